This is an optimization exercise on Yosys and OpenROAD, whose aim is a short achievable clock period and few clock cycles per item, not a production implementation.
At most, simulation tests tie the RTL to the original design; equivalence was not proved.
The runs stand in the order in which they began. Some may have run side by side, so a run need not build on the results above it, and the first need not be the original design.
Not every run is shown, and edits may drop behaviour that the tests do not exercise.
The RTL of runs 2 to 8, 11 to 13, 15, 17, 21 and 22 was laid out without a check of its function.

**flow/design.v**
```verilog
module remimo_core (
    input  wire        clk,
    input  wire        rst,         
    output wire        mem_req,
    output wire        mem_we,
    output wire [15:0] mem_addr,
    output wire [15:0] mem_wdata,
    input  wire        mem_ready,
    input  wire [15:0] mem_rdata,
    output wire        halted,
    output wire [1:0]  cause,       
    output wire [15:0] pc,
    output wire [15:0] r0,
    output wire [15:0] r1,
    output wire [15:0] r2,
    output wire [15:0] r3,
    output wire [3:0]  flags        
);
    localparam S_FETCH = 2'd0;
    localparam S_EXEC  = 2'd1;
    localparam S_MEM   = 2'd2;
    localparam S_HALT  = 2'd3;
    localparam CAUSE_PC  = 2'd1;
    localparam CAUSE_OP  = 2'd2;
    localparam CAUSE_EA  = 2'd3;
    reg [1:0]  state;
    reg [1:0]  cause_q;
    reg [15:0] pc_q;
    reg [15:0] ir;
    reg [15:0] ea;
    reg [15:0] x0, x1, x2, x3;
    reg        fc, fn, fv, fz;
    wire [3:0] op       = ir[15:12];
    wire [1:0] rd       = ir[11:10];
    wire [1:0] rs       = ir[9:8];
    wire       imm_form = (rd == rs);
    reg [15:0] xd, xs;
    always @(*) begin
        case (rd)
            2'd0: xd = x0;
            2'd1: xd = x1;
            2'd2: xd = x2;
            default: xd = x3;
        endcase
        case (rs)
            2'd0: xs = x0;
            2'd1: xs = x1;
            2'd2: xs = x2;
            default: xs = x3;
        endcase
    end
    wire [15:0] pc_inc = pc_q + 16'd1;
    wire [15:0] alu_a   = xd;
    wire [15:0] alu_b   = imm_form ? {9'd0, ir[6:0]} : xs;
    wire        alu_cin = ~imm_form & ir[5] & fc;       
    wire        alu_fo  = ~imm_form & ir[4];
    wire        alu_s   = ir[7];
    wire [16:0] sum17 = {1'b0, alu_a} + {1'b0, alu_b} + {16'd0, alu_cin};
    wire [16:0] dif17 = {1'b0, alu_a} - {1'b0, alu_b} - {16'd0, alu_cin};
    reg [15:0] alu_res;
    reg        alu_c, alu_v;
    always @(*) begin
        case (op[1:0])
            2'd0: begin alu_res = alu_a & alu_b; alu_c = 1'b0; alu_v = 1'b0; end
            2'd1: begin alu_res = alu_a | alu_b; alu_c = 1'b0; alu_v = 1'b0; end
            2'd2: begin
                alu_res = sum17[15:0];
                alu_c   = sum17[16];
                alu_v   = (alu_a[15] == alu_b[15]) && (alu_a[15] != sum17[15]);
            end
            default: begin
                alu_res = dif17[15:0];
                alu_c   = dif17[16];
                alu_v   = (alu_a[15] != alu_b[15]) && (alu_a[15] == dif17[15]);
            end
        endcase
    end
    wire [3:0] sh_amt  = ir[3:0];
    wire       sh_neg  = ir[7];
    wire       sh_dir  = ir[6];
    wire       sh_kind = ir[5];
    reg [15:0] sh_val;
    always @(*) begin
        if (sh_amt == 4'd0)
            sh_val = xs;
        else if (!sh_dir)
            sh_val = xs << sh_amt;
        else if (!sh_kind)
            sh_val = xs >> sh_amt;
        else
            sh_val = $unsigned($signed(xs) >>> sh_amt);
        if (sh_neg)
            sh_val = ~sh_val;
    end
    wire [15:0] movi_raw = ir[8] ? {ir[7:0], 8'd0} : {8'd0, ir[7:0]};
    wire [15:0] movi_val = ir[9] ? ~movi_raw : movi_raw;
    reg taken;
    always @(*) begin
        case (ir[11:8])
            4'd0:  taken = fz;
            4'd1:  taken = ~fz;
            4'd2:  taken = fc;
            4'd3:  taken = ~fc;
            4'd4:  taken = fn;
            4'd5:  taken = ~fn;
            4'd6:  taken = fv;
            4'd7:  taken = ~fv;
            4'd8:  taken = fc & ~fz;
            4'd9:  taken = ~fc | fz;
            4'd10: taken = (fn == fv);
            4'd11: taken = (fn != fv);
            4'd12: taken = ~fz & (fn == fv);
            4'd13: taken = fz | (fn != fv);
            4'd14: taken = 1'b0;
            default: taken = 1'b1;
        endcase
    end
    wire [15:0] br_target = pc_inc + {{8{ir[7]}}, ir[7:0]};
    wire [16:0] ea17 = {1'b0, xs} + {9'd0, ir[7:0]};
    assign mem_req   = ((state == S_FETCH) && !pc_q[15]) || (state == S_MEM);
    assign mem_we    = (state == S_MEM) && (op == 4'd5);
    assign mem_addr  = (state == S_MEM) ? ea : pc_q;
    assign mem_wdata = xd;
    reg        wr_en;
    reg [15:0] wr_val;
    always @(*) begin
        wr_en  = 1'b0;
        wr_val = 16'd0;
        if (state == S_EXEC) begin
            case (op)
                4'd0, 4'd1, 4'd2, 4'd3: begin wr_en = ~alu_fo; wr_val = alu_res; end
                4'd6: begin wr_en = 1'b1; wr_val = sh_val; end
                4'd7: begin wr_en = 1'b1; wr_val = movi_val; end
                default: ;
            endcase
        end else if (state == S_MEM) begin
            wr_en  = mem_ready && (op == 4'd4);
            wr_val = mem_rdata;
        end
    end
    always @(posedge clk) begin
        if (rst) begin
            x0 <= 16'd0;
            x1 <= 16'd0;
            x2 <= 16'd0;
            x3 <= 16'd0;
        end else if (wr_en) begin
            case (rd)
                2'd0: x0 <= wr_val;
                2'd1: x1 <= wr_val;
                2'd2: x2 <= wr_val;
                default: x3 <= wr_val;
            endcase
        end
    end
    always @(posedge clk) begin
        if (rst) begin
            state   <= S_FETCH;
            cause_q <= 2'd0;
            pc_q    <= 16'd0;
            ir      <= 16'd0;
            ea      <= 16'd0;
            fc      <= 1'b0;
            fn      <= 1'b0;
            fv      <= 1'b0;
            fz      <= 1'b0;
        end else begin
            case (state)
                S_FETCH: begin
                    if (pc_q[15]) begin
                        state   <= S_HALT;
                        cause_q <= CAUSE_PC;
                    end else if (mem_ready) begin
                        ir    <= mem_rdata;
                        state <= S_EXEC;
                    end
                end
                S_EXEC: begin
                    if (op > 4'd9) begin
                        state   <= S_HALT;
                        cause_q <= CAUSE_OP;
                    end else begin
                        case (op)
                            4'd0, 4'd1, 4'd2, 4'd3: begin
                                if (alu_s) begin
                                    fc <= alu_c;
                                    fn <= alu_res[15];
                                    fv <= alu_v;
                                    fz <= (alu_res == 16'd0);
                                end
                                pc_q  <= pc_inc;
                                state <= S_FETCH;
                            end
                            4'd4, 4'd5: begin
                                if (ea17[16]) begin
                                    state   <= S_HALT;
                                    cause_q <= CAUSE_EA;
                                end else begin
                                    ea    <= ea17[15:0];
                                    state <= S_MEM;
                                end
                            end
                            4'd8: begin
                                pc_q  <= {4'd0, ir[11:0]};
                                state <= S_FETCH;
                            end
                            4'd9: begin
                                pc_q  <= taken ? br_target : pc_inc;
                                state <= S_FETCH;
                            end
                            default: begin    
                                pc_q  <= pc_inc;
                                state <= S_FETCH;
                            end
                        endcase
                    end
                end
                S_MEM: begin
                    if (mem_ready) begin
                        pc_q  <= pc_inc;
                        state <= S_FETCH;
                    end
                end
                default: ;    
            endcase
        end
    end
    assign halted = (state == S_HALT);
    assign cause  = cause_q;
    assign pc     = pc_q;
    assign r0     = x0;
    assign r1     = x1;
    assign r2     = x2;
    assign r3     = x3;
    assign flags  = {fc, fn, fv, fz};
endmodule
```
**flow/run.sh**
```bash
#!/bin/bash
# synth_recipe.tcl (not shown) runs the flow's synth.tcl, then flattens the netlist and writes it again
# the make line also repeats each setting of config.mk as NAME=value (left out here)
make -C /OpenROAD-flow-scripts/flow DESIGN_CONFIG=/design/flow/config.mk WORK_HOME=/design/flow/orfs CLKGATE_MAP_FILE= SYNTH_SCRIPT=/design/flow/synth_recipe.tcl finish
```
**flow/config.mk**
```make
export PLATFORM = sky130hd
export DESIGN_NAME = remimo_core
export DESIGN_NICKNAME = remimo_core
export VERILOG_FILES = /design/flow/design.v
export SDC_FILE = /design/flow/constraint.sdc
export NUM_CORES = 4
export LEC_CHECK = 0
export CAP_MARGIN = 20
export CORE_MARGIN = 2
export CORE_UTILIZATION = 40
export SLEW_MARGIN = 20
```
**flow/constraint.sdc**
```tcl
create_clock -name core_clock -period 7.0 [get_ports {clk}]
set_input_delay 1.4000 -clock core_clock [delete_from_list [all_inputs] [get_ports {clk}]]
set_output_delay 1.4000 -clock core_clock [all_outputs]
set_load 0.01 [all_outputs]
```
==> metrics.cfg, run 1 <==
[setup_path]
worstPathRequired_ns = 7.32
timing.rr.end = x1[15]
timing.reg2reg.worst_path_depth = 17
cp-endpoint = x1[15]
worstReg2RegStart = ir[8]
wp_data_arrival_ns = 6.10
timing.setup.critical_path_class = reg2reg
cp_max_fo = 27
reg2reg_setup_slack_ns = 1.22
startpoint = ir[8]
worstSetupStartpointType = register
timing.critical_path.to_type = register

[sta]
rsz_0062_raised_after_global_routing = no
post-route-period-util_pct = 82.5
timing.final.hold_violations = 0
worst-slew-pin-transition_ns = 1.08
fmaxAchievable_mhz = 173
tns_ns = 0
hold-worst-slack_ns = 0.492
worst_setup_skew_after_layout_ns = 0.0208
setup_viol_count_final = 0
slew-limit-headroom_pct = 27.7
min_period_ns = 5.78
final-max-slew-violation-count = 0

[finish]
multi_input_comb_area_um2 = 9440
areaGrowthSynthToFinish_pct = 17.6
post-route-util_pct = 47.4
num-fill-cells = 3116
layout-drive-gt1-share_pct = 10.3
diodes = 0
ff_latch_area_um2 = 2410
layout.nets = 1819
post-route-cell-area_um2 = 14900

[floorplanning]
initial_util_pct = 40.3
pin_count = 140
die_h_um = 182
core.rowCount = 65
die_w_um = 182
floorplan.core_area_um2 = 31400
area_of_the_die_um2 = 33100

[logic_synthesis]
syn-num-nets = 1749
netlist.top_cell.by_area = sky130_fd_sc_hd__dfxtp_1
synth_top_cells_by_area = sky130_fd_sc_hd__dfxtp_1, sky130_fd_sc_hd__mux4_2, sky130_fd_sc_hd__ha_1
yosys_register_bits = 120
synthesis.area_per_instance_um2 = 7.75
yosys_warnings = 1
synth_flop_cell = sky130_fd_sc_hd__dfxtp_1
synth_cell_type_count = 82
share_of_synthesized_flip_flops_with_an_asynchronous_set_or_reset_pct = 0
top_cells_by_count_synth = sky130_fd_sc_hd__nor2_1, sky130_fd_sc_hd__nand2_1, sky130_fd_sc_hd__dfxtp_1
synth_cells = 1635
synth_seq_area_share_pct = 19.0
number_of_synthesized_flops_with_an_enable_pin = 0
synthesis.area_um2 = 12700
post-synth-top-count-cell = sky130_fd_sc_hd__nor2_1
yosys.area.top_type_share_pct = 19.0

[run]
timing.max_cap.violations = 0

[route]
drt_pass1_iterations = 6
vias = 13200
route.detailed.vias_per_inst = 6.25
detail_route.wirelength_um = 50100
initialDrtViolationCount = 1504
remaining_drc_errors = 0
final_antenna_net_count = 0
wire_per_inst_um = 23.6

[clocking]
clk_transition_reported_paths_ns = 0.07
cts_tree = done
postCtsResizedCells = 0
cts_setup_buffers = 0
cts.path.max_buffers = 2
cts_htree_levels = 4
clock_sink_count = 120
cts_root_buf = sky130_fd_sc_hd__clkbuf_16
numCtsBuffers = 17
worst_skew_pair.late_latency_ns = 0.44
hold_buffers = 0

[place]
gp_routability_congestion = 0.930
detailed_place.area_um2 = 14300
place.detailed.hpwl_um = 36500
port_buffers = 139

[global_route]
first_global_vias = 12400
antenna_found_initial = 1
grt.overflow.total = 0
grt_first_pass_wirelength_um = 76400
track_usage_pct = 29.9
grt_start_max_net_pins = 88

[min_path]
timing.hold.worst.class = reg2reg

[run_status]
outcome = no timing/DRC/antenna violations

## state kept, by name, indices dropped and copies added (netlist names), 2 cells and up
register and cells:
x3 16, x2 16, x1 16, state 2, ea 16, ir 16, pc_q 16, cause_q 2
x0 16
## metrics by stage
stage | setup slack (ns) | std cells
finish | 1.22 | 2120
global route | 0.942 | 2120
CTS | 1.42 | 2120
detailed placement | 1.46 | 2088
global placement | 1.66 | 2088
floorplan | 2.10 | 1635
## cells in the final DEF (no fill, tap or decap), drive strengths merged, types with 20 or more instances in the layout
cell | Yosys | final
mux2i | 38 | 38
mux2 | 34 | 34
a211oi | 65 | 65
o22ai | 23 | 23
ha | 89 | 89
xnor2 | 54 | 54
xor2 | 37 | 37
nand3 | 38 | 38
nand2 | 161 | 161
nor3 | 47 | 47
buf | 32 | 31
a21o | 23 | 23
clkdlybuf4s50 | 0 | 138
o211ai | 20 | 20
inv | 90 | 101
a21oi | 102 | 102
nor2 | 200 | 200
mux4 | 50 | 50
o21ai | 75 | 75
dfxtp | 120 | 120
## final cells by class
| class | count | share of cell area (%) |
|---|---|---|
| Clock inverter | 15 | 1.02 |
| Inverter | 94 | 2.37 |
| Tap cell | 402 | 3.38 |
| Multi-Input combinational cell | 1303 | 63.4 |
| Clock buffer | 17 | 2.86 |
| Timing Repair Buffer | 169 | 10.8 |
| Sequential cell | 120 | 16.2 |
## how the worst min path moves through the flow
stage / cells past startpoint / to / from / slack (ns)
global placement: 2 / ea[5] / ea[5] / 0.48
CTS: 2 / ea[5] / ea[5] / 0.50
global route: 2 / ea[5] / ea[5] / 0.52
finish: 2 / ea[5] / ea[5] / 0.49
detailed placement: 2 / ea[7] / ea[7] / 0.48
floorplan: 2 / ea[1] / ea[1] / 0.45
## cell families after synthesis
kind of cell	after synthesis	synth area share, %
and+or+nand+nor	541	19.0
AOI/OAI and AO/OA	453	24.4
buffers and inverters	212	6.63
muxes	122	14.9
DFF	120	19.0
adders and majority gates	96	9.82
xor gates and xnor gates	91	6.29
## worst max-delay path, stage by stage, from the launching register on
cell and delay, ns:
sky130_fd_sc_hd__dfxtp_2 0.49, sky130_fd_sc_hd__buf_4 0.32, sky130_fd_sc_hd__and2_1 0.19, sky130_fd_sc_hd__o21ai_1 0.75, sky130_fd_sc_hd__buf_4 0.31, sky130_fd_sc_hd__and2_1 0.19
sky130_fd_sc_hd__inv_1 0.06, sky130_fd_sc_hd__ha_1 0.35, sky130_fd_sc_hd__ha_1 0.37, sky130_fd_sc_hd__a21oi_1 0.23, sky130_fd_sc_hd__a21boi_0 0.14, sky130_fd_sc_hd__a311oi_2 0.42
sky130_fd_sc_hd__o211ai_1 0.16, sky130_fd_sc_hd__o21a_1 0.13, sky130_fd_sc_hd__xnor2_1 0.15, sky130_fd_sc_hd__a211oi_1 0.84, sky130_fd_sc_hd__a22oi_2 0.24, sky130_fd_sc_hd__a211oi_1 0.33
## metal layers
metal	part of all wire (%)	vias up	global-route usage (%)
met2	44	797	45.6
met5	0	-	0
met4	4.8	0	13.5
li1	-	6063	-
met3	10	139	7.00
met1	41	6249	40.1
Testbench counts, summed over its fixed seeds: cycles 221,639, instrs 103,265.
Power of run 1 is not shown: the default activity estimate is doubtful for this run.
==> run 2, diff against run 1 <==
==> flow/design.v (replaced) <==
module remimo_core (
    input  wire        clk,
    input  wire        rst,         
    output wire        mem_req,
    output wire        mem_we,
    output wire [15:0] mem_addr,
    output wire [15:0] mem_wdata,
    input  wire        mem_ready,
    input  wire [15:0] mem_rdata,
    output wire        halted,
    output wire [1:0]  cause,       
    output wire [15:0] pc,
    output wire [15:0] r0,
    output wire [15:0] r1,
    output wire [15:0] r2,
    output wire [15:0] r3,
    output wire [3:0]  flags        
);
    localparam CAUSE_PC  = 2'd1;
    localparam CAUSE_OP  = 2'd2;
    localparam CAUSE_EA  = 2'd3;
    reg        halt_q;
    reg [1:0]  cause_q;
    reg [15:0] pc_q;                
    reg [15:0] fpc;                 
    reg        irv;                 
    reg        ir_pcf;              
    reg [15:0] ir;
    reg [15:0] epc1;                
    reg [15:0] epc;                 
    reg        ptk;                 
    reg        dph;                 
    reg        dst;                 
    reg [1:0]  drd;                 
    reg [15:0] ea;
    reg [15:0] wd;
    reg [15:0] x0, x1, x2, x3;
    reg        fc, fn, fv, fz;
    function automatic cond_true(input [3:0] c, input f_c, input f_n, input f_v, input f_z);
        case (c)
            4'd0:  cond_true = f_z;
            4'd1:  cond_true = ~f_z;
            4'd2:  cond_true = f_c;
            4'd3:  cond_true = ~f_c;
            4'd4:  cond_true = f_n;
            4'd5:  cond_true = ~f_n;
            4'd6:  cond_true = f_v;
            4'd7:  cond_true = ~f_v;
            4'd8:  cond_true = f_c & ~f_z;
            4'd9:  cond_true = ~f_c | f_z;
            4'd10: cond_true = (f_n == f_v);
            4'd11: cond_true = (f_n != f_v);
            4'd12: cond_true = ~f_z & (f_n == f_v);
            4'd13: cond_true = f_z | (f_n != f_v);
            4'd14: cond_true = 1'b0;
            default: cond_true = 1'b1;
        endcase
    endfunction
    wire [3:0] op       = ir[15:12];
    wire [1:0] rd       = ir[11:10];
    wire [1:0] rs       = ir[9:8];
    wire       imm_form = (rd == rs);
    reg [15:0] xd, xs;
    always @(*) begin
        case (rd)
            2'd0: xd = x0;
            2'd1: xd = x1;
            2'd2: xd = x2;
            default: xd = x3;
        endcase
        case (rs)
            2'd0: xs = x0;
            2'd1: xs = x1;
            2'd2: xs = x2;
            default: xs = x3;
        endcase
    end
    wire ex     = irv & ~dph & ~halt_q;
    wire ex_ok  = ex & ~ir_pcf;
    wire [15:0] alu_a   = xd;
    wire [15:0] alu_b   = imm_form ? {9'd0, ir[6:0]} : xs;
    wire        alu_cin = ~imm_form & ir[5] & fc;
    wire        alu_fo  = ~imm_form & ir[4];
    wire        alu_s   = ir[7];
    wire [16:0] sum17 = {1'b0, alu_a} + {1'b0, alu_b} + {16'd0, alu_cin};
    wire [16:0] dif17 = {1'b0, alu_a} - {1'b0, alu_b} - {16'd0, alu_cin};
    reg [15:0] alu_res;
    reg        alu_c, alu_v;
    always @(*) begin
        case (op[1:0])
            2'd0: begin alu_res = alu_a & alu_b; alu_c = 1'b0; alu_v = 1'b0; end
            2'd1: begin alu_res = alu_a | alu_b; alu_c = 1'b0; alu_v = 1'b0; end
            2'd2: begin
                alu_res = sum17[15:0];
                alu_c   = sum17[16];
                alu_v   = (alu_a[15] == alu_b[15]) && (alu_a[15] != sum17[15]);
            end
            default: begin
                alu_res = dif17[15:0];
                alu_c   = dif17[16];
                alu_v   = (alu_a[15] != alu_b[15]) && (alu_a[15] == dif17[15]);
            end
        endcase
    end
    wire [3:0] sh_amt  = ir[3:0];
    reg [15:0] sh_val;
    always @(*) begin
        if (sh_amt == 4'd0)
            sh_val = xs;
        else if (!ir[6])
            sh_val = xs << sh_amt;
        else if (!ir[5])
            sh_val = xs >> sh_amt;
        else
            sh_val = $unsigned($signed(xs) >>> sh_amt);
        if (ir[7])
            sh_val = ~sh_val;
    end
    wire [15:0] movi_raw = ir[8] ? {ir[7:0], 8'd0} : {8'd0, ir[7:0]};
    wire [15:0] movi_val = ir[9] ? ~movi_raw : movi_raw;
    wire        ex_tk     = (op == 4'd8) | ((op == 4'd9) & cond_true(ir[11:8], fc, fn, fv, fz));
    wire [15:0] ex_target = (op == 4'd9) ? epc1 + {{8{ir[7]}}, ir[7:0]} : {4'd0, ir[11:0]};
    wire        redirect  = ex_ok & (ex_tk != ptk);
    wire [15:0] redir_pc  = ex_tk ? ex_target : epc1;
    wire        ex_mem  = ex_ok & ((op == 4'd4) | (op == 4'd5));
    wire [16:0] ea17    = {1'b0, xs} + {9'd0, ir[7:0]};
    wire f_pc = ex & ir_pcf;
    wire f_op = ex_ok & (op > 4'd9);
    wire f_ea = ex_mem & ea17[16];
    wire ex_fault = f_pc | f_op | f_ea;
    wire ex_sets_flags = ex_ok & (op[3:2] == 2'b00) & alu_s;
    wire [15:0] w      = mem_rdata;
    wire [15:0] fpc1   = fpc + 16'd1;
    wire        w_b    = (w[15:12] == 4'd8);
    wire        w_bc   = (w[15:12] == 4'd9);
    wire        w_cond = ex_sets_flags ? w[7] : cond_true(w[11:8], fc, fn, fv, fz);
    wire        w_pred = w_b | (w_bc & (w[11:8] == 4'd15 | (w[11:8] != 4'd14 & w_cond)));
    wire [15:0] w_tgt  = w[12] ? fpc1 + {{8{w[7]}}, w[7:0]} : {4'd0, w[11:0]};
    wire if_run  = ~dph & ~halt_q;
    wire if_ok   = if_run & (fpc[15] | mem_ready);
    wire if_keep = if_ok & ~redirect & ~ex_fault;
    wire if_halt = if_keep & ~ex_mem & (fpc[15] | (w[15:12] > 4'd9));
    assign mem_req   = ~halt_q & (dph | ~fpc[15]);
    assign mem_we    = dph & dst;
    assign mem_addr  = dph ? ea : fpc;
    assign mem_wdata = wd;
    wire dp_done  = dph & mem_ready;
    wire dp_patch = dp_done & dst & irv & ~ir_pcf & (ea == epc);
    reg        wr_en;
    reg [1:0]  wr_rd;
    reg [15:0] wr_val;
    always @(*) begin
        wr_en  = 1'b0;
        wr_rd  = rd;
        wr_val = alu_res;
        if (dph) begin
            wr_en  = dp_done & ~dst;
            wr_rd  = drd;
            wr_val = mem_rdata;
        end else if (ex_ok) begin
            case (op)
                4'd0, 4'd1, 4'd2, 4'd3: begin wr_en = ~alu_fo; wr_val = alu_res; end
                4'd6: begin wr_en = 1'b1; wr_val = sh_val; end
                4'd7: begin wr_en = 1'b1; wr_val = movi_val; end
                default: ;
            endcase
        end
    end
    always @(posedge clk) begin
        if (rst) begin
            x0 <= 16'd0;
            x1 <= 16'd0;
            x2 <= 16'd0;
            x3 <= 16'd0;
        end else if (wr_en) begin
            case (wr_rd)
                2'd0: x0 <= wr_val;
                2'd1: x1 <= wr_val;
                2'd2: x2 <= wr_val;
                default: x3 <= wr_val;
            endcase
        end
    end
    always @(posedge clk) begin
        if (rst) begin
            fc <= 1'b0;
            fn <= 1'b0;
            fv <= 1'b0;
            fz <= 1'b0;
        end else if (ex_sets_flags) begin
            fc <= alu_c;
            fn <= alu_res[15];
            fv <= alu_v;
            fz <= (alu_res == 16'd0);
        end
    end
    always @(posedge clk) begin
        if (rst) begin
            halt_q  <= 1'b0;
            cause_q <= 2'd0;
            pc_q    <= 16'd0;
            fpc     <= 16'd0;
            irv     <= 1'b0;
            ir_pcf  <= 1'b0;
            ir      <= 16'd0;
            epc     <= 16'd0;
            epc1    <= 16'd0;
            ptk     <= 1'b0;
            dph     <= 1'b0;
            dst     <= 1'b0;
            drd     <= 2'd0;
            ea      <= 16'd0;
            wd      <= 16'd0;
        end else if (!halt_q) begin
            if (dph) begin
                if (mem_ready)
                    dph <= 1'b0;
                if (dp_patch) begin
                    ir   <= wd;
                    ptk  <= 1'b0;
                    fpc  <= epc1;
                end
            end else begin
                if (ex_fault) begin
                    halt_q  <= 1'b1;
                    cause_q <= f_pc ? CAUSE_PC : f_op ? CAUSE_OP : CAUSE_EA;
                    pc_q    <= epc;
                end else if (if_halt) begin
                    halt_q  <= 1'b1;
                    cause_q <= fpc[15] ? CAUSE_PC : CAUSE_OP;
                    pc_q    <= fpc;
                end
                if (ex_mem) begin
                    dph <= ~f_ea;
                    dst <= op[0];
                    drd <= rd;
                    ea  <= ea17[15:0];
                    wd  <= xd;
                end
                irv <= if_keep;
                if (if_ok) begin
                    ir     <= w;
                    ir_pcf <= fpc[15];
                    epc    <= fpc;
                    epc1   <= fpc1;
                    ptk    <= w_pred;
                end
                if (redirect)
                    fpc <= redir_pc;
                else if (if_ok)
                    fpc <= w_pred ? w_tgt : fpc1;
            end
        end
    end
    assign halted = halt_q;
    assign cause  = cause_q;
    assign pc     = pc_q;
    assign r0     = x0;
    assign r1     = x1;
    assign r2     = x2;
    assign r3     = x3;
    assign flags  = {fc, fn, fv, fz};
endmodule
--- a/flow/config.mk
+++ b/flow/config.mk
@@ -5,7 +5,9 @@
 export SDC_FILE = /design/flow/constraint.sdc
 export NUM_CORES = 4
 export LEC_CHECK = 0
+export ABC_CLOCK_PERIOD_IN_PS = 2500
 export CAP_MARGIN = 20
 export CORE_MARGIN = 2
 export CORE_UTILIZATION = 40
+export SETUP_SLACK_MARGIN = 4.0
 export SLEW_MARGIN = 20
==> run 2 against run 1 <==
- largest cell class unchanged
- maximum frequency is 33% higher
- setup slack better by 1.4 ns
- cell area is 50% higher
- sequential share of layout area is 1.1 points higher
- non-clock buffer count is 174 higher
- register-to-register slack better by 1.4 ns
- worst hold slack worse by 0.015 ns
- first-iteration DRC count is 24% higher
- wire length is 49% higher
- die area is 29% higher
- synthesized area is 30% higher
- final cell count is 34% higher
- critical endpoint is now x2[14]
==> metrics.cfg, run 2 <==
[finish]
layout-drive-gt1-share_pct = 27.6  ; was 10.3%
post-route-util_pct = 54.9  ; was 47.4%
num-fill-cells = 3627  ; was 3,116
diodes = 0  ; unchanged
layout.cells.most_common = sky130_fd_sc_hd__nand2_1  ; was sky130_fd_sc_hd__nor2_1
areaGrowthSynthToFinish_pct = 35.7  ; was 17.6%
most-common-layout-cells = sky130_fd_sc_hd__nand2_1, sky130_fd_sc_hd__nor2_1, sky130_fd_sc_hd__dfxtp_1  ; was sky130_fd_sc_hd__nor2_1, sky130_fd_sc_hd__nand2_1, sky130_fd_sc_hd__clkdlybuf4s50_1
layout.nets = 2430  ; was 1,819
post-route-cell-area_um2 = 22300  ; was 14,900 um^2

[sta]
rsz_0062_raised_after_global_routing = yes  ; was no
fmaxAchievable_mhz = 230  ; was 173 MHz
worst-slew-pin-transition_ns = 0.889  ; was 1.08 ns
tns_ns = 0  ; unchanged
worst_setup_skew_after_layout_ns = 0.0222  ; was 0.0208 ns
min_period_ns = 4.35  ; was 5.78 ns
setup_viol_count_final = 0  ; unchanged
slew-limit-headroom_pct = 40.8  ; was 27.7%
post-route-period-util_pct = 62.2  ; was 82.5%
final-max-slew-violation-count = 0  ; unchanged
timing.final.hold_violations = 0  ; unchanged

[floorplanning]
die_w_um = 207  ; was 182 um
area_of_the_die_um2 = 42700  ; was 33,100 um^2
die_h_um = 207  ; was 182 um
floorplan.core_area_um2 = 40600  ; was 31,400 um^2
pin_count = 140  ; unchanged
core.rowCount = 74  ; was 65
initial_util_pct = 40.4  ; was 40.3%

[run]
timing.max_cap.violations = 0  ; unchanged

[logic_synthesis]
yosys.area.top_type_share_pct = 23.0  ; was 19.0%
synth_cells = 2097  ; was 1,635
netlist.top_cell.by_area = sky130_fd_sc_hd__dfxtp_1  ; unchanged
number_of_synthesized_flops_with_an_enable_pin = 0  ; unchanged
yosys_warnings = 1  ; unchanged
top_cells_by_count_synth = sky130_fd_sc_hd__nand2_1, sky130_fd_sc_hd__nor2_1, sky130_fd_sc_hd__dfxtp_1  ; was sky130_fd_sc_hd__nor2_1, sky130_fd_sc_hd__nand2_1, sky130_fd_sc_hd__dfxtp_1
synth_seq_area_share_pct = 23.0  ; was 19.0%
synth_top_cells_by_area = sky130_fd_sc_hd__dfxtp_1, sky130_fd_sc_hd__ha_1, sky130_fd_sc_hd__mux4_2  ; was sky130_fd_sc_hd__dfxtp_1, sky130_fd_sc_hd__mux4_2, sky130_fd_sc_hd__ha_1
synthesis.area_um2 = 16400  ; was 12,700 um^2
post-synth-top-count-cell = sky130_fd_sc_hd__nand2_1  ; was sky130_fd_sc_hd__nor2_1
share_of_synthesized_flip_flops_with_an_asynchronous_set_or_reset_pct = 0  ; unchanged
synth_cell_type_count = 84  ; was 82
synth_flop_cell = sky130_fd_sc_hd__dfxtp_1  ; unchanged
syn-num-nets = 2223  ; was 1,749
yosys_register_bits = 189  ; was 120
synthesis.area_per_instance_um2 = 7.84  ; was 7.75 um^2

[place]
port_buffers = 139  ; unchanged
gp_routability_congestion = 1.03  ; was 0.930
detailed_place.area_um2 = 18500  ; was 14,300 um^2
place.detailed.hpwl_um = 49900  ; was 36,500 um

[min_path]
hold_start = wd[6]  ; was ea[5]
worst_hold_path.num_cells = 2  ; unchanged
whs_endpoint = wd[6]  ; was ea[5]
timing.hold.worst.class = reg2reg  ; unchanged

[route]
detail_route.wirelength_um = 74600  ; was 50,100 um
wire_per_inst_um = 26.2  ; was 23.6 um
vias = 18100  ; was 13,200
final_antenna_net_count = 0  ; unchanged
drt_pass1_iterations = 6  ; unchanged
route.detailed.vias_per_inst = 6.37  ; was 6.25
remaining_drc_errors = 0  ; unchanged
initialDrtViolationCount = 1866  ; was 1,504

[global_route]
grt.overflow.total = 0  ; unchanged
antenna_found_initial = 0  ; was 1
grt_first_pass_wirelength_um = 109000  ; was 76,400 um
grt_start_max_net_pins = 152  ; was 88
track_usage_pct = 34.5  ; was 29.9%
first_global_vias = 17300  ; was 12,400

[clocking]
cts.path.max_buffers = 2  ; unchanged
worst_skew_pair.late_latency_ns = 0.49  ; was 0.44 ns
numCtsBuffers = 17  ; unchanged
cts_htree_levels = 4  ; unchanged
hold_buffers = 0  ; unchanged
clk_transition_reported_paths_ns = 0.08  ; was 0.07 ns
cts_tree = done  ; unchanged
clock_sink_count = 189  ; was 120
cts_root_buf = sky130_fd_sc_hd__clkbuf_16  ; unchanged

[setup_path]
worstPathRequired_ns = 7.41  ; was 7.32 ns
wp_data_arrival_ns = 4.77  ; was 6.10 ns
cp_max_fo = 5  ; was 27
reg2reg_setup_slack_ns = 2.65  ; was 1.22 ns
timing.critical_path.to_type = register  ; unchanged
worstSetupStartpointType = register  ; unchanged
timing.rr.end = x2[14]  ; was x1[15]
worstReg2RegStart = ir[9]  ; was ir[8]
timing.setup.critical_path_class = reg2reg  ; unchanged
timing.reg2reg.worst_path_depth = 16  ; was 17

[run_status]
outcome = no timing/DRC/antenna violations  ; unchanged

[run 2: cell count changes after synthesis, sizes merged, moves of 13 or more]
cell,previous run,this run
clkbuf,86,117
a21oi,102,167
mux2i,38,73
xnor2,54,69
dfxtp,120,189
nand3,38,70
nand2,161,223
buf,32,45
o21ai,75,142
[run 2: per-stage QoR]
step | setup slack, ns | hold WS (ns) | cells
global route | 2.58 | 0.497 | 2848
CTS | 2.71 | 0.481 | 2818
floorplan | 2.78 | 0.445 | 2097
global placement | 1.88 | 0.466 | 2640
detailed placement | 1.81 | 0.471 | 2640
finish | 2.65 | 0.478 | 2848
[run 2: cells by family (layout without fill, tap and decap cells)]
kind of cell	Yosys count	after routing	share of synthesized area (%)
multiplexers	156	156	13.5
XOR/XNOR	116	116	6.23
AO/OA/AOI/OAI	600	606	23.5
buffers and inverters	257	469	6.40
adder cells (fa/ha/maj)	107	107	8.47
flip-flops	189	189	23.0
AND/OR/NAND/NOR	672	673	18.9
[run 2: worst max-delay path by stage]
stage | cells past startpoint | start | to | slack, ns
6_report | 16 | ir[9] | x2[14] | 2.65
5_1_grt | 16 | ir[9] | x2[14] | 2.58
4_1_cts | 16 | ir[9] | x1[14] | 2.71
3_5_place_dp | 16 | ir[9] | x1[14] | 1.81
3_3_place_gp | 16 | ir[9] | x1[14] | 1.88
2_1_floorplan | 21 | ir[8] | x1[14] | 2.78
[run 2: layer usage]
layer	global-route usage (%)	routed length, um	up-vias
li1	-	-	8048
met1	42.8	29100	8695
met2	54.5	33100	1117
met3	6.56	6730	284
met4	22.7	5640	0
met5	0	0	-
[run 2: repair_timing]
action	4_1_cts	5_1_grt
setup buffers	137	28
resized for setup	388	131
setup endpoints to repair	175	137
cloned	10	1
pin swaps	132	85
[run 2: layout make-up]
type | count | area, um^2 | area share [%]
clock inverter | 12 | 185 | 0.831
multi-input combinational | 1658 | 13400 | 60.1
tap | 532 | 666 | 2.99
timing repair buffer | 343 | 3360 | 15.1
inverter | 95 | 363 | 1.63
clock buffer | 19 | 453 | 2.03
sequential | 189 | 3860 | 17.3
[run 2: critical path, stage by stage, from the launching register on]
cell	delay, ns
sky130_fd_sc_hd__dfxtp_4	0.46
sky130_fd_sc_hd__buf_6	0.13
sky130_fd_sc_hd__buf_6	0.10
sky130_fd_sc_hd__mux4_2	0.52
sky130_fd_sc_hd__mux2_4	0.30
sky130_fd_sc_hd__ha_4	0.30
sky130_fd_sc_hd__ha_4	0.22
sky130_fd_sc_hd__o211ai_1	0.17
sky130_fd_sc_hd__a21oi_4	0.12
sky130_fd_sc_hd__o41ai_4	0.40
sky130_fd_sc_hd__o21ai_2	0.12
sky130_fd_sc_hd__a31o_2	0.27
sky130_fd_sc_hd__xnor2_1	0.13
sky130_fd_sc_hd__a32o_2	0.23
sky130_fd_sc_hd__a22o_1	0.24
sky130_fd_sc_hd__or4_1	0.47
sky130_fd_sc_hd__o21ai_1	0.08
Power of run 2 is not shown: the default activity estimate is doubtful for this run.
==> run 3, diff against run 2 <==
==> flow/design.v (replaced) <==
module remimo_core (
    input  wire        clk,
    input  wire        rst,         
    output wire        mem_req,
    output wire        mem_we,
    output wire [15:0] mem_addr,
    output wire [15:0] mem_wdata,
    input  wire        mem_ready,
    input  wire [15:0] mem_rdata,
    output wire        halted,
    output wire [1:0]  cause,       
    output wire [15:0] pc,
    output wire [15:0] r0,
    output wire [15:0] r1,
    output wire [15:0] r2,
    output wire [15:0] r3,
    output wire [3:0]  flags        
);
    localparam CAUSE_PC  = 2'd1;
    localparam CAUSE_OP  = 2'd2;
    localparam CAUSE_EA  = 2'd3;
    reg        halt_q;
    reg [1:0]  cause_q;
    reg [15:0] pc_q;                
    reg [15:0] fpc;                 
    reg        irv;                 
    reg        ir_pcf;              
    reg [15:0] ir;
    reg [15:0] epc;                 
    reg [15:0] epc1;                
    reg        ptk;                 
    reg [15:0] opa;                 
    reg [15:0] opb;                 
    reg [15:0] opx;                 
    reg [15:0] opm;                 
    reg        c_and, c_or, c_ar, c_sub, c_sh, c_mov, c_mem, c_st;
    reg        c_b, c_bc, c_bad, c_fl, c_cin;
    reg [3:0]  c_we;                
    reg        dph;
    reg        dst;
    reg [3:0]  dwe;                 
    reg [15:0] ea;
    reg [15:0] wd;
    reg [15:0] x0, x1, x2, x3;
    reg        fc, fn, fv, fz;
    function automatic cond_true(input [3:0] c, input f_c, input f_n, input f_v, input f_z);
        case (c)
            4'd0:  cond_true = f_z;
            4'd1:  cond_true = ~f_z;
            4'd2:  cond_true = f_c;
            4'd3:  cond_true = ~f_c;
            4'd4:  cond_true = f_n;
            4'd5:  cond_true = ~f_n;
            4'd6:  cond_true = f_v;
            4'd7:  cond_true = ~f_v;
            4'd8:  cond_true = f_c & ~f_z;
            4'd9:  cond_true = ~f_c | f_z;
            4'd10: cond_true = (f_n == f_v);
            4'd11: cond_true = (f_n != f_v);
            4'd12: cond_true = ~f_z & (f_n == f_v);
            4'd13: cond_true = f_z | (f_n != f_v);
            4'd14: cond_true = 1'b0;
            default: cond_true = 1'b1;
        endcase
    endfunction
    wire ex    = irv & ~dph & ~halt_q;
    wire ex_ok = ex & ~ir_pcf;
    wire        cin   = c_sub ^ (c_cin & fc);
    wire [16:0] sum17 = {1'b0, opa} + {1'b0, opx} + {16'd0, cin};
    wire        ar_c  = sum17[16] ^ c_sub;
    wire        ar_v  = (opa[15] == opx[15]) & ((opa[15] != sum17[15]) ^ c_sub);
    wire [3:0] sh_amt = ir[3:0];
    reg [15:0] sh_val;
    always @(*) begin
        if (sh_amt == 4'd0)
            sh_val = opb;
        else if (!ir[6])
            sh_val = opb << sh_amt;
        else if (!ir[5])
            sh_val = opb >> sh_amt;
        else
            sh_val = $unsigned($signed(opb) >>> sh_amt);
        if (ir[7])
            sh_val = ~sh_val;
    end
    wire [15:0] res = ({16{c_and}} & (opa & opb))
                    | ({16{c_or}}  & (opa | opb))
                    | ({16{c_ar}}  & sum17[15:0])
                    | ({16{c_sh}}  & sh_val)
                    | ({16{c_mov}} & opm);
    wire [3:0] ex_we = c_we & {4{ex_ok}};
    wire       ex_fl = c_fl & ex_ok;
    wire        ex_tk     = c_b | (c_bc & cond_true(ir[11:8], fc, fn, fv, fz));
    wire [15:0] ex_target = c_bc ? epc1 + {{8{ir[7]}}, ir[7:0]} : {4'd0, ir[11:0]};
    wire        redirect  = ex_ok & (ex_tk != ptk);
    wire [15:0] redir_pc  = ex_tk ? ex_target : epc1;
    wire        ex_mem = ex_ok & c_mem;
    wire [16:0] ea17   = {1'b0, opb} + {9'd0, ir[7:0]};
    wire f_pc = ex & ir_pcf;
    wire f_op = ex_ok & c_bad;
    wire f_ea = ex_mem & ea17[16];
    wire ex_fault = f_pc | f_op | f_ea;
    assign mem_req   = ~halt_q & (dph | ~fpc[15]);
    assign mem_we    = dph & dst;
    assign mem_addr  = dph ? ea : fpc;
    assign mem_wdata = wd;
    wire dp_done  = dph & mem_ready;
    wire dp_patch = dp_done & dst & irv & ~ir_pcf & (ea == epc);
    wire [15:0] w    = dph ? (dp_patch ? wd : ir) : mem_rdata;
    wire [15:0] fpc1 = fpc + 16'd1;
    wire [3:0]  fw_we  = dph ? (dwe & {4{dp_done & ~dst}}) : ex_we;
    wire [15:0] fw_val = dph ? mem_rdata : res;
    wire [3:0]  wop   = w[15:12];
    wire [1:0]  wd_r  = w[11:10];
    wire [1:0]  ws_r  = w[9:8];
    wire        wimm  = (wd_r == ws_r);
    wire        w_alu = (wop[3:2] == 2'b00);
    reg [15:0] xd_rd, xs_rd;
    always @(*) begin
        case (wd_r)
            2'd0: xd_rd = fw_we[0] ? fw_val : x0;
            2'd1: xd_rd = fw_we[1] ? fw_val : x1;
            2'd2: xd_rd = fw_we[2] ? fw_val : x2;
            default: xd_rd = fw_we[3] ? fw_val : x3;
        endcase
        case (ws_r)
            2'd0: xs_rd = fw_we[0] ? fw_val : x0;
            2'd1: xs_rd = fw_we[1] ? fw_val : x1;
            2'd2: xs_rd = fw_we[2] ? fw_val : x2;
            default: xs_rd = fw_we[3] ? fw_val : x3;
        endcase
    end
    wire [15:0] w_b   = (w_alu & wimm) ? {9'd0, w[6:0]} : xs_rd;
    wire        w_sub = (wop == 4'd3);
    wire [15:0] w_x   = w_sub ? ~w_b : w_b;
    wire [15:0] w_mr  = w[8] ? {w[7:0], 8'd0} : {8'd0, w[7:0]};
    wire [15:0] w_m   = w[9] ? ~w_mr : w_mr;
    wire        w_wr  = (w_alu & (wimm | ~w[4])) | (wop == 4'd6) | (wop == 4'd7);
    wire [3:0]  w_we  = {4{w_wr}} & (4'b0001 << wd_r);
    wire        ex_sets_flags = ex_fl;
    wire        w_isb  = (wop == 4'd8);
    wire        w_isbc = (wop == 4'd9);
    wire        w_cond = ex_sets_flags ? w[7] : cond_true(w[11:8], fc, fn, fv, fz);
    wire        w_pred = w_isb | (w_isbc & (w[11:8] == 4'd15 | (w[11:8] != 4'd14 & w_cond)));
    wire [15:0] w_tgt  = w[12] ? fpc1 + {{8{w[7]}}, w[7:0]} : {4'd0, w[11:0]};
    wire if_run  = ~dph & ~halt_q;
    wire if_ok   = if_run & (fpc[15] | mem_ready);
    wire if_keep = if_ok & ~redirect & ~ex_fault;
    wire if_halt = if_keep & ~ex_mem & (fpc[15] | (wop > 4'd9));
    wire cap = if_ok | dp_done;
    wire [3:0] x_we = fw_we;
    always @(posedge clk) begin
        if (rst) begin
            x0 <= 16'd0;
            x1 <= 16'd0;
            x2 <= 16'd0;
            x3 <= 16'd0;
        end else begin
            if (x_we[0]) x0 <= fw_val;
            if (x_we[1]) x1 <= fw_val;
            if (x_we[2]) x2 <= fw_val;
            if (x_we[3]) x3 <= fw_val;
        end
    end
    always @(posedge clk) begin
        if (rst) begin
            fc <= 1'b0;
            fn <= 1'b0;
            fv <= 1'b0;
            fz <= 1'b0;
        end else if (ex_fl) begin
            fc <= c_ar & ar_c;
            fn <= res[15];
            fv <= c_ar & ar_v;
            fz <= (res == 16'd0);
        end
    end
    always @(posedge clk) begin
        if (cap) begin
            opa   <= xd_rd;
            opb   <= w_b;
            opx   <= w_x;
            opm   <= w_m;
            c_and <= (wop == 4'd0);
            c_or  <= (wop == 4'd1);
            c_ar  <= (wop[3:1] == 3'b001);
            c_sub <= w_sub;
            c_sh  <= (wop == 4'd6);
            c_mov <= (wop == 4'd7);
            c_mem <= (wop[3:1] == 3'b010);
            c_st  <= (wop == 4'd5);
            c_b   <= w_isb;
            c_bc  <= w_isbc;
            c_bad <= (wop > 4'd9);
            c_fl  <= w_alu & w[7];
            c_cin <= (wop[3:1] == 3'b001) & ~wimm & w[5];
            c_we  <= w_we;
        end
    end
    always @(posedge clk) begin
        if (rst) begin
            halt_q  <= 1'b0;
            cause_q <= 2'd0;
            pc_q    <= 16'd0;
            fpc     <= 16'd0;
            irv     <= 1'b0;
            ir_pcf  <= 1'b0;
            ir      <= 16'd0;
            epc     <= 16'd0;
            epc1    <= 16'd0;
            ptk     <= 1'b0;
            dph     <= 1'b0;
            dst     <= 1'b0;
            dwe     <= 4'd0;
            ea      <= 16'd0;
            wd      <= 16'd0;
        end else if (!halt_q) begin
            if (dph) begin
                if (mem_ready)
                    dph <= 1'b0;
                if (dp_patch) begin
                    ir   <= wd;
                    ptk  <= 1'b0;
                    fpc  <= epc1;
                end
            end else begin
                if (ex_fault) begin
                    halt_q  <= 1'b1;
                    cause_q <= f_pc ? CAUSE_PC : f_op ? CAUSE_OP : CAUSE_EA;
                    pc_q    <= epc;
                end else if (if_halt) begin
                    halt_q  <= 1'b1;
                    cause_q <= fpc[15] ? CAUSE_PC : CAUSE_OP;
                    pc_q    <= fpc;
                end
                if (ex_mem) begin
                    dph <= ~f_ea;
                    dst <= c_st;
                    dwe <= c_we | ({4{~c_st}} & (4'b0001 << ir[11:10]));
                    ea  <= ea17[15:0];
                    wd  <= opa;
                end
                irv <= if_keep;
                if (if_ok) begin
                    ir     <= w;
                    ir_pcf <= fpc[15];
                    epc    <= fpc;
                    epc1   <= fpc1;
                    ptk    <= w_pred;
                end
                if (redirect)
                    fpc <= redir_pc;
                else if (if_ok)
                    fpc <= w_pred ? w_tgt : fpc1;
            end
        end
    end
    assign halted = halt_q;
    assign cause  = cause_q;
    assign pc     = pc_q;
    assign r0     = x0;
    assign r1     = x1;
    assign r2     = x2;
    assign r3     = x3;
    assign flags  = {fc, fn, fv, fz};
endmodule
==> run 3 against run 2 <==
- critical path type unchanged
- global-route usage fell by 1.4 points
- largest cell class unchanged
- final cell count rose by 14%
- still clean
- setup slack got worse by 0.23 ns
==> metrics.cfg, run 3 <==
[run_status]
outcome = no timing/DRC/antenna violations  ; unchanged

[setup_path]
timing.critical_path.to_type = register  ; unchanged
worstSetupStartpointType = register  ; unchanged
worstReg2RegStart = epc[2]  ; was ir[9]
timing.reg2reg.worst_path_depth = 21  ; was 16
timing.rr.end = fpc[15]  ; was x2[14]
timing.setup.critical_path_class = reg2reg  ; unchanged
cp_max_fo = 5  ; unchanged
reg2reg_setup_slack_ns = 2.42  ; was 2.65 ns
worstPathRequired_ns = 7.48  ; was 7.41 ns
wp_data_arrival_ns = 5.06  ; was 4.77 ns

[sta]
final-max-slew-violation-count = 0  ; unchanged
rsz_0062_raised_after_global_routing = yes  ; unchanged
post-route-period-util_pct = 65.5  ; was 62.2%
timing.final.hold_violations = 0  ; unchanged
fmaxAchievable_mhz = 218  ; was 230 MHz
min_period_ns = 4.58  ; was 4.35 ns
tns_ns = 0  ; unchanged
setup_viol_count_final = 0  ; unchanged
worst-slew-pin-transition_ns = 1.12  ; was 0.889 ns
worst_setup_skew_after_layout_ns = 0.0235  ; was 0.0222 ns
slew-limit-headroom_pct = 25.4  ; was 40.8%

[clocking]
numCtsBuffers = 35  ; was 17
worst_skew_pair.late_latency_ns = 0.57  ; was 0.49 ns
cts.path.max_buffers = 3  ; was 2
hold_buffers = 0  ; unchanged
cts_tree = done  ; unchanged
cts_htree_levels = 2  ; was 4
clk_transition_reported_paths_ns = 0.06  ; was 0.08 ns
clock_sink_count = 272  ; was 189
cts_root_buf = sky130_fd_sc_hd__clkbuf_16  ; unchanged

[finish]
layout.nets = 2680  ; was 2,430
layout.cells.most_common = sky130_fd_sc_hd__nand2_1  ; unchanged
ff_latch_area_um2 = 6290  ; was 3860 um^2
post-route-util_pct = 59.6  ; was 54.9%
multi_input_comb_area_um2 = 14300  ; was 13,400 um^2
most-common-layout-cells = sky130_fd_sc_hd__nand2_1, sky130_fd_sc_hd__buf_4, sky130_fd_sc_hd__nor2_1  ; was sky130_fd_sc_hd__nand2_1, sky130_fd_sc_hd__nor2_1, sky130_fd_sc_hd__dfxtp_1
areaGrowthSynthToFinish_pct = 47.7  ; was 35.7%
layout-drive-gt1-share_pct = 34.2  ; was 27.6%
num-fill-cells = 3792  ; was 3,627

[logic_synthesis]
synthesis.area_per_instance_um2 = 8.30  ; was 7.84 um^2
synth_cell_type_count = 88  ; was 84
synth_cells = 2253  ; was 2,097
top_cells_by_count_synth = sky130_fd_sc_hd__nand2_1, sky130_fd_sc_hd__nor2_1, sky130_fd_sc_hd__dfxtp_1  ; unchanged
synth_seq_area_share_pct = 33.5  ; was 23.0%
netlist.top_cell.by_area = sky130_fd_sc_hd__dfxtp_1  ; unchanged
post-synth-top-count-cell = sky130_fd_sc_hd__nand2_1  ; unchanged
syn-num-nets = 2332  ; was 2,223
number_of_synthesized_flops_with_an_enable_pin = 81  ; was 0
yosys_register_bits = 272  ; was 189
synth_top_cells_by_area = sky130_fd_sc_hd__dfxtp_1, sky130_fd_sc_hd__edfxtp_1, sky130_fd_sc_hd__nand2_1  ; was sky130_fd_sc_hd__dfxtp_1, sky130_fd_sc_hd__ha_1, sky130_fd_sc_hd__mux4_2
synth_flop_cell = sky130_fd_sc_hd__dfxtp_1  ; unchanged
yosys.area.top_type_share_pct = 20.4  ; was 23.0%
synthesis.area_um2 = 18700  ; was 16,400 um^2
share_of_synthesized_flip_flops_with_an_asynchronous_set_or_reset_pct = 0  ; unchanged
yosys_warnings = 1  ; unchanged

[global_route]
antenna_found_initial = 2  ; was 0
grt_start_max_net_pins = 97  ; was 152
grt_first_pass_wirelength_um = 121000  ; was 109,000 um
track_usage_pct = 33.1  ; was 34.5%
grt.overflow.total = 0  ; unchanged
first_global_vias = 19400  ; was 17,300

[min_path]
hold_start = ir[15]  ; was wd[6]
timing.hold.worst.class = reg2reg  ; unchanged
whs_endpoint = ir[15]  ; was wd[6]
worst_hold_path.num_cells = 2  ; unchanged

[floorplanning]
initial_util_pct = 40.3  ; was 40.4%
die_w_um = 220  ; was 207 um
core.rowCount = 79  ; was 74
pin_count = 140  ; unchanged
die_h_um = 220  ; was 207 um
area_of_the_die_um2 = 48500  ; was 42,700 um^2
floorplan.core_area_um2 = 46400  ; was 40,600 um^2

[route]
drt_pass1_iterations = 6  ; unchanged
detail_route.wirelength_um = 84400  ; was 74,600 um
route.detailed.vias_per_inst = 6.33  ; was 6.37
final_antenna_net_count = 0  ; unchanged
vias = 20500  ; was 18,100
wire_per_inst_um = 26.1  ; was 26.2 um
initialDrtViolationCount = 2427  ; was 1,866
remaining_drc_errors = 0  ; unchanged

[place]
place.detailed.hpwl_um = 52800  ; was 49,900 um
gp_routability_congestion = 0.944  ; was 1.03
port_buffers = 139  ; unchanged

[run]
timing.max_cap.violations = 0  ; unchanged

## run 3: changes by cell type after synthesis, sizes merged, moves of 22 or more
cell / change
o21ai: -45
nand2: +71
a211oi: -22
ha: -45
nor2: +53
edfxtp: +81
inv: -41
## run 3: logic make-up (layout without fill, tap and decap cells)
logic type,count (synthesis),in the layout,synth area share [%]
mux,164,164,11.1
simple gates,801,803,19.1
other cells,0,2,0
fa+ha+maj,60,60,4.22
xor+xnor,120,120,5.62
compound gates,607,612,21.7
buf+inv,229,595,4.81
flops,272,272,33.5
## run 3: stage by stage
stage               cell area (um^2)  setup WS (ns)  instances  hold slack, ns
floorplan                      19600           2.23       2253           0.435
global placement               21000           1.16       2874           0.442
detailed placement             21000           1.07       2874           0.446
CTS                            25600           2.46       3140           0.467
global route                   27600           2.21       3233           0.490
finish                         27600           2.42       3235           0.473
## run 3: cell type report
type                            instances  share of cell area, %
Sequential cell                       272                   22.8
Inverter                               57                  0.838
Clock inverter                         15                  0.557
Clock buffer                           47                   3.63
Tap cell                              607                   2.75
Timing Repair Buffer                  476                   17.7
Multi-Input combinational cell       1759                   51.7
Antenna cell                            2                 0.0181
## run 3: routing by layer
layer / vias up / share of wire (%) / wire length (um) / track usage (%)
li1: 8939 / - / - / -
met1: 9962 / 39 / 33200 / 43.3
met2: 1237 / 45 / 37900 / 51.8
met3: 339 / 9.4 / 7970 / 6.53
met4: 4 / 6.3 / 5300 / 17.4
met5: - / 0.037 / 31 / 0
## run 3: critical path: stages (launching register included)
cell	delay, ns
sky130_fd_sc_hd__dfxtp_2	0.34
sky130_fd_sc_hd__xor2_2	0.20
sky130_fd_sc_hd__or4_4	0.57
sky130_fd_sc_hd__nor3_4	0.26
sky130_fd_sc_hd__and2_4	0.26
sky130_fd_sc_hd__buf_6	0.12
sky130_fd_sc_hd__buf_4	0.11
sky130_fd_sc_hd__buf_4	0.10
sky130_fd_sc_hd__mux2i_1	0.19
sky130_fd_sc_hd__a21oi_1	0.09
sky130_fd_sc_hd__buf_4	0.16
sky130_fd_sc_hd__ha_4	0.27
sky130_fd_sc_hd__nand2_1	0.07
sky130_fd_sc_hd__o21ai_2	0.22
sky130_fd_sc_hd__a31oi_4	0.15
sky130_fd_sc_hd__a2111oi_4	0.41
sky130_fd_sc_hd__nor3_2	0.08
sky130_fd_sc_hd__o21bai_1	0.14
sky130_fd_sc_hd__a21oi_1	0.09
sky130_fd_sc_hd__xnor2_1	0.16
sky130_fd_sc_hd__a2111o_1	0.38
sky130_fd_sc_hd__a31oi_1	0.15
## run 3: worst max path at each step
stage / start / endpoint / slack (ns) / cells past startpoint
after floorplan: mem_ready / fpc[14] / 2.23 / 20
after global placement: mem_ready / fpc[14] / 1.16 / 20
after detailed placement: mem_ready / fpc[14] / 1.07 / 20
after CTS: epc[11] / fpc[14] / 2.46 / 20
after global routing: epc[2] / fpc[15] / 2.21 / 21
final: epc[2] / fpc[15] / 2.42 / 21
## run 3: timing repair
item,CTS,global route
cloned,13,5
endpoints found under the setup margin,251,212
gates resized for setup,435,270
pin swaps,110,118
setup buffers,191,88
Power of run 3 is not shown: the default activity estimate is doubtful for this run.
==> run 4, diff against run 3 <==
--- a/flow/design.v
+++ b/flow/design.v
@@ -63,10 +63,46 @@
             default: cond_true = 1'b1;
         endcase
     endfunction
+    function automatic [16:0] kadd16(input [15:0] a, input [15:0] b, input ci);
+        reg [15:0] p, g, gg, pp, ng, np;
+        integer i, d;
+        begin
+            p  = a ^ b;
+            g  = a & b;
+            gg = g;
+            gg[0] = g[0] | (p[0] & ci);
+            pp = p;
+            for (d = 1; d < 16; d = d * 2) begin
+                ng = gg;
+                np = pp;
+                for (i = d; i < 16; i = i + 1) begin
+                    ng[i] = gg[i] | (pp[i] & gg[i-d]);
+                    np[i] = pp[i] & pp[i-d];
+                end
+                gg = ng;
+                pp = np;
+            end
+            kadd16 = {gg[15], p ^ {gg[14:0], ci}};
+        end
+    endfunction
+    function automatic [16:0] kinc16(input [15:0] a);
+        reg [15:0] pp, np;
+        integer i, d;
+        begin
+            pp = a;
+            for (d = 1; d < 16; d = d * 2) begin
+                np = pp;
+                for (i = d; i < 16; i = i + 1)
+                    np[i] = pp[i] & pp[i-d];
+                pp = np;
+            end
+            kinc16 = {pp[15], a ^ {pp[14:0], 1'b1}};
+        end
+    endfunction
     wire ex    = irv & ~dph & ~halt_q;
     wire ex_ok = ex & ~ir_pcf;
     wire        cin   = c_sub ^ (c_cin & fc);
-    wire [16:0] sum17 = {1'b0, opa} + {1'b0, opx} + {16'd0, cin};
+    wire [16:0] sum17 = kadd16(opa, opx, cin);
     wire        ar_c  = sum17[16] ^ c_sub;
     wire        ar_v  = (opa[15] == opx[15]) & ((opa[15] != sum17[15]) ^ c_sub);
     wire [3:0] sh_amt = ir[3:0];
@@ -91,11 +127,12 @@
     wire [3:0] ex_we = c_we & {4{ex_ok}};
     wire       ex_fl = c_fl & ex_ok;
     wire        ex_tk     = c_b | (c_bc & cond_true(ir[11:8], fc, fn, fv, fz));
-    wire [15:0] ex_target = c_bc ? epc1 + {{8{ir[7]}}, ir[7:0]} : {4'd0, ir[11:0]};
+    wire [16:0] ex_bt     = kadd16(epc1, {{8{ir[7]}}, ir[7:0]}, 1'b0);
+    wire [15:0] ex_target = c_bc ? ex_bt[15:0] : {4'd0, ir[11:0]};
     wire        redirect  = ex_ok & (ex_tk != ptk);
     wire [15:0] redir_pc  = ex_tk ? ex_target : epc1;
     wire        ex_mem = ex_ok & c_mem;
-    wire [16:0] ea17   = {1'b0, opb} + {9'd0, ir[7:0]};
+    wire [16:0] ea17   = kadd16(opb, {8'd0, ir[7:0]}, 1'b0);
     wire f_pc = ex & ir_pcf;
     wire f_op = ex_ok & c_bad;
     wire f_ea = ex_mem & ea17[16];
@@ -105,10 +142,11 @@
     assign mem_addr  = dph ? ea : fpc;
     assign mem_wdata = wd;
     wire dp_done  = dph & mem_ready;
-    wire dp_patch = dp_done & dst & irv & ~ir_pcf & (ea == epc);
-    wire [15:0] w    = dph ? (dp_patch ? wd : ir) : mem_rdata;
-    wire [15:0] fpc1 = fpc + 16'd1;
-    wire [3:0]  fw_we  = dph ? (dwe & {4{dp_done & ~dst}}) : ex_we;
+    wire dp_hit   = dst & irv & ~ir_pcf & (ea == epc);
+    wire [15:0] w    = dph ? (dp_hit ? wd : ir) : mem_rdata;
+    wire [16:0] fpc1c = kinc16(fpc);
+    wire [15:0] fpc1  = fpc1c[15:0];
+    wire [3:0]  fw_we  = dph ? dwe : ex_we;
     wire [15:0] fw_val = dph ? mem_rdata : res;
     wire [3:0]  wop   = w[15:12];
     wire [1:0]  wd_r  = w[11:10];
@@ -137,18 +175,26 @@
     wire [15:0] w_m   = w[9] ? ~w_mr : w_mr;
     wire        w_wr  = (w_alu & (wimm | ~w[4])) | (wop == 4'd6) | (wop == 4'd7);
     wire [3:0]  w_we  = {4{w_wr}} & (4'b0001 << wd_r);
-    wire        ex_sets_flags = ex_fl;
     wire        w_isb  = (wop == 4'd8);
     wire        w_isbc = (wop == 4'd9);
-    wire        w_cond = ex_sets_flags ? w[7] : cond_true(w[11:8], fc, fn, fv, fz);
-    wire        w_pred = w_isb | (w_isbc & (w[11:8] == 4'd15 | (w[11:8] != 4'd14 & w_cond)));
-    wire [15:0] w_tgt  = w[12] ? fpc1 + {{8{w[7]}}, w[7:0]} : {4'd0, w[11:0]};
+    wire [15:0] r      = mem_rdata;
+    wire        r_cond = ex_fl ? r[7] : cond_true(r[11:8], fc, fn, fv, fz);
+    wire        r_pred = (r[15:12] == 4'd8)
+                       | ((r[15:12] == 4'd9) & (r[11:8] == 4'd15 | (r[11:8] != 4'd14 & r_cond)));
+    wire [16:0] t_lo16 = kadd16({8'd0, fpc1[7:0]}, {8'd0, r[7:0]}, 1'b0);
+    wire [8:0]  t_lo   = t_lo16[8:0];
+    wire [7:0]  t_hi0  = fpc1[15:8];
+    wire [16:0] t_hip16 = kadd16({8'd0, fpc1[15:8]}, 16'd1, 1'b0);
+    wire [16:0] t_him16 = kadd16({8'd0, fpc1[15:8]}, 16'hffff, 1'b0);
+    wire [7:0]  t_hip  = t_hip16[7:0];
+    wire [7:0]  t_him  = t_him16[7:0];
+    wire [7:0]  t_hi   = (t_lo[8] == r[7]) ? t_hi0 : (t_lo[8] ? t_hip : t_him);
+    wire [15:0] r_tgt  = r[12] ? {t_hi, t_lo[7:0]} : {4'd0, r[11:0]};
     wire if_run  = ~dph & ~halt_q;
     wire if_ok   = if_run & (fpc[15] | mem_ready);
     wire if_keep = if_ok & ~redirect & ~ex_fault;
-    wire if_halt = if_keep & ~ex_mem & (fpc[15] | (wop > 4'd9));
-    wire cap = if_ok | dp_done;
-    wire [3:0] x_we = fw_we;
+    wire if_halt = if_keep & ~ex_mem & (fpc[15] | (r[15:12] > 4'd9));
+    wire [3:0] x_we = dph ? (dwe & {4{mem_ready}}) : ex_we;
     always @(posedge clk) begin
         if (rst) begin
             x0 <= 16'd0;
@@ -176,7 +222,8 @@
         end
     end
     always @(posedge clk) begin
-        if (cap) begin
+        begin
+            ir    <= w;
             opa   <= xd_rd;
             opb   <= w_b;
             opx   <= w_x;
@@ -205,7 +252,6 @@
             fpc     <= 16'd0;
             irv     <= 1'b0;
             ir_pcf  <= 1'b0;
-            ir      <= 16'd0;
             epc     <= 16'd0;
             epc1    <= 16'd0;
             ptk     <= 1'b0;
@@ -218,18 +264,16 @@
             if (dph) begin
                 if (mem_ready)
                     dph <= 1'b0;
-                if (dp_patch) begin
-                    ir   <= wd;
+                if (dp_hit) begin
                     ptk  <= 1'b0;
                     fpc  <= epc1;
                 end
             end else begin
-                if (ex_fault) begin
-                    halt_q  <= 1'b1;
-                    cause_q <= f_pc ? CAUSE_PC : f_op ? CAUSE_OP : CAUSE_EA;
+                halt_q <= ex_fault | if_halt;
+                if (ex & (ir_pcf | c_bad | c_mem)) begin
+                    cause_q <= ir_pcf ? CAUSE_PC : c_bad ? CAUSE_OP : CAUSE_EA;
                     pc_q    <= epc;
-                end else if (if_halt) begin
-                    halt_q  <= 1'b1;
+                end else begin
                     cause_q <= fpc[15] ? CAUSE_PC : CAUSE_OP;
                     pc_q    <= fpc;
                 end
@@ -240,18 +284,15 @@
                     ea  <= ea17[15:0];
                     wd  <= opa;
                 end
-                irv <= if_keep;
-                if (if_ok) begin
-                    ir     <= w;
-                    ir_pcf <= fpc[15];
-                    epc    <= fpc;
-                    epc1   <= fpc1;
-                    ptk    <= w_pred;
-                end
+                irv    <= if_keep;
+                ir_pcf <= fpc[15];
+                epc    <= fpc;
+                epc1   <= fpc1;
+                ptk    <= r_pred;
                 if (redirect)
                     fpc <= redir_pc;
                 else if (if_ok)
-                    fpc <= w_pred ? w_tgt : fpc1;
+                    fpc <= r_pred ? r_tgt : fpc1;
             end
         end
     end
==> run 4 against run 3 <==
- non-clock buffer count shrank 26
- final cell count grew 3.7%
- via count grew 5.6%
- clock-buffer cell count shrank 6
- clock skew grew 0.013 ns
==> metrics.cfg, run 4 <==
[logic_synthesis]
syn-num-nets = 2517  ; was 2,332
synthesis.area_um2 = 18800  ; was 18,700 um^2
synth_top_cells_by_area = sky130_fd_sc_hd__dfxtp_1, sky130_fd_sc_hd__nand2_1, sky130_fd_sc_hd__a21oi_1  ; was sky130_fd_sc_hd__dfxtp_1, sky130_fd_sc_hd__edfxtp_1, sky130_fd_sc_hd__nand2_1
post-synth-top-count-cell = sky130_fd_sc_hd__nand2_1  ; unchanged
number_of_synthesized_flops_with_an_enable_pin = 0  ; was 81
yosys_register_bits = 272  ; unchanged
yosys_warnings = 1  ; unchanged
share_of_synthesized_flip_flops_with_an_asynchronous_set_or_reset_pct = 0  ; unchanged
synth_cells = 2442  ; was 2,253
synthesis.area_per_instance_um2 = 7.71  ; was 8.30 um^2
synth_cell_type_count = 103  ; was 88
top_cells_by_count_synth = sky130_fd_sc_hd__nand2_1, sky130_fd_sc_hd__nor2_1, sky130_fd_sc_hd__dfxtp_1  ; unchanged
yosys.area.top_type_share_pct = 28.9  ; was 20.4%
synth_seq_area_share_pct = 28.9  ; was 33.5%
netlist.top_cell.by_area = sky130_fd_sc_hd__dfxtp_1  ; unchanged
synth_flop_cell = sky130_fd_sc_hd__dfxtp_1  ; unchanged

[finish]
areaGrowthSynthToFinish_pct = 45.3  ; was 47.7%
diodes = 0  ; was 2
most-common-layout-cells = sky130_fd_sc_hd__nand2_1, sky130_fd_sc_hd__nor2_1, sky130_fd_sc_hd__dfxtp_1  ; was sky130_fd_sc_hd__nand2_1, sky130_fd_sc_hd__buf_4, sky130_fd_sc_hd__nor2_1
layout.nets = 2799  ; was 2,680
layout.cells.most_common = sky130_fd_sc_hd__nand2_1  ; unchanged
post-route-util_pct = 58.8  ; was 59.6%
layout-drive-gt1-share_pct = 33.7  ; was 34.2%

[place]
port_buffers = 139  ; unchanged
gp_routability_congestion = 0.985  ; was 0.944
place.detailed.hpwl_um = 57300  ; was 52,800 um

[global_route]
grt.overflow.total = 0  ; unchanged
antenna_found_initial = 0  ; was 2
track_usage_pct = 33.7  ; was 33.1%
grt_start_max_net_pins = 79  ; was 97
grt_first_pass_wirelength_um = 129000  ; was 121,000 um
first_global_vias = 20300  ; was 19,400

[route]
wire_per_inst_um = 26.4  ; was 26.1 um
remaining_drc_errors = 0  ; unchanged
vias = 21600  ; was 20,500
final_antenna_net_count = 0  ; unchanged
detail_route.wirelength_um = 88400  ; was 84,400 um
route.detailed.vias_per_inst = 6.45  ; was 6.33
drt_pass1_iterations = 9  ; was 6
initialDrtViolationCount = 2625  ; was 2,427

[floorplanning]
die_h_um = 221  ; was 220 um
floorplan.core_area_um2 = 46600  ; was 46,400 um^2
initial_util_pct = 40.5  ; was 40.3%
area_of_the_die_um2 = 48800  ; was 48,500 um^2
die_w_um = 221  ; was 220 um
core.rowCount = 79  ; unchanged
pin_count = 140  ; unchanged

[clocking]
cts.path.max_buffers = 3  ; unchanged
clk_transition_reported_paths_ns = 0.06  ; about the same
hold_buffers = 0  ; unchanged
numCtsBuffers = 31  ; was 35
clock_sink_count = 272  ; unchanged
cts_root_buf = sky130_fd_sc_hd__clkbuf_16  ; unchanged
cts_htree_levels = 1  ; was 2
cts_tree = done  ; unchanged
worst_skew_pair.late_latency_ns = 0.62  ; was 0.57 ns

[sta]
worst-slew-pin-transition_ns = 1.16  ; was 1.12 ns
timing.final.hold_violations = 0  ; unchanged
hold-worst-slack_ns = 0.483  ; was 0.473 ns
fmaxAchievable_mhz = 271  ; was 218 MHz
min_period_ns = 3.69  ; was 4.58 ns
worst_setup_skew_after_layout_ns = 0.0366  ; was 0.0235 ns
rsz_0062_raised_after_global_routing = yes  ; unchanged
post-route-period-util_pct = 52.6  ; was 65.5%
tns_ns = 0  ; unchanged
setup_viol_count_final = 0  ; unchanged
final-max-slew-violation-count = 0  ; unchanged
slew-limit-headroom_pct = 22.8  ; was 25.4%

[setup_path]
cp_max_fo = 4  ; was 5
worstPathRequired_ns = 7.51  ; was 7.48 ns
wp_data_arrival_ns = 4.20  ; was 5.06 ns
slowest_delay_ns = 0.41  ; was 0.57 ns
timing.critical_path.to_type = register  ; unchanged
worstSetupStartpointType = primary input  ; was register
cpMaxStageDelayCell = sky130_fd_sc_hd__o41a_1  ; was sky130_fd_sc_hd__or4_4
path_cells = buf_8, ha_4, fa_2, a21oi_2, o211ai_1, buf_4, o41a_1, buf_6, xnor2_4, buf_6, nor3_4, xnor2_1, nand3_1, a221oi_2  ; was xor2_2, or4_4, nor3_4, and2_4, buf_6, buf_4, buf_4, mux2i_1, a21oi_1, buf_4, ha_4, nand2_1, o21ai_2, a31oi_4, a2111oi_4, nor3_2, o21bai_1, a21oi_1, xnor2_1, a2111o_1, a31oi_1
critical-path-top-cell-by-count = sky130_fd_sc_hd__buf_6  ; was sky130_fd_sc_hd__buf_4
timing.setup.critical_path_class = in2reg  ; was reg2reg

[min_path]
timing.hold.worst.class = reg2reg  ; unchanged

[run]
timing.max_cap.violations = 0  ; unchanged

[run_status]
outcome = no timing/DRC/antenna violations  ; unchanged

## run 4: kinds of logic (layout without fill, tap and decap cells)
logic type | count (synthesis) | after routing | share of synthesized area, %
AO/OA/AOI/OAI | 693 | 694 | 24.9
XOR/XNOR | 114 | 114 | 5.30
adder cells (fa/ha/maj) | 56 | 56 | 3.92
buffers and inverters | 268 | 572 | 5.91
flip-flops | 272 | 272 | 28.9
multiplexers | 143 | 143 | 9.59
AND/OR/NAND/NOR | 896 | 897 | 21.5
## run 4: path summary, 6_finish.rpt
kind                startpoint         end  slack (ns)  cells after the start
setup reg to reg         c_sub     opb[10]        3.37                     13
setup / recovery  mem_rdata[0]     fpc[13]        3.31                     14
hold reg to reg     cause_q[0]  cause_q[0]        0.48                      1
hold / removal      cause_q[0]  cause_q[0]        0.48                      1
## run 4: routing by layer
layer | global-route usage [%] | vias up | share of wire (%)
met5 | 0 | - | 0
met4 | 18.6 | 0 | 7.0
met3 | 5.63 | 384 | 10
met2 | 52.3 | 1530 | 44
met1 | 44.5 | 10300 | 39
li1 | - | 9419 | -
## run 4: repair_timing
action	4_1_cts	5_1_grt
setup buffers	187	76
endpoints found under the hold margin	0	0
endpoints found under the setup margin	241	217
gates resized for setup	569	336
pin swaps	129	165
cloned	9	3
## run 4: through the flow
stage	setup WS, ns	instance area [um^2]	cells
2_1_floorplan	3.09	19300	2442
3_3_place_gp	2.20	20800	3023
3_5_place_dp	2.09	20800	3023
4_1_cts	3.38	25400	3276
5_1_grt	3.26	27400	3355
6_report	3.31	27400	3355
## run 4: final cells by class
| class | instances | area [um^2] |
|---|---|---|
| repair inverters | 1 | 8.76 |
| clock buffers | 41 | 883 |
| flip-flops and latches | 272 | 5580 |
| repair buffers | 450 | 4630 |
| fillers | 4080 | 19200 |
| clock inverters | 16 | 213 |
| multi-input cells | 1904 | 15000 |
| inverters | 64 | 319 |
| well taps | 607 | 759 |
## run 4: worst max-delay path, delay by kind of cell
kind            cells  cell delay (ns)
compound gates      4             1.01
buf+inv             4             0.58
fa+ha+maj           2             0.51
xor+xnor            2             0.45
simple gates        2             0.22
Power of run 4 is not shown: the default activity estimate is doubtful for this run.
==> run 5, diff against run 4 <==
--- a/flow/design.v
+++ b/flow/design.v
@@ -23,6 +23,8 @@
     reg [1:0]  cause_q;
     reg [15:0] pc_q;                
     reg [15:0] fpc;                 
+    reg        req_q, we_q;         
+    reg [15:0] addr_q;
     reg        irv;                 
     reg        ir_pcf;              
     reg [15:0] ir;
@@ -43,6 +45,10 @@
     reg [15:0] wd;
     reg [15:0] x0, x1, x2, x3;
     reg        fc, fn, fv, fz;
+    localparam BTB_N = 8;
+    reg [BTB_N-1:0] bt_v;
+    reg [15:0]      bt_tag [0:BTB_N-1];
+    reg [15:0]      bt_tgt [0:BTB_N-1];
     function automatic cond_true(input [3:0] c, input f_c, input f_n, input f_v, input f_z);
         case (c)
             4'd0:  cond_true = f_z;
@@ -119,11 +125,15 @@
         if (ir[7])
             sh_val = ~sh_val;
     end
-    wire [15:0] res = ({16{c_and}} & (opa & opb))
-                    | ({16{c_or}}  & (opa | opb))
-                    | ({16{c_ar}}  & sum17[15:0])
-                    | ({16{c_sh}}  & sh_val)
-                    | ({16{c_mov}} & opm);
+    wire [15:0] res_o = ({16{c_and}} & (opa & opb))
+                      | ({16{c_or}}  & (opa | opb))
+                      | ({16{c_sh}}  & sh_val)
+                      | ({16{c_mov}} & opm);
+    wire [15:0] res   = c_ar ? sum17[15:0] : res_o;
+    wire [15:0] z_p    = opa ^ opx;
+    wire [15:0] z_k    = opa | opx;
+    wire        z_ar   = (z_p == {z_k[14:0], cin});
+    wire        z_fast = (c_ar & z_ar) | (c_and & ~|(opa & opb)) | (c_or & ~|(opa | opb));
     wire [3:0] ex_we = c_we & {4{ex_ok}};
     wire       ex_fl = c_fl & ex_ok;
     wire        ex_tk     = c_b | (c_bc & cond_true(ir[11:8], fc, fn, fv, fz));
@@ -137,13 +147,13 @@
     wire f_op = ex_ok & c_bad;
     wire f_ea = ex_mem & ea17[16];
     wire ex_fault = f_pc | f_op | f_ea;
-    assign mem_req   = ~halt_q & (dph | ~fpc[15]);
-    assign mem_we    = dph & dst;
-    assign mem_addr  = dph ? ea : fpc;
+    assign mem_req   = req_q;
+    assign mem_we    = we_q;
+    assign mem_addr  = addr_q;
     assign mem_wdata = wd;
     wire dp_done  = dph & mem_ready;
     wire dp_hit   = dst & irv & ~ir_pcf & (ea == epc);
-    wire [15:0] w    = dph ? (dp_hit ? wd : ir) : mem_rdata;
+    wire [15:0] w     = dph ? (dp_hit ? wd : ir) : mem_rdata;
     wire [16:0] fpc1c = kinc16(fpc);
     wire [15:0] fpc1  = fpc1c[15:0];
     wire [3:0]  fw_we  = dph ? dwe : ex_we;
@@ -175,25 +185,38 @@
     wire [15:0] w_m   = w[9] ? ~w_mr : w_mr;
     wire        w_wr  = (w_alu & (wimm | ~w[4])) | (wop == 4'd6) | (wop == 4'd7);
     wire [3:0]  w_we  = {4{w_wr}} & (4'b0001 << wd_r);
-    wire        w_isb  = (wop == 4'd8);
-    wire        w_isbc = (wop == 4'd9);
     wire [15:0] r      = mem_rdata;
-    wire        r_cond = ex_fl ? r[7] : cond_true(r[11:8], fc, fn, fv, fz);
-    wire        r_pred = (r[15:12] == 4'd8)
-                       | ((r[15:12] == 4'd9) & (r[11:8] == 4'd15 | (r[11:8] != 4'd14 & r_cond)));
-    wire [16:0] t_lo16 = kadd16({8'd0, fpc1[7:0]}, {8'd0, r[7:0]}, 1'b0);
-    wire [8:0]  t_lo   = t_lo16[8:0];
-    wire [7:0]  t_hi0  = fpc1[15:8];
-    wire [16:0] t_hip16 = kadd16({8'd0, fpc1[15:8]}, 16'd1, 1'b0);
-    wire [16:0] t_him16 = kadd16({8'd0, fpc1[15:8]}, 16'hffff, 1'b0);
-    wire [7:0]  t_hip  = t_hip16[7:0];
-    wire [7:0]  t_him  = t_him16[7:0];
-    wire [7:0]  t_hi   = (t_lo[8] == r[7]) ? t_hi0 : (t_lo[8] ? t_hip : t_him);
-    wire [15:0] r_tgt  = r[12] ? {t_hi, t_lo[7:0]} : {4'd0, r[11:0]};
+    wire        r_b    = (r[15:12] == 4'd8);
+    wire        r_bc   = (r[15:12] == 4'd9);
+    wire        r_eqne = (r[11:9] == 3'd0);
+    wire        r_know = ~ex_fl | r_eqne | (r[11:9] == 3'd7);
+    wire        r_cond = ~ex_fl ? cond_true(r[11:8], fc, fn, fv, fz)
+                       : r_eqne ? (z_fast ^ r[8]) : r[8];
+    wire [2:0]  bt_i   = fpc[2:0];
+    wire        bt_hit = bt_v[bt_i] & (bt_tag[bt_i] == fpc);
+    wire        r_btb  = r_bc & bt_hit & (~r_know | r_cond);
+    wire        r_pred = r_b | r_btb;
     wire if_run  = ~dph & ~halt_q;
     wire if_ok   = if_run & (fpc[15] | mem_ready);
     wire if_keep = if_ok & ~redirect & ~ex_fault;
     wire if_halt = if_keep & ~ex_mem & (fpc[15] | (r[15:12] > 4'd9));
+    reg [15:0] fpc_n;
+    always @(*) begin
+        if (dph)
+            fpc_n = dp_hit ? epc1 : fpc;
+        else if (redirect)
+            fpc_n = redir_pc;
+        else if (!if_ok)
+            fpc_n = fpc;
+        else if (r_b)
+            fpc_n = {4'd0, r[11:0]};
+        else if (r_btb)
+            fpc_n = bt_tgt[bt_i];
+        else
+            fpc_n = fpc1;
+    end
+    wire dph_n  = (ex_mem & ~f_ea) | (dph & ~mem_ready);
+    wire halt_n = ex_fault | if_halt;
     wire [3:0] x_we = dph ? (dwe & {4{mem_ready}}) : ex_we;
     always @(posedge clk) begin
         if (rst) begin
@@ -221,35 +244,58 @@
             fz <= (res == 16'd0);
         end
     end
+    wire [2:0] bu_i = dph ? ea[2:0] : epc[2:0];
     always @(posedge clk) begin
-        begin
-            ir    <= w;
-            opa   <= xd_rd;
-            opb   <= w_b;
-            opx   <= w_x;
-            opm   <= w_m;
-            c_and <= (wop == 4'd0);
-            c_or  <= (wop == 4'd1);
-            c_ar  <= (wop[3:1] == 3'b001);
-            c_sub <= w_sub;
-            c_sh  <= (wop == 4'd6);
-            c_mov <= (wop == 4'd7);
-            c_mem <= (wop[3:1] == 3'b010);
-            c_st  <= (wop == 4'd5);
-            c_b   <= w_isb;
-            c_bc  <= w_isbc;
-            c_bad <= (wop > 4'd9);
-            c_fl  <= w_alu & w[7];
-            c_cin <= (wop[3:1] == 3'b001) & ~wimm & w[5];
-            c_we  <= w_we;
+        if (rst) begin
+            bt_v <= {BTB_N{1'b0}};
+        end else if (!halt_q) begin
+            if (dph) begin
+                if (dst && bt_tag[bu_i] == ea)
+                    bt_v[bu_i] <= 1'b0;
+            end else if (ex_ok && c_bc) begin
+                if (ex_tk)
+                    bt_v[bu_i] <= 1'b1;
+                else if (bt_tag[bu_i] == epc)
+                    bt_v[bu_i] <= 1'b0;
+            end
+        end
+    end
+    always @(posedge clk) begin
+        if (!dph && ex_ok && c_bc && ex_tk) begin
+            bt_tag[bu_i] <= epc;
+            bt_tgt[bu_i] <= ex_bt[15:0];
         end
     end
     always @(posedge clk) begin
+        ir    <= w;
+        opa   <= xd_rd;
+        opb   <= w_b;
+        opx   <= w_x;
+        opm   <= w_m;
+        c_and <= (wop == 4'd0);
+        c_or  <= (wop == 4'd1);
+        c_ar  <= (wop[3:1] == 3'b001);
+        c_sub <= w_sub;
+        c_sh  <= (wop == 4'd6);
+        c_mov <= (wop == 4'd7);
+        c_mem <= (wop[3:1] == 3'b010);
+        c_st  <= (wop == 4'd5);
+        c_b   <= (wop == 4'd8);
+        c_bc  <= (wop == 4'd9);
+        c_bad <= (wop > 4'd9);
+        c_fl  <= w_alu & w[7];
+        c_cin <= (wop[3:1] == 3'b001) & ~wimm & w[5];
+        c_we  <= w_we;
+    end
+    always @(posedge clk) begin
         if (rst) begin
             halt_q  <= 1'b0;
             cause_q <= 2'd0;
             pc_q    <= 16'd0;
             fpc     <= 16'd0;
+            req_q   <= 1'b1;
+            we_q    <= 1'b0;
+            addr_q  <= 16'd0;
             irv     <= 1'b0;
             ir_pcf  <= 1'b0;
             epc     <= 16'd0;
@@ -261,15 +307,16 @@
             ea      <= 16'd0;
             wd      <= 16'd0;
         end else if (!halt_q) begin
+            fpc    <= fpc_n;
+            dph    <= dph_n;
+            halt_q <= halt_n;
+            req_q  <= ~halt_n & (dph_n | ~fpc_n[15]);
+            we_q   <= ~halt_n & dph_n & (dph ? dst : c_st);
+            addr_q <= dph_n ? (dph ? ea : ea17[15:0]) : fpc_n;
             if (dph) begin
-                if (mem_ready)
-                    dph <= 1'b0;
-                if (dp_hit) begin
-                    ptk  <= 1'b0;
-                    fpc  <= epc1;
-                end
+                if (dp_hit)
+                    ptk <= 1'b0;
             end else begin
-                halt_q <= ex_fault | if_halt;
                 if (ex & (ir_pcf | c_bad | c_mem)) begin
                     cause_q <= ir_pcf ? CAUSE_PC : c_bad ? CAUSE_OP : CAUSE_EA;
                     pc_q    <= epc;
@@ -278,9 +325,8 @@
                     pc_q    <= fpc;
                 end
                 if (ex_mem) begin
-                    dph <= ~f_ea;
                     dst <= c_st;
-                    dwe <= c_we | ({4{~c_st}} & (4'b0001 << ir[11:10]));
+                    dwe <= {4{~c_st}} & (4'b0001 << ir[11:10]);
                     ea  <= ea17[15:0];
                     wd  <= opa;
                 end
@@ -289,10 +335,6 @@
                 epc    <= fpc;
                 epc1   <= fpc1;
                 ptk    <= r_pred;
-                if (redirect)
-                    fpc <= redir_pc;
-                else if (if_ok)
-                    fpc <= r_pred ? r_tgt : fpc1;
             end
         end
     end
==> run 5 against run 4 <==
- global-route usage down 3.0 points
- non-clock buffer count decreased by 3
- final cell count rose by 42%
- register-to-register slack got worse by 0.31 ns
- sequential share of layout area up 13 points
- clock skew grew 0.00098 ns
- synthesized area increased by 70%
- wire length up 49%
- critical path type is now reg2reg
- largest cell class unchanged
==> metrics.cfg, run 5 <==
[run_status]
outcome = no timing/DRC/antenna violations  ; unchanged

[place]
detailed_place.area_um2 = 34400  ; was 20,800 um^2
gp_routability_congestion = 0.984  ; was 0.985
place.detailed.hpwl_um = 83100  ; was 57,300 um
port_buffers = 139  ; unchanged
dp_slack_ns = 1.91  ; was 2.09 ns
place.detailed.instances = 4413  ; was 3,023

[logic_synthesis]
yosys.area.top_type_share_pct = 24.0  ; was 28.9%
share_of_synthesized_flip_flops_with_an_asynchronous_set_or_reset_pct = 0  ; unchanged
post-synth-top-count-cell = sky130_fd_sc_hd__nand2_1  ; unchanged
yosys_register_bits = 557  ; was 272
synth_seq_area_share_pct = 42.9  ; was 28.9%
synth_cell_type_count = 98  ; was 103
number_of_synthesized_flops_with_an_enable_pin = 256  ; was 0
yosys_warnings = 1  ; unchanged
syn-num-nets = 3493  ; was 2,517
synth_flop_cell = sky130_fd_sc_hd__dfxtp_1  ; unchanged
synthesis.area_um2 = 32000  ; was 18,800 um^2
top_cells_by_count_synth = sky130_fd_sc_hd__nand2_1, sky130_fd_sc_hd__nor2_1, sky130_fd_sc_hd__dfxtp_1  ; unchanged
netlist.top_cell.by_area = sky130_fd_sc_hd__edfxtp_1  ; was sky130_fd_sc_hd__dfxtp_1
synthesis.area_per_instance_um2 = 9.37  ; was 7.71 um^2
synth_top_cells_by_area = sky130_fd_sc_hd__edfxtp_1, sky130_fd_sc_hd__dfxtp_1, sky130_fd_sc_hd__mux4_2  ; was sky130_fd_sc_hd__dfxtp_1, sky130_fd_sc_hd__nand2_1, sky130_fd_sc_hd__a21oi_1
synth_cells = 3412  ; was 2,442

[route]
wire_per_inst_um = 27.8  ; was 26.4 um
initialDrtViolationCount = 3724  ; was 2,625
remaining_drc_errors = 0  ; unchanged
route.detailed.vias_per_inst = 6.35  ; was 6.45
drt_pass1_iterations = 6  ; was 9
detail_route.wirelength_um = 132000  ; was 88,400 um
vias = 30200  ; was 21,600
final_antenna_net_count = 0  ; unchanged

[floorplanning]
pin_count = 140  ; unchanged
die_w_um = 287  ; was 221 um
area_of_the_die_um2 = 82200  ; was 48,800 um^2
die_h_um = 287  ; was 221 um
initial_util_pct = 40.4  ; was 40.5%
floorplan.core_area_um2 = 79100  ; was 46,600 um^2
core.rowCount = 103  ; was 79

[clocking]
cts.path.max_buffers = 3  ; unchanged
cts_htree_levels = 3  ; was 1
clk_transition_reported_paths_ns = 0.06  ; about the same
cts_root_buf = sky130_fd_sc_hd__clkbuf_16  ; unchanged
cts_tree = done  ; unchanged
worst_skew_pair.late_latency_ns = 0.64  ; was 0.62 ns
numCtsBuffers = 66  ; was 31
clock_sink_count = 557  ; was 272

[finish]
layout-drive-gt1-share_pct = 27.6  ; was 33.7%
final_cell_count_no_fill = 4754  ; was 3,355
areaGrowthSynthToFinish_pct = 30.5  ; was 45.3%
layout.cells.most_common = sky130_fd_sc_hd__nand2_1  ; unchanged
post-route-cell-area_um2 = 41700  ; was 27,400 um^2
most-common-layout-cells = sky130_fd_sc_hd__nand2_1, sky130_fd_sc_hd__nor2_1, sky130_fd_sc_hd__edfxtp_1  ; was sky130_fd_sc_hd__nand2_1, sky130_fd_sc_hd__nor2_1, sky130_fd_sc_hd__dfxtp_1
num-fill-cells = 6994  ; was 4,080
diodes = 0  ; unchanged
layout.nets = 3735  ; was 2,799

[sta]
slew-limit-headroom_pct = 24.0  ; was 22.8%
min_period_ns = 3.94  ; was 3.69 ns
setup_viol_count_final = 0  ; unchanged
fmaxAchievable_mhz = 253  ; was 271 MHz
rsz_0062_raised_after_global_routing = yes  ; unchanged
worst_setup_skew_after_layout_ns = 0.0376  ; was 0.0366 ns
worst-slew-pin-transition_ns = 1.14  ; was 1.16 ns
setup_ws_ns = 3.06  ; was 3.31 ns
timing.final.hold_violations = 0  ; unchanged
post-route-period-util_pct = 56.4  ; was 52.6%
final-max-slew-violation-count = 0  ; unchanged
tns_ns = 0  ; unchanged

[setup_path]
wp_data_arrival_ns = 4.49  ; was 4.20 ns
timing.critical_path.to_type = register  ; unchanged
timing.setup.critical_path_class = reg2reg  ; was in2reg
cell_type_group_with_the_largest_total_delay_on_the_critical_path = compound AO/OA/AOI/OAI gates  ; unchanged
cp.buffers_inverters = 5  ; was 4
reg2reg_setup_slack_ns = 3.06  ; was 3.37 ns
worstSetupStartpointType = register  ; was primary input
timing.rr.end = addr_q[3]  ; was opb[10]
cp_max_fo = 5  ; was 4
path_cells = buf_6, buf_4, mux4_2, mux2i_1, nand2_1, o22ai_1, o2111ai_1, nor4b_4, buf_4, buf_6, buf_16, mux2i_2, a22oi_2, a211o_1, a21oi_1  ; was buf_8, ha_4, fa_2, a21oi_2, o211ai_1, buf_4, o41a_1, buf_6, xnor2_4, buf_6, nor3_4, xnor2_1, nand3_1, a221oi_2
cpMaxStageDelayCell = sky130_fd_sc_hd__mux4_2  ; was sky130_fd_sc_hd__o41a_1
slowest_delay_ns = 0.48  ; was 0.41 ns
worstPathRequired_ns = 7.55  ; was 7.51 ns
timing.reg2reg.worst_path_depth = 15  ; was 13

[run]
timing.max_cap.violations = 0  ; unchanged

[global_route]
grt_start_max_net_pins = 86  ; was 79
grt_first_pass_wirelength_um = 188000  ; was 129,000 um
grt.overflow.total = 0  ; unchanged
first_global_vias = 28000  ; was 20,300
track_usage_pct = 30.6  ; was 33.7%
antenna_found_initial = 7  ; was 0

[min_path]
worst_hold_path.num_cells = 2  ; was 1
timing.hold.worst.class = reg2reg  ; unchanged

## run 5: cell count changes after synthesis, sizes merged, moves of 31 or more
cell,delta
nand3,+70
mux4,+58
nand2,+127
a211oi,+62
xor2,+68
buf,+31
mux2i,+43
clkbuf,+39
o21ai,+61
nor2,+35
edfxtp,+256
## run 5: what timing repair did
item | CTS | global route
resized for setup | 541 | 267
gates cloned | 15 | 8
endpoints found under the setup margin | 632 | 464
hold buffers | 0 | 0
setup buffers | 123 | 77
pin swaps | 114 | 124
## run 5: cell families after synthesis
logic type	Yosys count	synth area share [%]
xor+xnor	166	4.55
buf+inv	361	4.64
simple gates	1162	16.4
flops	557	42.9
mux	237	10.7
fa+ha+maj	62	2.52
compound gates	867	18.3
## run 5: tightest hold or removal path, cell delays in order, from the launching register on
cell,delay (ns)
sky130_fd_sc_hd__dfxtp_1,0.30
sky130_fd_sc_hd__nand2_1,0.05
sky130_fd_sc_hd__mux2i_1,0.05
## run 5: how the worst max path moves through the flow
stage / to / slack, ns / cells after the start
floorplan: addr_q[7] / 3.24 / 11
global placement: addr_q[7] / 1.93 / 12
detailed placement: addr_q[7] / 1.91 / 12
CTS: req_q / 3.25 / 13
global route: req_q / 3.00 / 14
finish: addr_q[3] / 3.06 / 15
## run 5: metal layers
metal | up-vias | track usage, % | part of all wire (%)
li1 | 13100 | - | -
met1 | 14500 | 40.5 | 38
met2 | 2113 | 46.5 | 43
met3 | 547 | 6.10 | 11
met4 | 6 | 18.0 | 7.2
met5 | - | 0 | 0.029
## run 5: layout make-up
class	instances	area, um^2	area share [%]
clock buffer	83	1780	4.26
clock inverter	35	283	0.678
inverter	87	375	0.899
multi-input combinational	2494	19200	46.1
sequential	557	13900	33.4
tap	1050	1310	3.15
timing repair buffer	447	4830	11.6
timing repair inverter	1	7.51	0.0180
## run 5: per-stage QoR
step / hold slack, ns / util, %
2_1_floorplan: 0.435 / -
3_3_place_gp: 0.442 / 43.5
3_5_place_dp: 0.453 / 43.5
4_1_cts: 0.460 / 50.2
5_1_grt: 0.480 / 52.7
6_report: 0.455 / 52.7
Power of run 5 is not shown: the default activity estimate is doubtful for this run.
==> run 6, diff against run 5 <==
--- a/flow/design.v
+++ b/flow/design.v
@@ -25,18 +25,21 @@
     reg [15:0] fpc;                 
     reg        req_q, we_q;         
     reg [15:0] addr_q;
+    reg        lk_hit;
+    reg [15:0] lk_tgt;
     reg        irv;                 
     reg        ir_pcf;              
     reg [15:0] ir;
     reg [15:0] epc;                 
     reg [15:0] epc1;                
-    reg        ptk;                 
+    reg [15:0] ir_tgt;              
     reg [15:0] opa;                 
     reg [15:0] opb;                 
     reg [15:0] opx;                 
     reg [15:0] opm;                 
+    reg        cin;                 
     reg        c_and, c_or, c_ar, c_sub, c_sh, c_mov, c_mem, c_st;
-    reg        c_b, c_bc, c_bad, c_fl, c_cin;
+    reg        c_b, c_bc, c_bad, c_fl;
     reg [3:0]  c_we;                
     reg        dph;
     reg        dst;
@@ -107,7 +110,6 @@
     endfunction
     wire ex    = irv & ~dph & ~halt_q;
     wire ex_ok = ex & ~ir_pcf;
-    wire        cin   = c_sub ^ (c_cin & fc);
     wire [16:0] sum17 = kadd16(opa, opx, cin);
     wire        ar_c  = sum17[16] ^ c_sub;
     wire        ar_v  = (opa[15] == opx[15]) & ((opa[15] != sum17[15]) ^ c_sub);
@@ -133,14 +135,14 @@
     wire [15:0] z_p    = opa ^ opx;
     wire [15:0] z_k    = opa | opx;
     wire        z_ar   = (z_p == {z_k[14:0], cin});
-    wire        z_fast = (c_ar & z_ar) | (c_and & ~|(opa & opb)) | (c_or & ~|(opa | opb));
+    wire        z_fast = c_ar ? z_ar : (res_o == 16'd0);
     wire [3:0] ex_we = c_we & {4{ex_ok}};
     wire       ex_fl = c_fl & ex_ok;
-    wire        ex_tk     = c_b | (c_bc & cond_true(ir[11:8], fc, fn, fv, fz));
-    wire [16:0] ex_bt     = kadd16(epc1, {{8{ir[7]}}, ir[7:0]}, 1'b0);
-    wire [15:0] ex_target = c_bc ? ex_bt[15:0] : {4'd0, ir[11:0]};
-    wire        redirect  = ex_ok & (ex_tk != ptk);
-    wire [15:0] redir_pc  = ex_tk ? ex_target : epc1;
+    wire        ex_tk    = c_b | (c_bc & cond_true(ir[11:8], fc, fn, fv, fz));
+    wire        nx_t     = (ir_tgt == fpc);
+    wire        nx_s     = (epc1 == fpc);
+    wire        redirect = ex_ok & (ex_tk ? ~nx_t : ~nx_s);
+    wire [15:0] redir_pc = ex_tk ? ir_tgt : epc1;
     wire        ex_mem = ex_ok & c_mem;
     wire [16:0] ea17   = kadd16(opb, {8'd0, ir[7:0]}, 1'b0);
     wire f_pc = ex & ir_pcf;
@@ -151,40 +153,58 @@
     assign mem_we    = we_q;
     assign mem_addr  = addr_q;
     assign mem_wdata = wd;
-    wire dp_done  = dph & mem_ready;
-    wire dp_hit   = dst & irv & ~ir_pcf & (ea == epc);
+    wire dp_hit = dst & irv & ~ir_pcf & (ea == epc);
     wire [15:0] w     = dph ? (dp_hit ? wd : ir) : mem_rdata;
     wire [16:0] fpc1c = kinc16(fpc);
     wire [15:0] fpc1  = fpc1c[15:0];
-    wire [3:0]  fw_we  = dph ? dwe : ex_we;
-    wire [15:0] fw_val = dph ? mem_rdata : res;
     wire [3:0]  wop   = w[15:12];
     wire [1:0]  wd_r  = w[11:10];
     wire [1:0]  ws_r  = w[9:8];
     wire        wimm  = (wd_r == ws_r);
     wire        w_alu = (wop[3:2] == 2'b00);
-    reg [15:0] xd_rd, xs_rd;
+    wire        w_ar  = (wop[3:1] == 3'b001);
+    wire        w_sub = (wop == 4'd3);
+    wire        w_bc  = (wop == 4'd9);
+    reg [15:0] xa, xb;
     always @(*) begin
         case (wd_r)
-            2'd0: xd_rd = fw_we[0] ? fw_val : x0;
-            2'd1: xd_rd = fw_we[1] ? fw_val : x1;
-            2'd2: xd_rd = fw_we[2] ? fw_val : x2;
-            default: xd_rd = fw_we[3] ? fw_val : x3;
+            2'd0: xa = x0;
+            2'd1: xa = x1;
+            2'd2: xa = x2;
+            default: xa = x3;
         endcase
         case (ws_r)
-            2'd0: xs_rd = fw_we[0] ? fw_val : x0;
-            2'd1: xs_rd = fw_we[1] ? fw_val : x1;
-            2'd2: xs_rd = fw_we[2] ? fw_val : x2;
-            default: xs_rd = fw_we[3] ? fw_val : x3;
+            2'd0: xb = x0;
+            2'd1: xb = x1;
+            2'd2: xb = x2;
+            default: xb = x3;
         endcase
     end
-    wire [15:0] w_b   = (w_alu & wimm) ? {9'd0, w[6:0]} : xs_rd;
-    wire        w_sub = (wop == 4'd3);
-    wire [15:0] w_x   = w_sub ? ~w_b : w_b;
+    wire        fa_ld = dph & dwe[wd_r];
+    wire        fb_ld = dph & dwe[ws_r];
+    wire        fa_ex = ex_we[wd_r];
+    wire        fb_ex = ex_we[ws_r];
+    wire        immb  = w_alu & wimm;
+    wire [15:0] opa_e = fa_ld ? mem_rdata : (fa_ex ? res_o : xa);
+    wire        opa_s = fa_ex & c_ar;
+    wire [15:0] opa_n = opa_s ? sum17[15:0] : opa_e;
+    wire [15:0] opb_e = immb ? {9'd0, w[6:0]} : fb_ld ? mem_rdata : (fb_ex ? res_o : xb);
+    wire        opb_s = ~immb & fb_ex & c_ar;
+    wire [15:0] opb_n = opb_s ? sum17[15:0] : opb_e;
+    wire [15:0] opx_n = opb_s ? (sum17[15:0] ^ {16{w_sub}}) : (opb_e ^ {16{w_sub}});
     wire [15:0] w_mr  = w[8] ? {w[7:0], 8'd0} : {8'd0, w[7:0]};
     wire [15:0] w_m   = w[9] ? ~w_mr : w_mr;
     wire        w_wr  = (w_alu & (wimm | ~w[4])) | (wop == 4'd6) | (wop == 4'd7);
     wire [3:0]  w_we  = {4{w_wr}} & (4'b0001 << wd_r);
+    wire        w_cin = w_ar & ~wimm & w[5];
+    wire        cin_n = (w_cin & ex_fl) ? (w_sub ^ (c_ar & ar_c))
+                                        : (w_sub ^ (w_cin & fc));
+    wire [15:0] tb      = dph ? epc1 : fpc1;
+    wire [16:0] t_lo16  = kadd16({8'd0, tb[7:0]}, {8'd0, w[7:0]}, 1'b0);
+    wire [16:0] t_hip16 = kadd16({8'd0, tb[15:8]}, 16'd1, 1'b0);
+    wire [16:0] t_him16 = kadd16({8'd0, tb[15:8]}, 16'hffff, 1'b0);
+    wire [7:0]  t_hi    = (t_lo16[8] == w[7]) ? tb[15:8] : (t_lo16[8] ? t_hip16[7:0] : t_him16[7:0]);
+    wire [15:0] w_tgt   = w_bc ? {t_hi, t_lo16[7:0]} : {4'd0, w[11:0]};
     wire [15:0] r      = mem_rdata;
     wire        r_b    = (r[15:12] == 4'd8);
     wire        r_bc   = (r[15:12] == 4'd9);
@@ -192,32 +212,21 @@
     wire        r_know = ~ex_fl | r_eqne | (r[11:9] == 3'd7);
     wire        r_cond = ~ex_fl ? cond_true(r[11:8], fc, fn, fv, fz)
                        : r_eqne ? (z_fast ^ r[8]) : r[8];
-    wire [2:0]  bt_i   = fpc[2:0];
-    wire        bt_hit = bt_v[bt_i] & (bt_tag[bt_i] == fpc);
-    wire        r_btb  = r_bc & bt_hit & (~r_know | r_cond);
-    wire        r_pred = r_b | r_btb;
+    wire        r_btb  = r_bc & lk_hit & (~r_know | r_cond);
     wire if_run  = ~dph & ~halt_q;
     wire if_ok   = if_run & (fpc[15] | mem_ready);
     wire if_keep = if_ok & ~redirect & ~ex_fault;
     wire if_halt = if_keep & ~ex_mem & (fpc[15] | (r[15:12] > 4'd9));
-    reg [15:0] fpc_n;
-    always @(*) begin
-        if (dph)
-            fpc_n = dp_hit ? epc1 : fpc;
-        else if (redirect)
-            fpc_n = redir_pc;
-        else if (!if_ok)
-            fpc_n = fpc;
-        else if (r_b)
-            fpc_n = {4'd0, r[11:0]};
-        else if (r_btb)
-            fpc_n = bt_tgt[bt_i];
-        else
-            fpc_n = fpc1;
-    end
+    wire        f_go   = ~dph & ~redirect & if_ok;
+    wire        f_seq  = f_go & ~r_b & ~r_btb;
+    wire        f_hold = dph ? ~dp_hit : (~redirect & ~if_ok);
+    wire [15:0] fpc_e  = dph ? (dp_hit ? epc1 : fpc) : (redirect ? redir_pc : (if_ok ? fpc1 : fpc));
+    wire [15:0] fpc_n  = (f_go & r_b) ? {4'd0, r[11:0]} : (f_go & r_btb) ? lk_tgt : fpc_e;
+    wire [2:0]  bl_i   = fpc1[2:0];
+    wire        bl_hit = bt_v[bl_i] & (bt_tag[bl_i] == fpc1);
     wire dph_n  = (ex_mem & ~f_ea) | (dph & ~mem_ready);
     wire halt_n = ex_fault | if_halt;
-    wire [3:0] x_we = dph ? (dwe & {4{mem_ready}}) : ex_we;
+    wire [3:0] ld_we = dwe & {4{dph & mem_ready}};
     always @(posedge clk) begin
         if (rst) begin
             x0 <= 16'd0;
@@ -225,10 +234,10 @@
             x2 <= 16'd0;
             x3 <= 16'd0;
         end else begin
-            if (x_we[0]) x0 <= fw_val;
-            if (x_we[1]) x1 <= fw_val;
-            if (x_we[2]) x2 <= fw_val;
-            if (x_we[3]) x3 <= fw_val;
+            if (ex_we[0]) x0 <= res; else if (ld_we[0]) x0 <= mem_rdata;
+            if (ex_we[1]) x1 <= res; else if (ld_we[1]) x1 <= mem_rdata;
+            if (ex_we[2]) x2 <= res; else if (ld_we[2]) x2 <= mem_rdata;
+            if (ex_we[3]) x3 <= res; else if (ld_we[3]) x3 <= mem_rdata;
         end
     end
     always @(posedge clk) begin
@@ -241,51 +250,42 @@
             fc <= c_ar & ar_c;
             fn <= res[15];
             fv <= c_ar & ar_v;
-            fz <= (res == 16'd0);
+            fz <= z_fast;
         end
     end
-    wire [2:0] bu_i = dph ? ea[2:0] : epc[2:0];
     always @(posedge clk) begin
-        if (rst) begin
+        if (rst)
             bt_v <= {BTB_N{1'b0}};
-        end else if (!halt_q) begin
-            if (dph) begin
-                if (dst && bt_tag[bu_i] == ea)
-                    bt_v[bu_i] <= 1'b0;
-            end else if (ex_ok && c_bc) begin
-                if (ex_tk)
-                    bt_v[bu_i] <= 1'b1;
-                else if (bt_tag[bu_i] == epc)
-                    bt_v[bu_i] <= 1'b0;
-            end
-        end
+        else if (ex_ok && c_bc)
+            bt_v[epc[2:0]] <= ex_tk;
     end
     always @(posedge clk) begin
-        if (!dph && ex_ok && c_bc && ex_tk) begin
-            bt_tag[bu_i] <= epc;
-            bt_tgt[bu_i] <= ex_bt[15:0];
+        if (ex_ok && c_bc) begin
+            bt_tag[epc[2:0]] <= epc;
+            bt_tgt[epc[2:0]] <= ir_tgt;
         end
     end
     always @(posedge clk) begin
-        ir    <= w;
-        opa   <= xd_rd;
-        opb   <= w_b;
-        opx   <= w_x;
-        opm   <= w_m;
-        c_and <= (wop == 4'd0);
-        c_or  <= (wop == 4'd1);
-        c_ar  <= (wop[3:1] == 3'b001);
-        c_sub <= w_sub;
-        c_sh  <= (wop == 4'd6);
-        c_mov <= (wop == 4'd7);
-        c_mem <= (wop[3:1] == 3'b010);
-        c_st  <= (wop == 4'd5);
-        c_b   <= (wop == 4'd8);
-        c_bc  <= (wop == 4'd9);
-        c_bad <= (wop > 4'd9);
-        c_fl  <= w_alu & w[7];
-        c_cin <= (wop[3:1] == 3'b001) & ~wimm & w[5];
-        c_we  <= w_we;
+        ir     <= w;
+        ir_tgt <= w_tgt;
+        opa    <= opa_n;
+        opb    <= opb_n;
+        opx    <= opx_n;
+        opm    <= w_m;
+        cin    <= cin_n;
+        c_and  <= (wop == 4'd0);
+        c_or   <= (wop == 4'd1);
+        c_ar   <= w_ar;
+        c_sub  <= w_sub;
+        c_sh   <= (wop == 4'd6);
+        c_mov  <= (wop == 4'd7);
+        c_mem  <= (wop[3:1] == 3'b010);
+        c_st   <= (wop == 4'd5);
+        c_b    <= (wop == 4'd8);
+        c_bc   <= w_bc;
+        c_bad  <= (wop > 4'd9);
+        c_fl   <= w_alu & w[7];
+        c_we   <= w_we;
     end
     always @(posedge clk) begin
         if (rst) begin
@@ -293,6 +293,8 @@
             cause_q <= 2'd0;
             pc_q    <= 16'd0;
             fpc     <= 16'd0;
+            lk_hit  <= 1'b0;
+            lk_tgt  <= 16'd0;
             req_q   <= 1'b1;
             we_q    <= 1'b0;
             addr_q  <= 16'd0;
@@ -300,7 +302,6 @@
             ir_pcf  <= 1'b0;
             epc     <= 16'd0;
             epc1    <= 16'd0;
-            ptk     <= 1'b0;
             dph     <= 1'b0;
             dst     <= 1'b0;
             dwe     <= 4'd0;
@@ -313,10 +314,13 @@
             req_q  <= ~halt_n & (dph_n | ~fpc_n[15]);
             we_q   <= ~halt_n & dph_n & (dph ? dst : c_st);
             addr_q <= dph_n ? (dph ? ea : ea17[15:0]) : fpc_n;
-            if (dph) begin
-                if (dp_hit)
-                    ptk <= 1'b0;
-            end else begin
+            if (f_seq) begin
+                lk_hit <= bl_hit;
+                lk_tgt <= bt_tgt[bl_i];
+            end else if (!f_hold) begin
+                lk_hit <= 1'b0;
+            end
+            if (!dph) begin
                 if (ex & (ir_pcf | c_bad | c_mem)) begin
                     cause_q <= ir_pcf ? CAUSE_PC : c_bad ? CAUSE_OP : CAUSE_EA;
                     pc_q    <= epc;
@@ -334,7 +338,6 @@
                 ir_pcf <= fpc[15];
                 epc    <= fpc;
                 epc1   <= fpc1;
-                ptk    <= r_pred;
             end
         end
     end
--- a/flow/config.mk
+++ b/flow/config.mk
@@ -5,9 +5,8 @@
 export SDC_FILE = /design/flow/constraint.sdc
 export NUM_CORES = 4
 export LEC_CHECK = 0
-export ABC_CLOCK_PERIOD_IN_PS = 2500
 export CAP_MARGIN = 20
 export CORE_MARGIN = 2
 export CORE_UTILIZATION = 40
-export SETUP_SLACK_MARGIN = 4.0
+export SETUP_SLACK_MARGIN = 5.0
 export SLEW_MARGIN = 20
==> run 6 against run 5 <==
- sequential share of layout area down 0.92 points
- global-route usage up 1.5 points
- die area down 2.4%
- synthesized cell count down 10%
- setup slack worse by 0.80 ns
- clock-buffer cell count up 1
- wire length up 6.2%
- worst hold slack better by 0.0024 ns
- cell area up 8.9%
- clock skew down 0.0022 ns
- critical path depth down 3
- first-iteration DRC count down 1.1%
- critical endpoint is now fpc[4]
==> metrics.cfg, run 6 <==
[run_status]
outcome = no timing/DRC/antenna violations  ; unchanged

[sta]
worst_setup_skew_after_layout_ns = 0.0353  ; was 0.0376 ns
timing.final.hold_violations = 0  ; unchanged
fmaxAchievable_mhz = 211  ; was 253 MHz
worst-slew-pin-transition_ns = 1.18  ; was 1.14 ns
min_period_ns = 4.74  ; was 3.94 ns
slew-limit-headroom_pct = 21.2  ; was 24.0%
post-route-period-util_pct = 67.7  ; was 56.4%
hold-worst-slack_ns = 0.458  ; was 0.455 ns
setup_ws_ns = 2.26  ; was 3.06 ns
rsz_0062_raised_after_global_routing = yes  ; unchanged
tns_ns = 0  ; unchanged
final-max-slew-violation-count = 0  ; unchanged
setup_viol_count_final = 0  ; unchanged

[logic_synthesis]
synth_flop_cell = sky130_fd_sc_hd__dfxtp_1  ; unchanged
yosys_register_bits = 586  ; was 557
share_of_synthesized_flip_flops_with_an_asynchronous_set_or_reset_pct = 0  ; unchanged
top_cells_by_count_synth = sky130_fd_sc_hd__nand2_1, sky130_fd_sc_hd__dfxtp_1, sky130_fd_sc_hd__nor2_1  ; was sky130_fd_sc_hd__nand2_1, sky130_fd_sc_hd__nor2_1, sky130_fd_sc_hd__dfxtp_1
synth_cell_type_count = 89  ; was 98
syn-num-nets = 3137  ; was 3,493
netlist.top_cell.by_area = sky130_fd_sc_hd__edfxtp_1  ; unchanged
synth_cells = 3061  ; was 3,412
synthesis.area_um2 = 31200  ; was 32,000 um^2
yosys_warnings = 1  ; unchanged
number_of_synthesized_flops_with_an_enable_pin = 256  ; unchanged
synth_seq_area_share_pct = 45.8  ; was 42.9%
synth_top_cells_by_area = sky130_fd_sc_hd__edfxtp_1, sky130_fd_sc_hd__dfxtp_1, sky130_fd_sc_hd__mux4_2  ; unchanged
synthesis.area_per_instance_um2 = 10.2  ; was 9.37 um^2
post-synth-top-count-cell = sky130_fd_sc_hd__nand2_1  ; unchanged
yosys.area.top_type_share_pct = 24.6  ; was 24.0%

[clocking]
cts.path.max_buffers = 3  ; unchanged
cts_root_buf = sky130_fd_sc_hd__clkbuf_16  ; unchanged
hold_buffers = 0  ; unchanged
numCtsBuffers = 66  ; unchanged
cts_htree_levels = 3  ; unchanged
clock_sink_count = 586  ; was 557
clk_transition_reported_paths_ns = 0.06  ; about the same
cts_tree = done  ; unchanged
worst_skew_pair.late_latency_ns = 0.63  ; was 0.64 ns

[min_path]
whs_endpoint = bt_v[5]
worst_hold_path.num_cells = 2  ; unchanged
timing.hold.worst.class = reg2reg  ; unchanged
hold_start = bt_v[5]

[place]
dp_slack_ns = 1.04  ; was 1.91 ns
place.detailed.hpwl_um = 82200  ; was 83,100 um
port_buffers = 139  ; unchanged
gp_routability_congestion = 1.04  ; was 0.984

[global_route]
grt.overflow.total = 0  ; unchanged
track_usage_pct = 32.2  ; was 30.6%
grt_start_max_net_pins = 99  ; was 86
grt_first_pass_wirelength_um = 192000  ; was 188,000 um
antenna_found_initial = 2  ; was 7
first_global_vias = 28000  ; about the same

[finish]
multi_input_comb_area_um2 = 18900  ; was 19,200 um^2
num-fill-cells = 6227  ; was 6,994
layout-drive-gt1-share_pct = 44.6  ; was 27.6%
areaGrowthSynthToFinish_pct = 45.7  ; was 30.5%
post-route-util_pct = 58.8  ; was 52.7%
layout.cells.most_common = sky130_fd_sc_hd__buf_4  ; was sky130_fd_sc_hd__nand2_1
ff_latch_area_um2 = 14700  ; was 13,900 um^2
layout.nets = 3655  ; was 3,735
most-common-layout-cells = sky130_fd_sc_hd__buf_4, sky130_fd_sc_hd__nand2_1, sky130_fd_sc_hd__edfxtp_1  ; was sky130_fd_sc_hd__nand2_1, sky130_fd_sc_hd__nor2_1, sky130_fd_sc_hd__edfxtp_1

[route]
initialDrtViolationCount = 3684  ; was 3,724
wire_per_inst_um = 30.0  ; was 27.8 um
drt_pass1_iterations = 9  ; was 6
route.detailed.vias_per_inst = 6.34  ; was 6.35
vias = 29600  ; was 30,200
remaining_drc_errors = 0  ; unchanged
final_antenna_net_count = 0  ; unchanged
detail_route.wirelength_um = 140000  ; was 132,000 um

[floorplanning]
initial_util_pct = 40.3  ; was 40.4%
die_h_um = 283  ; was 287 um
area_of_the_die_um2 = 80200  ; was 82,200 um^2
core.rowCount = 102  ; was 103
die_w_um = 283  ; was 287 um
pin_count = 140  ; unchanged
floorplan.core_area_um2 = 77300  ; was 79,100 um^2

[setup_path]
reg2reg_setup_slack_ns = 2.26  ; was 3.06 ns
cp_max_fo = 18  ; was 5
wp_data_arrival_ns = 5.22  ; was 4.49 ns
worstPathRequired_ns = 7.48  ; was 7.55 ns
cpMaxStageDelayCell = sky130_fd_sc_hd__dfxtp_2  ; was sky130_fd_sc_hd__mux4_2
cp.buffers_inverters = 2  ; was 5
path_cells = nand2_1, nor4_1, nand4_1, nor3_1, a21oi_1, o21ai_1, o31ai_4, buf_6, buf_4, or3_1, a21oi_2, a2111oi_1  ; was buf_6, buf_4, mux4_2, mux2i_1, nand2_1, o22ai_1, o2111ai_1, nor4b_4, buf_4, buf_6, buf_16, mux2i_2, a22oi_2, a211o_1, a21oi_1
timing.reg2reg.worst_path_depth = 12  ; was 15
worstReg2RegStart = c_ar
cell_type_group_with_the_largest_total_delay_on_the_critical_path = simple AND/OR/NAND/NOR gates  ; was compound AO/OA/AOI/OAI gates
slowest_delay_ns = 0.85  ; was 0.48 ns
timing.setup.critical_path_class = reg2reg  ; unchanged
timing.rr.end = fpc[4]  ; was addr_q[3]
timing.critical_path.to_type = register  ; unchanged
worstSetupStartpointType = register  ; unchanged

[run]
timing.max_cap.violations = 0  ; unchanged

## run 6: cell count changes in the layout (fill, tap and decap cells not counted), moves of 44 or more
cell and delta:
sky130_fd_sc_hd__nand2_1 -145, sky130_fd_sc_hd__dfxtp_1 -47, sky130_fd_sc_hd__buf_6 +159, sky130_fd_sc_hd__nand3_1 -55, sky130_fd_sc_hd__buf_4 +133, sky130_fd_sc_hd__dlygate4sd2_1 -49, sky130_fd_sc_hd__o21ai_0 -44, sky130_fd_sc_hd__nor2_1 -60
sky130_fd_sc_hd__clkdlybuf4s50_1 -61, sky130_fd_sc_hd__a21oi_1 -79, sky130_fd_sc_hd__dfxtp_4 +60
## run 6: kinds of logic after synthesis
| family | synth area share [%] |
|---|---|
| simple gates | 12.9 |
| compound gates | 14.8 |
| flops | 45.8 |
| buf+inv | 4.44 |
| mux | 14.6 |
| xor+xnor | 5.09 |
| fa+ha+maj | 2.38 |
## run 6: stage by stage
step / area, um^2 / instances
after floorplan: 32700 / 3061
after global placement: 34200 / 4054
after detailed placement: 34200 / 4054
after CTS: 42500 / 4521
after global routing: 45500 / 4667
final: 45500 / 4668
## run 6: how the worst max path moves through the flow
stage	startpoint	endpoint	slack, ns	depth (start not counted)
detailed placement	ir[0]	fpc[3]	1.04	13
global route	ir[2]	fpc[5]	2.31	15
floorplan	ir[0]	addr_q[10]	2.87	17
global placement	ir[0]	fpc[3]	1.19	13
CTS	ir[0]	lk_tgt[10]	2.43	15
finish	c_ar	fpc[4]	2.26	12
## run 6: layout make-up
type | instances | area share [%]
Sequential cell | 586 | 32.4
Inverter | 95 | 0.936
Antenna cell | 1 | 0.00550
Multi-Input combinational cell | 2143 | 41.7
Tap cell | 1040 | 2.86
Clock inverter | 32 | 0.900
Timing Repair Buffer | 686 | 17.2
Timing Repair inverter | 1 | 0.0440
Clock buffer | 84 | 3.94
## run 6: per-layer routing
| metal | routed length, um | track usage [%] | vias up | share of wire [%] |
|---|---|---|---|---|
| li1 | - | - | 12300 | - |
| met1 | 51500 | 41.0 | 14600 | 37 |
| met2 | 62600 | 50.7 | 2039 | 45 |
| met3 | 14400 | 6.51 | 594 | 10 |
| met4 | 11700 | 18.8 | 0 | 8.3 |
| met5 | 0 | 0 | - | 0 |
## run 6: tightest hold or removal path, delay by kind of cell, from the launching register on
| kind | cells | cell delay (ns) |
|---|---|---|
| flops | 1 | 0.31 |
| simple gates | 1 | 0.05 |
| compound gates | 1 | 0.05 |
## run 6: what timing repair did
| item | 4_1_cts | 5_1_grt |
|---|---|---|
| endpoints found under the setup margin | 691 | 684 |
| cloned | 36 | 19 |
| pin swaps | 155 | 161 |
| resized for setup | 1315 | 345 |
| setup buffers | 315 | 127 |
Power of run 6 is not shown: the default activity estimate is doubtful for this run.
==> run 7, diff against run 6 <==
--- a/flow/design.v
+++ b/flow/design.v
@@ -135,7 +135,8 @@
     wire [15:0] z_p    = opa ^ opx;
     wire [15:0] z_k    = opa | opx;
     wire        z_ar   = (z_p == {z_k[14:0], cin});
-    wire        z_fast = c_ar ? z_ar : (res_o == 16'd0);
+    wire        z_fast = c_ar ? z_ar : c_and ? ~|(opa & opb) : ~|(opa | opb);
+    wire        n_res  = c_ar ? sum17[15] : c_and ? (opa[15] & opb[15]) : (opa[15] | opb[15]);
     wire [3:0] ex_we = c_we & {4{ex_ok}};
     wire       ex_fl = c_fl & ex_ok;
     wire        ex_tk    = c_b | (c_bc & cond_true(ir[11:8], fc, fn, fv, fz));
@@ -248,7 +249,7 @@
             fz <= 1'b0;
         end else if (ex_fl) begin
             fc <= c_ar & ar_c;
-            fn <= res[15];
+            fn <= n_res;
             fv <= c_ar & ar_v;
             fz <= z_fast;
         end
==> run 7 against run 6 <==
- critical path type unchanged
- sequential share of layout area down 1.8 points
- cell area rose by 7.0%
- non-clock buffer count increased by 103
- setup slack better by 0.48 ns
- critical path depth grew 5
- worst hold slack better by 0.014 ns
- maximum frequency rose by 11%
- clock skew down 0.011 ns
- die area grew 2.1%
==> metrics.cfg, run 7 <==
[logic_synthesis]
synth_cell_type_count = 95  ; was 89
post-synth-top-count-cell = sky130_fd_sc_hd__nand2_1  ; unchanged
yosys_register_bits = 586  ; unchanged
syn-num-nets = 3305  ; was 3,137
synth_top_cells_by_area = sky130_fd_sc_hd__edfxtp_1, sky130_fd_sc_hd__dfxtp_1, sky130_fd_sc_hd__mux4_2  ; unchanged
top_cells_by_count_synth = sky130_fd_sc_hd__nand2_1, sky130_fd_sc_hd__dfxtp_1, sky130_fd_sc_hd__nor2_1  ; unchanged
share_of_synthesized_flip_flops_with_an_asynchronous_set_or_reset_pct = 0  ; unchanged
synth_flop_cell = sky130_fd_sc_hd__dfxtp_1  ; unchanged
synth_seq_area_share_pct = 44.9  ; was 45.8%
yosys_warnings = 1  ; unchanged
synth_cells = 3229  ; was 3,061
yosys.area.top_type_share_pct = 24.1  ; was 24.6%
synthesis.area_um2 = 31800  ; was 31,200 um^2
number_of_synthesized_flops_with_an_enable_pin = 256  ; unchanged
synthesis.area_per_instance_um2 = 9.86  ; was 10.2 um^2
netlist.top_cell.by_area = sky130_fd_sc_hd__edfxtp_1  ; unchanged

[floorplanning]
floorplan.core_area_um2 = 78900  ; was 77,300 um^2
core.rowCount = 103  ; was 102
area_of_the_die_um2 = 81900  ; was 80,200 um^2
die_w_um = 286  ; was 283 um
die_h_um = 286  ; was 283 um
initial_util_pct = 40.4  ; was 40.3%
pin_count = 140  ; unchanged

[route]
vias = 32200  ; was 29,600
wire_per_inst_um = 32.1  ; was 30.0 um
initialDrtViolationCount = 4841  ; was 3,684
drt_pass1_iterations = 7  ; was 9
detail_route.wirelength_um = 158000  ; was 140,000 um
remaining_drc_errors = 0  ; unchanged
final_antenna_net_count = 0  ; unchanged
route.detailed.vias_per_inst = 6.54  ; was 6.34

[setup_path]
startpoint = ea[7]  ; was c_ar
reg2reg_setup_slack_ns = 2.74  ; was 2.26 ns
worstReg2RegStart = ea[7]  ; was c_ar
cp-endpoint = opa[5]  ; was fpc[4]
cpMaxStageDelayCell = sky130_fd_sc_hd__o211ai_1  ; was sky130_fd_sc_hd__dfxtp_2
path_cells = xnor2_4, nand4_1, buf_4, or4_4, buf_12, buf_4, buf_6, buf_6, o221ai_4, buf_6, buf_12, buf_12, mux2_4, o211ai_1, o211ai_1, o211ai_1, o21ai_1  ; was nand2_1, nor4_1, nand4_1, nor3_1, a21oi_1, o21ai_1, o31ai_4, buf_6, buf_4, or3_1, a21oi_2, a2111oi_1
cp_max_fo = 6  ; was 18
timing.reg2reg.worst_path_depth = 17  ; was 12
worstPathRequired_ns = 7.48  ; about the same
timing.critical_path.to_type = register  ; unchanged
worstSetupStartpointType = register  ; unchanged
slowest_delay_ns = 0.74  ; was 0.85 ns
timing.rr.end = opa[5]  ; was fpc[4]
timing.setup.critical_path_class = reg2reg  ; unchanged
wp_data_arrival_ns = 4.73  ; was 5.22 ns

[finish]
post-route-cell-area_um2 = 48700  ; was 45,500 um^2
num-fill-cells = 5956  ; was 6,227
layout.cells.most_common = sky130_fd_sc_hd__buf_4  ; unchanged
areaGrowthSynthToFinish_pct = 52.8  ; was 45.7%
layout-drive-gt1-share_pct = 49.6  ; was 44.6%
layout.nets = 3900  ; was 3,655
most-common-layout-cells = sky130_fd_sc_hd__buf_4, sky130_fd_sc_hd__nand2_1, sky130_fd_sc_hd__edfxtp_1  ; unchanged
final_cell_count_no_fill = 4927  ; was 4,668

[global_route]
first_global_vias = 29600  ; was 28,000
grt_start_max_net_pins = 93  ; was 99
antenna_found_initial = 5  ; was 2
track_usage_pct = 34.9  ; was 32.2%
grt_first_pass_wirelength_um = 209000  ; was 192,000 um
grt.overflow.total = 0  ; unchanged

[clocking]
cts.path.max_buffers = 3  ; unchanged
cts_tree = done  ; unchanged
numCtsBuffers = 66  ; unchanged
clock_sink_count = 586  ; unchanged
worst_skew_pair.late_latency_ns = 0.63  ; about the same
clk_transition_reported_paths_ns = 0.06  ; about the same
cts_root_buf = sky130_fd_sc_hd__clkbuf_16  ; unchanged
hold_buffers = 0  ; unchanged
cts_htree_levels = 3  ; unchanged

[place]
gp_routability_congestion = 1.02  ; was 1.04
place.detailed.hpwl_um = 87600  ; was 82,200 um
place.detailed.instances = 4189  ; was 4,054
detailed_place.area_um2 = 35000  ; was 34,200 um^2
port_buffers = 139  ; unchanged

[sta]
post-route-period-util_pct = 60.8  ; was 67.7%
fmaxAchievable_mhz = 235  ; was 211 MHz
tns_ns = 0  ; unchanged
min_period_ns = 4.26  ; was 4.74 ns
worst_setup_skew_after_layout_ns = 0.0246  ; was 0.0353 ns
worst-slew-pin-transition_ns = 1.07  ; was 1.18 ns
slew-limit-headroom_pct = 26.9  ; was 21.2%
final-max-slew-violation-count = 0  ; unchanged
setup_viol_count_final = 0  ; unchanged
rsz_0062_raised_after_global_routing = yes  ; unchanged
timing.final.hold_violations = 0  ; unchanged

[min_path]
timing.hold.worst.class = reg2reg  ; unchanged

[run]
timing.max_cap.violations = 0  ; unchanged

[run_status]
outcome = no timing/DRC/antenna violations  ; unchanged

[run 7: cell count changes after synthesis, sizes merged, moves of 26 or more]
cell / previous run / this run
mux4: 119 / 77
mux2i: 136 / 174
nand2: 331 / 368
a22oi: 6 / 41
a21oi: 171 / 203
buf: 53 / 82
o21ai: 139 / 113
[run 7: metal layers]
metal	wire [um]	track usage, %	share of wire (%)	vias up
li1	-	-	-	13100
met2	68600	53.7	43	2481
met5	9	0	0.0057	-
met1	57300	44.2	36	15800
met3	17300	7.58	11	787
met4	15200	23.6	9.6	2
[run 7: repair_timing]
item	in CTS	in global routing
endpoints found under the setup margin	706	671
pin swaps	189	207
resized for setup	1531	455
setup buffers	357	200
gates cloned	37	23
[run 7: cell type report]
cell class | instances | area [um^2] | share of cell area (%)
Multi-Input combinational cell | 2282 | 20900 | 43.0
Sequential cell | 586 | 14900 | 30.6
Timing Repair Buffer | 789 | 8800 | 18.1
Tap cell | 1050 | 1310 | 2.70
Clock inverter | 33 | 432 | 0.887
Antenna cell | 3 | 7.51 | 0.0154
Clock buffer | 85 | 1790 | 3.69
Inverter | 98 | 474 | 0.974
Timing Repair inverter | 1 | 20.0 | 0.0411
[run 7: cell families after synthesis]
logic type      Yosys count  share of synthesized area [%]
simple gates            946                           13.5
compound gates          767                           16.5
flops                   586                           44.9
buf+inv                 379                           4.78
mux                     301                           12.7
xor+xnor                192                           5.33
fa+ha+maj                58                           2.36
[run 7: worst min-delay path by stage]
stage,to,depth (start not counted),startpoint,slack (ns)
2_1_floorplan,bt_v[1],2,bt_v[1],0.43
3_3_place_gp,bt_v[1],2,bt_v[1],0.44
3_5_place_dp,bt_v[1],2,bt_v[1],0.46
4_1_cts,bt_v[1],2,bt_v[1],0.47
5_1_grt,bt_v[1],2,bt_v[1],0.49
6_report,bt_v[1],2,bt_v[1],0.47
[run 7: critical path, delay by kind of cell, from the launching register on]
family          cells  cell delay [ns]
compound gates      5             1.40
mux                 1             0.29
flops               1             0.45
simple gates        2             0.72
xor+xnor            1             0.15
buf+inv             8             1.05
[run 7: stage by stage]
stage | worst slack (ns) | hold WS (ns) | utilization (%)
after global placement | 1.86 | 0.444 | 44.4
after detailed placement | 1.86 | 0.461 | 44.4
after floorplan | 3.06 | 0.431 | -
final | 2.74 | 0.472 | 61.7
after global routing | 2.78 | 0.492 | 61.7
after CTS | 3.06 | 0.468 | 56.5
Power of run 7 is not shown: the default activity estimate is doubtful for this run.
==> run 8, diff against run 7 <==
--- a/flow/config.mk
+++ b/flow/config.mk
@@ -10,3 +10,4 @@
 export CORE_UTILIZATION = 40
 export SETUP_SLACK_MARGIN = 5.0
 export SLEW_MARGIN = 20
+export TNS_END_PERCENT = 0
==> run 8 against run 7 <==
- setup slack gained 0.21 ns
- maximum frequency is 5.1% higher
- non-clock buffer count shrank 537
- first-iteration DRC count shrank 27%
- synthesized area is the same
- clock skew grew 0.035 ns
- largest cell class unchanged
- sequential share of layout area increased by 7.9 points
- critical path depth decreased by 6
- sequential cell count did not move
==> metrics.cfg, run 8 <==
[run_status]
outcome = no timing/DRC/antenna violations  ; unchanged

[floorplanning]
initial_util_pct = 40.4  ; unchanged
core.rowCount = 103  ; unchanged
floorplan.core_area_um2 = 78900  ; unchanged
area_of_the_die_um2 = 81900  ; unchanged
die_w_um = 286  ; unchanged
pin_count = 140  ; unchanged
die_h_um = 286  ; unchanged

[logic_synthesis]
top_cells_by_count_synth = sky130_fd_sc_hd__nand2_1, sky130_fd_sc_hd__dfxtp_1, sky130_fd_sc_hd__nor2_1  ; unchanged
synth_flop_cell = sky130_fd_sc_hd__dfxtp_1  ; unchanged
synth_xor_area_share_pct = 5.33  ; unchanged
synth_cells = 3229  ; unchanged
yosys_warnings = 1  ; unchanged
synthMuxAreaShare_pct = 12.7  ; unchanged
post-synth-top-count-cell = sky130_fd_sc_hd__nand2_1  ; unchanged
synth_simple_gate_area_share_pct = 13.5  ; unchanged
synth-compound-area-share_pct = 16.5  ; unchanged
yosys.area.top_type_share_pct = 24.1  ; unchanged
synth_seq_area_share_pct = 44.9  ; unchanged
synthesis.area_um2 = 31800  ; unchanged
synth_adder_area_share_pct = 2.36  ; unchanged
number_of_synthesized_flops_with_an_enable_pin = 256  ; unchanged
netlist.top_cell.by_area = sky130_fd_sc_hd__edfxtp_1  ; unchanged
yosys_register_bits = 586  ; unchanged
syn-num-nets = 3305  ; unchanged
synth_cell_type_count = 95  ; unchanged
synthesis.area_per_instance_um2 = 9.86  ; unchanged
share_of_synthesized_flip_flops_with_an_asynchronous_set_or_reset_pct = 0  ; unchanged
main_combinational_cell_family_by_area_after_synthesis = compound AO/OA/AOI/OAI gates  ; unchanged
synth_top_cells_by_area = sky130_fd_sc_hd__edfxtp_1, sky130_fd_sc_hd__dfxtp_1, sky130_fd_sc_hd__mux4_2  ; unchanged

[sta]
slew-limit-headroom_pct = 27.1  ; was 26.9%
worst-slew-pin-transition_ns = 1.09  ; was 1.07 ns
post-route-period-util_pct = 57.9  ; was 60.8%
fmaxAchievable_mhz = 247  ; was 235 MHz
setup_viol_count_final = 0  ; unchanged
rsz_0062_raised_after_global_routing = yes  ; unchanged
tns_ns = 0  ; unchanged
min_period_ns = 4.05  ; was 4.26 ns
worst_setup_skew_after_layout_ns = 0.0591  ; was 0.0246 ns
final-max-slew-violation-count = 0  ; unchanged
timing.final.hold_violations = 0  ; unchanged

[finish]
most-common-layout-cells = sky130_fd_sc_hd__nand2_1, sky130_fd_sc_hd__dfxtp_1, sky130_fd_sc_hd__nor2_1  ; was sky130_fd_sc_hd__buf_4, sky130_fd_sc_hd__nand2_1, sky130_fd_sc_hd__edfxtp_1
layout-drive-gt1-share_pct = 15.3  ; was 49.6%
layout.nets = 3346  ; was 3,900
post-route-cell-area_um2 = 37400  ; was 48,700 um^2
layout.cells.most_common = sky130_fd_sc_hd__nand2_1  ; was sky130_fd_sc_hd__buf_4
areaGrowthSynthToFinish_pct = 17.3  ; was 52.8%

[place]
port_buffers = 139  ; unchanged
detailed_place.area_um2 = 34100  ; was 35,000 um^2
gp_routability_congestion = 0.973  ; was 1.02
place.detailed.hpwl_um = 81400  ; was 87,600 um

[clocking]
cts_htree_levels = 3  ; unchanged
cts.path.max_buffers = 3  ; unchanged
worst_skew_pair.late_latency_ns = 0.64  ; was 0.63 ns
clk_transition_reported_paths_ns = 0.06  ; about the same
cts_tree = done  ; unchanged
cts_root_buf = sky130_fd_sc_hd__clkbuf_16  ; unchanged
clock_sink_count = 586  ; unchanged
numCtsBuffers = 67  ; was 66

[route]
wire_per_inst_um = 27.3  ; was 32.1 um
final_antenna_net_count = 0  ; unchanged
initialDrtViolationCount = 3527  ; was 4,841
detail_route.wirelength_um = 120000  ; was 158,000 um
remaining_drc_errors = 0  ; unchanged
route.detailed.vias_per_inst = 6.21  ; was 6.54
vias = 27200  ; was 32,200
drt_pass1_iterations = 6  ; was 7

[min_path]
timing.hold.worst.class = reg2reg  ; unchanged

[setup_path]
timing.setup.critical_path_class = reg2reg  ; unchanged
worstSetupStartpointType = register  ; unchanged
worstPathRequired_ns = 7.50  ; was 7.48 ns
cp_max_fo = 15  ; was 6
wp_data_arrival_ns = 4.56  ; was 4.73 ns
timing.critical_path.to_type = register  ; unchanged

[global_route]
first_global_vias = 25800  ; was 29,600
track_usage_pct = 28.7  ; was 34.9%
grt_start_max_net_pins = 78  ; was 93
grt_first_pass_wirelength_um = 175000  ; was 209,000 um
grt.overflow.total = 0  ; unchanged
antenna_found_initial = 4  ; was 5

[run]
timing.max_cap.violations = 0  ; unchanged

[run 8: cell counts after synthesis]
No cell type changed its count.
[run 8: final timing paths]
kind	start	end	slack, ns	cells past startpoint
worst max-delay path	epc[15]	opx[10]	2.95	11
worst min-delay path	bt_v[1]	bt_v[1]	0.46	2
worst max register to register	epc[15]	opx[10]	2.95	11
worst min register to register	bt_v[1]	bt_v[1]	0.46	2
[run 8: area by class of cell]
| class | instances | area [um^2] |
|---|---|---|
| diodes | 4 | 10.0 |
| well taps | 1050 | 1310 |
| clock buffers | 86 | 1840 |
| inverters | 98 | 377 |
| clock inverters | 38 | 485 |
| flip-flops and latches | 586 | 14400 |
| repair inverters | 1 | 5.00 |
| repair buffers | 252 | 2330 |
| multi-input cells | 2264 | 16600 |
| fillers | 7301 | 41500 |
[run 8: kinds of logic after synthesis]
group,Yosys count
simple gates,946
compound gates,767
flops,586
buf+inv,379
mux,301
xor+xnor,192
fa+ha+maj,58
[run 8: routing by layer]
layer | wire length, um | track usage [%]
met1 | 47600 | 38.6
met3 | 12400 | 5.49
met2 | 52400 | 43.6
met4 | 7210 | 15.2
met5 | 0 | 0
[run 8: metrics by stage]
stage / hold slack (ns) / cells / utilization (%) / worst slack (ns)
floorplan: 0.429 / 3229 / - / 3.05
global placement: 0.441 / 4198 / 43.2 / 2.07
detailed placement: 0.452 / 4198 / 43.2 / 1.96
CTS: 0.470 / 4364 / 47.1 / 3.08
global route: 0.484 / 4376 / 47.4 / 2.81
finish: 0.464 / 4379 / 47.4 / 2.95
[run 8: what timing repair did]
item | in CTS | in global routing
resized for setup | 100 | 32
endpoints found under the setup margin | 702 | 701
setup buffers | 41 | 10
hold buffers | 0 | 0
endpoints found under the hold margin | 0 | 0
cloned | 1 | 0
pin swaps | 20 | 12
[run 8: worst max-delay path, stage by stage (launching register included)]
cell and delay (ns):
sky130_fd_sc_hd__dfxtp_4 0.36, sky130_fd_sc_hd__and4bb_2 0.35, sky130_fd_sc_hd__nand4_4 0.17, sky130_fd_sc_hd__nor4_4 0.42, sky130_fd_sc_hd__buf_4 0.18, sky130_fd_sc_hd__buf_4 0.26, sky130_fd_sc_hd__mux2i_1 0.42, sky130_fd_sc_hd__a22o_1 0.77
sky130_fd_sc_hd__nor2_2 0.22, sky130_fd_sc_hd__a32oi_1 0.44, sky130_fd_sc_hd__a221oi_2 0.17, sky130_fd_sc_hd__xnor2_1 0.16
Power of run 8 is not shown: the default activity estimate is doubtful for this run.
==> run 9, diff against run 8 <==
==> flow/design.v (replaced) <==
module remimo_core (
    input  wire        clk,
    input  wire        rst,         
    output wire        mem_req,
    output wire        mem_we,
    output wire [15:0] mem_addr,
    output wire [15:0] mem_wdata,
    input  wire        mem_ready,
    input  wire [15:0] mem_rdata,
    output wire        halted,
    output wire [1:0]  cause,       
    output wire [15:0] pc,
    output wire [15:0] r0,
    output wire [15:0] r1,
    output wire [15:0] r2,
    output wire [15:0] r3,
    output wire [3:0]  flags        
);
    localparam CAUSE_PC  = 2'd1;
    localparam CAUSE_OP  = 2'd2;
    localparam CAUSE_EA  = 2'd3;
    reg        halt_q;
    reg [1:0]  cause_q;
    reg [15:0] pc_q;                
    reg [15:0] fpc;                 
    reg        req_q, we_q;         
    reg [15:0] addr_q;
    reg        irv;                 
    reg        ir_pcf;              
    reg [15:0] ir;
    reg [15:0] epc;                 
    reg [15:0] epc1;                
    reg        ptk;                 
    reg [15:0] opa;                 
    reg [15:0] opb;                 
    reg [15:0] opx;                 
    reg [15:0] opm;                 
    reg        c_and, c_or, c_ar, c_sub, c_sh, c_mov, c_mem, c_st;
    reg        c_b, c_bc, c_bad, c_fl, c_cin;
    reg [3:0]  c_we;                
    reg        dph;
    reg        dst;
    reg [3:0]  dwe;                 
    reg [15:0] ea;
    reg [15:0] wd;
    reg [15:0] x0, x1, x2, x3;
    reg        fc, fn, fv, fz;
    localparam BTB_N = 8;
    reg [BTB_N-1:0] bt_v;
    reg [15:0]      bt_tag [0:BTB_N-1];
    reg [15:0]      bt_tgt [0:BTB_N-1];
    function automatic cond_true(input [3:0] c, input f_c, input f_n, input f_v, input f_z);
        case (c)
            4'd0:  cond_true = f_z;
            4'd1:  cond_true = ~f_z;
            4'd2:  cond_true = f_c;
            4'd3:  cond_true = ~f_c;
            4'd4:  cond_true = f_n;
            4'd5:  cond_true = ~f_n;
            4'd6:  cond_true = f_v;
            4'd7:  cond_true = ~f_v;
            4'd8:  cond_true = f_c & ~f_z;
            4'd9:  cond_true = ~f_c | f_z;
            4'd10: cond_true = (f_n == f_v);
            4'd11: cond_true = (f_n != f_v);
            4'd12: cond_true = ~f_z & (f_n == f_v);
            4'd13: cond_true = f_z | (f_n != f_v);
            4'd14: cond_true = 1'b0;
            default: cond_true = 1'b1;
        endcase
    endfunction
    function automatic [16:0] kadd16(input [15:0] a, input [15:0] b, input ci);
        reg [15:0] p, g, gg, pp, ng, np;
        integer i, d;
        begin
            p  = a ^ b;
            g  = a & b;
            gg = g;
            gg[0] = g[0] | (p[0] & ci);
            pp = p;
            for (d = 1; d < 16; d = d * 2) begin
                ng = gg;
                np = pp;
                for (i = d; i < 16; i = i + 1) begin
                    ng[i] = gg[i] | (pp[i] & gg[i-d]);
                    np[i] = pp[i] & pp[i-d];
                end
                gg = ng;
                pp = np;
            end
            kadd16 = {gg[15], p ^ {gg[14:0], ci}};
        end
    endfunction
    function automatic [16:0] kinc16(input [15:0] a);
        reg [15:0] pp, np;
        integer i, d;
        begin
            pp = a;
            for (d = 1; d < 16; d = d * 2) begin
                np = pp;
                for (i = d; i < 16; i = i + 1)
                    np[i] = pp[i] & pp[i-d];
                pp = np;
            end
            kinc16 = {pp[15], a ^ {pp[14:0], 1'b1}};
        end
    endfunction
    wire ex    = irv & ~dph & ~halt_q;
    wire ex_ok = ex & ~ir_pcf;
    wire        cin   = c_sub ^ (c_cin & fc);
    wire [16:0] sum17 = kadd16(opa, opx, cin);
    wire        ar_c  = sum17[16] ^ c_sub;
    wire        ar_v  = (opa[15] == opx[15]) & ((opa[15] != sum17[15]) ^ c_sub);
    wire [3:0] sh_amt = ir[3:0];
    reg [15:0] sh_val;
    always @(*) begin
        if (sh_amt == 4'd0)
            sh_val = opb;
        else if (!ir[6])
            sh_val = opb << sh_amt;
        else if (!ir[5])
            sh_val = opb >> sh_amt;
        else
            sh_val = $unsigned($signed(opb) >>> sh_amt);
        if (ir[7])
            sh_val = ~sh_val;
    end
    wire [15:0] res_o = ({16{c_and}} & (opa & opb))
                      | ({16{c_or}}  & (opa | opb))
                      | ({16{c_sh}}  & sh_val)
                      | ({16{c_mov}} & opm);
    wire [15:0] res   = c_ar ? sum17[15:0] : res_o;
    wire [15:0] z_p    = opa ^ opx;
    wire [15:0] z_k    = opa | opx;
    wire        z_ar   = (z_p == {z_k[14:0], cin});
    wire        z_fast = (c_ar & z_ar) | (c_and & ~|(opa & opb)) | (c_or & ~|(opa | opb));
    wire [3:0] ex_we = c_we & {4{ex_ok}};
    wire       ex_fl = c_fl & ex_ok;
    wire        ex_tk     = c_b | (c_bc & cond_true(ir[11:8], fc, fn, fv, fz));
    wire [16:0] ex_bt     = kadd16(epc1, {{8{ir[7]}}, ir[7:0]}, 1'b0);
    wire [15:0] ex_target = c_bc ? ex_bt[15:0] : {4'd0, ir[11:0]};
    wire        redirect  = ex_ok & (ex_tk != ptk);
    wire [15:0] redir_pc  = ex_tk ? ex_target : epc1;
    wire        ex_mem = ex_ok & c_mem;
    wire [16:0] ea17   = kadd16(opb, {8'd0, ir[7:0]}, 1'b0);
    wire f_pc = ex & ir_pcf;
    wire f_op = ex_ok & c_bad;
    wire f_ea = ex_mem & ea17[16];
    wire ex_fault = f_pc | f_op | f_ea;
    assign mem_req   = req_q;
    assign mem_we    = we_q;
    assign mem_addr  = addr_q;
    assign mem_wdata = wd;
    wire dp_done  = dph & mem_ready;
    wire dp_hit   = dst & irv & ~ir_pcf & (ea == epc);
    wire [15:0] w     = dph ? (dp_hit ? wd : ir) : mem_rdata;
    wire [16:0] fpc1c = kinc16(fpc);
    wire [15:0] fpc1  = fpc1c[15:0];
    wire [3:0]  fw_we  = dph ? dwe : ex_we;
    wire [15:0] fw_val = dph ? mem_rdata : res;
    wire [3:0]  wop   = w[15:12];
    wire [1:0]  wd_r  = w[11:10];
    wire [1:0]  ws_r  = w[9:8];
    wire        wimm  = (wd_r == ws_r);
    wire        w_alu = (wop[3:2] == 2'b00);
    reg [15:0] xd_rd, xs_rd;
    always @(*) begin
        case (wd_r)
            2'd0: xd_rd = fw_we[0] ? fw_val : x0;
            2'd1: xd_rd = fw_we[1] ? fw_val : x1;
            2'd2: xd_rd = fw_we[2] ? fw_val : x2;
            default: xd_rd = fw_we[3] ? fw_val : x3;
        endcase
        case (ws_r)
            2'd0: xs_rd = fw_we[0] ? fw_val : x0;
            2'd1: xs_rd = fw_we[1] ? fw_val : x1;
            2'd2: xs_rd = fw_we[2] ? fw_val : x2;
            default: xs_rd = fw_we[3] ? fw_val : x3;
        endcase
    end
    wire [15:0] w_b   = (w_alu & wimm) ? {9'd0, w[6:0]} : xs_rd;
    wire        w_sub = (wop == 4'd3);
    wire [15:0] w_x   = w_sub ? ~w_b : w_b;
    wire [15:0] w_mr  = w[8] ? {w[7:0], 8'd0} : {8'd0, w[7:0]};
    wire [15:0] w_m   = w[9] ? ~w_mr : w_mr;
    wire        w_wr  = (w_alu & (wimm | ~w[4])) | (wop == 4'd6) | (wop == 4'd7);
    wire [3:0]  w_we  = {4{w_wr}} & (4'b0001 << wd_r);
    wire [15:0] r      = mem_rdata;
    wire        r_b    = (r[15:12] == 4'd8);
    wire        r_bc   = (r[15:12] == 4'd9);
    wire        r_eqne = (r[11:9] == 3'd0);
    wire        r_know = ~ex_fl | r_eqne | (r[11:9] == 3'd7);
    wire        r_cond = ~ex_fl ? cond_true(r[11:8], fc, fn, fv, fz)
                       : r_eqne ? (z_fast ^ r[8]) : r[8];
    wire [2:0]  bt_i   = fpc[2:0];
    wire        bt_hit = bt_v[bt_i] & (bt_tag[bt_i] == fpc);
    wire        r_btb  = r_bc & bt_hit & (~r_know | r_cond);
    wire        r_pred = r_b | r_btb;
    wire if_run  = ~dph & ~halt_q;
    wire if_ok   = if_run & (fpc[15] | mem_ready);
    wire if_keep = if_ok & ~redirect & ~ex_fault;
    wire if_halt = if_keep & ~ex_mem & (fpc[15] | (r[15:12] > 4'd9));
    reg [15:0] fpc_n;
    always @(*) begin
        if (dph)
            fpc_n = dp_hit ? epc1 : fpc;
        else if (redirect)
            fpc_n = redir_pc;
        else if (!if_ok)
            fpc_n = fpc;
        else if (r_b)
            fpc_n = {4'd0, r[11:0]};
        else if (r_btb)
            fpc_n = bt_tgt[bt_i];
        else
            fpc_n = fpc1;
    end
    wire dph_n  = (ex_mem & ~f_ea) | (dph & ~mem_ready);
    wire halt_n = ex_fault | if_halt;
    wire [3:0] x_we = dph ? (dwe & {4{mem_ready}}) : ex_we;
    always @(posedge clk) begin
        if (rst) begin
            x0 <= 16'd0;
            x1 <= 16'd0;
            x2 <= 16'd0;
            x3 <= 16'd0;
        end else begin
            if (x_we[0]) x0 <= fw_val;
            if (x_we[1]) x1 <= fw_val;
            if (x_we[2]) x2 <= fw_val;
            if (x_we[3]) x3 <= fw_val;
        end
    end
    always @(posedge clk) begin
        if (rst) begin
            fc <= 1'b0;
            fn <= 1'b0;
            fv <= 1'b0;
            fz <= 1'b0;
        end else if (ex_fl) begin
            fc <= c_ar & ar_c;
            fn <= res[15];
            fv <= c_ar & ar_v;
            fz <= (res == 16'd0);
        end
    end
    wire [2:0] bu_i = dph ? ea[2:0] : epc[2:0];
    always @(posedge clk) begin
        if (rst) begin
            bt_v <= {BTB_N{1'b0}};
        end else if (!halt_q) begin
            if (dph) begin
                if (dst && bt_tag[bu_i] == ea)
                    bt_v[bu_i] <= 1'b0;
            end else if (ex_ok && c_bc) begin
                bt_v[bu_i] <= ex_tk;
            end
        end
    end
    always @(posedge clk) begin
        if (!dph && ex_ok && c_bc) begin
            bt_tag[bu_i] <= epc;
            bt_tgt[bu_i] <= ex_bt[15:0];
        end
    end
    always @(posedge clk) begin
        ir    <= w;
        opa   <= xd_rd;
        opb   <= w_b;
        opx   <= w_x;
        opm   <= w_m;
        c_and <= (wop == 4'd0);
        c_or  <= (wop == 4'd1);
        c_ar  <= (wop[3:1] == 3'b001);
        c_sub <= w_sub;
        c_sh  <= (wop == 4'd6);
        c_mov <= (wop == 4'd7);
        c_mem <= (wop[3:1] == 3'b010);
        c_st  <= (wop == 4'd5);
        c_b   <= (wop == 4'd8);
        c_bc  <= (wop == 4'd9);
        c_bad <= (wop > 4'd9);
        c_fl  <= w_alu & w[7];
        c_cin <= (wop[3:1] == 3'b001) & ~wimm & w[5];
        c_we  <= w_we;
    end
    always @(posedge clk) begin
        if (rst) begin
            halt_q  <= 1'b0;
            cause_q <= 2'd0;
            pc_q    <= 16'd0;
            fpc     <= 16'd0;
            req_q   <= 1'b1;
            we_q    <= 1'b0;
            addr_q  <= 16'd0;
            irv     <= 1'b0;
            ir_pcf  <= 1'b0;
            epc     <= 16'd0;
            epc1    <= 16'd0;
            ptk     <= 1'b0;
            dph     <= 1'b0;
            dst     <= 1'b0;
            dwe     <= 4'd0;
            ea      <= 16'd0;
            wd      <= 16'd0;
        end else if (!halt_q) begin
            fpc    <= fpc_n;
            dph    <= dph_n;
            halt_q <= halt_n;
            req_q  <= ~halt_n & (dph_n | ~fpc_n[15]);
            we_q   <= ~halt_n & dph_n & (dph ? dst : c_st);
            addr_q <= dph_n ? (dph ? ea : ea17[15:0]) : fpc_n;
            if (dph) begin
                if (dp_hit)
                    ptk <= 1'b0;
            end else begin
                if (ex & (ir_pcf | c_bad | c_mem)) begin
                    cause_q <= ir_pcf ? CAUSE_PC : c_bad ? CAUSE_OP : CAUSE_EA;
                    pc_q    <= epc;
                end else begin
                    cause_q <= fpc[15] ? CAUSE_PC : CAUSE_OP;
                    pc_q    <= fpc;
                end
                if (ex_mem) begin
                    dst <= c_st;
                    dwe <= {4{~c_st}} & (4'b0001 << ir[11:10]);
                    ea  <= ea17[15:0];
                    wd  <= opa;
                end
                irv    <= if_keep;
                ir_pcf <= fpc[15];
                epc    <= fpc;
                epc1   <= fpc1;
                ptk    <= r_pred;
            end
        end
    end
    assign halted = halt_q;
    assign cause  = cause_q;
    assign pc     = pc_q;
    assign r0     = x0;
    assign r1     = x1;
    assign r2     = x2;
    assign r3     = x3;
    assign flags  = {fc, fn, fv, fz};
endmodule
--- a/flow/config.mk
+++ b/flow/config.mk
@@ -10,4 +10,3 @@
 export CORE_UTILIZATION = 40
 export SETUP_SLACK_MARGIN = 5.0
 export SLEW_MARGIN = 20
-export TNS_END_PERCENT = 0
==> run 9 against run 8 <==
- synthesized area hardly changed
- maximum frequency is 13% higher
- sequential share of layout area is 9.0 points lower
- global-route usage is 4.3 points higher
- wire length is 24% higher
- critical path depth is 1 higher
- register-to-register slack better by 0.46 ns
- largest cell class unchanged
==> metrics.cfg, run 9 <==
[sta]
tns_ns = 0  ; unchanged
worst_setup_skew_after_layout_ns = 0.0847  ; was 0.0591 ns
final-max-slew-violation-count = 0  ; unchanged
rsz_0062_raised_after_global_routing = yes  ; unchanged
setup_viol_count_final = 0  ; unchanged
worst-slew-pin-transition_ns = 0.991  ; was 1.09 ns
timing.final.hold_violations = 0  ; unchanged
fmaxAchievable_mhz = 279  ; was 247 MHz
hold-worst-slack_ns = 0.466  ; was 0.464 ns
min_period_ns = 3.59  ; was 4.05 ns
slew-limit-headroom_pct = 33.3  ; was 27.1%
post-route-period-util_pct = 51.2  ; was 57.9%

[route]
final_antenna_net_count = 0  ; unchanged
route.detailed.vias_per_inst = 6.49  ; was 6.21
remaining_drc_errors = 0  ; unchanged
detail_route.wirelength_um = 148000  ; was 120,000 um
initialDrtViolationCount = 4920  ; was 3,527
vias = 32900  ; was 27,200
drt_pass1_iterations = 8  ; was 6
wire_per_inst_um = 29.3  ; was 27.3 um

[clocking]
cts_tree = done  ; unchanged
clk_transition_reported_paths_ns = 0.06  ; about the same
cts_htree_levels = 2  ; was 3
clock_sink_count = 557  ; was 586
numCtsBuffers = 61  ; was 67
cts_root_buf = sky130_fd_sc_hd__clkbuf_16  ; unchanged
worst_skew_pair.late_latency_ns = 0.71  ; was 0.64 ns
cts.path.max_buffers = 3  ; unchanged
hold_buffers = 0  ; unchanged

[finish]
num-fill-cells = 6156  ; was 7,301
layout-drive-gt1-share_pct = 46.5  ; was 15.3%
layout.cells.most_common = sky130_fd_sc_hd__nand2_1  ; unchanged
final_cell_count_no_fill = 5064  ; was 4,379
diodes = 0  ; was 4
areaGrowthSynthToFinish_pct = 50.8  ; was 17.3%
post-route-util_pct = 60.9  ; was 47.4%
layout.nets = 4043  ; was 3,346
most-common-layout-cells = sky130_fd_sc_hd__nand2_1, sky130_fd_sc_hd__buf_4, sky130_fd_sc_hd__nor2_1  ; was sky130_fd_sc_hd__nand2_1, sky130_fd_sc_hd__dfxtp_1, sky130_fd_sc_hd__nor2_1

[setup_path]
timing.critical_path.to_type = register  ; unchanged
timing.setup.critical_path_class = reg2reg  ; unchanged
critical-path-top-cell-by-count = sky130_fd_sc_hd__a211oi_2  ; was sky130_fd_sc_hd__buf_4
slowest_delay_ns = 0.48  ; was 0.77 ns
wp_data_arrival_ns = 4.15  ; was 4.56 ns
path_cells = buf_12, buf_8, buf_6, nor2_1, a211oi_2, a211oi_2, mux2i_2, or2_4, nand4_1, a2111o_1, or4b_1, o21ai_1  ; was and4bb_2, nand4_4, nor4_4, buf_4, buf_4, mux2i_1, a22o_1, nor2_2, a32oi_1, a221oi_2, xnor2_1
worstPathRequired_ns = 7.56  ; was 7.50 ns
worstSetupStartpointType = register  ; unchanged
cpMaxStageDelayCell = sky130_fd_sc_hd__or4b_1  ; was sky130_fd_sc_hd__a22o_1
cp_max_fo = 5  ; was 15

[logic_synthesis]
synth_cell_type_count = 98  ; was 95
synthesis.area_um2 = 31800  ; about the same
synth_top_cells_by_area = sky130_fd_sc_hd__edfxtp_1, sky130_fd_sc_hd__dfxtp_1, sky130_fd_sc_hd__mux4_2  ; unchanged
number_of_synthesized_flops_with_an_enable_pin = 256  ; unchanged
syn-num-nets = 3459  ; was 3,305
synthesis.area_per_instance_um2 = 9.42  ; was 9.86 um^2
synth_cells = 3378  ; was 3,229
post-synth-top-count-cell = sky130_fd_sc_hd__nand2_1  ; unchanged
top_cells_by_count_synth = sky130_fd_sc_hd__nand2_1, sky130_fd_sc_hd__nor2_1, sky130_fd_sc_hd__dfxtp_1  ; was sky130_fd_sc_hd__nand2_1, sky130_fd_sc_hd__dfxtp_1, sky130_fd_sc_hd__nor2_1
yosys_warnings = 1  ; unchanged
yosys_register_bits = 557  ; was 586
synth_flop_cell = sky130_fd_sc_hd__dfxtp_1  ; unchanged
synth_seq_area_share_pct = 43.1  ; was 44.9%
yosys.area.top_type_share_pct = 24.2  ; was 24.1%
share_of_synthesized_flip_flops_with_an_asynchronous_set_or_reset_pct = 0  ; unchanged
netlist.top_cell.by_area = sky130_fd_sc_hd__edfxtp_1  ; unchanged

[floorplanning]
floorplan.core_area_um2 = 78900  ; unchanged
area_of_the_die_um2 = 81800  ; was 81,900 um^2
core.rowCount = 103  ; unchanged
die_w_um = 286  ; about the same
initial_util_pct = 40.4  ; about the same
die_h_um = 286  ; about the same
pin_count = 140  ; unchanged

[place]
place.detailed.instances = 4347  ; was 4,198
gp_routability_congestion = 0.965  ; was 0.973
port_buffers = 139  ; unchanged
place.detailed.hpwl_um = 82300  ; was 81,400 um

[global_route]
first_global_vias = 29700  ; was 25,800
track_usage_pct = 32.9  ; was 28.7%
grt.overflow.total = 0  ; unchanged
grt_start_max_net_pins = 80  ; was 78
antenna_found_initial = 2  ; was 4
grt_first_pass_wirelength_um = 202000  ; was 175,000 um

[min_path]
timing.hold.worst.class = reg2reg  ; unchanged

[run_status]
outcome = no timing/DRC/antenna violations  ; unchanged

[run]
timing.max_cap.violations = 0  ; unchanged

run 9: cell types whose count changed after synthesis, sizes merged, moves of 14 or more:
cell    before  now
o22ai        6   20
nand3       54  118
a22oi       41   18
and3        35   19
xnor2      137  101
nor2       277  305
nand2      368  428
a21oi      203  219
mux2        50   36
mux2i      174  104
a211oi     105  151
o21a         9   27
dfxtp      330  301
o21ai      113  140
run 9: area by class of cell:
cell class                 instances  area [um^2]  area share (%)
sequential                       557        14200            29.5
multi-input combinational       2467        21300            44.4
tap                             1050         1310            2.74
inverter                          91          478           0.996
clock buffer                      81         1760            3.66
timing repair inverter             5         58.8           0.123
clock inverter                    34          389           0.811
timing repair buffer             779         8540            17.8
run 9: path summary, 6_finish.rpt:
| path | start | to | slack (ns) | depth (start not counted) |
|---|---|---|---|---|
| max | ir[0] | fz | 3.41 | 12 |
| min | bt_v[6] | bt_v[6] | 0.47 | 2 |
| max reg2reg | ir[0] | fz | 3.41 | 12 |
| min reg2reg | bt_v[6] | bt_v[6] | 0.47 | 2 |
run 9: cells by family after synthesis:
group	Yosys count	synth area share [%]
and+or+nand+nor	1114	15.7
adders and majority gates	62	2.53
AOI/OAI and AO/OA	891	19.0
DFF	557	43.1
muxes	226	10.7
xor gates and xnor gates	154	4.24
buffers and inverters	374	4.76
run 9: repair_timing:
item,4_1_cts,5_1_grt
setup buffers,339,205
pin swaps,153,204
cloned,37,21
resized for setup,1376,358
setup endpoints to repair,797,736
run 9: per-stage QoR:
stage                     worst slack [ns]  cell area [um^2]
after detailed placement              2.21             35400
final                                 3.41             48000
after global placement                2.28             35400
after global routing                  3.40             48000
after floorplan                       3.63             34300
after CTS                             3.56             44300
run 9: layer usage:
layer  track usage (%)  share of wire, %  wire (um)
met5                 0             0.016         24
met3              9.19                14      20100
met2              48.5                42      62400
met1              44.6                37      55600
met4              15.6               6.8      10100
run 9: critical path, delay by kind of cell (launching register included):
kind | cells | cell delay (ns)
buffers and inverters | 3 | 0.37
multiplexers | 1 | 0.40
AO/OA/AOI/OAI | 4 | 1.14
flip-flops | 1 | 0.38
AND/OR/NAND/NOR | 4 | 1.20
Testbench counts for the RTL of run 9, summed over its fixed seeds: cycles 120,233, instrs 103,265.
Power of run 9 is not shown: the default activity estimate is doubtful for this run.
==> run 10, diff against run 9 <==
--- a/flow/config.mk
+++ b/flow/config.mk
@@ -7,6 +7,6 @@
 export LEC_CHECK = 0
 export CAP_MARGIN = 20
 export CORE_MARGIN = 2
-export CORE_UTILIZATION = 40
+export CORE_UTILIZATION = 65
 export SETUP_SLACK_MARGIN = 5.0
 export SLEW_MARGIN = 20
==> run 10 against run 9 <==
- the run now fails in global routing (5_1_grt)
- synthesized cell count is the same
- synthesized area stayed put
==> metrics.cfg, run 10 <==
[logic_synthesis]
share_of_synthesized_flip_flops_with_an_asynchronous_set_or_reset_pct = 0  ; unchanged
synth_top_cells_by_area = sky130_fd_sc_hd__edfxtp_1, sky130_fd_sc_hd__dfxtp_1, sky130_fd_sc_hd__mux4_2  ; unchanged
synthesis.area_per_instance_um2 = 9.42  ; unchanged
synth_cell_type_count = 98  ; unchanged
top_cells_by_count_synth = sky130_fd_sc_hd__nand2_1, sky130_fd_sc_hd__nor2_1, sky130_fd_sc_hd__dfxtp_1  ; unchanged
netlist.top_cell.by_area = sky130_fd_sc_hd__edfxtp_1  ; unchanged
number_of_synthesized_flops_with_an_enable_pin = 256  ; unchanged
yosys_warnings = 1  ; unchanged
synthesis.area_um2 = 31800  ; unchanged
post-synth-top-count-cell = sky130_fd_sc_hd__nand2_1  ; unchanged
synth_cells = 3378  ; unchanged
synth_flop_cell = sky130_fd_sc_hd__dfxtp_1  ; unchanged
yosys_register_bits = 557  ; unchanged
synth_seq_area_share_pct = 43.1  ; unchanged
yosys.area.top_type_share_pct = 24.2  ; unchanged
syn-num-nets = 3459  ; unchanged

[global_route]
grt_first_pass_wirelength_um = 338000
grt_start_max_net_pins = 70
track_usage_pct = 92.7
first_global_vias = 44300
grt.overflow.total = 2748

[floorplanning]
die_w_um = 225  ; was 286 um
pin_count = 140  ; unchanged
core.rowCount = 81  ; was 103
initial_util_pct = 65.4  ; was 40.4%
die_h_um = 225  ; was 286 um

[clocking]
cts_htree_levels = 2  ; unchanged
hold_buffers = 0  ; unchanged
cts.path.max_buffers = 3  ; unchanged
numCtsBuffers = 58  ; was 61
clock_sink_count = 557  ; unchanged
cts_root_buf = sky130_fd_sc_hd__clkbuf_16  ; unchanged

[place]
gp_routability_congestion = 1.06  ; was 0.965
port_buffers = 139  ; unchanged
place.detailed.hpwl_um = 87100  ; was 82,300 um

[run_status]
outcome = aborted with a tool error  ; was no timing/DRC/antenna violations
last-stage-reached = global routing (5_1_grt)
tool_error = [ERROR GRT-0116] Global routing finished with congestion. Check the congestion regions in the DRC Viewer.

run 10: cell counts after synthesis:
Identical to the previous run, type by type.
run 10: metrics by stage:
step | setup WS, ns | std cells | instance area [um^2]
4_1_cts | 3.41 | 4497 | 44900
3_5_place_dp | 2.47 | 3924 | 34900
3_3_place_gp | 2.43 | 3924 | 34900
2_1_floorplan | 3.63 | 3378 | 34300
run 10: worst min-delay path by stage:
stage	depth (start not counted)	slack (ns)	to	startpoint
after CTS	2	0.46	bt_v[2]	bt_v[2]
after global placement	2	0.44	bt_v[6]	bt_v[6]
after floorplan	2	0.43	bt_v[6]	bt_v[6]
after detailed placement	2	0.45	bt_v[2]	bt_v[2]
run 10: kinds of logic after synthesis:
logic type,after synthesis,synth area share (%)
AND/OR/NAND/NOR,1114,15.7
XOR/XNOR,154,4.24
multiplexers,226,10.7
adder cells (fa/ha/maj),62,2.53
AO/OA/AOI/OAI,891,19.0
buffers and inverters,374,4.76
flip-flops,557,43.1
run 10: routing by layer:
metal / GRT usage [%] / GRT overflow
met2: 100 / 922
met1: 96.0 / 814
met3: 86.4 / 492
met5: 74.6 / 68
met4: 82.9 / 452
run 10: what timing repair did:
| item | 4_1_cts |
|---|---|
| endpoints found under the setup margin | 798 |
| gates cloned | 39 |
| setup buffers | 425 |
| pin swaps | 212 |
| gates resized for setup | 1490 |
==> run 11, diff against run 10 <==
==> flow/design.v (replaced) <==
module remimo_core (
    input  wire        clk,
    input  wire        rst,         
    output wire        mem_req,
    output wire        mem_we,
    output wire [15:0] mem_addr,
    output wire [15:0] mem_wdata,
    input  wire        mem_ready,
    input  wire [15:0] mem_rdata,
    output wire        halted,
    output wire [1:0]  cause,       
    output wire [15:0] pc,
    output wire [15:0] r0,
    output wire [15:0] r1,
    output wire [15:0] r2,
    output wire [15:0] r3,
    output wire [3:0]  flags        
);
    localparam CAUSE_PC  = 2'd1;
    localparam CAUSE_OP  = 2'd2;
    localparam CAUSE_EA  = 2'd3;
    reg        halt_q;
    reg [1:0]  cause_q;
    reg [15:0] pc_q;                
    reg [15:0] fpc;                 
    reg        req_q, we_q;         
    reg [15:0] addr_q;
    reg        lk_hit;
    reg [15:0] lk_tgt;
    reg        irv;                 
    reg        ir_pcf;              
    reg [15:0] ir;
    reg [15:0] epc;                 
    reg [15:0] epc1;                
    reg [15:0] opa;                 
    reg [15:0] opb;                 
    reg [15:0] opx;                 
    reg [15:0] opm;                 
    reg        cin;                 
    reg        c_and, c_or, c_ar, c_sub, c_sh, c_mov, c_mem, c_st;
    reg        c_b, c_bc, c_bad, c_fl;
    reg [3:0]  c_we;                
    reg        dph;
    reg        ld_a, ld_b;          
    reg        dst;
    reg [3:0]  dwe;                 
    reg [15:0] ea;
    reg [15:0] wd;
    reg [15:0] x0, x1, x2, x3;
    reg        fc, fn, fv, fz;
    localparam BTB_N = 8;
    reg [BTB_N-1:0] bt_v;
    reg [15:0]      bt_tag [0:BTB_N-1];
    reg [15:0]      bt_tgt [0:BTB_N-1];
    function automatic cond_true(input [3:0] c, input f_c, input f_n, input f_v, input f_z);
        case (c)
            4'd0:  cond_true = f_z;
            4'd1:  cond_true = ~f_z;
            4'd2:  cond_true = f_c;
            4'd3:  cond_true = ~f_c;
            4'd4:  cond_true = f_n;
            4'd5:  cond_true = ~f_n;
            4'd6:  cond_true = f_v;
            4'd7:  cond_true = ~f_v;
            4'd8:  cond_true = f_c & ~f_z;
            4'd9:  cond_true = ~f_c | f_z;
            4'd10: cond_true = (f_n == f_v);
            4'd11: cond_true = (f_n != f_v);
            4'd12: cond_true = ~f_z & (f_n == f_v);
            4'd13: cond_true = f_z | (f_n != f_v);
            4'd14: cond_true = 1'b0;
            default: cond_true = 1'b1;
        endcase
    endfunction
    function automatic [16:0] kadd16(input [15:0] a, input [15:0] b, input ci);
        reg [15:0] p, g, gg, pp, ng, np;
        integer i, d;
        begin
            p  = a ^ b;
            g  = a & b;
            gg = g;
            gg[0] = g[0] | (p[0] & ci);
            pp = p;
            for (d = 1; d < 16; d = d * 2) begin
                ng = gg;
                np = pp;
                for (i = d; i < 16; i = i + 1) begin
                    ng[i] = gg[i] | (pp[i] & gg[i-d]);
                    np[i] = pp[i] & pp[i-d];
                end
                gg = ng;
                pp = np;
            end
            kadd16 = {gg[15], p ^ {gg[14:0], ci}};
        end
    endfunction
    function automatic eqk16(input [15:0] a, input [15:0] b, input [15:0] k);
        reg [15:0] t, c;
        begin
            t = a ^ b ^ k;
            c = (a & b) | ((a | b) & ~k);
            eqk16 = (t == {c[14:0], 1'b0});
        end
    endfunction
    function automatic [16:0] kinc16(input [15:0] a);
        reg [15:0] pp, np;
        integer i, d;
        begin
            pp = a;
            for (d = 1; d < 16; d = d * 2) begin
                np = pp;
                for (i = d; i < 16; i = i + 1)
                    np[i] = pp[i] & pp[i-d];
                pp = np;
            end
            kinc16 = {pp[15], a ^ {pp[14:0], 1'b1}};
        end
    endfunction
    wire ex    = irv & ~dph & ~halt_q;
    wire ex_ok = ex & ~ir_pcf;
    wire [16:0] sum17 = kadd16(opa, opx, cin);
    wire        ar_c  = sum17[16] ^ c_sub;
    wire        ar_v  = (opa[15] == opx[15]) & ((opa[15] != sum17[15]) ^ c_sub);
    wire [3:0] sh_amt = ir[3:0];
    reg [15:0] sh_val;
    always @(*) begin
        if (sh_amt == 4'd0)
            sh_val = opb;
        else if (!ir[6])
            sh_val = opb << sh_amt;
        else if (!ir[5])
            sh_val = opb >> sh_amt;
        else
            sh_val = $unsigned($signed(opb) >>> sh_amt);
        if (ir[7])
            sh_val = ~sh_val;
    end
    wire [15:0] res_o = ({16{c_and}} & (opa & opb))
                      | ({16{c_or}}  & (opa | opb))
                      | ({16{c_sh}}  & sh_val)
                      | ({16{c_mov}} & opm);
    wire [15:0] res   = c_ar ? sum17[15:0] : res_o;
    wire [15:0] z_p    = opa ^ opx;
    wire [15:0] z_k    = opa | opx;
    wire        z_ar   = (z_p == {z_k[14:0], cin});
    wire        z_fast = c_ar ? z_ar : c_and ? ~|(opa & opb) : ~|(opa | opb);
    wire        n_res  = c_ar ? sum17[15] : c_and ? (opa[15] & opb[15]) : (opa[15] | opb[15]);
    wire [3:0] ex_we = c_we & {4{ex_ok}};
    wire       ex_fl = c_fl & ex_ok;
    wire        ex_tk    = c_b | (c_bc & cond_true(ir[11:8], fc, fn, fv, fz));
    wire [15:0] ex_off   = {{8{ir[7]}}, ir[7:0]};
    wire [16:0] ex_bt    = kadd16(epc1, ex_off, 1'b0);
    wire [15:0] ex_tgt   = c_bc ? ex_bt[15:0] : {4'd0, ir[11:0]};
    wire        nx_t     = c_bc ? eqk16(epc1, ex_off, fpc) : ({4'd0, ir[11:0]} == fpc);
    wire        nx_s     = (epc1 == fpc);
    wire        st_hit   = ex_ok & c_mem & c_st & eqk16(opb, {8'd0, ir[7:0]}, fpc);
    wire        redirect = (ex_ok & (ex_tk ? ~nx_t : ~nx_s)) | st_hit;
    wire [15:0] redir_pc = st_hit ? fpc : ex_tk ? ex_tgt : epc1;
    wire        ex_mem = ex_ok & c_mem;
    wire [16:0] ea17   = kadd16(opb, {8'd0, ir[7:0]}, 1'b0);
    wire f_pc = ex & ir_pcf;
    wire f_op = ex_ok & c_bad;
    wire f_ea = ex_mem & ea17[16];
    wire ex_fault = f_pc | f_op | f_ea;
    assign mem_req   = req_q;
    assign mem_we    = we_q;
    assign mem_addr  = addr_q;
    assign mem_wdata = wd;
    wire [15:0] w     = mem_rdata;
    wire [16:0] fpc1c = kinc16(fpc);
    wire [15:0] fpc1  = fpc1c[15:0];
    wire [3:0]  wop   = w[15:12];
    wire [1:0]  wd_r  = w[11:10];
    wire [1:0]  ws_r  = w[9:8];
    wire        wimm  = (wd_r == ws_r);
    wire        w_alu = (wop[3:2] == 2'b00);
    wire        w_ar  = (wop[3:1] == 3'b001);
    wire        w_sub = (wop == 4'd3);
    wire        w_bc  = (wop == 4'd9);
    reg [15:0] xa, xb;
    always @(*) begin
        case (wd_r)
            2'd0: xa = x0;
            2'd1: xa = x1;
            2'd2: xa = x2;
            default: xa = x3;
        endcase
        case (ws_r)
            2'd0: xb = x0;
            2'd1: xb = x1;
            2'd2: xb = x2;
            default: xb = x3;
        endcase
    end
    wire        fa_ex = ex_we[wd_r];
    wire        fb_ex = ex_we[ws_r];
    wire        immb  = w_alu & wimm;
    wire [15:0] opa_e = fa_ex ? res_o : xa;
    wire        opa_s = fa_ex & c_ar;
    wire [15:0] opa_n = opa_s ? sum17[15:0] : opa_e;
    wire [15:0] opb_e = immb ? {9'd0, w[6:0]} : (fb_ex ? res_o : xb);
    wire        opb_s = ~immb & fb_ex & c_ar;
    wire [15:0] opb_n = opb_s ? sum17[15:0] : opb_e;
    wire [15:0] opx_n = opb_s ? (sum17[15:0] ^ {16{w_sub}}) : (opb_e ^ {16{w_sub}});
    wire [15:0] w_mr  = w[8] ? {w[7:0], 8'd0} : {8'd0, w[7:0]};
    wire [15:0] w_m   = w[9] ? ~w_mr : w_mr;
    wire        w_wr  = (w_alu & (wimm | ~w[4])) | (wop == 4'd6) | (wop == 4'd7);
    wire [3:0]  w_we  = {4{w_wr}} & (4'b0001 << wd_r);
    wire        w_cin = w_ar & ~wimm & w[5];
    wire        cin_n = (w_cin & ex_fl) ? (w_sub ^ (c_ar & ar_c))
                                        : (w_sub ^ (w_cin & fc));
    wire [15:0] r      = mem_rdata;
    wire        r_b    = (r[15:12] == 4'd8);
    wire        r_bc   = (r[15:12] == 4'd9);
    wire        r_eqne = (r[11:9] == 3'd0);
    wire        r_know = ~ex_fl | r_eqne | (r[11:9] == 3'd7);
    wire        r_cond = ~ex_fl ? cond_true(r[11:8], fc, fn, fv, fz)
                       : r_eqne ? (z_fast ^ r[8]) : r[8];
    wire        r_btb  = r_bc & lk_hit & (~r_know | r_cond);
    wire if_run  = ~dph & ~halt_q;
    wire if_ok   = if_run & (fpc[15] | mem_ready);
    wire if_keep = if_ok & ~redirect & ~ex_fault;
    wire if_halt = if_keep & ~ex_mem & (fpc[15] | (r[15:12] > 4'd9));
    wire        f_go   = ~dph & ~redirect & if_ok;
    wire        f_seq  = f_go & ~r_b & ~r_btb;
    wire        f_hold = dph | (~redirect & ~if_ok);
    wire [15:0] fpc_e  = dph ? fpc : (redirect ? redir_pc : (if_ok ? fpc1 : fpc));
    wire [15:0] fpc_n  = (f_go & r_b) ? {4'd0, r[11:0]} : (f_go & r_btb) ? lk_tgt : fpc_e;
    wire [2:0]  bl_i   = fpc1[2:0];
    wire        bl_hit = bt_v[bl_i] & (bt_tag[bl_i] == fpc1);
    wire dph_n  = (ex_mem & ~f_ea) | (dph & ~mem_ready);
    wire halt_n = ex_fault | if_halt;
    wire [3:0] ld_we = dwe & {4{dph & mem_ready}};
    always @(posedge clk) begin
        if (rst) begin
            x0 <= 16'd0;
            x1 <= 16'd0;
            x2 <= 16'd0;
            x3 <= 16'd0;
        end else begin
            if (ex_we[0]) x0 <= res; else if (ld_we[0]) x0 <= mem_rdata;
            if (ex_we[1]) x1 <= res; else if (ld_we[1]) x1 <= mem_rdata;
            if (ex_we[2]) x2 <= res; else if (ld_we[2]) x2 <= mem_rdata;
            if (ex_we[3]) x3 <= res; else if (ld_we[3]) x3 <= mem_rdata;
        end
    end
    always @(posedge clk) begin
        if (rst) begin
            fc <= 1'b0;
            fn <= 1'b0;
            fv <= 1'b0;
            fz <= 1'b0;
        end else if (ex_fl) begin
            fc <= c_ar & ar_c;
            fn <= n_res;
            fv <= c_ar & ar_v;
            fz <= z_fast;
        end
    end
    always @(posedge clk) begin
        if (rst)
            bt_v <= {BTB_N{1'b0}};
        else if (ex_ok && c_bc)
            bt_v[epc[2:0]] <= ex_tk;
    end
    always @(posedge clk) begin
        if (ex_ok && c_bc) begin
            bt_tag[epc[2:0]] <= epc;
            bt_tgt[epc[2:0]] <= ex_bt[15:0];
        end
    end
    wire ld_done = dph & mem_ready & ~dst;
    always @(posedge clk) begin
        if (dph) begin
            if (ld_done & ld_a)
                opa <= mem_rdata;
            if (ld_done & ld_b) begin
                opb <= mem_rdata;
                opx <= mem_rdata ^ {16{c_sub}};
            end
        end else begin
            opa <= opa_n;
            opb <= opb_n;
            opx <= opx_n;
        end
    end
    always @(posedge clk) begin
        if (!dph) begin
        ir     <= w;
        opm    <= w_m;
        cin    <= cin_n;
        c_and  <= (wop == 4'd0);
        c_or   <= (wop == 4'd1);
        c_ar   <= w_ar;
        c_sub  <= w_sub;
        c_sh   <= (wop == 4'd6);
        c_mov  <= (wop == 4'd7);
        c_mem  <= (wop[3:1] == 3'b010);
        c_st   <= (wop == 4'd5);
        c_b    <= (wop == 4'd8);
        c_bc   <= w_bc;
        c_bad  <= (wop > 4'd9);
        c_fl   <= w_alu & w[7];
        c_we   <= w_we;
        end
    end
    always @(posedge clk) begin
        if (rst) begin
            halt_q  <= 1'b0;
            cause_q <= 2'd0;
            pc_q    <= 16'd0;
            fpc     <= 16'd0;
            lk_hit  <= 1'b0;
            lk_tgt  <= 16'd0;
            req_q   <= 1'b1;
            we_q    <= 1'b0;
            addr_q  <= 16'd0;
            irv     <= 1'b0;
            ir_pcf  <= 1'b0;
            epc     <= 16'd0;
            epc1    <= 16'd0;
            dph     <= 1'b0;
            ld_a    <= 1'b0;
            ld_b    <= 1'b0;
            dst     <= 1'b0;
            dwe     <= 4'd0;
            ea      <= 16'd0;
            wd      <= 16'd0;
        end else if (!halt_q) begin
            fpc    <= fpc_n;
            dph    <= dph_n;
            halt_q <= halt_n;
            req_q  <= ~halt_n & (dph_n | ~fpc_n[15]);
            we_q   <= dph ? (dst & ~mem_ready) : (ex_mem & c_st);
            addr_q <= (ex_mem | (dph & ~mem_ready)) ? (dph ? ea : ea17[15:0]) : fpc_n;
            if (f_seq) begin
                lk_hit <= bl_hit;
                lk_tgt <= bt_tgt[bl_i];
            end else if (!f_hold) begin
                lk_hit <= 1'b0;
            end
            if (!dph) begin
                if (ex & (ir_pcf | c_bad | c_mem)) begin
                    cause_q <= ir_pcf ? CAUSE_PC : c_bad ? CAUSE_OP : CAUSE_EA;
                    pc_q    <= epc;
                end else begin
                    cause_q <= fpc[15] ? CAUSE_PC : CAUSE_OP;
                    pc_q    <= fpc;
                end
                if (ex_mem) begin
                    ld_a <= ~c_st & (wd_r == ir[11:10]);
                    ld_b <= ~c_st & ~immb & (ws_r == ir[11:10]);
                    dst <= c_st;
                    dwe <= {4{~c_st}} & (4'b0001 << ir[11:10]);
                    ea  <= ea17[15:0];
                    wd  <= opa;
                end
                irv    <= if_keep;
                ir_pcf <= fpc[15];
                epc    <= fpc;
                epc1   <= fpc1;
            end
        end
    end
    assign halted = halt_q;
    assign cause  = cause_q;
    assign pc     = pc_q;
    assign r0     = x0;
    assign r1     = x1;
    assign r2     = x2;
    assign r3     = x3;
    assign flags  = {fc, fn, fv, fz};
endmodule
--- a/flow/config.mk
+++ b/flow/config.mk
@@ -7,6 +7,6 @@
 export LEC_CHECK = 0
 export CAP_MARGIN = 20
 export CORE_MARGIN = 2
-export CORE_UTILIZATION = 65
+export CORE_UTILIZATION = 40
 export SETUP_SLACK_MARGIN = 5.0
 export SLEW_MARGIN = 20
==> run 11 against run 10 <==
- now clean on timing, DRC and antenna
- synthesized area up 0.79%
- synthesized cell count down 11%
==> metrics.cfg, run 11 <==
[run_status]
outcome = no timing/DRC/antenna violations  ; was aborted with a tool error

[finish]
most-common-layout-cells = sky130_fd_sc_hd__buf_4, sky130_fd_sc_hd__edfxtp_1, sky130_fd_sc_hd__nand2_1
areaGrowthSynthToFinish_pct = 43.8
diodes = 0
layout.nets = 3681
layout-drive-gt1-share_pct = 44.6
layout.cells.most_common = sky130_fd_sc_hd__buf_4
num-fill-cells = 6260
final_cell_count_no_fill = 4647

[floorplanning]
core.rowCount = 103  ; was 81
die_h_um = 287  ; was 225 um
floorplan.core_area_um2 = 79100
pin_count = 140  ; unchanged
die_w_um = 287  ; was 225 um
area_of_the_die_um2 = 82500
initial_util_pct = 40.5  ; was 65.4%

[clocking]
clk_transition_reported_paths_ns = 0.07
cts_htree_levels = 2  ; unchanged
cts.path.max_buffers = 3  ; unchanged
clock_sink_count = 568  ; was 557
cts_root_buf = sky130_fd_sc_hd__clkbuf_16  ; unchanged
cts_tree = done
numCtsBuffers = 60  ; was 58
worst_skew_pair.late_latency_ns = 0.66

[setup_path]
path_cells = inv_1, fa_1, xnor2_1, nor4_1, nand4_1, or4_4, o211ai_1, buf_4, nand2_4, nor4b_4, buf_4, buf_12, nor2_1, a211oi_2
path_depth = 14
slowest_delay_ns = 0.50
timing.critical_path.to_type = register
cpMaxStageDelayCell = sky130_fd_sc_hd__fa_1
critical-path-top-cell-by-count = sky130_fd_sc_hd__buf_4
cell_type_group_with_the_largest_total_delay_on_the_critical_path = simple AND/OR/NAND/NOR gates
worstSetupStartpointType = register
cp.buffers_inverters = 4
timing.reg2reg.worst_path_depth = 14
timing.setup.critical_path_class = reg2reg
wp_data_arrival_ns = 4.21
cp_max_fo = 15
worstPathRequired_ns = 7.56

[sta]
fmaxAchievable_mhz = 274
timing.final.hold_violations = 0
worst-slew-pin-transition_ns = 0.969
tns_ns = 0
post-route-period-util_pct = 52.0
final-max-slew-violation-count = 0
slew-limit-headroom_pct = 35.3
min_period_ns = 3.64
setup_viol_count_final = 0
rsz_0062_raised_after_global_routing = yes
worst_setup_skew_after_layout_ns = 0.0367

[logic_synthesis]
share_of_synthesized_flip_flops_with_an_asynchronous_set_or_reset_pct = 0  ; unchanged
synthesis.area_um2 = 32100  ; was 31,800 um^2
synth_top_cells_by_area = sky130_fd_sc_hd__edfxtp_1, sky130_fd_sc_hd__dfxtp_1, sky130_fd_sc_hd__mux4_2  ; unchanged
synth_cell_type_count = 92  ; was 98
netlist.top_cell.by_area = sky130_fd_sc_hd__edfxtp_1  ; unchanged
synth_cells = 3004  ; was 3,378
yosys.area.top_type_share_pct = 32.7  ; was 24.2%
synth_seq_area_share_pct = 46.3  ; was 43.1%
synthesis.area_per_instance_um2 = 10.7  ; was 9.42 um^2
yosys_warnings = 1  ; unchanged
syn-num-nets = 3138  ; was 3,459
number_of_synthesized_flops_with_an_enable_pin = 349  ; was 256
top_cells_by_count_synth = sky130_fd_sc_hd__edfxtp_1, sky130_fd_sc_hd__nand2_1, sky130_fd_sc_hd__nor2_1  ; was sky130_fd_sc_hd__nand2_1, sky130_fd_sc_hd__nor2_1, sky130_fd_sc_hd__dfxtp_1
synth_flop_cell = sky130_fd_sc_hd__edfxtp_1  ; was sky130_fd_sc_hd__dfxtp_1
post-synth-top-count-cell = sky130_fd_sc_hd__edfxtp_1  ; was sky130_fd_sc_hd__nand2_1
yosys_register_bits = 568  ; was 557

[global_route]
grt_first_pass_wirelength_um = 190000
grt_start_max_net_pins = 81
first_global_vias = 28200
grt.overflow.total = 0
antenna_found_initial = 3
track_usage_pct = 30.8

[route]
route.detailed.vias_per_inst = 6.26
initialDrtViolationCount = 3675
remaining_drc_errors = 0
final_antenna_net_count = 0
drt_pass1_iterations = 6
vias = 29100
wire_per_inst_um = 28.3
detail_route.wirelength_um = 131000

[min_path]
worst_hold_path.num_cells = 2
timing.hold.worst.class = reg2reg

[place]
place.detailed.instances = 3998  ; was 3,924
place.detailed.hpwl_um = 78300  ; was 87,100 um
port_buffers = 139  ; unchanged
gp_routability_congestion = 0.965  ; was 1.06

[run]
timing.max_cap.violations = 0

## run 11: changes by cell type after synthesis, sizes merged, moves of 33 or more
cell / delta
nand2: -134
edfxtp: +93
dfxtp: -82
nand3: -68
a21oi: -50
o211ai: -37
mux4: +33
## run 11: path summary, 6_finish.rpt
check / startpoint / end / slack (ns)
worst min register to register: wd[10] / wd[10] / 0.46
worst max-delay path: fpc[12] / lk_tgt[7] / 3.36
worst max register to register: fpc[12] / lk_tgt[7] / 3.36
worst min-delay path: wd[10] / wd[10] / 0.46
## run 11: through the flow
step	cell area (um^2)	hold WS, ns	setup WS [ns]	utilization, %
2_1_floorplan	33700	0.429	3.08	-
3_3_place_gp	35100	0.440	1.88	44.4
3_5_place_dp	35100	0.449	1.77	44.4
4_1_cts	44200	0.456	3.42	55.9
5_1_grt	46100	0.467	3.27	58.3
6_report	46100	0.459	3.36	58.3
## run 11: worst reg2reg max path, delay by kind of cell (launching register included)
family | cells | cell delay (ns)
compound gates | 2 | 0.42
xor+xnor | 1 | 0.14
flops | 1 | 0.48
fa+ha+maj | 1 | 0.50
buf+inv | 4 | 0.77
simple gates | 6 | 1.23
## run 11: what timing repair did
| action | CTS | global route |
|---|---|---|
| pin swaps | 182 | 163 |
| setup buffers | 407 | 98 |
| setup endpoints to repair | 904 | 848 |
| gates cloned | 29 | 3 |
| resized for setup | 1432 | 262 |
| hold buffers | 0 | 0 |
## run 11: kinds of logic (layout without fill, tap and decap cells)
kind of cell             Yosys count  count (layout)  synth area share, %
AND/OR/NAND/NOR                  843             849                 11.9
AO/OA/AOI/OAI                    650             650                 13.5
flip-flops                       568             568                 46.3
buffers and inverters            354             939                 4.36
multiplexers                     273             275                 13.3
XOR/XNOR                         200             200                 5.46
adder cells (fa/ha/maj)          116             116                 5.15
## run 11: cell type report
type | count | area, um^2 | share of cell area [%]
inverters | 108 | 539 | 1.17
repair buffers | 718 | 7690 | 16.7
clock inverters | 24 | 229 | 0.496
well taps | 1050 | 1310 | 2.85
flip-flops and latches | 568 | 15200 | 33.0
repair inverters | 1 | 8.76 | 0.0190
multi-input cells | 2090 | 19400 | 42.1
clock buffers | 88 | 1690 | 3.66
## run 11: routing by layer
metal | wire, um | global-route usage (%) | up-vias
li1 | - | - | 12200
met1 | 52200 | 42.7 | 14500
met2 | 57200 | 45.8 | 1950
met3 | 15800 | 8.34 | 452
met4 | 6250 | 11.9 | 2
met5 | 15 | 0 | -
Power of run 11 is not shown: the default activity estimate is doubtful for this run.
==> run 12, diff against run 11 <==
--- a/flow/design.v
+++ b/flow/design.v
@@ -52,6 +52,12 @@
     reg [BTB_N-1:0] bt_v;
     reg [15:0]      bt_tag [0:BTB_N-1];
     reg [15:0]      bt_tgt [0:BTB_N-1];
+    localparam IC_N = 16;
+    reg [IC_N-1:0]  ic_v;
+    reg [15:0]      ic_tag [0:IC_N-1];
+    reg [15:0]      ic_dat [0:IC_N-1];
+    reg             ic_hit;
+    reg [15:0]      ic_word;
     function automatic cond_true(input [3:0] c, input f_c, input f_n, input f_v, input f_z);
         case (c)
             4'd0:  cond_true = f_z;
@@ -116,7 +122,8 @@
             kinc16 = {pp[15], a ^ {pp[14:0], 1'b1}};
         end
     endfunction
-    wire ex    = irv & ~dph & ~halt_q;
+    wire ex_dp = mem_ready & ~ld_a & ~ld_b;
+    wire ex    = irv & ~halt_q & (~dph | ex_dp);
     wire ex_ok = ex & ~ir_pcf;
     wire [16:0] sum17 = kadd16(opa, opx, cin);
     wire        ar_c  = sum17[16] ^ c_sub;
@@ -166,7 +173,7 @@
     assign mem_we    = we_q;
     assign mem_addr  = addr_q;
     assign mem_wdata = wd;
-    wire [15:0] w     = mem_rdata;
+    wire [15:0] w     = dph ? ic_word : mem_rdata;
     wire [16:0] fpc1c = kinc16(fpc);
     wire [15:0] fpc1  = fpc1c[15:0];
     wire [3:0]  wop   = w[15:12];
@@ -194,11 +201,13 @@
     end
     wire        fa_ex = ex_we[wd_r];
     wire        fb_ex = ex_we[ws_r];
+    wire        fa_ld = dph & ~dst & dwe[wd_r];
+    wire        fb_ld = dph & ~dst & dwe[ws_r];
     wire        immb  = w_alu & wimm;
-    wire [15:0] opa_e = fa_ex ? res_o : xa;
+    wire [15:0] opa_e = fa_ex ? res_o : (fa_ld ? mem_rdata : xa);
     wire        opa_s = fa_ex & c_ar;
     wire [15:0] opa_n = opa_s ? sum17[15:0] : opa_e;
-    wire [15:0] opb_e = immb ? {9'd0, w[6:0]} : (fb_ex ? res_o : xb);
+    wire [15:0] opb_e = immb ? {9'd0, w[6:0]} : (fb_ex ? res_o : (fb_ld ? mem_rdata : xb));
     wire        opb_s = ~immb & fb_ex & c_ar;
     wire [15:0] opb_n = opb_s ? sum17[15:0] : opb_e;
     wire [15:0] opx_n = opb_s ? (sum17[15:0] ^ {16{w_sub}}) : (opb_e ^ {16{w_sub}});
@@ -209,7 +218,7 @@
     wire        w_cin = w_ar & ~wimm & w[5];
     wire        cin_n = (w_cin & ex_fl) ? (w_sub ^ (c_ar & ar_c))
                                         : (w_sub ^ (w_cin & fc));
-    wire [15:0] r      = mem_rdata;
+    wire [15:0] r      = w;
     wire        r_b    = (r[15:12] == 4'd8);
     wire        r_bc   = (r[15:12] == 4'd9);
     wire        r_eqne = (r[11:9] == 3'd0);
@@ -217,17 +226,21 @@
     wire        r_cond = ~ex_fl ? cond_true(r[11:8], fc, fn, fv, fz)
                        : r_eqne ? (z_fast ^ r[8]) : r[8];
     wire        r_btb  = r_bc & lk_hit & (~r_know | r_cond);
-    wire if_run  = ~dph & ~halt_q;
-    wire if_ok   = if_run & (fpc[15] | mem_ready);
+    wire ic_ok   = ic_hit & ~(dst & (ea == fpc));
+    wire ic_use  = dph & mem_ready & ic_ok & (~irv | (~ld_a & ~ld_b));
+    wire if_ok   = ~halt_q & (dph ? ic_use : (fpc[15] | mem_ready));
     wire if_keep = if_ok & ~redirect & ~ex_fault;
     wire if_halt = if_keep & ~ex_mem & (fpc[15] | (r[15:12] > 4'd9));
-    wire        f_go   = ~dph & ~redirect & if_ok;
+    wire        f_go   = ~redirect & if_ok;
     wire        f_seq  = f_go & ~r_b & ~r_btb;
-    wire        f_hold = dph | (~redirect & ~if_ok);
-    wire [15:0] fpc_e  = dph ? fpc : (redirect ? redir_pc : (if_ok ? fpc1 : fpc));
+    wire        f_hold = ~redirect & ~if_ok;
+    wire [15:0] fpc_e  = redirect ? redir_pc : (if_ok ? fpc1 : fpc);
     wire [15:0] fpc_n  = (f_go & r_b) ? {4'd0, r[11:0]} : (f_go & r_btb) ? lk_tgt : fpc_e;
     wire [2:0]  bl_i   = fpc1[2:0];
     wire        bl_hit = bt_v[bl_i] & (bt_tag[bl_i] == fpc1);
+    wire        st_now = dph & dst & mem_ready;
+    wire [3:0]  il_i   = fpc1[3:0];
+    wire        il_hit = ic_v[il_i] & (ic_tag[il_i] == fpc1) & ~(st_now & (ea == fpc1));
     wire dph_n  = (ex_mem & ~f_ea) | (dph & ~mem_ready);
     wire halt_n = ex_fault | if_halt;
     wire [3:0] ld_we = dwe & {4{dph & mem_ready}};
@@ -269,9 +282,25 @@
             bt_tgt[epc[2:0]] <= ex_bt[15:0];
         end
     end
+    wire ic_fill = ~dph & ~halt_q & mem_ready & ~fpc[15];
+    always @(posedge clk) begin
+        if (rst)
+            ic_v <= {IC_N{1'b0}};
+        else if (ic_fill)
+            ic_v[fpc[3:0]] <= 1'b1;
+    end
+    always @(posedge clk) begin
+        if (ic_fill) begin
+            ic_tag[fpc[3:0]] <= fpc;
+            ic_dat[fpc[3:0]] <= mem_rdata;
+        end else if (st_now && ic_tag[ea[3:0]] == ea) begin
+            ic_dat[ea[3:0]] <= wd;
+        end
+    end
     wire ld_done = dph & mem_ready & ~dst;
+    wire cap = ~dph | ic_use;
     always @(posedge clk) begin
-        if (dph) begin
+        if (!cap) begin
             if (ld_done & ld_a)
                 opa <= mem_rdata;
             if (ld_done & ld_b) begin
@@ -285,7 +314,7 @@
         end
     end
     always @(posedge clk) begin
-        if (!dph) begin
+        if (cap) begin
         ir     <= w;
         opm    <= w_m;
         cin    <= cin_n;
@@ -312,6 +341,8 @@
             fpc     <= 16'd0;
             lk_hit  <= 1'b0;
             lk_tgt  <= 16'd0;
+            ic_hit  <= 1'b0;
+            ic_word <= 16'd0;
             req_q   <= 1'b1;
             we_q    <= 1'b0;
             addr_q  <= 16'd0;
@@ -331,15 +362,20 @@
             dph    <= dph_n;
             halt_q <= halt_n;
             req_q  <= ~halt_n & (dph_n | ~fpc_n[15]);
-            we_q   <= dph ? (dst & ~mem_ready) : (ex_mem & c_st);
-            addr_q <= (ex_mem | (dph & ~mem_ready)) ? (dph ? ea : ea17[15:0]) : fpc_n;
+            we_q   <= (dph & ~mem_ready) ? dst : (ex_mem & c_st);
+            addr_q <= (dph & ~mem_ready) ? ea : ex_mem ? ea17[15:0] : fpc_n;
             if (f_seq) begin
-                lk_hit <= bl_hit;
-                lk_tgt <= bt_tgt[bl_i];
+                lk_hit  <= bl_hit;
+                lk_tgt  <= bt_tgt[bl_i];
+                ic_hit  <= il_hit;
+                ic_word <= ic_dat[il_i];
             end else if (!f_hold) begin
                 lk_hit <= 1'b0;
+                ic_hit <= 1'b0;
+            end else if (st_now && ea == fpc) begin
+                ic_hit <= 1'b0;
             end
-            if (!dph) begin
+            begin
                 if (ex & (ir_pcf | c_bad | c_mem)) begin
                     cause_q <= ir_pcf ? CAUSE_PC : c_bad ? CAUSE_OP : CAUSE_EA;
                     pc_q    <= epc;
@@ -355,10 +391,14 @@
                     ea  <= ea17[15:0];
                     wd  <= opa;
                 end
-                irv    <= if_keep;
-                ir_pcf <= fpc[15];
-                epc    <= fpc;
-                epc1   <= fpc1;
+                if (cap | ex) begin
+                    irv    <= if_keep;
+                end
+                if (cap) begin
+                    ir_pcf <= fpc[15];
+                    epc    <= fpc;
+                    epc1   <= fpc1;
+                end
             end
         end
     end
==> run 12 against run 11 <==
- worst hold slack better by 0.014 ns
- final cell count is 59% higher
- largest cell class is now registers
- register-to-register slack worse by 0.42 ns
- non-clock buffer count is 439 higher
- still clean on timing, DRC and antenna
- highest routed layer unchanged
- setup slack worse by 0.42 ns
- sequential share of layout area is 4.8 points higher
- core utilization is 0.56 points higher
==> metrics.cfg, run 12 <==
[run_status]
outcome = no timing/DRC/antenna violations  ; unchanged

[setup_path]
worstSetupStartpointType = register  ; unchanged
reg2reg_setup_slack_ns = 2.93  ; was 3.36 ns
timing.critical_path.to_type = register  ; unchanged
cp_max_fo = 8  ; was 15
cp-endpoint = ic_dat[0][11]  ; was lk_tgt[7]
timing.setup.critical_path_class = reg2reg  ; unchanged
wp_data_arrival_ns = 4.53  ; was 4.21 ns
timing.reg2reg.worst_path_depth = 15  ; was 14
worstPathRequired_ns = 7.47  ; was 7.56 ns
timing.rr.end = ic_dat[0][11]  ; was lk_tgt[7]

[clocking]
cts_tree = done  ; unchanged
clock_sink_count = 1117  ; was 568
numCtsBuffers = 113  ; was 60
cts_root_buf = sky130_fd_sc_hd__clkbuf_16  ; unchanged
worst_skew_pair.late_latency_ns = 0.77  ; was 0.66 ns
cts.path.max_buffers = 3  ; unchanged
cts_htree_levels = 3  ; was 2
clk_transition_reported_paths_ns = 0.06  ; was 0.07 ns

[logic_synthesis]
yosys_register_bits = 1117  ; was 568
netlist.top_cell.by_area = sky130_fd_sc_hd__edfxtp_1  ; unchanged
yosys_warnings = 1  ; unchanged
yosys.area.top_type_share_pct = 45.6  ; was 32.7%
syn-num-nets = 4592  ; was 3,138
synthesis.area_per_instance_um2 = 12.7  ; was 10.7 um^2
synth_top_cells_by_area = sky130_fd_sc_hd__edfxtp_1, sky130_fd_sc_hd__mux4_2, sky130_fd_sc_hd__dfxtp_1  ; was sky130_fd_sc_hd__edfxtp_1, sky130_fd_sc_hd__dfxtp_1, sky130_fd_sc_hd__mux4_2
synth_cell_type_count = 100  ; was 92
synth-compound-area-share_pct = 9.94  ; was 13.5%
synth_seq_area_share_pct = 54.7  ; was 46.3%
share_of_synthesized_flip_flops_with_an_asynchronous_set_or_reset_pct = 0  ; unchanged
main_combinational_cell_family_by_area_after_synthesis = multiplexers  ; was compound AO/OA/AOI/OAI gates
synth_xor_area_share_pct = 4.07  ; was 5.46%
synth_flop_cell = sky130_fd_sc_hd__edfxtp_1  ; unchanged
synthMuxAreaShare_pct = 15.2  ; was 13.3%
synth_simple_gate_area_share_pct = 9.61  ; was 11.9%
number_of_synthesized_flops_with_an_enable_pin = 861  ; was 349
top_cells_by_count_synth = sky130_fd_sc_hd__edfxtp_1, sky130_fd_sc_hd__nand2_1, sky130_fd_sc_hd__nor2_1  ; unchanged
synthesis.area_um2 = 56600  ; was 32,100 um^2
post-synth-top-count-cell = sky130_fd_sc_hd__edfxtp_1  ; unchanged
synth_cells = 4453  ; was 3,004
synth_adder_area_share_pct = 3.03  ; was 5.15%

[floorplanning]
pin_count = 140  ; unchanged
core.rowCount = 138  ; was 103
area_of_the_die_um2 = 145000  ; was 82,500 um^2
initial_util_pct = 40.2  ; was 40.5%
die_h_um = 380  ; was 287 um
die_w_um = 380  ; was 287 um
floorplan.core_area_um2 = 141000  ; was 79,100 um^2

[global_route]
first_global_vias = 44300  ; was 28,200
track_usage_pct = 31.4  ; was 30.8%
antenna_found_initial = 6  ; was 3
grt_start_max_net_pins = 118  ; was 81
grt.overflow.total = 0  ; unchanged
grt_first_pass_wirelength_um = 330000  ; was 190,000 um

[sta]
min_period_ns = 4.07  ; was 3.64 ns
slew-limit-headroom_pct = 30.3  ; was 35.3%
final-max-slew-violation-count = 0  ; unchanged
rsz_0062_raised_after_global_routing = yes  ; unchanged
worst-slew-pin-transition_ns = 1.05  ; was 0.969 ns
tns_ns = 0  ; unchanged
setup_ws_ns = 2.93  ; was 3.36 ns
setup_viol_count_final = 0  ; unchanged
post-route-period-util_pct = 58.1  ; was 52.0%
fmaxAchievable_mhz = 246  ; was 274 MHz
worst_setup_skew_after_layout_ns = 0.0487  ; was 0.0367 ns
timing.final.hold_violations = 0  ; unchanged

[route]
drt_pass1_iterations = 7  ; was 6
remaining_drc_errors = 0  ; unchanged
detail_route.wirelength_um = 242000  ; was 131,000 um
final_antenna_net_count = 0  ; unchanged
initialDrtViolationCount = 7459  ; was 3,675
vias = 47700  ; was 29,100
route.detailed.vias_per_inst = 6.45  ; was 6.26
wire_per_inst_um = 32.7  ; was 28.3 um

[place]
port_buffers = 139  ; unchanged
place.detailed.hpwl_um = 129000  ; was 78,300 um
gp_routability_congestion = 0.956  ; was 0.965
dp_slack_ns = 1.18  ; was 1.77 ns
detailed_place.area_um2 = 61900  ; was 35,100 um^2

[finish]
layout.nets = 5539  ; was 3,681
layout.cells.most_common = sky130_fd_sc_hd__edfxtp_1  ; was sky130_fd_sc_hd__buf_4
layout-drive-gt1-share_pct = 48.8  ; was 44.6%
most-common-layout-cells = sky130_fd_sc_hd__edfxtp_1, sky130_fd_sc_hd__buf_4, sky130_fd_sc_hd__buf_6  ; was sky130_fd_sc_hd__buf_4, sky130_fd_sc_hd__edfxtp_1, sky130_fd_sc_hd__nand2_1
post-route-cell-area_um2 = 83100  ; was 46,100 um^2
areaGrowthSynthToFinish_pct = 46.6  ; was 43.8%

[min_path]
timing.hold.worst.class = reg2reg  ; unchanged
hold_start = pc_q[0]  ; was wd[10]

[run]
timing.max_cap.violations = 0  ; unchanged

## run 12: final cells by class
cell class                      instances  area [um^2]
Sequential cell                      1117        31400
Tap cell                             1890         2360
Timing Repair Buffer                 1157        14600
Clock inverter                         69          873
Clock buffer                          146         3120
Timing Repair inverter                  3         31.3
Multi-Input combinational cell       2881        30000
Inverter                              127          633
Fill cell                           10400        58000
Antenna cell                            5         12.5
## run 12: timing repair
action / CTS / global route
gates resized for setup: 1890 / 513
setup endpoints to repair: 1705 / 1688
pin swaps: 265 / 234
cloned: 99 / 23
hold buffers: 0 / 0
setup buffers: 618 / 174
## run 12: cells by family after synthesis
family | count (synthesis)
AOI/OAI and AO/OA | 826
xor gates and xnor gates | 263
adders and majority gates | 121
buffers and inverters | 484
DFF | 1117
muxes | 460
and+or+nand+nor | 1182
## run 12: critical path: stages, from the launching register on
cell and delay [ns]:
sky130_fd_sc_hd__dfxtp_4 0.38, sky130_fd_sc_hd__buf_12 0.16, sky130_fd_sc_hd__buf_8 0.13, sky130_fd_sc_hd__buf_16 0.14, sky130_fd_sc_hd__mux4_2 0.52, sky130_fd_sc_hd__mux4_2 0.52
sky130_fd_sc_hd__xnor2_1 0.15, sky130_fd_sc_hd__nand4_1 0.09, sky130_fd_sc_hd__nor2_1 0.09, sky130_fd_sc_hd__nand4_1 0.10, sky130_fd_sc_hd__or4_4 0.56, sky130_fd_sc_hd__buf_16 0.20
sky130_fd_sc_hd__buf_6 0.12, sky130_fd_sc_hd__o32ai_4 0.24, sky130_fd_sc_hd__buf_12 0.16, sky130_fd_sc_hd__clkbuf_16 0.17
## run 12: layer usage
metal | track usage, % | up-vias | wire [um]
li1 | - | 19000 | -
met1 | 43.6 | 24100 | 91300
met2 | 46.5 | 3697 | 104000
met3 | 8.99 | 898 | 32300
met4 | 12.5 | 8 | 14200
met5 | 0 | - | 181
## run 12: through the flow
step,hold WS [ns],util [%],instances
6_report,0.473,58.9,7395
5_1_grt,0.495,58.9,7390
4_1_cts,0.461,55.8,7193
3_5_place_dp,0.447,43.9,6261
3_3_place_gp,0.443,43.8,6258
2_1_floorplan,0.429,-,4453
## run 12: worst min-delay path by stage
stage | endpoint | slack (ns) | cells after the start
detailed placement | cause_q[0] | 0.45 | 2
finish | pc_q[0] | 0.47 | 2
global placement | cause_q[0] | 0.44 | 2
floorplan | ic_v[2] | 0.43 | 2
CTS | cause_q[0] | 0.46 | 2
global route | pc_q[0] | 0.49 | 2
Power of run 12 is not shown: the default activity estimate is doubtful for this run.
==> run 13, diff against run 12 <==
--- a/flow/design.v
+++ b/flow/design.v
@@ -23,15 +23,18 @@
     reg [1:0]  cause_q;
     reg [15:0] pc_q;                
     reg [15:0] fpc;                 
+    reg [15:0] fpc1;                
     reg        req_q, we_q;         
     reg [15:0] addr_q;
     reg        lk_hit;
     reg [15:0] lk_tgt;
+    reg [7:0]  lk_off;
     reg        irv;                 
     reg        ir_pcf;              
     reg [15:0] ir;
     reg [15:0] epc;                 
     reg [15:0] epc1;                
+    reg [15:0] epc2;                
     reg [15:0] opa;                 
     reg [15:0] opb;                 
     reg [15:0] opx;                 
@@ -42,6 +45,9 @@
     reg [3:0]  c_we;                
     reg        dph;
     reg        ld_a, ld_b;          
+    reg        dhit;                
+    reg        p_seq;               
+    reg        p_tok;               
     reg        dst;
     reg [3:0]  dwe;                 
     reg [15:0] ea;
@@ -52,6 +58,7 @@
     reg [BTB_N-1:0] bt_v;
     reg [15:0]      bt_tag [0:BTB_N-1];
     reg [15:0]      bt_tgt [0:BTB_N-1];
+    reg [7:0]       bt_off [0:BTB_N-1];   
     localparam IC_N = 16;
     reg [IC_N-1:0]  ic_v;
     reg [15:0]      ic_tag [0:IC_N-1];
@@ -122,7 +129,7 @@
             kinc16 = {pp[15], a ^ {pp[14:0], 1'b1}};
         end
     endfunction
-    wire ex_dp = mem_ready & ~ld_a & ~ld_b;
+    wire ex_dp = mem_ready & ~ld_a & ~ld_b & ~dhit;
     wire ex    = irv & ~halt_q & (~dph | ex_dp);
     wire ex_ok = ex & ~ir_pcf;
     wire [16:0] sum17 = kadd16(opa, opx, cin);
@@ -158,11 +165,13 @@
     wire [15:0] ex_off   = {{8{ir[7]}}, ir[7:0]};
     wire [16:0] ex_bt    = kadd16(epc1, ex_off, 1'b0);
     wire [15:0] ex_tgt   = c_bc ? ex_bt[15:0] : {4'd0, ir[11:0]};
-    wire        nx_t     = c_bc ? eqk16(epc1, ex_off, fpc) : ({4'd0, ir[11:0]} == fpc);
-    wire        nx_s     = (epc1 == fpc);
-    wire        st_hit   = ex_ok & c_mem & c_st & eqk16(opb, {8'd0, ir[7:0]}, fpc);
-    wire        redirect = (ex_ok & (ex_tk ? ~nx_t : ~nx_s)) | st_hit;
-    wire [15:0] redir_pc = st_hit ? fpc : ex_tk ? ex_tgt : epc1;
+    wire        d_hit    = dph & dhit;
+    wire        redirect = (ex_ok & (ex_tk ? ~p_tok : ~p_seq)) | d_hit;
+    wire [15:0] redir_pc = d_hit ? epc : ex_tk ? ex_tgt : epc1;
+    wire [16:0] ex_bt1   = kadd16(epc1, ex_off, 1'b1);
+    wire [16:0] ex_bb1   = kinc16({4'd0, ir[11:0]});
+    wire [15:0] ex_tgt1  = c_bc ? ex_bt1[15:0] : ex_bb1[15:0];
+    wire [15:0] redir_p1 = d_hit ? epc1 : ex_tk ? ex_tgt1 : epc2;
     wire        ex_mem = ex_ok & c_mem;
     wire [16:0] ea17   = kadd16(opb, {8'd0, ir[7:0]}, 1'b0);
     wire f_pc = ex & ir_pcf;
@@ -174,8 +183,8 @@
     assign mem_addr  = addr_q;
     assign mem_wdata = wd;
     wire [15:0] w     = dph ? ic_word : mem_rdata;
-    wire [16:0] fpc1c = kinc16(fpc);
-    wire [15:0] fpc1  = fpc1c[15:0];
+    wire [16:0] fpc2c = kinc16(fpc1);
+    wire [15:0] fpc2  = fpc2c[15:0];
     wire [3:0]  wop   = w[15:12];
     wire [1:0]  wd_r  = w[11:10];
     wire [1:0]  ws_r  = w[9:8];
@@ -204,6 +213,8 @@
     wire        fa_ld = dph & ~dst & dwe[wd_r];
     wire        fb_ld = dph & ~dst & dwe[ws_r];
     wire        immb  = w_alu & wimm;
+    wire        w_rda = w_alu | (wop == 4'd5);
+    wire        w_rdb = (w_alu & ~wimm) | (wop[3:1] == 3'b010) | (wop == 4'd6);
     wire [15:0] opa_e = fa_ex ? res_o : (fa_ld ? mem_rdata : xa);
     wire        opa_s = fa_ex & c_ar;
     wire [15:0] opa_n = opa_s ? sum17[15:0] : opa_e;
@@ -221,13 +232,11 @@
     wire [15:0] r      = w;
     wire        r_b    = (r[15:12] == 4'd8);
     wire        r_bc   = (r[15:12] == 4'd9);
-    wire        r_eqne = (r[11:9] == 3'd0);
-    wire        r_know = ~ex_fl | r_eqne | (r[11:9] == 3'd7);
-    wire        r_cond = ~ex_fl ? cond_true(r[11:8], fc, fn, fv, fz)
-                       : r_eqne ? (z_fast ^ r[8]) : r[8];
+    wire        r_know = ~ex_fl | (r[11:9] == 3'd7);
+    wire        r_cond = ~ex_fl ? cond_true(r[11:8], fc, fn, fv, fz) : r[8];
     wire        r_btb  = r_bc & lk_hit & (~r_know | r_cond);
     wire ic_ok   = ic_hit & ~(dst & (ea == fpc));
-    wire ic_use  = dph & mem_ready & ic_ok & (~irv | (~ld_a & ~ld_b));
+    wire ic_use  = dph & mem_ready & ic_ok & ~dhit & (~irv | (~ld_a & ~ld_b));
     wire if_ok   = ~halt_q & (dph ? ic_use : (fpc[15] | mem_ready));
     wire if_keep = if_ok & ~redirect & ~ex_fault;
     wire if_halt = if_keep & ~ex_mem & (fpc[15] | (r[15:12] > 4'd9));
@@ -236,6 +245,10 @@
     wire        f_hold = ~redirect & ~if_ok;
     wire [15:0] fpc_e  = redirect ? redir_pc : (if_ok ? fpc1 : fpc);
     wire [15:0] fpc_n  = (f_go & r_b) ? {4'd0, r[11:0]} : (f_go & r_btb) ? lk_tgt : fpc_e;
+    wire [16:0] rb1c   = kinc16({4'd0, r[11:0]});
+    wire [16:0] lk1c   = kinc16(lk_tgt);
+    wire [15:0] fpc1_e = redirect ? redir_p1 : (if_ok ? fpc2 : fpc1);
+    wire [15:0] fpc1_n = (f_go & r_b) ? rb1c[15:0] : (f_go & r_btb) ? lk1c[15:0] : fpc1_e;
     wire [2:0]  bl_i   = fpc1[2:0];
     wire        bl_hit = bt_v[bl_i] & (bt_tag[bl_i] == fpc1);
     wire        st_now = dph & dst & mem_ready;
@@ -270,31 +283,54 @@
             fz <= z_fast;
         end
     end
+    reg        bu_en, bu_tk;
+    reg [15:0] bu_pc, bu_tgt;
+    reg [7:0]  bu_off;
     always @(posedge clk) begin
-        if (rst)
-            bt_v <= {BTB_N{1'b0}};
-        else if (ex_ok && c_bc)
-            bt_v[epc[2:0]] <= ex_tk;
+        bu_tk  <= ex_tk;
+        bu_pc  <= epc;
+        bu_tgt <= ex_bt[15:0];
+        bu_off <= ir[7:0];
+        if (rst) begin
+            bu_en <= 1'b0;
+            bt_v  <= {BTB_N{1'b0}};
+        end else begin
+            bu_en <= ex_ok & c_bc;
+            if (bu_en)
+                bt_v[bu_pc[2:0]] <= bu_tk;
+        end
     end
     always @(posedge clk) begin
-        if (ex_ok && c_bc) begin
-            bt_tag[epc[2:0]] <= epc;
-            bt_tgt[epc[2:0]] <= ex_bt[15:0];
+        if (bu_en) begin
+            bt_tag[bu_pc[2:0]] <= bu_pc;
+            bt_tgt[bu_pc[2:0]] <= bu_tgt;
+            bt_off[bu_pc[2:0]] <= bu_off;
         end
     end
-    wire ic_fill = ~dph & ~halt_q & mem_ready & ~fpc[15];
+    reg        fl_en;
+    reg [15:0] fl_a, fl_d;
+    wire       fl_st = st_now & (ea == fl_a);
     always @(posedge clk) begin
-        if (rst)
-            ic_v <= {IC_N{1'b0}};
-        else if (ic_fill)
-            ic_v[fpc[3:0]] <= 1'b1;
+        fl_a <= fpc;
+        fl_d <= mem_rdata;
+        if (rst) begin
+            fl_en <= 1'b0;
+            ic_v  <= {IC_N{1'b0}};
+        end else begin
+            fl_en <= ~dph & ~halt_q & mem_ready & ~fpc[15];
+            if (fl_en)
+                ic_v[fl_a[3:0]] <= 1'b1;
+        end
     end
+    integer ii;
     always @(posedge clk) begin
-        if (ic_fill) begin
-            ic_tag[fpc[3:0]] <= fpc;
-            ic_dat[fpc[3:0]] <= mem_rdata;
-        end else if (st_now && ic_tag[ea[3:0]] == ea) begin
-            ic_dat[ea[3:0]] <= wd;
+        for (ii = 0; ii < IC_N; ii = ii + 1) begin
+            if (fl_en && fl_a[3:0] == ii) begin
+                ic_tag[ii] <= fl_a;
+                ic_dat[ii] <= fl_st ? wd : fl_d;
+            end else if (st_now && ic_tag[ii] == ea) begin
+                ic_dat[ii] <= wd;
+            end
         end
     end
     wire ld_done = dph & mem_ready & ~dst;
@@ -339,8 +375,13 @@
             cause_q <= 2'd0;
             pc_q    <= 16'd0;
             fpc     <= 16'd0;
+            fpc1    <= 16'd1;
             lk_hit  <= 1'b0;
             lk_tgt  <= 16'd0;
+            lk_off  <= 8'd0;
+            dhit    <= 1'b0;
+            p_seq   <= 1'b0;
+            p_tok   <= 1'b0;
             ic_hit  <= 1'b0;
             ic_word <= 16'd0;
             req_q   <= 1'b1;
@@ -350,6 +391,7 @@
             ir_pcf  <= 1'b0;
             epc     <= 16'd0;
             epc1    <= 16'd0;
+            epc2    <= 16'd0;
             dph     <= 1'b0;
             ld_a    <= 1'b0;
             ld_b    <= 1'b0;
@@ -359,6 +401,7 @@
             wd      <= 16'd0;
         end else if (!halt_q) begin
             fpc    <= fpc_n;
+            fpc1   <= fpc1_n;
             dph    <= dph_n;
             halt_q <= halt_n;
             req_q  <= ~halt_n & (dph_n | ~fpc_n[15]);
@@ -367,6 +410,7 @@
             if (f_seq) begin
                 lk_hit  <= bl_hit;
                 lk_tgt  <= bt_tgt[bl_i];
+                lk_off  <= bt_off[bl_i];
                 ic_hit  <= il_hit;
                 ic_word <= ic_dat[il_i];
             end else if (!f_hold) begin
@@ -384,20 +428,24 @@
                     pc_q    <= fpc;
                 end
                 if (ex_mem) begin
-                    ld_a <= ~c_st & (wd_r == ir[11:10]);
-                    ld_b <= ~c_st & ~immb & (ws_r == ir[11:10]);
+                    ld_a <= ~c_st & w_rda & (wd_r == ir[11:10]);
+                    ld_b <= ~c_st & w_rdb & (ws_r == ir[11:10]);
+                    dhit <= c_st & if_keep & eqk16(opb, {8'd0, ir[7:0]}, fpc);
                     dst <= c_st;
                     dwe <= {4{~c_st}} & (4'b0001 << ir[11:10]);
                     ea  <= ea17[15:0];
                     wd  <= opa;
                 end
-                if (cap | ex) begin
+                if (cap | ex | d_hit) begin
                     irv    <= if_keep;
                 end
                 if (cap) begin
+                    p_seq  <= ~r_b & ~r_btb;
+                    p_tok  <= r_b | (r_btb & (r[7:0] == lk_off));
                     ir_pcf <= fpc[15];
                     epc    <= fpc;
                     epc1   <= fpc1;
+                    epc2   <= fpc2;
                 end
             end
         end
==> run 13 against run 12 <==
- maximum frequency increased by 8.8%
- critical path depth shrank 3
- core utilization is 1.9 points lower
- register-to-register slack gained 0.33 ns
- synthesized cell count is 39% higher
- final cell count up 26%
- die area up 17%
- clock skew down 0.0014 ns
- largest cell class unchanged
- highest routed layer unchanged
==> metrics.cfg, run 13 <==
[run_status]
outcome = no timing/DRC/antenna violations  ; unchanged

[logic_synthesis]
synth_cells = 6169  ; was 4,453
post-synth-top-count-cell = sky130_fd_sc_hd__edfxtp_1  ; unchanged
synth_flop_cell = sky130_fd_sc_hd__edfxtp_1  ; unchanged
share_of_synthesized_flip_flops_with_an_asynchronous_set_or_reset_pct = 0  ; unchanged
synth_top_cells_by_area = sky130_fd_sc_hd__edfxtp_1, sky130_fd_sc_hd__dfxtp_1, sky130_fd_sc_hd__nand2_1  ; was sky130_fd_sc_hd__edfxtp_1, sky130_fd_sc_hd__mux4_2, sky130_fd_sc_hd__dfxtp_1
top_cells_by_count_synth = sky130_fd_sc_hd__edfxtp_1, sky130_fd_sc_hd__nand2_1, sky130_fd_sc_hd__nor2_1  ; unchanged
netlist.top_cell.by_area = sky130_fd_sc_hd__edfxtp_1  ; unchanged
synthesis.area_per_instance_um2 = 10.7  ; was 12.7 um^2
yosys_warnings = 3  ; was 1
number_of_synthesized_flops_with_an_enable_pin = 925  ; was 861
synthesis.area_um2 = 66200  ; was 56,600 um^2
yosys.area.top_type_share_pct = 41.9  ; was 45.6%
synth_seq_area_share_pct = 53.2  ; was 54.7%
yosys_register_bits = 1298  ; was 1,117
synth_cell_type_count = 107  ; was 100
syn-num-nets = 6287  ; was 4,592

[setup_path]
wp_data_arrival_ns = 4.30  ; was 4.53 ns
worstReg2RegStart = opa[0]
timing.rr.end = cin  ; was ic_dat[0][11]
worstPathRequired_ns = 7.56  ; was 7.47 ns
timing.reg2reg.worst_path_depth = 12  ; was 15
path_cells = fa_2, fa_2, a211oi_2, o21a_1, nor3_2, o31ai_2, buf_4, o2111ai_4, xnor2_2, o31a_1, nor3_4, o21ai_1  ; was buf_12, buf_8, buf_16, mux4_2, mux4_2, xnor2_1, nand4_1, nor2_1, nand4_1, or4_4, buf_16, buf_6, o32ai_4, buf_12, clkbuf_16
critical-path-top-cell-by-count = sky130_fd_sc_hd__fa_2
slowest_delay_ns = 0.51  ; was 0.56 ns
cpMaxStageDelayCell = sky130_fd_sc_hd__edfxtp_1  ; was sky130_fd_sc_hd__or4_4
reg2reg_setup_slack_ns = 3.26  ; was 2.93 ns
timing.setup.critical_path_class = reg2reg  ; unchanged
timing.critical_path.to_type = register  ; unchanged
worstSetupStartpointType = register  ; unchanged
cp_max_fo = 2  ; was 8

[route]
vias = 60500  ; was 47,700
wire_per_inst_um = 32.4  ; was 32.7 um
detail_route.wirelength_um = 301000  ; was 242,000 um
route.detailed.vias_per_inst = 6.51  ; was 6.45
drt_pass1_iterations = 8  ; was 7
remaining_drc_errors = 0  ; unchanged
initialDrtViolationCount = 9601  ; was 7,459
final_antenna_net_count = 0  ; unchanged

[clocking]
clock_sink_count = 1298  ; was 1,117
cts.path.max_buffers = 3  ; unchanged
cts_htree_levels = 4  ; was 3
clk_transition_reported_paths_ns = 0.06  ; about the same
hold_buffers = 0  ; unchanged
cts_root_buf = sky130_fd_sc_hd__clkbuf_16  ; unchanged
numCtsBuffers = 144  ; was 113
worst_skew_pair.late_latency_ns = 0.83  ; was 0.77 ns
cts_tree = done  ; unchanged

[min_path]
worst_hold_path.num_cells = 0  ; was 2
hold_start = epc[14]  ; was pc_q[0]
timing.hold.worst.class = reg2reg  ; unchanged
whs_endpoint = bu_pc[14]  ; was pc_q[0]

[finish]
post-route-cell-area_um2 = 93800  ; was 83,100 um^2
layout-drive-gt1-share_pct = 39.3  ; was 48.8%
areaGrowthSynthToFinish_pct = 41.6  ; was 46.6%
layout.cells.most_common = sky130_fd_sc_hd__edfxtp_1  ; unchanged
final_cell_count_no_fill = 9286  ; was 7,395
most-common-layout-cells = sky130_fd_sc_hd__edfxtp_1, sky130_fd_sc_hd__nand2_1, sky130_fd_sc_hd__buf_4  ; was sky130_fd_sc_hd__edfxtp_1, sky130_fd_sc_hd__buf_4, sky130_fd_sc_hd__buf_6
layout.nets = 7089  ; was 5,539

[run]
timing.max_cap.violations = 0  ; unchanged

[floorplanning]
pin_count = 140  ; unchanged
die_w_um = 411  ; was 380 um
die_h_um = 411  ; was 380 um
area_of_the_die_um2 = 169000  ; was 145,000 um^2
floorplan.core_area_um2 = 165000  ; was 141,000 um^2
core.rowCount = 149  ; was 138
initial_util_pct = 40.2  ; about the same

[sta]
tns_ns = 0  ; unchanged
setup_viol_count_final = 0  ; unchanged
timing.final.hold_violations = 0  ; unchanged
worst-slew-pin-transition_ns = 1.08  ; was 1.05 ns
worst_setup_skew_after_layout_ns = 0.0473  ; was 0.0487 ns
slew-limit-headroom_pct = 27.4  ; was 30.3%
fmaxAchievable_mhz = 267  ; was 246 MHz
min_period_ns = 3.74  ; was 4.07 ns
rsz_0062_raised_after_global_routing = yes  ; unchanged
final-max-slew-violation-count = 0  ; unchanged
setup_ws_ns = 3.26  ; was 2.93 ns
post-route-period-util_pct = 53.4  ; was 58.1%

[global_route]
antenna_found_initial = 14  ; was 6
grt.overflow.total = 0  ; unchanged
grt_start_max_net_pins = 125  ; was 118
track_usage_pct = 33.4  ; was 31.4%
first_global_vias = 56400  ; was 44,300
grt_first_pass_wirelength_um = 410000  ; was 330,000 um

[place]
place.detailed.instances = 8115  ; was 6,261
dp_slack_ns = 1.15  ; was 1.18 ns
detailed_place.area_um2 = 71100  ; was 61,900 um^2
place.detailed.hpwl_um = 167000  ; was 129,000 um
port_buffers = 139  ; unchanged
gp_routability_congestion = 0.968  ; was 0.956

## run 13: changes by cell type after synthesis, moves of 62 or more
cell / change
sky130_fd_sc_hd__a21oi_1: +194
sky130_fd_sc_hd__a221oi_1: +81
sky130_fd_sc_hd__a22o_1: +77
sky130_fd_sc_hd__clkbuf_1: +144
sky130_fd_sc_hd__nand2_1: +298
sky130_fd_sc_hd__nor2_1: +113
sky130_fd_sc_hd__edfxtp_1: +64
sky130_fd_sc_hd__dfxtp_1: +117
sky130_fd_sc_hd__nand4_1: +62
sky130_fd_sc_hd__o21ai_0: +258
sky130_fd_sc_hd__xnor2_1: +74
sky130_fd_sc_hd__xor2_1: +190
sky130_fd_sc_hd__mux4_2: -201
## run 13: layout make-up
| cell class | count | area, um^2 |
|---|---|---|
| fill | 12800 | 70900 |
| inverter | 139 | 714 |
| clock inverter | 44 | 418 |
| clock buffer | 220 | 4110 |
| timing repair inverter | 7 | 108 |
| multi-input combinational | 4197 | 35500 |
| tap | 2189 | 2740 |
| antenna | 8 | 20.0 |
| timing repair buffer | 1184 | 14500 |
| sequential | 1298 | 35700 |
## run 13: metal layers
layer | up-vias | GRT usage [%] | share of wire, %
li1 | 24500 | - | -
met1 | 29500 | 43.0 | 36
met2 | 4994 | 49.3 | 42
met3 | 1500 | 10.4 | 14
met4 | 17 | 19.8 | 7.9
met5 | - | 0.904 | 0.11
## run 13: kinds of logic (layout without fill, tap and decap cells)
group / Yosys count / count (layout) / share of synthesized area, %
adders and majority gates: 100 / 100 / 2.03
DFF: 1298 / 1298 / 53.2
muxes: 281 / 281 / 6.48
and+or+nand+nor: 1758 / 1766 / 12.0
other: 0 / 8 / 0
xor gates and xnor gates: 527 / 527 / 6.97
AOI/OAI and AO/OA: 1521 / 1523 / 15.2
buffers and inverters: 684 / 1594 / 4.07
## run 13: timing repair
item | in CTS | in global routing
pin swaps | 369 | 302
gates resized for setup | 2126 | 595
cloned | 90 | 10
setup endpoints to repair | 1622 | 1354
setup buffers | 635 | 164
## run 13: worst max-delay path, delay by kind of cell, from the launching register on
| kind | cells | cell delay (ns) |
|---|---|---|
| fa+ha+maj | 2 | 0.78 |
| buf+inv | 1 | 0.20 |
| compound gates | 6 | 1.31 |
| simple gates | 2 | 0.38 |
| flops | 1 | 0.51 |
| xor+xnor | 1 | 0.28 |
## run 13: worst max-delay path by stage
stage / cells past startpoint / startpoint / endpoint
floorplan: 11 / mem_ready / addr_q[8]
global placement: 12 / mem_ready / opx[6]
detailed placement: 12 / mem_ready / opx[3]
CTS: 15 / mem_ready / fpc[15]
global route: 12 / opx[0] / cin
finish: 12 / opa[0] / cin
## run 13: metrics by stage
| step | hold slack [ns] | util (%) |
|---|---|---|
| 2_1_floorplan | 0.329 | - |
| 3_3_place_gp | 0.400 | 43.2 |
| 3_5_place_dp | 0.406 | 43.2 |
| 4_1_cts | 0.443 | 54.4 |
| 5_1_grt | 0.453 | 56.9 |
| 6_report | 0.450 | 57.0 |
Power of run 13 is not shown: the default activity estimate is doubtful for this run.
==> run 14, diff against run 13 <==
--- a/flow/design.v
+++ b/flow/design.v
@@ -232,8 +232,10 @@
     wire [15:0] r      = w;
     wire        r_b    = (r[15:12] == 4'd8);
     wire        r_bc   = (r[15:12] == 4'd9);
-    wire        r_know = ~ex_fl | (r[11:9] == 3'd7);
-    wire        r_cond = ~ex_fl ? cond_true(r[11:8], fc, fn, fv, fz) : r[8];
+    wire        r_eqne = (r[11:9] == 3'd0);
+    wire        r_know = ~ex_fl | r_eqne | (r[11:9] == 3'd7);
+    wire        r_cond = ~ex_fl ? cond_true(r[11:8], fc, fn, fv, fz)
+                       : r_eqne ? (z_fast ^ r[8]) : r[8];
     wire        r_btb  = r_bc & lk_hit & (~r_know | r_cond);
     wire ic_ok   = ic_hit & ~(dst & (ea == fpc));
     wire ic_use  = dph & mem_ready & ic_ok & ~dhit & (~irv | (~ld_a & ~ld_b));
==> run 14 against run 13 <==
- clock-buffer cell count decreased by 22
- critical endpoint is now addr_q[6]
- sequential share of layout area decreased by 0.95 points
- global-route usage increased by 2.0 points
==> metrics.cfg, run 14 <==
[place]
gp_routability_congestion = 1.01  ; was 0.968
port_buffers = 139  ; unchanged
place.detailed.hpwl_um = 171000  ; was 167,000 um

[route]
wire_per_inst_um = 34.1  ; was 32.4 um
final_antenna_net_count = 0  ; unchanged
drt_pass1_iterations = 10  ; was 8
vias = 63200  ; was 60,500
remaining_drc_errors = 0  ; unchanged
initialDrtViolationCount = 10900  ; was 9,601
detail_route.wirelength_um = 321000  ; was 301,000 um
route.detailed.vias_per_inst = 6.72  ; was 6.51

[sta]
worst_setup_skew_after_layout_ns = 0.0524  ; was 0.0473 ns
fmaxAchievable_mhz = 281  ; was 267 MHz
tns_ns = 0  ; unchanged
min_period_ns = 3.56  ; was 3.74 ns
post-route-period-util_pct = 50.9  ; was 53.4%
rsz_0062_raised_after_global_routing = yes  ; unchanged
final-max-slew-violation-count = 0  ; unchanged
setup_viol_count_final = 0  ; unchanged
timing.final.hold_violations = 0  ; unchanged
worst-slew-pin-transition_ns = 1.30  ; was 1.08 ns
slew-limit-headroom_pct = 13.0  ; was 27.4%

[clocking]
clk_transition_reported_paths_ns = 0.06  ; about the same
clock_sink_count = 1298  ; unchanged
hold_buffers = 0  ; unchanged
cts_root_buf = sky130_fd_sc_hd__clkbuf_16  ; unchanged
cts_htree_levels = 4  ; unchanged
cts_tree = done  ; unchanged
cts.path.max_buffers = 3  ; unchanged
numCtsBuffers = 143  ; was 144
worst_skew_pair.late_latency_ns = 0.83  ; about the same

[setup_path]
cpMaxStageDelayCell = sky130_fd_sc_hd__o211ai_1  ; was sky130_fd_sc_hd__edfxtp_1
worstSetupStartpointType = primary input  ; was register
path_cells = buf_12, or4b_4, a211oi_4, buf_6, buf_6, and2b_2, nand2_4, o211ai_1, a221oi_2, a221o_1, a2111oi_2  ; was fa_2, fa_2, a211oi_2, o21a_1, nor3_2, o31ai_2, buf_4, o2111ai_4, xnor2_2, o31a_1, nor3_4, o21ai_1
timing.setup.critical_path_class = in2reg  ; was reg2reg
timing.critical_path.to_type = register  ; unchanged
wp_data_arrival_ns = 4.26  ; was 4.30 ns
worstPathRequired_ns = 7.69  ; was 7.56 ns
slowest_delay_ns = 0.66  ; was 0.51 ns
reg2reg_setup_slack_ns = 3.45  ; was 3.26 ns
critical-path-top-cell-by-count = sky130_fd_sc_hd__buf_6  ; was sky130_fd_sc_hd__fa_2
cp_max_fo = 5  ; was 2

[logic_synthesis]
share_of_synthesized_flip_flops_with_an_asynchronous_set_or_reset_pct = 0  ; unchanged
yosys_warnings = 3  ; unchanged
syn-num-nets = 6297  ; was 6,287
synth_cells = 6179  ; was 6,169
synth_top_cells_by_area = sky130_fd_sc_hd__edfxtp_1, sky130_fd_sc_hd__dfxtp_1, sky130_fd_sc_hd__nand2_1  ; unchanged
top_cells_by_count_synth = sky130_fd_sc_hd__edfxtp_1, sky130_fd_sc_hd__nand2_1, sky130_fd_sc_hd__nor2_1  ; unchanged
synth_flop_cell = sky130_fd_sc_hd__edfxtp_1  ; unchanged
yosys.area.top_type_share_pct = 41.8  ; was 41.9%
synth_cell_type_count = 100  ; was 107
synthesis.area_per_instance_um2 = 10.8  ; was 10.7 um^2
yosys_register_bits = 1298  ; unchanged
synthesis.area_um2 = 66500  ; was 66,200 um^2
number_of_synthesized_flops_with_an_enable_pin = 925  ; unchanged
synth_seq_area_share_pct = 53.0  ; was 53.2%
post-synth-top-count-cell = sky130_fd_sc_hd__edfxtp_1  ; unchanged
netlist.top_cell.by_area = sky130_fd_sc_hd__edfxtp_1  ; unchanged

[floorplanning]
die_h_um = 412  ; was 411 um
initial_util_pct = 40.3  ; was 40.2%
pin_count = 140  ; unchanged
die_w_um = 412  ; was 411 um
floorplan.core_area_um2 = 165000  ; about the same
area_of_the_die_um2 = 170000  ; was 169,000 um^2
core.rowCount = 149  ; unchanged

[global_route]
grt_start_max_net_pins = 88  ; was 125
grt.overflow.total = 0  ; unchanged
grt_first_pass_wirelength_um = 432000  ; was 410,000 um
track_usage_pct = 35.4  ; was 33.4%
antenna_found_initial = 21  ; was 14
first_global_vias = 58100  ; was 56,400

[finish]
layout.nets = 7209  ; was 7,089
num-fill-cells = 12600  ; was 12,800
layout-drive-gt1-share_pct = 42.1  ; was 39.3%
areaGrowthSynthToFinish_pct = 45.1  ; was 41.6%
most-common-layout-cells = sky130_fd_sc_hd__edfxtp_1, sky130_fd_sc_hd__nand2_1, sky130_fd_sc_hd__buf_4  ; unchanged
layout.cells.most_common = sky130_fd_sc_hd__edfxtp_1  ; unchanged

[min_path]
timing.hold.worst.class = reg2reg  ; unchanged

[run_status]
outcome = no timing/DRC/antenna violations  ; unchanged

[run]
timing.max_cap.violations = 0  ; unchanged

==> run 14: layout make-up <==
type,count,area [um^2],share of cell area [%]
multi-input combinational,4226,37000,38.3
sequential,1298,35800,37.1
clock buffer,198,3940,4.08
inverter,145,708,0.734
timing repair inverter,5,51.3,0.0532
clock inverter,64,686,0.711
tap,2189,2740,2.84
antenna,12,30.0,0.0311
timing repair buffer,1272,15600,16.1
==> run 14: worst paths after layout <==
kind               end  cells after the start       from
max          addr_q[6]                     11  mem_ready
min reg2reg   bu_pc[1]                      0     epc[1]
min           bu_pc[1]                      0     epc[1]
max reg2reg  addr_q[6]                     13      ir[0]
==> run 14: stage by stage <==
stage,setup slack [ns],area [um^2],std cells,utilization (%),hold WS [ns]
after floorplan,3.08,69100,6179,-,0.326
after global placement,1.43,71200,8130,43.1,0.382
after detailed placement,1.30,71200,8130,43.1,0.381
after CTS,3.58,91500,9199,55.4,0.416
after global routing,3.47,96500,9402,58.5,0.437
final,3.44,96500,9409,58.5,0.431
==> run 14: logic make-up after synthesis <==
| group | after synthesis | synth area share, % |
|---|---|---|
| simple gates | 1757 | 12.0 |
| flops | 1298 | 53.0 |
| fa+ha+maj | 100 | 2.02 |
| mux | 290 | 6.64 |
| buf+inv | 694 | 4.10 |
| xor+xnor | 518 | 6.82 |
| compound gates | 1522 | 15.4 |
==> run 14: metal layers <==
| metal | part of all wire (%) | vias to the layer above | global-route usage (%) |
|---|---|---|---|
| li1 | - | 25000 | - |
| met1 | 35 | 30800 | 45.1 |
| met2 | 41 | 5698 | 50.4 |
| met3 | 16 | 1692 | 14.2 |
| met4 | 8.5 | 14 | 21.4 |
| met5 | 0.041 | - | 0 |
==> run 14: critical path: cells and delay by family <==
kind / cells / cell delay [ns]
buffers and inverters: 3 / 0.35
AOI/OAI and AO/OA: 5 / 1.70
and+or+nand+nor: 3 / 0.79
==> run 14: repair_timing <==
item,in CTS,in global routing
endpoints found under the hold margin,0,0
gates cloned,111,14
gates resized for setup,2322,763
setup buffers,696,184
setup endpoints to repair,1614,1381
pin swaps,417,335
Testbench counts for the RTL of run 14, summed over its fixed seeds: cycles 110,577, instrs 103,265.
Power of run 14 is not shown: the default activity estimate is doubtful for this run.
==> run 15, diff against run 14 <==
--- a/flow/design.v
+++ b/flow/design.v
@@ -26,9 +26,15 @@
     reg [15:0] fpc1;                
     reg        req_q, we_q;         
     reg [15:0] addr_q;
-    reg        lk_hit;
-    reg [15:0] lk_tgt;
-    reg [7:0]  lk_off;
+    reg        tr_seq, tr_hold;
+    reg        q0_bhit, q1_bhit, q0_ihit, q1_ihit;
+    reg [15:0] q0_tgt, q1_tgt, q0_word, q1_word;
+    reg [7:0]  q0_off, q1_off;
+    wire       lk_hit  = tr_seq ? q1_bhit : (tr_hold & q0_bhit);
+    wire [15:0] lk_tgt = tr_seq ? q1_tgt : q0_tgt;
+    wire [7:0] lk_off  = tr_seq ? q1_off : q0_off;
+    wire       ic_hit  = tr_seq ? q1_ihit : (tr_hold & q0_ihit);
+    wire [15:0] ic_word = tr_seq ? q1_word : q0_word;
     reg        irv;                 
     reg        ir_pcf;              
     reg [15:0] ir;
@@ -63,8 +69,6 @@
     reg [IC_N-1:0]  ic_v;
     reg [15:0]      ic_tag [0:IC_N-1];
     reg [15:0]      ic_dat [0:IC_N-1];
-    reg             ic_hit;
-    reg [15:0]      ic_word;
     function automatic cond_true(input [3:0] c, input f_c, input f_n, input f_v, input f_z);
         case (c)
             4'd0:  cond_true = f_z;
@@ -230,13 +234,16 @@
     wire        cin_n = (w_cin & ex_fl) ? (w_sub ^ (c_ar & ar_c))
                                         : (w_sub ^ (w_cin & fc));
     wire [15:0] r      = w;
-    wire        r_b    = (r[15:12] == 4'd8);
-    wire        r_bc   = (r[15:12] == 4'd9);
-    wire        r_eqne = (r[11:9] == 3'd0);
-    wire        r_know = ~ex_fl | r_eqne | (r[11:9] == 3'd7);
-    wire        r_cond = ~ex_fl ? cond_true(r[11:8], fc, fn, fv, fz)
-                       : r_eqne ? (z_fast ^ r[8]) : r[8];
-    wire        r_btb  = r_bc & lk_hit & (~r_know | r_cond);
+    wire [15:0] rm     = mem_rdata;
+    wire [15:0] rc     = ic_word;
+    wire        rm_b   = (rm[15:12] == 4'd8);
+    wire        rc_b   = (rc[15:12] == 4'd8);
+    wire        r_b    = dph ? rc_b : rm_b;
+    wire        rm_btb = (rm[15:12] == 4'd9) & lk_hit &
+                         (ex_fl ? ((rm[11:9] != 3'd7) | rm[8]) : cond_true(rm[11:8], fc, fn, fv, fz));
+    wire        rc_btb = (rc[15:12] == 4'd9) & lk_hit &
+                         (ex_fl ? ((rc[11:9] != 3'd7) | rc[8]) : cond_true(rc[11:8], fc, fn, fv, fz));
+    wire        r_btb  = dph ? rc_btb : rm_btb;
     wire ic_ok   = ic_hit & ~(dst & (ea == fpc));
     wire ic_use  = dph & mem_ready & ic_ok & ~dhit & (~irv | (~ld_a & ~ld_b));
     wire if_ok   = ~halt_q & (dph ? ic_use : (fpc[15] | mem_ready));
@@ -247,15 +254,21 @@
     wire        f_hold = ~redirect & ~if_ok;
     wire [15:0] fpc_e  = redirect ? redir_pc : (if_ok ? fpc1 : fpc);
     wire [15:0] fpc_n  = (f_go & r_b) ? {4'd0, r[11:0]} : (f_go & r_btb) ? lk_tgt : fpc_e;
-    wire [16:0] rb1c   = kinc16({4'd0, r[11:0]});
+    wire [16:0] rb1m   = kinc16({4'd0, rm[11:0]});
+    wire [16:0] rb1k   = kinc16({4'd0, rc[11:0]});
+    wire [15:0] rb1c   = dph ? rb1k[15:0] : rb1m[15:0];
     wire [16:0] lk1c   = kinc16(lk_tgt);
     wire [15:0] fpc1_e = redirect ? redir_p1 : (if_ok ? fpc2 : fpc1);
-    wire [15:0] fpc1_n = (f_go & r_b) ? rb1c[15:0] : (f_go & r_btb) ? lk1c[15:0] : fpc1_e;
+    wire [15:0] fpc1_n = (f_go & r_b) ? rb1c : (f_go & r_btb) ? lk1c[15:0] : fpc1_e;
     wire [2:0]  bl_i   = fpc1[2:0];
     wire        bl_hit = bt_v[bl_i] & (bt_tag[bl_i] == fpc1);
+    wire [2:0]  bl0_i  = fpc[2:0];
+    wire        bl0_hit = bt_v[bl0_i] & (bt_tag[bl0_i] == fpc);
     wire        st_now = dph & dst & mem_ready;
     wire [3:0]  il_i   = fpc1[3:0];
     wire        il_hit = ic_v[il_i] & (ic_tag[il_i] == fpc1) & ~(st_now & (ea == fpc1));
+    wire [3:0]  il0_i  = fpc[3:0];
+    wire        il0_hit = ic_v[il0_i] & (ic_tag[il0_i] == fpc) & ~(st_now & (ea == fpc));
     wire dph_n  = (ex_mem & ~f_ea) | (dph & ~mem_ready);
     wire halt_n = ex_fault | if_halt;
     wire [3:0] ld_we = dwe & {4{dph & mem_ready}};
@@ -335,6 +348,18 @@
             end
         end
     end
+    always @(posedge clk) begin
+        q1_bhit <= bl_hit;
+        q1_tgt  <= bt_tgt[bl_i];
+        q1_off  <= bt_off[bl_i];
+        q1_ihit <= il_hit;
+        q1_word <= ic_dat[il_i];
+        q0_bhit <= bl0_hit;
+        q0_tgt  <= bt_tgt[bl0_i];
+        q0_off  <= bt_off[bl0_i];
+        q0_ihit <= il0_hit;
+        q0_word <= ic_dat[il0_i];
+    end
     wire ld_done = dph & mem_ready & ~dst;
     wire cap = ~dph | ic_use;
     always @(posedge clk) begin
@@ -378,14 +403,11 @@
             pc_q    <= 16'd0;
             fpc     <= 16'd0;
             fpc1    <= 16'd1;
-            lk_hit  <= 1'b0;
-            lk_tgt  <= 16'd0;
-            lk_off  <= 8'd0;
+            tr_seq  <= 1'b0;
+            tr_hold <= 1'b0;
             dhit    <= 1'b0;
             p_seq   <= 1'b0;
             p_tok   <= 1'b0;
-            ic_hit  <= 1'b0;
-            ic_word <= 16'd0;
             req_q   <= 1'b1;
             we_q    <= 1'b0;
             addr_q  <= 16'd0;
@@ -409,18 +431,8 @@
             req_q  <= ~halt_n & (dph_n | ~fpc_n[15]);
             we_q   <= (dph & ~mem_ready) ? dst : (ex_mem & c_st);
             addr_q <= (dph & ~mem_ready) ? ea : ex_mem ? ea17[15:0] : fpc_n;
-            if (f_seq) begin
-                lk_hit  <= bl_hit;
-                lk_tgt  <= bt_tgt[bl_i];
-                lk_off  <= bt_off[bl_i];
-                ic_hit  <= il_hit;
-                ic_word <= ic_dat[il_i];
-            end else if (!f_hold) begin
-                lk_hit <= 1'b0;
-                ic_hit <= 1'b0;
-            end else if (st_now && ea == fpc) begin
-                ic_hit <= 1'b0;
-            end
+            tr_seq  <= f_seq;
+            tr_hold <= f_hold;
             begin
                 if (ex & (ir_pcf | c_bad | c_mem)) begin
                     cause_q <= ir_pcf ? CAUSE_PC : c_bad ? CAUSE_OP : CAUSE_EA;
==> run 15 against run 14 <==
- first-iteration DRC count grew 21%
- cell area grew 10%
- largest cell class unchanged
- sequential cell count grew 47
- critical endpoint is now opx[5]
- still clean on timing, DRC and antenna
==> metrics.cfg, run 15 <==
[global_route]
grt.overflow.total = 0  ; unchanged
grt_first_pass_wirelength_um = 510000  ; was 432,000 um
track_usage_pct = 38.6  ; was 35.4%
grt_start_max_net_pins = 106  ; was 88
first_global_vias = 66100  ; was 58,100
antenna_found_initial = 15  ; was 21

[place]
gp_routability_congestion = 1.07  ; was 1.01
port_buffers = 139  ; unchanged
place.detailed.hpwl_um = 210000  ; was 171,000 um

[clocking]
cts_root_buf = sky130_fd_sc_hd__clkbuf_16  ; unchanged
numCtsBuffers = 153  ; was 143
cts_htree_levels = 4  ; unchanged
cts.path.max_buffers = 3  ; unchanged
hold_buffers = 0  ; unchanged
worst_skew_pair.late_latency_ns = 0.86  ; was 0.83 ns
clock_sink_count = 1345  ; was 1,298
clk_transition_reported_paths_ns = 0.06  ; about the same
cts_tree = done  ; unchanged

[route]
initialDrtViolationCount = 13200  ; was 10,900
vias = 72900  ; was 63,200
detail_route.wirelength_um = 387000  ; was 321,000 um
drt_pass1_iterations = 12  ; was 10
route.detailed.vias_per_inst = 6.97  ; was 6.72
wire_per_inst_um = 37.0  ; was 34.1 um
final_antenna_net_count = 0  ; unchanged
remaining_drc_errors = 0  ; unchanged

[sta]
final-max-slew-violation-count = 0  ; unchanged
slew-limit-headroom_pct = 28.5  ; was 13.0%
worst_setup_skew_after_layout_ns = 0.0646  ; was 0.0524 ns
timing.final.hold_violations = 0  ; unchanged
worst-slew-pin-transition_ns = 1.04  ; was 1.30 ns
fmaxAchievable_mhz = 268  ; was 281 MHz
post-route-period-util_pct = 53.3  ; was 50.9%
tns_ns = 0  ; unchanged
rsz_0062_raised_after_global_routing = yes  ; unchanged
min_period_ns = 3.73  ; was 3.56 ns
setup_viol_count_final = 0  ; unchanged

[setup_path]
cp_max_fo = 12  ; was 5
timing.critical_path.to_type = register  ; unchanged
slowest_delay_ns = 0.62  ; was 0.66 ns
path_cells = buf_6, buf_8, or4b_4, a211oi_4, buf_12, buf_8, nand2_8, mux4_2, nor2_4, nor2_4, o211ai_1, o211ai_2, xnor2_1, a21oi_1  ; was buf_12, or4b_4, a211oi_4, buf_6, buf_6, and2b_2, nand2_4, o211ai_1, a221oi_2, a221o_1, a2111oi_2
cpMaxStageDelayCell = sky130_fd_sc_hd__mux4_2  ; was sky130_fd_sc_hd__o211ai_1
worstPathRequired_ns = 7.59  ; was 7.69 ns
worstSetupStartpointType = primary input  ; unchanged
timing.setup.critical_path_class = in2reg  ; unchanged
wp_data_arrival_ns = 4.32  ; was 4.26 ns

[floorplanning]
core.rowCount = 157  ; was 149
die_h_um = 432  ; was 412 um
floorplan.core_area_um2 = 182000  ; was 165,000 um^2
area_of_the_die_um2 = 186000  ; was 170,000 um^2
pin_count = 140  ; unchanged
initial_util_pct = 40.1  ; was 40.3%
die_w_um = 432  ; was 412 um

[logic_synthesis]
netlist.top_cell.by_area = sky130_fd_sc_hd__edfxtp_1  ; unchanged
synthesis.area_per_instance_um2 = 10.7  ; was 10.8 um^2
number_of_synthesized_flops_with_an_enable_pin = 925  ; unchanged
synthesis.area_um2 = 73200  ; was 66,500 um^2
synth_flop_cell = sky130_fd_sc_hd__edfxtp_1  ; unchanged
yosys.area.top_type_share_pct = 37.9  ; was 41.8%
synth_cell_type_count = 95  ; was 100
top_cells_by_count_synth = sky130_fd_sc_hd__edfxtp_1, sky130_fd_sc_hd__nand2_1, sky130_fd_sc_hd__nor2_1  ; unchanged
post-synth-top-count-cell = sky130_fd_sc_hd__edfxtp_1  ; unchanged
yosys_warnings = 3  ; unchanged
syn-num-nets = 6992  ; was 6,297
synth_cells = 6872  ; was 6,179
synth_seq_area_share_pct = 49.4  ; was 53.0%
synth_top_cells_by_area = sky130_fd_sc_hd__edfxtp_1, sky130_fd_sc_hd__dfxtp_1, sky130_fd_sc_hd__mux4_2  ; was sky130_fd_sc_hd__edfxtp_1, sky130_fd_sc_hd__dfxtp_1, sky130_fd_sc_hd__nand2_1
yosys_register_bits = 1345  ; was 1,298
share_of_synthesized_flip_flops_with_an_asynchronous_set_or_reset_pct = 0  ; unchanged

[run_status]
outcome = no timing/DRC/antenna violations  ; unchanged

[finish]
layout.cells.most_common = sky130_fd_sc_hd__edfxtp_1  ; unchanged
layout.nets = 8052  ; was 7,209
layout-drive-gt1-share_pct = 42.2  ; was 42.1%
areaGrowthSynthToFinish_pct = 45.0  ; was 45.1%
most-common-layout-cells = sky130_fd_sc_hd__edfxtp_1, sky130_fd_sc_hd__buf_4, sky130_fd_sc_hd__nand2_1  ; was sky130_fd_sc_hd__edfxtp_1, sky130_fd_sc_hd__nand2_1, sky130_fd_sc_hd__buf_4

[min_path]
timing.hold.worst.class = reg2reg  ; unchanged

[run]
timing.max_cap.violations = 0  ; unchanged

[run 15: cells by family (layout without fill, tap and decap cells)]
family / Yosys count / after routing / share of synthesized area [%]
AND/OR/NAND/NOR: 1946 / 1983 / 12.0
XOR/XNOR: 582 / 582 / 6.96
AO/OA/AOI/OAI: 1712 / 1713 / 15.8
multiplexers: 437 / 439 / 9.92
flip-flops: 1345 / 1345 / 49.4
buffers and inverters: 748 / 1897 / 4.02
other: 0 / 13 / 0
adder cells (fa/ha/maj): 102 / 102 / 1.87
[run 15: worst paths after layout]
check | from | to | slack (ns) | depth (start not counted)
max | mem_ready | opx[5] | 3.27 | 14
max reg2reg | opa[0] | opx[10] | 3.29 | 15
min | fpc[13] | fl_a[13] | 0.43 | 0
min reg2reg | fpc[13] | fl_a[13] | 0.43 | 0
[run 15: area by class of cell]
type,count,area (um^2)
Tap cell,2385,2980
Clock buffer,222,4390
Timing Repair Buffer,1470,17700
Fill cell,14000,76400
Antenna cell,13,32.5
Sequential cell,1345,36700
Inverter,136,712
Timing Repair inverter,7,148
Clock inverter,62,718
Multi-Input combinational cell,4819,42700
[run 15: timing repair]
action | in CTS | in global routing
setup endpoints to repair | 1709 | 1399
endpoints found under the hold margin | 0 | 0
setup buffers | 815 | 244
gates resized for setup | 2325 | 677
cloned | 102 | 28
pin swaps | 429 | 327
[run 15: per-stage QoR]
stage / setup slack (ns) / utilization, % / area, um^2 / hold WS (ns) / std cells
after floorplan: 3.05 / - / 76900 / 0.326 / 6872
after global placement: 1.18 / 43.1 / 78600 / 0.433 / 8971
after detailed placement: 1.11 / 43.1 / 78600 / 0.435 / 8972
after CTS: 3.40 / 55.2 / 101000 / 0.459 / 10200
after global routing: 3.28 / 58.1 / 106000 / 0.434 / 10400
final: 3.27 / 58.2 / 106000 / 0.432 / 10500
[run 15: worst max-delay path, delay by kind of cell]
family	cells	cell delay, ns
xor gates and xnor gates	1	0.18
buffers and inverters	4	0.51
and+or+nand+nor	4	0.88
muxes	1	0.62
AOI/OAI and AO/OA	4	0.69
[run 15: metal layers]
layer,part of all wire [%],track usage (%),routed length (um),vias to the layer above
met5,0.19,0.625,722,-
met4,10,27.0,39700,34
met3,16,16.7,62400,2413
met2,40,54.3,155000,7045
met1,33,47.4,129000,35300
li1,-,-,-,28100
Power of run 15 is not shown: the default activity estimate is doubtful for this run.
==> run 16, diff against run 15 <==
==> flow/design.v: back to that of run 14 <==
--- a/flow/config.mk
+++ b/flow/config.mk
@@ -10,3 +10,4 @@
 export CORE_UTILIZATION = 40
 export SETUP_SLACK_MARGIN = 5.0
 export SLEW_MARGIN = 20
+export TNS_END_PERCENT = 0
==> run 16 against run 15 <==
- via count decreased by 23%
- sequential cell count shrank 47
- clock-buffer cell count shrank 14
- clock skew shrank 0.012 ns
- first-iteration DRC count is 32% lower
- highest routed layer unchanged
==> metrics.cfg, run 16 <==
[floorplanning]
die_h_um = 412  ; was 432 um
pin_count = 140  ; unchanged
initial_util_pct = 40.3  ; was 40.1%
floorplan.core_area_um2 = 165000  ; was 182,000 um^2
core.rowCount = 149  ; was 157
die_w_um = 412  ; was 432 um
area_of_the_die_um2 = 170000  ; was 186,000 um^2

[setup_path]
critical-path-top-cell-by-count = sky130_fd_sc_hd__buf_4
worstSetupStartpointType = primary input  ; unchanged
slowest_delay_ns = 0.47  ; was 0.62 ns
path_cells = clkdlybuf4s50_1, buf_4, mux2i_2, buf_4, nor4_2, buf_4, nand3_1, nor3_1, xnor2_1, o21ai_0, o221a_2  ; was buf_6, buf_8, or4b_4, a211oi_4, buf_12, buf_8, nand2_8, mux4_2, nor2_4, nor2_4, o211ai_1, o211ai_2, xnor2_1, a21oi_1
worstPathRequired_ns = 7.70  ; was 7.59 ns
cp.buffers_inverters = 4  ; unchanged
timing.setup.critical_path_class = in2reg  ; unchanged
cell_type_group_with_the_largest_total_delay_on_the_critical_path = buffers and inverters  ; was simple AND/OR/NAND/NOR gates
wp_data_arrival_ns = 4.24  ; was 4.32 ns
worstReg2RegStart = opb[12]  ; was opa[0]
timing.critical_path.to_type = register  ; unchanged
startpoint = mem_rdata[5]  ; was mem_ready
cp_max_fo = 10  ; was 12
cpMaxStageDelayCell = sky130_fd_sc_hd__clkdlybuf4s50_1  ; was sky130_fd_sc_hd__mux4_2

[finish]
layout-drive-gt1-share_pct = 18.6  ; was 42.2%
areaGrowthSynthToFinish_pct = 19.8  ; was 45.0%
most-common-layout-cells = sky130_fd_sc_hd__edfxtp_1, sky130_fd_sc_hd__nand2_1, sky130_fd_sc_hd__nor2_1  ; was sky130_fd_sc_hd__edfxtp_1, sky130_fd_sc_hd__buf_4, sky130_fd_sc_hd__nand2_1
layout.cells.most_common = sky130_fd_sc_hd__edfxtp_1  ; unchanged
final_cell_count_no_fill = 8711  ; was 10,500
layout.nets = 6517  ; was 8,052
post-route-util_pct = 48.3  ; was 58.2%
num-fill-cells = 14800  ; was 14,000

[run]
timing.max_cap.violations = 0  ; unchanged

[sta]
fmaxAchievable_mhz = 282  ; was 268 MHz
rsz_0062_raised_after_global_routing = yes  ; unchanged
worst-slew-pin-transition_ns = 1.23  ; was 1.04 ns
worst_setup_skew_after_layout_ns = 0.0530  ; was 0.0646 ns
timing.final.hold_violations = 0  ; unchanged
slew-limit-headroom_pct = 18.1  ; was 28.5%
final-max-slew-violation-count = 0  ; unchanged
tns_ns = 0  ; unchanged
setup_viol_count_final = 0  ; unchanged
setup_ws_ns = 3.46  ; was 3.27 ns
min_period_ns = 3.54  ; was 3.73 ns
post-route-period-util_pct = 50.6  ; was 53.3%

[logic_synthesis]
synth_seq_area_share_pct = 53.0  ; was 49.4%
netlist.top_cell.by_area = sky130_fd_sc_hd__edfxtp_1  ; unchanged
synth_top_cells_by_area = sky130_fd_sc_hd__edfxtp_1, sky130_fd_sc_hd__dfxtp_1, sky130_fd_sc_hd__nand2_1  ; was sky130_fd_sc_hd__edfxtp_1, sky130_fd_sc_hd__dfxtp_1, sky130_fd_sc_hd__mux4_2
yosys_warnings = 3  ; unchanged
synth_cell_type_count = 100  ; was 95
yosys.area.top_type_share_pct = 41.8  ; was 37.9%
number_of_synthesized_flops_with_an_enable_pin = 925  ; unchanged
yosys_register_bits = 1298  ; was 1,345
synth_cells = 6179  ; was 6,872
post-synth-top-count-cell = sky130_fd_sc_hd__edfxtp_1  ; unchanged
synthesis.area_um2 = 66500  ; was 73,200 um^2
top_cells_by_count_synth = sky130_fd_sc_hd__edfxtp_1, sky130_fd_sc_hd__nand2_1, sky130_fd_sc_hd__nor2_1  ; unchanged
syn-num-nets = 6297  ; was 6,992
share_of_synthesized_flip_flops_with_an_asynchronous_set_or_reset_pct = 0  ; unchanged
synth_flop_cell = sky130_fd_sc_hd__edfxtp_1  ; unchanged
synthesis.area_per_instance_um2 = 10.8  ; was 10.7 um^2

[route]
route.detailed.vias_per_inst = 6.42  ; was 6.97
drt_pass1_iterations = 7  ; was 12
vias = 55900  ; was 72,900
wire_per_inst_um = 31.4  ; was 37.0 um
detail_route.wirelength_um = 274000  ; was 387,000 um
initialDrtViolationCount = 9045  ; was 13,200
remaining_drc_errors = 0  ; unchanged
final_antenna_net_count = 0  ; unchanged

[global_route]
grt_start_max_net_pins = 172  ; was 106
grt_first_pass_wirelength_um = 383000  ; was 510,000 um
antenna_found_initial = 12  ; was 15
track_usage_pct = 31.2  ; was 38.6%
grt.overflow.total = 0  ; unchanged
first_global_vias = 52100  ; was 66,100

[clocking]
numCtsBuffers = 144  ; was 153
worst_skew_pair.late_latency_ns = 0.83  ; was 0.86 ns
clk_transition_reported_paths_ns = 0.06  ; about the same
hold_buffers = 0  ; unchanged
cts.path.max_buffers = 3  ; unchanged
cts_htree_levels = 4  ; unchanged
cts_root_buf = sky130_fd_sc_hd__clkbuf_16  ; unchanged
cts_tree = done  ; unchanged
clock_sink_count = 1298  ; was 1,345

[place]
place.detailed.hpwl_um = 174000  ; was 210,000 um
dp_slack_ns = 1.48  ; was 1.11 ns
place.detailed.instances = 8161  ; was 8,972
gp_routability_congestion = 1.01  ; was 1.07
port_buffers = 139  ; unchanged

[run_status]
outcome = no timing/DRC/antenna violations  ; unchanged

[min_path]
timing.hold.worst.class = reg2reg  ; unchanged
hold_start = epc[0]  ; was fpc[13]

[run 16: cell count changes in the layout (fill, tap and decap cells not counted), sizes merged, moves of 45 or more]
cell           before  now
a221oi            132   85
a22oi             194   91
buf              1417  464
clkdlybuf4s50       6  130
dfxtp             420  373
mux4              226  115
nand2             808  698
nand3             185  140
nor2              486  439
xor2              277  232
[run 16: cell families (layout without fill, tap and decap cells)]
kind of cell / count (synthesis) / after routing / share of synthesized area, %
xor gates and xnor gates: 518 / 518 / 6.82
adders and majority gates: 100 / 100 / 2.02
other: 0 / 1 / 0
DFF: 1298 / 1298 / 53.0
buffers and inverters: 694 / 1022 / 4.10
muxes: 290 / 291 / 6.64
AOI/OAI and AO/OA: 1522 / 1525 / 15.4
and+or+nand+nor: 1757 / 1767 / 12.0
[run 16: path summary, 6_finish.rpt]
| check | depth (start not counted) | endpoint | slack [ns] |
|---|---|---|---|
| min | 0 | bu_pc[0] | 0.41 |
| max | 11 | fpc1[9] | 3.46 |
| max reg2reg | 11 | addr_q[12] | 3.52 |
| min reg2reg | 0 | bu_pc[0] | 0.41 |
[run 16: timing repair]
action,CTS,global route
endpoints found under the setup margin,1631,1656
cloned,25,4
resized for setup,377,124
setup buffers,190,61
endpoints found under the hold margin,0,0
pin swaps,47,60
[run 16: layout make-up]
type                    count  area [um^2]  area share (%)
well taps                2189         2740            3.44
clock inverters            60          583           0.732
repair inverters            1         5.00         0.00628
repair buffers            608         5710            7.17
multi-input cells        4201        30500            38.3
clock buffers             208         4210            5.29
flip-flops and latches   1298        35300            44.3
diodes                      1         2.50         0.00314
inverters                 145          598           0.750
[run 16: through the flow]
step / cell area (um^2) / hold WS, ns
after floorplan: 66600 / 0.326
after global placement: 70300 / 0.397
after detailed placement: 70300 / 0.394
after CTS: 78600 / 0.404
after global routing: 79700 / 0.409
final: 79700 / 0.406
[run 16: metal layers]
metal,track usage [%],wire (um)
met3,8.97,36000
met1,41.9,105000
met5,0,83
met4,15.3,16000
met2,46.0,117000
Testbench counts for the RTL of run 16, summed over its fixed seeds: cycles 110,577, instrs 103,265.
Power of run 16 is not shown: the default activity estimate is doubtful for this run.
==> run 17, diff against run 16 <==
--- a/flow/design.v
+++ b/flow/design.v
@@ -28,7 +28,7 @@
     reg [15:0] addr_q;
     reg        lk_hit;
     reg [15:0] lk_tgt;
-    reg [7:0]  lk_off;
+    reg [12:0] lk_off;
     reg        irv;                 
     reg        ir_pcf;              
     reg [15:0] ir;
@@ -58,7 +58,7 @@
     reg [BTB_N-1:0] bt_v;
     reg [15:0]      bt_tag [0:BTB_N-1];
     reg [15:0]      bt_tgt [0:BTB_N-1];
-    reg [7:0]       bt_off [0:BTB_N-1];   
+    reg [12:0]      bt_off [0:BTB_N-1];   
     localparam IC_N = 16;
     reg [IC_N-1:0]  ic_v;
     reg [15:0]      ic_tag [0:IC_N-1];
@@ -230,27 +230,26 @@
     wire        cin_n = (w_cin & ex_fl) ? (w_sub ^ (c_ar & ar_c))
                                         : (w_sub ^ (w_cin & fc));
     wire [15:0] r      = w;
-    wire        r_b    = (r[15:12] == 4'd8);
+    wire        r_isb  = (r[15:12] == 4'd8);
     wire        r_bc   = (r[15:12] == 4'd9);
     wire        r_eqne = (r[11:9] == 3'd0);
     wire        r_know = ~ex_fl | r_eqne | (r[11:9] == 3'd7);
     wire        r_cond = ~ex_fl ? cond_true(r[11:8], fc, fn, fv, fz)
                        : r_eqne ? (z_fast ^ r[8]) : r[8];
-    wire        r_btb  = r_bc & lk_hit & (~r_know | r_cond);
+    wire        r_btb  = lk_hit & (r_isb | (r_bc & (~r_know | r_cond)));
     wire ic_ok   = ic_hit & ~(dst & (ea == fpc));
     wire ic_use  = dph & mem_ready & ic_ok & ~dhit & (~irv | (~ld_a & ~ld_b));
     wire if_ok   = ~halt_q & (dph ? ic_use : (fpc[15] | mem_ready));
     wire if_keep = if_ok & ~redirect & ~ex_fault;
     wire if_halt = if_keep & ~ex_mem & (fpc[15] | (r[15:12] > 4'd9));
     wire        f_go   = ~redirect & if_ok;
-    wire        f_seq  = f_go & ~r_b & ~r_btb;
+    wire        f_seq  = f_go & ~r_btb;
     wire        f_hold = ~redirect & ~if_ok;
     wire [15:0] fpc_e  = redirect ? redir_pc : (if_ok ? fpc1 : fpc);
-    wire [15:0] fpc_n  = (f_go & r_b) ? {4'd0, r[11:0]} : (f_go & r_btb) ? lk_tgt : fpc_e;
-    wire [16:0] rb1c   = kinc16({4'd0, r[11:0]});
+    wire [15:0] fpc_n  = (f_go & r_btb) ? lk_tgt : fpc_e;
     wire [16:0] lk1c   = kinc16(lk_tgt);
     wire [15:0] fpc1_e = redirect ? redir_p1 : (if_ok ? fpc2 : fpc1);
-    wire [15:0] fpc1_n = (f_go & r_b) ? rb1c[15:0] : (f_go & r_btb) ? lk1c[15:0] : fpc1_e;
+    wire [15:0] fpc1_n = (f_go & r_btb) ? lk1c[15:0] : fpc1_e;
     wire [2:0]  bl_i   = fpc1[2:0];
     wire        bl_hit = bt_v[bl_i] & (bt_tag[bl_i] == fpc1);
     wire        st_now = dph & dst & mem_ready;
@@ -287,17 +286,17 @@
     end
     reg        bu_en, bu_tk;
     reg [15:0] bu_pc, bu_tgt;
-    reg [7:0]  bu_off;
+    reg [12:0] bu_off;
     always @(posedge clk) begin
         bu_tk  <= ex_tk;
         bu_pc  <= epc;
-        bu_tgt <= ex_bt[15:0];
-        bu_off <= ir[7:0];
+        bu_tgt <= ex_tgt;
+        bu_off <= ir[12:0];
         if (rst) begin
             bu_en <= 1'b0;
             bt_v  <= {BTB_N{1'b0}};
         end else begin
-            bu_en <= ex_ok & c_bc;
+            bu_en <= ex_ok & (c_bc | c_b);
             if (bu_en)
                 bt_v[bu_pc[2:0]] <= bu_tk;
         end
@@ -380,7 +379,7 @@
             fpc1    <= 16'd1;
             lk_hit  <= 1'b0;
             lk_tgt  <= 16'd0;
-            lk_off  <= 8'd0;
+            lk_off  <= 13'd0;
             dhit    <= 1'b0;
             p_seq   <= 1'b0;
             p_tok   <= 1'b0;
@@ -442,8 +441,8 @@
                     irv    <= if_keep;
                 end
                 if (cap) begin
-                    p_seq  <= ~r_b & ~r_btb;
-                    p_tok  <= r_b | (r_btb & (r[7:0] == lk_off));
+                    p_seq  <= ~r_btb;
+                    p_tok  <= r_btb & (r[12:0] == lk_off);
                     ir_pcf <= fpc[15];
                     epc    <= fpc;
                     epc1   <= fpc1;
==> run 17 against run 16 <==
- setup slack got worse by 0.19 ns
- clock-buffer cell count is 5 lower
- first-iteration DRC count down 8.3%
- sequential share of layout area rose by 2.1 points
- via count shrank 4.0%
- synthesized cell count decreased by 0.39%
- clock skew is 0.011 ns lower
- core utilization down 1.1 points
- highest routed layer unchanged
==> metrics.cfg, run 17 <==
[global_route]
grt_first_pass_wirelength_um = 364000  ; was 383,000 um
track_usage_pct = 28.8  ; was 31.2%
first_global_vias = 49700  ; was 52,100
antenna_found_initial = 12  ; unchanged
grt.overflow.total = 0  ; unchanged
grt_start_max_net_pins = 173  ; was 172

[route]
final_antenna_net_count = 0  ; unchanged
detail_route.wirelength_um = 258000  ; was 274,000 um
wire_per_inst_um = 30.0  ; was 31.4 um
route.layer.met1.wl_um = 101000  ; was 105,000 um
initialDrtViolationCount = 8290  ; was 9,045
remaining_drc_errors = 0  ; unchanged
vias = 53700  ; was 55,900
highest-signal-layer = met5  ; unchanged
met2WireLength_um = 114000  ; was 117,000 um
drt_pass1_iterations = 8  ; was 7
route.detailed.vias_per_inst = 6.23  ; was 6.42
wl_met3_um = 29400  ; was 36,000 um

[logic_synthesis]
synth_top_cells_by_area = sky130_fd_sc_hd__edfxtp_1, sky130_fd_sc_hd__dfxtp_1, sky130_fd_sc_hd__mux4_2  ; was sky130_fd_sc_hd__edfxtp_1, sky130_fd_sc_hd__dfxtp_1, sky130_fd_sc_hd__nand2_1
synth_seq_area_share_pct = 54.3  ; was 53.0%
post-synth-top-count-cell = sky130_fd_sc_hd__edfxtp_1  ; unchanged
yosys_warnings = 3  ; unchanged
synthesis.area_per_instance_um2 = 11.0  ; was 10.8 um^2
yosys.area.top_type_share_pct = 43.0  ; was 41.8%
synth_cells = 6155  ; was 6,179
netlist.top_cell.by_area = sky130_fd_sc_hd__edfxtp_1  ; unchanged
syn-num-nets = 6272  ; was 6,297
synthesis.area_um2 = 67500  ; was 66,500 um^2
top_cells_by_count_synth = sky130_fd_sc_hd__edfxtp_1, sky130_fd_sc_hd__nand2_1, sky130_fd_sc_hd__nor2_1  ; unchanged
synth_flop_cell = sky130_fd_sc_hd__edfxtp_1  ; unchanged
synth_cell_type_count = 92  ; was 100
yosys_register_bits = 1349  ; was 1,298
share_of_synthesized_flip_flops_with_an_asynchronous_set_or_reset_pct = 0  ; unchanged
number_of_synthesized_flops_with_an_enable_pin = 966  ; was 925

[sta]
worst_setup_skew_after_layout_ns = 0.0418  ; was 0.0530 ns
setup_viol_count_final = 0  ; unchanged
rsz_0062_raised_after_global_routing = yes  ; unchanged
setup_ws_ns = 3.27  ; was 3.46 ns
tns_ns = 0  ; unchanged
post-route-period-util_pct = 53.3  ; was 50.6%
slew-limit-headroom_pct = 17.6  ; was 18.1%
fmaxAchievable_mhz = 268  ; was 282 MHz
final-max-slew-violation-count = 0  ; unchanged
hold-worst-slack_ns = 0.414  ; was 0.406 ns
worst-slew-pin-transition_ns = 1.20  ; was 1.23 ns
min_period_ns = 3.73  ; was 3.54 ns
timing.final.hold_violations = 0  ; unchanged

[setup_path]
timing.setup.critical_path_class = reg2reg  ; was in2reg
wp_data_arrival_ns = 4.43  ; was 4.24 ns
path_cells = inv_1, ha_1, xnor2_1, or4_4, nor4_4, a211oi_2, mux2i_2, a21oi_4, buf_12, buf_16, nor2_4, buf_6, buf_4, nor2_1, a211oi_1  ; was clkdlybuf4s50_1, buf_4, mux2i_2, buf_4, nor4_2, buf_4, nand3_1, nor3_1, xnor2_1, o21ai_0, o221a_2
slowest_delay_ns = 0.44  ; was 0.47 ns
reg2reg_setup_slack_ns = 3.27  ; was 3.52 ns
cpMaxStageDelayCell = sky130_fd_sc_hd__edfxtp_1  ; was sky130_fd_sc_hd__clkdlybuf4s50_1
timing.rr.end = ic_word[15]  ; was addr_q[12]
cell_type_group_with_the_largest_total_delay_on_the_critical_path = compound AO/OA/AOI/OAI gates  ; was buffers and inverters
timing.reg2reg.worst_path_depth = 15  ; was 11
worstPathRequired_ns = 7.70  ; about the same
cp_max_fo = 8  ; was 10
timing.critical_path.to_type = register  ; unchanged
worstReg2RegStart = opa[3]  ; was opb[12]
worstSetupStartpointType = register  ; was primary input
cp.buffers_inverters = 5  ; was 4
path_depth = 15  ; was 11

[clocking]
worst_skew_pair.late_latency_ns = 0.81  ; was 0.83 ns
cts.path.max_buffers = 3  ; unchanged
clk_transition_reported_paths_ns = 0.06  ; about the same
cts_tree = done  ; unchanged
cts_root_buf = sky130_fd_sc_hd__clkbuf_16  ; unchanged
numCtsBuffers = 150  ; was 144
cts_htree_levels = 4  ; unchanged
hold_buffers = 0  ; unchanged
clock_sink_count = 1349  ; was 1,298

[floorplanning]
core.rowCount = 150  ; was 149
die_w_um = 415  ; was 412 um
area_of_the_die_um2 = 172000  ; was 170,000 um^2
initial_util_pct = 40.3  ; about the same
die_h_um = 415  ; was 412 um
pin_count = 140  ; unchanged
floorplan.core_area_um2 = 167000  ; was 165,000 um^2

[place]
place.detailed.hpwl_um = 167000  ; was 174,000 um
gp_routability_congestion = 1.00  ; was 1.01
dp_slack_ns = 1.35  ; was 1.48 ns
port_buffers = 139  ; unchanged

[finish]
layout-drive-gt1-share_pct = 15.7  ; was 18.6%
layout.cells.most_common = sky130_fd_sc_hd__edfxtp_1  ; unchanged
areaGrowthSynthToFinish_pct = 17.2  ; was 19.8%
layout.nets = 6404  ; was 6,517
most-common-layout-cells = sky130_fd_sc_hd__edfxtp_1, sky130_fd_sc_hd__nand2_1, sky130_fd_sc_hd__nor2_1  ; unchanged

[run_status]
outcome = no timing/DRC/antenna violations  ; unchanged

[min_path]
worst_hold_path.num_cells = 0  ; unchanged
whs_endpoint = bu_off[10]  ; was bu_pc[0]
hold_start = ir[10]  ; was epc[0]
timing.hold.worst.class = reg2reg  ; unchanged

[run]
timing.max_cap.violations = 0  ; unchanged

-- run 17: cell count changes after synthesis, moves of 21 or more --
cell,before,now
sky130_fd_sc_hd__xor2_1,232,304
sky130_fd_sc_hd__and3_1,102,75
sky130_fd_sc_hd__xnor2_1,286,231
sky130_fd_sc_hd__a22oi_1,91,42
sky130_fd_sc_hd__a31oi_1,45,22
sky130_fd_sc_hd__a311oi_1,79,57
sky130_fd_sc_hd__a211oi_1,128,157
sky130_fd_sc_hd__o21ai_1,3,24
sky130_fd_sc_hd__a221oi_1,84,105
sky130_fd_sc_hd__nand2_1,698,730
sky130_fd_sc_hd__edfxtp_1,925,966
sky130_fd_sc_hd__a22o_1,71,95
sky130_fd_sc_hd__o21ai_0,357,319
-- run 17: worst max path at each step --
| stage | startpoint | end | slack, ns |
|---|---|---|---|
| 2_1_floorplan | mem_ready | addr_q[0] | 3.02 |
| 3_3_place_gp | mem_rdata[8] | addr_q[1] | 1.42 |
| 3_5_place_dp | mem_ready | lk_tgt[9] | 1.35 |
| 4_1_cts | opa[0] | addr_q[11] | 3.26 |
| 5_1_grt | ir[0] | addr_q[8] | 3.24 |
| 6_report | opa[3] | ic_word[15] | 3.27 |
-- run 17: repair_timing --
action | 4_1_cts | 5_1_grt
setup buffers | 72 | 91
setup endpoints to repair | 1684 | 1704
pin swaps | 21 | 42
gates cloned | 6 | 10
gates resized for setup | 127 | 128
-- run 17: cells by family after synthesis --
group                      count (synthesis)  share of synthesized area, %
AOI/OAI and AO/OA                       1454                          14.4
xor gates and xnor gates                 535                          6.94
adders and majority gates                 99                          1.98
buffers and inverters                    679                          3.85
DFF                                     1349                          54.3
muxes                                    312                          7.02
and+or+nand+nor                         1727                          11.4
-- run 17: metal layers --
layer / GRT usage (%) / vias up
met2: 44.2 / 3571
li1: - / 23000
met5: 0 / -
met4: 12.3 / 2
met3: 6.19 / 683
met1: 39.4 / 26400
-- run 17: area by class of cell --
class | count | area [um^2]
fillers | 15200 | 88300
flip-flops and latches | 1349 | 36700
multi-input cells | 4132 | 29200
repair buffers | 519 | 4820
clock buffers | 203 | 4250
well taps | 2204 | 2760
clock inverters | 71 | 726
inverters | 133 | 554
repair inverters | 2 | 13.8
diodes | 2 | 5.00
-- run 17: stage by stage --
stage | utilization (%) | area (um^2) | cells
2_1_floorplan | - | 67600 | 6155
3_3_place_gp | 42.7 | 71400 | 8159
3_5_place_dp | 42.7 | 71500 | 8159
4_1_cts | 46.4 | 77600 | 8511
5_1_grt | 47.2 | 79100 | 8613
6_report | 47.2 | 79100 | 8615
Power of run 17 is not shown: the default activity estimate is doubtful for this run.
==> run 18, diff against run 17 <==
==> flow/design.v: back to that of run 14 <==
--- a/flow/config.mk
+++ b/flow/config.mk
@@ -8,6 +8,7 @@
 export CAP_MARGIN = 20
 export CORE_MARGIN = 2
 export CORE_UTILIZATION = 40
+export PLACE_DENSITY = 0.7
 export SETUP_SLACK_MARGIN = 5.0
 export SLEW_MARGIN = 20
 export TNS_END_PERCENT = 0
==> run 18 against run 17 <==
- still clean
- global-route usage increased by 1.7 points
- clock skew about the same
- final cell count about the same
- register-to-register slack improved by 0.10 ns
- cell area decreased by 1.3%
- synthesized area decreased by 1.4%
- die area decreased by 1.4%
- sequential share of layout area decreased by 1.2 points
- wire length increased by 2.7%
- worst hold slack improved by 0.0036 ns
- maximum frequency increased by 1.8%
- largest cell class unchanged
==> metrics.cfg, run 18 <==
[finish]
post-route-cell-area_um2 = 78100  ; was 79,100 um^2
areaGrowthSynthToFinish_pct = 17.4  ; was 17.2%
ff_latch_area_um2 = 35300  ; was 36,700 um^2
num-fill-cells = 14700  ; was 15,200
layout.nets = 6420  ; was 6,404
multi_input_comb_area_um2 = 30000  ; was 29,200 um^2
most-common-layout-cells = sky130_fd_sc_hd__edfxtp_1, sky130_fd_sc_hd__nand2_1, sky130_fd_sc_hd__nor2_1  ; unchanged
layout.cells.most_common = sky130_fd_sc_hd__edfxtp_1  ; unchanged
layout-drive-gt1-share_pct = 16.3  ; was 15.7%

[clocking]
clk_transition_reported_paths_ns = 0.06  ; about the same
cts_tree = done  ; unchanged
cts_htree_levels = 4  ; unchanged
cts.path.max_buffers = 3  ; unchanged
clock_sink_count = 1298  ; was 1,349
cts_root_buf = sky130_fd_sc_hd__clkbuf_16  ; unchanged
numCtsBuffers = 140  ; was 150
worst_skew_pair.late_latency_ns = 0.82  ; was 0.81 ns
hold_buffers = 0  ; unchanged

[setup_path]
slowest_delay_ns = 0.46  ; was 0.44 ns
timing.critical_path.to_type = register  ; unchanged
reg2reg_setup_slack_ns = 3.37  ; was 3.27 ns
timing.reg2reg.worst_path_depth = 11  ; was 15
cp_max_fo = 10  ; was 8
cell_type_group_with_the_largest_total_delay_on_the_critical_path = buffers and inverters  ; was compound AO/OA/AOI/OAI gates
timing.setup.critical_path_class = in2reg  ; was reg2reg
timing.rr.end = ic_hit  ; was ic_word[15]
worstPathRequired_ns = 7.69  ; was 7.70 ns
worstSetupStartpointType = primary input  ; was register
cp.buffers_inverters = 3  ; was 5
cpMaxStageDelayCell = sky130_fd_sc_hd__clkdlybuf4s50_1  ; was sky130_fd_sc_hd__edfxtp_1
path_depth = 10  ; was 15
cp-endpoint = fpc1[10]  ; was ic_word[15]
path_cells = clkdlybuf4s50_1, buf_4, mux2i_1, inv_1, ha_1, and3_1, nand3_1, xnor2_2, nand2_1, a311oi_1  ; was inv_1, ha_1, xnor2_1, or4_4, nor4_4, a211oi_2, mux2i_2, a21oi_4, buf_12, buf_16, nor2_4, buf_6, buf_4, nor2_1, a211oi_1
wp_data_arrival_ns = 4.36  ; was 4.43 ns
startpoint = mem_rdata[0]  ; was opa[3]
worstReg2RegStart = fpc1[1]  ; was opa[3]

[floorplanning]
initial_util_pct = 40.3  ; about the same
area_of_the_die_um2 = 170000  ; was 172,000 um^2
die_w_um = 412  ; was 415 um
floorplan.core_area_um2 = 165000  ; was 167,000 um^2
pin_count = 140  ; unchanged
die_h_um = 412  ; was 415 um
core.rowCount = 149  ; was 150

[logic_synthesis]
synthesis.area_um2 = 66500  ; was 67,500 um^2
synth_cell_type_count = 100  ; was 92
top_cells_by_count_synth = sky130_fd_sc_hd__edfxtp_1, sky130_fd_sc_hd__nand2_1, sky130_fd_sc_hd__nor2_1  ; unchanged
synthesis.area_per_instance_um2 = 10.8  ; was 11.0 um^2
yosys_warnings = 3  ; unchanged
number_of_synthesized_flops_with_an_enable_pin = 925  ; was 966
netlist.top_cell.by_area = sky130_fd_sc_hd__edfxtp_1  ; unchanged
syn-num-nets = 6297  ; was 6,272
synth_seq_area_share_pct = 53.0  ; was 54.3%
synth_flop_cell = sky130_fd_sc_hd__edfxtp_1  ; unchanged
yosys.area.top_type_share_pct = 41.8  ; was 43.0%
synth_top_cells_by_area = sky130_fd_sc_hd__edfxtp_1, sky130_fd_sc_hd__dfxtp_1, sky130_fd_sc_hd__nand2_1  ; was sky130_fd_sc_hd__edfxtp_1, sky130_fd_sc_hd__dfxtp_1, sky130_fd_sc_hd__mux4_2
yosys_register_bits = 1298  ; was 1,349
post-synth-top-count-cell = sky130_fd_sc_hd__edfxtp_1  ; unchanged
synth_cells = 6179  ; was 6,155
share_of_synthesized_flip_flops_with_an_asynchronous_set_or_reset_pct = 0  ; unchanged

[global_route]
antenna_found_initial = 8  ; was 12
track_usage_pct = 30.5  ; was 28.8%
first_global_vias = 52400  ; was 49,700
grt_start_max_net_pins = 175  ; was 173
grt_first_pass_wirelength_um = 378000  ; was 364,000 um
grt.overflow.total = 0  ; unchanged

[sta]
slew-limit-headroom_pct = 21.4  ; was 17.6%
post-route-period-util_pct = 52.4  ; was 53.3%
rsz_0062_raised_after_global_routing = yes  ; unchanged
tns_ns = 0  ; unchanged
setup_ws_ns = 3.33  ; was 3.27 ns
worst_setup_skew_after_layout_ns = 0.0419  ; was 0.0418 ns
setup_viol_count_final = 0  ; unchanged
min_period_ns = 3.67  ; was 3.73 ns
worst-slew-pin-transition_ns = 1.17  ; was 1.20 ns
fmaxAchievable_mhz = 273  ; was 268 MHz
final-max-slew-violation-count = 0  ; unchanged
timing.final.hold_violations = 0  ; unchanged

[run]
timing.max_cap.violations = 0  ; unchanged

[route]
vias = 55600  ; was 53,700
drt_pass1_iterations = 9  ; was 8
detail_route.wirelength_um = 265000  ; was 258,000 um
wire_per_inst_um = 30.8  ; was 30.0 um
remaining_drc_errors = 0  ; unchanged
initialDrtViolationCount = 9196  ; was 8,290
final_antenna_net_count = 0  ; unchanged
route.detailed.vias_per_inst = 6.46  ; was 6.23

[place]
dp_slack_ns = 1.26  ; was 1.35 ns
gp_routability_congestion = 1.03  ; was 1.00
port_buffers = 139  ; unchanged
place.detailed.hpwl_um = 171000  ; was 167,000 um
detailed_place.area_um2 = 70200  ; was 71,500 um^2

[run_status]
outcome = no timing/DRC/antenna violations  ; unchanged

[min_path]
worst_hold_path.num_cells = 0  ; unchanged
timing.hold.worst.class = reg2reg  ; unchanged

[run 18: changes by cell type after synthesis, moves of 17 or more]
| cell | previous run | this run |
|---|---|---|
| sky130_fd_sc_hd__a221oi_1 | 105 | 84 |
| sky130_fd_sc_hd__edfxtp_1 | 966 | 925 |
| sky130_fd_sc_hd__xnor2_1 | 231 | 286 |
| sky130_fd_sc_hd__o21ai_0 | 319 | 357 |
| sky130_fd_sc_hd__and3_1 | 75 | 102 |
| sky130_fd_sc_hd__a31oi_1 | 22 | 45 |
| sky130_fd_sc_hd__a22oi_1 | 42 | 91 |
| sky130_fd_sc_hd__nor3_1 | 63 | 80 |
| sky130_fd_sc_hd__a22o_1 | 95 | 71 |
| sky130_fd_sc_hd__nand2_1 | 730 | 698 |
| sky130_fd_sc_hd__o21ai_1 | 24 | 3 |
| sky130_fd_sc_hd__a211oi_1 | 157 | 128 |
| sky130_fd_sc_hd__xor2_1 | 304 | 232 |
| sky130_fd_sc_hd__a311oi_1 | 57 | 79 |
[run 18: worst min-delay path by stage]
| stage | slack, ns | endpoint | startpoint |
|---|---|---|---|
| floorplan | 0.33 | fl_a[15] | fpc[15] |
| global placement | 0.40 | bu_pc[2] | epc[2] |
| detailed placement | 0.40 | bu_pc[2] | epc[2] |
| CTS | 0.42 | bu_pc[2] | epc[2] |
| global route | 0.42 | bu_pc[2] | epc[2] |
| finish | 0.42 | bu_pc[2] | epc[2] |
[run 18: area by class of cell]
type,instances,share of cell area (%)
diodes,4,0.0128
clock buffers,185,4.88
clock inverters,72,1.15
inverters,145,0.747
multi-input cells,4201,38.5
flip-flops and latches,1298,45.2
well taps,2189,3.51
repair buffers,516,5.99
[run 18: kinds of logic (layout without fill, tap and decap cells)]
| group | count (synthesis) | after routing | synth area share [%] |
|---|---|---|---|
| AOI/OAI and AO/OA | 1522 | 1526 | 15.4 |
| xor gates and xnor gates | 518 | 518 | 6.82 |
| adders and majority gates | 100 | 100 | 2.02 |
| buffers and inverters | 694 | 918 | 4.10 |
| DFF | 1298 | 1298 | 53.0 |
| muxes | 290 | 291 | 6.64 |
| other | 0 | 4 | 0 |
| and+or+nand+nor | 1757 | 1766 | 12.0 |
[run 18: timing repair]
item,4_1_cts,5_1_grt
gates resized for setup,339,16
cloned,20,0
hold endpoints to repair,0,0
setup buffers,172,3
endpoints found under the setup margin,1548,1672
pin swaps,41,6
[run 18: stage by stage]
step,utilization (%),hold WS (ns),cells
final,47.3,0.418,8610
after global routing,47.3,0.419,8606
after CTS,47.2,0.416,8602
after detailed placement,42.6,0.404,8153
after global placement,42.5,0.396,8151
after floorplan,-,0.326,6179
[run 18: metal layers]
layer | up-vias | track usage (%) | part of all wire [%]
li1 | 23300 | - | -
met1 | 27100 | 39.6 | 37
met2 | 4254 | 44.8 | 43
met3 | 933 | 10.2 | 14
met4 | 6 | 16.5 | 6.4
met5 | - | 0 | 0.018
Testbench counts for the RTL of run 18, summed over its fixed seeds: cycles 110,577, instrs 103,265.
Power of run 18 is not shown: the default activity estimate is doubtful for this run.
==> run 19, diff against run 18 <==
--- a/flow/config.mk
+++ b/flow/config.mk
@@ -7,8 +7,7 @@
 export LEC_CHECK = 0
 export CAP_MARGIN = 20
 export CORE_MARGIN = 2
-export CORE_UTILIZATION = 40
-export PLACE_DENSITY = 0.7
+export CORE_UTILIZATION = 30
 export SETUP_SLACK_MARGIN = 5.0
 export SLEW_MARGIN = 20
 export TNS_END_PERCENT = 0
==> run 19 against run 18 <==
- highest routed layer unchanged
- synthesized area stayed put
- setup slack better by 0.15 ns
- synthesized cell count stayed put
- sequential share of layout area is 1.3 points lower
- register-to-register slack better by 0.12 ns
- worst hold slack worse by 0.0011 ns
==> metrics.cfg, run 19 <==
[run_status]
outcome = no timing/DRC/antenna violations  ; unchanged

[clocking]
cts_root_buf = sky130_fd_sc_hd__clkbuf_16  ; unchanged
numCtsBuffers = 142  ; was 140
worst_skew_pair.late_latency_ns = 0.84  ; was 0.82 ns
clock_sink_count = 1298  ; unchanged
clk_transition_reported_paths_ns = 0.07  ; was 0.06 ns
cts_tree = done  ; unchanged
cts.path.max_buffers = 3  ; unchanged
cts_htree_levels = 4  ; unchanged

[place]
gp_routability_congestion = 0.975  ; was 1.03
place.detailed.hpwl_um = 181000  ; was 171,000 um
port_buffers = 139  ; unchanged

[finish]
areaGrowthSynthToFinish_pct = 20.8  ; was 17.4%
num-fill-cells = 21600  ; was 14,700
layout.cells.most_common = sky130_fd_sc_hd__edfxtp_1  ; unchanged
layout-drive-gt1-share_pct = 18.2  ; was 16.3%
layout.nets = 6505  ; was 6,420
most-common-layout-cells = sky130_fd_sc_hd__edfxtp_1, sky130_fd_sc_hd__nand2_1, sky130_fd_sc_hd__nor2_1  ; unchanged

[logic_synthesis]
syn-num-nets = 6297  ; unchanged
share_of_synthesized_flip_flops_with_an_asynchronous_set_or_reset_pct = 0  ; unchanged
top_cells_by_count_synth = sky130_fd_sc_hd__edfxtp_1, sky130_fd_sc_hd__nand2_1, sky130_fd_sc_hd__nor2_1  ; unchanged
synthesis.area_per_instance_um2 = 10.8  ; unchanged
synth_cells = 6179  ; unchanged
synth_top_cells_by_area = sky130_fd_sc_hd__edfxtp_1, sky130_fd_sc_hd__dfxtp_1, sky130_fd_sc_hd__nand2_1  ; unchanged
yosys_register_bits = 1298  ; unchanged
synth_seq_area_share_pct = 53.0  ; unchanged
netlist.top_cell.by_area = sky130_fd_sc_hd__edfxtp_1  ; unchanged
synthesis.area_um2 = 66500  ; unchanged
yosys.area.top_type_share_pct = 41.8  ; unchanged
post-synth-top-count-cell = sky130_fd_sc_hd__edfxtp_1  ; unchanged
synth_cell_type_count = 100  ; unchanged
yosys_warnings = 3  ; unchanged
synth_flop_cell = sky130_fd_sc_hd__edfxtp_1  ; unchanged
number_of_synthesized_flops_with_an_enable_pin = 925  ; unchanged

[floorplanning]
pin_count = 140  ; unchanged
floorplan.core_area_um2 = 220000  ; was 165,000 um^2
die_h_um = 475  ; was 412 um
die_w_um = 475  ; was 412 um
area_of_the_die_um2 = 225000  ; was 170,000 um^2
core.rowCount = 172  ; was 149
initial_util_pct = 30.2  ; was 40.3%

[sta]
setup_viol_count_final = 0  ; unchanged
min_period_ns = 3.52  ; was 3.67 ns
final-max-slew-violation-count = 0  ; unchanged
fmaxAchievable_mhz = 284  ; was 273 MHz
post-route-period-util_pct = 50.2  ; was 52.4%
worst_setup_skew_after_layout_ns = 0.0637  ; was 0.0419 ns
worst-slew-pin-transition_ns = 1.35  ; was 1.17 ns
timing.final.hold_violations = 0  ; unchanged
rsz_0062_raised_after_global_routing = yes  ; unchanged
tns_ns = 0  ; unchanged
slew-limit-headroom_pct = 9.25  ; was 21.4%

[setup_path]
wp_data_arrival_ns = 4.25  ; was 4.36 ns
slowest_delay_ns = 0.47  ; was 0.46 ns
critical-path-top-cell-by-count = sky130_fd_sc_hd__buf_4
worstSetupStartpointType = primary input  ; unchanged
cp_max_fo = 10  ; unchanged
timing.critical_path.to_type = register  ; unchanged
timing.setup.critical_path_class = in2reg  ; unchanged
worstPathRequired_ns = 7.73  ; was 7.69 ns
cpMaxStageDelayCell = sky130_fd_sc_hd__clkdlybuf4s50_1  ; unchanged
path_cells = clkdlybuf4s50_1, buf_4, mux2i_1, buf_4, clkinvlp_4, ha_1, and3_1, nand3_2, xnor2_2, nand2_1, a311oi_1  ; was clkdlybuf4s50_1, buf_4, mux2i_1, inv_1, ha_1, and3_1, nand3_1, xnor2_2, nand2_1, a311oi_1

[route]
highest-signal-layer = met5  ; unchanged
detail_route.wirelength_um = 281000  ; was 265,000 um
wl_met3_um = 31300  ; was 36,500 um
remaining_drc_errors = 0  ; unchanged
drt_pass1_iterations = 9  ; unchanged
wire_per_inst_um = 29.7  ; was 30.8 um
initialDrtViolationCount = 8047  ; was 9,196
vias = 55500  ; was 55,600
final_antenna_net_count = 0  ; unchanged
met2WireLength_um = 125000  ; was 113,000 um
route.layer.met1.wl_um = 106000  ; was 98,800 um
route.detailed.vias_per_inst = 5.87  ; was 6.46

[global_route]
track_usage_pct = 24.0  ; was 30.5%
grt_start_max_net_pins = 120  ; was 175
first_global_vias = 51800  ; was 52,400
grt.overflow.total = 0  ; unchanged
antenna_found_initial = 11  ; was 8
grt_first_pass_wirelength_um = 392000  ; was 378,000 um

[min_path]
timing.hold.worst.class = reg2reg  ; unchanged

[run]
timing.max_cap.violations = 0  ; unchanged

## run 19: worst paths after layout
check,to,from,slack [ns],cells past startpoint
min reg2reg,bu_pc[9],epc[9],0.42,0
max,fpc1[10],mem_rdata[0],3.48,11
min,bu_pc[9],epc[9],0.42,0
max reg2reg,opa[3],ir[1],3.49,10
## run 19: area by class of cell
cell class | count | area [um^2] | share of cell area, %
clock inverter | 74 | 746 | 0.928
clock buffer | 184 | 3900 | 4.86
sequential | 1298 | 35300 | 43.9
timing repair inverter | 3 | 21.3 | 0.0265
inverter | 145 | 621 | 0.773
multi-input combinational | 4199 | 30400 | 37.9
tap | 2958 | 3700 | 4.61
timing repair buffer | 598 | 5600 | 6.97
antenna | 3 | 7.51 | 0.00935
## run 19: routing by layer
layer,track usage (%),up-vias
met5,0,-
met1,31.1,27200
met4,13.3,6
li1,-,23400
met3,5.26,874
met2,37.2,3980
## run 19: critical path: cells and delay by family
kind                       cells  cell delay, ns
xor gates and xnor gates       1            0.38
AOI/OAI and AO/OA              1            0.27
and+or+nand+nor                3            0.58
buffers and inverters          4            1.20
adders and majority gates      1            0.26
muxes                          1            0.12
## run 19: through the flow
step	cells	setup slack, ns	utilization (%)	hold slack (ns)	area [um^2]
after floorplan	6179	3.07	-	0.326	66600
after global placement	8935	0.966	32.4	0.414	71300
after detailed placement	8938	0.916	32.4	0.412	71300
after CTS	9384	3.57	36.0	0.421	79100
after global routing	9461	3.51	36.5	0.425	80300
final	9462	3.48	36.5	0.417	80300
## run 19: cell families after synthesis
group / synth area share (%)
simple gates: 12.0
buf+inv: 4.10
mux: 6.64
flops: 53.0
compound gates: 15.4
xor+xnor: 6.82
fa+ha+maj: 2.02
## run 19: timing repair
item	in CTS	in global routing
hold buffers	0	0
pin swaps	47	53
cloned	17	9
gates resized for setup	383	129
endpoints found under the setup margin	1599	1662
setup buffers	171	65
Power of run 19 is not shown: the default activity estimate is doubtful for this run.
==> run 20, diff against run 19 <==
--- a/flow/config.mk
+++ b/flow/config.mk
@@ -7,7 +7,7 @@
 export LEC_CHECK = 0
 export CAP_MARGIN = 20
 export CORE_MARGIN = 2
-export CORE_UTILIZATION = 30
-export SETUP_SLACK_MARGIN = 5.0
+export CORE_UTILIZATION = 40
+export SETUP_SLACK_MARGIN = 4.0
 export SLEW_MARGIN = 20
 export TNS_END_PERCENT = 0
==> run 20 against run 19 <==
- worst hold slack improved by 0.015 ns
- register-to-register slack got worse by 0.07 ns
- non-clock buffer count fell by 26
- wire length fell by 1.9%
- synthesized area did not move
- via count fell by 0.48%
- sequential share of layout area rose by 0.72 points
- first-iteration DRC count rose by 5.5%
- die area fell by 25%
- critical endpoint is now opa[13]
- highest routed layer unchanged
==> metrics.cfg, run 20 <==
[sta]
timing.final.hold_violations = 0  ; unchanged
final-max-slew-violation-count = 0  ; unchanged
slew-limit-headroom_pct = 16.1  ; was 9.25%
setup_viol_count_final = 0  ; unchanged
worst-slew-pin-transition_ns = 1.24  ; was 1.35 ns
worst_setup_skew_after_layout_ns = 0.0507  ; was 0.0637 ns
fmaxAchievable_mhz = 280  ; was 284 MHz
rsz_0062_raised_after_global_routing = yes  ; unchanged
tns_ns = 0  ; unchanged
post-route-period-util_pct = 51.1  ; was 50.2%
min_period_ns = 3.58  ; was 3.52 ns

[global_route]
grt_start_max_net_pins = 94  ; was 120
grt.overflow.total = 0  ; unchanged
first_global_vias = 52100  ; was 51,800
track_usage_pct = 31.7  ; was 24.0%
grt_first_pass_wirelength_um = 388000  ; was 392,000 um
antenna_found_initial = 9  ; was 11

[setup_path]
cp_max_fo = 5  ; was 10
startpoint = opa[1]  ; was mem_rdata[0]
cell_type_group_with_the_largest_total_delay_on_the_critical_path = compound AO/OA/AOI/OAI gates  ; was buffers and inverters
worstReg2RegStart = opa[1]  ; was ir[1]
timing.critical_path.to_type = register  ; unchanged
cpMaxStageDelayCell = sky130_fd_sc_hd__edfxtp_1  ; was sky130_fd_sc_hd__clkdlybuf4s50_1
path_cells = buf_4, inv_4, ha_4, nor2b_1, o21a_1, o21ai_0, a21oi_1, a211oi_1, xor2_1, a2bb2oi_2, a221o_1  ; was clkdlybuf4s50_1, buf_4, mux2i_1, buf_4, clkinvlp_4, ha_1, and3_1, nand3_2, xnor2_2, nand2_1, a311oi_1
slowest_delay_ns = 0.50  ; was 0.47 ns
wp_data_arrival_ns = 4.14  ; was 4.25 ns
worstSetupStartpointType = register  ; was primary input
cp.buffers_inverters = 2  ; was 4
worstPathRequired_ns = 7.56  ; was 7.73 ns
timing.setup.critical_path_class = reg2reg  ; was in2reg

[floorplanning]
core.rowCount = 149  ; was 172
die_h_um = 412  ; was 475 um
pin_count = 140  ; unchanged
area_of_the_die_um2 = 170000  ; was 225,000 um^2
initial_util_pct = 40.3  ; was 30.2%
die_w_um = 412  ; was 475 um
floorplan.core_area_um2 = 165000  ; was 220,000 um^2

[logic_synthesis]
synth_top_cells_by_area = sky130_fd_sc_hd__edfxtp_1, sky130_fd_sc_hd__dfxtp_1, sky130_fd_sc_hd__nand2_1  ; unchanged
yosys_warnings = 3  ; unchanged
synth_flop_cell = sky130_fd_sc_hd__edfxtp_1  ; unchanged
share_of_synthesized_flip_flops_with_an_asynchronous_set_or_reset_pct = 0  ; unchanged
top_cells_by_count_synth = sky130_fd_sc_hd__edfxtp_1, sky130_fd_sc_hd__nand2_1, sky130_fd_sc_hd__nor2_1  ; unchanged
post-synth-top-count-cell = sky130_fd_sc_hd__edfxtp_1  ; unchanged
synthesis.area_um2 = 66500  ; unchanged
yosys.area.top_type_share_pct = 41.8  ; unchanged
synth_cell_type_count = 100  ; unchanged
synthesis.area_per_instance_um2 = 10.8  ; unchanged
synth_seq_area_share_pct = 53.0  ; unchanged
yosys_register_bits = 1298  ; unchanged
synth_cells = 6179  ; unchanged
netlist.top_cell.by_area = sky130_fd_sc_hd__edfxtp_1  ; unchanged
syn-num-nets = 6297  ; unchanged
number_of_synthesized_flops_with_an_enable_pin = 925  ; unchanged

[route]
drt_pass1_iterations = 9  ; unchanged
vias = 55300  ; was 55,500
detail_route.wirelength_um = 276000  ; was 281,000 um
route.detailed.vias_per_inst = 6.37  ; was 5.87
initialDrtViolationCount = 8488  ; was 8,047
wire_per_inst_um = 31.8  ; was 29.7 um
final_antenna_net_count = 0  ; unchanged
remaining_drc_errors = 0  ; unchanged

[finish]
layout.cells.most_common = sky130_fd_sc_hd__edfxtp_1  ; unchanged
areaGrowthSynthToFinish_pct = 19.0  ; was 20.8%
most-common-layout-cells = sky130_fd_sc_hd__edfxtp_1, sky130_fd_sc_hd__nand2_1, sky130_fd_sc_hd__nor2_1  ; unchanged
layout-drive-gt1-share_pct = 17.8  ; was 18.2%
layout.nets = 6479  ; was 6,505

[clocking]
numCtsBuffers = 146  ; was 142
cts_tree = done  ; unchanged
cts.path.max_buffers = 3  ; unchanged
clk_transition_reported_paths_ns = 0.06  ; was 0.07 ns
worst_skew_pair.late_latency_ns = 0.82  ; was 0.84 ns
cts_htree_levels = 4  ; unchanged
clock_sink_count = 1298  ; unchanged
cts_root_buf = sky130_fd_sc_hd__clkbuf_16  ; unchanged

[run_status]
outcome = no timing/DRC/antenna violations  ; unchanged

[min_path]
timing.hold.worst.class = reg2reg  ; unchanged
hold_start = epc[7]  ; was epc[9]

[place]
gp_routability_congestion = 1.01  ; was 0.975
place.detailed.hpwl_um = 178000  ; was 181,000 um
port_buffers = 139  ; unchanged

[run]
timing.max_cap.violations = 0  ; unchanged

## run 20: cell counts after synthesis
No cell type changed its count.
## run 20: layer usage
| layer | vias up | wire (um) | global-route usage (%) | share of wire (%) |
|---|---|---|---|---|
| li1 | 23400 | - | - | - |
| met2 | 3782 | 120000 | 47.6 | 44 |
| met3 | 791 | 33800 | 8.64 | 12 |
| met5 | - | 187 | 0 | 0.068 |
| met1 | 27300 | 107000 | 42.3 | 39 |
| met4 | 4 | 14800 | 14.9 | 5.4 |
## run 20: kinds of logic after synthesis
kind of cell             count (synthesis)  synth area share, %
AND/OR/NAND/NOR                       1757                 12.0
AO/OA/AOI/OAI                         1522                 15.4
flip-flops                            1298                 53.0
multiplexers                           290                 6.64
adder cells (fa/ha/maj)                100                 2.02
XOR/XNOR                               518                 6.82
buffers and inverters                  694                 4.10
## run 20: path summary, 6_finish.rpt
path / end / slack [ns] / cells past startpoint
worst min-delay path: bu_pc[7] / 0.43 / 0
worst min register to register: bu_pc[7] / 0.43 / 0
worst max-delay path: opa[13] / 3.42 / 11
worst max register to register: opa[13] / 3.42 / 11
## run 20: what timing repair did
item | 4_1_cts | 5_1_grt
resized for setup | 381 | 58
setup endpoints to repair | 780 | 780
setup buffers | 191 | 20
pin swaps | 66 | 24
hold buffers | 0 | 0
cloned | 17 | 2
## run 20: stage by stage
step | cells | utilization (%) | hold WS (ns) | cell area (um^2) | worst slack [ns]
after global routing | 8671 | 48.0 | 0.437 | 79100 | 3.37
after CTS | 8647 | 47.7 | 0.418 | 78700 | 3.60
after detailed placement | 8171 | 42.7 | 0.411 | 70400 | 1.36
final | 8674 | 48.0 | 0.432 | 79200 | 3.42
after global placement | 8166 | 42.6 | 0.414 | 70300 | 1.41
after floorplan | 6179 | - | 0.326 | 66500 | 2.93
## run 20: cell type report
type	count	area, um^2
timing repair inverter	1	6.26
tap	2189	2740
inverter	145	606
antenna	4	10.0
timing repair buffer	572	5360
clock buffer	197	4000
fill	14800	85800
multi-input combinational	4197	30200
clock inverter	71	862
sequential	1298	35400
Power of run 20 is not shown: the default activity estimate is doubtful for this run.
==> run 21, diff against run 20 <==
--- a/flow/design.v
+++ b/flow/design.v
@@ -26,9 +26,6 @@
     reg [15:0] fpc1;                
     reg        req_q, we_q;         
     reg [15:0] addr_q;
-    reg        lk_hit;
-    reg [15:0] lk_tgt;
-    reg [7:0]  lk_off;
     reg        irv;                 
     reg        ir_pcf;              
     reg [15:0] ir;
@@ -54,11 +51,6 @@
     reg [15:0] wd;
     reg [15:0] x0, x1, x2, x3;
     reg        fc, fn, fv, fz;
-    localparam BTB_N = 8;
-    reg [BTB_N-1:0] bt_v;
-    reg [15:0]      bt_tag [0:BTB_N-1];
-    reg [15:0]      bt_tgt [0:BTB_N-1];
-    reg [7:0]       bt_off [0:BTB_N-1];   
     localparam IC_N = 16;
     reg [IC_N-1:0]  ic_v;
     reg [15:0]      ic_tag [0:IC_N-1];
@@ -185,6 +177,14 @@
     wire [15:0] w     = dph ? ic_word : mem_rdata;
     wire [16:0] fpc2c = kinc16(fpc1);
     wire [15:0] fpc2  = fpc2c[15:0];
+    wire [16:0] f1hpc = kinc16({8'd0, fpc1[15:8]});
+    wire [16:0] f1hmc = kadd16({8'd0, fpc1[15:8]}, 16'hffff, 1'b0);
+    wire [16:0] f2hpc = kinc16({8'd0, fpc2[15:8]});
+    wire [16:0] f2hmc = kadd16({8'd0, fpc2[15:8]}, 16'hffff, 1'b0);
+    wire [7:0]  f1_hp = f1hpc[7:0];
+    wire [7:0]  f1_hm = f1hmc[7:0];
+    wire [7:0]  f2_hp = f2hpc[7:0];
+    wire [7:0]  f2_hm = f2hmc[7:0];
     wire [3:0]  wop   = w[15:12];
     wire [1:0]  wd_r  = w[11:10];
     wire [1:0]  ws_r  = w[9:8];
@@ -236,23 +236,24 @@
     wire        r_know = ~ex_fl | r_eqne | (r[11:9] == 3'd7);
     wire        r_cond = ~ex_fl ? cond_true(r[11:8], fc, fn, fv, fz)
                        : r_eqne ? (z_fast ^ r[8]) : r[8];
-    wire        r_btb  = r_bc & lk_hit & (~r_know | r_cond);
+    wire        r_jt   = r_bc & (r_know ? r_cond : r[7]);
+    wire [16:0] tl0c   = kadd16({8'd0, fpc1[7:0]}, {8'd0, r[7:0]}, 1'b0);
+    wire [16:0] tl1c   = kadd16({8'd0, fpc2[7:0]}, {8'd0, r[7:0]}, 1'b0);
+    wire [15:0] r_tgt  = {(tl0c[8] == r[7]) ? fpc1[15:8] : tl0c[8] ? f1_hp : f1_hm, tl0c[7:0]};
+    wire [15:0] r_tgt1 = {(tl1c[8] == r[7]) ? fpc2[15:8] : tl1c[8] ? f2_hp : f2_hm, tl1c[7:0]};
     wire ic_ok   = ic_hit & ~(dst & (ea == fpc));
     wire ic_use  = dph & mem_ready & ic_ok & ~dhit & (~irv | (~ld_a & ~ld_b));
     wire if_ok   = ~halt_q & (dph ? ic_use : (fpc[15] | mem_ready));
     wire if_keep = if_ok & ~redirect & ~ex_fault;
     wire if_halt = if_keep & ~ex_mem & (fpc[15] | (r[15:12] > 4'd9));
     wire        f_go   = ~redirect & if_ok;
-    wire        f_seq  = f_go & ~r_b & ~r_btb;
+    wire        f_seq  = f_go & ~r_b & ~r_jt;
     wire        f_hold = ~redirect & ~if_ok;
     wire [15:0] fpc_e  = redirect ? redir_pc : (if_ok ? fpc1 : fpc);
-    wire [15:0] fpc_n  = (f_go & r_b) ? {4'd0, r[11:0]} : (f_go & r_btb) ? lk_tgt : fpc_e;
+    wire [15:0] fpc_n  = (f_go & r_b) ? {4'd0, r[11:0]} : (f_go & r_jt) ? r_tgt : fpc_e;
     wire [16:0] rb1c   = kinc16({4'd0, r[11:0]});
-    wire [16:0] lk1c   = kinc16(lk_tgt);
     wire [15:0] fpc1_e = redirect ? redir_p1 : (if_ok ? fpc2 : fpc1);
-    wire [15:0] fpc1_n = (f_go & r_b) ? rb1c[15:0] : (f_go & r_btb) ? lk1c[15:0] : fpc1_e;
-    wire [2:0]  bl_i   = fpc1[2:0];
-    wire        bl_hit = bt_v[bl_i] & (bt_tag[bl_i] == fpc1);
+    wire [15:0] fpc1_n = (f_go & r_b) ? rb1c[15:0] : (f_go & r_jt) ? r_tgt1 : fpc1_e;
     wire        st_now = dph & dst & mem_ready;
     wire [3:0]  il_i   = fpc1[3:0];
     wire        il_hit = ic_v[il_i] & (ic_tag[il_i] == fpc1) & ~(st_now & (ea == fpc1));
@@ -285,30 +286,6 @@
             fz <= z_fast;
         end
     end
-    reg        bu_en, bu_tk;
-    reg [15:0] bu_pc, bu_tgt;
-    reg [7:0]  bu_off;
-    always @(posedge clk) begin
-        bu_tk  <= ex_tk;
-        bu_pc  <= epc;
-        bu_tgt <= ex_bt[15:0];
-        bu_off <= ir[7:0];
-        if (rst) begin
-            bu_en <= 1'b0;
-            bt_v  <= {BTB_N{1'b0}};
-        end else begin
-            bu_en <= ex_ok & c_bc;
-            if (bu_en)
-                bt_v[bu_pc[2:0]] <= bu_tk;
-        end
-    end
-    always @(posedge clk) begin
-        if (bu_en) begin
-            bt_tag[bu_pc[2:0]] <= bu_pc;
-            bt_tgt[bu_pc[2:0]] <= bu_tgt;
-            bt_off[bu_pc[2:0]] <= bu_off;
-        end
-    end
     reg        fl_en;
     reg [15:0] fl_a, fl_d;
     wire       fl_st = st_now & (ea == fl_a);
@@ -378,9 +355,6 @@
             pc_q    <= 16'd0;
             fpc     <= 16'd0;
             fpc1    <= 16'd1;
-            lk_hit  <= 1'b0;
-            lk_tgt  <= 16'd0;
-            lk_off  <= 8'd0;
             dhit    <= 1'b0;
             p_seq   <= 1'b0;
             p_tok   <= 1'b0;
@@ -410,13 +384,9 @@
             we_q   <= (dph & ~mem_ready) ? dst : (ex_mem & c_st);
             addr_q <= (dph & ~mem_ready) ? ea : ex_mem ? ea17[15:0] : fpc_n;
             if (f_seq) begin
-                lk_hit  <= bl_hit;
-                lk_tgt  <= bt_tgt[bl_i];
-                lk_off  <= bt_off[bl_i];
                 ic_hit  <= il_hit;
                 ic_word <= ic_dat[il_i];
             end else if (!f_hold) begin
-                lk_hit <= 1'b0;
                 ic_hit <= 1'b0;
             end else if (st_now && ea == fpc) begin
                 ic_hit <= 1'b0;
@@ -442,8 +412,8 @@
                     irv    <= if_keep;
                 end
                 if (cap) begin
-                    p_seq  <= ~r_b & ~r_btb;
-                    p_tok  <= r_b | (r_btb & (r[7:0] == lk_off));
+                    p_seq  <= ~r_b & ~r_jt;
+                    p_tok  <= r_b | r_jt;
                     ir_pcf <= fpc[15];
                     epc    <= fpc;
                     epc1   <= fpc1;
--- a/flow/config.mk
+++ b/flow/config.mk
@@ -8,6 +8,6 @@
 export CAP_MARGIN = 20
 export CORE_MARGIN = 2
 export CORE_UTILIZATION = 40
-export SETUP_SLACK_MARGIN = 4.0
+export SETUP_SLACK_MARGIN = 5.0
 export SLEW_MARGIN = 20
 export TNS_END_PERCENT = 0
==> run 21 against run 20 <==
- maximum frequency shrank 16%
- cell area down 24%
- highest routed layer unchanged
- sequential share of layout area decreased by 4.4 points
- clock skew shrank 0.022 ns
- die area fell by 21%
- clock-buffer cell count fell by 52
- critical endpoint is now ic_hit
- non-clock buffer count fell by 196
- via count down 15%
- sequential cell count decreased by 398
==> metrics.cfg, run 21 <==
[logic_synthesis]
synth_cells = 5519  ; was 6,179
synth_flop_cell = sky130_fd_sc_hd__edfxtp_1  ; unchanged
synthesis.area_per_instance_um2 = 9.45  ; was 10.8 um^2
yosys_register_bits = 900  ; was 1,298
synth_top_cells_by_area = sky130_fd_sc_hd__edfxtp_1, sky130_fd_sc_hd__dfxtp_1, sky130_fd_sc_hd__xor2_1  ; was sky130_fd_sc_hd__edfxtp_1, sky130_fd_sc_hd__dfxtp_1, sky130_fd_sc_hd__nand2_1
netlist.top_cell.by_area = sky130_fd_sc_hd__edfxtp_1  ; unchanged
top_cells_by_count_synth = sky130_fd_sc_hd__nand2_1, sky130_fd_sc_hd__edfxtp_1, sky130_fd_sc_hd__nor2_1  ; was sky130_fd_sc_hd__edfxtp_1, sky130_fd_sc_hd__nand2_1, sky130_fd_sc_hd__nor2_1
synth_seq_area_share_pct = 46.2  ; was 53.0%
syn-num-nets = 5655  ; was 6,297
share_of_synthesized_flip_flops_with_an_asynchronous_set_or_reset_pct = 0  ; unchanged
number_of_synthesized_flops_with_an_enable_pin = 605  ; was 925
synth_cell_type_count = 94  ; was 100
yosys_warnings = 3  ; unchanged
yosys.area.top_type_share_pct = 34.8  ; was 41.8%
synthesis.area_um2 = 52200  ; was 66,500 um^2
post-synth-top-count-cell = sky130_fd_sc_hd__nand2_1  ; was sky130_fd_sc_hd__edfxtp_1

[clocking]
cts_htree_levels = 3  ; was 4
clock_sink_count = 900  ; was 1,298
numCtsBuffers = 101  ; was 146
cts_tree = done  ; unchanged
clk_transition_reported_paths_ns = 0.06  ; about the same
cts.path.max_buffers = 3  ; unchanged
cts_root_buf = sky130_fd_sc_hd__clkbuf_16  ; unchanged
hold_buffers = 0  ; unchanged
worst_skew_pair.late_latency_ns = 0.72  ; was 0.82 ns

[floorplanning]
die_h_um = 365  ; was 412 um
pin_count = 140  ; unchanged
area_of_the_die_um2 = 133000  ; was 170,000 um^2
floorplan.core_area_um2 = 129000  ; was 165,000 um^2
die_w_um = 365  ; was 412 um
core.rowCount = 132  ; was 149
initial_util_pct = 40.3  ; about the same

[setup_path]
worstSetupStartpointType = register  ; unchanged
cp.buffers_inverters = 3  ; was 2
critical-path-top-cell-by-count = sky130_fd_sc_hd__buf_4
cell_type_group_with_the_largest_total_delay_on_the_critical_path = simple AND/OR/NAND/NOR gates  ; was compound AO/OA/AOI/OAI gates
path_cells = buf_4, inv_1, ha_2, and2_2, buf_4, a222oi_1, nand3_1, or4_1, o21ai_0, xnor2_1, nand2_1, nor4_2, nand4_1, a21oi_1  ; was buf_4, inv_4, ha_4, nor2b_1, o21a_1, o21ai_0, a21oi_1, a211oi_1, xor2_1, a2bb2oi_2, a221o_1
worstReg2RegStart = fpc1[0]  ; was opa[1]
timing.reg2reg.worst_path_depth = 14  ; was 11
timing.rr.end = ic_hit  ; was opa[13]
cpMaxStageDelayCell = sky130_fd_sc_hd__or4_1  ; was sky130_fd_sc_hd__edfxtp_1
cp_max_fo = 14  ; was 5
slowest_delay_ns = 0.45  ; was 0.50 ns
wp_data_arrival_ns = 4.87  ; was 4.14 ns
reg2reg_setup_slack_ns = 2.75  ; was 3.42 ns
timing.setup.critical_path_class = reg2reg  ; unchanged
path_depth = 14  ; was 11
timing.critical_path.to_type = register  ; unchanged
worstPathRequired_ns = 7.62  ; was 7.56 ns

[global_route]
grt_first_pass_wirelength_um = 318000  ; was 388,000 um
first_global_vias = 43500  ; was 52,100
track_usage_pct = 32.8  ; was 31.7%
antenna_found_initial = 7  ; was 9
grt.overflow.total = 0  ; unchanged
grt_start_max_net_pins = 110  ; was 94

[min_path]
whs_endpoint = fl_a[0]  ; was bu_pc[7]
worst_hold_path.num_cells = 0  ; unchanged
hold_start = fpc[0]  ; was epc[7]
timing.hold.worst.class = reg2reg  ; unchanged

[sta]
worst-slew-pin-transition_ns = 1.18  ; was 1.24 ns
slew-limit-headroom_pct = 21.3  ; was 16.1%
post-route-period-util_pct = 60.8  ; was 51.1%
setup_viol_count_final = 0  ; unchanged
hold-worst-slack_ns = 0.456  ; was 0.432 ns
worst_setup_skew_after_layout_ns = 0.0283  ; was 0.0507 ns
timing.final.hold_violations = 0  ; unchanged
tns_ns = 0  ; unchanged
final-max-slew-violation-count = 0  ; unchanged
min_period_ns = 4.25  ; was 3.58 ns
rsz_0062_raised_after_global_routing = yes  ; unchanged
fmaxAchievable_mhz = 235  ; was 280 MHz

[run_status]
outcome = no timing/DRC/antenna violations  ; unchanged

[finish]
layout-drive-gt1-share_pct = 11.0  ; was 17.8%
most-common-layout-cells = sky130_fd_sc_hd__nand2_1, sky130_fd_sc_hd__edfxtp_1, sky130_fd_sc_hd__nor2_1  ; was sky130_fd_sc_hd__edfxtp_1, sky130_fd_sc_hd__nand2_1, sky130_fd_sc_hd__nor2_1
layout.cells.most_common = sky130_fd_sc_hd__nand2_1  ; was sky130_fd_sc_hd__edfxtp_1
num-fill-cells = 12200  ; was 14,800
layout.nets = 5630  ; was 6,479
areaGrowthSynthToFinish_pct = 14.7  ; was 19.0%

[route]
final_antenna_net_count = 0  ; unchanged
wire_per_inst_um = 30.7  ; was 31.8 um
detail_route.wirelength_um = 225000  ; was 276,000 um
remaining_drc_errors = 0  ; unchanged
initialDrtViolationCount = 7136  ; was 8,488
route.detailed.vias_per_inst = 6.42  ; was 6.37
vias = 47000  ; was 55,300
drt_pass1_iterations = 6  ; was 9

[place]
port_buffers = 139  ; unchanged
gp_routability_congestion = 0.991  ; was 1.01
place.detailed.hpwl_um = 151000  ; was 178,000 um

[run]
timing.max_cap.violations = 0  ; unchanged

[run 21: worst max path at each step]
stage                       from     end
finish                   fpc1[0]  ic_hit
global route              opa[0]     cin
floorplan           mem_rdata[0]   req_q
CTS                 mem_rdata[0]   req_q
global placement    mem_rdata[5]   req_q
detailed placement  mem_rdata[5]   req_q
[run 21: repair_timing]
| item | CTS | global route |
|---|---|---|
| endpoints found under the setup margin | 1337 | 1332 |
| gates resized for setup | 105 | 47 |
| setup buffers | 39 | 15 |
| pin swaps | 15 | 4 |
| gates cloned | 1 | 1 |
[run 21: through the flow]
stage               instances  worst slack (ns)  util (%)  area (um^2)
global placement         7076              1.12      42.8        55400
CTS                      7303              2.79      45.9        59400
floorplan                5519              2.29         -        52200
finish                   7321              2.75      46.2        59800
detailed placement       7076              1.13      42.8        55400
global route             7320              2.69      46.2        59800
[run 21: logic make-up after synthesis]
| family | share of synthesized area, % |
|---|---|
| mux | 3.31 |
| flops | 46.2 |
| simple gates | 14.6 |
| fa+ha+maj | 3.04 |
| compound gates | 19.4 |
| buf+inv | 4.80 |
| xor+xnor | 8.70 |
[run 21: cell type report]
| type | instances | area (um^2) | area share, % |
|---|---|---|---|
| Timing Repair inverter | 1 | 6.26 | 0.0105 |
| Timing Repair Buffer | 376 | 3330 | 5.57 |
| Sequential cell | 900 | 24100 | 40.3 |
| Clock inverter | 42 | 488 | 0.816 |
| Multi-Input combinational cell | 3975 | 26200 | 43.8 |
| Clock buffer | 145 | 2920 | 4.89 |
| Antenna cell | 1 | 2.50 | 0.00418 |
| Inverter | 139 | 574 | 0.960 |
| Tap cell | 1742 | 2180 | 3.64 |
[run 21: worst register-to-register path: stages, from the launching register on]
cell and delay [ns]:
sky130_fd_sc_hd__dfxtp_1 0.38, sky130_fd_sc_hd__buf_4 0.28, sky130_fd_sc_hd__inv_1 0.19, sky130_fd_sc_hd__ha_2 0.38, sky130_fd_sc_hd__and2_2 0.38, sky130_fd_sc_hd__buf_4 0.28, sky130_fd_sc_hd__a222oi_1 0.42, sky130_fd_sc_hd__nand3_1 0.19
sky130_fd_sc_hd__or4_1 0.45, sky130_fd_sc_hd__o21ai_0 0.12, sky130_fd_sc_hd__xnor2_1 0.14, sky130_fd_sc_hd__nand2_1 0.08, sky130_fd_sc_hd__nor4_2 0.43, sky130_fd_sc_hd__nand4_1 0.25, sky130_fd_sc_hd__a21oi_1 0.19
[run 21: per-layer routing]
layer	global-route usage (%)	vias to the layer above	wire length, um
met5	0	-	69
met4	17.8	10	14700
met1	44.0	22800	86700
met3	7.63	642	27600
met2	48.8	3380	95600
li1	-	20200	-
Power of run 21 is not shown: the default activity estimate is doubtful for this run.
==> run 22, diff against run 21 <==
--- a/flow/config.mk
+++ b/flow/config.mk
@@ -7,7 +7,7 @@
 export LEC_CHECK = 0
 export CAP_MARGIN = 20
 export CORE_MARGIN = 2
-export CORE_UTILIZATION = 40
+export CORE_UTILIZATION = 30
 export SETUP_SLACK_MARGIN = 5.0
 export SLEW_MARGIN = 20
 export TNS_END_PERCENT = 0
==> run 22 against run 21 <==
- still clean
- wire length is 1.2% lower
- via count decreased by 1.0%
- maximum frequency shrank 3.1%
- sequential cell count stayed put
- sequential share of layout area shrank 0.40 points
- largest cell class unchanged
- highest routed layer unchanged
==> metrics.cfg, run 22 <==
[logic_synthesis]
synth-compound-area-share_pct = 19.4  ; unchanged
top_cells_by_count_synth = sky130_fd_sc_hd__nand2_1, sky130_fd_sc_hd__edfxtp_1, sky130_fd_sc_hd__nor2_1  ; unchanged
synthesis.area_per_instance_um2 = 9.45  ; unchanged
yosys.area.top_type_share_pct = 34.8  ; unchanged
synth_xor_area_share_pct = 8.70  ; unchanged
number_of_synthesized_flops_with_an_enable_pin = 605  ; unchanged
syn-num-nets = 5655  ; unchanged
synth_cells = 5519  ; unchanged
post-synth-top-count-cell = sky130_fd_sc_hd__nand2_1  ; unchanged
synthMuxAreaShare_pct = 3.31  ; unchanged
synth_flop_cell = sky130_fd_sc_hd__edfxtp_1  ; unchanged
synth_adder_area_share_pct = 3.04  ; unchanged
netlist.top_cell.by_area = sky130_fd_sc_hd__edfxtp_1  ; unchanged
share_of_synthesized_flip_flops_with_an_asynchronous_set_or_reset_pct = 0  ; unchanged
synth_cell_type_count = 94  ; unchanged
synth_simple_gate_area_share_pct = 14.6  ; unchanged
main_combinational_cell_family_by_area_after_synthesis = compound AO/OA/AOI/OAI gates  ; unchanged
yosys_register_bits = 900  ; unchanged
synth_seq_area_share_pct = 46.2  ; unchanged
synth_top_cells_by_area = sky130_fd_sc_hd__edfxtp_1, sky130_fd_sc_hd__dfxtp_1, sky130_fd_sc_hd__xor2_1  ; unchanged
synthesis.area_um2 = 52200  ; unchanged
yosys_warnings = 3  ; unchanged

[min_path]
timing.hold.worst.class = reg2reg  ; unchanged

[setup_path]
cp.buffers_inverters = 2  ; was 3
wp_data_arrival_ns = 5.03  ; was 4.87 ns
slowest_delay_ns = 0.60  ; was 0.45 ns
cp_max_fo = 34  ; was 14
startpoint = fpc1[3]  ; was fpc1[0]
worstReg2RegStart = fpc1[3]  ; was fpc1[0]
timing.reg2reg.worst_path_depth = 13  ; was 14
reg2reg_setup_slack_ns = 2.61  ; was 2.75 ns
worstSetupStartpointType = register  ; unchanged
worstPathRequired_ns = 7.64  ; was 7.62 ns
path_depth = 13  ; was 14
cp-endpoint = ic_hit  ; unchanged
timing.rr.end = ic_hit  ; unchanged
timing.critical_path.to_type = register  ; unchanged
path_cells = buf_12, nor2b_1, and2_1, buf_4, a22oi_1, and3_1, nand4_1, o21ai_0, xor2_1, nand4_1, nor4_1, nand4_1, a21oi_1  ; was buf_4, inv_1, ha_2, and2_2, buf_4, a222oi_1, nand3_1, or4_1, o21ai_0, xnor2_1, nand2_1, nor4_2, nand4_1, a21oi_1
cell_type_group_with_the_largest_total_delay_on_the_critical_path = simple AND/OR/NAND/NOR gates  ; unchanged
cpMaxStageDelayCell = sky130_fd_sc_hd__and2_1  ; was sky130_fd_sc_hd__or4_1
timing.setup.critical_path_class = reg2reg  ; unchanged
critical-path-top-cell-by-count = sky130_fd_sc_hd__nand4_1  ; was sky130_fd_sc_hd__buf_4

[finish]
num-fill-cells = 17400  ; was 12,200
most-common-layout-cells = sky130_fd_sc_hd__nand2_1, sky130_fd_sc_hd__edfxtp_1, sky130_fd_sc_hd__nor2_1  ; unchanged
post-route-cell-area_um2 = 60400  ; was 59,800 um^2
layout.nets = 5621  ; was 5,630
multi_input_comb_area_um2 = 26200  ; about the same
layout.cells.most_common = sky130_fd_sc_hd__nand2_1  ; unchanged
ff_latch_area_um2 = 24100  ; about the same
layout-drive-gt1-share_pct = 10.6  ; was 11.0%
areaGrowthSynthToFinish_pct = 15.8  ; was 14.7%

[route]
route.detailed.vias_per_inst = 5.89  ; was 6.42
drt_pass1_iterations = 9  ; was 6
wire_per_inst_um = 28.1  ; was 30.7 um
initialDrtViolationCount = 6760  ; was 7,136
vias = 46600  ; was 47,000
detail_route.wirelength_um = 222000  ; was 225,000 um
remaining_drc_errors = 0  ; unchanged
final_antenna_net_count = 0  ; unchanged

[clocking]
cts.path.max_buffers = 3  ; unchanged
numCtsBuffers = 101  ; unchanged
cts_htree_levels = 3  ; unchanged
clock_sink_count = 900  ; unchanged
worst_skew_pair.late_latency_ns = 0.73  ; was 0.72 ns
cts_root_buf = sky130_fd_sc_hd__clkbuf_16  ; unchanged
clk_transition_reported_paths_ns = 0.06  ; about the same
cts_tree = done  ; unchanged
hold_buffers = 0  ; unchanged

[sta]
fmaxAchievable_mhz = 228  ; was 235 MHz
post-route-period-util_pct = 62.7  ; was 60.8%
slew-limit-headroom_pct = 21.9  ; was 21.3%
worst-slew-pin-transition_ns = 1.17  ; was 1.18 ns
tns_ns = 0  ; unchanged
worst_setup_skew_after_layout_ns = 0.0544  ; was 0.0283 ns
final-max-slew-violation-count = 0  ; unchanged
min_period_ns = 4.39  ; was 4.25 ns
setup_viol_count_final = 0  ; unchanged
timing.final.hold_violations = 0  ; unchanged
rsz_0062_raised_after_global_routing = yes  ; unchanged

[floorplanning]
die_w_um = 421  ; was 365 um
core.rowCount = 153  ; was 132
die_h_um = 421  ; was 365 um
area_of_the_die_um2 = 177000  ; was 133,000 um^2
initial_util_pct = 30.1  ; was 40.3%
pin_count = 140  ; unchanged
floorplan.core_area_um2 = 173000  ; was 129,000 um^2

[place]
place.detailed.hpwl_um = 150000  ; was 151,000 um
gp_routability_congestion = 0.980  ; was 0.991
port_buffers = 139  ; unchanged
detailed_place.area_um2 = 56200  ; was 55,400 um^2

[global_route]
grt.overflow.total = 0  ; unchanged
grt_start_max_net_pins = 82  ; was 110
track_usage_pct = 24.0  ; was 32.8%
global_route_track_usage_on_met1_pct = 32.0  ; was 44.0%
grt.busiest_layer = met2  ; unchanged
antenna_found_initial = 4  ; was 7
grt_first_pass_wirelength_um = 317000  ; was 318,000 um
gr_util_met2_pct = 37.8  ; was 48.8%
first_global_vias = 43700  ; was 43,500
grt.met3_usage_pct = 4.48  ; was 7.63%

[run]
timing.max_cap.violations = 0  ; unchanged

[run_status]
outcome = no timing/DRC/antenna violations  ; unchanged

==> run 22: cell count changes in the layout (fill, tap and decap cells not counted), moves of 6 or more <==
cell	previous run	this run
sky130_fd_sc_hd__buf_4	214	208
sky130_fd_sc_hd__mux2i_2	9	16
sky130_fd_sc_hd__mux2i_1	68	61
sky130_fd_sc_hd__clkbuf_1	25	31
sky130_fd_sc_hd__nand2_2	3	9
==> run 22: how the worst min path moves through the flow <==
| stage | cells after the start | from | end |
|---|---|---|---|
| 5_1_grt | 0 | fpc[6] | fl_a[6] |
| 3_5_place_dp | 0 | fpc[6] | fl_a[6] |
| 3_3_place_gp | 0 | fpc[6] | fl_a[6] |
| 6_report | 0 | fpc[6] | fl_a[6] |
| 4_1_cts | 0 | fpc[6] | fl_a[6] |
| 2_1_floorplan | 0 | fpc[15] | fl_a[15] |
==> run 22: what timing repair did <==
item                                     CTS  global route
setup buffers                             23            18
hold endpoints to repair                   0             0
gates cloned                               1             0
gates resized for setup                   75            55
endpoints found under the setup margin  1337          1331
pin swaps                                 11            16
==> run 22: kinds of logic (layout without fill, tap and decap cells) <==
group,after synthesis,after routing
buffers and inverters,644,695
AOI/OAI and AO/OA,1528,1528
and+or+nand+nor,1678,1678
DFF,900,900
adders and majority gates,118,118
xor gates and xnor gates,518,518
other,0,4
muxes,133,134
==> run 22: metrics by stage <==
stage,setup slack [ns],cells,utilization (%),hold slack (ns)
2_1_floorplan,2.29,5519,-,0.329
3_3_place_gp,1.16,7663,32.4,0.442
3_5_place_dp,1.13,7663,32.4,0.450
4_1_cts,2.62,7876,34.6,0.464
5_1_grt,2.64,7897,34.9,0.476
6_report,2.61,7900,34.9,0.462
==> run 22: per-layer routing <==
layer	up-vias	part of all wire [%]
met1	22600	39
met2	3146	45
met5	-	0.012
li1	20100	-
met4	4	5.3
met3	619	11
==> run 22: area by class of cell <==
type / count / share of cell area (%)
inverter: 139 / 0.936
sequential: 900 / 39.9
tap: 2325 / 4.82
timing repair buffer: 367 / 5.41
multi-input combinational: 3976 / 43.4
antenna: 4 / 0.0166
clock buffer: 150 / 4.90
clock inverter: 39 / 0.626
Power of run 22 is not shown: the default activity estimate is doubtful for this run.

afterwards: timing with drivers on the ports:
In the flow no input, the clock included, has a driving cell. The finished layouts below were timed again as built, in two steps. Step 1 sets driving cells, clkbuf_16 on the clock port and buf_2 on the other inputs (assumed; they add their load-dependent delay and slew). Step 2 times the ports against the registers' clock, not the clock port: input delays grow and output delays shrink by t, the midpoint of the rising clock arrivals with the driver on. Three values: ideal, step 1, step 2; two values: the first two.
run | t, ns | setup slack, ns | worst setup path after step 2 | worst slew at a driven data input, ns
run 1 | 0.480 | 1.224 / 1.224 / 1.224 | register to register | 0.05
run 2 | 0.534 | 2.645 / 2.645 / 2.645 | register to register | 0.11
run 3 | 0.612 | 2.418 / 2.418 / 1.944 | input to register | 0.05
run 4 | 0.668 | 3.315 / 3.337 / 2.669 | input to register | 0.07
run 5 | 0.693 | 3.055 / 3.055 / 2.444 | input to register | 0.09
run 6 | 0.679 | 2.260 / 2.260 / 1.882 | input to register | 0.06
run 7 | 0.693 | 2.742 / 2.742 / 2.402 | input to register | 0.09
run 8 | 0.679 | 2.948 / 2.948 / 2.271 | input to register | 0.10
run 9 | 0.746 | 3.413 / 3.413 / 2.921 | input to register | 0.07
run 11 | 0.708 | 3.357 / 3.357 / 2.847 | input to register | 0.08
run 12 | 0.836 | 2.932 / 2.932 / 2.324 | input to register | 0.22
run 13 | 0.909 | 3.259 / 3.259 / 2.404 | input to register | 0.18
run 14 | 0.889 | 3.436 / 3.353 / 2.463 | input to register | 0.35
run 15 | 0.936 | 3.270 / 3.292 / 2.400 | input to register | 0.16
run 16 | 0.879 | 3.460 / 3.346 / 2.467 | input to register | 0.23
run 17 | 0.875 | 3.266 / 3.266 / 2.423 | input to register | 0.15
run 18 | 0.888 | 3.331 / 3.248 / 2.360 | input to register | 0.26
run 19 | 0.903 | 3.483 / 3.375 / 2.472 | input to register | 0.29
run 20 | 0.878 | 3.424 / 3.424 / 2.624 | input to register | 0.19
run 21 | 0.782 | 2.746 / 2.746 / 2.005 | input to register | 0.06
run 22 | 0.779 | 2.612 / 2.612 / 1.944 | input to register | 0.10
After both steps setup and hold are still met in every run listed. The setup slack of run 19, which loses most, moves by -0.108 ns with the drivers and by -1.011 ns with both steps.
